Background: an optimization exercise with open tools, aiming at small area, a short achievable clock period and few clock cycles. Do not read the settings as production practice. Where RTL was checked, it was by simulation tests only, not by an equivalence proof against the original. Runs are listed by start time; runs that overlapped did not see each other's results, and the first one shown may already differ from the original design. Not every run is shown, and edits may drop behaviour that the tests do not exercise. Only the layout flow was run in runs 1, 5 to 8, 11 to 15 and 30; the RTL was not checked for function there. Power figures rest on the tool's default switching activity, not on a simulated workload.

[constraint.sdc]
create_clock -name core_clock -period 8.0 [get_ports {clk}]
set_input_delay 1.6000 -clock core_clock [delete_from_list [all_inputs] [get_ports {clk}]]
set_output_delay 1.6000 -clock core_clock [all_outputs]
set_load 0.01 [all_outputs]
[config.mk]
export PLATFORM = sky130hd
export DESIGN_NAME = mbcodec
export DESIGN_NICKNAME = mbcodec
export VERILOG_FILES = /design/flow/design.v
export SDC_FILE = /design/flow/constraint.sdc
export NUM_CORES = 4
export LEC_CHECK = 0
export CAP_MARGIN = 20
export CORE_MARGIN = 2
export CORE_UTILIZATION = 40
export SLEW_MARGIN = 20
[run.sh]
#!/bin/bash
# synth_recipe.tcl (not shown) runs the flow's synth.tcl, then flattens the netlist and writes it again
# the make line also repeats each setting of config.mk as NAME=value (left out here)
make -C /OpenROAD-flow-scripts/flow DESIGN_CONFIG=/design/flow/config.mk WORK_HOME=/design/flow/orfs CLKGATE_MAP_FILE= SYNTH_SCRIPT=/design/flow/synth_recipe.tcl finish
[design.v]
module mbcodec (
    input  wire        clk,
    input  wire        rst,           
    input  wire        cmd_valid,
    output wire        cmd_ready,
    input  wire [31:0] cmd,
    output reg         rsp_valid,
    output reg  [3:0]  rsp_status,
    output reg  [31:0] rsp_value,
    output wire        tx_valid,
    output wire [7:0]  tx_data
);
    localparam [7:0] OPC_CRC_INIT    = 8'h01,
                     OPC_CRC_BYTE    = 8'h02,
                     OPC_CRC_READ    = 8'h03,
                     OPC_CRC_CHECK   = 8'h04,
                     OPC_ENC_RD      = 8'h10,
                     OPC_XCH_RD      = 8'h11,
                     OPC_DEC_BYTE    = 8'h20,
                     OPC_DEC_ABORT   = 8'h21,
                     OPC_DEC_RDBUF   = 8'h22,
                     OPC_DEC_STATUS  = 8'h23,
                     OPC_CFG_SETADDR = 8'h30,
                     OPC_CFG_GETADDR = 8'h31;
    localparam [3:0] RS_OK = 4'd0, RS_ILLEGAL = 4'd1, RS_ARG = 4'd2,
                     RS_BUSY = 4'd3, RS_NOT_READY = 4'd4;
    localparam [3:0] D_IDLE = 4'd0, D_AW_ADDR = 4'd1, D_AW_FUNC = 4'd2,
                     D_AW_B2 = 4'd3, D_AW_PAY = 4'd4, D_AW_CRCLO = 4'd5,
                     D_AW_CRCHI = 4'd6, D_AW_XCRCLO = 4'd7,
                     D_AW_XCRCHI = 4'd8, D_DONE = 4'd9, D_ERR = 4'd10;
    localparam [3:0] E_NONE = 4'd0, E_CRC = 4'd1, E_SIZE = 4'd2,
                     E_ADDR = 4'd3, E_FUNC = 4'd4, E_LEN = 4'd5,
                     E_DEVICE = 4'd6;
    localparam [1:0] S_IDLE = 2'd0, S_EXEC = 2'd1, S_TX = 2'd2;
    function [15:0] crc_update;
        input [15:0] c;
        input [7:0]  b;
        integer k;
        reg [15:0] r;
        begin
            r = c ^ {8'h00, b};
            for (k = 0; k < 8; k = k + 1)
                r = r[0] ? ((r >> 1) ^ 16'hA001) : (r >> 1);
            crc_update = r;
        end
    endfunction
    reg [1:0]  state;
    reg [31:0] cmd_q;
    reg [15:0] crc_acc;       
    reg [7:0]  devaddr;
    reg [3:0]  dstate;        
    reg [7:0]  expcnt;
    reg [7:0]  hdr0, hdr1, hdr2;
    reg [15:0] dcrc;
    reg [7:0]  pcnt;
    reg [7:0]  rclo;
    reg [3:0]  errcls;
    reg [7:0]  excode;
    reg        stray;
    reg [7:0]  pbuf [0:249];  
    reg [7:0]  tx_addr;       
    reg [15:0] tx_start;
    reg [7:0]  tx_words;
    reg [2:0]  tx_cnt;
    reg [15:0] tx_crc;
    wire [7:0]  opc    = cmd_q[31:24];
    wire [7:0]  arg_b  = cmd_q[7:0];
    wire [15:0] arg_h  = cmd_q[15:0];
    wire [15:0] arg_s  = cmd_q[23:8];
    wire        rsv_n  = (cmd_q[23:0]  == 24'd0);
    wire        rsv_b  = (cmd_q[23:8]  == 16'd0);
    wire        rsv_h  = (cmd_q[23:16] == 8'd0);
    wire busy    = (dstate >= D_AW_ADDR) && (dstate <= D_AW_XCRCHI);
    wire req_ok  = (arg_s <= 16'h1000) && (arg_b >= 8'd1) && (arg_b <= 8'h7D);
    reg [15:0] n_crc_acc;
    reg [7:0]  n_devaddr;
    reg [3:0]  n_dstate;
    reg [7:0]  n_expcnt, n_hdr0, n_hdr1, n_hdr2, n_pcnt, n_rclo, n_excode;
    reg [15:0] n_dcrc;
    reg [3:0]  n_errcls;
    reg        n_stray;
    reg        pbuf_we;
    reg        start_tx;
    reg [3:0]  x_status;
    reg [31:0] x_value;
    wire [15:0] dcrc_upd = crc_update(dcrc, arg_b);
    wire [15:0] acc_upd  = crc_update(crc_acc, arg_b);
    wire [31:0] n_status_word = {6'd0,
                                 (n_dstate >= D_AW_ADDR) && (n_dstate <= D_AW_XCRCHI),
                                 n_stray, n_pcnt, n_excode, n_errcls, n_dstate};
    always @* begin
        n_crc_acc = crc_acc;
        n_devaddr = devaddr;
        n_dstate  = dstate;
        n_expcnt  = expcnt;
        n_hdr0    = hdr0;
        n_hdr1    = hdr1;
        n_hdr2    = hdr2;
        n_dcrc    = dcrc;
        n_pcnt    = pcnt;
        n_rclo    = rclo;
        n_errcls  = errcls;
        n_excode  = excode;
        n_stray   = stray;
        pbuf_we   = 1'b0;
        start_tx  = 1'b0;
        x_status  = RS_OK;
        x_value   = 32'd0;
        case (opc)
            OPC_CRC_INIT: begin
                if (!rsv_n) x_status = RS_ILLEGAL;
                else begin
                    n_crc_acc = 16'hFFFF;
                    x_value   = 32'h0000FFFF;
                end
            end
            OPC_CRC_BYTE: begin
                if (!rsv_b) x_status = RS_ILLEGAL;
                else begin
                    n_crc_acc = acc_upd;
                    x_value   = {16'd0, acc_upd};
                end
            end
            OPC_CRC_READ: begin
                if (!rsv_n) x_status = RS_ILLEGAL;
                else        x_value  = {16'd0, crc_acc};
            end
            OPC_CRC_CHECK: begin
                if (!rsv_h) x_status = RS_ILLEGAL;
                else        x_value  = {31'd0, crc_acc == arg_h};
            end
            OPC_ENC_RD: begin
                if (!req_ok) x_status = RS_ARG;
                else         start_tx = 1'b1;
            end
            OPC_XCH_RD: begin
                if (busy)         x_status = RS_BUSY;
                else if (!req_ok) x_status = RS_ARG;
                else begin
                    start_tx = 1'b1;
                    n_expcnt = {arg_b[6:0], 1'b0};
                    n_hdr0   = 8'd0;
                    n_hdr1   = 8'd0;
                    n_hdr2   = 8'd0;
                    n_dcrc   = 16'hFFFF;
                    n_pcnt   = 8'd0;
                    n_rclo   = 8'd0;
                    n_errcls = E_NONE;
                    n_excode = 8'd0;
                    n_stray  = 1'b0;
                    n_dstate = D_AW_ADDR;
                end
            end
            OPC_DEC_BYTE: begin
                if (!rsv_b) x_status = RS_ILLEGAL;
                else begin
                    case (dstate)
                        D_AW_ADDR: begin
                            n_hdr0   = arg_b;
                            n_dcrc   = dcrc_upd;
                            n_dstate = D_AW_FUNC;
                        end
                        D_AW_FUNC: begin
                            n_hdr1   = arg_b;
                            n_dcrc   = dcrc_upd;
                            n_dstate = D_AW_B2;
                        end
                        D_AW_B2: begin
                            n_hdr2 = arg_b;
                            n_dcrc = dcrc_upd;
                            if (hdr0 != devaddr) begin
                                n_errcls = E_ADDR;
                                n_dstate = D_ERR;
                            end else if (hdr1 == 8'h83) begin
                                n_dstate = D_AW_XCRCLO;
                            end else if (hdr1 != 8'h03) begin
                                n_errcls = E_FUNC;
                                n_dstate = D_ERR;
                            end else if (arg_b == 8'd0 || arg_b > 8'hFA) begin
                                n_errcls = E_SIZE;
                                n_dstate = D_ERR;
                            end else begin
                                n_pcnt   = 8'd0;
                                n_dstate = D_AW_PAY;
                            end
                        end
                        D_AW_PAY: begin
                            pbuf_we = 1'b1;
                            n_dcrc  = dcrc_upd;
                            n_pcnt  = pcnt + 8'd1;
                            if (pcnt + 8'd1 == hdr2)
                                n_dstate = D_AW_CRCLO;
                        end
                        D_AW_CRCLO: begin
                            n_rclo   = arg_b;
                            n_dstate = D_AW_CRCHI;
                        end
                        D_AW_CRCHI: begin
                            if ({arg_b, rclo} != dcrc) begin
                                n_errcls = E_CRC;
                                n_dstate = D_ERR;
                            end else if (hdr2 != expcnt) begin
                                n_errcls = E_LEN;
                                n_dstate = D_ERR;
                            end else begin
                                n_dstate = D_DONE;
                            end
                        end
                        D_AW_XCRCLO: begin
                            n_rclo   = arg_b;
                            n_dstate = D_AW_XCRCHI;
                        end
                        D_AW_XCRCHI: begin
                            if ({arg_b, rclo} != dcrc) begin
                                n_errcls = E_CRC;
                            end else begin
                                n_excode = hdr2;
                                n_errcls = E_DEVICE;
                            end
                            n_dstate = D_ERR;
                        end
                        default: begin       
                            n_stray = 1'b1;
                        end
                    endcase
                    x_value = n_status_word;
                end
            end
            OPC_DEC_ABORT: begin
                if (!rsv_n) x_status = RS_ILLEGAL;
                else begin
                    n_dstate = D_IDLE;
                    n_expcnt = 8'd0;
                    n_hdr0   = 8'd0;
                    n_hdr1   = 8'd0;
                    n_hdr2   = 8'd0;
                    n_dcrc   = 16'hFFFF;
                    n_pcnt   = 8'd0;
                    n_rclo   = 8'd0;
                    n_errcls = E_NONE;
                    n_excode = 8'd0;
                    n_stray  = 1'b0;
                end
            end
            OPC_DEC_RDBUF: begin
                if (!rsv_b)                x_status = RS_ILLEGAL;
                else if (dstate != D_DONE) x_status = RS_NOT_READY;
                else if (arg_b >= pcnt)    x_status = RS_ARG;
                else                       x_value  = {24'd0, pbuf[arg_b]};
            end
            OPC_DEC_STATUS: begin
                if (!rsv_n) x_status = RS_ILLEGAL;
                else        x_value  = n_status_word;
            end
            OPC_CFG_SETADDR: begin
                if (!rsv_b)                              x_status = RS_ILLEGAL;
                else if (busy)                           x_status = RS_BUSY;
                else if (arg_b == 8'd0 || arg_b > 8'hF7) x_status = RS_ARG;
                else begin
                    n_devaddr = arg_b;
                    x_value   = {24'd0, arg_b};
                end
            end
            OPC_CFG_GETADDR: begin
                if (!rsv_n) x_status = RS_ILLEGAL;
                else        x_value  = {24'd0, devaddr};
            end
            default: x_status = RS_ILLEGAL;
        endcase
    end
    reg [7:0] frame_byte;
    always @* begin
        case (tx_cnt)
            3'd0:    frame_byte = tx_addr;
            3'd1:    frame_byte = 8'h03;
            3'd2:    frame_byte = tx_start[15:8];
            3'd3:    frame_byte = tx_start[7:0];
            3'd4:    frame_byte = 8'h00;
            3'd5:    frame_byte = tx_words;
            3'd6:    frame_byte = tx_crc[7:0];
            default: frame_byte = tx_crc[15:8];
        endcase
    end
    assign cmd_ready = (state == S_IDLE);
    assign tx_valid  = (state == S_TX);
    assign tx_data   = frame_byte;
    always @(posedge clk) begin
        if (rst) begin
            state      <= S_IDLE;
            cmd_q      <= 32'd0;
            rsp_valid  <= 1'b0;
            rsp_status <= 4'd0;
            rsp_value  <= 32'd0;
            crc_acc    <= 16'hFFFF;
            devaddr    <= 8'h01;
            dstate     <= D_IDLE;
            expcnt     <= 8'd0;
            hdr0       <= 8'd0;
            hdr1       <= 8'd0;
            hdr2       <= 8'd0;
            dcrc       <= 16'hFFFF;
            pcnt       <= 8'd0;
            rclo       <= 8'd0;
            errcls     <= E_NONE;
            excode     <= 8'd0;
            stray      <= 1'b0;
            tx_addr    <= 8'd0;
            tx_start   <= 16'd0;
            tx_words   <= 8'd0;
            tx_cnt     <= 3'd0;
            tx_crc     <= 16'hFFFF;
        end else begin
            rsp_valid <= 1'b0;
            case (state)
                S_IDLE: begin
                    if (cmd_valid) begin
                        cmd_q <= cmd;
                        state <= S_EXEC;
                    end
                end
                S_EXEC: begin
                    crc_acc <= n_crc_acc;
                    devaddr <= n_devaddr;
                    dstate  <= n_dstate;
                    expcnt  <= n_expcnt;
                    hdr0    <= n_hdr0;
                    hdr1    <= n_hdr1;
                    hdr2    <= n_hdr2;
                    dcrc    <= n_dcrc;
                    pcnt    <= n_pcnt;
                    rclo    <= n_rclo;
                    errcls  <= n_errcls;
                    excode  <= n_excode;
                    stray   <= n_stray;
                    if (start_tx) begin
                        tx_addr  <= devaddr;
                        tx_start <= arg_s;
                        tx_words <= arg_b;
                        tx_cnt   <= 3'd0;
                        tx_crc   <= 16'hFFFF;
                        state    <= S_TX;
                    end else begin
                        rsp_valid  <= 1'b1;
                        rsp_status <= x_status;
                        rsp_value  <= x_value;
                        state      <= S_IDLE;
                    end
                end
                S_TX: begin
                    if (tx_cnt < 3'd6)
                        tx_crc <= crc_update(tx_crc, frame_byte);
                    tx_cnt <= tx_cnt + 3'd1;
                    if (tx_cnt == 3'd7) begin
                        rsp_valid  <= 1'b1;
                        rsp_status <= RS_OK;
                        rsp_value  <= {16'd0, tx_crc};
                        state      <= S_IDLE;
                    end
                end
                default: state <= S_IDLE;
            endcase
        end
    end
    always @(posedge clk) begin
        if (state == S_EXEC && pbuf_we)
            pbuf[pcnt] <= arg_b;
    end
endmodule
==> out/metrics.csv, run 1 <==
metric;value;unit
drt_iter0_drc;5477;
yosys_warnings;1;
grt_first_pass_wirelength;333.3;mm
wl_per_cell;29.06;um
fmaxAchievable;0.1876;GHz
first_global_vias;45335;
yosysSeqAreaShare;72.60;%
path_clk_slew;0.06;ns
power_leakage;30.64;nW
synth-edff-count;2000;
grt_overflow_total;0;
status;timing/DRC/antenna clean;
peakVddDrop;0.0002675;V
syn_inst;4705;
fin_crit;5.330;ns
die_h;475.7;um
rsz0062_at_grt;no;
cts_made_buffers;218;
die_width;475.7;um
die_area;226300;um^2
place.gp.congestion;0.9107;
cts.repair.resized;0;
async_reset_ff_share;0;%
crit_start;tx_cnt[0];
powerDensity;247.9;nW/um^2
crit_type;reg -> out;
maxSlewHeadroom;20.65;%
hold_viol_final;0;
ctsHtreeMaxLevel;4;
setup_violations;0;
cts_sinks;2227;
syn-cell-area;88990;um^2
clock_path_buffers;3;
rr_startpoint;cmd_q[28];
ys_ff_latch;2227;
routed_wirelength;231.6;mm
cts-root-buf;clkbuf_16;
hp-start;errcls[3];
final_common_cell;edfxtp_1;
design_area;100700;um^2
holdCritPathClass;reg -> reg;
groute.usage.overall;20.36;%
num-fill-cells;18649;
dp_hpwl;140.6;mm
tns;0;ns
drtAntennaViolNets;0;
clk_latency;0.89;ns
fin_nets;4856;
post-route-period-util;66.62;%
cts_tree;done;
pin_count;82;
grt_max_degree;166;
drc;0;
std_cell_rows;173;
crit_required;6.40;ns
grt_antenna_before_repair;6;
cts_setup_buffers;0;
hold_buffers;0;
placed_area;93130;um^2
ys_types;74;
core;221700;um^2
fin_skew;0.07291;ns
via_per_inst;5.763;
drv_cap;0;
ys.flop_type;edfxtp_1;
area_growth;13.17;%
start_kind;flip-flop;
avgSynthCellArea;18.91;um^2
initial_core_util;40.15;%
io_buffers;74;
slew_violations;0;
drive_above_1_share;22.73;%
critPathMaxFanout;16;
endpoint_kind;output pin;
layout_common_cells;edfxtp_1, mux4_2, nor2_1;
first_pass_iters;6;
dr_total_vias;45924;
tightest_slew;1.186;ns
cp.arrival;3.73;ns
==> cell type report <==
class	count	area [um^2]	area share, %
flip-flops and latches	2227	64650	64.20
multi-input cells	2162	23080	22.91
clock buffers	261	5786	5.745
well taps	2975	3722	3.696
clock inverters	152	1765	1.753
repair buffers	162	1599	1.588
inverters	26	97.59	0.09691
diodes	4	10.01	0.009939
==> registers in the layout, indices dropped and copies added, names as in the netlist, named ones only <==
| signal | cells |
|---|---|
| hdr0 | 8 |
| hdr1 | 8 |
| errcls | 4 |
| crc_acc | 16 |
| tx_words | 8 |
| excode | 8 |
| state | 2 |
| dcrc | 16 |
| rsp_value | 26 |
| stray | 1 |
| hdr2 | 8 |
| devaddr | 8 |
| pbuf | 2000 |
| rsp_status | 3 |
| cmd_q | 32 |
| rsp_valid | 1 |
| tx_start | 16 |
| rclo | 8 |
| pcnt | 8 |
| dstate | 4 |
| tx_crc | 16 |
| tx_cnt | 3 |
| tx_addr | 8 |
| expcnt | 7 |
==> cells in the mapped netlist (all sizes together), types with 8 or more instances <==
cell type,number,area [um^2]
nand2b,19,118.9
ha,24,300.3
a221oi,17,148.9
a21o,8,60.06
a21oi,145,729.5
inv,26,97.59
edfxtp,2000,60060
and3,17,106.4
o211ai,10,75.07
buf,115,643.1
nor2,404,1519
a22oi,25,187.7
xnor2,55,489.2
mux2i,52,520.5
nor3,60,310.3
and2,12,75.07
nor2b,17,113.9
a22o,8,70.07
a31oi,16,100.1
nor4,23,150.1
mux4,648,14590
o21ai,83,419.2
xor2,58,508.0
nand2,271,1017
clkbuf,181,679.4
nand3,55,275.3
dfxtp,227,4544
a211oi,24,180.2
==> per-stage QoR <==
step	std cells	total power (W)	worst slack [ns]	hold slack [ns]	utilization, %
after floorplan	4711	0.01397	1.662	0.4294	-
after global placement	7550	0.01448	2.711	0.4371	42.01
after detailed placement	7551	0.01449	2.980	0.4438	42.02
after CTS	7964	0.02515	2.632	0.4515	45.42
after global routing	7966	0.02565	2.452	0.4672	45.43
final	7969	0.02496	2.670	0.4529	45.43
==> worst max-delay path: stages (launching register included) <==
cell and delay [ns]:
dfxtp_1 0.40, inv_1 0.08, ha_1 0.39, or3_1 0.55
or2_0 0.43, a31oi_1 0.36, clkdlybuf4s50_1 0.64
==> metal layers <==
metal	routed length, um	part of all wire (%)	track usage (%)	up-vias
met5	33	0.014	0	-
met4	6525	2.8	6.127	4
met3	19360	8.4	4.677	328
met2	105500	46	30.70	2002
met1	100200	43	29.53	24381
li1	-	-	-	19209
==> final timing paths <==
kind                                      to  slack, ns  cells after the start
worst max-delay path              tx_data[6]       2.67                      6
worst min-delay path               errcls[3]       0.45                      1
worst max register to register  pbuf[209][2]       2.85                     10
worst min register to register     errcls[3]       0.45                      1
==> logic make-up after synthesis <==
kind of cell	count (synthesis)	share of synthesized area, %
DFF	2227	72.60
xor gates and xnor gates	116	1.197
AOI/OAI and AO/OA	395	2.781
buffers and inverters	322	1.596
muxes	704	17.04
other	1	0.004214
and+or+nand+nor	916	4.453
adders and majority gates	24	0.3375
==> power breakdown <==
group / switching [W] / internal (W) / leakage (nW)
sequential: 0.000104 / 0.0127 / 20.2
clock: 0.00451 / 0.00622 / 3.68
combinational: 0.000849 / 0.000567 / 6.80
==> inputs of run 2 (changes only) <==
--- a/design.v
+++ b/design.v
@@ -6,8 +6,8 @@
     input  wire [31:0] cmd,
     output reg         rsp_valid,
-    output reg  [3:0]  rsp_status,
-    output reg  [31:0] rsp_value,
-    output wire        tx_valid,
-    output wire [7:0]  tx_data
+    output wire [3:0]  rsp_status,
+    output wire [31:0] rsp_value,
+    output reg         tx_valid,
+    output reg  [7:0]  tx_data
 );
     localparam [7:0] OPC_CRC_INIT    = 8'h01,
@@ -23,6 +23,6 @@
                      OPC_CFG_SETADDR = 8'h30,
                      OPC_CFG_GETADDR = 8'h31;
-    localparam [3:0] RS_OK = 4'd0, RS_ILLEGAL = 4'd1, RS_ARG = 4'd2,
-                     RS_BUSY = 4'd3, RS_NOT_READY = 4'd4;
+    localparam [2:0] RS_OK = 3'd0, RS_ILLEGAL = 3'd1, RS_ARG = 3'd2,
+                     RS_BUSY = 3'd3, RS_NOT_READY = 3'd4;
     localparam [3:0] D_IDLE = 4'd0, D_AW_ADDR = 4'd1, D_AW_FUNC = 4'd2,
                      D_AW_B2 = 4'd3, D_AW_PAY = 4'd4, D_AW_CRCLO = 4'd5,
@@ -32,5 +32,4 @@
                      E_ADDR = 4'd3, E_FUNC = 4'd4, E_LEN = 4'd5,
                      E_DEVICE = 4'd6;
-    localparam [1:0] S_IDLE = 2'd0, S_EXEC = 2'd1, S_TX = 2'd2;
     function [15:0] crc_update;
         input [15:0] c;
@@ -45,9 +44,7 @@
         end
     endfunction
-    reg [1:0]  state;
-    reg [31:0] cmd_q;
-    reg [15:0] crc_acc;       
+    reg [15:0] crc_acc;
     reg [7:0]  devaddr;
-    reg [3:0]  dstate;        
+    reg [3:0]  dstate;
     reg [7:0]  expcnt;
     reg [7:0]  hdr0, hdr1, hdr2;
@@ -58,19 +55,32 @@
     reg [7:0]  excode;
     reg        stray;
-    reg [7:0]  pbuf [0:249];  
-    reg [7:0]  tx_addr;       
-    reg [15:0] tx_start;
-    reg [7:0]  tx_words;
-    reg [2:0]  tx_cnt;
-    reg [15:0] tx_crc;
-    wire [7:0]  opc    = cmd_q[31:24];
-    wire [7:0]  arg_b  = cmd_q[7:0];
-    wire [15:0] arg_h  = cmd_q[15:0];
-    wire [15:0] arg_s  = cmd_q[23:8];
-    wire        rsv_n  = (cmd_q[23:0]  == 24'd0);
-    wire        rsv_b  = (cmd_q[23:8]  == 16'd0);
-    wire        rsv_h  = (cmd_q[23:16] == 8'd0);
+    reg        rdy;           
+    reg [2:0]  sc;            
+    reg        ev;            
+    reg [31:0] q;
+    reg [1:0]  ph;            
+    wire acc = cmd_valid & rdy;
+    assign cmd_ready = rdy;
+    wire [7:0] in_opc   = cmd[31:24];
+    wire       in_tx    = (in_opc == OPC_ENC_RD) || (in_opc == OPC_XCH_RD);
+    wire       in_rd    = (in_opc == OPC_DEC_RDBUF);
+    wire [1:0] in_wait  = cmd[1:0] - ph;
+    always @(posedge clk)
+        if (rdy) q <= cmd;
+    wire [7:0]  opc    = q[31:24];
+    wire [7:0]  arg_b  = q[7:0];
+    wire [15:0] arg_h  = q[15:0];
+    wire [15:0] arg_s  = q[23:8];
+    wire        rsv_n  = (q[23:0]  == 24'd0);
+    wire        rsv_b  = (q[23:8]  == 16'd0);
+    wire        rsv_h  = (q[23:16] == 8'd0);
     wire busy    = (dstate >= D_AW_ADDR) && (dstate <= D_AW_XCRCHI);
     wire req_ok  = (arg_s <= 16'h1000) && (arg_b >= 8'd1) && (arg_b <= 8'h7D);
+    wire is_rd    = (opc == OPC_DEC_RDBUF);
+    wire is_tx    = (opc == OPC_ENC_RD) || (opc == OPC_XCH_RD);
+    wire rd_fault = !rsv_b || (dstate != D_DONE) || (arg_b >= pcnt);
+    wire go       = ev && (!is_rd || sc == 3'd0 || rd_fault);
+    wire [8*63-1:0] taps;
+    wire [7:0] rd_byte = taps[arg_b[7:2]*8 +: 8];
     reg [15:0] n_crc_acc;
     reg [7:0]  n_devaddr;
@@ -80,12 +90,11 @@
     reg [3:0]  n_errcls;
     reg        n_stray;
-    reg        pbuf_we;
+    reg        pay_we;
     reg        start_tx;
-    reg [3:0]  x_status;
-    reg [31:0] x_value;
+    reg [2:0]  x_status;
+    reg [25:0] x_value;
     wire [15:0] dcrc_upd = crc_update(dcrc, arg_b);
     wire [15:0] acc_upd  = crc_update(crc_acc, arg_b);
-    wire [31:0] n_status_word = {6'd0,
-                                 (n_dstate >= D_AW_ADDR) && (n_dstate <= D_AW_XCRCHI),
+    wire [25:0] n_status_word = {(n_dstate >= D_AW_ADDR) && (n_dstate <= D_AW_XCRCHI),
                                  n_stray, n_pcnt, n_excode, n_errcls, n_dstate};
     always @* begin
@@ -103,8 +112,8 @@
         n_excode  = excode;
         n_stray   = stray;
-        pbuf_we   = 1'b0;
+        pay_we    = 1'b0;
         start_tx  = 1'b0;
         x_status  = RS_OK;
-        x_value   = 32'd0;
+        x_value   = 26'd0;
         case (opc)
             OPC_CRC_INIT: begin
@@ -112,5 +121,5 @@
                 else begin
                     n_crc_acc = 16'hFFFF;
-                    x_value   = 32'h0000FFFF;
+                    x_value   = 26'h000FFFF;
                 end
             end
@@ -119,14 +128,14 @@
                 else begin
                     n_crc_acc = acc_upd;
-                    x_value   = {16'd0, acc_upd};
+                    x_value   = {10'd0, acc_upd};
                 end
             end
             OPC_CRC_READ: begin
                 if (!rsv_n) x_status = RS_ILLEGAL;
-                else        x_value  = {16'd0, crc_acc};
+                else        x_value  = {10'd0, crc_acc};
             end
             OPC_CRC_CHECK: begin
                 if (!rsv_h) x_status = RS_ILLEGAL;
-                else        x_value  = {31'd0, crc_acc == arg_h};
+                else        x_value  = {25'd0, crc_acc == arg_h};
             end
             OPC_ENC_RD: begin
@@ -186,5 +195,5 @@
                         end
                         D_AW_PAY: begin
-                            pbuf_we = 1'b1;
+                            pay_we  = 1'b1;
                             n_dcrc  = dcrc_upd;
                             n_pcnt  = pcnt + 8'd1;
@@ -247,5 +256,5 @@
                 else if (dstate != D_DONE) x_status = RS_NOT_READY;
                 else if (arg_b >= pcnt)    x_status = RS_ARG;
-                else                       x_value  = {24'd0, pbuf[arg_b]};
+                else                       x_value  = {18'd0, rd_byte};
             end
             OPC_DEC_STATUS: begin
@@ -259,110 +268,164 @@
                 else begin
                     n_devaddr = arg_b;
-                    x_value   = {24'd0, arg_b};
+                    x_value   = {18'd0, arg_b};
                 end
             end
             OPC_CFG_GETADDR: begin
                 if (!rsv_n) x_status = RS_ILLEGAL;
-                else        x_value  = {24'd0, devaddr};
+                else        x_value  = {18'd0, devaddr};
             end
             default: x_status = RS_ILLEGAL;
         endcase
     end
-    reg [7:0] frame_byte;
+    reg [2:0]  tx_i;          
+    reg [7:0]  f_shi, f_slo, f_words;
+    reg [15:0] tcrc;          
+    wire [15:0] tcrc_upd = crc_update(tcrc, tx_data);
+    wire        tx_last_rsp = tx_valid && (tx_i == 3'd6);
+    reg [7:0] tx_next;
     always @* begin
-        case (tx_cnt)
-            3'd0:    frame_byte = tx_addr;
-            3'd1:    frame_byte = 8'h03;
-            3'd2:    frame_byte = tx_start[15:8];
-            3'd3:    frame_byte = tx_start[7:0];
-            3'd4:    frame_byte = 8'h00;
-            3'd5:    frame_byte = tx_words;
-            3'd6:    frame_byte = tx_crc[7:0];
-            default: frame_byte = tx_crc[15:8];
+        case (tx_i)
+            3'd0:    tx_next = 8'h03;
+            3'd1:    tx_next = f_shi;
+            3'd2:    tx_next = f_slo;
+            3'd3:    tx_next = 8'h00;
+            3'd4:    tx_next = f_words;
+            3'd5:    tx_next = tcrc_upd[7:0];
+            default: tx_next = tcrc[15:8];
         endcase
     end
-    assign cmd_ready = (state == S_IDLE);
-    assign tx_valid  = (state == S_TX);
-    assign tx_data   = frame_byte;
     always @(posedge clk) begin
         if (rst) begin
-            state      <= S_IDLE;
-            cmd_q      <= 32'd0;
-            rsp_valid  <= 1'b0;
-            rsp_status <= 4'd0;
-            rsp_value  <= 32'd0;
-            crc_acc    <= 16'hFFFF;
-            devaddr    <= 8'h01;
-            dstate     <= D_IDLE;
-            expcnt     <= 8'd0;
-            hdr0       <= 8'd0;
-            hdr1       <= 8'd0;
-            hdr2       <= 8'd0;
-            dcrc       <= 16'hFFFF;
-            pcnt       <= 8'd0;
-            rclo       <= 8'd0;
-            errcls     <= E_NONE;
-            excode     <= 8'd0;
-            stray      <= 1'b0;
-            tx_addr    <= 8'd0;
-            tx_start   <= 16'd0;
-            tx_words   <= 8'd0;
-            tx_cnt     <= 3'd0;
-            tx_crc     <= 16'hFFFF;
-        end else begin
+            tx_valid <= 1'b0;
+            tx_i     <= 3'd0;
+        end else if (ev && start_tx) begin
+            tx_valid <= 1'b1;
+            tx_i     <= 3'd0;
+        end else if (tx_valid) begin
+            tx_i <= tx_i + 3'd1;
+            if (tx_i == 3'd7) tx_valid <= 1'b0;
+        end
+    end
+    always @(posedge clk) begin
+        if (ev && start_tx) begin
+            tx_data <= devaddr;
+            f_shi   <= arg_s[15:8];
+            f_slo   <= arg_s[7:0];
+            f_words <= arg_b;
+            tcrc    <= 16'hFFFF;
+        end else if (tx_valid) begin
+            tx_data <= tx_next;
+            if (tx_i < 3'd6) tcrc <= tcrc_upd;
+        end
+    end
+    reg [2:0]  rsp_st;
+    reg [25:0] rsp_val;
+    assign rsp_status = {1'b0, rsp_st};
+    assign rsp_value  = {6'd0, rsp_val};
+    wire tx_fault = is_tx && !start_tx;
+    reg [2:0] sc_next;
+    always @* begin
+        if (acc)
+            sc_next = in_tx ? 3'd7 : (in_rd ? {1'b0, in_wait} : 3'd0);
+        else if (ev && ((is_tx && tx_fault) || (is_rd && rd_fault)))
+            sc_next = 3'd0;
+        else if (sc != 3'd0)
+            sc_next = sc - 3'd1;
+        else
+            sc_next = 3'd0;
+    end
+    always @(posedge clk) begin
+        rsp_st  <= tx_last_rsp ? RS_OK : x_status;
+        rsp_val <= tx_last_rsp ? {10'd0, tcrc} : x_value;
+        if (rst) begin
+            rdy       <= 1'b1;
+            sc        <= 3'd0;
+            ev        <= 1'b0;
             rsp_valid <= 1'b0;
-            case (state)
-                S_IDLE: begin
-                    if (cmd_valid) begin
-                        cmd_q <= cmd;
-                        state <= S_EXEC;
-                    end
-                end
-                S_EXEC: begin
-                    crc_acc <= n_crc_acc;
-                    devaddr <= n_devaddr;
-                    dstate  <= n_dstate;
-                    expcnt  <= n_expcnt;
-                    hdr0    <= n_hdr0;
-                    hdr1    <= n_hdr1;
-                    hdr2    <= n_hdr2;
-                    dcrc    <= n_dcrc;
-                    pcnt    <= n_pcnt;
-                    rclo    <= n_rclo;
-                    errcls  <= n_errcls;
-                    excode  <= n_excode;
-                    stray   <= n_stray;
-                    if (start_tx) begin
-                        tx_addr  <= devaddr;
-                        tx_start <= arg_s;
-                        tx_words <= arg_b;
-                        tx_cnt   <= 3'd0;
-                        tx_crc   <= 16'hFFFF;
-                        state    <= S_TX;
-                    end else begin
-                        rsp_valid  <= 1'b1;
-                        rsp_status <= x_status;
-                        rsp_value  <= x_value;
-                        state      <= S_IDLE;
-                    end
-                end
-                S_TX: begin
-                    if (tx_cnt < 3'd6)
-                        tx_crc <= crc_update(tx_crc, frame_byte);
-                    tx_cnt <= tx_cnt + 3'd1;
-                    if (tx_cnt == 3'd7) begin
-                        rsp_valid  <= 1'b1;
-                        rsp_status <= RS_OK;
-                        rsp_value  <= {16'd0, tx_crc};
-                        state      <= S_IDLE;
-                    end
-                end
-                default: state <= S_IDLE;
-            endcase
+        end else begin
+            rdy       <= (sc_next == 3'd0);
+            sc        <= sc_next;
+            ev        <= acc || (ev && !go);
+            rsp_valid <= (go && !start_tx) || tx_last_rsp;
         end
     end
     always @(posedge clk) begin
-        if (state == S_EXEC && pbuf_we)
-            pbuf[pcnt] <= arg_b;
+        if (rst) begin
+            crc_acc <= 16'hFFFF;
+            devaddr <= 8'h01;
+            dstate  <= D_IDLE;
+            expcnt  <= 8'd0;
+            hdr0    <= 8'd0;
+            hdr1    <= 8'd0;
+            hdr2    <= 8'd0;
+            dcrc    <= 16'hFFFF;
+            pcnt    <= 8'd0;
+            rclo    <= 8'd0;
+            errcls  <= E_NONE;
+            excode  <= 8'd0;
+            stray   <= 1'b0;
+        end else if (ev) begin
+            crc_acc <= n_crc_acc;
+            devaddr <= n_devaddr;
+            dstate  <= n_dstate;
+            expcnt  <= n_expcnt;
+            hdr0    <= n_hdr0;
+            hdr1    <= n_hdr1;
+            hdr2    <= n_hdr2;
+            dcrc    <= n_dcrc;
+            pcnt    <= n_pcnt;
+            rclo    <= n_rclo;
+            errcls  <= n_errcls;
+            excode  <= n_excode;
+            stray   <= n_stray;
+        end
     end
+    wire first_pay = ev && pay_we && (pcnt == 8'd0);
+    always @(posedge clk) begin
+        if (rst)            ph <= 2'd0;
+        else if (first_pay) ph <= 2'd0;
+        else                ph <= ph + 2'd1;
+    end
+    reg [3:0] pv;
+    reg [7:0] pd [0:3];
+    reg [5:0] pr [0:3];
+    wire       wr_en   = pv[ph];
+    wire [7:0] wr_data = pd[ph];
+    wire [5:0] wr_ring = pr[ph];
+    integer j;
+    always @(posedge clk) begin
+        for (j = 0; j < 4; j = j + 1) begin
+            if (rst)
+                pv[j] <= 1'b0;
+            else if (ev && pay_we && pcnt[1:0] == j)
+                pv[j] <= 1'b1;
+            else if (ph == j)
+                pv[j] <= 1'b0;
+        end
+        if (ev && pay_we) begin
+            pd[pcnt[1:0]] <= arg_b;
+            pr[pcnt[1:0]] <= pcnt[7:2];
+        end
+    end
+    genvar g;
+    generate
+        for (g = 0; g < 62; g = g + 1) begin : ring4
+            reg [7:0] s0, s1, s2, s3;
+            always @(posedge clk) begin
+                s0 <= (wr_en && wr_ring == g) ? wr_data : s3;
+                s1 <= s0;
+                s2 <= s1;
+                s3 <= s2;
+            end
+            assign taps[g*8 +: 8] = s0;
+        end
+        begin : ring2
+            reg [7:0] s0, s1;
+            always @(posedge clk) begin
+                s0 <= (wr_en && wr_ring == 6'd62) ? wr_data : s1;
+                s1 <= s0;
+            end
+            assign taps[62*8 +: 8] = s0;
+        end
+    endgenerate
 endmodule
==> run 2 against run 1 <==
Power shrank 12%. Via count shrank 25%. Wire length shrank 37%. Clock power shrank 7%. Non-clock buffer count shrank 49. Die area shrank 28%. Design area shrank 27%. First-iteration DRC count shrank 49%. Worst setup slack gained 1.3 ns. Critical path depth grew 5. Clock skew shrank 0.050 ns.
==> out/metrics.csv, run 2 <==
metric;value;unit;change
status;timing/DRC/antenna clean;;
reg2regPathDepth;11;;+1
path_clk_slew;0.06;ns;about the same
cp.arrival;4.78;ns;+1.05 ns
std_cell_rows;146;;-16%
async_reset_ff_share;0;%;unchanged
synth_comb_area_leader;multiplexers;;
synth_top_cells_by_count;dfxtp_1, nand2_1, o21ai_0, clkbuf_1, mux4_2;;
synthMuxAreaShare;9.671;%;-7.4 points
wl_per_cell;20.93;um;-28%
fin_nets;4836;;-0.41%
first_global_vias;34109;;-25%
routed_wirelength;146.9;mm;-37%
yosys_warnings;1;;unchanged
grt_overflow_total;0;;unchanged
powerDensity;300.5;nW/um^2;+21%
peakVddDrop;0.0002441;V;-8.8%
die_h;402.2;um;-15%
ys_ff_latch;2285;;+2.6%
syn-cell-area;63430;um^2;-29%
maxSlewHeadroom;29.77;%;+9.1 points
core;158000;um^2;-29%
groute.usage.overall;18.18;%;-2.2 points
worst_hold_slack;0.3080;ns;-0.1450 ns
synth_compound_area_share;6.022;%;+3.2 points
drc;0;;unchanged
drtAntennaViolNets;0;;unchanged
drive_above_1_share;15.25;%;-7.5 points
synth-edff-count;120;;-94%
hold_viol_final;0;;unchanged
cts.repair.resized;0;;unchanged
synth_top_area_cell;dfxtp_1;;
power_leakage;27.86;nW;-9.1%
holdCritPathClass;reg -> reg;;
drt_iter0_drc;2790;;-49%
dr_total_vias;34220;;-25%
rsz0062_at_grt;no;;
cts-root-buf;clkbuf_16;;
start_kind;flip-flop;;
critPathMaxFanout;83;;+67
first_pass_iters;6;;unchanged
num-fill-cells;13708;;-26%
clock_path_buffers;3;;unchanged
crit_required;8.70;ns;+2.30 ns
dp_cells;6637;;-12%
io_buffers;74;;unchanged
synthXorXnorAreaFrac;1.629;%;+0.43 points
cts_made_buffers;207;;-5.0%
stdcell_count;7020;;-12%
dp_hpwl;90.33;mm;-36%
avgSynthCellArea;13.60;um^2;-28%
ys_top_cells_by_area;dfxtp_1, mux4_2, edfxtp_1, o21ai_0, nand2_1;;
slew_violations;0;;unchanged
pin_count;82;;unchanged
tightest_slew;1.040;ns;-0.1459 ns
pre_cts_ws;3.885;ns;+0.9041 ns
ys_types;85;;+15%
grt_antenna_before_repair;3;;-3
initial_core_util;40.14;%;about the same
power;0.02203;W;-12%
fin_crit;4.074;ns;-1.256 ns
post-route-period-util;50.92;%;-16 points
grt_first_pass_wirelength;222.1;mm;-33%
cts_setup_buffers;0;;unchanged
cts_tree;done;;
multiInputGateArea;15590;um^2;-32%
drv_cap;0;;unchanged
synthAdderAreaFrac;0.5129;%;+0.18 points
fin_skew;0.02299;ns;-0.04992 ns
endpoint_kind;flip-flop;;
ctsHtreeMaxLevel;4;;unchanged
clk_latency;0.82;ns;-0.07 ns
grt_max_degree;119;;-28%
die_area;161800;um^2;-28%
area_growth;15.60;%;
via_per_inst;4.875;;-15%
syn_inst;4665;;-0.85%
place.gp.congestion;0.9120;;+0.14%
yosys.area.top_type_share;68.33;%;+0.84 points
yosys.area_share.simple;6.553;%;+2.1 points
layout_common_cells;dfxtp_1, nand2_1, o21ai_0;;
ys.flop_type;dfxtp_1;;
seq_area;46950;um^2;-27%
fmaxAchievable;0.2455;GHz;+31%
worst_slack;3.926;ns;+1.256 ns
final_common_cell;dfxtp_1;;
yosysSeqAreaShare;74.01;%;+1.4 points
hold_buffers;0;;unchanged
die_width;402.2;um;-15%
crit_type;reg -> reg;;
yosysMostFrequentCell;dfxtp_1;;
setup_violations;0;;unchanged
cts_sinks;2285;;+2.6%
min_path_cells;0;;-1
tns;0;ns;unchanged
-- run 2: changes by cell type after synthesis, moves of 152 or more --
cell | before | now
edfxtp_1 | 2000 | 120
nor2_1 | 403 | 163
mux4_2 | 648 | 167
o21ai_0 | 82 | 409
mux2_2 | 4 | 156
dfxtp_1 | 227 | 2165
nand2_1 | 271 | 522
-- run 2: routing by layer --
metal  vias to the layer above  track usage (%)  wire, um
met1                     16824            25.79     69800
met3                       262            3.271      7076
li1                      16194                -         -
met4                         0            5.817      4096
met2                       940            28.18     65920
met5                         -                0         0
-- run 2: final timing paths --
kind | start | endpoint | slack, ns
worst min-delay path | ring4[0].s1[0] | ring4[0].s2[0] | 0.31
worst max register to register | q[2] | rsp_val[10] | 3.93
worst min register to register | ring4[0].s1[0] | ring4[0].s2[0] | 0.31
worst max-delay path | q[2] | rsp_val[10] | 3.93
-- run 2: final cells by class --
type | count | area share, %
flip-flops and latches | 2285 | 64.02
multi-input cells | 2140 | 21.26
clock buffers | 305 | 8.398
well taps | 2072 | 3.535
repair buffers | 113 | 1.467
clock inverters | 73 | 1.159
inverters | 28 | 0.1433
diodes | 4 | 0.01365
-- run 2: power by group --
group / internal [W] / switching, W
registers: 0.0115 / 0.0000521
logic: 0.000159 / 0.000350
clock network: 0.00576 / 0.00421
-- run 2: cells by family after synthesis --
group	after synthesis
flip-flops	2285
multiplexers	384
XOR/XNOR	118
AND/OR/NAND/NOR	939
AO/OA/AOI/OAI	666
adder cells (fa/ha/maj)	26
buffers and inverters	246
other	1
-- run 2: worst max-delay path: stages (launching register included) --
cell and delay, ns:
edfxtp_1 0.33, buf_4 0.62, buf_12 0.58, xor2_1 0.16
nor4_1 0.34, nand4_1 0.34, or2_1 0.40, o21ai_0 0.30
nand2_1 0.19, a22oi_1 0.30, o221ai_1 0.13, a22o_1 0.22
-- run 2: metrics by stage --
stage	instance area, um^2	utilization, %
6_report	73330	46.41
5_1_grt	73320	46.40
4_1_cts	73290	46.38
3_5_place_dp	66280	41.95
3_3_place_gp	66280	41.95
2_1_floorplan	63450	-
Testbench counts for the RTL of run 2, summed over its fixed seeds: cycles 165,152.
==> inputs of run 3 (changes only) <==
--- a/config.mk
+++ b/config.mk
@@ -9,3 +9,4 @@
 export CORE_MARGIN = 2
 export CORE_UTILIZATION = 40
+export SETUP_SLACK_MARGIN = 4
 export SLEW_MARGIN = 20
==> run 3 against run 2 <==
Wire length is 1.2% higher. Final cell count barely moved. Die area is the same. Sequential power hardly changed. Clock skew increased by 0.0021 ns. Worst setup slack improved by 0.19 ns. Critical path type unchanged. Largest cell class unchanged. Largest power group unchanged.
==> out/metrics.csv, run 3 <==
metric;value;unit;change
fin_skew;0.02508;ns;+0.002097 ns
via_per_inst;4.870;;about the same
grt_max_degree;119;;unchanged
status;timing/DRC/antenna clean;;
rsz0062_at_grt;yes;;
cts-root-buf;clkbuf_16;;
hold_end;ring4[0].s2[0];;
fin_crit;3.887;ns;-0.1863 ns
drv_cap;0;;unchanged
grt_overflow_total;0;;unchanged
cp.arrival;4.60;ns;-0.18 ns
place.gp.congestion;0.9120;;unchanged
cts_sinks;2285;;unchanged
final_common_cell;dfxtp_1;;
groute.usage.overall;18.18;%;about the same
crit_required;8.71;ns;about the same
ys_top_cells_by_area;dfxtp_1, mux4_2, edfxtp_1, o21ai_0, nand2_1;;
async_reset_ff_share;0;%;unchanged
ys_ff_latch;2285;;unchanged
post-route-period-util;48.59;%;-2.3 points
synth_top_cells_by_count;dfxtp_1, nand2_1, o21ai_0, clkbuf_1, mux4_2;;
yosys_warnings;1;;unchanged
core;158000;um^2;unchanged
setup_violations;0;;unchanged
synth-edff-count;120;;unchanged
yosysMostFrequentCell;dfxtp_1;;
clk_latency;0.82;ns;about the same
synth_compound_area_share;6.022;%;unchanged
io_buffers;74;;unchanged
fmaxAchievable;0.2573;GHz;+4.8%
ctsHtreeMaxLevel;4;;unchanged
rr_startpoint;q[0];;
fin_nets;4840;;+0.083%
path_clk_slew;0.07;ns;about the same
syn-cell-area;63430;um^2;unchanged
drtAntennaViolNets;0;;unchanged
holdCritPathClass;reg -> reg;;
wl_per_cell;21.16;um;+1.1%
cts_made_buffers;207;;unchanged
maxSlewHeadroom;29.18;%;-0.59 points
synthXorXnorAreaFrac;1.629;%;unchanged
dp_hpwl;90.33;mm;unchanged
yosys.area_share.simple;6.553;%;unchanged
min_path_cells;0;;unchanged
synthMuxAreaShare;9.671;%;unchanged
pin_count;82;;unchanged
drive_above_1_share;15.34;%;+0.089 points
syn_inst;4665;;unchanged
grt_first_pass_wirelength;222.1;mm;about the same
die_h;402.2;um;unchanged
slew_violations;0;;unchanged
initial_core_util;40.14;%;unchanged
die_width;402.2;um;unchanged
peakVddDrop;0.0002438;V;about the same
die_area;161800;um^2;unchanged
area_growth;15.72;%;
drt_iter0_drc;2835;;+1.6%
synth_comb_area_leader;multiplexers;;
ys.flop_type;dfxtp_1;;
layout_common_cells;dfxtp_1, nand2_1, o21ai_0;;
r2r_slack;4.11;ns;+0.19 ns
reg2reg_to;sc[0];;
hold_viol_final;0;;unchanged
cts_tree;done;;
dp_cells;6637;;unchanged
num-fill-cells;13700;;-0.058%
first_global_vias;34109;;unchanged
start_kind;flip-flop;;
tns;0;ns;unchanged
hold_buffers;0;;unchanged
first_pass_iters;5;;-1
synthAdderAreaFrac;0.5129;%;unchanged
dr_total_vias;34203;;-0.050%
yosysSeqAreaShare;74.01;%;unchanged
clock_path_buffers;3;;unchanged
hp-start;ring4[0].s1[0];;
stdcell_count;7023;;+0.043%
yosys.area.top_type_share;68.33;%;unchanged
tightest_slew;1.049;ns;+0.008765 ns
synth_top_area_cell;dfxtp_1;;
power_leakage;27.90;nW;+0.13%
std_cell_rows;146;;unchanged
multiInputGateArea;15600;um^2;about the same
ys_types;85;;unchanged
avgSynthCellArea;13.60;um^2;unchanged
crit_type;reg -> reg;;
grt_antenna_before_repair;3;;unchanged
seq_area;46950;um^2;unchanged
reg2regPathDepth;10;;-1
powerDensity;300.3;nW/um^2;about the same
routed_wirelength;148.6;mm;+1.2%
drc;0;;unchanged
endpoint_kind;flip-flop;;
critPathMaxFanout;13;;-84%
-- run 3: how the worst max path moves through the flow --
stage | start | to | slack [ns]
finish | q[0] | sc[0] | 4.11
global route | q[2] | rsp_val[10] | 3.91
CTS | q[2] | rsp_val[10] | 4.02
detailed placement | q[2] | rsp_val[10] | 3.88
global placement | q[2] | tx_data[4] | 3.90
floorplan | q[3] | rsp_val[5] | 5.01
-- run 3: critical path, stage by stage, from the launching register on --
cell and delay [ns]:
edfxtp_1 0.99, inv_1 0.32, ha_1 0.36, nand2b_1 0.14, a21o_1 0.20, a21oi_1 0.13, o21ai_0 0.10, a41oi_1 0.50
a31o_2 0.28, o311ai_0 0.34, o32ai_1 0.40
-- run 3: cell families after synthesis --
group,Yosys count
AO/OA/AOI/OAI,666
XOR/XNOR,118
adder cells (fa/ha/maj),26
buffers and inverters,246
flip-flops,2285
multiplexers,384
other,1
AND/OR/NAND/NOR,939
-- run 3: layout make-up --
type | instances | area share [%]
clock inverters | 73 | 1.157
repair buffers | 117 | 1.561
inverters | 28 | 0.1432
multi-input cells | 2140 | 21.25
well taps | 2072 | 3.532
flip-flops and latches | 2285 | 63.96
diodes | 3 | 0.01023
clock buffers | 305 | 8.390
-- run 3: power breakdown --
part           switching [W]  internal, W  leakage, nW  total (W)
Combinational       0.000357     0.000161         5.88   0.000518
Clock                0.00421      0.00576         3.45    0.00998
Sequential         0.0000516       0.0115         18.6     0.0116
-- run 3: metal layers --
layer / routed length (um) / part of all wire (%) / track usage [%] / vias to the layer above
met5: 0 / 0 / 0 / -
met4: 4279 / 2.9 / 5.817 / 0
met3: 7247 / 4.9 / 3.271 / 271
met2: 66540 / 45 / 28.18 / 954
met1: 70520 / 47 / 25.79 / 16779
li1: - / - / - / 16199
-- run 3: through the flow --
step	utilization [%]	hold WS [ns]	instance area (um^2)	total power, W	setup slack, ns
3_3_place_gp	41.95	0.3095	66280	0.01231	3.897
4_1_cts	46.39	0.3132	73300	0.02221	4.022
3_5_place_dp	41.95	0.3121	66280	0.01231	3.885
2_1_floorplan	-	0.3096	63450	0.01208	5.012
5_1_grt	46.45	0.3178	73400	0.02274	3.909
6_report	46.45	0.3111	73400	0.02205	4.113
-- run 3: repair_timing --
| item | CTS | global route |
|---|---|---|
| gates cloned | 0 | 2 |
| gates resized for setup | 1 | 6 |
| pin swaps | 0 | 0 |
| setup buffers | 0 | 2 |
| endpoints found under the setup margin | 13 | 29 |
==> inputs of run 4 (changes only) <==
--- a/config.mk
+++ b/config.mk
@@ -9,4 +9,4 @@
 export CORE_MARGIN = 2
 export CORE_UTILIZATION = 40
-export SETUP_SLACK_MARGIN = 4
+export SETUP_SLACK_MARGIN = 5
 export SLEW_MARGIN = 20
==> run 4 against run 3 <==
Wire length is 5.6% higher. First-iteration DRC count is 10% higher. Synthesized cell count stayed put. Combinational power is 21% higher. Largest cell class unchanged.
==> out/metrics.csv, run 4 <==
metric;value;unit;change
ys_types;85;;unchanged
synth_top_cells_by_count;dfxtp_1, nand2_1, o21ai_0, clkbuf_1, mux4_2;;
ys.flop_type;dfxtp_1;;
area_growth;19.00;%;
first_global_vias;34908;;+2.3%
layout_common_cells;dfxtp_1, nand2_1, o21ai_0;;
fin_util;47.77;%;+1.3 points
syn-cell-area;63430;um^2;unchanged
rr_startpoint;q[2];;
ys_top_cells_by_area;dfxtp_1, mux4_2, edfxtp_1, o21ai_0, nand2_1;;
status;timing/DRC/antenna clean;;
hold_viol_final;0;;unchanged
yosys.area.top_type_share;68.33;%;unchanged
async_reset_ff_share;0;%;unchanged
powerDensity;293.8;nW/um^2;-2.2%
hold_buffers;0;;unchanged
path_clk_slew;0.06;ns;about the same
grt_first_pass_wirelength;231.7;mm;+4.4%
cts_sinks;2285;;unchanged
ctsHtreeMaxLevel;4;;unchanged
cts_made_buffers;207;;unchanged
first_pass_iters;6;;+1
via_per_inst;4.930;;+1.2%
synth_top_area_cell;dfxtp_1;;
yosys_warnings;1;;unchanged
min_path_cells;0;;unchanged
holdCritPathClass;reg -> reg;;
fin_skew;0.02460;ns;-0.0004804 ns
critPathMaxFanout;6;;-7
drc;0;;unchanged
die_h;402.2;um;unchanged
initial_core_util;40.14;%;unchanged
routed_wirelength;156.9;mm;+5.6%
fmaxAchievable;0.3245;GHz;+26%
cp.arrival;3.77;ns;-0.83 ns
pre_cts_ws;3.885;ns;unchanged
crit_type;reg -> reg;;
grt_overflow_total;0;;unchanged
crit_start;q[2];;
clock_path_buffers;3;;unchanged
placed_area;66280;um^2;unchanged
dp_cells;6637;;unchanged
tns;0;ns;unchanged
crit_required;8.69;ns;-0.02 ns
rsz0062_at_grt;yes;;
avgSynthCellArea;13.60;um^2;unchanged
die_width;402.2;um;unchanged
yosysMostFrequentCell;dfxtp_1;;
peakVddDrop;0.0002451;V;+0.50%
io_buffers;74;;unchanged
synth-edff-count;120;;unchanged
pin_count;82;;unchanged
place.gp.congestion;0.9120;;unchanged
hp-start;ring4[0].s1[0];;
design_area;75480;um^2;+2.8%
cts-root-buf;clkbuf_16;;
post-route-period-util;38.52;%;-10 points
endpoint_kind;flip-flop;;
clk_latency;0.83;ns;about the same
wl_per_cell;22.03;um;+4.1%
fin_nets;4940;;+2.1%
slew_violations;0;;unchanged
die_area;161800;um^2;unchanged
groute.usage.overall;19.16;%;+0.98 points
worst_slack;4.919;ns;+0.8058 ns
core;158000;um^2;unchanged
start_kind;flip-flop;;
stdcell_count;7121;;+1.4%
cts_tree;done;;
grt_max_degree;72;;-39%
drtAntennaViolNets;0;;unchanged
drt_iter0_drc;3122;;+10%
yosysSeqAreaShare;74.01;%;unchanged
syn_inst;4665;;unchanged
drv_cap;0;;unchanged
std_cell_rows;146;;unchanged
drive_above_1_share;20.60;%;+5.3 points
tightest_slew;0.9216;ns;-0.1274 ns
dr_total_vias;35109;;+2.6%
power_leakage;29.05;nW;+4.2%
ys_ff_latch;2285;;unchanged
reg2regPathDepth;10;;unchanged
setup_violations;0;;unchanged
fin_crit;3.081;ns;-0.8058 ns
dp_hpwl;90.33;mm;unchanged
final_common_cell;dfxtp_1;;
grt_antenna_before_repair;3;;unchanged
maxSlewHeadroom;38.41;%;+9.2 points
## run 4: cell counts after synthesis
No cell type changed its count.
## run 4: cell type report
| cell class | count | area (um^2) |
|---|---|---|
| inverters | 28 | 108.9 |
| flip-flops and latches | 2285 | 46990 |
| clock buffers | 305 | 6158 |
| fillers | 13498 | 82530 |
| repair buffers | 215 | 2441 |
| multi-input cells | 2141 | 16340 |
| repair inverters | 1 | 7.507 |
| diodes | 1 | 2.502 |
| clock inverters | 73 | 849.6 |
| well taps | 2072 | 2592 |
## run 4: timing repair
action	CTS	global route
resized for setup	345	87
setup endpoints to repair	770	297
pin swaps	19	19
setup buffers	57	27
cloned	16	5
## run 4: metrics by stage
step | hold WS, ns | power (W)
finish | 0.3107 | 0.02218
global route | 0.3178 | 0.02284
CTS | 0.3132 | 0.02229
detailed placement | 0.3121 | 0.01231
global placement | 0.3095 | 0.01231
floorplan | 0.3096 | 0.01208
## run 4: cell families after synthesis
logic type                 synth area share, %
xor gates and xnor gates                 1.629
DFF                                      74.01
buffers and inverters                    1.598
adders and majority gates               0.5128
and+or+nand+nor                          6.553
other                                 0.005912
AOI/OAI and AO/OA                        6.022
muxes                                    9.671
## run 4: path summary, 6_finish.rpt
| check | slack (ns) | to |
|---|---|---|
| setup / recovery | 4.92 | rsp_val[0] |
| hold / removal | 0.31 | ring4[0].s2[0] |
| setup reg to reg | 4.92 | rsp_val[0] |
| hold reg to reg | 0.31 | ring4[0].s2[0] |
## run 4: worst max-delay path: stages, from the launching register on
cell and delay [ns]:
edfxtp_1 0.42, buf_6 0.14, buf_12 0.14, buf_12 0.13, buf_12 0.13, buf_12 0.15, mux4_2 0.48, mux4_2 0.59
mux4_2 0.56, nand2_2 0.11, o211ai_1 0.08
## run 4: power by group
group	switching (W)	internal, W
Clock	0.00425	0.00576
Combinational	0.000414	0.000212
Sequential	0.0000451	0.0115
## run 4: per-layer routing
metal | vias to the layer above | wire [um] | global-route usage, %
met5 | - | 13 | 0
met4 | 2 | 4715 | 6.305
met3 | 284 | 8731 | 3.648
met2 | 1043 | 70270 | 29.75
met1 | 17365 | 73160 | 26.93
li1 | 16415 | - | -
==> inputs of run 5 (changes only) <==
==> design.v (replaced) <==
module mbcodec (
    input  wire        clk,
    input  wire        rst,           
    input  wire        cmd_valid,
    output wire        cmd_ready,
    input  wire [31:0] cmd,
    output reg         rsp_valid,
    output wire [3:0]  rsp_status,
    output wire [31:0] rsp_value,
    output reg         tx_valid,
    output reg  [7:0]  tx_data
);
    localparam [7:0] OPC_CRC_INIT    = 8'h01,
                     OPC_CRC_BYTE    = 8'h02,
                     OPC_CRC_READ    = 8'h03,
                     OPC_CRC_CHECK   = 8'h04,
                     OPC_ENC_RD      = 8'h10,
                     OPC_XCH_RD      = 8'h11,
                     OPC_DEC_BYTE    = 8'h20,
                     OPC_DEC_ABORT   = 8'h21,
                     OPC_DEC_RDBUF   = 8'h22,
                     OPC_DEC_STATUS  = 8'h23,
                     OPC_CFG_SETADDR = 8'h30,
                     OPC_CFG_GETADDR = 8'h31;
    localparam [2:0] RS_OK = 3'd0, RS_ILLEGAL = 3'd1, RS_ARG = 3'd2,
                     RS_BUSY = 3'd3, RS_NOT_READY = 3'd4;
    localparam [3:0] D_IDLE = 4'd0, D_AW_ADDR = 4'd1, D_AW_FUNC = 4'd2,
                     D_AW_B2 = 4'd3, D_AW_PAY = 4'd4, D_AW_CRCLO = 4'd5,
                     D_AW_CRCHI = 4'd6, D_AW_XCRCLO = 4'd7,
                     D_AW_XCRCHI = 4'd8, D_DONE = 4'd9, D_ERR = 4'd10;
    localparam [3:0] E_NONE = 4'd0, E_CRC = 4'd1, E_SIZE = 4'd2,
                     E_ADDR = 4'd3, E_FUNC = 4'd4, E_LEN = 4'd5,
                     E_DEVICE = 4'd6;
    function [15:0] crc_update;
        input [15:0] c;
        input [7:0]  b;
        integer k;
        reg [15:0] r;
        begin
            r = c ^ {8'h00, b};
            for (k = 0; k < 8; k = k + 1)
                r = r[0] ? ((r >> 1) ^ 16'hA001) : (r >> 1);
            crc_update = r;
        end
    endfunction
    function is_busy;
        input [3:0] s;
        is_busy = (s >= D_AW_ADDR) && (s <= D_AW_XCRCHI);
    endfunction
    reg [15:0] crc_acc;
    reg [7:0]  devaddr;
    reg [3:0]  dstate;
    reg [6:0]  expw;          
    reg        addr_ok;       
    reg        f83, f03;      
    reg [7:0]  hdr2;
    reg        len_ok;        
    reg [15:0] dcrc;
    reg [7:0]  pcnt;
    reg        rclo_ok;       
    reg [3:0]  errcls;
    reg [7:0]  excode;
    reg        stray;
    reg        rdy;           
    reg [2:0]  sc;            
    reg        ev;            
    reg [1:0]  ph;            
    wire acc = cmd_valid & rdy;
    assign cmd_ready = rdy;
    wire [7:0]  in_opc = cmd[31:24];
    wire [7:0]  in_b   = cmd[7:0];
    wire [15:0] in_s   = cmd[23:8];
    wire in_rn = (cmd[23:0]  == 24'd0);
    wire in_rb = (cmd[23:8]  == 16'd0);
    wire in_rh = (cmd[23:16] == 8'd0);
    wire in_init   = (in_opc == OPC_CRC_INIT)    && in_rn;
    wire in_cbyte  = (in_opc == OPC_CRC_BYTE)    && in_rb;
    wire in_cread  = (in_opc == OPC_CRC_READ)    && in_rn;
    wire in_ccheck = (in_opc == OPC_CRC_CHECK)   && in_rh;
    wire in_enc    = (in_opc == OPC_ENC_RD);
    wire in_xch    = (in_opc == OPC_XCH_RD);
    wire in_dbyte  = (in_opc == OPC_DEC_BYTE)    && in_rb;
    wire in_abort  = (in_opc == OPC_DEC_ABORT)   && in_rn;
    wire in_rdbuf  = (in_opc == OPC_DEC_RDBUF)   && in_rb;
    wire in_status = (in_opc == OPC_DEC_STATUS)  && in_rn;
    wire in_seta   = (in_opc == OPC_CFG_SETADDR) && in_rb;
    wire in_geta   = (in_opc == OPC_CFG_GETADDR) && in_rn;
    wire in_ill    = !(in_init | in_cbyte | in_cread | in_ccheck | in_enc | in_xch |
                       in_dbyte | in_abort | in_rdbuf | in_status | in_seta | in_geta);
    wire in_req_ok = (in_s <= 16'h1000) && (in_b >= 8'd1) && (in_b <= 8'h7D);
    wire [1:0] in_wait = in_b[1:0] - ph;
    wire [3:0] n_dstate;
    wire busy_eff    = ev ? is_busy(n_dstate) : is_busy(dstate);
    wire in_txbusy = in_xch && busy_eff;
    wire in_txarg  = (in_enc || in_xch) && !in_txbusy && !in_req_ok;
    wire in_sent   = (in_enc || in_xch) && !in_txbusy && in_req_ok;
    reg        o_init, o_cbyte, o_cread, o_ccheck, o_dbyte, o_abort,
               o_rdbuf, o_status, o_seta, o_geta, o_ill, o_txbusy, o_txarg,
               o_sent, o_arm;
    reg [15:0] qh;            
    reg [5:0]  qri;           
    reg        b_szbad;       
    reg        b_adbad;       
    always @(posedge clk) begin
        if (rdy) begin
            o_init   <= in_init;
            o_cbyte  <= in_cbyte;
            o_cread  <= in_cread;
            o_ccheck <= in_ccheck;
            o_dbyte  <= in_dbyte;
            o_abort  <= in_abort;
            o_rdbuf  <= in_rdbuf;
            o_status <= in_status;
            o_seta   <= in_seta;
            o_geta   <= in_geta;
            o_ill    <= in_ill;
            o_txbusy <= in_txbusy;
            o_txarg  <= in_txarg;
            o_sent   <= in_sent;
            o_arm    <= in_sent && in_xch;
            qh       <= cmd[15:0];
            b_szbad  <= (in_b == 8'd0) || (in_b > 8'hFA);
            b_adbad  <= (in_b == 8'd0) || (in_b > 8'hF7);
        end
        if (rdy && in_rdbuf)
            qri <= in_b[7:2];
    end
    wire [7:0] arg_b = qh[7:0];
    wire busy = is_busy(dstate);
    wire rd_fault = (dstate != D_DONE) || (arg_b >= pcnt);
    wire go       = ev && (!o_rdbuf || sc == 3'd0 || rd_fault);
    wire [8*63-1:0] taps;
    wire [7:0] rd_byte = taps[qri*8 +: 8];
    reg [15:0] x_crc_acc;
    reg [7:0]  x_devaddr;
    reg [3:0]  x_dstate;
    reg [6:0]  x_expw;
    reg        x_addr_ok, x_f83, x_f03, x_len_ok, x_rclo_ok, x_stray;
    reg [7:0]  x_hdr2, x_pcnt, x_excode;
    reg [15:0] x_dcrc;
    reg [3:0]  x_errcls;
    reg        pay_we;
    reg [2:0]  x_status;
    reg [25:0] x_value;
    assign n_dstate  = x_dstate;
    wire [15:0] dcrc_upd = crc_update(dcrc, arg_b);
    wire [15:0] acc_upd  = crc_update(crc_acc, arg_b);
    wire [25:0] cur_status = {busy, stray, pcnt, excode, errcls, dstate};
    wire [25:0] nxt_status = {is_busy(x_dstate), x_stray, x_pcnt, x_excode,
                              x_errcls, x_dstate};
    always @* begin
        x_crc_acc = crc_acc;
        x_devaddr = devaddr;
        x_dstate  = dstate;
        x_expw    = expw;
        x_addr_ok = addr_ok;
        x_f83     = f83;
        x_f03     = f03;
        x_hdr2    = hdr2;
        x_len_ok  = len_ok;
        x_dcrc    = dcrc;
        x_pcnt    = pcnt;
        x_rclo_ok = rclo_ok;
        x_errcls  = errcls;
        x_excode  = excode;
        x_stray   = stray;
        pay_we    = 1'b0;
        x_status  = RS_OK;
        x_value   = 26'd0;
        if (o_ill)    x_status = RS_ILLEGAL;
        if (o_txbusy) x_status = RS_BUSY;
        if (o_txarg)  x_status = RS_ARG;
        if (o_init) begin
            x_crc_acc = 16'hFFFF;
            x_value   = 26'h000FFFF;
        end
        if (o_cbyte) begin
            x_crc_acc = acc_upd;
            x_value   = {10'd0, acc_upd};
        end
        if (o_cread)
            x_value = {10'd0, crc_acc};
        if (o_ccheck)
            x_value = {25'd0, crc_acc == qh};
        if (o_arm) begin
            x_expw    = arg_b[6:0];
            x_dcrc    = 16'hFFFF;
            x_pcnt    = 8'd0;
            x_errcls  = E_NONE;
            x_excode  = 8'd0;
            x_stray   = 1'b0;
            x_dstate  = D_AW_ADDR;
        end
        if (o_dbyte) begin
            case (dstate)
                D_AW_ADDR: begin
                    x_addr_ok = (arg_b == devaddr);
                    x_dcrc    = dcrc_upd;
                    x_dstate  = D_AW_FUNC;
                end
                D_AW_FUNC: begin
                    x_f83    = (arg_b == 8'h83);
                    x_f03    = (arg_b == 8'h03);
                    x_dcrc   = dcrc_upd;
                    x_dstate = D_AW_B2;
                end
                D_AW_B2: begin
                    x_hdr2   = arg_b;
                    x_len_ok = (arg_b == {expw, 1'b0});
                    x_dcrc   = dcrc_upd;
                    if (!addr_ok) begin
                        x_errcls = E_ADDR;
                        x_dstate = D_ERR;
                    end else if (f83) begin
                        x_dstate = D_AW_XCRCLO;
                    end else if (!f03) begin
                        x_errcls = E_FUNC;
                        x_dstate = D_ERR;
                    end else if (b_szbad) begin
                        x_errcls = E_SIZE;
                        x_dstate = D_ERR;
                    end else begin
                        x_pcnt   = 8'd0;
                        x_dstate = D_AW_PAY;
                    end
                end
                D_AW_PAY: begin
                    pay_we = 1'b1;
                    x_dcrc = dcrc_upd;
                    x_pcnt = pcnt + 8'd1;
                    if (pcnt + 8'd1 == hdr2)
                        x_dstate = D_AW_CRCLO;
                end
                D_AW_CRCLO: begin
                    x_rclo_ok = (arg_b == dcrc[7:0]);
                    x_dstate  = D_AW_CRCHI;
                end
                D_AW_CRCHI: begin
                    if (!rclo_ok || arg_b != dcrc[15:8]) begin
                        x_errcls = E_CRC;
                        x_dstate = D_ERR;
                    end else if (!len_ok) begin
                        x_errcls = E_LEN;
                        x_dstate = D_ERR;
                    end else begin
                        x_dstate = D_DONE;
                    end
                end
                D_AW_XCRCLO: begin
                    x_rclo_ok = (arg_b == dcrc[7:0]);
                    x_dstate  = D_AW_XCRCHI;
                end
                D_AW_XCRCHI: begin
                    if (!rclo_ok || arg_b != dcrc[15:8]) begin
                        x_errcls = E_CRC;
                    end else begin
                        x_excode = hdr2;
                        x_errcls = E_DEVICE;
                    end
                    x_dstate = D_ERR;
                end
                default: begin       
                    x_stray = 1'b1;
                end
            endcase
            x_value = nxt_status;
        end
        if (o_abort) begin
            x_dstate = D_IDLE;
            x_dcrc   = 16'hFFFF;
            x_pcnt   = 8'd0;
            x_errcls = E_NONE;
            x_excode = 8'd0;
            x_stray  = 1'b0;
        end
        if (o_rdbuf) begin
            if (dstate != D_DONE)   x_status = RS_NOT_READY;
            else if (arg_b >= pcnt) x_status = RS_ARG;
            else                    x_value  = {18'd0, rd_byte};
        end
        if (o_status)
            x_value = cur_status;
        if (o_seta) begin
            if (busy)         x_status = RS_BUSY;
            else if (b_adbad) x_status = RS_ARG;
            else begin
                x_devaddr = arg_b;
                x_value   = {18'd0, arg_b};
            end
        end
        if (o_geta)
            x_value = {18'd0, devaddr};
    end
    reg [2:0]  tx_i;          
    reg [7:0]  f_shi, f_slo, f_words;
    reg [15:0] tcrc;          
    reg        tx_q;          
    wire [15:0] tcrc_upd = crc_update(tcrc, tx_data);
    wire        tx_last_rsp = tx_valid && (tx_i == 3'd6);
    wire        tx_load  = acc && in_sent;
    reg [7:0] tx_next;
    always @* begin
        case (tx_i)
            3'd0:    tx_next = 8'h03;
            3'd1:    tx_next = f_shi;
            3'd2:    tx_next = f_slo;
            3'd3:    tx_next = 8'h00;
            3'd4:    tx_next = f_words;
            3'd5:    tx_next = tcrc_upd[7:0];
            default: tx_next = tcrc[15:8];
        endcase
    end
    always @(posedge clk) begin
        if (rst) begin
            tx_valid <= 1'b0;
            tx_i     <= 3'd0;
            tx_q     <= 1'b0;
        end else if (tx_q) begin
            tx_valid <= 1'b1;
            tx_i     <= 3'd0;
            tx_q     <= 1'b0;
        end else begin
            if (tx_load) tx_q <= 1'b1;
            if (tx_valid) begin
                tx_i <= tx_i + 3'd1;
                if (tx_i == 3'd7) tx_valid <= 1'b0;
            end
        end
    end
    always @(posedge clk) begin
        if (tx_load) begin
            f_shi   <= in_s[15:8];
            f_slo   <= in_s[7:0];
            f_words <= in_b;
            tcrc    <= 16'hFFFF;
        end else if (tx_valid && tx_i < 3'd6)
            tcrc <= tcrc_upd;
        if (tx_q)
            tx_data <= devaddr;
        else if (tx_valid)
            tx_data <= tx_next;
    end
    reg [2:0]  rsp_st;
    reg [25:0] rsp_val;
    assign rsp_status = {1'b0, rsp_st};
    assign rsp_value  = {6'd0, rsp_val};
    reg [2:0] sc_next;
    always @* begin
        if (acc)
            sc_next = in_sent ? 3'd7 :
                      (in_rdbuf ? {1'b0, in_wait} : 3'd0);
        else if (ev && o_rdbuf && rd_fault)
            sc_next = 3'd0;
        else if (sc != 3'd0)
            sc_next = sc - 3'd1;
        else
            sc_next = 3'd0;
    end
    always @(posedge clk) begin
        rsp_st  <= tx_last_rsp ? RS_OK : x_status;
        rsp_val <= tx_last_rsp ? {10'd0, tcrc} : x_value;
        if (rst) begin
            rdy       <= 1'b1;
            sc        <= 3'd0;
            ev        <= 1'b0;
            rsp_valid <= 1'b0;
        end else begin
            rdy       <= (sc_next == 3'd0);
            sc        <= sc_next;
            ev        <= acc || (ev && !go);
            rsp_valid <= (go && !o_sent) || tx_last_rsp;
        end
    end
    always @(posedge clk) begin
        if (rst) begin
            crc_acc <= 16'hFFFF;
            devaddr <= 8'h01;
            dstate  <= D_IDLE;
            dcrc    <= 16'hFFFF;
            pcnt    <= 8'd0;
            errcls  <= E_NONE;
            excode  <= 8'd0;
            stray   <= 1'b0;
        end else if (ev) begin
            crc_acc <= x_crc_acc;
            devaddr <= x_devaddr;
            dstate  <= x_dstate;
            dcrc    <= x_dcrc;
            pcnt    <= x_pcnt;
            errcls  <= x_errcls;
            excode  <= x_excode;
            stray   <= x_stray;
        end
        if (ev) begin
            expw    <= x_expw;
            hdr2    <= x_hdr2;
            addr_ok <= x_addr_ok;
            f83     <= x_f83;
            f03     <= x_f03;
            len_ok  <= x_len_ok;
            rclo_ok <= x_rclo_ok;
        end
    end
    wire pay_w     = ev && pay_we;
    wire first_pay = pay_w && (pcnt == 8'd0);
    always @(posedge clk) begin
        if (rst)            ph <= 2'd0;
        else if (first_pay) ph <= 2'd0;
        else                ph <= ph + 2'd1;
    end
    reg [3:0] pv;
    reg [7:0] pd [0:3];
    reg [5:0] pr [0:3];
    wire       wr_en   = pv[ph];
    wire [7:0] wr_data = pd[ph];
    wire [5:0] wr_ring = pr[ph];
    integer j;
    always @(posedge clk) begin
        for (j = 0; j < 4; j = j + 1) begin
            if (rst)
                pv[j] <= 1'b0;
            else if (pay_w && pcnt[1:0] == j)
                pv[j] <= 1'b1;
            else if (ph == j)
                pv[j] <= 1'b0;
        end
        if (pay_w) begin
            pd[pcnt[1:0]] <= arg_b;
            pr[pcnt[1:0]] <= pcnt[7:2];
        end
    end
    genvar g;
    generate
        for (g = 0; g < 62; g = g + 1) begin : ring4
            reg [7:0] s0, s1, s2, s3;
            always @(posedge clk) begin
                s0 <= (wr_en && wr_ring == g) ? wr_data : s3;
                s1 <= s0;
                s2 <= s1;
                s3 <= s2;
            end
            assign taps[g*8 +: 8] = s0;
        end
        begin : ring2
            reg [7:0] s0, s1;
            always @(posedge clk) begin
                s0 <= (wr_en && wr_ring == 6'd62) ? wr_data : s1;
                s1 <= s0;
            end
            assign taps[62*8 +: 8] = s0;
        end
    endgenerate
endmodule
==> run 5 against run 4 <==
Combinational power down 27%. Fmax down 7.3%. Sequential share of layout area down 0.26 points. Critical path type unchanged. Largest power group unchanged.
==> out/metrics.csv, run 5 <==
metric;value;unit;change
status;timing/DRC/antenna clean;;
rsz0062_at_grt;yes;;
layout_common_cells;dfxtp_1, nand2_1, o21ai_0;;
critPathMaxFanout;6;;unchanged
clk_latency;0.86;ns;+0.03 ns
drtAntennaViolNets;0;;unchanged
dr_total_vias;34844;;-0.75%
first_global_vias;34641;;-0.76%
fin_nets;4980;;+0.81%
ys.flop_type;dfxtp_1;;
syn-cell-area;63480;um^2;about the same
clockPowerShare;45.8;%;+0.7 points
io_buffers;74;;unchanged
pre_cts_ws;3.155;ns;-0.7299 ns
crit_required;8.68;ns;about the same
via_per_inst;4.858;;-1.5%
powerDensity;290.6;nW/um^2;-1.1%
wl_per_cell;21.17;um;-3.9%
avgSynthCellArea;13.54;um^2;-0.44%
cts-root-buf;clkbuf_16;;
endpoint_kind;flip-flop;;
yosysMostFrequentCell;dfxtp_1;;
drt_iter0_drc;2744;;-12%
swShare;21.21;%;about the same
pin_count;82;;unchanged
initial_core_util;40.17;%;about the same
cp.arrival;4.00;ns;+0.23 ns
holdCritPathClass;reg -> reg;;
ys_top_cells_by_area;dfxtp_1, edfxtp_1, mux4_2, o21ai_0, nand2_1;;
std_cell_rows;146;;unchanged
path_buf_inv;7;;+2
drv_cap;0;;unchanged
crit_type;reg -> reg;;
dp_cells;6666;;+0.44%
start_kind;flip-flop;;
placed_area;66440;um^2;+0.24%
slowest_stage;a2111oi_4;;
fin_skew;0.08081;ns;+0.05621 ns
cts_sinks;2274;;-0.48%
setup_violations;0;;unchanged
grt_antenna_before_repair;9;;+6
slew_violations;0;;unchanged
crit_top_cell;buf_12;;
p_comb_share;2.1;%;-0.7 points
power_leakage;28.66;nW;-1.4%
p_int;0.01738;W;-0.50%
worst_slack;4.677;ns;-0.2417 ns
r2r_slack;4.68;ns;-0.24 ns
dp_hpwl;91.64;mm;+1.5%
yosysSeqAreaShare;74.04;%;about the same
area_growth;19.60;%;
die_area;161900;um^2;about the same
first_pass_iters;7;;+1
groute.usage.overall;18.58;%;-0.58 points
p_switching;0.004680;W;-0.55%
final_common_cell;dfxtp_1;;
tns;0;ns;unchanged
slowest_delay;0.52;ns;-0.07 ns
design_area;75920;um^2;+0.58%
grt_first_pass_wirelength;224.6;mm;-3.1%
core;158000;um^2;unchanged
yosys.area.top_type_share;67.08;%;-1.2 points
ys_ff_latch;2274;;-0.48%
cts_made_buffers;204;;-1.4%
clock_path_buffers;3;;unchanged
fin_crit;3.323;ns;+0.2417 ns
fin_util;48.05;%;+0.28 points
tightest_slew;1.058;ns;+0.1362 ns
hold_viol_final;0;;unchanged
die_width;402.4;um;about the same
cts_tree;done;;
grt_max_degree;83;;+15%
crit_chain;buf_12 -> buf_16 -> buf_12 -> buf_16 -> buf_12 -> buf_6 -> mux4_2 -> nor2_2 -> a21oi_2 -> a21oi_2 -> o22ai_2 -> a2111oi_4 -> buf_4 -> o21ai_2 -> a31o_2;;
synth_top_cells_by_count;dfxtp_1, nand2_1, o21ai_0, clkbuf_1, mux2_2;;
post-route-period-util;41.54;%;+3.0 points
async_reset_ff_share;0;%;unchanged
hold_buffers;0;;unchanged
seqPwrFrac;52.2;%;+0.2 points
syn_inst;4689;;+0.51%
path_delay_family;compound AO/OA/AOI/OAI gates;;
drc;0;;unchanged
path_clk_slew;0.06;ns;about the same
fmaxAchievable;0.3009;GHz;-7.3%
grt_overflow_total;0;;unchanged
ctsHtreeMaxLevel;4;;unchanged
peakVddDrop;0.0002534;V;+3.4%
stdcell_count;7173;;+0.73%
ys_types;83;;-2.4%
drive_above_1_share;21.22;%;+0.61 points
routed_wirelength;151.8;mm;-3.2%
die_h;402.4;um;about the same
place.gp.congestion;0.8864;;-2.8%
num-fill-cells;13664;;+1.2%
synth_top_area_cell;dfxtp_1;;
maxSlewHeadroom;29.22;%;-9.2 points
yosys_warnings;1;;unchanged
synth-edff-count;147;;+23%
## run 5: cell type report
class	instances	area [um^2]	area share, %
antenna	6	15.01	0.01978
clock buffer	307	6096	8.029
clock inverter	78	1117	1.472
inverter	50	205.2	0.2703
multi-input combinational	2143	16210	21.35
sequential	2274	47060	61.99
tap	2072	2592	3.415
timing repair buffer	242	2618	3.448
timing repair inverter	1	7.507	0.009888
## run 5: kinds of logic after synthesis
kind of cell / count (synthesis) / share of synthesized area, %
and+or+nand+nor: 912 / 6.341
other: 1 / 0.005908
adders and majority gates: 29 / 0.5716
buffers and inverters: 281 / 1.815
DFF: 2274 / 74.04
muxes: 357 / 9.051
AOI/OAI and AO/OA: 728 / 6.657
xor gates and xnor gates: 107 / 1.522
## run 5: layer usage
metal / vias to the layer above / share of wire [%] / track usage [%]
li1: 16583 / - / -
met1: 17051 / 47 / 26.61
met2: 943 / 44 / 27.86
met3: 265 / 6.5 / 4.046
met4: 2 / 2.7 / 6.167
met5: - / 0.0086 / 0
## run 5: worst paths after layout
kind / from / to / cells after the start
max reg2reg: qri[0] / rsp_val[2] / 15
min reg2reg: ring4[10].s1[4] / ring4[10].s2[4] / 0
min: ring4[10].s1[4] / ring4[10].s2[4] / 0
max: qri[0] / rsp_val[2] / 15
## run 5: through the flow
stage / power (W) / hold WS, ns
4_1_cts: 0.02223 / 0.2670
5_1_grt: 0.02274 / 0.2783
3_3_place_gp: 0.01221 / 0.3096
3_5_place_dp: 0.01221 / 0.3121
6_report: 0.02206 / 0.2673
2_1_floorplan: 0.01199 / 0.3096
## run 5: power by group through the flow
stage | registers [W] | clock network, W | logic, W
final | 0.0115 | 0.0101 | 0.000456
after global routing | 0.0115 | 0.0108 | 0.000486
after CTS | 0.0115 | 0.0103 | 0.000451
after detailed placement | 0.0118 | 0 | 0.000439
after global placement | 0.0118 | 0 | 0.000439
after floorplan | 0.0117 | 0 | 0.000249
## run 5: timing repair
action,4_1_cts,5_1_grt
resized for setup,401,77
hold endpoints to repair,0,0
setup endpoints to repair,588,359
gates cloned,16,1
pin swaps,29,30
setup buffers,72,27
==> inputs of run 6 (changes only) <==
--- a/config.mk
+++ b/config.mk
@@ -8,5 +8,6 @@
 export CAP_MARGIN = 20
 export CORE_MARGIN = 2
-export CORE_UTILIZATION = 40
+export CORE_UTILIZATION = 65
+export PLACE_DENSITY = 0.75
 export SETUP_SLACK_MARGIN = 5
 export SLEW_MARGIN = 20
==> run 6 against run 5 <==
Count of clock-buffer cells in the layout decreased by 13. Wire length decreased by 0.73%. Utilization increased by 28 points. Final cell count decreased by 12%. Synthesized cell count unchanged. Largest power group unchanged. Fmax decreased by 3.2%. Sequential share of layout area increased by 1.6 points.
==> out/metrics.csv, run 6 <==
metric;value;unit;change
placed_area;65450;um^2;-1.5%
clk_latency;0.80;ns;-0.06 ns
fin_nets;4955;;-0.50%
crit_required;8.48;ns;-0.20 ns
setup_violations;0;;unchanged
synth_top_cells_by_count;dfxtp_1, nand2_1, o21ai_0, clkbuf_1, mux2_2;;
min_path_cells;0;;unchanged
fmaxAchievable;0.2912;GHz;-3.2%
ctsHtreeMaxLevel;4;;unchanged
routed_wirelength;150.7;mm;-0.73%
cts_made_buffers;198;;-2.9%
crit_type;reg -> reg;;
powerDensity;291.7;nW/um^2;+0.37%
async_reset_ff_share;0;%;unchanged
yosysMostFrequentCell;dfxtp_1;;
pin_count;82;;unchanged
hold_viol_final;0;;unchanged
slew_violations;0;;unchanged
avgSynthCellArea;13.54;um^2;unchanged
initial_core_util;65.64;%;+25 points
dp_cells;5870;;-12%
cp.arrival;3.91;ns;-0.09 ns
tns;0;ns;unchanged
num-fill-cells;5666;;-59%
reg2reg_to;f_words[4];;
synth-edff-count;147;;unchanged
area_growth;16.60;%;
syn-cell-area;63480;um^2;unchanged
place.gp.congestion;0.9224;;+4.1%
maxSlewHeadroom;28.71;%;-0.51 points
path_clk_slew;0.06;ns;about the same
io_buffers;74;;unchanged
fin_util;76.53;%;+28 points
cts-root-buf;clkbuf_16;;
via_per_inst;5.679;;+17%
hold_buffers;0;;unchanged
drtAntennaViolNets;0;;unchanged
tightest_slew;1.065;ns;+0.007569 ns
grt_antenna_before_repair;5;;-4
drt_iter0_drc;3439;;+25%
ys_types;83;;unchanged
worst_slack;4.565;ns;-0.1114 ns
start_kind;flip-flop;;
grt_first_pass_wirelength;223.4;mm;-0.53%
power_leakage;28.32;nW;-1.2%
stdcell_count;6324;;-12%
reg2regPathDepth;9;;-6
endpoint_kind;flip-flop;;
ys_top_cells_by_area;dfxtp_1, edfxtp_1, mux4_2, o21ai_0, nand2_1;;
yosys_warnings;1;;unchanged
final_common_cell;dfxtp_1;;
fin_skew;0.03644;ns;-0.04437 ns
std_cell_rows;114;;-22%
die_h;316.5;um;-21%
wl_per_cell;23.83;um;+13%
pre_cts_ws;3.281;ns;+0.1268 ns
die_area;100200;um^2;-38%
grt_overflow_total;0;;unchanged
drc;0;;unchanged
yosysSeqAreaShare;74.04;%;unchanged
dp_hpwl;86.09;mm;-6.1%
cts_tree;done;;
post-route-period-util;42.93;%;+1.4 points
yosys.area.top_type_share;67.08;%;unchanged
hold_end;ring4[21].s2[5];;
peakVddDrop;0.0002265;V;-11%
r2r_slack;4.57;ns;-0.11 ns
holdCritPathClass;reg -> reg;;
first_pass_iters;6;;-1
design_area;74010;um^2;-2.5%
status;timing/DRC/antenna clean;;
rsz0062_at_grt;yes;;
cts_sinks;2274;;unchanged
syn_inst;4689;;unchanged
rr_startpoint;qh[3];;
dr_total_vias;35915;;+3.1%
hp-start;ring4[21].s1[5];;
grt_max_degree;83;;unchanged
fin_crit;3.435;ns;+0.1114 ns
clock_path_buffers;3;;unchanged
critPathMaxFanout;8;;+2
layout_common_cells;dfxtp_1, nand2_1, o21ai_0;;
drive_above_1_share;20.15;%;-1.1 points
ys_ff_latch;2274;;unchanged
ys.flop_type;dfxtp_1;;
first_global_vias;35744;;+3.2%
core;96710;um^2;-39%
die_width;316.5;um;-21%
drv_cap;0;;unchanged
groute.usage.overall;30.05;%;+11 points
synth_top_area_cell;dfxtp_1;;
run 6: cell count changes in the layout (fill, tap and decap cells not counted), moves of 6 or more:
| cell | previous run | this run |
|---|---|---|
| buf_6 | 27 | 11 |
| dlygate4sd2_1 | 13 | 25 |
| clkbuf_8 | 54 | 43 |
| clkinv_16 | 12 | 1 |
| buf_12 | 21 | 11 |
| dfxtp_4 | 15 | 8 |
| dfxtp_2 | 8 | 14 |
run 6: worst max-delay path: stages, from the launching register on:
cell	delay, ns
edfxtp_1	0.44
buf_12	0.16
xnor2_1	0.12
nand4_1	0.13
buf_6	0.15
o41a_1	0.42
o41ai_4	0.44
o32ai_2	0.28
or4b_4	0.73
clkinvlp_4	0.23
run 6: layout make-up:
type / instances / area [um^2] / share of cell area [%]
repair buffers: 221 / 2282 / 3.084
repair inverters: 3 / 22.52 / 0.03043
flip-flops and latches: 2274 / 47040 / 63.56
multi-input cells: 2143 / 16230 / 21.94
clock buffers: 294 / 5969 / 8.066
well taps: 1276 / 1597 / 2.157
diodes: 1 / 2.502 / 0.003381
clock inverters: 62 / 661.9 / 0.8943
inverters: 50 / 197.7 / 0.2671
run 6: kinds of logic (layout without fill, tap and decap cells):
logic type / Yosys count / in the layout / share of synthesized area (%)
flip-flops: 2274 / 2274 / 74.04
AND/OR/NAND/NOR: 912 / 914 / 6.341
AO/OA/AOI/OAI: 728 / 729 / 6.657
multiplexers: 357 / 357 / 9.051
buffers and inverters: 281 / 630 / 1.815
XOR/XNOR: 107 / 107 / 1.522
adder cells (fa/ha/maj): 29 / 29 / 0.5716
other: 1 / 8 / 0.005908
run 6: layer usage:
layer | up-vias | part of all wire (%) | routed length [um] | track usage (%)
li1 | 16493 | - | - | -
met1 | 17705 | 43 | 65150 | 41.77
met2 | 1381 | 46 | 69180 | 46.70
met3 | 334 | 7.2 | 10920 | 6.017
met4 | 2 | 3.6 | 5459 | 12.18
met5 | - | 0.0066 | 10 | 0
run 6: what timing repair did:
item,in CTS,in global routing
endpoints found under the hold margin,0,0
setup endpoints to repair,562,435
pin swaps,34,19
setup buffers,43,35
resized for setup,306,90
gates cloned,17,2
run 6: worst max-delay path by stage:
| stage | from | endpoint | slack [ns] | depth (start not counted) |
|---|---|---|---|---|
| after floorplan | cmd[17] | f_shi[0] | 4.19 | 7 |
| after detailed placement | cmd[9] | f_words[4] | 3.28 | 7 |
| final | qh[3] | f_words[4] | 4.57 | 9 |
| after global placement | cmd[9] | f_words[4] | 3.33 | 7 |
| after global routing | qh[3] | f_words[0] | 4.48 | 9 |
| after CTS | pcnt[1] | f_words[4] | 4.67 | 10 |
run 6: stage by stage:
| step | hold WS, ns | total power, W |
|---|---|---|
| finish | 0.3101 | 0.02159 |
| floorplan | 0.3096 | 0.01199 |
| detailed placement | 0.3121 | 0.01219 |
| global route | 0.3167 | 0.02213 |
| CTS | 0.3062 | 0.02161 |
| global placement | 0.3097 | 0.01218 |
run 6: where the power goes:
group | internal, W | switching [W] | total (W)
combinational | 0.000146 | 0.000314 | 0.000460
sequential | 0.0115 | 0.0000464 | 0.0115
clock | 0.00549 | 0.00413 | 0.00962
==> inputs of run 7 (changes only) <==
--- a/design.v
+++ b/design.v
@@ -65,5 +65,8 @@
     reg [2:0]  sc;            
     reg        ev;            
-    reg [1:0]  ph;            
+    localparam RB = 3;                   
+    localparam RL = 1 << RB;
+    localparam NR = 248 / RL;            
+    reg [RB-1:0] ph;          
     wire acc = cmd_valid & rdy;
     assign cmd_ready = rdy;
@@ -89,15 +92,11 @@
                        in_dbyte | in_abort | in_rdbuf | in_status | in_seta | in_geta);
     wire in_req_ok = (in_s <= 16'h1000) && (in_b >= 8'd1) && (in_b <= 8'h7D);
-    wire [1:0] in_wait = in_b[1:0] - ph;
-    wire [3:0] n_dstate;
-    wire busy_eff    = ev ? is_busy(n_dstate) : is_busy(dstate);
-    wire in_txbusy = in_xch && busy_eff;
-    wire in_txarg  = (in_enc || in_xch) && !in_txbusy && !in_req_ok;
-    wire in_sent   = (in_enc || in_xch) && !in_txbusy && in_req_ok;
+    wire [RB-1:0] in_wait = in_b[RB-1:0] - ph;
+    wire in_txok   = (in_enc || in_xch) && in_req_ok;
     reg        o_init, o_cbyte, o_cread, o_ccheck, o_dbyte, o_abort,
-               o_rdbuf, o_status, o_seta, o_geta, o_ill, o_txbusy, o_txarg,
-               o_sent, o_arm;
-    reg [15:0] qh;            
-    reg [5:0]  qri;           
+               o_rdbuf, o_status, o_seta, o_geta, o_ill, o_txarg,
+               o_enc, o_xch, o_xany;
+    reg [23:0] qh;            
+    reg [7-RB:0] qri;         
     reg        b_szbad;       
     reg        b_adbad;       
@@ -115,20 +114,22 @@
             o_geta   <= in_geta;
             o_ill    <= in_ill;
-            o_txbusy <= in_txbusy;
-            o_txarg  <= in_txarg;
-            o_sent   <= in_sent;
-            o_arm    <= in_sent && in_xch;
-            qh       <= cmd[15:0];
+            o_txarg  <= (in_enc || in_xch) && !in_req_ok;
+            o_enc    <= in_enc && in_req_ok;
+            o_xch    <= in_xch && in_req_ok;
+            o_xany   <= in_xch;
+            qh       <= cmd[23:0];
             b_szbad  <= (in_b == 8'd0) || (in_b > 8'hFA);
             b_adbad  <= (in_b == 8'd0) || (in_b > 8'hF7);
         end
         if (rdy && in_rdbuf)
-            qri <= in_b[7:2];
+            qri <= in_b[7:RB];
     end
     wire [7:0] arg_b = qh[7:0];
     wire busy = is_busy(dstate);
     wire rd_fault = (dstate != D_DONE) || (arg_b >= pcnt);
+    wire xbusy    = o_xany && busy;              
+    wire sent     = o_enc || (o_xch && !busy);   
     wire go       = ev && (!o_rdbuf || sc == 3'd0 || rd_fault);
-    wire [8*63-1:0] taps;
+    wire [8*(NR+1)-1:0] taps;
     wire [7:0] rd_byte = taps[qri*8 +: 8];
     reg [15:0] x_crc_acc;
@@ -168,7 +169,7 @@
         x_status  = RS_OK;
         x_value   = 26'd0;
-        if (o_ill)    x_status = RS_ILLEGAL;
-        if (o_txbusy) x_status = RS_BUSY;
-        if (o_txarg)  x_status = RS_ARG;
+        if (o_ill)   x_status = RS_ILLEGAL;
+        if (o_txarg) x_status = RS_ARG;
+        if (xbusy)   x_status = RS_BUSY;
         if (o_init) begin
             x_crc_acc = 16'hFFFF;
@@ -182,6 +183,6 @@
             x_value = {10'd0, crc_acc};
         if (o_ccheck)
-            x_value = {25'd0, crc_acc == qh};
-        if (o_arm) begin
+            x_value = {25'd0, crc_acc == qh[15:0]};
+        if (o_xch && !busy) begin
             x_expw    = arg_b[6:0];
             x_dcrc    = 16'hFFFF;
@@ -293,18 +294,16 @@
     end
     reg [2:0]  tx_i;          
-    reg [7:0]  f_shi, f_slo, f_words;
     reg [15:0] tcrc;          
-    reg        tx_q;          
     wire [15:0] tcrc_upd = crc_update(tcrc, tx_data);
     wire        tx_last_rsp = tx_valid && (tx_i == 3'd6);
-    wire        tx_load  = acc && in_sent;
+    wire        tx_load  = ev && sent;
     reg [7:0] tx_next;
     always @* begin
         case (tx_i)
             3'd0:    tx_next = 8'h03;
-            3'd1:    tx_next = f_shi;
-            3'd2:    tx_next = f_slo;
+            3'd1:    tx_next = qh[23:16];
+            3'd2:    tx_next = qh[15:8];
             3'd3:    tx_next = 8'h00;
-            3'd4:    tx_next = f_words;
+            3'd4:    tx_next = qh[7:0];
             3'd5:    tx_next = tcrc_upd[7:0];
             default: tx_next = tcrc[15:8];
@@ -315,26 +314,18 @@
             tx_valid <= 1'b0;
             tx_i     <= 3'd0;
-            tx_q     <= 1'b0;
-        end else if (tx_q) begin
+        end else if (tx_load) begin
             tx_valid <= 1'b1;
             tx_i     <= 3'd0;
-            tx_q     <= 1'b0;
-        end else begin
-            if (tx_load) tx_q <= 1'b1;
-            if (tx_valid) begin
-                tx_i <= tx_i + 3'd1;
-                if (tx_i == 3'd7) tx_valid <= 1'b0;
-            end
+        end else if (tx_valid) begin
+            tx_i <= tx_i + 3'd1;
+            if (tx_i == 3'd7) tx_valid <= 1'b0;
         end
     end
     always @(posedge clk) begin
-        if (tx_load) begin
-            f_shi   <= in_s[15:8];
-            f_slo   <= in_s[7:0];
-            f_words <= in_b;
-            tcrc    <= 16'hFFFF;
-        end else if (tx_valid && tx_i < 3'd6)
+        if (tx_load)
+            tcrc <= 16'hFFFF;
+        else if (tx_valid && tx_i < 3'd6)
             tcrc <= tcrc_upd;
-        if (tx_q)
+        if (tx_load)
             tx_data <= devaddr;
         else if (tx_valid)
@@ -348,7 +339,6 @@
     always @* begin
         if (acc)
-            sc_next = in_sent ? 3'd7 :
-                      (in_rdbuf ? {1'b0, in_wait} : 3'd0);
-        else if (ev && o_rdbuf && rd_fault)
+            sc_next = in_txok ? 3'd7 : (in_rdbuf ? in_wait : 3'd0);
+        else if (ev && ((o_rdbuf && rd_fault) || xbusy))
             sc_next = 3'd0;
         else if (sc != 3'd0)
@@ -369,5 +359,5 @@
             sc        <= sc_next;
             ev        <= acc || (ev && !go);
-            rsp_valid <= (go && !o_sent) || tx_last_rsp;
+            rsp_valid <= (go && !sent) || tx_last_rsp;
         end
     end
@@ -405,48 +395,46 @@
     wire first_pay = pay_w && (pcnt == 8'd0);
     always @(posedge clk) begin
-        if (rst)            ph <= 2'd0;
-        else if (first_pay) ph <= 2'd0;
-        else                ph <= ph + 2'd1;
+        if (rst)            ph <= {RB{1'b0}};
+        else if (first_pay) ph <= {RB{1'b0}};
+        else                ph <= ph + 1'b1;
     end
-    reg [3:0] pv;
-    reg [7:0] pd [0:3];
-    reg [5:0] pr [0:3];
-    wire       wr_en   = pv[ph];
-    wire [7:0] wr_data = pd[ph];
-    wire [5:0] wr_ring = pr[ph];
+    reg [RL-1:0] pv;
+    reg [7:0]    pd [0:RL-1];
+    wire [7:0]    pcm1    = pcnt - 8'd1;
+    wire          wr_en   = pv[ph];
+    wire [7:0]    wr_data = pd[ph];
+    wire [7-RB:0] wr_ring = pcm1[7:RB] - {{(7-RB){1'b0}}, (ph > pcm1[RB-1:0])};
     integer j;
     always @(posedge clk) begin
-        for (j = 0; j < 4; j = j + 1) begin
+        for (j = 0; j < RL; j = j + 1) begin
             if (rst)
                 pv[j] <= 1'b0;
-            else if (pay_w && pcnt[1:0] == j)
+            else if (pay_w && pcnt[RB-1:0] == j)
                 pv[j] <= 1'b1;
             else if (ph == j)
                 pv[j] <= 1'b0;
         end
-        if (pay_w) begin
-            pd[pcnt[1:0]] <= arg_b;
-            pr[pcnt[1:0]] <= pcnt[7:2];
-        end
+        if (pay_w)
+            pd[pcnt[RB-1:0]] <= arg_b;
     end
     genvar g;
     generate
-        for (g = 0; g < 62; g = g + 1) begin : ring4
-            reg [7:0] s0, s1, s2, s3;
+        for (g = 0; g < NR; g = g + 1) begin : ring
+            reg [7:0] s [0:RL-1];
+            integer i;
             always @(posedge clk) begin
-                s0 <= (wr_en && wr_ring == g) ? wr_data : s3;
-                s1 <= s0;
-                s2 <= s1;
-                s3 <= s2;
+                s[0] <= (wr_en && wr_ring == g) ? wr_data : s[RL-1];
+                for (i = 1; i < RL; i = i + 1)
+                    s[i] <= s[i-1];
             end
-            assign taps[g*8 +: 8] = s0;
+            assign taps[g*8 +: 8] = s[0];
         end
         begin : ring2
             reg [7:0] s0, s1;
             always @(posedge clk) begin
-                s0 <= (wr_en && wr_ring == 6'd62) ? wr_data : s1;
+                s0 <= (wr_en && wr_ring == NR) ? wr_data : s1;
                 s1 <= s0;
             end
-            assign taps[62*8 +: 8] = s0;
+            assign taps[NR*8 +: 8] = s0;
         end
     endgenerate
--- a/config.mk
+++ b/config.mk
@@ -8,6 +8,6 @@
 export CAP_MARGIN = 20
 export CORE_MARGIN = 2
-export CORE_UTILIZATION = 65
-export PLACE_DENSITY = 0.75
+export CORE_UTILIZATION = 40
+export CTS_BUF_LIST = sky130_fd_sc_hd__clkbuf_4 sky130_fd_sc_hd__clkbuf_8
 export SETUP_SLACK_MARGIN = 5
 export SLEW_MARGIN = 20
==> run 7 against run 6 <==
Final cell count rose by 1.9%. Clock power grew 1%. Highest routed layer is now met4. Power up 0.51%. Combinational power is 6.1% lower. Utilization decreased by 27 points. Still clean. Worst setup slack worse by 0.0084 ns. Synthesized area down 6.5%. Sequential power hardly changed. Sequential cell count down 5. Synthesized cell count down 18%.
==> out/metrics.csv, run 7 <==
metric;value;unit;change
status;timing/DRC/antenna clean;;
core;147500;um^2;+53%
fmaxAchievable;0.2904;GHz;-0.24%
io_buffers;74;;unchanged
powerDensity;298.8;nW/um^2;+2.4%
avgSynthCellArea;15.44;um^2;+14%
critPathMaxFanout;8;;unchanged
final_common_cell;dfxtp_1;;
ctsHtreeMaxLevel;5;;+1
r2r_slack;4.56;ns;about the same
endpoint_kind;flip-flop;;
hold_buffers;0;;unchanged
fin_nets;4355;;-12%
maxSlewHeadroom;23.82;%;-4.9 points
cts_tree;done;;
slew_violations;0;;unchanged
slowest_stage;or4_4;;
tns;0;ns;unchanged
setup_violations;0;;unchanged
via_per_inst;4.628;;-19%
pin_count;82;;unchanged
drive_above_1_share;28.51;%;+8.4 points
path_clk_slew;0.06;ns;about the same
wl_met2;53.14;mm;-23%
yosysSeqAreaShare;78.84;%;+4.8 points
drc;0;;unchanged
min_path_cells;0;;unchanged
first_pass_iters;6;;unchanged
top_register;ring.s;;
wl_per_cell;19.01;um;-20%
rsz0062_at_grt;yes;;
synth_top_area_cell;dfxtp_1;;
synth-edff-count;138;;-6.1%
slowest_delay;0.52;ns;-0.21 ns
dr.max_layer_used;met4;;
rr_startpoint;pcnt[0];;
grt_overflow_total;0;;unchanged
clk_latency;0.98;ns;+0.18 ns
die_width;389.2;um;+23%
met1_length;58.53;mm;-10%
ys_types;84;;+1.2%
async_reset_ff_share;0;%;unchanged
place.gp.congestion;0.8782;;-4.8%
fin_crit;3.443;ns;+0.008410 ns
reg2regPathDepth;13;;+4
initial_core_util;40.25;%;-25 points
path_buf_inv;2;;-1
path_delay_family;adder cells;;
ys_ff_latch;2269;;-0.22%
cts-root-buf;clkbuf_8;;
worst_hold_slack;0.2360;ns;-0.07409 ns
ys_top_cells_by_area;dfxtp_1, edfxtp_1, mux2_2, mux4_2, xnor2_1;;
fin_skew;0.08654;ns;+0.05010 ns
crit_top_cell;ha_4;;
groute.usage.overall;15.89;%;-14 points
hold_viol_final;0;;unchanged
tightest_slew;1.140;ns;+0.07456 ns
hp-start;ring[16].s[5][1];;
synth_top_cells_by_count;dfxtp_1, mux2_2, nand2_1, edfxtp_1, nor2_1;;
design_area;72620;um^2;-1.9%
cp.arrival;4.23;ns;+0.32 ns
grt_first_pass_wirelength;181.7;mm;-19%
start_kind;flip-flop;;
std_cell_rows;141;;+24%
ys.flop_type;dfxtp_1;;
routed_wirelength;122.5;mm;-19%
dr_total_vias;29836;;-17%
die_area;151500;um^2;+51%
syn_inst;3844;;-18%
largest_reg_flops;1984;;
die_h;389.2;um;+23%
worst_slack;4.557;ns;-0.008410 ns
hold_end;ring[16].s[6][1];;
first_global_vias;29637;;-17%
peakVddDrop;0.0001727;V;-24%
yosysMostFrequentCell;dfxtp_1;;
pre_cts_ws;3.784;ns;+0.5024 ns
drtAntennaViolNets;0;;unchanged
yosys_warnings;33;;+32
clock_path_buffers;4;;+1
holdCritPathClass;reg -> reg;;
reg2reg_to;ring[19].s[0][1];;
layout_common_cells;dfxtp_1, clkbuf_8, mux2_4;;
grt_max_degree;85;;+2.4%
drv_cap;0;;unchanged
num-fill-cells;12303;;+120%
crit_required;8.79;ns;+0.31 ns
cts_made_buffers;351;;+77%
crit_chain;clkinvlp_4 -> ha_4 -> ha_4 -> a21o_1 -> a21oi_1 -> a31oi_1 -> ha_2 -> ha_4 -> or4_4 -> mux2i_4 -> buf_12 -> nand3_4 -> mux2_4;;
grt_antenna_before_repair;5;;unchanged
placed_area;63170;um^2;-3.5%
area_growth;22.32;%;
cts_sinks;2269;;-0.22%
crit_type;reg -> reg;;
yosys.area.top_type_share;71.86;%;+4.8 points
dp_hpwl;70.78;mm;-18%
syn-cell-area;59370;um^2;-6.5%
power_leakage;28.73;nW;+1.4%
crit_start;pcnt[0];;
wl_met3;6.574;mm;-40%
drt_iter0_drc;2002;;-42%
post-route-period-util;43.04;%;+0.11 points
run 7: power by group:
group | internal, W | total [W] | switching, W
combinational | 0.000173 | 0.000432 | 0.000259
clock | 0.00565 | 0.00975 | 0.00410
sequential | 0.0115 | 0.0115 | 0.0000614
run 7: timing repair:
item	4_1_cts	5_1_grt
gates cloned	6	2
setup buffers	59	34
pin swaps	38	16
setup endpoints to repair	357	363
resized for setup	345	73
run 7: worst max path at each step:
stage | to | slack, ns | cells after the start
final | ring[19].s[0][1] | 4.56 | 13
after global routing | ring[19].s[0][1] | 4.49 | 13
after CTS | ring[19].s[0][1] | 4.61 | 13
after detailed placement | rsp_val[12] | 3.78 | 9
after global placement | rsp_val[13] | 3.79 | 9
after floorplan | ring[25].s[0][0] | 4.58 | 13
run 7: layer usage:
metal,track usage [%],up-vias
li1,-,14103
met1,22.48,14571
met2,23.41,891
met3,3.250,271
met4,7.252,0
met5,0,-
run 7: cells by family (layout without fill, tap and decap cells):
logic type,after synthesis,in the layout,share of synthesized area [%]
buffers and inverters,175,835,1.184
other,1,13,0.006317
adder cells (fa/ha/maj),40,40,0.8557
AND/OR/NAND/NOR,543,544,4.637
flip-flops,2269,2269,78.84
multiplexers,387,387,9.141
AO/OA/AOI/OAI,319,319,3.604
XOR/XNOR,110,110,1.730
run 7: through the flow:
step	instances	util [%]	total power [W]
after floorplan	3850	-	0.01201
after global placement	5756	42.83	0.01219
after detailed placement	5756	42.83	0.01219
after CTS	6405	48.75	0.02197
after global routing	6447	49.24	0.02249
final	6447	49.24	0.02170
run 7: layout make-up:
class / instances / area [um^2] / share of cell area, %
antenna: 6 / 15.01 / 0.02068
clock inverter: 49 / 545.5 / 0.7512
tap: 1930 / 2415 / 3.325
clock buffer: 535 / 6688 / 9.209
multi-input combinational: 1407 / 13500 / 18.60
sequential: 2269 / 46860 / 64.53
timing repair buffer: 216 / 2449 / 3.372
inverter: 35 / 142.6 / 0.1964
==> inputs of run 8 (changes only) <==
--- a/config.mk
+++ b/config.mk
@@ -9,5 +9,4 @@
 export CORE_MARGIN = 2
 export CORE_UTILIZATION = 40
-export CTS_BUF_LIST = sky130_fd_sc_hd__clkbuf_4 sky130_fd_sc_hd__clkbuf_8
 export SETUP_SLACK_MARGIN = 5
 export SLEW_MARGIN = 20
==> run 8 against run 7 <==
Clock skew fell by 0.049 ns. Die area stayed put. Global-route usage fell by 0.25 points. Still clean on timing, DRC and antenna. Wire length down 2.0%. Highest routed layer unchanged. Synthesized area did not move. Utilization is 0.24 points lower. Critical path depth is the same. Final cell count shrank 3.3%.
==> out/metrics.csv, run 8 <==
metric;value;unit;change
yosysSeqAreaShare;78.84;%;unchanged
post-route-period-util;42.11;%;-0.92 points
powerDensity;303.1;nW/um^2;+1.4%
syn_inst;3844;;unchanged
die_width;389.2;um;unchanged
core;147500;um^2;unchanged
std_cell_rows;141;;unchanged
groute.usage.overall;15.64;%;-0.25 points
pin_count;82;;unchanged
drive_above_1_share;23.75;%;-4.8 points
synth_top_area_cell;dfxtp_1;;
die_area;151500;um^2;unchanged
num-fill-cells;12293;;-0.081%
place.gp.congestion;0.8782;;unchanged
slew_violations;0;;unchanged
endpoint_kind;flip-flop;;
syn-cell-area;59370;um^2;unchanged
drt_iter0_drc;1997;;-0.25%
first_global_vias;28810;;-2.8%
first_pass_iters;5;;-1
final_common_cell;dfxtp_1;;
ys.flop_type;dfxtp_1;;
clock_path_buffers;3;;-1
cts_tree;done;;
cts-root-buf;clkbuf_16;;
path_clk_slew;0.06;ns;about the same
fmaxAchievable;0.2968;GHz;+2.2%
die_h;389.2;um;unchanged
crit_top_cell;ha_4;;
dp_hpwl;70.78;mm;unchanged
status;timing/DRC/antenna clean;;
crit_required;8.68;ns;-0.11 ns
critPathMaxFanout;8;;unchanged
dr_total_vias;28987;;-2.8%
fin_nets;4204;;-3.5%
setup_violations;0;;unchanged
peakVddDrop;0.0002262;V;+31%
seq_area;46850;um^2;about the same
fin_util;49.00;%;-0.24 points
placed_area;63170;um^2;unchanged
via_per_inst;4.649;;+0.46%
cp.arrival;4.05;ns;-0.18 ns
tightest_slew;1.120;ns;-0.02026 ns
yosysMostFrequentCell;dfxtp_1;;
routed_wirelength;120.1;mm;-2.0%
holdCritPathClass;reg -> reg;;
power_leakage;28.26;nW;-1.7%
avgSynthCellArea;15.44;um^2;unchanged
grt_antenna_before_repair;1;;-4
top_register;ring.s;;
fin_crit;3.369;ns;-0.07397 ns
fin_skew;0.03800;ns;-0.04854 ns
grt_max_degree;85;;unchanged
drv_cap;0;;unchanged
largest_reg_flops;1984;;unchanged
initial_core_util;40.25;%;unchanged
maxSlewHeadroom;25.18;%;+1.4 points
multiInputGateArea;13540;um^2;+0.24%
async_reset_ff_share;0;%;unchanged
crit_chain;clkinvlp_4 -> ha_4 -> xnor2_1 -> ha_1 -> a21oi_2 -> a31oi_2 -> ha_4 -> ha_4 -> or4_4 -> mux2i_4 -> buf_4 -> nand3_4 -> mux2_2;;
synth_top_cells_by_count;dfxtp_1, mux2_2, nand2_1, edfxtp_1, nor2_1;;
tns;0;ns;unchanged
grt_overflow_total;0;;unchanged
yosys_warnings;33;;unchanged
ys_top_cells_by_area;dfxtp_1, edfxtp_1, mux2_2, mux4_2, xnor2_1;;
grt_first_pass_wirelength;179.6;mm;-1.2%
drc;0;;unchanged
start_kind;flip-flop;;
ctsHtreeMaxLevel;4;;-1
layout_common_cells;dfxtp_1, clkbuf_16, mux2_4;;
drtAntennaViolNets;0;;unchanged
ys_types;84;;unchanged
design_area;72260;um^2;-0.49%
clk_latency;0.80;ns;-0.18 ns
rsz0062_at_grt;yes;;
synth-edff-count;138;;unchanged
cts_sinks;2269;;unchanged
slowest_stage;or4_4;;
io_buffers;74;;unchanged
hold_viol_final;0;;unchanged
yosys.area.top_type_share;71.86;%;unchanged
wl_per_cell;19.27;um;+1.4%
cts_made_buffers;206;;-41%
slowest_delay;0.52;ns;about the same
ys_ff_latch;2269;;unchanged
area_growth;21.73;%;
crit_type;reg -> reg;;
==> run 8: cell counts after synthesis <==
No cell type changed its count.
==> run 8: area by class of cell <==
cell class | count | area share (%)
flip-flops and latches | 2269 | 64.83
multi-input cells | 1407 | 18.73
clock buffers | 303 | 8.406
well taps | 1930 | 3.342
repair buffers | 210 | 3.077
clock inverters | 79 | 1.411
inverters | 35 | 0.1974
diodes | 2 | 0.006926
==> run 8: final timing paths <==
check,start,to,slack (ns),cells after the start
hold / removal,ring[14].s[3][1],ring[14].s[4][1],0.30,0
setup reg to reg,pcnt[0],ring[3].s[0][6],4.63,13
hold reg to reg,ring[14].s[3][1],ring[14].s[4][1],0.30,0
setup / recovery,pcnt[0],ring[3].s[0][6],4.63,13
==> run 8: power by group <==
| group | total (W) | internal [W] | switching (W) |
|---|---|---|---|
| registers | 0.0115 | 0.0115 | 0.0000617 |
| clock network | 0.00996 | 0.00579 | 0.00417 |
| logic | 0.000432 | 0.000171 | 0.000260 |
| total | 0.0219 | 0.0174 | 0.00449 |
==> run 8: worst max-delay path, delay by kind of cell, from the launching register on <==
family                   cells  cell delay [ns]
adder cells (fa/ha/maj)      4             0.93
AO/OA/AOI/OAI                2             0.26
flip-flops                   1             0.36
buffers and inverters        2             0.34
multiplexers                 2             0.51
XOR/XNOR                     1             0.12
AND/OR/NAND/NOR              2             0.70
==> run 8: through the flow <==
| stage | hold WS [ns] | power [W] | instances | setup WS [ns] |
|---|---|---|---|---|
| 6_report | 0.2999 | 0.02190 | 6235 | 4.631 |
| 2_1_floorplan | 0.3096 | 0.01201 | 3850 | 4.580 |
| 4_1_cts | 0.2919 | 0.02213 | 6211 | 4.650 |
| 3_3_place_gp | 0.3096 | 0.01219 | 5756 | 3.792 |
| 5_1_grt | 0.3041 | 0.02262 | 6233 | 4.544 |
| 3_5_place_dp | 0.3121 | 0.01219 | 5756 | 3.784 |
==> run 8: cell families (layout without fill, tap and decap cells) <==
logic type      after synthesis  after routing  synth area share, %
compound gates              319            319                3.604
xor+xnor                    110            110                1.730
fa+ha+maj                    40             40               0.8557
buf+inv                     175            627                1.184
flops                      2269           2269                78.84
mux                         387            387                9.141
other cells                   1              9             0.006317
simple gates                543            544                4.637
==> run 8: repair_timing <==
| item | 4_1_cts | 5_1_grt |
|---|---|---|
| pin swaps | 38 | 29 |
| endpoints found under the setup margin | 383 | 335 |
| gates resized for setup | 332 | 56 |
| endpoints found under the hold margin | 0 | 0 |
| hold buffers | 0 | 0 |
| setup buffers | 68 | 20 |
| gates cloned | 5 | 2 |
==> run 8: routing by layer <==
layer	up-vias	global-route usage, %	wire [um]
met5	-	0	0
met4	0	5.483	3205
met3	204	2.710	5763
met2	710	23.54	52690
met1	14322	22.66	58480
li1	13751	-	-
==> inputs of run 9 (changes only) <==
--- a/design.v
+++ b/design.v
@@ -92,5 +92,5 @@
                        in_dbyte | in_abort | in_rdbuf | in_status | in_seta | in_geta);
     wire in_req_ok = (in_s <= 16'h1000) && (in_b >= 8'd1) && (in_b <= 8'h7D);
-    wire [RB-1:0] in_wait = in_b[RB-1:0] - ph;
+    wire [RB-1:0] in_wait = in_b[RB-1:0] + 1'b1 - ph;
     wire in_txok   = (in_enc || in_xch) && in_req_ok;
     reg        o_init, o_cbyte, o_cread, o_ccheck, o_dbyte, o_abort,
@@ -402,7 +402,12 @@
     reg [7:0]    pd [0:RL-1];
     wire [7:0]    pcm1    = pcnt - 8'd1;
-    wire          wr_en   = pv[ph];
-    wire [7:0]    wr_data = pd[ph];
-    wire [7-RB:0] wr_ring = pcm1[7:RB] - {{(7-RB){1'b0}}, (ph > pcm1[RB-1:0])};
+    reg           wr_en;
+    reg  [7:0]    wr_data;
+    reg  [7-RB:0] wr_ring;
+    always @(posedge clk) begin
+        wr_en   <= pv[ph];
+        wr_data <= pd[ph];
+        wr_ring <= pcm1[7:RB] - {{(7-RB){1'b0}}, (ph > pcm1[RB-1:0])};
+    end
     integer j;
     always @(posedge clk) begin
--- a/config.mk
+++ b/config.mk
@@ -9,4 +9,6 @@
 export CORE_MARGIN = 2
 export CORE_UTILIZATION = 40
+export CTS_CLUSTER_DIAMETER = 60
+export CTS_CLUSTER_SIZE = 32
 export SETUP_SLACK_MARGIN = 5
 export SLEW_MARGIN = 20
==> run 9 against run 8 <==
Design area fell by 6.5%. Final cell count shrank 3.0%. Synthesized area up 0.51%. Highest routed layer is now met5. Power shrank 13%. Wire length shrank 1.4%. Non-clock buffer count shrank 45. Worst hold slack worse by 0.00096 ns. Sequential power about the same. Critical endpoint is now rdy. Critical path depth decreased by 5. Utilization decreased by 3.3 points. Clock power down 29%. Die area increased by 0.50%. Critical path type is now in -> reg.
==> out/metrics.csv, run 9 <==
metric;value;unit;change
status;timing/DRC/antenna clean;;
tightest_slew;1.096;ns;-0.02406 ns
cts_made_buffers;112;;-46%
synth_top_cells_by_count;dfxtp_1, mux2_2, nand2_1, edfxtp_1, nor2_1;;
worst_hold_slack;0.2989;ns;-0.0009590 ns
yosysSeqAreaShare;78.91;%;about the same
area_growth;13.21;%;
drc;0;;unchanged
first_pass_iters;5;;unchanged
place.gp.congestion;0.8869;;+0.99%
crit_top_cell;or4_4;;
fmaxAchievable;0.3312;GHz;+12%
setup_violations;0;;unchanged
synth_top_area_cell;dfxtp_1;;
num-fill-cells;12959;;+5.4%
avgSynthCellArea;15.32;um^2;-0.83%
fin_skew;0.03309;ns;-0.004913 ns
critPathMaxFanout;6;;-2
tns;0;ns;unchanged
fin_nets;4105;;-2.4%
grt_first_pass_wirelength;174.8;mm;-2.7%
cts_tree;done;;
seq_area;47180;um^2;+0.70%
pin_count;82;;unchanged
ys.flop_type;dfxtp_1;;
path_delay_family;simple AND/OR/NAND/NOR gates;;
slowest_stage;or4_4;;
io_buffers;74;;unchanged
maxSlewHeadroom;26.69;%;+1.5 points
multiInputGateArea;12070;um^2;-11%
stdcell_count;6049;;-3.0%
std_cell_rows;141;;unchanged
slew_violations;0;;unchanged
drtAntennaViolNets;0;;unchanged
grt_max_degree;87;;+2.4%
largest_reg_flops;1984;;unchanged
layout_common_cells;dfxtp_1, mux2_2, nand2_1;;
initial_core_util;40.36;%;+0.11 points
cts-root-buf;clkbuf_16;;
powerDensity;281.9;nW/um^2;-7.0%
crit_chain;buf_6 -> or4_4 -> or4_4 -> nor3_4 -> nand2_1 -> a211oi_2 -> a31oi_1 -> o211a_1;;
dp_cells;5805;;+0.85%
hold_buffers;0;;unchanged
clk_latency;0.77;ns;-0.03 ns
crit_type;in -> reg;;
groute.usage.overall;15.35;%;-0.29 points
antenna_cells;0;;-2
ys_top_cells_by_area;dfxtp_1, edfxtp_1, mux2_2, mux4_2, xnor2_1;;
drt_iter0_drc;1961;;-1.8%
crit_required;8.65;ns;-0.03 ns
endpoint_kind;flip-flop;;
syn_inst;3896;;+1.4%
async_reset_ff_share;0;%;unchanged
holdCritPathClass;reg -> reg;;
yosysMostFrequentCell;dfxtp_1;;
first_global_vias;27226;;-5.5%
slowest_delay;0.55;ns;+0.03 ns
post-route-period-util;37.74;%;-4.4 points
syn-cell-area;59670;um^2;+0.51%
top_register;ring.s;;
ys_ff_latch;2283;;+0.62%
dr_total_vias;28187;;-2.8%
dp_hpwl;73.14;mm;+3.3%
die_h;390.2;um;+0.25%
fin_crit;3.019;ns;-0.3497 ns
yosys.area.top_type_share;71.97;%;+0.11 points
synth-edff-count;138;;unchanged
grt_antenna_before_repair;5;;+4
ys_types;82;;-2.4%
ctsHtreeMaxLevel;3;;-1
grt_overflow_total;0;;unchanged
power_leakage;26.34;nW;-6.8%
path_buf_inv;1;;-1
final_common_cell;dfxtp_1;;
cts_sinks;2283;;+0.62%
clock_path_buffers;3;;unchanged
rsz0062_at_grt;yes;;
cp.arrival;3.67;ns;-0.38 ns
core;147800;um^2;+0.24%
die_width;390.2;um;+0.25%
via_per_inst;4.660;;+0.23%
drv_cap;0;;unchanged
hold_viol_final;0;;unchanged
start_kind;input pin;;
wl_per_cell;19.58;um;+1.6%
path_clk_slew;0.11;ns;+0.05 ns
routed_wirelength;118.4;mm;-1.4%
peakVddDrop;0.0001938;V;-14%
die_area;152300;um^2;+0.50%
yosys_warnings;33;;unchanged
drive_above_1_share;19.11;%;-4.6 points
==> run 9: cell types whose count changed in the layout (fill, tap and decap cells not counted), sizes merged, moves of 11 or more <==
cell and delta:
dfxtp +14, nand2 +28, inv +38, clkbuf -178, xor2 +12, clkinv -11
buf -41, clkdlybuf4s50 -12
==> run 9: final timing paths <==
check / start / endpoint / slack [ns] / depth (start not counted)
worst max-delay path: cmd[17] / rdy / 4.98 / 8
worst min-delay path: ring[26].s[4][7] / ring[26].s[5][7] / 0.30 / 0
worst max register to register: qri[4] / rsp_val[0] / 5.05 / 7
worst min register to register: ring[26].s[4][7] / ring[26].s[5][7] / 0.30 / 0
==> run 9: logic make-up (layout without fill, tap and decap cells) <==
kind of cell | count (synthesis) | in the layout | share of synthesized area, %
flip-flops | 2283 | 2283 | 78.91
AND/OR/NAND/NOR | 570 | 570 | 4.768
multiplexers | 371 | 371 | 8.698
AO/OA/AOI/OAI | 319 | 319 | 3.531
buffers and inverters | 196 | 413 | 1.373
XOR/XNOR | 115 | 115 | 1.852
adder cells (fa/ha/maj) | 41 | 41 | 0.8597
other | 1 | 7 | 0.006285
==> run 9: power breakdown <==
part | internal (W) | leakage (nW) | switching, W
logic | 0.000154 | 5.71 | 0.000240
clock network | 0.00308 | 1.99 | 0.00398
registers | 0.0115 | 18.6 | 0.0000764
==> run 9: metrics by stage <==
stage	area (um^2)	utilization, %	total power [W]	worst slack, ns
4_1_cts	67240	45.48	0.01922	4.904
3_3_place_gp	62620	42.36	0.01225	3.685
3_5_place_dp	62620	42.36	0.01226	3.670
2_1_floorplan	59700	-	0.01208	4.334
5_1_grt	67550	45.69	0.01967	4.916
6_report	67550	45.69	0.01904	4.981
==> run 9: cell type report <==
class                      count  area share, %
clock buffer                 124          4.338
clock inverter                80          1.824
inverter                      44         0.2445
multi-input combinational   1423          17.87
sequential                  2283          69.84
tap                         1930          3.575
timing repair buffer         165          2.308
==> run 9: timing repair <==
action / in CTS / in global routing
cloned: 5 / 2
gates resized for setup: 280 / 49
setup endpoints to repair: 120 / 60
setup buffers: 19 / 14
pin swaps: 10 / 20
==> run 9: metal layers <==
metal	vias to the layer above	wire length, um	part of all wire (%)	track usage (%)
met5	-	7	0.0059	0
met4	2	3082	2.6	5.019
met3	163	5512	4.7	2.348
met2	673	52360	44	23.75
met1	13850	57470	49	22.03
li1	13499	-	-	-
Testbench counts for the RTL of run 9, summed over its fixed seeds: cycles 167,621.
==> inputs of run 10 (changes only) <==
--- a/config.mk
+++ b/config.mk
@@ -9,6 +9,6 @@
 export CORE_MARGIN = 2
 export CORE_UTILIZATION = 40
-export CTS_CLUSTER_DIAMETER = 60
-export CTS_CLUSTER_SIZE = 32
+export CTS_CLUSTER_DIAMETER = 100
+export CTS_CLUSTER_SIZE = 28
 export SETUP_SLACK_MARGIN = 5
 export SLEW_MARGIN = 20
==> run 10 against run 9 <==
Still clean. Clock power shrank about 20%. Wire length shrank 0.48%. Power shrank 7.6%. Final cell count shrank 1.4%. Fmax shrank 1.5%. Critical path type unchanged. Critical endpoint unchanged. Highest routed layer is now met4.
==> out/metrics.csv, run 10 <==
metric;value;unit;change
cts-root-buf;clkbuf_16;;
layout_common_cells;dfxtp_1, mux2_2, nand2_1;;
power_leakage;25.60;nW;-2.8%
slew_violations;0;;unchanged
grt_max_degree;87;;unchanged
clock_path_buffers;3;;unchanged
design_area;66190;um^2;-2.0%
first_pass_iters;6;;+1
tightest_slew;1.079;ns;-0.01672 ns
std_cell_rows;141;;unchanged
ys_ff_latch;2283;;unchanged
drive_above_1_share;17.20;%;-1.9 points
hold_viol_final;0;;unchanged
via_per_inst;4.698;;+0.81%
syn_inst;3896;;unchanged
clk_latency;0.73;ns;-0.04 ns
die_width;390.2;um;unchanged
tns;0;ns;unchanged
ys_types;82;;unchanged
post-route-period-util;38.32;%;+0.58 points
endpoint_kind;flip-flop;;
antenna_cells;0;;unchanged
path_clk_slew;0.11;ns;about the same
core;147800;um^2;unchanged
ctsHtreeMaxLevel;3;;unchanged
cts_tree;done;;
cts_made_buffers;95;;-15%
dp_hpwl;73.14;mm;unchanged
top_register;ring.s;;
die_area;152300;um^2;unchanged
grt_overflow_total;0;;unchanged
dp_cells;5805;;unchanged
cts_sinks;2283;;unchanged
grt_first_pass_wirelength;173.5;mm;-0.73%
wl_per_cell;19.76;um;+0.90%
start_kind;input pin;;
drt_iter0_drc;1944;;-0.87%
final_common_cell;dfxtp_1;;
ys.flop_type;dfxtp_1;;
yosys_warnings;33;;unchanged
async_reset_ff_share;0;%;unchanged
powerDensity;266.0;nW/um^2;-5.7%
die_h;390.2;um;unchanged
fin_crit;3.066;ns;+0.04654 ns
status;timing/DRC/antenna clean;;
ys_top_cells_by_area;dfxtp_1, edfxtp_1, mux2_2, mux4_2, xnor2_1;;
yosysSeqAreaShare;78.91;%;unchanged
drc;0;;unchanged
crit_required;8.62;ns;-0.03 ns
drv_cap;0;;unchanged
grt_antenna_before_repair;5;;unchanged
io_buffers;74;;unchanged
rsz0062_at_grt;yes;;
area_growth;10.92;%;
routed_wirelength;117.9;mm;-0.48%
setup_violations;0;;unchanged
yosys.area.top_type_share;71.97;%;unchanged
largest_reg_flops;1984;;unchanged
r2r_slack;5.05;ns;about the same
first_global_vias;26978;;-0.91%
groute.usage.overall;15.23;%;-0.11 points
maxSlewHeadroom;28.08;%;+1.4 points
holdCritPathClass;reg -> reg;;
avgSynthCellArea;15.32;um^2;unchanged
synth-edff-count;138;;unchanged
fin_skew;0.04038;ns;+0.007288 ns
pin_count;82;;unchanged
initial_core_util;40.36;%;unchanged
placed_area;62620;um^2;unchanged
critPathMaxFanout;6;;unchanged
worst_hold_slack;0.3089;ns;+0.009966 ns
yosysMostFrequentCell;dfxtp_1;;
stdcell_count;5966;;-1.4%
cp.arrival;3.69;ns;+0.02 ns
place.gp.congestion;0.8869;;unchanged
fin_nets;4089;;-0.39%
drtAntennaViolNets;0;;unchanged
synth_top_cells_by_count;dfxtp_1, mux2_2, nand2_1, edfxtp_1, nor2_1;;
syn-cell-area;59670;um^2;unchanged
dr_total_vias;28026;;-0.57%
fmaxAchievable;0.3262;GHz;-1.5%
crit_type;in -> reg;;
synth_top_area_cell;dfxtp_1;;
peakVddDrop;0.0001699;V;-12%
hold_buffers;0;;unchanged
run 10: path summary, 6_finish.rpt:
| check | startpoint | endpoint | depth (start not counted) |
|---|---|---|---|
| worst max-delay path | cmd[18] | rdy | 8 |
| worst min-delay path | ring[5].s[6][3] | ring[5].s[7][3] | 0 |
| worst max register to register | dstate[2] | pd[2][0] | 5 |
| worst min register to register | ring[5].s[6][3] | ring[5].s[7][3] | 0 |
run 10: final cells by class:
cell class | count | area, um^2
Inverter | 44 | 165.2
Tap cell | 1930 | 2415
Fill cell | 13087 | 81650
Sequential cell | 2283 | 47170
Timing Repair Buffer | 166 | 1653
Clock inverter | 9 | 176.4
Clock buffer | 111 | 2544
Multi-Input combinational cell | 1423 | 12060
run 10: critical path, cell delays in order:
cell and delay, ns:
buf_6 0.09, or4_4 0.56, or4_4 0.53, nor3_4 0.32, nand2_1 0.11, a211oi_2 0.24, a31oi_2 0.08, o211a_1 0.15
run 10: what timing repair did:
item	CTS	global route
gates cloned	4	3
pin swaps	13	14
resized for setup	252	57
setup buffers	19	15
setup endpoints to repair	120	70
run 10: cell families (layout without fill, tap and decap cells):
| logic type | after synthesis | in the layout | synth area share [%] |
|---|---|---|---|
| buffers and inverters | 196 | 330 | 1.373 |
| AOI/OAI and AO/OA | 319 | 319 | 3.531 |
| and+or+nand+nor | 570 | 570 | 4.768 |
| DFF | 2283 | 2283 | 78.91 |
| xor gates and xnor gates | 115 | 115 | 1.852 |
| other | 1 | 7 | 0.006285 |
| muxes | 371 | 371 | 8.698 |
| adders and majority gates | 41 | 41 | 0.8597 |
run 10: where the power goes:
group          internal [W]  leakage (nW)  switching (W)  total (W)
registers            0.0115          18.6      0.0000766     0.0116
logic              0.000156          5.65       0.000240   0.000396
clock network       0.00231          1.32        0.00331    0.00562
total                0.0140          25.6        0.00363     0.0176
run 10: per-layer routing:
layer | vias to the layer above | share of wire [%] | track usage, %
met5 | - | 0 | 0
met4 | 0 | 2.5 | 4.710
met3 | 153 | 4.5 | 2.132
met2 | 661 | 44 | 23.64
met1 | 13840 | 49 | 22.05
li1 | 13372 | - | -
run 10: stage by stage:
step	setup slack, ns	total power (W)	util (%)
global placement	3.685	0.01225	42.36
finish	4.934	0.01761	44.77
detailed placement	3.670	0.01226	42.36
CTS	4.812	0.01778	44.57
global route	4.910	0.01822	44.77
floorplan	4.334	0.01208	-
==> inputs of run 11 (changes only) <==
==> design.v (replaced) <==
module mbcodec (
    input  wire        clk,
    input  wire        rst,           
    input  wire        cmd_valid,
    output wire        cmd_ready,
    input  wire [31:0] cmd,
    output reg         rsp_valid,
    output wire [3:0]  rsp_status,
    output wire [31:0] rsp_value,
    output reg         tx_valid,
    output reg  [7:0]  tx_data
);
    localparam [7:0] OPC_CRC_INIT    = 8'h01,
                     OPC_CRC_BYTE    = 8'h02,
                     OPC_CRC_READ    = 8'h03,
                     OPC_CRC_CHECK   = 8'h04,
                     OPC_ENC_RD      = 8'h10,
                     OPC_XCH_RD      = 8'h11,
                     OPC_DEC_BYTE    = 8'h20,
                     OPC_DEC_ABORT   = 8'h21,
                     OPC_DEC_RDBUF   = 8'h22,
                     OPC_DEC_STATUS  = 8'h23,
                     OPC_CFG_SETADDR = 8'h30,
                     OPC_CFG_GETADDR = 8'h31;
    localparam [2:0] RS_OK = 3'd0, RS_ILLEGAL = 3'd1, RS_ARG = 3'd2,
                     RS_BUSY = 3'd3, RS_NOT_READY = 3'd4;
    localparam [3:0] E_NONE = 4'd0, E_CRC = 4'd1, E_SIZE = 4'd2,
                     E_ADDR = 4'd3, E_FUNC = 4'd4, E_LEN = 4'd5,
                     E_DEVICE = 4'd6;
    localparam RB = 3;                   
    localparam RL = 1 << RB;
    localparam NR = 248 / RL;            
    function [15:0] crc_update;
        input [15:0] c;
        input [7:0]  b;
        integer k;
        reg [15:0] r;
        begin
            r = c ^ {8'h00, b};
            for (k = 0; k < 8; k = k + 1)
                r = r[0] ? ((r >> 1) ^ 16'hA001) : (r >> 1);
            crc_update = r;
        end
    endfunction
    reg [15:0] crc_acc;
    reg [7:0]  devaddr;
    reg        s_idle, s_addr, s_func, s_b2, s_pay, s_crclo, s_crchi,
               s_xlo, s_xhi, s_done, s_err;
    reg [6:0]  expw;          
    reg        addr_ok;       
    reg        f83, f03;      
    reg [7:0]  hdr2;
    reg        len_ok;        
    reg        last;          
    reg [15:0] dcrc;
    reg [7:0]  pcnt;
    reg        rclo_ok;       
    reg [3:0]  errcls;
    reg [7:0]  excode;
    reg        stray;
    wire busy = !(s_idle | s_done | s_err);
    wire [3:0] dstate = {s_xhi | s_done | s_err,
                         s_pay | s_crclo | s_crchi | s_xlo,
                         s_func | s_b2 | s_crchi | s_xlo | s_err,
                         s_addr | s_b2 | s_crclo | s_xlo | s_done};
    reg          rdy;         
    reg [2:0]    sc;          
    reg          ev;          
    reg [RB-1:0] ph;          
    reg [RB-1:0] phw;         
    wire acc = cmd_valid & rdy;
    assign cmd_ready = rdy;
    wire [7:0]  in_opc = cmd[31:24];
    wire [7:0]  in_b   = cmd[7:0];
    wire [15:0] in_s   = cmd[23:8];
    wire in_rn = (cmd[23:0]  == 24'd0);
    wire in_rb = (cmd[23:8]  == 16'd0);
    wire in_rh = (cmd[23:16] == 8'd0);
    wire in_init   = (in_opc == OPC_CRC_INIT)    && in_rn;
    wire in_cbyte  = (in_opc == OPC_CRC_BYTE)    && in_rb;
    wire in_cread  = (in_opc == OPC_CRC_READ)    && in_rn;
    wire in_ccheck = (in_opc == OPC_CRC_CHECK)   && in_rh;
    wire in_enc    = (in_opc == OPC_ENC_RD);
    wire in_xch    = (in_opc == OPC_XCH_RD);
    wire in_dbyte  = (in_opc == OPC_DEC_BYTE)    && in_rb;
    wire in_abort  = (in_opc == OPC_DEC_ABORT)   && in_rn;
    wire in_rd     = (in_opc == OPC_DEC_RDBUF);
    wire in_rdbuf  = in_rd && in_rb;
    wire in_status = (in_opc == OPC_DEC_STATUS)  && in_rn;
    wire in_seta   = (in_opc == OPC_CFG_SETADDR) && in_rb;
    wire in_geta   = (in_opc == OPC_CFG_GETADDR) && in_rn;
    wire in_ill    = !(in_init | in_cbyte | in_cread | in_ccheck | in_enc | in_xch |
                       in_dbyte | in_abort | in_rdbuf | in_status | in_seta | in_geta);
    wire in_req_ok = (in_s <= 16'h1000) && (in_b >= 8'd1) && (in_b <= 8'h7D);
    reg        o_init, o_cbyte, o_cread, o_ccheck, o_dbyte, o_abort,
               o_rd, o_rdbuf, o_status, o_seta, o_geta, o_ill, o_tx,
               o_enc, o_xch;
    reg        req_ok, b_szbad, b_adbad, b_one;
    reg [23:0] qh;            
    reg [7-RB:0] qri;         
    always @(posedge clk) begin
        o_init   <= acc && in_init;
        o_cbyte  <= acc && in_cbyte;
        o_cread  <= acc && in_cread;
        o_ccheck <= acc && in_ccheck;
        o_dbyte  <= acc && in_dbyte;
        o_abort  <= acc && in_abort;
        o_rd     <= acc && in_rd;
        o_rdbuf  <= acc && in_rdbuf;
        o_status <= acc && in_status;
        o_seta   <= acc && in_seta;
        o_geta   <= acc && in_geta;
        o_ill    <= acc && in_ill;
        o_tx     <= acc && (in_enc || in_xch);
        o_enc    <= acc && in_enc;
        o_xch    <= acc && in_xch;
        req_ok   <= in_req_ok;
        b_szbad  <= (in_b == 8'd0) || (in_b > 8'hFA);
        b_adbad  <= (in_b == 8'd0) || (in_b > 8'hF7);
        b_one    <= (in_b == 8'd1);
        if (rdy)
            qh <= cmd[23:0];
        if (rdy && in_rd)
            qri <= in_b[7:RB];
    end
    wire [7:0] arg_b = qh[7:0];
    wire xbusy   = o_xch && busy;                        
    wire sent    = (o_enc || (o_xch && !busy)) && req_ok;  
    wire txfault = o_tx && !sent;
    wire arm     = o_xch && !busy && req_ok;
    wire dbyte   = o_dbyte;
    wire seta_ok = o_seta && !busy && !b_adbad;
    wire rd_arg  = arg_b >= pcnt;
    wire rd_ok   = o_rdbuf && s_done && !rd_arg;         
    wire rd_late = rd_ok && (sc != 3'd0);                
    reg  rd_wait;                                         
    wire rd_go   = rd_wait && (sc == 3'd0);
    wire [8*(NR+1)-1:0] taps;
    wire [7:0] rd_byte = taps[qri*8 +: 8];
    wire [15:0] dcrc_upd = crc_update(dcrc, arg_b);
    wire [15:0] acc_upd  = crc_update(crc_acc, arg_b);
    wire crc_ok = rclo_ok && (arg_b == dcrc[15:8]);
    wire b2_ok  = addr_ok && !f83 && f03 && !b_szbad;
    wire b2_x   = addr_ok && f83;
    wire chi_ok = crc_ok && len_ok;
    wire n_idle  = o_abort || (s_idle && !arm);
    wire n_addr  = arm || (!o_abort && s_addr && !dbyte);
    wire n_func  = !o_abort && ((s_addr && dbyte) || (s_func && !dbyte));
    wire n_b2    = !o_abort && ((s_func && dbyte) || (s_b2 && !dbyte));
    wire n_pay   = !o_abort && ((s_b2 && dbyte && b2_ok) || (s_pay && !(dbyte && last)));
    wire n_crclo = !o_abort && ((s_pay && dbyte && last) || (s_crclo && !dbyte));
    wire n_crchi = !o_abort && ((s_crclo && dbyte) || (s_crchi && !dbyte));
    wire n_xlo   = !o_abort && ((s_b2 && dbyte && b2_x) || (s_xlo && !dbyte));
    wire n_xhi   = !o_abort && ((s_xlo && dbyte) || (s_xhi && !dbyte));
    wire n_done  = !o_abort && !arm && ((s_crchi && dbyte && chi_ok) || s_done);
    wire n_err   = !o_abort && !arm &&
                   ((s_b2 && dbyte && !b2_ok && !b2_x) ||
                    (s_crchi && dbyte && !chi_ok) || (s_xhi && dbyte) || s_err);
    wire n_busy = !(n_idle | n_done | n_err);
    wire [3:0] n_dstate = {n_xhi | n_done | n_err,
                           n_pay | n_crclo | n_crchi | n_xlo,
                           n_func | n_b2 | n_crchi | n_xlo | n_err,
                           n_addr | n_b2 | n_crclo | n_xlo | n_done};
    reg [3:0] x_errcls;
    reg [7:0] x_excode;
    always @* begin
        x_errcls = errcls;
        x_excode = excode;
        if (o_abort || arm) begin
            x_errcls = E_NONE;
            x_excode = 8'd0;
        end
        if (dbyte && s_b2) begin
            if (!addr_ok)             x_errcls = E_ADDR;
            else if (!f83 && !f03)    x_errcls = E_FUNC;
            else if (!f83 && b_szbad) x_errcls = E_SIZE;
        end
        if (dbyte && s_crchi) begin
            if (!crc_ok)              x_errcls = E_CRC;
            else if (!len_ok)         x_errcls = E_LEN;
        end
        if (dbyte && s_xhi) begin
            if (!crc_ok)              x_errcls = E_CRC;
            else begin
                x_errcls = E_DEVICE;
                x_excode = hdr2;
            end
        end
    end
    wire       pay_w   = dbyte && s_pay;
    wire [7:0] x_pcnt  = (o_abort || arm) ? 8'd0 : (pay_w ? pcnt + 8'd1 : pcnt);
    wire       x_stray = (o_abort || arm) ? 1'b0 :
                         ((dbyte && (s_idle || s_done || s_err)) ? 1'b1 : stray);
    wire [25:0] cur_status = {busy, stray, pcnt, excode, errcls, dstate};
    wire [25:0] nxt_status = {n_busy, x_stray, x_pcnt, x_excode, x_errcls, n_dstate};
    wire [25:0] x_value =
        ({26{o_init}}   & 26'h000FFFF) |
        ({26{o_cbyte}}  & {10'd0, acc_upd}) |
        ({26{o_cread}}  & {10'd0, crc_acc}) |
        ({26{o_ccheck}} & {25'd0, crc_acc == qh[15:0]}) |
        ({26{dbyte}}    & nxt_status) |
        ({26{o_status}} & cur_status) |
        ({26{seta_ok}}  & {18'd0, arg_b}) |
        ({26{o_geta}}   & {18'd0, devaddr});
    wire st_ill  = o_ill;
    wire st_busy = xbusy || (o_seta && busy);
    wire st_nrdy = o_rdbuf && !s_done;
    wire st_arg  = (txfault && !xbusy) || (o_seta && !busy && b_adbad) ||
                   (o_rdbuf && s_done && rd_arg);
    wire [2:0] x_status = {st_nrdy, st_busy | st_arg, st_busy | st_ill};
    reg [2:0]  tx_i;          
    reg [15:0] tcrc;          
    wire [15:0] tcrc_upd = crc_update(tcrc, tx_data);
    wire        tx_last_rsp = tx_valid && (tx_i == 3'd6);
    reg [7:0] tx_next;
    always @* begin
        case (tx_i)
            3'd0:    tx_next = 8'h03;
            3'd1:    tx_next = qh[23:16];
            3'd2:    tx_next = qh[15:8];
            3'd3:    tx_next = 8'h00;
            3'd4:    tx_next = qh[7:0];
            3'd5:    tx_next = tcrc_upd[7:0];
            default: tx_next = tcrc[15:8];
        endcase
    end
    always @(posedge clk) begin
        if (rst) begin
            tx_valid <= 1'b0;
            tx_i     <= 3'd0;
        end else if (sent) begin
            tx_valid <= 1'b1;
            tx_i     <= 3'd0;
        end else if (tx_valid) begin
            tx_i <= tx_i + 3'd1;
            if (tx_i == 3'd7) tx_valid <= 1'b0;
        end
    end
    always @(posedge clk) begin
        if (sent)
            tcrc <= 16'hFFFF;
        else if (tx_valid && tx_i < 3'd6)
            tcrc <= tcrc_upd;
        if (sent)
            tx_data <= devaddr;
        else if (tx_valid)
            tx_data <= tx_next;
    end
    reg [2:0]  rsp_st;
    reg [25:0] rsp_val;
    assign rsp_status = {1'b0, rsp_st};
    assign rsp_value  = {6'd0, rsp_val};
    wire [RB-1:0] in_wait = in_b[RB-1:0] - phw;
    reg [2:0] sc_next;
    always @* begin
        if (acc)
            sc_next = (in_enc || in_xch) ? 3'd7 : (in_rd ? in_wait : 3'd0);
        else if (txfault || (o_rd && !rd_ok))
            sc_next = 3'd0;
        else if (sc != 3'd0)
            sc_next = sc - 3'd1;
        else
            sc_next = 3'd0;
    end
    always @(posedge clk) begin
        rsp_st  <= tx_last_rsp ? RS_OK : x_status;
        rsp_val <= tx_last_rsp ? {10'd0, tcrc} :
                   ((rd_ok || rd_wait) ? {18'd0, rd_byte} : x_value);
        if (rst) begin
            rdy       <= 1'b1;
            sc        <= 3'd0;
            ev        <= 1'b0;
            rd_wait   <= 1'b0;
            rsp_valid <= 1'b0;
        end else begin
            rdy       <= (sc_next == 3'd0);
            sc        <= sc_next;
            ev        <= acc;
            rd_wait   <= rd_late || (rd_wait && sc != 3'd0);
            rsp_valid <= (ev && !sent && !rd_late) || rd_go || tx_last_rsp;
        end
    end
    always @(posedge clk) begin
        if (rst) begin
            crc_acc <= 16'hFFFF;
            devaddr <= 8'h01;
            s_idle  <= 1'b1;
            s_addr  <= 1'b0;
            s_func  <= 1'b0;
            s_b2    <= 1'b0;
            s_pay   <= 1'b0;
            s_crclo <= 1'b0;
            s_crchi <= 1'b0;
            s_xlo   <= 1'b0;
            s_xhi   <= 1'b0;
            s_done  <= 1'b0;
            s_err   <= 1'b0;
            dcrc    <= 16'hFFFF;
            pcnt    <= 8'd0;
            errcls  <= E_NONE;
            excode  <= 8'd0;
            stray   <= 1'b0;
        end else begin
            if (o_init)  crc_acc <= 16'hFFFF;
            if (o_cbyte) crc_acc <= acc_upd;
            if (seta_ok) devaddr <= arg_b;
            s_idle  <= n_idle;
            s_addr  <= n_addr;
            s_func  <= n_func;
            s_b2    <= n_b2;
            s_pay   <= n_pay;
            s_crclo <= n_crclo;
            s_crchi <= n_crchi;
            s_xlo   <= n_xlo;
            s_xhi   <= n_xhi;
            s_done  <= n_done;
            s_err   <= n_err;
            if (o_abort || arm)
                dcrc <= 16'hFFFF;
            else if (dbyte && (s_addr || s_func || s_b2 || s_pay))
                dcrc <= dcrc_upd;
            pcnt    <= x_pcnt;
            errcls  <= x_errcls;
            excode  <= x_excode;
            stray   <= x_stray;
        end
        if (arm)
            expw <= arg_b[6:0];
        if (dbyte && s_addr)
            addr_ok <= (arg_b == devaddr);
        if (dbyte && s_func) begin
            f83 <= (arg_b == 8'h83);
            f03 <= (arg_b == 8'h03);
        end
        if (dbyte && s_b2) begin
            hdr2   <= arg_b;
            len_ok <= (arg_b == {expw, 1'b0});
            last   <= b_one;
        end
        if (pay_w)
            last <= (pcnt + 8'd2 == hdr2);
        if (dbyte && (s_crclo || s_xlo))
            rclo_ok <= (arg_b == dcrc[7:0]);
    end
    wire first_pay = pay_w && (pcnt == 8'd0);
    always @(posedge clk) begin
        if (rst || first_pay) begin
            ph  <= {RB{1'b0}};
            phw <= {RB{1'b1}};
        end else begin
            ph  <= ph + 1'b1;
            phw <= phw + 1'b1;
        end
    end
    reg [RL-1:0] pv;
    reg [7:0]    pd [0:RL-1];
    wire [7:0]    pcm1 = pcnt - 8'd1;
    reg           wr_en;
    reg  [7:0]    wr_data;
    reg  [7-RB:0] wr_ring;
    always @(posedge clk) begin
        wr_en   <= pv[ph];
        wr_data <= pd[ph];
        wr_ring <= pcm1[7:RB] - {{(7-RB){1'b0}}, (ph > pcm1[RB-1:0])};
    end
    integer j;
    always @(posedge clk) begin
        for (j = 0; j < RL; j = j + 1) begin
            if (rst)
                pv[j] <= 1'b0;
            else if (pay_w && pcnt[RB-1:0] == j)
                pv[j] <= 1'b1;
            else if (ph == j)
                pv[j] <= 1'b0;
        end
        if (pay_w)
            pd[pcnt[RB-1:0]] <= arg_b;
    end
    genvar g;
    generate
        for (g = 0; g < NR; g = g + 1) begin : ring
            reg [7:0] s [0:RL-1];
            integer i;
            always @(posedge clk) begin
                s[0] <= (wr_en && wr_ring == g) ? wr_data : s[RL-1];
                for (i = 1; i < RL; i = i + 1)
                    s[i] <= s[i-1];
            end
            assign taps[g*8 +: 8] = s[0];
        end
        begin : ring2
            reg [7:0] s0, s1;
            always @(posedge clk) begin
                s0 <= (wr_en && wr_ring == NR) ? wr_data : s1;
                s1 <= s0;
            end
            assign taps[NR*8 +: 8] = s0;
        end
    endgenerate
endmodule
==> run 11 against run 10 <==
Synthesized cell count is 2.7% lower. Clock power is 2% lower. Fmax is 2.4% higher. Worst hold slack better by 0.0083 ns. Count of clock-buffer cells in the layout is 4 lower. Design area is 1.7% lower. Clock skew is 0.015 ns lower. Power is 0.91% lower. Utilization is 0.55 points lower. Still clean on timing, DRC and antenna.
==> out/metrics.csv, run 11 <==
metric;value;unit;change
num-fill-cells;13024;;-0.48%
setup_violations;0;;unchanged
hold_buffers;0;;unchanged
power_leakage;25.39;nW;-0.81%
clock_path_buffers;3;;unchanged
synth_top_area_cell;dfxtp_1;;
first_pass_iters;6;;unchanged
via_per_inst;4.603;;-2.0%
powerDensity;268.2;nW/um^2;+0.81%
clk_latency;0.70;ns;-0.03 ns
yosysMostFrequentCell;dfxtp_1;;
hold_viol_final;0;;unchanged
drv_cap;0;;unchanged
crit_required;8.61;ns;about the same
cts_tree;done;;
multiInputGateArea;11300;um^2;-6.3%
fin_skew;0.02489;ns;-0.01549 ns
tightest_slew;1.092;ns;+0.01276 ns
slowest_stage;fa_2;;
holdCritPathClass;reg -> reg;;
rr_startpoint;qh[0];;
ys_ff_latch;2297;;+0.61%
final_common_cell;dfxtp_1;;
routed_wirelength;112.4;mm;-4.7%
syn_inst;3792;;-2.7%
largest_reg_flops;1984;;unchanged
status;timing/DRC/antenna clean;;
grt_antenna_before_repair;2;;-3
layout_common_cells;dfxtp_1, mux2_2, nand2_1;;
peakVddDrop;0.0001684;V;-0.92%
area_growth;10.12;%;
async_reset_ff_share;0;%;unchanged
synth-edff-count;122;;-12%
grt_first_pass_wirelength;168.9;mm;-2.6%
hp-start;ring[6].s[3][3];;
wl_per_cell;19.19;um;-2.9%
first_global_vias;26555;;-1.6%
yosys.area.top_type_share;73.71;%;+1.7 points
maxSlewHeadroom;27.13;%;-0.95 points
dp_hpwl;69.59;mm;-4.8%
drc;0;;unchanged
fin_nets;3988;;-2.5%
drt_iter0_drc;1738;;-11%
rsz0062_at_grt;yes;;
ys.flop_type;dfxtp_1;;
die_area;150800;um^2;-0.99%
std_cell_rows;141;;unchanged
crit_start;cmd[0];;
ys_top_cells_by_area;dfxtp_1, edfxtp_1, mux2_2, mux4_2, nand2_1;;
fin_crit;2.994;ns;-0.07183 ns
path_delay_family;simple AND/OR/NAND/NOR gates;;
slowest_delay;0.35;ns;-0.21 ns
pin_count;82;;unchanged
tns;0;ns;unchanged
io_buffers;74;;unchanged
place.gp.congestion;0.8836;;-0.37%
grt_max_degree;46;;-47%
top_register;ring.s;;
path_clk_slew;0.11;ns;about the same
ys_types;84;;+2.4%
crit_type;in -> reg;;
crit_chain;clkdlybuf4s15_1 -> inv_12 -> ha_4 -> fa_2 -> xor2_1 -> xnor2_1 -> nor3_1 -> a31oi_1 -> nor2_1 -> a2111oi_2 -> or2_1;;
seq_area;47250;um^2;+0.17%
die_width;388.3;um;-0.49%
grt_overflow_total;0;;unchanged
drive_above_1_share;15.32;%;-1.9 points
endpoint_kind;flip-flop;;
cts_sinks;2297;;+0.61%
cts-root-buf;clkbuf_16;;
syn-cell-area;59070;um^2;-1.0%
fmaxAchievable;0.3340;GHz;+2.4%
ctsHtreeMaxLevel;3;;unchanged
path_buf_inv;2;;+1
groute.usage.overall;14.76;%;-0.47 points
cts_made_buffers;92;;-3.2%
die_h;388.3;um;-0.49%
drtAntennaViolNets;0;;unchanged
yosys_warnings;32;;-3.0%
initial_core_util;40.15;%;-0.21 points
post-route-period-util;37.43;%;-0.90 points
critPathMaxFanout;4;;-2
yosysSeqAreaShare;79.91;%;+1.0 points
avgSynthCellArea;15.58;um^2;+1.7%
start_kind;input pin;;
dr_total_vias;26949;;-3.8%
power;0.01744;W;-0.91%
synth_top_cells_by_count;dfxtp_1, mux2_2, nand2_1, edfxtp_1, nor2_1;;
slew_violations;0;;unchanged
cp.arrival;3.60;ns;-0.09 ns
core;147100;um^2;-0.48%
-- run 11: changes by cell type in the layout (fill, tap and decap cells not counted), sizes merged, moves of 14 or more --
cell	previous run	this run
a22oi	35	4
buf	107	74
clkdlybuf4s50	10	25
dfxtp	2145	2175
edfxtp	138	122
nand2	181	199
nand2b	42	24
nand3	46	60
o21ai	58	36
o22ai	31	0
-- run 11: timing repair --
item                                    CTS  global route
pin swaps                                 6            10
setup buffers                            22             3
endpoints found under the setup margin   91            36
gates cloned                              3             0
gates resized for setup                 136            32
-- run 11: cells by family after synthesis --
| kind of cell | count (synthesis) | synth area share [%] |
|---|---|---|
| AOI/OAI and AO/OA | 247 | 2.876 |
| xor gates and xnor gates | 109 | 1.824 |
| adders and majority gates | 49 | 1.051 |
| buffers and inverters | 176 | 1.324 |
| DFF | 2297 | 79.91 |
| muxes | 368 | 8.627 |
| other | 1 | 0.006348 |
| and+or+nand+nor | 545 | 4.382 |
-- run 11: final timing paths --
check | endpoint | slack [ns] | cells past startpoint
worst max register to register | rsp_val[0] | 5.04 | 9
worst min register to register | ring[6].s[4][3] | 0.32 | 0
worst max-delay path | rdy | 5.01 | 11
worst min-delay path | ring[6].s[4][3] | 0.32 | 0
-- run 11: area by class of cell --
cell class | count | area share (%)
sequential | 2297 | 72.63
antenna | 3 | 0.01154
clock inverter | 5 | 0.1096
inverter | 46 | 0.3020
tap | 1930 | 3.712
multi-input combinational | 1325 | 17.38
timing repair buffer | 142 | 2.035
clock buffer | 107 | 3.820
-- run 11: power breakdown --
group	internal, W	switching, W
clock network	0.00223	0.00325
registers	0.0116	0.0000619
logic	0.000138	0.000202
total	0.0139	0.00351
-- run 11: routing by layer --
layer / global-route usage (%) / vias to the layer above / wire length [um]
li1: - / 12914 / -
met5: 0 / - / 0
met3: 2.268 / 200 / 5253
met4: 4.995 / 0 / 3773
met1: 21.29 / 13178 / 54530
met2: 22.66 / 657 / 48820
-- run 11: worst reg2reg max path, stage by stage (launching register included) --
cell and delay [ns]:
edfxtp_1 0.51, buf_4 0.25, xnor2_1 0.26, ha_1 0.31, xnor2_1 0.19, xnor3_1 0.31, xnor3_1 0.44, o2bb2ai_1 0.20
nor3_4 0.25, o31ai_2 0.10
-- run 11: stage by stage --
stage / hold slack, ns / instance area, um^2 / setup slack (ns) / utilization [%] / cells
6_report: 0.3172 / 65050 / 5.006 / 44.21 / 5855
3_5_place_dp: 0.3121 / 62020 / 4.008 / 42.15 / 5711
3_3_place_gp: 0.3096 / 62000 / 3.984 / 42.14 / 5710
2_1_floorplan: 0.3096 / 59140 / 4.814 / - / 3798
5_1_grt: 0.3277 / 65050 / 4.900 / 44.21 / 5852
4_1_cts: 0.3183 / 64900 / 4.981 / 44.11 / 5848
==> inputs of run 12 (changes only) <==
--- a/config.mk
+++ b/config.mk
@@ -8,7 +8,8 @@
 export CAP_MARGIN = 20
 export CORE_MARGIN = 2
-export CORE_UTILIZATION = 40
+export CORE_UTILIZATION = 60
 export CTS_CLUSTER_DIAMETER = 100
 export CTS_CLUSTER_SIZE = 28
+export PLACE_DENSITY = 0.7
 export SETUP_SLACK_MARGIN = 5
 export SLEW_MARGIN = 20
==> run 12 against run 11 <==
Still clean. Power is 0.30% lower. Die area down 33%. Sequential power about the same. Design area down 1.5%. Critical path depth decreased by 10. Worst hold slack better by 0.00063 ns. Via count is 0.40% lower. Clock skew grew 0.021 ns. First-iteration DRC count grew 8.4%. Clock power down 0.9%. Highest routed layer unchanged.
==> out/metrics.csv, run 12 <==
metric;value;unit;change
initial_core_util;60.29;%;+20 points
grt_overflow_total;0;;unchanged
yosysSeqAreaShare;79.91;%;unchanged
syn_inst;3792;;unchanged
hold_buffers;0;;unchanged
wl_met3;5.022;mm;-4.4%
ys_top_cells_by_area;dfxtp_1, edfxtp_1, mux2_2, mux4_2, nand2_1;;
dr_total_vias;26842;;-0.40%
drt_iter0_drc;1884;;+8.4%
final_common_cell;dfxtp_1;;
tns;0;ns;unchanged
cts_tree;done;;
drive_above_1_share;14.61;%;-0.71 points
crit_required;6.40;ns;-2.21 ns
design_area;64050;um^2;-1.5%
die_area;101000;um^2;-33%
groute.usage.overall;21.09;%;+6.3 points
drc;0;;unchanged
ys_types;84;;unchanged
antenna_cells;0;;-3
via_per_inst;5.160;;+12%
placed_area;61200;um^2;-1.3%
largest_reg_flops;1984;;unchanged
rsz0062_at_grt;yes;;
fin_nets;3979;;-0.23%
fmaxAchievable;0.3382;GHz;+1.3%
yosys_warnings;32;;unchanged
slowest_delay;0.38;ns;+0.03 ns
peakVddDrop;0.0001726;V;+2.5%
post-route-period-util;36.96;%;-0.46 points
path_delay_family;flip-flops;;
first_pass_iters;5;;-1
ys.flop_type;dfxtp_1;;
pin_count;82;;unchanged
holdCritPathClass;reg -> reg;;
yosys.area.top_type_share;73.71;%;unchanged
grt_max_degree;46;;unchanged
r2r_slack;5.07;ns;+0.03 ns
slowest_stage;dfxtp_1;;
met1_length;51.16;mm;-6.2%
io_buffers;74;;unchanged
cts-root-buf;clkbuf_16;;
wl_per_cell;20.57;um;+7.2%
ys_ff_latch;2297;;unchanged
cp.arrival;1.36;ns;-2.24 ns
power_leakage;25.36;nW;-0.10%
core;97990;um^2;-33%
dp_hpwl;66.84;mm;-3.9%
drtAntennaViolNets;0;;unchanged
clock_path_buffers;3;;unchanged
syn-cell-area;59070;um^2;unchanged
status;timing/DRC/antenna clean;;
cts_sinks;2297;;unchanged
setup_violations;0;;unchanged
critPathMaxFanout;1;;-3
yosysMostFrequentCell;dfxtp_1;;
wl_met2;47.89;mm;-1.9%
powerDensity;271.5;nW/um^2;+1.3%
clk_latency;0.72;ns;+0.02 ns
area_growth;8.423;%;
async_reset_ff_share;0;%;unchanged
slew_violations;0;;unchanged
synth_top_cells_by_count;dfxtp_1, mux2_2, nand2_1, edfxtp_1, nor2_1;;
std_cell_rows;115;;-18%
fin_crit;2.957;ns;-0.03709 ns
synth_top_area_cell;dfxtp_1;;
synth-edff-count;122;;unchanged
fin_skew;0.04584;ns;+0.02095 ns
avgSynthCellArea;15.58;um^2;unchanged
top_register;ring.s;;
drv_cap;0;;unchanged
path_clk_slew;0.10;ns;about the same
start_kind;flip-flop;;
routed_wirelength;107.0;mm;-4.8%
place.gp.congestion;0.9272;;+4.9%
tightest_slew;1.083;ns;-0.009049 ns
die_width;317.8;um;-18%
maxSlewHeadroom;27.73;%;+0.60 points
dr.max_layer_used;met4;;
path_buf_inv;1;;-1
layout_common_cells;dfxtp_1, mux2_2, nand2_1;;
crit_type;reg -> out;;
endpoint_kind;output pin;;
grt_antenna_before_repair;2;;unchanged
grt_first_pass_wirelength;160.9;mm;-4.7%
cts_made_buffers;92;;unchanged
die_h;317.8;um;-18%
hold_viol_final;0;;unchanged
first_global_vias;26562;;+0.026%
ctsHtreeMaxLevel;3;;unchanged
crit_chain;dlygate4sd2_1;;
run 12: final timing paths:
path,from,end,cells past startpoint
setup / recovery,rsp_val[23],rsp_value[23],1
hold / removal,ring[3].s[3][4],ring[3].s[4][4],0
setup reg to reg,pcnt[1],wr_ring[4],13
hold reg to reg,ring[3].s[3][4],ring[3].s[4][4],0
run 12: metal layers:
metal / track usage, % / up-vias
li1: - / 12898
met3: 3.159 / 177
met1: 30.47 / 13102
met2: 32.98 / 665
met5: 0 / -
met4: 6.857 / 0
run 12: timing repair:
action	4_1_cts	5_1_grt
endpoints found under the setup margin	77	31
setup buffers	15	3
pin swaps	2	7
gates resized for setup	111	25
cloned	2	0
run 12: logic make-up (layout without fill, tap and decap cells):
logic type	Yosys count	in the layout	synth area share, %
xor+xnor	109	109	1.824
fa+ha+maj	49	49	1.051
other cells	1	7	0.006348
compound gates	247	247	2.876
simple gates	545	545	4.382
buf+inv	176	293	1.324
mux	368	368	8.627
flops	2297	2297	79.91
run 12: metrics by stage:
stage	cells	setup slack, ns	util, %	hold WS, ns	total power (W)
5_1_grt	5202	4.875	65.36	0.3225	0.01793
4_1_cts	5199	4.986	65.27	0.3231	0.01750
6_report	5202	5.043	65.36	0.3178	0.01739
3_5_place_dp	5068	3.995	62.46	0.3121	0.01222
2_1_floorplan	3798	4.814	-	0.3096	0.01209
3_3_place_gp	5068	3.951	62.46	0.3096	0.01222
run 12: where the power goes:
part | leakage, nW | internal, W | switching, W
clock network | 1.24 | 0.00222 | 0.00322
logic | 5.47 | 0.000136 | 0.000184
registers | 18.7 | 0.0116 | 0.0000696
total | 25.4 | 0.0139 | 0.00347
run 12: area by class of cell:
type	instances	area (um^2)
Tap cell	1287	1610
Multi-Input combinational cell	1325	11240
Fill cell	6830	33940
Inverter	46	190.2
Sequential cell	2297	47230
Timing Repair Buffer	133	1240
Clock inverter	7	105.1
Clock buffer	107	2432
==> inputs of run 13 (changes only) <==
--- a/design.v
+++ b/design.v
@@ -93,26 +93,26 @@
                        in_dbyte | in_abort | in_rdbuf | in_status | in_seta | in_geta);
     wire in_req_ok = (in_s <= 16'h1000) && (in_b >= 8'd1) && (in_b <= 8'h7D);
-    reg        o_init, o_cbyte, o_cread, o_ccheck, o_dbyte, o_abort,
-               o_rd, o_rdbuf, o_status, o_seta, o_geta, o_ill, o_tx,
-               o_enc, o_xch;
+    reg        r_init, r_cbyte, r_cread, r_ccheck, r_dbyte, r_abort,
+               r_rd, r_rdbuf, r_status, r_seta, r_geta, r_ill, r_tx,
+               r_enc, r_xch;
     reg        req_ok, b_szbad, b_adbad, b_one;
     reg [23:0] qh;            
     reg [7-RB:0] qri;         
     always @(posedge clk) begin
-        o_init   <= acc && in_init;
-        o_cbyte  <= acc && in_cbyte;
-        o_cread  <= acc && in_cread;
-        o_ccheck <= acc && in_ccheck;
-        o_dbyte  <= acc && in_dbyte;
-        o_abort  <= acc && in_abort;
-        o_rd     <= acc && in_rd;
-        o_rdbuf  <= acc && in_rdbuf;
-        o_status <= acc && in_status;
-        o_seta   <= acc && in_seta;
-        o_geta   <= acc && in_geta;
-        o_ill    <= acc && in_ill;
-        o_tx     <= acc && (in_enc || in_xch);
-        o_enc    <= acc && in_enc;
-        o_xch    <= acc && in_xch;
+        r_init   <= in_init;
+        r_cbyte  <= in_cbyte;
+        r_cread  <= in_cread;
+        r_ccheck <= in_ccheck;
+        r_dbyte  <= in_dbyte;
+        r_abort  <= in_abort;
+        r_rd     <= in_rd;
+        r_rdbuf  <= in_rdbuf;
+        r_status <= in_status;
+        r_seta   <= in_seta;
+        r_geta   <= in_geta;
+        r_ill    <= in_ill;
+        r_tx     <= (in_enc || in_xch);
+        r_enc    <= in_enc;
+        r_xch    <= in_xch;
         req_ok   <= in_req_ok;
         b_szbad  <= (in_b == 8'd0) || (in_b > 8'hFA);
@@ -125,4 +125,19 @@
     end
     wire [7:0] arg_b = qh[7:0];
+    wire o_init   = ev && r_init;
+    wire o_cbyte  = ev && r_cbyte;
+    wire o_cread  = ev && r_cread;
+    wire o_ccheck = ev && r_ccheck;
+    wire o_dbyte  = ev && r_dbyte;
+    wire o_abort  = ev && r_abort;
+    wire o_rd     = ev && r_rd;
+    wire o_rdbuf  = ev && r_rdbuf;
+    wire o_status = ev && r_status;
+    wire o_seta   = ev && r_seta;
+    wire o_geta   = ev && r_geta;
+    wire o_ill    = ev && r_ill;
+    wire o_tx     = ev && r_tx;
+    wire o_enc    = ev && r_enc;
+    wire o_xch    = ev && r_xch;
     wire xbusy   = o_xch && busy;                        
     wire sent    = (o_enc || (o_xch && !busy)) && req_ok;  
@@ -263,4 +278,6 @@
             sc_next = 3'd0;
     end
+    wire rdy_next = acc ? !((in_enc || in_xch) || (in_rd && in_b[RB-1:0] != phw))
+                        : (txfault || (o_rd && !rd_ok) || sc <= 3'd1);
     always @(posedge clk) begin
         rsp_st  <= tx_last_rsp ? RS_OK : x_status;
@@ -274,5 +291,5 @@
             rsp_valid <= 1'b0;
         end else begin
-            rdy       <= (sc_next == 3'd0);
+            rdy       <= rdy_next;
             sc        <= sc_next;
             ev        <= acc;
--- a/config.mk
+++ b/config.mk
@@ -8,8 +8,7 @@
 export CAP_MARGIN = 20
 export CORE_MARGIN = 2
-export CORE_UTILIZATION = 60
+export CORE_UTILIZATION = 40
 export CTS_CLUSTER_DIAMETER = 100
 export CTS_CLUSTER_SIZE = 28
-export PLACE_DENSITY = 0.7
 export SETUP_SLACK_MARGIN = 5
 export SLEW_MARGIN = 20
==> run 13 against run 12 <==
Still clean on timing, DRC and antenna. Clock skew is 0.0012 ns lower. Final cell count rose by 12%. Sequential cell count is the same. Wire length rose by 4.3%. Global-route usage fell by 6.5 points. Via count increased by 0.25%. Synthesized cell count is essentially flat. Power about the same. First-iteration DRC count fell by 1.0%. Utilization is 21 points lower. Largest power group unchanged.
==> out/metrics.csv, run 13 <==
metric;value;unit;change
status;timing/DRC/antenna clean;;
place.gp.congestion;0.9279;;about the same
die_h;388.6;um;+22%
wl_per_cell;19.12;um;-7.0%
avgSynthCellArea;15.61;um^2;+0.22%
yosys.area.top_type_share;73.59;%;-0.12 points
slowest_stage;or4b_1;;
power_leakage;25.16;nW;-0.79%
holdCritPathClass;reg -> reg;;
ctsHtreeMaxLevel;3;;unchanged
top_register;ring.s;;
slew_violations;0;;unchanged
clock_path_buffers;3;;unchanged
min_path_cells;0;;unchanged
clk_latency;0.73;ns;about the same
powerDensity;268.0;nW/um^2;-1.3%
path_delay_family;simple AND/OR/NAND/NOR gates;;
path_clk_slew;0.10;ns;about the same
ys.flop_type;dfxtp_1;;
area_growth;9.596;%;
crit_end;r_ill;;
met1_length;53.93;mm;+5.4%
first_global_vias;26581;;+0.072%
rsz0062_at_grt;yes;;
ys_ff_latch;2297;;unchanged
syn_inst;3790;;-0.053%
yosysSeqAreaShare;79.78;%;-0.13 points
stdcell_count;5834;;+12%
path_buf_inv;1;;unchanged
ys_top_cells_by_area;dfxtp_1, edfxtp_1, mux2_2, mux4_2, nand2_1;;
dp_cells;5702;;+13%
first_pass_iters;7;;+2
via_per_inst;4.612;;-11%
fin_nets;3970;;-0.23%
reg2regPathDepth;8;;-5
ys_types;78;;-7.1%
cts_tree;done;;
rr_startpoint;qri[1];;
antenna_cells;0;;unchanged
crit_type;in -> reg;;
pin_count;82;;unchanged
fin_skew;0.04461;ns;-0.001232 ns
routed_wirelength;111.6;mm;+4.3%
slowest_delay;0.50;ns;+0.12 ns
cts_sinks;2297;;unchanged
tns;0;ns;unchanged
std_cell_rows;141;;+23%
grt_first_pass_wirelength;167.2;mm;+4.0%
r2r_slack;5.09;ns;+0.02 ns
drtAntennaViolNets;0;;unchanged
crit_start;cmd[21];;
peakVddDrop;0.0001725;V;about the same
fmaxAchievable;0.3383;GHz;about the same
cts_made_buffers;92;;unchanged
wl_met2;49.95;mm;+4.3%
crit_required;8.62;ns;+2.22 ns
layout_common_cells;dfxtp_1, mux2_2, nand2_1;;
die_area;151000;um^2;+50%
cp.depth;6;;+5
dr.max_layer_used;met4;;
reg2reg_to;rsp_val[1];;
critPathMaxFanout;4;;+3
largest_reg_flops;1984;;unchanged
start_kind;input pin;;
groute.usage.overall;14.63;%;-6.5 points
crit_chain;clkdlybuf4s50_1 -> or3_4 -> nand2b_1 -> or4b_1 -> nor4b_2 -> nor3_1;;
worst_slack;5.044;ns;+0.0009200 ns
hold_viol_final;0;;unchanged
yosysMostFrequentCell;dfxtp_1;;
post-route-period-util;36.95;%;about the same
grt_antenna_before_repair;0;;-2
drt_iter0_drc;1865;;-1.0%
hold_buffers;0;;unchanged
pre_cts_ws;4.214;ns;+0.2190 ns
synth-edff-count;122;;unchanged
async_reset_ff_share;0;%;unchanged
drive_above_1_share;15.68;%;+1.1 points
core;147300;um^2;+50%
syn-cell-area;59170;um^2;+0.17%
fin_crit;2.956;ns;-0.0009200 ns
num-fill-cells;12884;;+89%
setup_violations;0;;unchanged
endpoint_kind;flip-flop;;
io_buffers;74;;unchanged
synth_top_cells_by_count;dfxtp_1, mux2_2, nand2_1, edfxtp_1, clkbuf_1;;
power;0.01738;W;about the same
yosys_warnings;32;;unchanged
cts-root-buf;clkbuf_16;;
final_common_cell;dfxtp_1;;
maxSlewHeadroom;28.88;%;+1.1 points
dr_total_vias;26908;;+0.25%
drc;0;;unchanged
dp_hpwl;70.14;mm;+4.9%
tightest_slew;1.061;ns;-0.02146 ns
grt_overflow_total;0;;unchanged
drv_cap;0;;unchanged
grt_max_degree;61;;+33%
initial_core_util;40.17;%;-20 points
fin_util;44.02;%;-21 points
synth_top_area_cell;dfxtp_1;;
die_width;388.6;um;+22%
cp.arrival;3.57;ns;+2.21 ns
wl_met3;4.479;mm;-11%
==> run 13: cell count changes after synthesis, moves of 8 or more <==
cell	previous run	this run
a21oi_1	72	86
xor2_1	16	30
mux2i_1	25	5
o22ai_1	0	21
clkbuf_1	88	98
nand2_1	199	191
o21ai_0	30	40
nor2_1	115	96
==> run 13: how the worst min path moves through the flow <==
| stage | startpoint | endpoint | slack, ns |
|---|---|---|---|
| after global routing | ring[27].s[5][1] | ring[27].s[6][1] | 0.31 |
| after global placement | ring[7].s[5][3] | ring[7].s[6][3] | 0.31 |
| final | ring[27].s[3][1] | ring[27].s[4][1] | 0.30 |
| after detailed placement | ring[3].s[6][0] | ring[3].s[7][0] | 0.31 |
| after floorplan | ring[0].s[1][0] | ring[0].s[2][0] | 0.31 |
| after CTS | ring[27].s[3][1] | ring[27].s[4][1] | 0.29 |
==> run 13: layer usage <==
metal / track usage, % / vias to the layer above
met5: 0 / -
met4: 4.889 / 0
met3: 2.179 / 182
met2: 23.00 / 581
met1: 20.70 / 13282
li1: - / 12863
==> run 13: per-stage QoR <==
stage / hold slack (ns) / cell area, um^2
final: 0.3046 / 64850
after global routing: 0.3068 / 64850
after CTS: 0.2929 / 64750
after detailed placement: 0.3121 / 62080
after global placement: 0.3095 / 62080
after floorplan: 0.3096 / 59200
==> run 13: logic make-up after synthesis <==
kind of cell	after synthesis	share of synthesized area, %
AOI/OAI and AO/OA	262	2.872
muxes	366	8.852
and+or+nand+nor	513	4.208
xor gates and xnor gates	120	1.912
adders and majority gates	49	1.049
DFF	2297	79.78
other	1	0.006338
buffers and inverters	182	1.324
==> run 13: area by class of cell <==
| class | count | area, um^2 | share of cell area, % |
|---|---|---|---|
| Sequential cell | 2297 | 47280 | 72.91 |
| Multi-Input combinational cell | 1317 | 11300 | 17.42 |
| Tap cell | 1930 | 2415 | 3.724 |
| Clock buffer | 102 | 2340 | 3.608 |
| Timing Repair Buffer | 133 | 1176 | 1.814 |
| Clock inverter | 10 | 168.9 | 0.2605 |
| Inverter | 45 | 168.9 | 0.2605 |
==> run 13: timing repair <==
item	in CTS	in global routing
setup buffers	12	6
setup endpoints to repair	65	21
cloned	2	0
pin swaps	1	2
gates resized for setup	193	15
==> run 13: where the power goes <==
group | switching [W] | total [W] | internal, W
Combinational | 0.000184 | 0.000310 | 0.000126
Clock | 0.00328 | 0.00545 | 0.00216
Sequential | 0.0000702 | 0.0116 | 0.0116
Total | 0.00354 | 0.0174 | 0.0138
==> inputs of run 14 (changes only) <==
==> flow/run.sh (new file) <==
#!/bin/bash
set -euo pipefail
bash standard.sh SETUP_SLACK_MARGIN=7 finish > standard.log 2>&1
==> standard.sh (new file) <==
#!/bin/bash
# synth_recipe.tcl (not shown) runs the flow's synth.tcl, then flattens the netlist and writes it again
# the make line also repeats each setting of config.mk as NAME=value (left out here)
make -C /OpenROAD-flow-scripts/flow DESIGN_CONFIG=/design/flow/config.mk WORK_HOME=/design/flow/orfs CLKGATE_MAP_FILE= SYNTH_SCRIPT=/design/flow/synth_recipe.tcl "${@:-finish}"
--- a/config.mk
+++ b/config.mk
@@ -8,7 +8,8 @@
 export CAP_MARGIN = 20
 export CORE_MARGIN = 2
-export CORE_UTILIZATION = 40
+export CORE_UTILIZATION = 60
 export CTS_CLUSTER_DIAMETER = 100
 export CTS_CLUSTER_SIZE = 28
+export PLACE_DENSITY = 0.7
 export SETUP_SLACK_MARGIN = 5
 export SLEW_MARGIN = 20
removed: run.sh
==> run 14 against run 13 <==
Still clean. Die area fell by 33%. Sequential power barely moved. Fmax rose by 0.81%. Synthesized area did not move. Utilization rose by 30 points. Critical path type is now reg -> out. Highest routed layer unchanged.
==> out/metrics.csv, run 14 <==
metric;value;unit;change
area_growth;22.50;%;
cts_made_buffers;92;;unchanged
reg2regPathDepth;8;;unchanged
synth_top_area_cell;dfxtp_1;;
worst_hold_slack;0.3157;ns;+0.01108 ns
ys.flop_type;dfxtp_1;;
p_switching;0.003650;W;+3.1%
grt_antenna_before_repair;3;;+3
drv_cap;0;;unchanged
initial_core_util;60.30;%;+20 points
gr-usage-met2;38.16;%;+15 points
drtAntennaViolNets;0;;unchanged
slowest_stage;edfxtp_1;;
rsz0062_at_grt;yes;;
num-fill-cells;5781;;-55%
layout_common_cells;dfxtp_1, buf_4, mux2_4;;
post-route-period-util;36.65;%;-0.30 points
rr_startpoint;qri[1];;
top_register;ring.s;;
hold_viol_final;0;;unchanged
pin_count;82;;unchanged
synth-edff-count;122;;unchanged
path_clk_slew;0.12;ns;+0.02 ns
tns;0;ns;unchanged
routed_wirelength;129.5;mm;+16%
syn-cell-area;59170;um^2;unchanged
yosysSeqAreaShare;79.78;%;unchanged
path_delay_family;flip-flops;;
largest_reg_flops;1984;;unchanged
maxSlewHeadroom;32.39;%;+3.5 points
busiest_layer;met2;;
p_int;0.01396;W;+0.91%
grt_max_degree;37;;-39%
p_comb_share;3.3;%;+1.5 points
reg2reg_to;rsp_val[0];;
ys_types;78;;unchanged
fmaxAchievable;0.3410;GHz;+0.81%
drt_iter0_drc;2770;;+49%
die_area;101100;um^2;-33%
dr_total_vias;29484;;+9.6%
hp-start;ring[15].s[5][2];;
tightest_slew;1.007;ns;-0.05412 ns
fin_util;73.86;%;+30 points
die_width;318.0;um;-18%
clockPowerShare;30.8;%;-0.5 points
syn_inst;3790;;unchanged
first_global_vias;28941;;+8.9%
start_kind;flip-flop;;
slowest_delay;0.45;ns;-0.05 ns
wl_per_cell;23.34;um;+22%
synth_top_cells_by_count;dfxtp_1, mux2_2, nand2_1, edfxtp_1, clkbuf_1;;
final_common_cell;dfxtp_1;;
power_leakage;28.62;nW;+14%
drc;0;;unchanged
slew_violations;0;;unchanged
die_h;318.0;um;-18%
multiInputGateArea;14750;um^2;+31%
cts-root-buf;clkbuf_16;;
first_pass_iters;8;;+1
crit_end;tx_data[5];;
fin_nets;4327;;+9.0%
grt_overflow_total;0;;unchanged
via_per_inst;5.314;;+15%
r2r_slack;5.34;ns;+0.25 ns
crit_start;tx_data[5];;
seq_area;47370;um^2;+0.17%
setup_violations;0;;unchanged
seqPwrFrac;65.9;%;-1.0 points
io_buffers;74;;unchanged
fin_crit;2.932;ns;-0.02368 ns
fin_skew;0.03128;ns;-0.01332 ns
holdCritPathClass;reg -> reg;;
ys_top_cells_by_area;dfxtp_1, edfxtp_1, mux2_2, mux4_2, nand2_1;;
ys_ff_latch;2297;;unchanged
grt_util_met3;3.216;%;+1.0 points
groute.usage.overall;24.32;%;+9.7 points
yosys_warnings;32;;unchanged
crit_required;6.40;ns;-2.22 ns
cp.arrival;1.33;ns;-2.24 ns
async_reset_ff_share;0;%;unchanged
swShare;20.72;%;+0.36 points
powerDensity;243.0;nW/um^2;-9.3%
ctsHtreeMaxLevel;3;;unchanged
path_buf_inv;1;;unchanged
drive_above_1_share;32.96;%;+17 points
crit_type;reg -> out;;
peakVddDrop;0.0001928;V;+12%
gr-usage-met1;34.35;%;+14 points
yosys.area.top_type_share;73.59;%;unchanged
grt_first_pass_wirelength;183.3;mm;+9.6%
min_path_cells;0;;unchanged
core;98130;um^2;-33%
dp_hpwl;69.63;mm;-0.73%
clk_latency;0.71;ns;-0.02 ns
std_cell_rows;115;;-18%
place.gp.congestion;0.8912;;-4.0%
yosysMostFrequentCell;dfxtp_1;;
clock_path_buffers;3;;unchanged
crit_chain;buf_2;;
cts_sinks;2297;;unchanged
status;timing/DRC/antenna clean;;
cp.depth;1;;-5
endpoint_kind;output pin;;
avgSynthCellArea;15.61;um^2;unchanged
cts_tree;done;;
critPathMaxFanout;2;;-2
## run 14: cell type report
type,instances,share of cell area [%]
Antenna cell,1,0.003452
Clock buffer,102,3.228
Clock inverter,9,0.1847
Inverter,45,0.3280
Multi-Input combinational cell,1319,20.35
Sequential cell,2297,65.35
Tap cell,1287,2.222
Timing Repair Buffer,487,8.326
Timing Repair inverter,1,0.01208
## run 14: cell families after synthesis
kind of cell	count (synthesis)	synth area share [%]
buffers and inverters	182	1.324
other	1	0.006338
and+or+nand+nor	513	4.208
muxes	366	8.852
AOI/OAI and AO/OA	262	2.872
adders and majority gates	49	1.049
xor gates and xnor gates	120	1.912
DFF	2297	79.78
## run 14: power by group through the flow
stage               sequential [W]  combinational, W  clock, W
finish                      0.0116          0.000573   0.00543
detailed placement          0.0119          0.000350         0
global route                0.0116          0.000600   0.00592
global placement            0.0119          0.000347         0
floorplan                   0.0118          0.000261         0
CTS                         0.0116          0.000487   0.00549
## run 14: routing by layer
layer / part of all wire [%] / wire, um
met1: 44 / 57440
met4: 4.9 / 6315
met2: 46 / 59100
met3: 5.1 / 6613
met5: 0 / 0
## run 14: repair_timing
action | in CTS | in global routing
setup endpoints to repair | 612 | 684
pin swaps | 134 | 111
cloned | 27 | 9
setup buffers | 251 | 101
gates resized for setup | 816 | 196
hold buffers | 0 | 0
hold endpoints to repair | 0 | 0
## run 14: how the worst min path moves through the flow
stage,to,slack (ns)
6_report,ring[15].s[6][2],0.32
5_1_grt,ring[26].s[4][5],0.32
4_1_cts,ring[15].s[3][4],0.32
3_5_place_dp,ring[25].s[3][0],0.31
3_3_place_gp,ring[20].s[3][6],0.31
2_1_floorplan,ring[0].s[2][0],0.31
## run 14: metrics by stage
stage,setup slack (ns),total power [W],std cells,instance area (um^2)
after CTS,4.992,0.01759,5437,70610
final,5.068,0.01761,5548,72480
after detailed placement,4.255,0.01223,5048,63210
after global routing,5.031,0.01814,5548,72480
after floorplan,4.943,0.01211,3796,61910
after global placement,4.290,0.01223,5048,63210
==> inputs of run 15 (changes only) <==
==> flow/run.sh (replaced) <==
#!/bin/bash
set -euo pipefail
bash standard.sh SETUP_SLACK_MARGIN=6 finish > standard.log 2>&1
==> run 15 against run 14 <==
Synthesized area did not move. Final cell count fell by 3.9%. Register-to-register slack improved by 0.04 ns. Worst setup slack improved by 0.041 ns. Clock power barely moved. Design area fell by 7.0%. Combinational power fell by 24%. Critical path depth did not move. Clock skew rose by 0.0076 ns. Die area did not move. Global-route usage fell by 2.1 points. First-iteration DRC count fell by 14%. Critical endpoint is now tx_data[1].
==> out/metrics.csv, run 15 <==
metric;value;unit;change
powerDensity;258.9;nW/um^2;+6.6%
synth_top_area_cell;dfxtp_1;;
swShare;20.28;%;-0.44 points
fin_nets;4109;;-5.0%
grt_antenna_before_repair;2;;-1
slew_violations;0;;unchanged
min_path_cells;0;;unchanged
cp.arrival;1.29;ns;-0.04 ns
rr_startpoint;qh[0];;
drive_above_1_share;25.36;%;-7.6 points
routed_wirelength;113.4;mm;-12%
dr_total_vias;27704;;-6.0%
dp_hpwl;67.45;mm;-3.1%
path_buf_inv;1;;unchanged
design_area;67430;um^2;-7.0%
layout_common_cells;dfxtp_1, mux2_2, nand2_1;;
cts_made_buffers;92;;unchanged
slowest_delay;0.41;ns;-0.04 ns
groute.usage.overall;22.19;%;-2.1 points
drt_iter0_drc;2396;;-14%
placed_area;61920;um^2;-2.0%
hp-start;ring[29].s[2][4];;
synth_top_cells_by_count;dfxtp_1, mux2_2, nand2_1, edfxtp_1, clkbuf_1;;
path_clk_slew;0.12;ns;about the same
power_leakage;26.48;nW;-7.5%
r2r_slack;5.38;ns;+0.04 ns
ys_ff_latch;2297;;unchanged
setup_violations;0;;unchanged
pre_cts_ws;4.206;ns;-0.04872 ns
pin_count;82;;unchanged
clockPowerShare;30.9;%;about the same
hold_viol_final;0;;unchanged
fin_skew;0.03884;ns;+0.007556 ns
top_register;ring.s;;
synth-edff-count;122;;unchanged
maxSlewHeadroom;33.50;%;+1.1 points
io_buffers;74;;unchanged
critPathMaxFanout;2;;unchanged
crit_type;reg -> out;;
first_global_vias;27333;;-5.6%
worst_hold_slack;0.3074;ns;-0.008231 ns
grt_first_pass_wirelength;169.8;mm;-7.3%
power;0.01746;W;-0.87%
largest_reg_flops;1984;;unchanged
p_int;0.01392;W;-0.32%
die_width;318.0;um;unchanged
clk_latency;0.70;ns;about the same
holdCritPathClass;reg -> reg;;
std_cell_rows;115;;unchanged
busiest_layer;met2;;
wl_per_cell;21.27;um;-8.8%
peakVddDrop;0.0001632;V;-15%
die_area;101100;um^2;unchanged
rsz0062_at_grt;yes;;
cts_tree;done;;
p_comb_share;2.5;%;-0.8 points
clock_path_buffers;3;;unchanged
yosysSeqAreaShare;79.78;%;unchanged
hold_end;ring[29].s[3][4];;
yosysMostFrequentCell;dfxtp_1;;
reg2regPathDepth;10;;+2
p_switching;0.003542;W;-3.0%
ctsHtreeMaxLevel;3;;unchanged
place.gp.congestion;0.9193;;+3.2%
ys_types;78;;unchanged
antenna_cells;0;;-1
fin_crit;2.891;ns;-0.04097 ns
grt_util_met3;2.987;%;-0.23 points
ys_top_cells_by_area;dfxtp_1, edfxtp_1, mux2_2, mux4_2, nand2_1;;
avgSynthCellArea;15.61;um^2;unchanged
gr-usage-met1;33.02;%;-1.3 points
async_reset_ff_share;0;%;unchanged
reg2reg_to;rsp_val[3];;
path_delay_family;flip-flops;;
slowest_stage;edfxtp_1;;
ys.flop_type;dfxtp_1;;
status;timing/DRC/antenna clean;;
initial_core_util;60.30;%;unchanged
via_per_inst;5.195;;-2.2%
syn_inst;3790;;unchanged
post-route-period-util;36.14;%;-0.51 points
crit_chain;buf_2;;
worst_slack;5.109;ns;+0.04097 ns
drc;0;;unchanged
yosys_warnings;32;;unchanged
crit_required;6.40;ns;about the same
final_common_cell;dfxtp_1;;
yosys.area.top_type_share;73.59;%;unchanged
grt_overflow_total;0;;unchanged
seqPwrFrac;66.6;%;+0.7 points
tightest_slew;0.9961;ns;-0.01090 ns
gr-usage-met2;34.36;%;-3.8 points
cts-root-buf;clkbuf_16;;
grt_max_degree;61;;+65%
fmaxAchievable;0.3459;GHz;+1.4%
cts_sinks;2297;;unchanged
tns;0;ns;unchanged
drv_cap;0;;unchanged
first_pass_iters;5;;-3
start_kind;flip-flop;;
endpoint_kind;output pin;;
area_growth;13.96;%;
die_h;318.0;um;unchanged
core;98130;um^2;unchanged
drtAntennaViolNets;0;;unchanged
syn-cell-area;59170;um^2;unchanged
-- run 15: cell counts after synthesis --
No cell type changed its count.
-- run 15: worst max path at each step --
stage | cells after the start | to | from | slack [ns]
after CTS | 1 | tx_data[7] | tx_data[7] | 5.06
after global routing | 1 | tx_data[7] | tx_data[7] | 5.06
final | 1 | tx_data[1] | tx_data[1] | 5.11
after detailed placement | 6 | r_ill | cmd[21] | 4.21
after global placement | 6 | r_ill | cmd[21] | 4.26
after floorplan | 5 | r_ill | cmd[21] | 4.94
-- run 15: final cells by class --
class                           count  area [um^2]
Fill cell                        6607        30700
Multi-Input combinational cell   1317        12890
Inverter                           45        210.2
Timing Repair Buffer              272         2938
Tap cell                         1287         1610
Clock buffer                      107         2401
Sequential cell                  2297        47300
Clock inverter                      8        88.84
-- run 15: per-layer routing --
metal	share of wire [%]	up-vias	wire, um
met5	0	-	0
met4	2.9	0	3248
met3	4.8	211	5481
met2	45	722	50870
met1	47	13599	53840
li1	-	13172	-
-- run 15: logic make-up after synthesis --
kind of cell               synth area share, %
adders and majority gates                1.049
AOI/OAI and AO/OA                        2.872
other                                 0.006338
DFF                                      79.78
and+or+nand+nor                          4.208
buffers and inverters                    1.324
muxes                                    8.852
xor gates and xnor gates                 1.912
-- run 15: metrics by stage --
stage               utilization (%)  std cells
finish                        68.72       5333
global route                  68.72       5333
CTS                           67.63       5286
detailed placement            63.10       5061
global placement              63.10       5061
floorplan                         -       3796
-- run 15: what timing repair did --
action | CTS | global route
setup endpoints to repair | 443 | 280
pin swaps | 59 | 65
setup buffers | 102 | 40
hold buffers | 0 | 0
resized for setup | 522 | 141
gates cloned | 8 | 6
-- run 15: power by group through the flow --
| stage | combinational (W) | clock (W) | sequential, W |
|---|---|---|---|
| final | 0.000437 | 0.00540 | 0.0116 |
| after global routing | 0.000464 | 0.00591 | 0.0116 |
| after CTS | 0.000390 | 0.00552 | 0.0116 |
| after detailed placement | 0.000324 | 0 | 0.0119 |
| after global placement | 0.000322 | 0 | 0.0119 |
| after floorplan | 0.000242 | 0 | 0.0118 |
==> inputs of run 16 (changes only) <==
--- a/design.v
+++ b/design.v
@@ -267,8 +267,11 @@
     assign rsp_value  = {6'd0, rsp_val};
     wire [RB-1:0] in_wait = in_b[RB-1:0] - phw;
+    wire e_may_end = ev && (r_abort || (r_dbyte && (s_b2 || s_crchi || s_xhi)));
+    wire in_txhold = (in_enc || in_xch) && !(in_xch && busy && !e_may_end);
+    wire in_rdhold = in_rd && (s_done || s_crchi) && (in_b[RB-1:0] != phw);
     reg [2:0] sc_next;
     always @* begin
         if (acc)
-            sc_next = (in_enc || in_xch) ? 3'd7 : (in_rd ? in_wait : 3'd0);
+            sc_next = in_txhold ? 3'd7 : (in_rdhold ? in_wait : 3'd0);
         else if (txfault || (o_rd && !rd_ok))
             sc_next = 3'd0;
@@ -278,5 +281,5 @@
             sc_next = 3'd0;
     end
-    wire rdy_next = acc ? !((in_enc || in_xch) || (in_rd && in_b[RB-1:0] != phw))
+    wire rdy_next = acc ? !(in_txhold || in_rdhold)
                         : (txfault || (o_rd && !rd_ok) || sc <= 3'd1);
     always @(posedge clk) begin
==> run.sh (new file) <==
#!/bin/bash
# synth_recipe.tcl (not shown) runs the flow's synth.tcl, then flattens the netlist and writes it again
# the make line also repeats each setting of config.mk as NAME=value (left out here)
make -C /OpenROAD-flow-scripts/flow DESIGN_CONFIG=/design/flow/config.mk WORK_HOME=/design/flow/orfs CLKGATE_MAP_FILE= SYNTH_SCRIPT=/design/flow/synth_recipe.tcl finish
removed: flow/run.sh
removed: standard.sh
==> run 16 against run 15 <==
Combinational power is 27% lower. Synthesized area shrank 0.22%. Clock power about the same. Non-clock buffer count shrank 137. Critical endpoint is now r_ill. Largest cell class unchanged.
==> out/metrics.csv, run 16 <==
metric;value;unit;change
hold_buffers;0;;unchanged
clk_latency;0.71;ns;about the same
final_common_cell;dfxtp_1;;
design_area;63950;um^2;-5.2%
power;0.01733;W;-0.74%
cts-root-buf;clkbuf_16;;
power_leakage;25.15;nW;-5.0%
layout_common_cells;dfxtp_1, mux2_2, nand2_1;;
drt_iter0_drc;2186;;-8.8%
worst_slack;5.037;ns;-0.07115 ns
status;timing/DRC/antenna clean;;
endpoint_kind;flip-flop;;
slew_violations;0;;unchanged
reg2reg_to;rsp_val[6];;
clock_path_buffers;3;;unchanged
ctsHtreeMaxLevel;3;;unchanged
ys.flop_type;dfxtp_1;;
yosysSeqAreaShare;79.95;%;+0.17 points
ys_types;73;;-6.4%
drv_cap;0;;unchanged
cts_tree;done;;
syn_inst;3787;;-0.079%
syn-cell-area;59040;um^2;-0.22%
routed_wirelength;109.4;mm;-3.5%
hold_viol_final;0;;unchanged
drc;0;;unchanged
setup_violations;0;;unchanged
wl_per_cell;21.08;um;-0.92%
place.gp.congestion;0.8980;;-2.3%
synth_top_cells_by_count;dfxtp_1, mux2_2, nand2_1, edfxtp_1, nor2_1;;
ys_top_cells_by_area;dfxtp_1, edfxtp_1, mux2_2, mux4_2, xnor2_1;;
pre_cts_ws;3.960;ns;-0.2465 ns
min_path_cells;0;;unchanged
die_area;100900;um^2;-0.22%
fin_nets;3968;;-3.4%
slowest_delay;0.47;ns;+0.06 ns
first_global_vias;26221;;-4.1%
io_buffers;74;;unchanged
slowest_stage;or4_1;;
path_buf_inv;1;;unchanged
fin_skew;0.04687;ns;+0.008035 ns
area_growth;8.320;%;
crit_required;8.61;ns;+2.21 ns
yosysMostFrequentCell;dfxtp_1;;
reg2regPathDepth;8;;-2
fin_crit;2.963;ns;+0.07115 ns
core;97990;um^2;-0.15%
tns;0;ns;unchanged
grt_first_pass_wirelength;163.4;mm;-3.8%
grt_overflow_total;0;;unchanged
yosys_warnings;32;;unchanged
pin_count;82;;unchanged
fmaxAchievable;0.3376;GHz;-2.4%
initial_core_util;60.25;%;about the same
largest_reg_flops;1984;;unchanged
first_pass_iters;7;;+2
std_cell_rows;115;;unchanged
dr_total_vias;26953;;-2.7%
antenna_cells;0;;unchanged
rr_startpoint;qh[4];;
critPathMaxFanout;5;;+3
drtAntennaViolNets;0;;unchanged
maxSlewHeadroom;27.13;%;-6.4 points
avgSynthCellArea;15.59;um^2;-0.14%
peakVddDrop;0.0002239;V;+37%
synth_top_area_cell;dfxtp_1;;
async_reset_ff_share;0;%;unchanged
synth-edff-count;122;;unchanged
holdCritPathClass;reg -> reg;;
cts_sinks;2297;;unchanged
cp.depth;8;;+7
groute.usage.overall;21.54;%;-0.66 points
crit_chain;clkdlybuf4s15_2 -> or4_1 -> or4_4 -> nand2b_4 -> nor4b_4 -> nand3_1 -> a21oi_1 -> nor4_1;;
die_h;317.7;um;-0.11%
yosys.area.top_type_share;73.75;%;+0.16 points
top_register;ring.s;;
tightest_slew;1.085;ns;+0.08888 ns
ys_ff_latch;2297;;unchanged
r2r_slack;5.11;ns;-0.27 ns
path_delay_family;simple AND/OR/NAND/NOR gates;;
powerDensity;271.0;nW/um^2;+4.7%
drive_above_1_share;15.23;%;-10 points
rsz0062_at_grt;no;;
cts_made_buffers;92;;unchanged
start_kind;input pin;;
post-route-period-util;37.03;%;+0.89 points
die_width;317.7;um;-0.11%
grt_antenna_before_repair;5;;+3
grt_max_degree;59;;-3.3%
num-fill-cells;6814;;+3.1%
hold_end;ring[30].s[6][3];;
via_per_inst;5.190;;about the same
cp.arrival;3.57;ns;+2.28 ns
dp_hpwl;70.18;mm;+4.0%
hp-start;ring[30].s[5][3];;
placed_area;61180;um^2;-1.2%
path_clk_slew;0.11;ns;about the same
crit_type;in -> reg;;
-- run 16: changes by cell type after synthesis, moves of 13 or more --
cell,delta
xnor2_1,+15
a21oi_1,-16
mux4_2,+13
nor2_1,+13
nand2_1,+25
-- run 16: area by class of cell --
class	instances	area (um^2)	area share [%]
clock buffer	109	2440	3.815
clock inverter	7	82.58	0.1291
inverter	39	146.4	0.2289
multi-input combinational	1319	11250	17.60
sequential	2297	47230	73.85
tap	1287	1610	2.518
timing repair buffer	135	1189	1.859
-- run 16: metal layers --
layer / global-route usage (%) / wire (um) / vias up
li1: - / - / 12873
met1: 32.61 / 53750 / 13194
met3: 3.280 / 5448 / 189
met2: 31.83 / 46920 / 697
met5: 0 / 0 / -
met4: 7.323 / 3332 / 0
-- run 16: kinds of logic after synthesis --
family	count (synthesis)	synth area share (%)
XOR/XNOR	118	1.820
AO/OA/AOI/OAI	251	2.814
adder cells (fa/ha/maj)	49	1.051
multiplexers	367	8.854
AND/OR/NAND/NOR	527	4.236
buffers and inverters	177	1.265
other	1	0.006351
flip-flops	2297	79.95
-- run 16: what timing repair did --
action	in CTS	in global routing
setup endpoints to repair	57	36
gates cloned	0	1
setup buffers	11	4
pin swaps	3	5
gates resized for setup	115	26
-- run 16: worst max path at each step --
stage,endpoint,start
after floorplan,r_ill,cmd[3]
after global placement,r_ill,cmd[3]
after detailed placement,rsp_val[6],qri[0]
after CTS,rsp_val[6],qri[0]
after global routing,rsp_value[10],rsp_val[10]
final,r_ill,cmd[7]
-- run 16: report_power, final --
group | total (W) | internal [W] | switching, W
clock | 0.00540 | 0.00219 | 0.00321
sequential | 0.0116 | 0.0116 | 0.0000601
combinational | 0.000319 | 0.000124 | 0.000195
total | 0.0173 | 0.0139 | 0.00347
-- run 16: per-stage QoR --
step / hold WS (ns) / cells / util, %
after detailed placement: 0.3121 / 5061 / 62.44
after CTS: 0.3116 / 5188 / 65.12
after global routing: 0.3164 / 5193 / 65.27
final: 0.3062 / 5193 / 65.27
after global placement: 0.3095 / 5060 / 62.43
after floorplan: 0.3096 / 3793 / -
Testbench counts for the RTL of run 16, summed over its fixed seeds: cycles 164,810.
==> inputs of run 17 (changes only) <==
--- a/config.mk
+++ b/config.mk
@@ -9,6 +9,6 @@
 export CORE_MARGIN = 2
 export CORE_UTILIZATION = 60
-export CTS_CLUSTER_DIAMETER = 100
-export CTS_CLUSTER_SIZE = 28
+export CTS_CLUSTER_DIAMETER = 80
+export CTS_CLUSTER_SIZE = 32
 export PLACE_DENSITY = 0.7
 export SETUP_SLACK_MARGIN = 5
==> run 17 against run 16 <==
Power decreased by 0.61%. Sequential cell count unchanged. Synthesized area unchanged. Sequential share of layout area increased by 0.10 points. Non-clock buffer count increased by 2. Clock skew decreased by 0.014 ns. Final cell count decreased by 0.12%. Count of clock-buffer cells in the layout decreased by 15. Critical path type unchanged. Largest cell class unchanged.
==> out/metrics.csv, run 17 <==
metric;value;unit;change
synth_top_area_cell;dfxtp_1;;
drt_iter0_drc;2255;;+3.2%
cts_sinks;2297;;unchanged
slew_violations;0;;unchanged
hold_end;ring[17].s[7][2];;
first_global_vias;26100;;-0.46%
synth_top_cells_by_count;dfxtp_1, mux2_2, nand2_1, edfxtp_1, nor2_1;;
post-route-period-util;37.17;%;+0.14 points
holdCritPathClass;reg -> reg;;
async_reset_ff_share;0;%;unchanged
fin_skew;0.03294;ns;-0.01393 ns
r2r_slack;5.05;ns;-0.06 ns
critPathMaxFanout;4;;-1
rsz0062_at_grt;yes;;
yosysMostFrequentCell;dfxtp_1;;
peakVddDrop;0.0002167;V;-3.2%
synth-edff-count;122;;unchanged
largest_reg_flops;1984;;unchanged
cts_made_buffers;84;;-8.7%
grt_first_pass_wirelength;163.4;mm;about the same
drc;0;;unchanged
first_pass_iters;6;;-1
grt_overflow_total;0;;unchanged
fin_util;65.17;%;-0.095 points
top_register;ring.s;;
syn_inst;3787;;unchanged
ys_types;73;;unchanged
cts_tree;done;;
start_kind;input pin;;
routed_wirelength;110.0;mm;+0.49%
avgSynthCellArea;15.59;um^2;unchanged
maxSlewHeadroom;25.45;%;-1.7 points
setup_violations;0;;unchanged
power;0.01723;W;-0.61%
drv_cap;0;;unchanged
drtAntennaViolNets;0;;unchanged
clk_latency;0.70;ns;about the same
final_common_cell;dfxtp_1;;
ctsHtreeMaxLevel;3;;unchanged
worst_hold_slack;0.3115;ns;+0.005250 ns
cp.arrival;3.60;ns;+0.03 ns
yosys_warnings;32;;unchanged
die_width;317.7;um;unchanged
area_growth;8.163;%;
grt_max_degree;59;;unchanged
wl_per_cell;21.20;um;+0.61%
hold_viol_final;0;;unchanged
tightest_slew;1.114;ns;+0.02920 ns
clock_path_buffers;3;;unchanged
grt_antenna_before_repair;6;;+1
die_h;317.7;um;unchanged
fin_crit;2.974;ns;+0.01110 ns
crit_type;in -> reg;;
groute.usage.overall;21.56;%;about the same
crit_required;8.62;ns;about the same
power_leakage;25.15;nW;about the same
status;timing/DRC/antenna clean;;
cts-root-buf;clkbuf_16;;
dr_total_vias;26964;;+0.041%
ys_top_cells_by_area;dfxtp_1, edfxtp_1, mux2_2, mux4_2, xnor2_1;;
std_cell_rows;115;;unchanged
core;97990;um^2;unchanged
layout_common_cells;dfxtp_1, mux2_2, nand2_1;;
hp-start;ring[17].s[6][2];;
path_clk_slew;0.11;ns;about the same
via_per_inst;5.198;;+0.16%
dp_hpwl;70.18;mm;unchanged
ys_ff_latch;2297;;unchanged
yosysSeqAreaShare;79.95;%;unchanged
die_area;100900;um^2;unchanged
fin_nets;3962;;-0.15%
endpoint_kind;flip-flop;;
io_buffers;74;;unchanged
pin_count;82;;unchanged
reg2reg_to;rsp_val[12];;
yosys.area.top_type_share;73.75;%;unchanged
fmaxAchievable;0.3363;GHz;-0.37%
min_path_cells;0;;unchanged
drive_above_1_share;15.16;%;-0.075 points
reg2regPathDepth;8;;unchanged
syn-cell-area;59040;um^2;unchanged
ys.flop_type;dfxtp_1;;
place.gp.congestion;0.8980;;unchanged
powerDensity;269.7;nW/um^2;-0.47%
tns;0;ns;unchanged
initial_core_util;60.25;%;unchanged
rr_startpoint;qh[1];;
run 17: changes by cell type in the layout (fill, tap and decap cells not counted), moves of 2 or more:
cell,delta
clkinv_8,-3
clkdlybuf4s15_2,-3
inv_6,+3
clkbuf_1,-8
inv_8,+3
clkdlybuf4s15_1,-2
dlymetal6s2s_1,+2
dlygate4sd2_1,+6
clkdlybuf4s50_1,-2
clkbuf_16,-7
run 17: through the flow:
step	setup slack [ns]	instance area (um^2)	std cells
3_3_place_gp	3.977	61170	5060
2_1_floorplan	4.652	59070	3793
5_1_grt	4.959	63860	5186
6_report	5.026	63860	5187
3_5_place_dp	3.960	61180	5061
4_1_cts	4.969	63700	5181
run 17: worst max-delay path, stage by stage:
cell	delay (ns)
dlygate4sd2_1	0.26
or4_1	0.40
or4_4	0.49
nand2b_4	0.18
nor4b_4	0.25
nand2b_1	0.16
buf_4	0.17
nor2_1	0.08
run 17: what timing repair did:
| item | in CTS | in global routing |
|---|---|---|
| cloned | 1 | 1 |
| hold buffers | 0 | 0 |
| endpoints found under the setup margin | 57 | 37 |
| resized for setup | 103 | 29 |
| setup buffers | 12 | 4 |
| pin swaps | 4 | 2 |
run 17: cells by family (layout without fill, tap and decap cells):
logic type | Yosys count | count (layout) | share of synthesized area, %
AND/OR/NAND/NOR | 527 | 527 | 4.236
XOR/XNOR | 118 | 118 | 1.820
other | 1 | 8 | 0.006351
AO/OA/AOI/OAI | 251 | 251 | 2.814
multiplexers | 367 | 367 | 8.854
flip-flops | 2297 | 2297 | 79.95
adder cells (fa/ha/maj) | 49 | 49 | 1.051
buffers and inverters | 177 | 283 | 1.265
run 17: final cells by class:
type	count	area (um^2)
repair buffers	137	1219
diodes	1	2.502
fillers	6857	34130
multi-input cells	1319	11260
clock inverters	13	162.7
flip-flops and latches	2297	47230
well taps	1287	1610
clock buffers	94	2235
inverters	39	146.4
run 17: power by group:
| group | internal (W) | switching [W] |
|---|---|---|
| sequential | 0.0116 | 0.0000598 |
| combinational | 0.000125 | 0.000194 |
| clock | 0.00206 | 0.00323 |
run 17: how the worst max path moves through the flow:
stage | start | to | depth (start not counted) | slack [ns]
after floorplan | cmd[3] | r_ill | 7 | 4.65
final | cmd[5] | r_geta | 8 | 5.03
after detailed placement | qri[0] | rsp_val[6] | 7 | 3.96
after CTS | qri[1] | rsp_val[6] | 6 | 4.97
after global placement | cmd[3] | r_ill | 8 | 3.98
after global routing | qh[1] | rsp_val[12] | 8 | 4.96
run 17: routing by layer:
layer | track usage, % | part of all wire, % | wire [um] | vias to the layer above
met1 | 32.69 | 49 | 53780 | 13176
met4 | 6.952 | 3.0 | 3344 | 0
met5 | 0 | 0 | 0 | -
met2 | 32.11 | 43 | 47400 | 715
li1 | - | - | - | 12879
met3 | 3.114 | 5.0 | 5454 | 194
==> inputs of run 18 (changes only) <==
==> flow/run.sh (new file) <==
#!/bin/bash
set -euo pipefail
bash standard.sh SETUP_SLACK_MARGIN=5.5 finish > standard.log 2>&1
==> standard.sh (new file) <==
#!/bin/bash
# synth_recipe.tcl (not shown) runs the flow's synth.tcl, then flattens the netlist and writes it again
# the make line also repeats each setting of config.mk as NAME=value (left out here)
make -C /OpenROAD-flow-scripts/flow DESIGN_CONFIG=/design/flow/config.mk WORK_HOME=/design/flow/orfs CLKGATE_MAP_FILE= SYNTH_SCRIPT=/design/flow/synth_recipe.tcl "${@:-finish}"
--- a/config.mk
+++ b/config.mk
@@ -9,6 +9,6 @@
 export CORE_MARGIN = 2
 export CORE_UTILIZATION = 60
-export CTS_CLUSTER_DIAMETER = 80
-export CTS_CLUSTER_SIZE = 32
+export CTS_CLUSTER_DIAMETER = 100
+export CTS_CLUSTER_SIZE = 28
 export PLACE_DENSITY = 0.7
 export SETUP_SLACK_MARGIN = 5
removed: run.sh
==> run 18 against run 17 <==
Clock skew is 0.021 ns higher. Sequential share of layout area is 1.7 points lower. Utilization is 1.6 points higher. First-iteration DRC count is 11% higher. Combinational power is 21% higher. Fmax is 3.2% higher. Synthesized area stayed put. Sequential cell count stayed put. Clock power is 2% higher. Non-clock buffer count is 55 higher. Critical path type is now reg -> out.
==> out/metrics.csv, run 18 <==
metric;value;unit;change
status;timing/DRC/antenna clean;;
powerDensity;266.0;nW/um^2;-1.4%
ys_top_cells_by_area;dfxtp_1, edfxtp_1, mux2_2, mux4_2, xnor2_1;;
crit_type;reg -> out;;
endpoint_kind;output pin;;
slowest_delay;0.42;ns;-0.07 ns
swShare;20.25;%;about the same
drt_iter0_drc;2498;;+11%
path_buf_inv;1;;-1
reg2regPathDepth;8;;unchanged
multiInputGateArea;11850;um^2;+5.2%
clk_latency;0.72;ns;+0.02 ns
place.gp.congestion;0.9263;;+3.2%
power_leakage;25.81;nW;+2.6%
groute.usage.overall;22.39;%;+0.84 points
critPathMaxFanout;2;;-2
synth-edff-count;122;;unchanged
top_register;ring.s;;
clock_path_buffers;3;;unchanged
die_h;317.7;um;unchanged
post-route-period-util;36.01;%;-1.2 points
hold_end;ring[4].s[3][6];;
dr_total_vias;27537;;+2.1%
ys_types;73;;unchanged
drc;0;;unchanged
cp.arrival;1.28;ns;-2.32 ns
routed_wirelength;113.9;mm;+3.6%
fin_crit;2.881;ns;-0.09247 ns
yosysMostFrequentCell;dfxtp_1;;
hold_viol_final;0;;unchanged
num-fill-cells;6650;;-3.0%
die_width;317.7;um;unchanged
p_comb_share;2.2;%;+0.3 points
avgSynthCellArea;15.59;um^2;unchanged
syn_inst;3787;;unchanged
synth_top_area_cell;dfxtp_1;;
die_area;100900;um^2;unchanged
tightest_slew;1.076;ns;-0.03837 ns
drtAntennaViolNets;0;;unchanged
r2r_slack;5.32;ns;+0.27 ns
io_buffers;74;;unchanged
dp_cells;5062;;+0.020%
ctsHtreeMaxLevel;3;;unchanged
fin_nets;4025;;+1.6%
slew_violations;0;;unchanged
cts-root-buf;clkbuf_16;;
ys.flop_type;dfxtp_1;;
via_per_inst;5.245;;+0.90%
async_reset_ff_share;0;%;unchanged
area_growth;10.84;%;
grt_antenna_before_repair;2;;-4
holdCritPathClass;reg -> reg;;
synth_compound_area_share;2.814;%;unchanged
slowest_stage;edfxtp_1;;
grt_overflow_total;0;;unchanged
path_delay_family;flip-flops;;
wl_per_cell;21.70;um;+2.3%
min_path_cells;0;;unchanged
yosys_warnings;32;;unchanged
cts_made_buffers;92;;+9.5%
cts_tree;done;;
hold_buffers;0;;unchanged
rr_startpoint;qri[0];;
first_global_vias;26842;;+2.8%
stdcell_count;5250;;+1.2%
p_int;0.01388;W;+1.0%
grt_first_pass_wirelength;168.6;mm;+3.2%
dp_hpwl;69.65;mm;-0.76%
synth_comb_area_leader;multiplexers;;
seq_area;47260;um^2;about the same
crit_chain;buf_2;;
std_cell_rows;115;;unchanged
drv_cap;0;;unchanged
ys_ff_latch;2297;;unchanged
initial_core_util;60.25;%;unchanged
seqPwrFrac;66.6;%;-0.8 points
cts_sinks;2297;;unchanged
p_switching;0.003524;W;+1.1%
synthAdderAreaFrac;1.051;%;unchanged
fmaxAchievable;0.3471;GHz;+3.2%
largest_reg_flops;1984;;unchanged
final_common_cell;dfxtp_1;;
worst_hold_slack;0.3027;ns;-0.008722 ns
synth_top_cells_by_count;dfxtp_1, mux2_2, nand2_1, edfxtp_1, nor2_1;;
hp-start;ring[4].s[2][6];;
peakVddDrop;0.0001944;V;-10%
core;97990;um^2;unchanged
yosysSeqAreaShare;79.95;%;unchanged
first_pass_iters;7;;+1
synthXorXnorAreaFrac;1.820;%;unchanged
synthMuxAreaShare;8.854;%;unchanged
rsz0062_at_grt;yes;;
reg2reg_to;rsp_val[0];;
tns;0;ns;unchanged
yosys.area.top_type_share;73.75;%;unchanged
layout_common_cells;dfxtp_1, mux2_2, nand2_1;;
start_kind;flip-flop;;
syn-cell-area;59040;um^2;unchanged
yosys.area_share.simple;4.236;%;unchanged
setup_violations;0;;unchanged
maxSlewHeadroom;28.18;%;+2.7 points
grt_max_degree;38;;-36%
pin_count;82;;unchanged
clockPowerShare;31.1;%;+0.4 points
fin_skew;0.05379;ns;+0.02085 ns
drive_above_1_share;19.66;%;+4.5 points
crit_required;6.40;ns;-2.22 ns
path_clk_slew;0.11;ns;about the same
[run 18: cell counts after synthesis]
Identical to the previous run, type by type.
[run 18: repair_timing]
action	in CTS	in global routing
gates cloned	10	1
hold endpoints to repair	0	0
setup buffers	30	31
endpoints found under the setup margin	188	149
resized for setup	351	106
pin swaps	20	30
[run 18: how the worst max path moves through the flow]
stage / startpoint / end / slack [ns] / cells after the start
floorplan: cmd[3] / r_ill / 4.66 / 7
global placement: cmd[3] / r_ill / 4.00 / 8
detailed placement: cmd[3] / r_ill / 4.01 / 8
CTS: tx_data[4] / tx_data[4] / 5.07 / 1
global route: cmd[7] / r_ill / 5.06 / 8
finish: tx_data[4] / tx_data[4] / 5.12 / 1
[run 18: area by class of cell]
cell class                      instances  area share, %
Clock inverter                          7         0.1319
Clock buffer                          108          3.707
Sequential cell                      2297          72.22
Inverter                               39         0.2409
Timing Repair Buffer                  192          3.134
Antenna cell                            1       0.003824
Tap cell                             1287          2.461
Multi-Input combinational cell       1319          18.10
[run 18: routing by layer]
layer / wire length, um / GRT usage (%) / up-vias
met3: 7027 / 3.961 / 177
met1: 53780 / 32.99 / 13590
met4: 3056 / 7.069 / 0
met2: 50040 / 33.98 / 790
li1: - / - / 12980
met5: 0 / 0 / -
[run 18: logic make-up (layout without fill, tap and decap cells)]
kind of cell | count (synthesis) | count (layout)
muxes | 367 | 367
DFF | 2297 | 2297
and+or+nand+nor | 527 | 527
adders and majority gates | 49 | 49
xor gates and xnor gates | 118 | 118
other | 1 | 8
AOI/OAI and AO/OA | 251 | 251
buffers and inverters | 177 | 346
[run 18: worst register-to-register path, cell delays in order (launching register included)]
cell and delay (ns):
edfxtp_1 0.47, buf_12 0.19, buf_12 0.14, buf_16 0.14
mux4_2 0.51, mux4_2 0.61, mux2_4 0.36, o22ai_2 0.10
nor2_1 0.05
[run 18: power by group through the flow]
stage | Combinational [W] | Sequential [W] | Clock [W]
finish | 0.000385 | 0.0116 | 0.00542
global route | 0.000410 | 0.0116 | 0.00591
CTS | 0.000350 | 0.0116 | 0.00552
detailed placement | 0.000339 | 0.0119 | 0
global placement | 0.000338 | 0.0119 | 0
floorplan | 0.000211 | 0.0118 | 0
[run 18: through the flow]
step | util [%] | power, W | area [um^2] | setup WS (ns)
2_1_floorplan | - | 0.01206 | 59140 | 4.658
6_report | 66.78 | 0.01741 | 65440 | 5.119
4_1_cts | 66.05 | 0.01747 | 64720 | 5.075
3_3_place_gp | 62.51 | 0.01220 | 61250 | 3.998
5_1_grt | 66.78 | 0.01793 | 65440 | 5.059
3_5_place_dp | 62.52 | 0.01220 | 61260 | 4.010
==> inputs of run 19 (changes only) <==
==> flow/run.sh (replaced) <==
#!/bin/bash
set -euo pipefail
bash standard.sh SETUP_SLACK_MARGIN=6 finish > standard.log 2>&1
==> run 19 against run 18 <==
Final cell count up 2.2%. First-iteration DRC count decreased by 2.6%. Worst hold slack improved by 0.0056 ns. Synthesized cell count unchanged. Clock skew is 0.016 ns lower. Critical endpoint is now tx_data[6]. Largest cell class unchanged.
==> out/metrics.csv, run 19 <==
metric;value;unit;change
tns;0;ns;unchanged
grt_antenna_before_repair;3;;+1
dp_hpwl;69.94;mm;+0.43%
first_pass_iters;9;;+2
synth_comb_area_leader;multiplexers;;
crit_required;6.40;ns;about the same
initial_core_util;60.25;%;unchanged
drive_above_1_share;26.50;%;+6.8 points
critPathMaxFanout;2;;unchanged
maxSlewHeadroom;41.04;%;+13 points
std_cell_rows;115;;unchanged
cp.arrival;1.32;ns;+0.04 ns
drt_iter0_drc;2434;;-2.6%
dr_total_vias;28311;;+2.8%
p_comb_share;2.8;%;+0.6 points
rsz0062_at_grt;yes;;
pin_count;82;;unchanged
drc;0;;unchanged
synthMuxAreaShare;8.854;%;unchanged
die_area;100900;um^2;unchanged
dr.max_layer_used;met5;;
pre_cts_ws;3.952;ns;-0.05845 ns
reg2regPathDepth;10;;+2
crit_chain;buf_2;;
cts_sinks;2297;;unchanged
synth_compound_area_share;2.814;%;unchanged
layout_common_cells;dfxtp_1, mux2_2, nand2_1;;
design_area;68050;um^2;+4.0%
post-route-period-util;36.47;%;+0.45 points
core;97990;um^2;unchanged
grt_overflow_total;0;;unchanged
first_global_vias;27395;;+2.1%
routed_wirelength;118.4;mm;+4.0%
yosysMostFrequentCell;dfxtp_1;;
path_delay_family;flip-flops;;
ys_types;73;;unchanged
start_kind;flip-flop;;
seqPwrFrac;66.3;%;-0.3 points
die_h;317.7;um;unchanged
io_buffers;74;;unchanged
drv_cap;0;;unchanged
drtAntennaViolNets;0;;unchanged
final_common_cell;dfxtp_1;;
wl_met2;52.39;mm;+4.7%
ys.flop_type;dfxtp_1;;
yosysSeqAreaShare;79.95;%;unchanged
synthAdderAreaFrac;1.051;%;unchanged
fin_nets;4142;;+2.9%
avgSynthCellArea;15.59;um^2;unchanged
cp.depth;1;;unchanged
endpoint_kind;output pin;;
path_clk_slew;0.11;ns;about the same
yosys.area_share.simple;4.236;%;unchanged
hold_end;ring[21].s[5][1];;
path_buf_inv;1;;unchanged
syn_inst;3787;;unchanged
top_register;ring.s;;
die_width;317.7;um;unchanged
groute.usage.overall;22.76;%;+0.37 points
met1_length;55.43;mm;+3.1%
synth_top_area_cell;dfxtp_1;;
fmaxAchievable;0.3428;GHz;-1.2%
ctsHtreeMaxLevel;3;;unchanged
yosys.area.top_type_share;73.75;%;unchanged
fin_skew;0.03807;ns;-0.01572 ns
wl_per_cell;22.09;um;+1.8%
r2r_slack;5.29;ns;-0.03 ns
synth-edff-count;122;;unchanged
yosys_warnings;32;;unchanged
min_path_cells;0;;unchanged
syn-cell-area;59040;um^2;unchanged
p_int;0.01391;W;+0.16%
ys_top_cells_by_area;dfxtp_1, edfxtp_1, mux2_2, mux4_2, xnor2_1;;
place.gp.congestion;0.8988;;-3.0%
fin_crit;2.917;ns;+0.03614 ns
tightest_slew;0.8811;ns;-0.1946 ns
cts_tree;done;;
p_switching;0.003588;W;+1.8%
clock_path_buffers;3;;unchanged
grt_first_pass_wirelength;172.2;mm;+2.2%
hp-start;ring[21].s[4][1];;
cts-root-buf;clkbuf_16;;
cts_made_buffers;92;;unchanged
ys_ff_latch;2297;;unchanged
slowest_delay;0.44;ns;+0.02 ns
slowest_stage;edfxtp_1;;
slew_violations;0;;unchanged
antenna_cells;0;;-1
worst_slack;5.083;ns;-0.03614 ns
holdCritPathClass;reg -> reg;;
powerDensity;257.1;nW/um^2;-3.4%
via_per_inst;5.279;;+0.64%
area_growth;15.26;%;
synth_top_cells_by_count;dfxtp_1, mux2_2, nand2_1, edfxtp_1, nor2_1;;
placed_area;61700;um^2;+0.73%
peakVddDrop;0.0001733;V;-11%
hold_viol_final;0;;unchanged
swShare;20.51;%;+0.26 points
grt_max_degree;36;;-5.3%
status;timing/DRC/antenna clean;;
crit_type;reg -> out;;
reg2reg_to;rsp_val[7];;
async_reset_ff_share;0;%;unchanged
largest_reg_flops;1984;;unchanged
power_leakage;26.83;nW;+4.0%
clockPowerShare;30.8;%;-0.3 points
clk_latency;0.73;ns;about the same
synthXorXnorAreaFrac;1.820;%;unchanged
wl_met3;6.693;mm;-4.8%
setup_violations;0;;unchanged
rr_startpoint;qri[0];;
-- run 19: changes by cell type in the layout (fill, tap and decap cells not counted), sizes merged --
| cell | delta |
|---|---|
| clkdlybuf4s15 | +3 |
| bufbuf | +5 |
| clkbuf | -1 |
| buf | +113 |
| diode | -1 |
| clkdlybuf4s50 | -4 |
| dlymetal6s2s | -4 |
| clkinvlp | +1 |
| nand2 | +1 |
| dlygate4sd2 | -1 |
| inv | +1 |
-- run 19: final cells by class --
cell class / instances / area, um^2
inverters: 39 / 178.9
fillers: 6369 / 29940
repair buffers: 308 / 3470
flip-flops and latches: 2297 / 47300
well taps: 1287 / 1610
clock inverters: 9 / 138.9
clock buffers: 103 / 2344
multi-input cells: 1320 / 13010
-- run 19: worst max path at each step --
stage / startpoint / to / slack [ns]
after floorplan: cmd[3] / r_ill / 4.66
after global placement: qri[0] / rsp_val[6] / 3.99
after detailed placement: qri[0] / rsp_val[6] / 3.95
after CTS: tx_data[5] / tx_data[5] / 5.04
after global routing: tx_data[2] / tx_data[2] / 5.03
final: tx_data[6] / tx_data[6] / 5.08
-- run 19: logic make-up (layout without fill, tap and decap cells) --
group | count (synthesis) | count (layout)
DFF | 2297 | 2297
xor gates and xnor gates | 118 | 118
muxes | 367 | 367
AOI/OAI and AO/OA | 251 | 251
adders and majority gates | 49 | 49
other | 1 | 7
and+or+nand+nor | 527 | 528
buffers and inverters | 177 | 459
-- run 19: layer usage --
metal,global-route usage (%),vias up
met1,33.93,13996
met4,7.005,2
met5,0,-
met3,3.375,241
li1,-,13229
met2,34.67,843
-- run 19: what timing repair did --
| action | CTS | global route |
|---|---|---|
| hold buffers | 0 | 0 |
| pin swaps | 65 | 90 |
| setup buffers | 114 | 59 |
| gates resized for setup | 541 | 174 |
| cloned | 15 | 7 |
| setup endpoints to repair | 478 | 312 |
-- run 19: power by group through the flow --
stage / combinational (W) / sequential, W / clock, W
after detailed placement: 0.000347 / 0.0119 / 0
after global placement: 0.000341 / 0.0119 / 0
after global routing: 0.000522 / 0.0116 / 0.00589
after CTS: 0.000409 / 0.0116 / 0.00549
after floorplan: 0.000231 / 0.0118 / 0
final: 0.000498 / 0.0116 / 0.00539
-- run 19: per-stage QoR --
stage,hold slack [ns],std cells,power [W],util (%)
2_1_floorplan,0.3096,3793,0.01208,-
3_3_place_gp,0.3095,5056,0.01221,62.97
3_5_place_dp,0.3121,5056,0.01221,62.97
4_1_cts,0.3072,5297,0.01750,68.00
5_1_grt,0.3023,5363,0.01802,69.45
6_report,0.3084,5363,0.01749,69.45
==> inputs of run 20 (changes only) <==
==> run.sh (new file) <==
#!/bin/bash
# synth_recipe.tcl (not shown) runs the flow's synth.tcl, then flattens the netlist and writes it again
# the make line also repeats each setting of config.mk as NAME=value (left out here)
make -C /OpenROAD-flow-scripts/flow DESIGN_CONFIG=/design/flow/config.mk WORK_HOME=/design/flow/orfs CLKGATE_MAP_FILE= SYNTH_SCRIPT=/design/flow/synth_recipe.tcl finish
--- a/config.mk
+++ b/config.mk
@@ -9,6 +9,7 @@
 export CORE_MARGIN = 2
 export CORE_UTILIZATION = 60
-export CTS_CLUSTER_DIAMETER = 100
-export CTS_CLUSTER_SIZE = 28
+export CTS_BUF_LIST = sky130_fd_sc_hd__clkbuf_8 sky130_fd_sc_hd__clkbuf_16
+export CTS_CLUSTER_DIAMETER = 80
+export CTS_CLUSTER_SIZE = 24
 export PLACE_DENSITY = 0.7
 export SETUP_SLACK_MARGIN = 5
removed: flow/run.sh
removed: standard.sh
==> run 20 against run 19 <==
Worst setup slack worse by 0.052 ns. Sequential power hardly changed. Sequential cell count stayed put. Largest power group unchanged. First-iteration DRC count is 5.7% lower. Utilization is 3.7 points lower. Die area stayed put. Highest routed layer is now met4. Still clean on timing, DRC and antenna. Via count is 4.4% lower. Worst hold slack worse by 0.015 ns. Final cell count is 2.7% lower.
==> out/metrics.csv, run 20 <==
metric;value;unit;change
die_area;100900;um^2;unchanged
design_area;64430;um^2;-5.3%
rr_startpoint;qri[0];;
hold_buffers;0;;unchanged
die_width;317.7;um;unchanged
cts_made_buffers;107;;+16%
slew_violations;0;;unchanged
drive_above_1_share;15.65;%;-11 points
dr.max_layer_used;met4;;
cp.arrival;3.59;ns;+2.27 ns
avgSynthCellArea;15.59;um^2;unchanged
io_buffers;74;;unchanged
syn_inst;3787;;unchanged
clk_latency;0.73;ns;about the same
std_cell_rows;115;;unchanged
power;0.01773;W;+1.3%
drtAntennaViolNets;0;;unchanged
yosysSeqAreaShare;79.95;%;unchanged
maxSlewHeadroom;26.05;%;-15 points
status;timing/DRC/antenna clean;;
crit_type;in -> reg;;
initial_core_util;60.25;%;unchanged
drv_cap;0;;unchanged
drt_iter0_drc;2295;;-5.7%
ys_types;73;;unchanged
tns;0;ns;unchanged
routed_wirelength;111.1;mm;-6.2%
grt_first_pass_wirelength;165.6;mm;-3.9%
critPathMaxFanout;5;;+3
cts-root-buf;clkbuf_16;;
via_per_inst;5.188;;-1.7%
synth_top_area_cell;dfxtp_1;;
core;97990;um^2;unchanged
syn-cell-area;59040;um^2;unchanged
num-fill-cells;6778;;+6.4%
drc;0;;unchanged
async_reset_ff_share;0;%;unchanged
ys.flop_type;dfxtp_1;;
synthXorXnorAreaFrac;1.820;%;unchanged
wl_met2;47.96;mm;-8.5%
pre_cts_ws;3.960;ns;+0.008360 ns
wl_per_cell;21.31;um;-3.5%
top_register;ring.s;;
yosys_warnings;32;;unchanged
crit_required;8.62;ns;+2.22 ns
yosys.area.top_type_share;73.75;%;unchanged
antenna_cells;0;;unchanged
fmaxAchievable;0.3368;GHz;-1.7%
first_global_vias;26491;;-3.3%
crit_start;cmd[7];;
met1_length;54.58;mm;-1.5%
powerDensity;275.2;nW/um^2;+7.0%
grt_antenna_before_repair;3;;unchanged
synth_compound_area_share;2.814;%;unchanged
wl_met3;5.181;mm;-23%
crit_end;r_ill;;
synth_top_cells_by_count;dfxtp_1, mux2_2, nand2_1, edfxtp_1, nor2_1;;
ys_top_cells_by_area;dfxtp_1, edfxtp_1, mux2_2, mux4_2, xnor2_1;;
synth_comb_area_leader;multiplexers;;
slowest_stage;or4_1;;
ys_ff_latch;2297;;unchanged
die_h;317.7;um;unchanged
post-route-period-util;37.12;%;+0.65 points
grt_overflow_total;0;;unchanged
fin_util;65.75;%;-3.7 points
peakVddDrop;0.0002095;V;+21%
final_common_cell;dfxtp_1;;
groute.usage.overall;21.79;%;-0.97 points
synthAdderAreaFrac;1.051;%;unchanged
worst_slack;5.031;ns;-0.05193 ns
area_growth;9.127;%;
yosys.area_share.simple;4.236;%;unchanged
reg2regPathDepth;7;;-3
fin_nets;3989;;-3.7%
power_leakage;25.45;nW;-5.2%
crit_chain;clkdlybuf4s15_2 -> or4_1 -> or4_4 -> nand2b_4 -> nor4b_4 -> nand3_1 -> a21oi_1 -> nor4_1;;
endpoint_kind;flip-flop;;
placed_area;61180;um^2;-0.85%
fin_crit;2.969;ns;+0.05193 ns
largest_reg_flops;1984;;unchanged
synth-edff-count;122;;unchanged
pin_count;82;;unchanged
fin_skew;0.05193;ns;+0.01386 ns
clock_path_buffers;3;;unchanged
first_pass_iters;8;;-1
layout_common_cells;dfxtp_1, mux2_2, nand2_1;;
yosysMostFrequentCell;dfxtp_1;;
start_kind;input pin;;
dp_hpwl;70.18;mm;+0.34%
synthMuxAreaShare;8.854;%;unchanged
tightest_slew;1.105;ns;+0.2240 ns
holdCritPathClass;reg -> reg;;
cts_sinks;2297;;unchanged
reg2reg_to;rsp_val[3];;
cts_tree;done;;
slowest_delay;0.47;ns;+0.03 ns
rsz0062_at_grt;no;;
r2r_slack;5.06;ns;-0.23 ns
hold_viol_final;0;;unchanged
path_clk_slew;0.10;ns;about the same
place.gp.congestion;0.8980;;about the same
grt_max_degree;59;;+64%
ctsHtreeMaxLevel;3;;unchanged
setup_violations;0;;unchanged
dr_total_vias;27059;;-4.4%
-- run 20: critical path: cells and delay by family --
family / cells / cell delay (ns)
buf+inv: 1 / 0.22
compound gates: 1 / 0.16
simple gates: 6 / 1.62
-- run 20: final cells by class --
class	count	area (um^2)	share of cell area (%)
Multi-Input combinational cell	1319	11280	17.50
Clock buffer	108	2703	4.195
Clock inverter	25	214.0	0.3321
Inverter	39	146.4	0.2272
Tap cell	1287	1610	2.499
Sequential cell	2297	47230	73.30
Timing Repair Buffer	141	1255	1.948
-- run 20: cell families after synthesis --
family | Yosys count
AO/OA/AOI/OAI | 251
XOR/XNOR | 118
adder cells (fa/ha/maj) | 49
buffers and inverters | 177
flip-flops | 2297
multiplexers | 367
other | 1
AND/OR/NAND/NOR | 527
-- run 20: report_power, final --
| part | leakage, nW | internal (W) | switching, W | total, W |
|---|---|---|---|---|
| Clock | 1.48 | 0.00245 | 0.00334 | 0.00580 |
| Combinational | 5.32 | 0.000126 | 0.000198 | 0.000324 |
| Sequential | 18.7 | 0.0116 | 0.0000580 | 0.0116 |
-- run 20: metrics by stage --
stage | hold slack [ns] | std cells
after floorplan | 0.3096 | 3793
after CTS | 0.2887 | 5208
final | 0.2934 | 5216
after global placement | 0.3095 | 5060
after detailed placement | 0.3121 | 5061
after global routing | 0.2983 | 5216
-- run 20: timing repair --
action,CTS,global route
endpoints found under the hold margin,0,0
setup buffers,13,7
gates resized for setup,115,31
setup endpoints to repair,60,38
pin swaps,3,5
gates cloned,1,1
-- run 20: how the worst min path moves through the flow --
stage | startpoint | cells past startpoint | slack (ns) | endpoint
3_3_place_gp | ring[1].s[4][2] | 0 | 0.31 | ring[1].s[5][2]
5_1_grt | ring[21].s[5][7] | 0 | 0.30 | ring[21].s[6][7]
6_report | ring[21].s[5][7] | 0 | 0.29 | ring[21].s[6][7]
4_1_cts | ring[21].s[5][7] | 0 | 0.29 | ring[21].s[6][7]
3_5_place_dp | ring[0].s[1][7] | 0 | 0.31 | ring[0].s[2][7]
2_1_floorplan | ring[0].s[1][0] | 0 | 0.31 | ring[0].s[2][0]
-- run 20: layer usage --
| metal | up-vias | global-route usage (%) |
|---|---|---|
| li1 | 12910 | - |
| met1 | 13270 | 32.94 |
| met2 | 689 | 32.57 |
| met3 | 190 | 3.261 |
| met4 | 0 | 6.847 |
| met5 | - | 0 |
==> inputs of run 21 (changes only) <==
==> config.mk (replaced) <==
export PLATFORM = sky130hd
export DESIGN_NAME = mbcodec
export DESIGN_NICKNAME = mbcodec
export VERILOG_FILES = /design/flow/design.v
export SDC_FILE = /design/flow/constraint.sdc
export NUM_CORES = 4
export LEC_CHECK = 0
export CAP_MARGIN = 20
export CORE_MARGIN = 2
export CORE_UTILIZATION = 70
export CTS_CLUSTER_DIAMETER = 100
export CTS_CLUSTER_SIZE = 28
export PLACE_DENSITY = 0.8
export SETUP_SLACK_MARGIN = 5
export SLEW_MARGIN = 20
==> run 21 against run 20 <==
Still clean. Critical path depth down 1. Largest power group unchanged. Die area fell by 14%. Sequential cell count unchanged. Worst setup slack got worse by 0.050 ns. Combinational power grew 1%. Worst hold slack improved by 0.012 ns. Power down 2.0%.
==> out/metrics.csv, run 21 <==
metric;value;unit;change
placed_area;60910;um^2;-0.44%
ctsHtreeMaxLevel;3;;unchanged
crit_top_cell;mux4_2;;
initial_core_util;70.66;%;+10 points
cts_sinks;2297;;unchanged
wl_per_cell;23.29;um;+9.3%
critPathMaxFanout;24;;+19
pre_cts_ws;3.980;ns;+0.02020 ns
largest_reg_flops;1984;;unchanged
final_common_cell;dfxtp_1;;
start_kind;flip-flop;;
die_h;294.4;um;-7.3%
synth-edff-count;122;;unchanged
drt_iter0_drc;2236;;-2.6%
syn-cell-area;59040;um^2;unchanged
synth_top_area_cell;dfxtp_1;;
path_clk_slew;0.11;ns;about the same
ys_types;73;;unchanged
design_area;63680;um^2;-1.2%
endpoint_kind;flip-flop;;
clk_latency;0.72;ns;about the same
dp_hpwl;70.51;mm;+0.48%
antenna_cells;0;;unchanged
ys.flop_type;dfxtp_1;;
grt_max_degree;42;;-29%
async_reset_ff_share;0;%;unchanged
powerDensity;272.9;nW/um^2;-0.81%
cp.arrival;3.59;ns;about the same
dr_total_vias;27620;;+2.1%
worst_slack;4.980;ns;-0.05035 ns
rsz0062_at_grt;yes;;
place.gp.congestion;0.9296;;+3.5%
via_per_inst;5.537;;+6.7%
die_width;294.4;um;-7.3%
fin_crit;3.020;ns;+0.05035 ns
fin_skew;0.04453;ns;-0.007405 ns
yosys_warnings;32;;unchanged
pin_count;82;;unchanged
layout_common_cells;dfxtp_1, mux2_2, nand2_1;;
grt_overflow_total;0;;unchanged
syn_inst;3787;;unchanged
clock_path_buffers;3;;unchanged
post-route-period-util;37.74;%;+0.63 points
maxSlewHeadroom;22.79;%;-3.3 points
setup_violations;0;;unchanged
cts_made_buffers;92;;-14%
io_buffers;74;;unchanged
slew_violations;0;;unchanged
synth_top_cells_by_count;dfxtp_1, mux2_2, nand2_1, edfxtp_1, nor2_1;;
drv_cap;0;;unchanged
fmaxAchievable;0.3312;GHz;-1.7%
avgSynthCellArea;15.59;um^2;unchanged
ys_ff_latch;2297;;unchanged
cts_tree;done;;
slowest_stage;mux4_2;;
grt_antenna_before_repair;1;;-2
die_area;86680;um^2;-14%
drive_above_1_share;14.84;%;-0.81 points
std_cell_rows;106;;-7.8%
core;83560;um^2;-15%
area_growth;7.856;%;
power_leakage;25.12;nW;-1.3%
top_register;ring.s;;
peakVddDrop;0.0002283;V;+8.9%
crit_chain;clkbuf_16 -> buf_8 -> mux4_2 -> mux4_2 -> nor2b_1 -> a211oi_1 -> nor3_1;;
cts-root-buf;clkbuf_16;;
grt_first_pass_wirelength;172.5;mm;+4.2%
crit_type;reg -> reg;;
yosys.area.top_type_share;73.75;%;unchanged
first_pass_iters;8;;unchanged
power;0.01738;W;-2.0%
drc;0;;unchanged
crit_required;8.57;ns;-0.05 ns
first_global_vias;27853;;+5.1%
drtAntennaViolNets;0;;unchanged
hold_viol_final;0;;unchanged
routed_wirelength;116.2;mm;+4.5%
groute.usage.overall;26.95;%;+5.2 points
fin_nets;3970;;-0.48%
ys_top_cells_by_area;dfxtp_1, edfxtp_1, mux2_2, mux4_2, xnor2_1;;
yosysSeqAreaShare;79.95;%;unchanged
slowest_delay;0.56;ns;+0.09 ns
yosysMostFrequentCell;dfxtp_1;;
status;timing/DRC/antenna clean;;
worst_hold_slack;0.3053;ns;+0.01190 ns
holdCritPathClass;reg -> reg;;
tightest_slew;1.154;ns;+0.04868 ns
tns;0;ns;unchanged
run 21: critical path, delay by kind of cell (launching register included):
kind            cells  cell delay, ns
compound gates      1            0.42
mux                 2            1.02
simple gates        2            0.31
flops               1            0.42
buf+inv             2            0.60
run 21: report_power, final:
group | switching, W | internal (W) | leakage (nW)
clock network | 0.00329 | 0.00215 | 1.23
logic | 0.000205 | 0.000124 | 5.24
registers | 0.0000573 | 0.0116 | 18.6
run 21: cell type report:
class / count / area, um^2
sequential: 2297 / 47220
inverter: 39 / 146.4
multi-input combinational: 1319 / 11220
timing repair buffer: 137 / 1194
tap: 1080 / 1351
clock buffer: 108 / 2366
clock inverter: 8 / 178.9
fill: 4659 / 19880
run 21: path summary, 6_finish.rpt:
| check | start | end | slack, ns | cells after the start |
|---|---|---|---|---|
| max reg2reg | qri[0] | rsp_val[6] | 4.98 | 7 |
| min reg2reg | ring[7].s[4][6] | ring[7].s[5][6] | 0.31 | 0 |
| min | ring[7].s[4][6] | ring[7].s[5][6] | 0.31 | 0 |
| max | qri[0] | rsp_val[6] | 4.98 | 7 |
run 21: timing repair:
| item | in CTS | in global routing |
|---|---|---|
| gates cloned | 0 | 1 |
| resized for setup | 91 | 33 |
| setup endpoints to repair | 63 | 43 |
| hold buffers | 0 | 0 |
| pin swaps | 2 | 4 |
| setup buffers | 13 | 5 |
run 21: through the flow:
stage,std cells,utilization [%]
2_1_floorplan,3793,-
3_3_place_gp,4853,72.90
3_5_place_dp,4853,72.90
4_1_cts,4982,76.11
5_1_grt,4988,76.21
6_report,4988,76.21
run 21: kinds of logic (layout without fill, tap and decap cells):
logic type / Yosys count / after routing / synth area share (%)
flip-flops: 2297 / 2297 / 79.95
AO/OA/AOI/OAI: 251 / 251 / 2.814
buffers and inverters: 177 / 292 / 1.265
multiplexers: 367 / 367 / 8.854
adder cells (fa/ha/maj): 49 / 49 / 1.051
AND/OR/NAND/NOR: 527 / 527 / 4.236
other: 1 / 7 / 0.006351
XOR/XNOR: 118 / 118 / 1.820
run 21: per-layer routing:
metal  track usage (%)  part of all wire, %  up-vias  wire length, um
met2             43.59                   47      862            54470
li1                  -                    -    12848                -
met4             8.275                  3.2        2             3679
met1             37.74                   44    13710            51510
met5                 0                0.017        -               20
met3             4.464                  5.6      198             6477
==> inputs of run 22 (changes only) <==
--- a/design.v
+++ b/design.v
@@ -74,45 +74,30 @@
     wire [7:0]  in_b   = cmd[7:0];
     wire [15:0] in_s   = cmd[23:8];
-    wire in_rn = (cmd[23:0]  == 24'd0);
-    wire in_rb = (cmd[23:8]  == 16'd0);
-    wire in_rh = (cmd[23:16] == 8'd0);
-    wire in_init   = (in_opc == OPC_CRC_INIT)    && in_rn;
-    wire in_cbyte  = (in_opc == OPC_CRC_BYTE)    && in_rb;
-    wire in_cread  = (in_opc == OPC_CRC_READ)    && in_rn;
-    wire in_ccheck = (in_opc == OPC_CRC_CHECK)   && in_rh;
     wire in_enc    = (in_opc == OPC_ENC_RD);
     wire in_xch    = (in_opc == OPC_XCH_RD);
-    wire in_dbyte  = (in_opc == OPC_DEC_BYTE)    && in_rb;
-    wire in_abort  = (in_opc == OPC_DEC_ABORT)   && in_rn;
     wire in_rd     = (in_opc == OPC_DEC_RDBUF);
-    wire in_rdbuf  = in_rd && in_rb;
-    wire in_status = (in_opc == OPC_DEC_STATUS)  && in_rn;
-    wire in_seta   = (in_opc == OPC_CFG_SETADDR) && in_rb;
-    wire in_geta   = (in_opc == OPC_CFG_GETADDR) && in_rn;
-    wire in_ill    = !(in_init | in_cbyte | in_cread | in_ccheck | in_enc | in_xch |
-                       in_dbyte | in_abort | in_rdbuf | in_status | in_seta | in_geta);
     wire in_req_ok = (in_s <= 16'h1000) && (in_b >= 8'd1) && (in_b <= 8'h7D);
     reg        r_init, r_cbyte, r_cread, r_ccheck, r_dbyte, r_abort,
-               r_rd, r_rdbuf, r_status, r_seta, r_geta, r_ill, r_tx,
-               r_enc, r_xch;
+               r_rd, r_status, r_seta, r_geta, r_enc, r_xch;
+    reg        z_hi, z_mid, z_lo;    
     reg        req_ok, b_szbad, b_adbad, b_one;
     reg [23:0] qh;            
     reg [7-RB:0] qri;         
     always @(posedge clk) begin
-        r_init   <= in_init;
-        r_cbyte  <= in_cbyte;
-        r_cread  <= in_cread;
-        r_ccheck <= in_ccheck;
-        r_dbyte  <= in_dbyte;
-        r_abort  <= in_abort;
+        r_init   <= (in_opc == OPC_CRC_INIT);
+        r_cbyte  <= (in_opc == OPC_CRC_BYTE);
+        r_cread  <= (in_opc == OPC_CRC_READ);
+        r_ccheck <= (in_opc == OPC_CRC_CHECK);
+        r_dbyte  <= (in_opc == OPC_DEC_BYTE);
+        r_abort  <= (in_opc == OPC_DEC_ABORT);
         r_rd     <= in_rd;
-        r_rdbuf  <= in_rdbuf;
-        r_status <= in_status;
-        r_seta   <= in_seta;
-        r_geta   <= in_geta;
-        r_ill    <= in_ill;
-        r_tx     <= (in_enc || in_xch);
+        r_status <= (in_opc == OPC_DEC_STATUS);
+        r_seta   <= (in_opc == OPC_CFG_SETADDR);
+        r_geta   <= (in_opc == OPC_CFG_GETADDR);
         r_enc    <= in_enc;
         r_xch    <= in_xch;
+        z_hi     <= (cmd[23:16] == 8'd0);
+        z_mid    <= (cmd[15:8]  == 8'd0);
+        z_lo     <= (cmd[7:0]   == 8'd0);
         req_ok   <= in_req_ok;
         b_szbad  <= (in_b == 8'd0) || (in_b > 8'hFA);
@@ -125,19 +110,23 @@
     end
     wire [7:0] arg_b = qh[7:0];
-    wire o_init   = ev && r_init;
-    wire o_cbyte  = ev && r_cbyte;
-    wire o_cread  = ev && r_cread;
-    wire o_ccheck = ev && r_ccheck;
-    wire o_dbyte  = ev && r_dbyte;
-    wire o_abort  = ev && r_abort;
+    wire e_rn = z_hi && z_mid && z_lo;      
+    wire e_rb = z_hi && z_mid;              
+    wire e_rh = z_hi;                       
+    wire o_init   = ev && r_init   && e_rn;
+    wire o_cbyte  = ev && r_cbyte  && e_rb;
+    wire o_cread  = ev && r_cread  && e_rn;
+    wire o_ccheck = ev && r_ccheck && e_rh;
+    wire o_dbyte  = ev && r_dbyte  && e_rb;
+    wire o_abort  = ev && r_abort  && e_rn;
     wire o_rd     = ev && r_rd;
-    wire o_rdbuf  = ev && r_rdbuf;
-    wire o_status = ev && r_status;
-    wire o_seta   = ev && r_seta;
-    wire o_geta   = ev && r_geta;
-    wire o_ill    = ev && r_ill;
-    wire o_tx     = ev && r_tx;
+    wire o_rdbuf  = ev && r_rd     && e_rb;
+    wire o_status = ev && r_status && e_rn;
+    wire o_seta   = ev && r_seta   && e_rb;
+    wire o_geta   = ev && r_geta   && e_rn;
     wire o_enc    = ev && r_enc;
     wire o_xch    = ev && r_xch;
+    wire o_tx     = o_enc || o_xch;
+    wire o_ill    = ev && !(o_init || o_cbyte || o_cread || o_ccheck || o_dbyte ||
+                            o_abort || o_rdbuf || o_status || o_seta || o_geta || o_tx);
     wire xbusy   = o_xch && busy;                        
     wire sent    = (o_enc || (o_xch && !busy)) && req_ok;  
==> flow/run.sh (new file) <==
#!/bin/bash
set -euo pipefail
bash standard.sh SETUP_SLACK_MARGIN=5.5 finish > standard.log 2>&1
==> standard.sh (new file) <==
#!/bin/bash
# synth_recipe.tcl (not shown) runs the flow's synth.tcl, then flattens the netlist and writes it again
# the make line also repeats each setting of config.mk as NAME=value (left out here)
make -C /OpenROAD-flow-scripts/flow DESIGN_CONFIG=/design/flow/config.mk WORK_HOME=/design/flow/orfs CLKGATE_MAP_FILE= SYNTH_SCRIPT=/design/flow/synth_recipe.tcl "${@:-finish}"
--- a/config.mk
+++ b/config.mk
@@ -8,8 +8,8 @@
 export CAP_MARGIN = 20
 export CORE_MARGIN = 2
-export CORE_UTILIZATION = 70
+export CORE_UTILIZATION = 60
 export CTS_CLUSTER_DIAMETER = 100
 export CTS_CLUSTER_SIZE = 28
-export PLACE_DENSITY = 0.8
+export PLACE_DENSITY = 0.7
 export SETUP_SLACK_MARGIN = 5
 export SLEW_MARGIN = 20
removed: run.sh
==> run 22 against run 21 <==
Largest cell class unchanged. Design area grew 3.2%. Utilization down 9.1 points. Via count down 0.31%. Critical path type is now reg -> out.
==> out/metrics.csv, run 22 <==
metric;value;unit;change
critPathMaxFanout;2;;-92%
groute.usage.overall;22.39;%;-4.6 points
reg2regPathDepth;8;;+1
top_register;ring.s;;
design_area;65730;um^2;+3.2%
avgSynthCellArea;15.56;um^2;-0.22%
place.gp.congestion;0.9208;;-0.95%
path_delay_family;flip-flops;;
pin_count;82;;unchanged
clock_path_buffers;3;;unchanged
io_buffers;74;;unchanged
dr_total_vias;27535;;-0.31%
power_leakage;25.90;nW;+3.1%
endpoint_kind;output pin;;
peakVddDrop;0.0001573;V;-31%
fin_skew;0.03575;ns;-0.008782 ns
wl_per_cell;21.67;um;-7.0%
powerDensity;266.1;nW/um^2;-2.5%
first_global_vias;26738;;-4.0%
drc;0;;unchanged
ys_top_cells_by_area;dfxtp_1, edfxtp_1, mux2_2, mux4_2, xnor2_1;;
cts-root-buf;clkbuf_16;;
drt_iter0_drc;2261;;+1.1%
crit_chain;buf_2;;
first_pass_iters;8;;unchanged
path_buf_inv;1;;-1
placed_area;61260;um^2;+0.56%
yosys.area.top_type_share;73.76;%;about the same
crit_type;reg -> out;;
cts_sinks;2297;;unchanged
die_width;317.7;um;+7.9%
pre_cts_ws;4.236;ns;+0.2563 ns
area_growth;11.35;%;
die_area;100900;um^2;+16%
yosys_warnings;32;;unchanged
fin_util;67.08;%;-9.1 points
initial_core_util;60.25;%;-10 points
clk_latency;0.71;ns;about the same
async_reset_ff_share;0;%;unchanged
r2r_slack;5.32;ns;+0.34 ns
layout_common_cells;dfxtp_1, mux2_2, nand2_1;;
hold_viol_final;0;;unchanged
slowest_delay;0.44;ns;-0.12 ns
core;97990;um^2;+17%
crit_start;tx_data[3];;
synth-edff-count;122;;unchanged
maxSlewHeadroom;30.03;%;+7.2 points
multiInputGateArea;11930;um^2;+6.3%
num-fill-cells;6615;;+42%
tightest_slew;1.048;ns;-0.1058 ns
fin_crit;2.895;ns;-0.1249 ns
fin_nets;4062;;+2.3%
drtAntennaViolNets;0;;unchanged
setup_violations;0;;unchanged
std_cell_rows;115;;+8.5%
die_h;317.7;um;+7.9%
cts_made_buffers;92;;unchanged
dp_hpwl;72.53;mm;+2.9%
largest_reg_flops;1984;;unchanged
cp.arrival;1.29;ns;-2.30 ns
status;timing/DRC/antenna clean;;
synth_top_cells_by_count;dfxtp_1, mux2_2, nand2_1, nor2_1, edfxtp_1;;
syn-cell-area;59030;um^2;about the same
syn_inst;3795;;+0.21%
ys.flop_type;dfxtp_1;;
grt_max_degree;52;;+24%
routed_wirelength;114.5;mm;-1.4%
tns;0;ns;unchanged
slowest_stage;edfxtp_1;;
worst_slack;5.105;ns;+0.1249 ns
crit_required;6.40;ns;-2.17 ns
grt_antenna_before_repair;3;;+2
holdCritPathClass;reg -> reg;;
rr_startpoint;qri[0];;
hold_buffers;0;;unchanged
start_kind;flip-flop;;
rsz0062_at_grt;yes;;
synth_top_area_cell;dfxtp_1;;
cts_tree;done;;
path_clk_slew;0.11;ns;about the same
post-route-period-util;36.18;%;-1.6 points
drv_cap;0;;unchanged
grt_first_pass_wirelength;168.8;mm;-2.2%
via_per_inst;5.211;;-5.9%
ys_ff_latch;2297;;unchanged
ys_types;74;;+1.4%
slew_violations;0;;unchanged
cp.depth;1;;-6
crit_end;tx_data[3];;
seq_area;47290;um^2;+0.15%
grt_overflow_total;0;;unchanged
reg2reg_to;rsp_val[2];;
drive_above_1_share;20.25;%;+5.4 points
yosysSeqAreaShare;79.96;%;about the same
fmaxAchievable;0.3455;GHz;+4.3%
final_common_cell;dfxtp_1;;
ctsHtreeMaxLevel;3;;unchanged
worst_hold_slack;0.3194;ns;+0.01410 ns
yosysMostFrequentCell;dfxtp_1;;
==> run 22: logic make-up after synthesis <==
group | Yosys count | share of synthesized area (%)
AO/OA/AOI/OAI | 240 | 2.745
flip-flops | 2297 | 79.96
AND/OR/NAND/NOR | 546 | 4.262
multiplexers | 366 | 8.828
XOR/XNOR | 118 | 1.884
other | 1 | 0.006352
buffers and inverters | 177 | 1.240
adder cells (fa/ha/maj) | 50 | 1.072
==> run 22: worst min path at each step <==
| stage | start | to | slack, ns | cells after the start |
|---|---|---|---|---|
| finish | ring[27].s[2][3] | ring[27].s[3][3] | 0.32 | 0 |
| detailed placement | ring[12].s[6][0] | ring[12].s[7][0] | 0.31 | 0 |
| floorplan | ring[0].s[1][0] | ring[0].s[2][0] | 0.31 | 0 |
| CTS | ring[6].s[2][0] | ring[6].s[3][0] | 0.32 | 0 |
| global route | ring[7].s[4][0] | ring[7].s[5][0] | 0.33 | 0 |
| global placement | ring[27].s[5][7] | ring[27].s[6][7] | 0.31 | 0 |
==> run 22: through the flow <==
| stage | instances | power (W) |
|---|---|---|
| 4_1_cts | 5238 | 0.01756 |
| 5_1_grt | 5283 | 0.01806 |
| 6_report | 5284 | 0.01749 |
| 3_3_place_gp | 5071 | 0.01226 |
| 3_5_place_dp | 5072 | 0.01226 |
| 2_1_floorplan | 3801 | 0.01211 |
==> run 22: repair_timing <==
item | in CTS | in global routing
hold endpoints to repair | 0 | 0
gates resized for setup | 342 | 109
gates cloned | 6 | 2
pin swaps | 14 | 38
setup buffers | 47 | 43
setup endpoints to repair | 197 | 174
==> run 22: layout make-up <==
| cell class | count | area share (%) |
|---|---|---|
| clock buffer | 105 | 3.641 |
| antenna | 1 | 0.003807 |
| timing repair buffer | 215 | 3.354 |
| multi-input combinational | 1329 | 18.15 |
| sequential | 2297 | 71.95 |
| inverter | 42 | 0.2684 |
| tap | 1287 | 2.450 |
| clock inverter | 8 | 0.1922 |
==> run 22: per-layer routing <==
metal  global-route usage, %  wire [um]
met3                   2.910       5664
met2                   34.51      51040
met4                   7.556       3910
met1                   33.03      53880
met5                       0          0
==> run 22: power by group <==
| group | leakage [nW] | internal, W | switching [W] | total, W |
|---|---|---|---|---|
| Combinational | 5.99 | 0.000202 | 0.000254 | 0.000456 |
| Clock | 1.23 | 0.00217 | 0.00324 | 0.00541 |
| Sequential | 18.7 | 0.0116 | 0.0000647 | 0.0116 |
Testbench counts for the RTL of run 22, summed over its fixed seeds: cycles 164,810.
==> inputs of run 23 (changes only) <==
==> run.sh (new file) <==
#!/bin/bash
# synth_recipe.tcl (not shown) runs the flow's synth.tcl, then flattens the netlist and writes it again
# the make line also repeats each setting of config.mk as NAME=value (left out here)
make -C /OpenROAD-flow-scripts/flow DESIGN_CONFIG=/design/flow/config.mk WORK_HOME=/design/flow/orfs CLKGATE_MAP_FILE= SYNTH_SCRIPT=/design/flow/synth_recipe.tcl finish
removed: flow/run.sh
removed: standard.sh
==> run 23 against run 22 <==
Sequential cell count is the same. Synthesized area is the same. Sequential share of layout area grew 1.8 points. Global-route usage is essentially flat. Design area shrank 2.6%. Fmax shrank 2.4%. Highest routed layer is now met5.
==> out/metrics.csv, run 23 <==
metric;value;unit;change
pin_count;82;;unchanged
drive_above_1_share;14.97;%;-5.3 points
drtAntennaViolNets;0;;unchanged
crit_required;6.40;ns;about the same
yosysSeqAreaShare;79.96;%;unchanged
r2r_slack;5.08;ns;-0.24 ns
ys_ff_latch;2297;;unchanged
clock_path_buffers;3;;unchanged
clk_latency;0.70;ns;about the same
fin_crit;2.967;ns;+0.07239 ns
wl_per_cell;21.80;um;+0.60%
slowest_stage;dfxtp_2;;
io_buffers;74;;unchanged
peakVddDrop;0.0001519;V;-3.4%
worst_hold_slack;0.3151;ns;-0.004266 ns
synth-edff-count;122;;unchanged
slew_violations;0;;unchanged
cp.arrival;1.37;ns;+0.08 ns
slowest_delay;0.40;ns;-0.04 ns
drt_iter0_drc;2236;;-1.1%
avgSynthCellArea;15.56;um^2;unchanged
endpoint_kind;output pin;;
place.gp.congestion;0.9499;;+3.2%
fmaxAchievable;0.3370;GHz;-2.4%
path_buf_inv;1;;unchanged
num-fill-cells;6885;;+4.1%
die_width;317.7;um;unchanged
path_clk_slew;0.11;ns;about the same
hold_viol_final;0;;unchanged
design_area;64020;um^2;-2.6%
syn_inst;3795;;unchanged
fin_nets;3988;;-1.8%
grt_antenna_before_repair;4;;+1
placed_area;61200;um^2;about the same
die_h;317.7;um;unchanged
ys.flop_type;dfxtp_1;;
drc;0;;unchanged
async_reset_ff_share;0;%;unchanged
setup_violations;0;;unchanged
status;timing/DRC/antenna clean;;
tightest_slew;1.080;ns;+0.03205 ns
path_delay_family;flip-flops;;
yosys.area.top_type_share;73.76;%;unchanged
dp_hpwl;74.04;mm;+2.1%
post-route-period-util;37.09;%;+0.90 points
tns;0;ns;unchanged
first_global_vias;26855;;+0.44%
powerDensity;272.0;nW/um^2;+2.2%
yosysMostFrequentCell;dfxtp_1;;
power_leakage;25.22;nW;-2.6%
initial_core_util;60.25;%;unchanged
die_area;100900;um^2;unchanged
ctsHtreeMaxLevel;3;;unchanged
synth_top_area_cell;dfxtp_1;;
syn-cell-area;59030;um^2;unchanged
cts_made_buffers;92;;unchanged
layout_common_cells;dfxtp_1, mux2_2, nand2_1;;
rsz0062_at_grt;yes;;
synth_top_cells_by_count;dfxtp_1, mux2_2, nand2_1, nor2_1, edfxtp_1;;
yosys_warnings;32;;unchanged
crit_chain;clkdlybuf4s15_1;;
final_common_cell;dfxtp_1;;
cts-root-buf;clkbuf_16;;
cts_sinks;2297;;unchanged
grt_max_degree;52;;unchanged
critPathMaxFanout;1;;-1
grt_overflow_total;0;;unchanged
ys_top_cells_by_area;dfxtp_1, edfxtp_1, mux2_2, mux4_2, xnor2_1;;
dr_total_vias;27076;;-1.7%
cts_tree;done;;
first_pass_iters;7;;-1
core;97990;um^2;unchanged
grt_first_pass_wirelength;169.2;mm;+0.23%
routed_wirelength;113.6;mm;-0.81%
groute.usage.overall;22.42;%;+0.030 points
start_kind;flip-flop;;
drv_cap;0;;unchanged
holdCritPathClass;reg -> reg;;
maxSlewHeadroom;27.89;%;-2.1 points
crit_type;reg -> out;;
area_growth;8.452;%;
fin_skew;0.03305;ns;-0.002702 ns
hold_buffers;0;;unchanged
largest_reg_flops;1984;;unchanged
ys_types;74;;unchanged
std_cell_rows;115;;unchanged
top_register;ring.s;;
via_per_inst;5.197;;-0.27%
==> run 23: cell count changes in the layout (fill, tap and decap cells not counted), sizes merged, moves of 4 or more <==
cell / previous run / this run
clkdlybuf4s15: 2 / 20
buf: 179 / 68
dlygate4sd2: 3 / 15
clkbuf: 107 / 112
clkdlybuf4s50: 22 / 33
clkinvlp: 5 / 1
dlymetal6s2s: 5 / 0
==> run 23: where the power goes <==
group | switching (W) | leakage [nW] | internal [W]
registers | 0.0000661 | 18.7 | 0.0116
clock network | 0.00324 | 1.21 | 0.00216
logic | 0.000231 | 5.34 | 0.000150
total | 0.00353 | 25.2 | 0.0139
==> run 23: worst paths after layout <==
kind	cells past startpoint	startpoint	end
max	1	rsp_val[7]	rsp_value[7]
min	0	ring[20].s[1][7]	ring[20].s[2][7]
max reg2reg	8	qri[1]	rsp_val[0]
min reg2reg	0	ring[20].s[1][7]	ring[20].s[2][7]
==> run 23: layout make-up <==
| cell class | instances | area, um^2 | area share [%] |
|---|---|---|---|
| inverters | 42 | 157.7 | 0.2462 |
| diodes | 1 | 2.502 | 0.003909 |
| clock buffers | 107 | 2401 | 3.750 |
| multi-input cells | 1327 | 11180 | 17.46 |
| repair buffers | 143 | 1340 | 2.093 |
| well taps | 1287 | 1610 | 2.515 |
| clock inverters | 6 | 91.34 | 0.1427 |
| flip-flops and latches | 2297 | 47240 | 73.79 |
==> run 23: what timing repair did <==
item,in CTS,in global routing
hold endpoints to repair,0,0
resized for setup,107,22
setup endpoints to repair,77,63
cloned,2,1
setup buffers,16,1
pin swaps,0,1
==> run 23: kinds of logic after synthesis <==
| family | share of synthesized area, % |
|---|---|
| DFF | 79.96 |
| and+or+nand+nor | 4.262 |
| muxes | 8.828 |
| AOI/OAI and AO/OA | 2.745 |
| buffers and inverters | 1.240 |
| xor gates and xnor gates | 1.884 |
| adders and majority gates | 1.072 |
| other | 0.006352 |
==> run 23: per-layer routing <==
metal  GRT usage [%]  share of wire [%]  vias up
met2           35.12                 45      670
met4           7.429                3.1        2
met3           2.764                4.3      195
met5               0             0.0097        -
li1                -                  -    12909
met1           32.72                 48    13300
==> run 23: per-stage QoR <==
stage	instances	total power [W]	setup slack, ns	util, %
final	5210	0.01741	5.033	65.34
after global routing	5209	0.01796	4.926	65.34
after CTS	5206	0.01750	4.997	65.26
after detailed placement	5075	0.01227	4.160	62.45
after global placement	5075	0.01227	4.277	62.45
after floorplan	3801	0.01211	5.062	-
==> inputs of run 24 (changes only) <==
--- a/design.v
+++ b/design.v
@@ -258,5 +258,6 @@
     wire e_may_end = ev && (r_abort || (r_dbyte && (s_b2 || s_crchi || s_xhi)));
     wire in_txhold = (in_enc || in_xch) && !(in_xch && busy && !e_may_end);
-    wire in_rdhold = in_rd && (s_done || s_crchi) && (in_b[RB-1:0] != phw);
+    wire in_rdhold = in_rd && (s_done || s_crchi) && (in_b < pcnt) &&
+                     (in_b[RB-1:0] != phw);
     reg [2:0] sc_next;
     always @* begin
==> run 24 against run 23 <==
Clock power about the same. Register-to-register slack hardly changed. Clock skew increased by 0.0084 ns. Worst setup slack got worse by 0.025 ns. Design area about the same. Sequential power about the same. Global-route usage down 0.72 points. Sequential share of layout area is 0.085 points higher. Via count shrank 0.80%. Sequential cell count unchanged. Critical path depth grew 1. Critical path type unchanged.
==> out/metrics.csv, run 24 <==
metric;value;unit;change
tns;0;ns;unchanged
drc;0;;unchanged
die_width;317.8;um;about the same
ctsHtreeMaxLevel;3;;unchanged
synthAdderAreaFrac;1.220;%;+0.15 points
crit_required;6.40;ns;about the same
cts_sinks;2297;;unchanged
tightest_slew;1.203;ns;+0.1229 ns
synthMuxAreaShare;8.895;%;+0.067 points
crit_type;reg -> out;;
first_global_vias;26615;;-0.89%
async_reset_ff_share;0;%;unchanged
dr_total_vias;26860;;-0.80%
peakVddDrop;0.0002068;V;+36%
dp_hpwl;69.85;mm;-5.7%
slew_violations;0;;unchanged
hold_viol_final;0;;unchanged
die_h;317.8;um;about the same
cts_tree;done;;
synth-edff-count;122;;unchanged
path_delay_family;flip-flops;;
yosys.area.top_type_share;73.68;%;about the same
r2r_slack;5.07;ns;about the same
top_register;ring.s;;
core;97990;um^2;unchanged
yosysMostFrequentCell;dfxtp_1;;
yosys_warnings;32;;unchanged
yosysSeqAreaShare;79.88;%;about the same
synth_top_cells_by_count;dfxtp_1, mux2_2, nand2_1, edfxtp_1, nor2_1;;
setup_violations;0;;unchanged
ys_types;69;;-6.8%
place.gp.congestion;0.9015;;-5.1%
hold_buffers;0;;unchanged
critPathMaxFanout;14;;+13
synth_compound_area_share;2.541;%;-0.20 points
clock_path_buffers;3;;unchanged
cts-root-buf;clkbuf_16;;
seq_area;47270;um^2;about the same
hold_end;ring[19].s[5][7];;
std_cell_rows;115;;unchanged
largest_reg_flops;1984;;unchanged
ys.flop_type;dfxtp_1;;
groute.usage.overall;21.70;%;-0.72 points
fin_skew;0.04140;ns;+0.008353 ns
drt_iter0_drc;1943;;-13%
multiInputGateArea;11260;um^2;+0.68%
hp-start;ring[19].s[4][7];;
initial_core_util;60.31;%;about the same
placed_area;61280;um^2;+0.13%
syn-cell-area;59090;um^2;about the same
maxSlewHeadroom;19.51;%;-8.4 points
rsz0062_at_grt;yes;;
synthXorXnorAreaFrac;1.798;%;-0.087 points
cp.arrival;1.39;ns;+0.02 ns
ys_top_cells_by_area;dfxtp_1, edfxtp_1, mux2_2, mux4_2, xnor2_1;;
cts_made_buffers;92;;unchanged
num-fill-cells;6906;;+0.31%
final_common_cell;dfxtp_1;;
path_buf_inv;2;;+1
powerDensity;271.7;nW/um^2;about the same
drv_cap;0;;unchanged
die_area;101000;um^2;+0.10%
crit_chain;buf_12 -> clkbuf_2;;
clk_latency;0.72;ns;+0.02 ns
first_pass_iters;7;;unchanged
path_clk_slew;0.10;ns;about the same
wl_per_cell;21.11;um;-3.2%
design_area;63980;um^2;about the same
grt_first_pass_wirelength;165.3;mm;-2.3%
synth_comb_area_leader;multiplexers;;
fin_nets;3986;;-0.050%
via_per_inst;5.164;;-0.63%
area_growth;8.275;%;
fin_crit;2.992;ns;+0.02532 ns
endpoint_kind;output pin;;
min_path_cells;0;;unchanged
post-route-period-util;37.40;%;+0.32 points
grt_max_degree;47;;-9.6%
reg2regPathDepth;10;;+2
layout_common_cells;dfxtp_1, mux2_2, nand2_1;;
ys_ff_latch;2297;;unchanged
grt_overflow_total;0;;unchanged
fmaxAchievable;0.3342;GHz;-0.85%
rr_startpoint;qh[1];;
slowest_delay;0.39;ns;about the same
slowest_stage;dfxtp_4;;
status;timing/DRC/antenna clean;;
pin_count;82;;unchanged
avgSynthCellArea;15.59;um^2;+0.21%
synth_top_area_cell;dfxtp_1;;
routed_wirelength;109.8;mm;-3.3%
start_kind;flip-flop;;
syn_inst;3791;;-0.11%
yosys.area_share.simple;4.427;%;+0.17 points
io_buffers;74;;unchanged
power_leakage;25.19;nW;-0.12%
grt_antenna_before_repair;2;;-2
power;0.01739;W;-0.16%
holdCritPathClass;reg -> reg;;
drive_above_1_share;15.54;%;+0.57 points
drtAntennaViolNets;0;;unchanged
reg2reg_to;rsp_val[0];;
## run 24: per-stage QoR
stage / hold slack, ns / utilization, % / instances / setup slack (ns)
after floorplan: 0.3096 / - / 3797 / 5.026
after global placement: 0.3095 / 62.52 / 5069 / 4.258
after detailed placement: 0.3121 / 62.54 / 5070 / 4.287
after CTS: 0.3237 / 65.27 / 5200 / 4.812
after global routing: 0.3250 / 65.29 / 5200 / 4.905
final: 0.3172 / 65.30 / 5201 / 5.008
## run 24: repair_timing
item | in CTS | in global routing
endpoints found under the setup margin | 83 | 40
gates cloned | 1 | 0
setup buffers | 16 | 0
pin swaps | 0 | 1
resized for setup | 132 | 30
## run 24: layout make-up
class                           count  share of cell area (%)
Clock inverter                     10                  0.2053
Antenna cell                        1                0.003911
Multi-Input combinational cell   1328                   17.59
Clock buffer                      103                   3.680
Inverter                           36                  0.2229
Tap cell                         1287                   2.517
Timing Repair Buffer              139                   1.907
Sequential cell                  2297                   73.87
## run 24: kinds of logic after synthesis
logic type	count (synthesis)
fa+ha+maj	57
buf+inv	172
compound gates	222
other cells	1
flops	2297
mux	370
simple gates	554
xor+xnor	118
## run 24: metal layers
layer  routed length (um)  GRT usage (%)  share of wire [%]  vias to the layer above
li1                     -              -                  -                    12856
met1                52500          31.56                 48                    13172
met2                48890          33.61                 45                      641
met3                 4851          3.242                4.4                      189
met4                 3518          7.206                3.2                        2
met5                    7              0             0.0064                        -
## run 24: how the worst max path moves through the flow
| stage | startpoint | end | cells past startpoint |
|---|---|---|---|
| 2_1_floorplan | cmd[27] | rdy | 7 |
| 3_3_place_gp | cmd[4] | rdy | 9 |
| 3_5_place_dp | cmd[4] | rdy | 9 |
| 4_1_cts | rdy | cmd_ready | 2 |
| 5_1_grt | qh[1] | rsp_val[0] | 10 |
| 6_report | rdy | cmd_ready | 2 |
## run 24: power by group
| group | internal (W) | switching [W] |
|---|---|---|
| logic | 0.000148 | 0.000235 |
| registers | 0.0116 | 0.0000549 |
| clock network | 0.00214 | 0.00325 |
Testbench counts for the RTL of run 24, summed over its fixed seeds: cycles 164,567.
==> inputs of run 25 (changes only) <==
==> flow/run.sh (new file) <==
#!/bin/bash
set -euo pipefail
bash standard.sh "BUFFER_PORTS_ARGS=-buffer_cell sky130_fd_sc_hd__buf_4" SETUP_SLACK_MARGIN=5.5 finish > standard.log 2>&1
==> standard.sh (new file) <==
#!/bin/bash
# synth_recipe.tcl (not shown) runs the flow's synth.tcl, then flattens the netlist and writes it again
# the make line also repeats each setting of config.mk as NAME=value (left out here)
make -C /OpenROAD-flow-scripts/flow DESIGN_CONFIG=/design/flow/config.mk WORK_HOME=/design/flow/orfs CLKGATE_MAP_FILE= SYNTH_SCRIPT=/design/flow/synth_recipe.tcl "${@:-finish}"
removed: run.sh
==> run 25 against run 24 <==
Critical path depth unchanged. Sequential share of layout area decreased by 1.5 points. Wire length up 3.0%. Worst setup slack gained 0.062 ns. Synthesized cell count is the same. Sequential power is essentially flat. Final cell count grew 0.96%. Sequential cell count stayed put. Largest power group unchanged.
==> out/metrics.csv, run 25 <==
metric;value;unit;change
status;timing/DRC/antenna clean;;
ctsHtreeMaxLevel;3;;unchanged
dr_total_vias;27383;;+1.9%
std_cell_rows;115;;unchanged
dr.max_layer_used;met4;;
wl_per_cell;21.53;um;+2.0%
worst_slack;5.070;ns;+0.06218 ns
core;97990;um^2;unchanged
hold_buffers;0;;unchanged
syn-cell-area;59090;um^2;unchanged
cts_sinks;2297;;unchanged
p_int;0.01394;W;+0.64%
drt_iter0_drc;2189;;+13%
grt_overflow_total;0;;unchanged
synth-edff-count;122;;unchanged
swShare;20.22;%;-0.11 points
cp.arrival;1.33;ns;-0.06 ns
cts-root-buf;clkbuf_16;;
ys_top_cells_by_area;dfxtp_1, edfxtp_1, mux2_2, mux4_2, xnor2_1;;
avgSynthCellArea;15.59;um^2;unchanged
holdCritPathClass;reg -> reg;;
syn_inst;3791;;unchanged
pin_count;82;;unchanged
first_pass_iters;6;;-1
fin_skew;0.05060;ns;+0.009204 ns
io_buffers;74;;unchanged
tightest_slew;1.103;ns;-0.09999 ns
power;0.01747;W;+0.50%
grt_antenna_before_repair;3;;+1
hold_viol_final;0;;unchanged
drtAntennaViolNets;0;;unchanged
cts_tree;done;;
endpoint_kind;output pin;;
yosysSeqAreaShare;79.88;%;unchanged
powerDensity;267.3;nW/um^2;-1.6%
initial_core_util;60.31;%;unchanged
die_area;101000;um^2;unchanged
yosys_warnings;32;;unchanged
worst_hold_slack;0.3120;ns;-0.005208 ns
top_register;ring.s;;
drive_above_1_share;19.93;%;+4.4 points
crit_type;reg -> out;;
synth_top_cells_by_count;dfxtp_1, mux2_2, nand2_1, edfxtp_1, nor2_1;;
stdcell_count;5251;;+0.96%
grt_max_degree;56;;+19%
start_kind;flip-flop;;
tns;0;ns;unchanged
area_growth;10.62;%;
final_common_cell;dfxtp_1;;
rsz0062_at_grt;yes;;
r2r_slack;5.38;ns;+0.31 ns
wl_met2;50.83;mm;+4.0%
dp_hpwl;69.39;mm;-0.64%
slew_violations;0;;unchanged
fmaxAchievable;0.3413;GHz;+2.1%
p_switching;0.003534;W;about the same
clockPowerShare;31.0;%;about the same
seqPwrFrac;66.5;%;-0.3 points
fin_nets;4037;;+1.3%
p_comb_share;2.4;%;+0.2 points
first_global_vias;26839;;+0.84%
yosys.area.top_type_share;73.68;%;unchanged
dp_cells;5059;;-0.22%
setup_violations;0;;unchanged
groute.usage.overall;22.11;%;+0.42 points
peakVddDrop;0.0001955;V;-5.5%
die_width;317.8;um;unchanged
drv_cap;0;;unchanged
path_clk_slew;0.11;ns;about the same
maxSlewHeadroom;26.47;%;+7.0 points
crit_required;6.40;ns;about the same
clk_latency;0.72;ns;about the same
post-route-period-util;36.63;%;-0.78 points
met1_length;53.00;mm;+0.94%
antenna_cells;0;;-1
via_per_inst;5.215;;+0.98%
ys_types;69;;unchanged
die_h;317.8;um;unchanged
ys_ff_latch;2297;;unchanged
clock_path_buffers;3;;unchanged
async_reset_ff_share;0;%;unchanged
ys.flop_type;dfxtp_1;;
drc;0;;unchanged
layout_common_cells;dfxtp_1, mux2_2, nand2_1;;
critPathMaxFanout;2;;-12
power_leakage;25.72;nW;+2.1%
wl_met3;5.328;mm;+9.8%
routed_wirelength;113.1;mm;+3.0%
place.gp.congestion;0.9377;;+4.0%
yosysMostFrequentCell;dfxtp_1;;
pre_cts_ws;4.259;ns;-0.02798 ns
cts_made_buffers;92;;unchanged
grt_first_pass_wirelength;167.1;mm;+1.1%
synth_top_area_cell;dfxtp_1;;
largest_reg_flops;1984;;unchanged
fin_crit;2.930;ns;-0.06218 ns
run 25: changes by cell type in the layout (fill, tap and decap cells not counted), moves of 9 or more:
cell | previous run | this run
xnor2_2 | 3 | 12
buf_12 | 3 | 15
buf_4 | 58 | 110
xnor2_1 | 91 | 81
clkdlybuf4s15_1 | 11 | 0
buf_2 | 10 | 1
dfxtp_1 | 2147 | 2135
dlygate4sd2_1 | 9 | 0
dfxtp_4 | 10 | 19
clkdlybuf4s50_1 | 31 | 0
buf_6 | 2 | 49
nor2_1 | 115 | 104
run 25: final timing paths:
check,start,endpoint,depth (start not counted)
setup / recovery,rdy,cmd_ready,2
hold / removal,ring[24].s[6][3],ring[24].s[7][3],0
setup reg to reg,qri[0],rsp_val[0],8
hold reg to reg,ring[24].s[6][3],ring[24].s[7][3],0
run 25: area by class of cell:
class | count | area [um^2]
Clock inverter | 7 | 108.9
Multi-Input combinational cell | 1330 | 11800
Fill cell | 6688 | 32620
Sequential cell | 2297 | 47300
Inverter | 36 | 146.4
Timing Repair Buffer | 188 | 2008
Tap cell | 1287 | 1610
Clock buffer | 106 | 2397
run 25: power by group through the flow:
stage / clock (W) / combinational [W] / sequential [W]
after floorplan: 0 / 0.000242 / 0.0119
after global placement: 0 / 0.000357 / 0.0119
after detailed placement: 0 / 0.000358 / 0.0119
after CTS: 0.00553 / 0.000403 / 0.0116
after global routing: 0.00594 / 0.000460 / 0.0116
final: 0.00542 / 0.000428 / 0.0116
run 25: metal layers:
layer / up-vias / track usage (%)
met2: 724 / 34.44
met5: - / 0
met3: 206 / 3.458
li1: 13009 / -
met4: 0 / 8.138
met1: 13444 / 31.57
run 25: critical path, stage by stage (launching register included):
cell	delay (ns)
dfxtp_4	0.37
buf_12	0.13
buf_6	0.11
run 25: cell families after synthesis:
| logic type | synth area share, % |
|---|---|
| XOR/XNOR | 1.798 |
| buffers and inverters | 1.230 |
| AO/OA/AOI/OAI | 2.541 |
| other | 0.006346 |
| AND/OR/NAND/NOR | 4.427 |
| multiplexers | 8.895 |
| adder cells (fa/ha/maj) | 1.220 |
| flip-flops | 79.88 |
run 25: what timing repair did:
item	in CTS	in global routing
resized for setup	180	62
pin swaps	18	21
setup buffers	50	16
setup endpoints to repair	288	109
gates cloned	8	5
run 25: per-stage QoR:
step	utilization, %	area (um^2)
after floorplan	-	59170
after global placement	62.33	61070
after detailed placement	62.33	61070
after CTS	66.13	64800
after global routing	66.71	65370
final	66.71	65370
==> inputs of run 26 (changes only) <==
==> flow/run.sh (replaced) <==
#!/bin/bash
set -euo pipefail
bash standard.sh "BUFFER_PORTS_ARGS=-buffer_cell sky130_fd_sc_hd__buf_4" SETUP_SLACK_MARGIN=6 finish > standard.log 2>&1
==> run 26 against run 25 <==
Largest cell class unchanged. Synthesized area stayed put. Critical endpoint is now tx_data[5]. Die area stayed put. Largest power group unchanged. Combinational power is 19% higher.
==> out/metrics.csv, run 26 <==
metric;value;unit;change
core;97990;um^2;unchanged
yosys.area.top_type_share;73.68;%;unchanged
die_area;101000;um^2;unchanged
status;timing/DRC/antenna clean;;
crit_chain;buf_6;;
area_growth;13.70;%;
fin_nets;4109;;+1.8%
synth-edff-count;122;;unchanged
ctsHtreeMaxLevel;3;;unchanged
std_cell_rows;115;;unchanged
crit_required;6.40;ns;about the same
final_common_cell;dfxtp_1;;
grt_overflow_total;0;;unchanged
seqPwrFrac;66.3;%;-0.2 points
syn-cell-area;59090;um^2;unchanged
place.gp.congestion;0.9261;;-1.2%
yosysSeqAreaShare;79.88;%;unchanged
post-route-period-util;36.91;%;+0.28 points
setup_violations;0;;unchanged
yosys_warnings;32;;unchanged
syn_inst;3791;;unchanged
clk_latency;0.73;ns;about the same
synth_top_cells_by_count;dfxtp_1, mux2_2, nand2_1, edfxtp_1, nor2_1;;
top_register;ring.s;;
endpoint_kind;output pin;;
slew_violations;0;;unchanged
drtAntennaViolNets;0;;unchanged
peakVddDrop;0.0002042;V;+4.4%
path_buf_inv;1;;-1
cp.arrival;1.35;ns;+0.02 ns
wl_per_cell;22.26;um;+3.4%
cts_made_buffers;92;;unchanged
cts_sinks;2297;;unchanged
initial_core_util;60.31;%;unchanged
routed_wirelength;118.6;mm;+4.9%
drv_cap;0;;unchanged
slowest_stage;edfxtp_1;;
via_per_inst;5.256;;+0.79%
fin_skew;0.05851;ns;+0.007903 ns
cts_tree;done;;
tns;0;ns;unchanged
p_switching;0.003608;W;+2.1%
layout_common_cells;dfxtp_1, mux2_2, nand2_1;;
drt_iter0_drc;2618;;+20%
async_reset_ff_share;0;%;unchanged
clockPowerShare;30.8;%;-0.2 points
hp-start;ring[9].s[5][3];;
ys_ff_latch;2297;;unchanged
grt_max_degree;47;;-16%
drive_above_1_share;25.45;%;+5.5 points
cts-root-buf;clkbuf_16;;
groute.usage.overall;23.22;%;+1.1 points
drc;0;;unchanged
critPathMaxFanout;2;;unchanged
ys_types;69;;unchanged
grt_antenna_before_repair;0;;-3
grt_first_pass_wirelength;175.6;mm;+5.0%
hold_buffers;0;;unchanged
dr_total_vias;28000;;+2.3%
tightest_slew;1.182;ns;+0.07946 ns
crit_type;reg -> out;;
avgSynthCellArea;15.59;um^2;unchanged
first_global_vias;27878;;+3.9%
swShare;20.58;%;+0.35 points
crit_start;tx_data[5];;
slowest_delay;0.49;ns;+0.12 ns
fin_crit;2.952;ns;+0.02221 ns
die_width;317.8;um;unchanged
powerDensity;261.0;nW/um^2;-2.4%
synth_top_area_cell;dfxtp_1;;
largest_reg_flops;1984;;unchanged
p_int;0.01393;W;about the same
io_buffers;74;;unchanged
fmaxAchievable;0.3387;GHz;-0.75%
maxSlewHeadroom;21.17;%;-5.3 points
path_delay_family;flip-flops;;
power_leakage;26.36;nW;+2.5%
holdCritPathClass;reg -> reg;;
yosysMostFrequentCell;dfxtp_1;;
clock_path_buffers;3;;unchanged
design_area;67190;um^2;+2.8%
placed_area;61570;um^2;+0.81%
ys_top_cells_by_area;dfxtp_1, edfxtp_1, mux2_2, mux4_2, xnor2_1;;
rr_startpoint;qh[5];;
path_clk_slew;0.10;ns;about the same
pin_count;82;;unchanged
hold_viol_final;0;;unchanged
ys.flop_type;dfxtp_1;;
p_comb_share;2.9;%;+0.5 points
first_pass_iters;7;;+1
start_kind;flip-flop;;
die_h;317.8;um;unchanged
dp_hpwl;71.94;mm;+3.7%
rsz0062_at_grt;yes;;
==> run 26: cell counts after synthesis <==
No cell type changed its count.
==> run 26: layout make-up <==
cell class	count	area, um^2
Sequential cell	2297	47330
Multi-Input combinational cell	1333	12810
Inverter	36	150.1
Clock inverter	8	148.9
Antenna cell	4	10.01
Clock buffer	105	2351
Timing Repair Buffer	257	2780
Fill cell	6406	30800
Tap cell	1287	1610
==> run 26: through the flow <==
step	hold WS, ns	cells	worst slack [ns]	total power, W	util (%)
final	0.3107	5327	5.048	0.01753	68.57
after floorplan	0.3096	3797	5.036	0.01213	-
after detailed placement	0.3121	5058	4.247	0.01227	62.83
after CTS	0.3180	5280	4.969	0.01759	67.68
after global routing	0.3226	5323	5.001	0.01810	68.56
after global placement	0.3095	5058	4.343	0.01227	62.82
==> run 26: path summary, 6_finish.rpt <==
| check | end | slack (ns) | depth (start not counted) |
|---|---|---|---|
| worst max-delay path | tx_data[5] | 5.05 | 1 |
| worst min-delay path | ring[9].s[6][3] | 0.31 | 0 |
| worst max register to register | rsp_val[0] | 5.39 | 13 |
| worst min register to register | ring[9].s[6][3] | 0.31 | 0 |
==> run 26: cells by family (layout without fill, tap and decap cells) <==
group	Yosys count	after routing	synth area share [%]
DFF	2297	2297	79.88
AOI/OAI and AO/OA	222	222	2.541
buffers and inverters	172	406	1.230
adders and majority gates	57	57	1.220
muxes	370	370	8.895
and+or+nand+nor	554	559	4.427
xor gates and xnor gates	118	118	1.798
other	1	11	0.006346
==> run 26: power by group through the flow <==
| stage | Clock (W) | Sequential, W | Combinational, W |
|---|---|---|---|
| final | 0.00540 | 0.0116 | 0.000510 |
| after global routing | 0.00592 | 0.0116 | 0.000542 |
| after CTS | 0.00550 | 0.0116 | 0.000462 |
| after detailed placement | 0 | 0.0119 | 0.000375 |
| after global placement | 0 | 0.0119 | 0.000373 |
| after floorplan | 0 | 0.0119 | 0.000263 |
==> run 26: layer usage <==
metal | vias to the layer above | global-route usage, % | share of wire [%]
met5 | - | 0 | 0
met4 | 0 | 7.333 | 3.2
met3 | 247 | 3.726 | 5.6
met2 | 826 | 36.34 | 45
met1 | 13747 | 33.44 | 46
li1 | 13180 | - | -
==> run 26: what timing repair did <==
action / CTS / global route
setup buffers: 97 / 40
pin swaps: 54 / 45
gates cloned: 12 / 3
gates resized for setup: 272 / 106
setup endpoints to repair: 461 / 297
==> inputs of run 27 (changes only) <==
--- a/design.v
+++ b/design.v
@@ -68,5 +68,5 @@
     reg          ev;          
     reg [RB-1:0] ph;          
-    reg [RB-1:0] phw;         
+    wire [RB-1:0] phw = ph - 1'b1;
     wire acc = cmd_valid & rdy;
     assign cmd_ready = rdy;
@@ -83,5 +83,4 @@
     reg        req_ok, b_szbad, b_adbad, b_one;
     reg [23:0] qh;            
-    reg [7-RB:0] qri;         
     always @(posedge clk) begin
         r_init   <= (in_opc == OPC_CRC_INIT);
@@ -106,6 +105,4 @@
         if (rdy)
             qh <= cmd[23:0];
-        if (rdy && in_rd)
-            qri <= in_b[7:RB];
     end
     wire [7:0] arg_b = qh[7:0];
@@ -141,5 +138,5 @@
     wire rd_go   = rd_wait && (sc == 3'd0);
     wire [8*(NR+1)-1:0] taps;
-    wire [7:0] rd_byte = taps[qri*8 +: 8];
+    wire [7:0] rd_byte = taps[qh[7:RB]*8 +: 8];
     wire [15:0] dcrc_upd = crc_update(dcrc, arg_b);
     wire [15:0] acc_upd  = crc_update(crc_acc, arg_b);
@@ -355,11 +352,8 @@
     wire first_pay = pay_w && (pcnt == 8'd0);
     always @(posedge clk) begin
-        if (rst || first_pay) begin
-            ph  <= {RB{1'b0}};
-            phw <= {RB{1'b1}};
-        end else begin
-            ph  <= ph + 1'b1;
-            phw <= phw + 1'b1;
-        end
+        if (rst || first_pay)
+            ph <= {RB{1'b0}};
+        else
+            ph <= ph + 1'b1;
     end
     reg [RL-1:0] pv;
==> run.sh (new file) <==
#!/bin/bash
# synth_recipe.tcl (not shown) runs the flow's synth.tcl, then flattens the netlist and writes it again
# the make line also repeats each setting of config.mk as NAME=value (left out here)
make -C /OpenROAD-flow-scripts/flow DESIGN_CONFIG=/design/flow/config.mk WORK_HOME=/design/flow/orfs CLKGATE_MAP_FILE= SYNTH_SCRIPT=/design/flow/synth_recipe.tcl finish
removed: flow/run.sh
removed: standard.sh
==> run 27 against run 26 <==
Clock power about the same. Critical path depth did not move. Synthesized cell count is 0.26% higher. Final cell count decreased by 2.3%. Sequential cell count shrank 8. Largest cell class unchanged. Highest routed layer is now met5. Critical path type unchanged. Count of clock-buffer cells in the layout increased by 2. Sequential power is essentially flat. Design area fell by 5.1%. Worst setup slack gained 0.0045 ns. Largest power group unchanged. Fmax up 0.15%. Wire length decreased by 8.5%.
==> out/metrics.csv, run 27 <==
metric;value;unit;change
final_common_cell;dfxtp_1;;
grt_antenna_before_repair;2;;+2
drive_above_1_share;14.60;%;-11 points
slew_violations;0;;unchanged
start_kind;flip-flop;;
synth-edff-count;117;;-4.1%
maxSlewHeadroom;27.41;%;+6.2 points
pre_cts_ws;4.167;ns;-0.08010 ns
routed_wirelength;108.5;mm;-8.5%
endpoint_kind;output pin;;
first_global_vias;26425;;-5.2%
crit_chain;clkdlybuf4s15_2;;
groute.usage.overall;21.40;%;-1.8 points
ys_types;77;;+12%
ys_ff_latch;2289;;-0.35%
area_growth;8.103;%;
post-route-period-util;36.85;%;-0.057 points
holdCritPathClass;reg -> reg;;
grt_first_pass_wirelength;163.5;mm;-6.9%
placed_area;61020;um^2;-0.89%
min_path_cells;0;;unchanged
path_buf_inv;1;;unchanged
async_reset_ff_share;0;%;unchanged
cts_made_buffers;92;;unchanged
hold_end;ring[15].s[6][6];;
drt_iter0_drc;2342;;-11%
power;0.01744;W;-0.55%
drc;0;;unchanged
reg2reg_to;wr_ring[4];;
dr_total_vias;26943;;-3.8%
cts-root-buf;clkbuf_16;;
crit_required;6.40;ns;about the same
powerDensity;273.5;nW/um^2;+4.8%
slowest_stage;dfxtp_1;;
drv_cap;0;;unchanged
r2r_slack;5.12;ns;-0.27 ns
path_clk_slew;0.11;ns;about the same
layout_common_cells;dfxtp_1, mux2_2, nand2_1;;
cts_sinks;2289;;-0.35%
power_leakage;25.12;nW;-4.7%
fmaxAchievable;0.3392;GHz;+0.15%
core;97840;um^2;-0.15%
hold_buffers;0;;unchanged
hp-start;ring[15].s[5][6];;
yosys_warnings;32;;unchanged
synth_top_area_cell;dfxtp_1;;
rr_startpoint;pcnt[0];;
rsz0062_at_grt;no;;
top_register;ring.s;;
status;timing/DRC/antenna clean;;
wl_per_cell;20.84;um;-6.4%
yosysMostFrequentCell;dfxtp_1;;
crit_type;reg -> out;;
clock_path_buffers;3;;unchanged
first_pass_iters;7;;unchanged
std_cell_rows;115;;unchanged
clk_latency;0.71;ns;-0.02 ns
peakVddDrop;0.0002391;V;+17%
ctsHtreeMaxLevel;3;;unchanged
reg2regPathDepth;10;;-3
die_width;317.5;um;about the same
ys.flop_type;dfxtp_1;;
setup_violations;0;;unchanged
fin_crit;2.948;ns;-0.004530 ns
worst_slack;5.052;ns;+0.004530 ns
pin_count;82;;unchanged
tns;0;ns;unchanged
yosysSeqAreaShare;79.67;%;-0.21 points
die_h;317.5;um;about the same
place.gp.congestion;0.9043;;-2.4%
io_buffers;74;;unchanged
grt_overflow_total;0;;unchanged
fin_skew;0.03581;ns;-0.02270 ns
via_per_inst;5.176;;-1.5%
fin_nets;3986;;-3.0%
critPathMaxFanout;1;;-1
drtAntennaViolNets;0;;unchanged
syn_inst;3801;;+0.26%
tightest_slew;1.085;ns;-0.09764 ns
slowest_delay;0.39;ns;-0.10 ns
grt_max_degree;61;;+30%
syn-cell-area;58990;um^2;-0.18%
hold_viol_final;0;;unchanged
dp_hpwl;67.96;mm;-5.5%
die_area;100800;um^2;-0.18%
design_area;63760;um^2;-5.1%
ys_top_cells_by_area;dfxtp_1, edfxtp_1, mux2_2, mux4_2, xnor2_1;;
cts_tree;done;;
largest_reg_flops;1984;;unchanged
yosys.area.top_type_share;73.72;%;about the same
synth_top_cells_by_count;dfxtp_1, mux2_2, nand2_1, nor2_1, edfxtp_1;;
path_delay_family;flip-flops;;
initial_core_util;60.29;%;about the same
avgSynthCellArea;15.52;um^2;-0.44%
cp.arrival;1.35;ns;about the same
## run 27: cell types whose count changed in the layout (fill, tap and decap cells not counted), moves of 28 or more
cell,delta
dfxtp_1,+36
a21oi_2,-28
buf_4,-108
buf_6,-56
clkdlybuf4s50_1,+32
a21oi_1,+38
## run 27: worst register-to-register path, cell delays in order, from the launching register on
cell	delay [ns]
dfxtp_1	0.73
inv_1	0.32
ha_1	0.41
ha_1	0.30
a21o_1	0.11
a21oi_1	0.06
a31oi_1	0.20
ha_1	0.21
ha_1	0.18
nand3_1	0.10
xnor2_1	0.15
## run 27: timing repair
item                       CTS  global route
pin swaps                    1             1
cloned                       1             1
setup buffers               14             4
setup endpoints to repair   72            61
resized for setup          106            15
## run 27: worst max-delay path by stage
stage,startpoint,end,slack [ns],cells after the start
after floorplan,cmd[3],req_ok,5.06,4
after global placement,qh[4],rsp_val[0],4.17,8
after detailed placement,qh[4],rsp_val[0],4.17,8
after CTS,qh[4],rsp_val[0],4.90,8
after global routing,qh[0],rsp_val[15],4.99,12
final,rsp_val[13],rsp_value[13],5.05,1
## run 27: cell type report
| type | count | area, um^2 |
|---|---|---|
| clock inverters | 9 | 91.34 |
| clock buffers | 107 | 2411 |
| diodes | 1 | 2.502 |
| repair buffers | 129 | 1189 |
| multi-input cells | 1344 | 11290 |
| inverters | 39 | 146.4 |
| flip-flops and latches | 2289 | 47020 |
| fillers | 6911 | 34080 |
| well taps | 1287 | 1610 |
## run 27: per-layer routing
layer | GRT usage (%) | vias to the layer above | share of wire [%]
met2 | 32.68 | 635 | 44
met1 | 32.16 | 13210 | 49
met4 | 5.492 | 2 | 2.4
li1 | - | 12933 | -
met3 | 3.305 | 163 | 4.7
met5 | 0 | - | 0.012
## run 27: logic make-up (layout without fill, tap and decap cells)
| family | count (synthesis) | count (layout) | synth area share (%) |
|---|---|---|---|
| XOR/XNOR | 118 | 118 | 1.814 |
| adder cells (fa/ha/maj) | 56 | 56 | 1.201 |
| multiplexers | 360 | 360 | 8.733 |
| buffers and inverters | 174 | 284 | 1.294 |
| AO/OA/AOI/OAI | 260 | 260 | 2.989 |
| flip-flops | 2289 | 2289 | 79.67 |
| other | 1 | 8 | 0.006358 |
| AND/OR/NAND/NOR | 543 | 543 | 4.291 |
## run 27: report_power, final
| group | switching [W] | internal [W] | leakage (nW) |
|---|---|---|---|
| registers | 0.0000513 | 0.0115 | 18.6 |
| logic | 0.000299 | 0.000190 | 5.32 |
| clock network | 0.00321 | 0.00217 | 1.23 |
| total | 0.00356 | 0.0139 | 25.1 |
## run 27: stage by stage
| stage | util [%] | hold WS, ns | std cells |
|---|---|---|---|
| 3_3_place_gp | 62.36 | 0.3096 | 5068 |
| 2_1_floorplan | - | 0.3096 | 3807 |
| 6_report | 65.17 | 0.3060 | 5205 |
| 4_1_cts | 65.08 | 0.3076 | 5199 |
| 5_1_grt | 65.17 | 0.3233 | 5204 |
| 3_5_place_dp | 62.36 | 0.3121 | 5068 |
Testbench counts for the RTL of run 27, summed over its fixed seeds: cycles 164,567.
==> inputs of run 28 (changes only) <==
--- a/design.v
+++ b/design.v
@@ -60,8 +60,4 @@
     reg        stray;
     wire busy = !(s_idle | s_done | s_err);
-    wire [3:0] dstate = {s_xhi | s_done | s_err,
-                         s_pay | s_crclo | s_crchi | s_xlo,
-                         s_func | s_b2 | s_crchi | s_xlo | s_err,
-                         s_addr | s_b2 | s_crclo | s_xlo | s_done};
     reg          rdy;         
     reg [2:0]    sc;          
@@ -193,5 +189,4 @@
     wire       x_stray = (o_abort || arm) ? 1'b0 :
                          ((dbyte && (s_idle || s_done || s_err)) ? 1'b1 : stray);
-    wire [25:0] cur_status = {busy, stray, pcnt, excode, errcls, dstate};
     wire [25:0] nxt_status = {n_busy, x_stray, x_pcnt, x_excode, x_errcls, n_dstate};
     wire [25:0] x_value =
@@ -200,6 +195,5 @@
         ({26{o_cread}}  & {10'd0, crc_acc}) |
         ({26{o_ccheck}} & {25'd0, crc_acc == qh[15:0]}) |
-        ({26{dbyte}}    & nxt_status) |
-        ({26{o_status}} & cur_status) |
+        ({26{dbyte || o_status}} & nxt_status) |
         ({26{seta_ok}}  & {18'd0, arg_b}) |
         ({26{o_geta}}   & {18'd0, devaddr});
==> run 28 against run 27 <==
Still clean. Clock skew rose by 0.0016 ns. First-iteration DRC count fell by 12%. Wire length is 2.5% lower. Clock power is essentially flat. Global-route usage shrank 0.17 points. Fmax fell by 1.1%. Design area is essentially flat. Register-to-register slack worse by 0.10 ns. Sequential power about the same. Worst setup slack lost 0.032 ns. Largest cell class unchanged.
==> out/metrics.csv, run 28 <==
metric;value;unit;change
std_cell_rows;114;;-0.87%
yosysSeqAreaShare;80.08;%;+0.41 points
async_reset_ff_share;0;%;unchanged
maxSlewHeadroom;25.24;%;-2.2 points
clockPowerShare;30.6;%;-0.2 points
antenna_cells;0;;-1
rsz0062_at_grt;yes;;
slowest_stage;xnor3_1;;
path_clk_slew;0.11;ns;about the same
status;timing/DRC/antenna clean;;
place.gp.congestion;0.9028;;-0.17%
fin_nets;3946;;-1.0%
avgSynthCellArea;15.65;um^2;+0.87%
pin_count;82;;unchanged
power_leakage;25.16;nW;+0.17%
grt_util_met3;3.424;%;+0.12 points
drive_above_1_share;14.87;%;+0.27 points
synth_top_area_cell;dfxtp_1;;
p_switching;0.003536;W;-0.54%
groute.usage.overall;21.22;%;-0.17 points
cts_tree;done;;
largest_reg_flops;1984;;unchanged
via_per_inst;5.113;;-1.2%
path_buf_inv;2;;+1
ys_ff_latch;2289;;unchanged
grt_antenna_before_repair;0;;-2
critPathMaxFanout;26;;+25
dr_total_vias;26327;;-2.3%
post-route-period-util;37.25;%;+0.40 points
p_comb_share;3.0;%;+0.2 points
slew_violations;0;;unchanged
stdcell_count;5149;;-1.1%
yosysMostFrequentCell;dfxtp_1;;
fin_util;65.88;%;+0.71 points
layout_common_cells;dfxtp_1, mux2_2, nand2_1;;
drt_iter0_drc;2058;;-12%
path_delay_family;XOR/XNOR gates;;
die_width;316.7;um;-0.25%
ys.flop_type;dfxtp_1;;
holdCritPathClass;reg -> reg;;
hold_buffers;0;;unchanged
first_global_vias;25659;;-2.9%
cp.arrival;3.58;ns;+2.23 ns
seqPwrFrac;66.4;%;about the same
fin_crit;2.980;ns;+0.03195 ns
drc;0;;unchanged
die_h;316.7;um;-0.25%
clk_latency;0.70;ns;about the same
routed_wirelength;105.8;mm;-2.5%
crit_type;reg -> reg;;
clock_path_buffers;3;;unchanged
crit_chain;buf_12 -> buf_16 -> xnor2_2 -> xnor3_1 -> xor2_2 -> and3b_1 -> o31a_1 -> or4_1 -> a22o_1;;
slowest_delay;0.49;ns;+0.10 ns
cts-root-buf;clkbuf_16;;
core;96850;um^2;-1.0%
hold_viol_final;0;;unchanged
endpoint_kind;flip-flop;;
initial_core_util;60.59;%;+0.31 points
grt_overflow_total;0;;unchanged
syn-cell-area;58690;um^2;-0.51%
crit_required;8.60;ns;+2.20 ns
die_area;100300;um^2;-0.50%
first_pass_iters;6;;-1
yosys.area.top_type_share;74.09;%;+0.38 points
swShare;20.28;%;-0.11 points
yosys_warnings;32;;unchanged
synth-edff-count;117;;unchanged
dp_hpwl;65.23;mm;-4.0%
tns;0;ns;unchanged
synth_top_cells_by_count;dfxtp_1, mux2_2, nand2_1, nor2_1, edfxtp_1;;
gr-usage-met1;31.65;%;-0.52 points
ys_types;78;;+1.3%
powerDensity;273.3;nW/um^2;about the same
cts_sinks;2289;;unchanged
drtAntennaViolNets;0;;unchanged
fmaxAchievable;0.3356;GHz;-1.1%
io_buffers;74;;unchanged
dp_cells;5016;;-1.0%
wl_per_cell;20.54;um;-1.4%
syn_inst;3749;;-1.4%
gr-usage-met2;31.72;%;-0.95 points
area_growth;8.718;%;
grt_max_degree;51;;-16%
grt_first_pass_wirelength;157.7;mm;-3.5%
ys_top_cells_by_area;dfxtp_1, edfxtp_1, mux2_2, mux4_2, xnor2_1;;
p_int;0.01390;W;+0.13%
busiest_layer;met2;;
cts_made_buffers;91;;-1.1%
peakVddDrop;0.0002073;V;-13%
fin_skew;0.03745;ns;+0.001643 ns
final_common_cell;dfxtp_1;;
tightest_slew;1.120;ns;+0.03515 ns
setup_violations;0;;unchanged
top_register;ring.s;;
start_kind;flip-flop;;
drv_cap;0;;unchanged
ctsHtreeMaxLevel;3;;unchanged
==> run 28: cell count changes in the layout (fill, tap and decap cells not counted), sizes merged, moves of 6 or more <==
| cell | previous run | this run |
|---|---|---|
| nand4 | 11 | 19 |
| nor3 | 43 | 23 |
| a221o | 7 | 1 |
| inv | 45 | 39 |
| xnor2 | 94 | 100 |
| o21bai | 9 | 0 |
| nand2 | 203 | 189 |
| o21ai | 44 | 33 |
| xor2 | 23 | 17 |
==> run 28: power groups by stage <==
stage	Clock (W)	Sequential, W	Combinational [W]
2_1_floorplan	0	0.0118	0.000315
3_3_place_gp	0	0.0118	0.000461
3_5_place_dp	0	0.0118	0.000465
4_1_cts	0.00546	0.0116	0.000502
5_1_grt	0.00586	0.0116	0.000552
6_report	0.00534	0.0116	0.000515
==> run 28: per-stage QoR <==
stage	setup slack, ns	hold slack, ns	area (um^2)	power [W]
after global placement	4.226	0.3095	60850	0.01231
after CTS	4.922	0.3142	63680	0.01755
after floorplan	4.914	0.3096	58730	0.01214
final	5.020	0.3145	63800	0.01744
after detailed placement	4.146	0.3121	60860	0.01231
after global routing	4.916	0.3234	63800	0.01800
==> run 28: per-layer routing <==
metal	part of all wire, %	vias to the layer above
li1	-	12753
met3	4.2	169
met2	44	539
met1	49	12866
met4	3.0	0
met5	0	-
==> run 28: cell type report <==
| cell class | instances | area [um^2] |
|---|---|---|
| Inverter | 38 | 142.6 |
| Timing Repair Buffer | 136 | 1394 |
| Fill cell | 6698 | 33050 |
| Clock inverter | 6 | 96.34 |
| Sequential cell | 2289 | 47030 |
| Tap cell | 1276 | 1597 |
| Clock buffer | 105 | 2372 |
| Multi-Input combinational cell | 1299 | 11180 |
==> run 28: worst paths after layout <==
path / startpoint / end / slack, ns / cells after the start
setup reg to reg: qh[5] / rsp_val[0] / 5.02 / 9
setup / recovery: qh[5] / rsp_val[0] / 5.02 / 9
hold reg to reg: ring[2].s[2][6] / ring[2].s[3][6] / 0.31 / 0
hold / removal: ring[2].s[2][6] / ring[2].s[3][6] / 0.31 / 0
==> run 28: cell families (layout without fill, tap and decap cells) <==
family / after synthesis / count (layout) / share of synthesized area, %
adder cells (fa/ha/maj): 56 / 56 / 1.207
XOR/XNOR: 120 / 120 / 1.947
buffers and inverters: 167 / 285 / 1.170
other: 1 / 7 / 0.006390
AO/OA/AOI/OAI: 231 / 231 / 2.627
multiplexers: 361 / 361 / 8.711
flip-flops: 2289 / 2289 / 80.08
AND/OR/NAND/NOR: 524 / 524 / 4.253
==> run 28: timing repair <==
item	CTS	global route
gates resized for setup	122	26
endpoints found under the setup margin	74	27
setup buffers	15	3
gates cloned	3	1
pin swaps	3	5
Testbench counts for the RTL of run 28, summed over its fixed seeds: cycles 164,567.
==> inputs of run 29 (changes only) <==
--- a/design.v
+++ b/design.v
@@ -78,4 +78,5 @@
     reg        z_hi, z_mid, z_lo;    
     reg        req_ok, b_szbad, b_adbad, b_one;
+    reg        b_lt;          
     reg [23:0] qh;            
     always @(posedge clk) begin
@@ -99,4 +100,5 @@
         b_adbad  <= (in_b == 8'd0) || (in_b > 8'hF7);
         b_one    <= (in_b == 8'd1);
+        b_lt     <= (in_b < pcnt);
         if (rdy)
             qh <= cmd[23:0];
@@ -128,5 +130,5 @@
     wire dbyte   = o_dbyte;
     wire seta_ok = o_seta && !busy && !b_adbad;
-    wire rd_arg  = arg_b >= pcnt;
+    wire rd_arg  = !b_lt;
     wire rd_ok   = o_rdbuf && s_done && !rd_arg;         
     wire rd_late = rd_ok && (sc != 3'd0);                
==> run 29 against run 28 <==
Sequential power barely moved. Via count rose by 1.2%. Utilization fell by 0.29 points. Non-clock buffer count fell by 6. Critical path depth fell by 8. Power fell by 0.15%. Global-route usage rose by 0.34 points. Die area rose by 0.23%. Largest cell class unchanged.
==> out/metrics.csv, run 29 <==
metric;value;unit;change
rr_startpoint;ev;;
hold_viol_final;0;;unchanged
synth_compound_area_share;2.697;%;+0.071 points
yosysSeqAreaShare;79.93;%;-0.15 points
largest_reg_flops;1984;;unchanged
maxSlewHeadroom;20.64;%;-4.6 points
start_kind;flip-flop;;
final_common_cell;dfxtp_1;;
grt_overflow_total;0;;unchanged
std_cell_rows;114;;unchanged
synth_comb_area_leader;multiplexers;;
core;96990;um^2;+0.15%
slowest_delay;0.38;ns;-0.11 ns
path_delay_family;flip-flops;;
post-route-period-util;36.95;%;-0.30 points
peakVddDrop;0.0001811;V;-13%
fin_crit;2.956;ns;-0.02376 ns
seqPwrFrac;66.5;%;about the same
wl_per_cell;20.84;um;+1.4%
crit_start;rsp_val[3];;
slowest_stage;dfxtp_2;;
grt_first_pass_wirelength;161.2;mm;+2.2%
grt_max_degree;54;;+5.9%
io_buffers;74;;unchanged
worst_slack;5.044;ns;+0.02376 ns
avgSynthCellArea;15.59;um^2;-0.38%
dp_hpwl;66.93;mm;+2.6%
crit_required;6.40;ns;-2.20 ns
tightest_slew;1.190;ns;+0.07049 ns
dr_total_vias;26650;;+1.2%
via_per_inst;5.161;;+0.93%
swShare;20.19;%;-0.087 points
layout_common_cells;dfxtp_1, mux2_2, nand2_1;;
ys.flop_type;dfxtp_1;;
cts_sinks;2290;;+0.044%
synthAdderAreaFrac;1.034;%;-0.17 points
groute.usage.overall;21.57;%;+0.34 points
initial_core_util;60.64;%;about the same
drive_above_1_share;14.54;%;-0.34 points
yosysMostFrequentCell;dfxtp_1;;
synthMuxAreaShare;8.747;%;+0.035 points
setup_violations;0;;unchanged
drc;0;;unchanged
first_global_vias;26035;;+1.5%
drtAntennaViolNets;0;;unchanged
power_leakage;25.12;nW;-0.17%
yosys.area.top_type_share;73.96;%;-0.13 points
critPathMaxFanout;1;;-96%
syn_inst;3772;;+0.61%
ys_ff_latch;2290;;+0.044%
path_clk_slew;0.11;ns;about the same
ys_top_cells_by_area;dfxtp_1, edfxtp_1, mux2_2, mux4_2, xnor2_1;;
synthXorXnorAreaFrac;2.014;%;+0.068 points
rsz0062_at_grt;no;;
stdcell_count;5164;;+0.29%
slew_violations;0;;unchanged
clk_latency;0.70;ns;about the same
drt_iter0_drc;2101;;+2.1%
p_int;0.01390;W;about the same
first_pass_iters;5;;-1
tns;0;ns;unchanged
status;timing/DRC/antenna clean;;
cts_made_buffers;91;;unchanged
hp-start;ring[20].s[1][6];;
design_area;63610;um^2;-0.30%
fin_nets;3952;;+0.15%
crit_type;reg -> out;;
seq_area;47040;um^2;about the same
power;0.01741;W;-0.15%
num-fill-cells;6874;;+2.6%
async_reset_ff_share;0;%;unchanged
p_switching;0.003515;W;-0.58%
powerDensity;273.7;nW/um^2;+0.14%
p_comb_share;2.9;%;about the same
placed_area;60950;um^2;+0.15%
place.gp.congestion;0.9040;;+0.13%
endpoint_kind;output pin;;
top_register;ring.s;;
drv_cap;0;;unchanged
ctsHtreeMaxLevel;3;;unchanged
pre_cts_ws;4.256;ns;+0.1100 ns
clock_path_buffers;3;;unchanged
routed_wirelength;107.6;mm;+1.7%
pin_count;82;;unchanged
synth_top_cells_by_count;dfxtp_1, mux2_2, nand2_1, edfxtp_1, nor2_1;;
syn-cell-area;58820;um^2;+0.23%
path_buf_inv;1;;-1
dp_cells;5037;;+0.42%
die_area;100600;um^2;+0.23%
grt_antenna_before_repair;5;;+5
cts-root-buf;clkbuf_16;;
die_width;317.1;um;+0.11%
fin_skew;0.03476;ns;-0.002688 ns
yosys.area_share.simple;4.320;%;+0.067 points
synth_top_area_cell;dfxtp_1;;
area_growth;8.149;%;
cts_tree;done;;
yosys_warnings;32;;unchanged
crit_chain;dlygate4sd2_1;;
fmaxAchievable;0.3383;GHz;+0.80%
multiInputGateArea;11180;um^2;about the same
die_h;317.1;um;+0.11%
holdCritPathClass;reg -> reg;;
cp.arrival;1.36;ns;-2.22 ns
hold_buffers;0;;unchanged
synth-edff-count;117;;unchanged
ys_types;82;;+5.1%
clockPowerShare;30.6;%;about the same
-- run 29: kinds of logic (layout without fill, tap and decap cells) --
family                   Yosys count  after routing
multiplexers                     377            377
XOR/XNOR                         121            121
AND/OR/NAND/NOR                  529            529
other                              1              8
AO/OA/AOI/OAI                    237            237
buffers and inverters            169            278
flip-flops                      2290           2290
adder cells (fa/ha/maj)           48             48
-- run 29: power by group through the flow --
stage	Clock, W	Combinational, W	Sequential [W]
6_report	0.00533	0.000506	0.0116
5_1_grt	0.00585	0.000541	0.0116
4_1_cts	0.00545	0.000505	0.0116
3_5_place_dp	0	0.000485	0.0118
3_3_place_gp	0	0.000483	0.0118
2_1_floorplan	0	0.000318	0.0118
-- run 29: per-stage QoR --
| step | hold WS [ns] | util (%) |
|---|---|---|
| 3_3_place_gp | 0.3096 | 62.84 |
| 2_1_floorplan | 0.3096 | - |
| 4_1_cts | 0.3197 | 65.52 |
| 6_report | 0.3220 | 65.59 |
| 5_1_grt | 0.3209 | 65.58 |
| 3_5_place_dp | 0.3121 | 62.84 |
-- run 29: timing repair --
item	in CTS	in global routing
pin swaps	0	1
gates resized for setup	104	15
setup endpoints to repair	55	11
setup buffers	11	2
cloned	2	0
-- run 29: routing by layer --
layer	global-route usage, %	wire length, um	part of all wire (%)
met5	0	0	0
met4	7.352	3177	3.0
met3	2.896	4720	4.4
met2	32.65	47170	44
met1	32.27	52560	49
-- run 29: final timing paths --
check / end / slack (ns) / cells past startpoint
setup / recovery: rsp_value[3] / 5.04 / 1
setup reg to reg: rsp_val[5] / 5.05 / 5
hold / removal: ring[20].s[2][6] / 0.32 / 0
hold reg to reg: ring[20].s[2][6] / 0.32 / 0
-- run 29: layout make-up --
class / count / area share, %
Inverter: 37 / 0.2183
Clock buffer: 108 / 3.763
Sequential cell: 2290 / 73.94
Timing Repair Buffer: 130 / 1.914
Clock inverter: 3 / 0.07474
Antenna cell: 1 / 0.003934
Multi-Input combinational cell: 1319 / 17.58
Tap cell: 1276 / 2.510
Testbench counts for the RTL of run 29, summed over its fixed seeds: cycles 164,567.
==> inputs of run 30 (changes only) <==
--- a/design.v
+++ b/design.v
@@ -80,4 +80,5 @@
     reg        b_lt;          
     reg [23:0] qh;            
+    reg [7:0]  qb;            
     always @(posedge clk) begin
         r_init   <= (in_opc == OPC_CRC_INIT);
@@ -101,8 +102,9 @@
         b_one    <= (in_b == 8'd1);
         b_lt     <= (in_b < pcnt);
+        qb       <= in_b;
         if (rdy)
             qh <= cmd[23:0];
     end
-    wire [7:0] arg_b = qh[7:0];
+    wire [7:0] arg_b = qb;
     wire e_rn = z_hi && z_mid && z_lo;      
     wire e_rb = z_hi && z_mid;              
@@ -132,7 +134,9 @@
     wire rd_arg  = !b_lt;
     wire rd_ok   = o_rdbuf && s_done && !rd_arg;         
-    wire rd_late = rd_ok && (sc != 3'd0);                
+    wire [RB-1:0] rd_ph = qh[RB-1:0] + 2'd2;             
+    wire rd_algn = (ph == rd_ph);                         
+    wire rd_late = rd_ok && !rd_algn;                     
     reg  rd_wait;                                         
-    wire rd_go   = rd_wait && (sc == 3'd0);
+    wire rd_go   = rd_wait && rd_algn;
     wire [8*(NR+1)-1:0] taps;
     wire [7:0] rd_byte = taps[qh[7:RB]*8 +: 8];
@@ -248,5 +252,4 @@
     assign rsp_status = {1'b0, rsp_st};
     assign rsp_value  = {6'd0, rsp_val};
-    wire [RB-1:0] in_wait = in_b[RB-1:0] - phw;
     wire e_may_end = ev && (r_abort || (r_dbyte && (s_b2 || s_crchi || s_xhi)));
     wire in_txhold = (in_enc || in_xch) && !(in_xch && busy && !e_may_end);
@@ -256,6 +259,6 @@
     always @* begin
         if (acc)
-            sc_next = in_txhold ? 3'd7 : (in_rdhold ? in_wait : 3'd0);
-        else if (txfault || (o_rd && !rd_ok))
+            sc_next = in_txhold ? 3'd7 : 3'd0;
+        else if (txfault)
             sc_next = 3'd0;
         else if (sc != 3'd0)
@@ -264,6 +267,8 @@
             sc_next = 3'd0;
     end
+    wire rd_wait_next = rd_late || (rd_wait && !rd_algn);
     wire rdy_next = acc ? !(in_txhold || in_rdhold)
-                        : (txfault || (o_rd && !rd_ok) || sc <= 3'd1);
+                        : ((txfault || sc <= 3'd1) &&
+                           !(rd_wait_next && (ph + 1'b1 != rd_ph)));
     always @(posedge clk) begin
         rsp_st  <= tx_last_rsp ? RS_OK : x_status;
@@ -280,5 +285,5 @@
             sc        <= sc_next;
             ev        <= acc;
-            rd_wait   <= rd_late || (rd_wait && sc != 3'd0);
+            rd_wait   <= rd_wait_next;
             rsp_valid <= (ev && !sent && !rd_late) || rd_go || tx_last_rsp;
         end
@@ -299,5 +304,4 @@
             s_done  <= 1'b0;
             s_err   <= 1'b0;
-            dcrc    <= 16'hFFFF;
             pcnt    <= 8'd0;
             errcls  <= E_NONE;
@@ -319,8 +323,4 @@
             s_done  <= n_done;
             s_err   <= n_err;
-            if (o_abort || arm)
-                dcrc <= 16'hFFFF;
-            else if (dbyte && (s_addr || s_func || s_b2 || s_pay))
-                dcrc <= dcrc_upd;
             pcnt    <= x_pcnt;
             errcls  <= x_errcls;
@@ -329,4 +329,8 @@
         end
         if (arm)
+            dcrc <= 16'hFFFF;
+        else if (dbyte && (s_addr || s_func || s_b2 || s_pay))
+            dcrc <= dcrc_upd;
+        if (arm)
             expw <= arg_b[6:0];
         if (dbyte && s_addr)
==> run 30 against run 29 <==
Non-clock buffer count fell by 1. Count of clock-buffer cells in the layout fell by 1. Fmax fell by 0.55%. Via count fell by 0.67%. Clock skew fell by 0.010 ns. Register-to-register slack barely moved. Critical path type unchanged. Largest cell class unchanged. Highest routed layer unchanged.
==> out/metrics.csv, run 30 <==
metric;value;unit;change
ys_ff_latch;2298;;+0.35%
ctsHtreeMaxLevel;3;;unchanged
rsz0062_at_grt;yes;;
ys_top_cells_by_area;dfxtp_1, edfxtp_1, mux2_2, mux4_2, xnor2_1;;
clk_latency;0.70;ns;about the same
largest_reg_flops;1984;;unchanged
fmaxAchievable;0.3364;GHz;-0.55%
cp.arrival;1.37;ns;about the same
status;timing/DRC/antenna clean;;
groute.usage.overall;22.03;%;+0.46 points
holdCritPathClass;reg -> reg;;
std_cell_rows;114;;unchanged
clock_path_buffers;3;;unchanged
start_kind;flip-flop;;
pin_count;82;;unchanged
slowest_stage;dfxtp_2;;
synth_top_area_cell;dfxtp_1;;
seq_area;47220;um^2;+0.39%
tightest_slew;1.122;ns;-0.06846 ns
multiInputGateArea;11080;um^2;-0.90%
swShare;20.55;%;+0.36 points
crit_type;reg -> out;;
die_h;317.3;um;about the same
hold_viol_final;0;;unchanged
cts-root-buf;clkbuf_16;;
first_pass_iters;6;;+1
io_buffers;74;;unchanged
die_width;317.3;um;about the same
p_int;0.01390;W;about the same
p_switching;0.003596;W;+2.3%
cts_tree;done;;
wl_per_cell;21.45;um;+2.9%
p_comb_share;2.4;%;-0.5 points
hold_buffers;0;;unchanged
r2r_slack;5.06;ns;about the same
async_reset_ff_share;0;%;unchanged
rr_startpoint;qh[3];;
endpoint_kind;output pin;;
synth_top_cells_by_count;dfxtp_1, mux2_2, nand2_1, edfxtp_1, nor2_1;;
powerDensity;274.6;nW/um^2;+0.34%
grt_antenna_before_repair;6;;+1
power;0.01749;W;+0.48%
grt_max_degree;52;;-3.7%
seqPwrFrac;66.6;%;about the same
drive_above_1_share;15.31;%;+0.77 points
drtAntennaViolNets;0;;unchanged
crit_required;6.40;ns;about the same
path_delay_family;flip-flops;;
cts_made_buffers;92;;+1.1%
crit_chain;clkdlybuf4s15_1;;
num-fill-cells;6836;;-0.55%
syn_inst;3739;;-0.87%
clockPowerShare;31.0;%;+0.4 points
fin_util;65.68;%;+0.090 points
routed_wirelength;110.4;mm;+2.6%
fin_nets;3922;;-0.76%
yosys.area.top_type_share;74.14;%;+0.18 points
reg2reg_to;rsp_val[1];;
first_global_vias;25768;;-1.0%
core;96990;um^2;unchanged
initial_core_util;60.72;%;+0.076 points
reg2regPathDepth;8;;+3
path_buf_inv;1;;unchanged
drc;0;;unchanged
dp_hpwl;70.88;mm;+5.9%
avgSynthCellArea;15.75;um^2;+1.0%
maxSlewHeadroom;25.01;%;+4.4 points
power_leakage;24.85;nW;-1.1%
die_area;100700;um^2;+0.12%
syn-cell-area;58890;um^2;+0.13%
yosysMostFrequentCell;dfxtp_1;;
slew_violations;0;;unchanged
drt_iter0_drc;2059;;-2.0%
drv_cap;0;;unchanged
cts_sinks;2298;;+0.35%
area_growth;8.162;%;about the same
via_per_inst;5.144;;-0.32%
crit_end;rsp_value[4];;
dr_total_vias;26472;;-0.67%
post-route-period-util;37.16;%;+0.20 points
ys_types;82;;unchanged
layout_common_cells;dfxtp_1, mux2_2, nand2_1;;
ys.flop_type;dfxtp_1;;
fin_crit;2.972;ns;+0.01639 ns
yosysSeqAreaShare;80.10;%;+0.17 points
critPathMaxFanout;1;;unchanged
place.gp.congestion;0.9319;;+3.1%
dp_cells;5010;;-0.54%
peakVddDrop;0.0001807;V;-0.19%
crit_start;rsp_val[4];;
yosys_warnings;32;;unchanged
cp.depth;1;;unchanged
stdcell_count;5146;;-0.35%
grt_first_pass_wirelength;163.2;mm;+1.2%
top_register;ring.s;;
slowest_delay;0.42;ns;+0.04 ns
path_clk_slew;0.10;ns;about the same
setup_violations;0;;unchanged
fin_skew;0.02433;ns;-0.01044 ns
final_common_cell;dfxtp_1;;
synth-edff-count;117;;unchanged
grt_overflow_total;0;;unchanged
tns;0;ns;unchanged
-- run 30: cell types whose count changed in the layout (fill, tap and decap cells not counted), moves of 7 or more --
cell and delta:
a21o_1 +8, buf_4 +7, dlygate4sd2_1 -11, mux2_2 -9, mux2i_1 -18, mux4_2 +15, nor2b_1 -8, o21ai_0 -10
xnor2_1 +11
-- run 30: power by group through the flow --
| stage | Clock, W | Sequential [W] | Combinational [W] |
|---|---|---|---|
| 6_report | 0.00543 | 0.0116 | 0.000422 |
| 3_3_place_gp | 0 | 0.0119 | 0.000410 |
| 3_5_place_dp | 0 | 0.0119 | 0.000415 |
| 5_1_grt | 0.00592 | 0.0117 | 0.000455 |
| 2_1_floorplan | 0 | 0.0119 | 0.000277 |
| 4_1_cts | 0.00552 | 0.0116 | 0.000425 |
-- run 30: cell families after synthesis --
logic type | Yosys count | share of synthesized area (%)
AO/OA/AOI/OAI | 223 | 2.560
XOR/XNOR | 134 | 2.197
adder cells (fa/ha/maj) | 42 | 0.8923
buffers and inverters | 161 | 1.202
flip-flops | 2298 | 80.10
multiplexers | 365 | 8.832
other | 1 | 0.006367
AND/OR/NAND/NOR | 515 | 4.209
-- run 30: worst min path at each step --
stage	from	end	slack [ns]	cells after the start
after floorplan	ring[0].s[1][0]	ring[0].s[2][0]	0.31	0
after global placement	ring[17].s[6][3]	ring[17].s[7][3]	0.31	0
after detailed placement	ring[22].s[4][6]	ring[22].s[5][6]	0.31	0
after CTS	ring[6].s[4][0]	ring[6].s[5][0]	0.31	0
after global routing	ring[13].s[4][3]	ring[13].s[5][3]	0.32	0
final	ring[20].s[6][1]	ring[20].s[7][1]	0.32	0
-- run 30: what timing repair did --
| action | CTS | global route |
|---|---|---|
| pin swaps | 0 | 2 |
| gates cloned | 1 | 0 |
| endpoints found under the setup margin | 76 | 25 |
| setup buffers | 6 | 10 |
| resized for setup | 115 | 20 |
-- run 30: layout make-up --
class                           count  share of cell area [%]
Clock inverter                     10                  0.2161
Inverter                           38                  0.2239
Antenna cell                        2                0.007857
Tap cell                         1276                   2.506
Timing Repair Buffer              129                   1.789
Multi-Input combinational cell   1286                   17.39
Sequential cell                  2298                   74.13
Clock buffer                      107                   3.736
-- run 30: per-stage QoR --
stage | setup slack (ns) | cell area [um^2] | hold slack, ns
after floorplan | 5.031 | 58920 | 0.3096
after global placement | 4.228 | 60980 | 0.3096
after detailed placement | 4.196 | 60980 | 0.3121
after CTS | 4.989 | 63630 | 0.3117
after global routing | 4.888 | 63700 | 0.3236
final | 5.028 | 63700 | 0.3172
-- run 30: layer usage --
| metal | GRT usage, % | share of wire (%) | routed length (um) | vias to the layer above |
|---|---|---|---|---|
| met5 | 0 | 0 | 0 | - |
| met4 | 5.901 | 2.4 | 2605 | 0 |
| met3 | 3.691 | 5.2 | 5741 | 152 |
| met2 | 33.05 | 43 | 47820 | 647 |
| met1 | 33.37 | 49 | 54210 | 12985 |
| li1 | - | - | - | 12688 |

port drivers added, routing unchanged:
How much do the figures lean on ideal ports? The routed layouts below were timed once more, with nothing changed but the port constraints. Step 1 (the two cells are an assumption about what drives the block):
set clk [get_ports {clk}]
set_driving_cell -lib_cell sky130_fd_sc_hd__clkbuf_16 $clk
set_driving_cell -lib_cell sky130_fd_sc_hd__buf_2 [delete_from_list [all_inputs] $clk]
Step 2, shift: input delay + t, output delay - t, t = (earliest + latest rising clock arrival at the registers) / 2. This alone moves slack from input paths to output paths. Slacks: ideal ports / drivers / drivers and shift; pairs: ideal ports / drivers.
run | t (ns) | setup WS [ns] | hold WS [ns]
run 1 | 0.951 | 2.670 / 2.569 / 2.846 | 0.453 / 0.453 / 0.453
run 2 | 0.895 | 3.926 / 3.926 / 3.926 | 0.308 / 0.308 / 0.308
run 3 | 0.896 | 4.113 / 4.113 / 4.113 | 0.311 / 0.311 / 0.311
run 4 | 0.905 | 4.919 / 4.896 / 4.239 | 0.311 / 0.311 / 0.311
run 5 | 0.899 | 4.677 / 4.677 / 3.894 | 0.267 / 0.267 / 0.267
run 6 | 0.851 | 4.565 / 4.565 / 3.874 | 0.310 / 0.310 / 0.310
run 7 | 1.013 | 4.557 / 4.557 / 4.062 | 0.236 / 0.236 / 0.236
run 8 | 0.863 | 4.631 / 4.631 / 4.229 | 0.300 / 0.300 / 0.300
run 9 | 0.822 | 4.981 / 4.957 / 4.198 | 0.299 / 0.299 / 0.299
run 10 | 0.774 | 4.934 / 4.937 / 4.202 | 0.309 / 0.309 / 0.309
run 11 | 0.764 | 5.006 / 4.969 / 4.290 | 0.317 / 0.317 / 0.317
run 12 | 0.765 | 5.043 / 4.973 / 4.363 | 0.318 / 0.318 / 0.318
run 13 | 0.785 | 5.044 / 4.980 / 4.309 | 0.305 / 0.305 / 0.305
run 14 | 0.766 | 5.068 / 4.999 / 4.701 | 0.316 / 0.316 / 0.316
run 15 | 0.761 | 5.109 / 5.036 / 4.737 | 0.307 / 0.307 / 0.307
run 16 | 0.760 | 5.037 / 4.979 / 4.330 | 0.306 / 0.306 / 0.306
run 17 | 0.748 | 5.026 / 4.986 / 4.332 | 0.311 / 0.311 / 0.311
run 18 | 0.766 | 5.119 / 5.044 / 4.420 | 0.303 / 0.303 / 0.303
run 19 | 0.780 | 5.083 / 5.009 / 4.353 | 0.308 / 0.308 / 0.308
run 20 | 0.776 | 5.031 / 4.969 / 4.307 | 0.293 / 0.293 / 0.293
run 21 | 0.770 | 4.980 / 4.966 / 4.340 | 0.305 / 0.305 / 0.305
run 22 | 0.760 | 5.105 / 5.034 / 4.755 | 0.319 / 0.319 / 0.319
run 23 | 0.754 | 5.033 / 4.960 / 4.405 | 0.315 / 0.315 / 0.315
run 24 | 0.767 | 5.008 / 4.936 / 4.400 | 0.317 / 0.317 / 0.317
run 25 | 0.767 | 5.070 / 4.997 / 4.700 | 0.312 / 0.312 / 0.312
run 26 | 0.768 | 5.048 / 4.977 / 4.773 | 0.311 / 0.311 / 0.311
run 27 | 0.758 | 5.052 / 4.984 / 4.463 | 0.306 / 0.306 / 0.306
run 28 | 0.755 | 5.020 / 4.991 / 4.328 | 0.315 / 0.315 / 0.315
run 29 | 0.747 | 5.044 / 4.978 / 4.376 | 0.322 / 0.322 / 0.322
run 30 | 0.758 | 5.028 / 4.955 / 4.360 | 0.317 / 0.317 / 0.317
After both steps every run listed still meets setup and hold.
